From an optimization exercise on the open Yosys and OpenROAD flow, aimed at small area, a short achievable clock period and few clock cycles per item; shortcuts taken in it are not production practice.
At most, simulation tests tie the RTL to the original design; equivalence was not proved.
The runs stand in the order in which they began. Some may have run side by side, so a run need not build on the results above it, and the first need not be the original design.
The series may have gaps, and a smaller design here may also do less where the tests do not look.
The RTL of runs 1, 2, 10 and 11 was laid out without a check of its function.
Power is estimated from default activity; no workload was simulated.

## flow/constraint.sdc

```tcl
create_clock -name core_clock -period 33.0 [get_ports {clk}]
set_input_delay 6.6000 -clock core_clock [delete_from_list [all_inputs] [get_ports {clk}]]
set_output_delay 6.6000 -clock core_clock [all_outputs]
set_load 0.01 [all_outputs]
```

## flow/design.v

```verilog
module alpha_compositor (
    input  wire         clk,
    input  wire         rst,         
    input  wire         cmd_valid,
    output wire         cmd_ready,
    input  wire [127:0] cmd,
    output reg          rsp_valid,
    input  wire         rsp_ready,
    output wire [47:0]  rsp
);
    localparam [7:0] OP_NOP     = 8'h00;
    localparam [7:0] OP_SQRT    = 8'h01;
    localparam [7:0] OP_MULCH   = 8'h02;
    localparam [7:0] OP_MULPX   = 8'h03;
    localparam [7:0] OP_BLENDCH = 8'h04;
    localparam [7:0] OP_BLENDPX = 8'h05;
    localparam [7:0] OP_UNITVEC = 8'h08;
    localparam [7:0] OP_SETFG   = 8'h10;
    localparam [7:0] OP_SETBG   = 8'h11;
    localparam [3:0] CAUSE_ILLEGAL  = 4'd1;
    localparam [3:0] CAUSE_RESERVED = 4'd2;
    localparam [3:0] CAUSE_RANGE    = 4'd3;
    function [5:0] isqrt6;
        input [11:0] n;
        reg   [5:0]  r;
        reg   [5:0]  c;
        integer      i;
        begin
            r = 6'd0;
            for (i = 5; i >= 0; i = i - 1) begin
                c = r | (6'd1 << i);
                if ({6'd0, c} * {6'd0, c} <= n)
                    r = c;
            end
            isqrt6 = r;
        end
    endfunction
    function [15:0] mulch;
        input [5:0] p;
        input [5:0] a;
        reg   [11:0] sq;
        begin
            sq    = {6'd0, p} * {6'd0, p};
            mulch = {6'd0, sq[11:2]} * {10'd0, a};
        end
    endfunction
    function [5:0] scale;
        input [5:0] c;
        input [5:0] a;
        reg   [15:0] m;
        begin
            m     = mulch(c, a);
            scale = isqrt6(m[15:4]);
        end
    endfunction
    function [5:0] blendch;
        input [5:0] f;
        input [5:0] b;
        input [5:0] a;
        reg   [15:0] s;
        begin
            s       = mulch(f, a) + mulch(b, 6'd63 - a);
            blendch = isqrt6(s[15:4]);
        end
    endfunction
    function [5:0] exp_r;
        input [15:0] px;
        exp_r = {px[15:11], 1'b0};
    endfunction
    function [5:0] exp_g;
        input [15:0] px;
        exp_g = px[10:5];
    endfunction
    function [5:0] exp_b;
        input [15:0] px;
        exp_b = {px[4:0], 1'b0};
    endfunction
    function [15:0] pack;
        input [5:0] r;
        input [5:0] g;
        input [5:0] b;
        pack = {r[5:1], g, b[5:1]};
    endfunction
    function [15:0] mulpx;
        input [15:0] px;
        input [15:0] alpha;
        begin
            if (alpha >= 16'd63)
                mulpx = px;
            else
                mulpx = pack(scale(exp_r(px), alpha[5:0]),
                             scale(exp_g(px), alpha[5:0]),
                             scale(exp_b(px), alpha[5:0]));
        end
    endfunction
    function [15:0] blendpx;
        input [15:0] fg;
        input [15:0] bg;
        input [15:0] alpha;
        begin
            if (bg == 16'h0000)
                blendpx = mulpx(fg, alpha);
            else if (alpha >= 16'd63)
                blendpx = fg;
            else if (alpha == 16'd0)
                blendpx = bg;
            else
                blendpx = pack(blendch(exp_r(fg), exp_r(bg), alpha[5:0]),
                               blendch(exp_g(fg), exp_g(bg), alpha[5:0]),
                               blendch(exp_b(fg), exp_b(bg), alpha[5:0]));
        end
    endfunction
    function [7:0] sine_q;
        input [6:0] idx;
        begin
            case (idx)
                7'd0:  sine_q = 8'd0;    7'd1:  sine_q = 8'd6;
                7'd2:  sine_q = 8'd11;   7'd3:  sine_q = 8'd17;
                7'd4:  sine_q = 8'd22;   7'd5:  sine_q = 8'd28;
                7'd6:  sine_q = 8'd33;   7'd7:  sine_q = 8'd39;
                7'd8:  sine_q = 8'd44;   7'd9:  sine_q = 8'd50;
                7'd10: sine_q = 8'd55;   7'd11: sine_q = 8'd61;
                7'd12: sine_q = 8'd66;   7'd13: sine_q = 8'd72;
                7'd14: sine_q = 8'd77;   7'd15: sine_q = 8'd82;
                7'd16: sine_q = 8'd88;   7'd17: sine_q = 8'd93;
                7'd18: sine_q = 8'd98;   7'd19: sine_q = 8'd103;
                7'd20: sine_q = 8'd108;  7'd21: sine_q = 8'd113;
                7'd22: sine_q = 8'd118;  7'd23: sine_q = 8'd123;
                7'd24: sine_q = 8'd128;  7'd25: sine_q = 8'd133;
                7'd26: sine_q = 8'd138;  7'd27: sine_q = 8'd142;
                7'd28: sine_q = 8'd147;  7'd29: sine_q = 8'd151;
                7'd30: sine_q = 8'd156;  7'd31: sine_q = 8'd160;
                7'd32: sine_q = 8'd165;  7'd33: sine_q = 8'd169;
                7'd34: sine_q = 8'd173;  7'd35: sine_q = 8'd177;
                7'd36: sine_q = 8'd181;  7'd37: sine_q = 8'd185;
                7'd38: sine_q = 8'd189;  7'd39: sine_q = 8'd192;
                7'd40: sine_q = 8'd196;  7'd41: sine_q = 8'd200;
                7'd42: sine_q = 8'd203;  7'd43: sine_q = 8'd206;
                7'd44: sine_q = 8'd210;  7'd45: sine_q = 8'd213;
                7'd46: sine_q = 8'd216;  7'd47: sine_q = 8'd219;
                7'd48: sine_q = 8'd222;  7'd49: sine_q = 8'd224;
                7'd50: sine_q = 8'd227;  7'd51: sine_q = 8'd230;
                7'd52: sine_q = 8'd232;  7'd53: sine_q = 8'd234;
                7'd54: sine_q = 8'd237;  7'd55: sine_q = 8'd239;
                7'd56: sine_q = 8'd241;  7'd57: sine_q = 8'd242;
                7'd58: sine_q = 8'd244;  7'd59: sine_q = 8'd246;
                7'd60: sine_q = 8'd247;  7'd61: sine_q = 8'd249;
                7'd62: sine_q = 8'd250;  7'd63: sine_q = 8'd251;
                7'd64: sine_q = 8'd252;  7'd65: sine_q = 8'd253;
                7'd66: sine_q = 8'd254;  7'd67: sine_q = 8'd254;
                default: sine_q = 8'd255;
            endcase
        end
    endfunction
    function [15:0] sine_full;
        input [8:0] t;
        reg   [1:0] q;
        reg   [6:0] r;
        reg   [6:0] idx;
        reg   [7:0] mag;
        begin
            q   = t / 9'd72;
            r   = t % 9'd72;
            idx = q[0] ? (7'd72 - r) : r;
            mag = sine_q(idx);
            sine_full = q[1] ? (16'd0 - {8'd0, mag}) : {8'd0, mag};
        end
    endfunction
    wire [7:0]  op  = cmd[127:120];
    wire [23:0] rsv = cmd[119:96];
    wire [15:0] f0  = cmd[95:80];
    wire [15:0] f1  = cmd[79:64];
    wire [15:0] f2  = cmd[63:48];
    wire [15:0] f3  = cmd[47:32];
    wire [15:0] f4  = cmd[31:16];
    wire [15:0] f5  = cmd[15:0];
    reg       legal;
    reg [2:0] n_slots;       
    reg       range_bad;
    always @(*) begin
        legal     = 1'b1;
        n_slots   = 3'd0;
        range_bad = 1'b0;
        case (op)
            OP_NOP:     n_slots = 3'd0;
            OP_SQRT: begin
                n_slots   = 3'd1;
                range_bad = (f0 > 16'd4095);
            end
            OP_MULCH: begin
                n_slots   = 3'd2;
                range_bad = (f0 > 16'd63) || (f1 > 16'd63);
            end
            OP_MULPX:   n_slots = 3'd2;
            OP_BLENDCH: begin
                n_slots   = 3'd3;
                range_bad = (f0 > 16'd63) || (f1 > 16'd63) || (f2 > 16'd63);
            end
            OP_BLENDPX: n_slots = 3'd3;
            OP_UNITVEC: n_slots = 3'd1;
            OP_SETFG:   n_slots = 3'd1;
            OP_SETBG:   n_slots = 3'd1;
            default:    legal = 1'b0;
        endcase
    end
    wire reserved_bad = (rsv != 24'd0)
                     || (n_slots < 3'd1 && f0 != 16'd0)
                     || (n_slots < 3'd2 && f1 != 16'd0)
                     || (n_slots < 3'd3 && f2 != 16'd0)
                     || (f3 != 16'd0) || (f4 != 16'd0) || (f5 != 16'd0);
    wire [16:0] th_sum = {1'b0, f0} + 17'd16;
    wire [8:0]  th     = th_sum % 17'd288;
    wire [8:0]  th_cos = (th >= 9'd216) ? (th - 9'd216) : (th + 9'd72);
    wire [15:0] uv_dx = 16'd0 - sine_full(th);
    wire [15:0] uv_dy = sine_full(th_cos);
    reg [15:0] result;
    always @(*) begin
        case (op)
            OP_SQRT:    result = {10'd0, isqrt6(f0[11:0])};
            OP_MULCH:   result = mulch(f0[5:0], f1[5:0]);
            OP_MULPX:   result = mulpx(f0, f1);
            OP_BLENDCH: result = {10'd0, blendch(f0[5:0], f1[5:0], f2[5:0])};
            OP_BLENDPX: result = blendpx(f0, f1, f2);
            OP_UNITVEC: result = uv_dx;
            default:    result = 16'd0;
        endcase
    end
    wire writes_res0 = (op == OP_SQRT) || (op == OP_MULCH) || (op == OP_MULPX)
                    || (op == OP_BLENDCH) || (op == OP_BLENDPX) || (op == OP_UNITVEC);
    reg [15:0] status;
    reg [15:0] res0;
    reg [15:0] res1;
    assign cmd_ready = !rsp_valid || rsp_ready;
    assign rsp       = {status, res1, res0};
    wire accept = cmd_valid && cmd_ready;
    always @(posedge clk) begin
        if (rst) begin
            status    <= 16'd0;
            res0      <= 16'd0;
            res1      <= 16'd0;
            rsp_valid <= 1'b0;
        end else begin
            if (accept) begin
                rsp_valid <= 1'b1;
                if (!status[0]) begin
                    if (!legal)
                        status <= {op, CAUSE_ILLEGAL, 3'b000, 1'b1};
                    else if (reserved_bad)
                        status <= {op, CAUSE_RESERVED, 3'b000, 1'b1};
                    else if (range_bad)
                        status <= {op, CAUSE_RANGE, 3'b000, 1'b1};
                    else begin
                        if (writes_res0)
                            res0 <= result;
                        if (op == OP_UNITVEC)
                            res1 <= uv_dy;
                    end
                end
            end else if (rsp_ready) begin
                rsp_valid <= 1'b0;
            end
        end
    end
endmodule
```

## flow/run.sh

```bash
#!/bin/bash
# synth_recipe.tcl (not shown) runs the flow's synth.tcl, then flattens the netlist and writes it again
# the make line also repeats each setting of config.mk as NAME=value (left out here)
make -C /OpenROAD-flow-scripts/flow DESIGN_CONFIG=/design/flow/config.mk WORK_HOME=/design/flow/orfs CLKGATE_MAP_FILE= SYNTH_SCRIPT=/design/flow/synth_recipe.tcl finish
```

## flow/config.mk

```make
export PLATFORM = sky130hd
export DESIGN_NAME = alpha_compositor
export DESIGN_NICKNAME = alpha_compositor
export VERILOG_FILES = /design/flow/design.v
export SDC_FILE = /design/flow/constraint.sdc
export NUM_CORES = 4
export LEC_CHECK = 0
export CAP_MARGIN = 20
export CORE_MARGIN = 2
export CORE_UTILIZATION = 40
export SLEW_MARGIN = 20
```

==> flow_summary.json, run 1 <==
{
  "root_buffer": "clkbuf_16",
  "syn_area_sq_um": 49300,
  "grt_pass1_vias": 42900,
  "h-tree-depth": 2,
  "clk_path_buf_depth": 2,
  "final-hold-violation-count": 0,
  "cts_setup_buffers": 0,
  "dieArea_sq_um": 126000,
  "dp_hpwl_mm": 111,
  "cts_tree": "done",
  "cts_made_buffers": 5,
  "clock_sinks": 37,
  "cp_top_family": "adder cells",
  "rsz0062_at_grt": "no",
  "grt_pass1_wl_mm": 224,
  "vias": 42000,
  "synthFlopType": "dfxtp_1",
  "hold_buffers": 0,
  "relSlewSlack_pct": 23.7,
  "grtUsageTotal_pct": 21.3,
  "ioPinCount": 182,
  "fin_setup_tns_ns": 0,
  "ant_nets": 0,
  "fp.dieW_microns": 355,
  "num-nets-final": 7811,
  "ys_seq_area_share_pct": 1.50,
  "critical_path_class": "input pin to flip-flop",
  "drc": 0,
  "gp_congestion": 0.931,
  "portBuffers": 176,
  "ys_ff_latch": 37,
  "slew_violations": 0,
  "ys_warn_count": 1,
  "period_share_pct": 94.6,
  "path_common_cell": "ha_1",
  "routedWlPerCell_microns": 17.2,
  "die_height_microns": 355,
  "clk_pin_slew_ns": 0.06,
  "cp_slowest_cell": "o31ai_1",
  "status": "no timing/DRC/antenna violations",
  "max_stage_delay_ns": 0.64,
  "crit_buf_inv": 14,
  "syn_inst": 6122,
  "row_count": 128,
  "fmax_ghz": 0.0320,
  "worstPathArrival_ns": 31.37,
  "grt_overflow": 0,
  "antenna_cells": 0,
  "antenna_found_initial": 2,
  "maxCapViolations": 0,
  "tightest_slew_ns": 1.14,
  "post_cts_resized": 0,
  "ys_types": 115,
  "cp.required_ns": 33.14,
  "first_pass_iters": 5,
  "dr.first_iter.drc_count": 2806,
  "rrSetupSlack_ns": 30.36,
  "grt_max_degree": 51,
  "crit_path_end_kind": "flip-flop",
  "critPathMaxFanout": 41,
  "wl_mm": 134,
  "final_layout_size_suffix_gt1_share_pct": 4.19,
  "core_sq_um": 122000,
  "clk_latency_ns": 0.29,
  "hp-class": "flip-flop to flip-flop",
  "synthArstFlopShare_pct": 0,
  "start_kind": "input pin",
  "fin_skew_ns": 0.0143,
  "syn2layout_area_growth_pct": 7.47,
  "timing.final.crit_period_ns": 31.23,
  "synth_area_per_cell_sq_um": 8.06,
  "start_util_pct": 40.4,
  "synth_enable_flop_cells": 0,
  "setup_viol": 0,
  "viasPerCell": 5.40
}
-- sequential cells by signal, summed over array words and instances, names as in the netlist --
name       flops
res0          16
rsp_valid      1
status        11
res1           9
-- cell families (layout without fill, tap and decap cells) --
group	after synthesis	count (layout)	share of synthesized area [%]
AO/OA/AOI/OAI	1142	1142	15.5
XOR/XNOR	432	432	7.82
adder cells (fa/ha/maj)	1531	1531	47.2
buffers and inverters	1131	1154	8.83
flip-flops	37	37	1.50
multiplexers	36	36	0.756
other	1	8	0.00760
AND/OR/NAND/NOR	1812	1812	18.4
-- area by class of cell --
| cell class | instances | area [sq um] |
|---|---|---|
| Clock buffer | 5 | 125 |
| Clock inverter | 3 | 46.3 |
| Fill cell | 12200 | 69000 |
| Inverter | 876 | 3290 |
| Multi-Input combinational cell | 4961 | 44400 |
| Sequential cell | 37 | 741 |
| Tap cell | 1625 | 2030 |
| Timing Repair Buffer | 270 | 2400 |
-- final timing paths --
check | from | endpoint | depth (start not counted)
worst min register to register | status[8] | status[8] | 2
worst min-delay path | status[8] | status[8] | 2
worst max register to register | rsp_valid | res0[5] | 11
worst max-delay path | cmd[67] | res0[0] | 97
-- worst register-to-register path: stages (launching register included) --
cell	delay, ns
dfxtp_1	0.31
nand2b_1	0.13
nand2_1	0.13
nor2_1	0.23
nand2_1	0.13
a41oi_2	0.46
buf_4	0.38
nor2_1	0.07
nor2_1	0.23
nand2_1	0.08
or3_1	0.36
nand3_1	0.09
-- metrics by stage --
stage / setup slack [ns] / instance area [sq um] / cells / utilization [%] / hold slack [ns]
CTS: 0.591 / 52900 / 7777 / 43.4 / 0.496
global route: 0.0443 / 53000 / 7777 / 43.4 / 0.521
global placement: 0.579 / 52800 / 7769 / 43.2 / 0.469
finish: 1.77 / 53000 / 7777 / 43.4 / 0.492
detailed placement: 0.346 / 52800 / 7769 / 43.2 / 0.481
floorplan: 3.51 / 49400 / 6129 / - / 0.510
-- layout by cell type, fill, tap and decap left out, types with 13 or more instances in the layout --
cell / Yosys / routed
nor4_1: 49 / 47
o31ai_1: 18 / 18
and2_1: 206 / 205
and3_1: 31 / 31
dfxtp_1: 37 / 37
o22ai_1: 16 / 15
xor2_1: 93 / 92
a21oi_1: 351 / 350
inv_1: 866 / 865
o21bai_1: 103 / 102
a211oi_1: 34 / 34
nor2_1: 386 / 386
nand2_1: 501 / 501
or2_2: 48 / 48
nand4_1: 67 / 67
or4_1: 13 / 13
clkdlybuf4s50_1: 0 / 162
ha_1: 976 / 976
a21o_1: 114 / 114
fa_1: 552 / 552
nor2b_1: 96 / 96
or3_1: 18 / 18
o211ai_1: 33 / 33
nand2b_1: 172 / 172
buf_4: 17 / 92
nand3_1: 85 / 85
xnor2_1: 332 / 327
mux2i_1: 26 / 26
a31oi_1: 55 / 53
nor3_1: 94 / 94
o21a_1: 51 / 51
buf_2: 26 / 14
o21ai_0: 152 / 152
-- routing by layer --
metal	track usage [%]	part of all wire, %	vias up
met3	0.933	3.8	145
met4	3.88	2.0	2
met5	0	0.013	-
li1	-	-	20500
met1	29.7	47	20400
met2	36.9	48	959
-- synth_stat cells, types with 55 or more instances --
cell	instances	share of area [%]
ha_1	976	25
inv_1	866	6.6
fa_1	552	22
nand2_1	501	3.8
nor2_1	386	2.9
a21oi_1	351	3.6
xnor2_1	332	5.9
and2_1	206	2.6
clkbuf_1	192	1.5
nand2b_1	172	2.2
o21ai_0	152	1.5
a21o_1	114	1.7
o21bai_1	103	1.6
nor2b_1	96	1.2
nor3_1	94	0.95
xor2_1	93	1.7
nand3_1	85	0.86
nand4_1	67	0.85
a31oi_1	55	0.70
Power of run 1 is left out: the tool's default activity adds up to more than one toggle a clock period on the data nets, which glitch-free logic cannot reach.
==> run 2: changes to the inputs <==
==> flow/design.v (replaced) <==
module alpha_compositor (
    input  wire         clk,
    input  wire         rst,         
    input  wire         cmd_valid,
    output wire         cmd_ready,
    input  wire [127:0] cmd,
    output reg          rsp_valid,
    input  wire         rsp_ready,
    output wire [47:0]  rsp
);
    function [5:0] isqrt6;
        input [11:0] n;
        reg   [8:0]  rem;
        reg   [8:0]  trial;
        reg   [5:0]  root;
        integer      i;
        begin
            rem  = 9'd0;
            root = 6'd0;
            for (i = 5; i >= 0; i = i - 1) begin
                rem   = {rem[6:0], n[2*i+1], n[2*i]};
                trial = {1'b0, root, 2'b01};
                if (rem >= trial) begin
                    rem  = rem - trial;
                    root = {root[4:0], 1'b1};
                end else begin
                    root = {root[4:0], 1'b0};
                end
            end
            isqrt6 = root;
        end
    endfunction
    function [9:0] sq4;
        input [5:0] p;
        reg   [11:0] t;
        begin
            t   = p * p;
            sq4 = t[11:2];
        end
    endfunction
    function [9:0] sq5;
        input [4:0] x;
        sq5 = x * x;
    endfunction
    function [15:0] wsum;
        input [9:0] F;
        input [9:0] B;
        input [5:0] a;
        begin
            wsum = {6'd0, a[0] ? F : B}
                 + {5'd0, a[1] ? F : B, 1'd0}
                 + {4'd0, a[2] ? F : B, 2'd0}
                 + {3'd0, a[3] ? F : B, 3'd0}
                 + {2'd0, a[4] ? F : B, 4'd0}
                 + {1'd0, a[5] ? F : B, 5'd0};
        end
    endfunction
    function [7:0] sine_q;
        input [6:0] idx;
        begin
            case (idx)
                7'd0:  sine_q = 8'd0;    7'd1:  sine_q = 8'd6;
                7'd2:  sine_q = 8'd11;   7'd3:  sine_q = 8'd17;
                7'd4:  sine_q = 8'd22;   7'd5:  sine_q = 8'd28;
                7'd6:  sine_q = 8'd33;   7'd7:  sine_q = 8'd39;
                7'd8:  sine_q = 8'd44;   7'd9:  sine_q = 8'd50;
                7'd10: sine_q = 8'd55;   7'd11: sine_q = 8'd61;
                7'd12: sine_q = 8'd66;   7'd13: sine_q = 8'd72;
                7'd14: sine_q = 8'd77;   7'd15: sine_q = 8'd82;
                7'd16: sine_q = 8'd88;   7'd17: sine_q = 8'd93;
                7'd18: sine_q = 8'd98;   7'd19: sine_q = 8'd103;
                7'd20: sine_q = 8'd108;  7'd21: sine_q = 8'd113;
                7'd22: sine_q = 8'd118;  7'd23: sine_q = 8'd123;
                7'd24: sine_q = 8'd128;  7'd25: sine_q = 8'd133;
                7'd26: sine_q = 8'd138;  7'd27: sine_q = 8'd142;
                7'd28: sine_q = 8'd147;  7'd29: sine_q = 8'd151;
                7'd30: sine_q = 8'd156;  7'd31: sine_q = 8'd160;
                7'd32: sine_q = 8'd165;  7'd33: sine_q = 8'd169;
                7'd34: sine_q = 8'd173;  7'd35: sine_q = 8'd177;
                7'd36: sine_q = 8'd181;  7'd37: sine_q = 8'd185;
                7'd38: sine_q = 8'd189;  7'd39: sine_q = 8'd192;
                7'd40: sine_q = 8'd196;  7'd41: sine_q = 8'd200;
                7'd42: sine_q = 8'd203;  7'd43: sine_q = 8'd206;
                7'd44: sine_q = 8'd210;  7'd45: sine_q = 8'd213;
                7'd46: sine_q = 8'd216;  7'd47: sine_q = 8'd219;
                7'd48: sine_q = 8'd222;  7'd49: sine_q = 8'd224;
                7'd50: sine_q = 8'd227;  7'd51: sine_q = 8'd230;
                7'd52: sine_q = 8'd232;  7'd53: sine_q = 8'd234;
                7'd54: sine_q = 8'd237;  7'd55: sine_q = 8'd239;
                7'd56: sine_q = 8'd241;  7'd57: sine_q = 8'd242;
                7'd58: sine_q = 8'd244;  7'd59: sine_q = 8'd246;
                7'd60: sine_q = 8'd247;  7'd61: sine_q = 8'd249;
                7'd62: sine_q = 8'd250;  7'd63: sine_q = 8'd251;
                7'd64: sine_q = 8'd252;  7'd65: sine_q = 8'd253;
                7'd66: sine_q = 8'd254;  7'd67: sine_q = 8'd254;
                default: sine_q = 8'd255;
            endcase
        end
    endfunction
    reg        ready_q;
    assign cmd_ready = ready_q;
    wire       accept = cmd_valid && ready_q;
    reg        v1;
    reg [7:0]  op1;
    reg [15:0] a0, a1, a2;      
    reg        xbad1;           
    always @(posedge clk) begin
        op1   <= cmd[127:120];
        a0    <= cmd[95:80];
        a1    <= cmd[79:64];
        a2    <= cmd[63:48];
        xbad1 <= (cmd[119:96] != 24'd0) || (cmd[47:0] != 48'd0);
        v1    <= accept && !rst;
    end
    wire is_nop  = op1 == 8'h00;
    wire is_sqrt = op1 == 8'h01;
    wire is_mch  = op1 == 8'h02;
    wire is_mpx  = op1 == 8'h03;
    wire is_bch  = op1 == 8'h04;
    wire is_bpx  = op1 == 8'h05;
    wire is_uv   = op1 == 8'h08;
    wire is_set  = (op1 == 8'h10) || (op1 == 8'h11);
    wire legal   = is_nop | is_sqrt | is_mch | is_mpx | is_bch | is_bpx | is_uv | is_set;
    wire use1 = !is_nop;                        
    wire use2 = is_mch | is_mpx | is_bch | is_bpx;    
    wire use3 = is_bch | is_bpx;                
    wire rsv_bad = xbad1 || (!use1 && a0 != 16'd0) || (!use2 && a1 != 16'd0)
                || (!use3 && a2 != 16'd0);
    wire rng_bad = (is_sqrt && a0[15:12] != 4'd0)
                || ((is_mch || is_bch) && (a0[15:6] != 10'd0 || a1[15:6] != 10'd0))
                || (is_bch && a2[15:6] != 10'd0);
    wire [1:0] cause = !legal ? 2'd1 : rsv_bad ? 2'd2 : rng_bad ? 2'd3 : 2'd0;
    wire [15:0] bgpx  = is_bpx ? a1 : 16'd0;
    wire [15:0] alpha = use3 ? a2 : a1;
    wire [5:0]  al    = alpha[5:0];
    wire        chan  = is_mch | is_bch;
    wire [5:0]  g_f   = chan ? a0[5:0] : a0[10:5];
    wire [5:0]  g_b   = is_bch ? a1[5:0] : bgpx[10:5];
    wire [15:0] sR = wsum(sq5(a0[15:11]), sq5(bgpx[15:11]), al);
    wire [15:0] sG = wsum(sq4(g_f), sq4(g_b), al);
    wire [15:0] sB = wsum(sq5(a0[4:0]), sq5(bgpx[4:0]), al);
    wire al_hi   = alpha[15:6] != 10'd0 || al == 6'd63;
    wire al_zero = alpha == 16'd0;
    wire pass    = al_hi | al_zero;
    wire [15:0] pval = al_zero ? a1 : a0;
    wire [16:0] x17  = {1'b0, a0} + 17'd16;
    wire [11:0] y12  = x17[16:5];
    wire [6:0]  ysum = {1'b0, y12[11:6]} + {1'b0, y12[5:0]};
    wire [3:0]  h9   = ysum % 7'd9;
    wire [8:0]  th   = {h9, x17[4:0]};
    wire [1:0]  q    = (th >= 9'd216) ? 2'd3 : (th >= 9'd144) ? 2'd2 : (th >= 9'd72) ? 2'd1 : 2'd0;
    wire [8:0]  r9   = th - {q, 3'd0} * 9'd9;
    reg        v2;
    reg [1:0]  cause2;
    reg [7:0]  op2;
    reg        px2, uv2, mch2, gch2;    
    reg [11:0] sR2, sB2;
    reg [15:0] sG2;
    reg        pass2;
    reg [15:0] pval2;
    always @(posedge clk) begin
        v2     <= v1 && !rst;
        cause2 <= cause;
        op2    <= op1;
        px2    <= is_mpx | is_bpx;
        uv2    <= is_uv;
        mch2   <= is_mch;
        gch2   <= is_sqrt | is_bch;
        sR2    <= sR[15:4];
        sB2    <= sB[15:4];
        sG2    <= is_sqrt ? {a0[11:0], 4'd0} : sG;
        pass2  <= pass;
        pval2  <= is_uv ? {7'd0, q, r9[6:0]} : pval;
    end
    wire [5:0] rR = isqrt6(sR2);
    wire [5:0] rG = isqrt6(sG2[15:4]);
    wire [5:0] rB = isqrt6(sB2);
    wire [15:0] pix = pass2 ? pval2 : {rR[5:1], rG, rB[5:1]};
    wire [1:0] uq = pval2[8:7];
    wire [6:0] ur = pval2[6:0];
    wire [7:0] mU = sine_q(ur);
    wire [7:0] mV = sine_q(7'd72 - ur);
    wire [7:0] mag_s = uq[0] ? mV : mU;
    wire [7:0] mag_c = uq[0] ? mU : mV;
    wire [8:0] dx = uq[1] ? {1'b0, mag_s} : 9'd0 - {1'b0, mag_s};
    wire [8:0] dy = (uq == 2'd1 || uq == 2'd2) ? 9'd0 - {1'b0, mag_c} : {1'b0, mag_c};
    reg [1:0]  kind_c;
    reg [17:0] pay_c;
    always @(*) begin
        if (cause2 != 2'd0) begin
            kind_c = 2'd3;
            pay_c  = {8'd0, op2, cause2};
        end else if (uv2) begin
            kind_c = 2'd2;
            pay_c  = {dy, dx};
        end else if (px2) begin
            kind_c = 2'd1;
            pay_c  = {2'd0, pix};
        end else if (mch2) begin
            kind_c = 2'd1;
            pay_c  = {2'd0, sG2};
        end else if (gch2) begin
            kind_c = 2'd1;
            pay_c  = {12'd0, rG};
        end else begin
            kind_c = 2'd0;
            pay_c  = 18'd0;
        end
    end
    reg [19:0] qm [0:2];
    reg [1:0]  wp, rp, cnt;
    wire [19:0] qhead = qm[rp];
    wire        take  = !rsp_valid || rsp_ready;
    wire        have  = (cnt != 2'd0) || v2;
    wire [19:0] nxt   = (cnt != 2'd0) ? qhead : {kind_c, pay_c};
    wire        pop   = take && (cnt != 2'd0);
    wire        push  = v2 && !(take && cnt == 2'd0);
    reg        fault;
    reg [7:0]  s_op;
    reg [1:0]  s_cause;
    reg [15:0] res0, res1;
    assign rsp = {s_op, 2'b00, s_cause, 3'b000, fault, res1, res0};
    wire [1:0] cnt_n = cnt + {1'b0, push} - {1'b0, pop};
    always @(posedge clk) begin
        if (push)
            qm[wp] <= {kind_c, pay_c};
    end
    always @(posedge clk) begin
        if (rst) begin
            wp        <= 2'd0;
            rp        <= 2'd0;
            cnt       <= 2'd0;
            ready_q   <= 1'b1;
            rsp_valid <= 1'b0;
            fault     <= 1'b0;
            s_op      <= 8'd0;
            s_cause   <= 2'd0;
            res0      <= 16'd0;
            res1      <= 16'd0;
        end else begin
            if (push) wp <= (wp == 2'd2) ? 2'd0 : wp + 2'd1;
            if (pop)  rp <= (rp == 2'd2) ? 2'd0 : rp + 2'd1;
            cnt     <= cnt_n;
            ready_q <= ({1'b0, cnt_n} + {2'd0, v1} + {2'd0, accept}) <= 3'd2;
            if (take) begin
                rsp_valid <= have;
                if (have && !fault) begin
                    case (nxt[19:18])
                        2'd1: res0 <= nxt[15:0];
                        2'd2: begin
                            res0 <= {{7{nxt[8]}}, nxt[8:0]};
                            res1 <= {{7{nxt[17]}}, nxt[17:9]};
                        end
                        2'd3: begin
                            fault   <= 1'b1;
                            s_op    <= nxt[9:2];
                            s_cause <= nxt[1:0];
                        end
                        default: ;
                    endcase
                end
            end
        end
    end
endmodule
==> flow_summary.json, run 2 <==
{
  "status": "no timing/DRC/antenna violations",
  "holdWs_ns": 0.346,
  "timing.final.crit_period_ns": 9.63,
  "place_ws_ns": 23.48,
  "ys_ff_latch": 240,
  "antenna_found_initial": 0,
  "critical_path_class": "flip-flop to flip-flop",
  "root_buffer": "clkbuf_16",
  "syn_area_sq_um": 23400,
  "cts_setup_buffers": 0,
  "clk_path_buf_depth": 3,
  "row_count": 88,
  "fin_setup_tns_ns": 0,
  "synthFlopType": "dfxtp_1",
  "core_sq_um": 57800,
  "ys_types": 115,
  "slew_violations": 0,
  "ys_warn_count": 1,
  "synth_most_common_cell": "nor2_1",
  "hold_buffers": 0,
  "final_layout_size_suffix_gt1_share_pct": 6.66,
  "synth_common_cells": "253 x nor2_1, 236 x nand2_1, 219 x ha_1",
  "irDropWorstVdd_v": 0.0000944,
  "grt_pass1_wl_mm": 107,
  "fmax_ghz": 0.104,
  "synthArstFlopShare_pct": 0,
  "largest_reg_flops": 60,
  "fin_skew_ns": 0.0208,
  "antenna_cells": 0,
  "yosysTopAreaCell": "dfxtp_1",
  "dr.first_iter.drc_count": 1323,
  "wl_mm": 67.5,
  "layout_common_cells": "252 x nor2_1, 236 x nand2_1, 219 x ha_1, 194 x a21oi_1, 180 x dfxtp_1",
  "max_stage_delay_ns": 0.65,
  "relSlewSlack_pct": 28.5,
  "grt_pass1_vias": 19600,
  "critPathMaxFanout": 21,
  "clock_sinks": 240,
  "layout_setup_ws_ns": 23.37,
  "synth_enable_flop_cells": 60,
  "viasPerCell": 5.65,
  "tightest_slew_ns": 1.07,
  "grtUsageTotal_pct": 21.8,
  "ys_seq_area_share_pct": 23.1,
  "routedWlPerCell_microns": 18.7,
  "post_cts_resized": 0,
  "clk_latency_ns": 0.59,
  "ant_nets": 0,
  "dieArea_sq_um": 60500,
  "rsz0062_at_grt": "no",
  "maxCapViolations": 0,
  "synth_area_per_cell_sq_um": 8.56,
  "vias": 20300,
  "fp.dieW_microns": 246,
  "period_share_pct": 29.2,
  "p_leak_uw": 0.0114,
  "drc": 0,
  "yosys.area.top_type_share_pct": 15.4,
  "synthTopCellsByArea": "dfxtp_1 15%, ha_1 12%, fa_1 10%",
  "regMostFlops": "qm",
  "clk_pin_slew_ns": 0.06,
  "worstPathArrival_ns": 10.05,
  "crit_path_end_kind": "flip-flop",
  "cts_tree": "done",
  "cp.required_ns": 33.42,
  "syn2layout_area_growth_pct": 13.7,
  "start_util_pct": 40.5,
  "start_kind": "flip-flop",
  "die_height_microns": 246,
  "final-hold-violation-count": 0,
  "first_pass_iters": 6,
  "cts_made_buffers": 28,
  "stdcell_count": 3601,
  "num-nets-final": 3286,
  "portBuffers": 176,
  "grt_overflow": 0,
  "hp-class": "flip-flop to flip-flop",
  "syn_inst": 2735,
  "final_common_cell": "nor2_1",
  "dp_hpwl_mm": 52.6,
  "power_density_nw_per_um2": 104,
  "setup_viol": 0,
  "ioPinCount": 182,
  "h-tree-depth": 1,
  "cp_slowest_cell": "mux2i_1",
  "dp.cells": 3549,
  "gp_congestion": 0.901,
  "grt_max_degree": 45
}
-- run 2: worst max-delay path: cells and delay by family (launching register included) --
family	cells	cell delay [ns]
buf+inv	1	0.21
compound gates	11	1.89
simple gates	10	2.18
flops	1	0.31
fa+ha+maj	8	3.47
xor+xnor	2	0.55
mux	2	0.85
-- run 2: power breakdown --
part,switching [uW],total [uW],internal (uW)
clock network,135,299,164
registers,56.8,415,358
logic,1170,2040,875
-- run 2: path summary, 6_finish.rpt --
kind	start	end	slack, ns	cells after the start
worst max register to register	op1[7]	sG2[15]	23.37	34
worst max-delay path	op1[7]	sG2[15]	23.37	34
worst min-delay path	op1[6]	op2[6]	0.35	0
worst min register to register	op1[6]	op2[6]	0.35	0
-- run 2: cell families after synthesis --
group                    Yosys count  share of synthesized area (%)
AO/OA/AOI/OAI                    714                           20.3
XOR/XNOR                         124                           4.70
adder cells (fa/ha/maj)          341                           22.1
buffers and inverters            337                           5.91
flip-flops                       240                           23.1
multiplexers                     165                           7.33
other                              1                         0.0160
AND/OR/NAND/NOR                  813                           16.6
-- run 2: final cells by class --
class	instances	area (sq um)
Fill cell	5559	31200
Multi-Input combinational cell	2162	16700
Sequential cell	240	5410
Timing Repair Buffer	203	1960
Tap cell	765	957
Clock buffer	35	747
Inverter	179	672
Clock inverter	17	145
-- run 2: through the flow --
step / cell area, sq um / util, % / power [uW]
after global placement: 25700 / 44.5 / 2370
after detailed placement: 25700 / 44.5 / 2430
final: 26600 / 46.1 / 2760
after CTS: 26600 / 46.1 / 2750
after floorplan: 23400 / - / 1970
after global routing: 26600 / 46.1 / 3020
-- run 2: routing by layer --
metal	wire [microns]	GRT usage, %	vias to the layer above
met3	2690	2.07	104
met4	2170	6.92	0
met5	0	0	-
met2	32300	37.3	525
met1	30300	28.8	9791
li1	-	-	9910
==> run 3: changes to the inputs <==
==> flow/design.v (replaced) <==
module alpha_compositor (
    input  wire         clk,
    input  wire         rst,         
    input  wire         cmd_valid,
    output wire         cmd_ready,
    input  wire [127:0] cmd,
    output reg          rsp_valid,
    input  wire         rsp_ready,
    output wire [47:0]  rsp
);
    function [9:0] sq4;
        input [5:0] p;
        integer k;
        begin
            sq4 = 10'd0;
            for (k = 0; k < 64; k = k + 1)
                if (p == k) sq4 = (k * k) / 4;
        end
    endfunction
    function [9:0] sq5;
        input [4:0] x;
        integer k;
        begin
            sq5 = 10'd0;
            for (k = 0; k < 32; k = k + 1)
                if (x == k) sq5 = k * k;
        end
    endfunction
    function [31:0] csa;
        input [15:0] x;
        input [15:0] y;
        input [15:0] z;
        reg   [15:0] s;
        reg   [15:0] c;
        begin
            s   = x ^ y ^ z;
            c   = (x & y) | (x & z) | (y & z);
            csa = {c[14:0], 1'b0, s};
        end
    endfunction
    function [15:0] wsum;
        input [9:0] F;
        input [9:0] B;
        input [5:0] a;
        reg   [15:0] r0, r1, r2, r3, r4, r5;
        reg   [31:0] t1, t2, t3, t4;
        begin
            r0 = {6'd0, a[0] ? F : B};
            r1 = {5'd0, a[1] ? F : B, 1'd0};
            r2 = {4'd0, a[2] ? F : B, 2'd0};
            r3 = {3'd0, a[3] ? F : B, 3'd0};
            r4 = {2'd0, a[4] ? F : B, 4'd0};
            r5 = {1'd0, a[5] ? F : B, 5'd0};
            t1 = csa(r0, r1, r2);
            t2 = csa(r3, r4, r5);
            t3 = csa(t1[15:0], t1[31:16], t2[15:0]);
            t4 = csa(t3[15:0], t3[31:16], t2[31:16]);
            wsum = t4[15:0] + t4[31:16];
        end
    endfunction
    function [6:0] isq_hi;
        input [5:0] m;
        reg   [2:0] r;
        reg   [5:0] d;
        integer     k;
        begin
            r = 3'd0;
            for (k = 1; k < 8; k = k + 1)
                if (m >= k * k) r = k;
            d = m - r * r;
            isq_hi = {r, d[3:0]};
        end
    endfunction
    function [7:0] isq_step;    
        input [5:0] root;
        input [5:0] rem;
        input [1:0] nb;
        reg   [7:0] t;
        reg   [8:0] d;
        begin
            t = {rem, nb};
            d = {1'b0, t} - {1'b0, root, 2'b01};
            if (!d[8]) isq_step = {1'b1, d[6:0]};
            else       isq_step = {1'b0, t[6:0]};
        end
    endfunction
    function [7:0] sine_q;
        input [6:0] idx;
        begin
            case (idx)
                7'd0:  sine_q = 8'd0;    7'd1:  sine_q = 8'd6;
                7'd2:  sine_q = 8'd11;   7'd3:  sine_q = 8'd17;
                7'd4:  sine_q = 8'd22;   7'd5:  sine_q = 8'd28;
                7'd6:  sine_q = 8'd33;   7'd7:  sine_q = 8'd39;
                7'd8:  sine_q = 8'd44;   7'd9:  sine_q = 8'd50;
                7'd10: sine_q = 8'd55;   7'd11: sine_q = 8'd61;
                7'd12: sine_q = 8'd66;   7'd13: sine_q = 8'd72;
                7'd14: sine_q = 8'd77;   7'd15: sine_q = 8'd82;
                7'd16: sine_q = 8'd88;   7'd17: sine_q = 8'd93;
                7'd18: sine_q = 8'd98;   7'd19: sine_q = 8'd103;
                7'd20: sine_q = 8'd108;  7'd21: sine_q = 8'd113;
                7'd22: sine_q = 8'd118;  7'd23: sine_q = 8'd123;
                7'd24: sine_q = 8'd128;  7'd25: sine_q = 8'd133;
                7'd26: sine_q = 8'd138;  7'd27: sine_q = 8'd142;
                7'd28: sine_q = 8'd147;  7'd29: sine_q = 8'd151;
                7'd30: sine_q = 8'd156;  7'd31: sine_q = 8'd160;
                7'd32: sine_q = 8'd165;  7'd33: sine_q = 8'd169;
                7'd34: sine_q = 8'd173;  7'd35: sine_q = 8'd177;
                7'd36: sine_q = 8'd181;  7'd37: sine_q = 8'd185;
                7'd38: sine_q = 8'd189;  7'd39: sine_q = 8'd192;
                7'd40: sine_q = 8'd196;  7'd41: sine_q = 8'd200;
                7'd42: sine_q = 8'd203;  7'd43: sine_q = 8'd206;
                7'd44: sine_q = 8'd210;  7'd45: sine_q = 8'd213;
                7'd46: sine_q = 8'd216;  7'd47: sine_q = 8'd219;
                7'd48: sine_q = 8'd222;  7'd49: sine_q = 8'd224;
                7'd50: sine_q = 8'd227;  7'd51: sine_q = 8'd230;
                7'd52: sine_q = 8'd232;  7'd53: sine_q = 8'd234;
                7'd54: sine_q = 8'd237;  7'd55: sine_q = 8'd239;
                7'd56: sine_q = 8'd241;  7'd57: sine_q = 8'd242;
                7'd58: sine_q = 8'd244;  7'd59: sine_q = 8'd246;
                7'd60: sine_q = 8'd247;  7'd61: sine_q = 8'd249;
                7'd62: sine_q = 8'd250;  7'd63: sine_q = 8'd251;
                7'd64: sine_q = 8'd252;  7'd65: sine_q = 8'd253;
                7'd66: sine_q = 8'd254;  7'd67: sine_q = 8'd254;
                default: sine_q = 8'd255;
            endcase
        end
    endfunction
    reg        ready_q;
    assign cmd_ready = ready_q;
    wire       accept = cmd_valid && ready_q;
    wire [7:0] cop = cmd[127:120];
    reg        v1;
    reg [7:0]  op1;
    reg [15:0] a0, a1;          
    reg [5:0]  a2;              
    reg        a2hi;            
    reg        xbad1;           
    reg        chan1, bch1, bpx1, use31;
    always @(posedge clk) begin
        op1   <= cop;
        a0    <= cmd[95:80];
        a1    <= cmd[79:64];
        a2    <= cmd[53:48];
        a2hi  <= cmd[63:54] != 10'd0;
        xbad1 <= (cmd[119:96] != 24'd0) || (cmd[47:0] != 48'd0);
        chan1 <= (cop == 8'h02) || (cop == 8'h04);
        bch1  <= (cop == 8'h04);
        bpx1  <= (cop == 8'h05);
        use31 <= (cop == 8'h04) || (cop == 8'h05);
        v1    <= accept && !rst;
    end
    wire is_nop  = op1 == 8'h00;
    wire is_sqrt = op1 == 8'h01;
    wire is_mch  = op1 == 8'h02;
    wire is_mpx  = op1 == 8'h03;
    wire is_bch  = op1 == 8'h04;
    wire is_bpx  = op1 == 8'h05;
    wire is_uv   = op1 == 8'h08;
    wire is_set  = (op1 == 8'h10) || (op1 == 8'h11);
    wire legal   = is_nop | is_sqrt | is_mch | is_mpx | is_bch | is_bpx | is_uv | is_set;
    wire use2 = is_mch | is_mpx | is_bch | is_bpx;
    wire rsv_bad = xbad1 || (is_nop && a0 != 16'd0) || (!use2 && a1 != 16'd0)
                || (!use31 && (a2hi || a2 != 6'd0));
    wire rng_bad = (is_sqrt && a0[15:12] != 4'd0)
                || (chan1 && (a0[15:6] != 10'd0 || a1[15:6] != 10'd0))
                || (is_bch && a2hi);
    wire [1:0] cause = !legal ? 2'd1 : rsv_bad ? 2'd2 : rng_bad ? 2'd3 : 2'd0;
    wire [15:0] bgpx  = bpx1 ? a1 : 16'd0;
    wire [5:0]  al    = use31 ? a2 : a1[5:0];
    wire        alhi  = use31 ? a2hi : (a1[15:6] != 10'd0);
    wire [5:0]  g_f   = chan1 ? a0[5:0] : a0[10:5];
    wire [5:0]  g_b   = bch1 ? a1[5:0] : bgpx[10:5];
    wire [15:0] sR = wsum(sq5(a0[15:11]), sq5(bgpx[15:11]), al);
    wire [15:0] sG = wsum(sq4(g_f), sq4(g_b), al);
    wire [15:0] sB = wsum(sq5(a0[4:0]), sq5(bgpx[4:0]), al);
    wire [15:0] gin = is_sqrt ? {a0[11:0], 4'd0} : sG;
    wire al_hi   = alhi || al == 6'd63;
    wire al_zero = !alhi && al == 6'd0;
    wire [16:0] x17  = {1'b0, a0} + 17'd16;
    wire [11:0] y12  = x17[16:5];
    wire [6:0]  ysum = {1'b0, y12[11:6]} + {1'b0, y12[5:0]};
    wire [3:0]  h9   = ysum % 7'd9;
    wire [8:0]  th   = {h9, x17[4:0]};
    wire [1:0]  q    = (th >= 9'd216) ? 2'd3 : (th >= 9'd144) ? 2'd2 : (th >= 9'd72) ? 2'd1 : 2'd0;
    wire [8:0]  r9   = th - {q, 3'd0} * 9'd9;
    reg [2:0]  kind;
    reg [15:0] side;
    always @(*) begin
        if (cause != 2'd0) begin
            kind = 3'd1; side = {6'd0, op1, cause};
        end else if (is_mch) begin
            kind = 3'd2; side = sG;
        end else if ((is_mpx || is_bpx) && al_hi) begin
            kind = 3'd2; side = a0;
        end else if ((is_mpx || is_bpx) && al_zero) begin
            kind = 3'd2; side = a1;
        end else if (is_mpx || is_bpx) begin
            kind = 3'd3; side = 16'd0;
        end else if (is_sqrt || is_bch) begin
            kind = 3'd4; side = 16'd0;
        end else if (is_uv) begin
            kind = 3'd5; side = {7'd0, q, r9[6:0]};
        end else begin
            kind = 3'd0; side = 16'd0;
        end
    end
    reg        v2;
    reg [2:0]  kind2;
    reg [15:0] side2;
    reg [6:0]  hR2, hG2, hB2;       
    reg [3:0]  lR2, lB2;            
    reg [5:0]  lG2;                 
    always @(posedge clk) begin
        v2    <= v1 && !rst;
        kind2 <= kind;
        side2 <= side;
        hR2   <= isq_hi(sR[15:10]);
        hG2   <= isq_hi(gin[15:10]);
        hB2   <= isq_hi(sB[15:10]);
        lR2   <= sR[9:6];
        lG2   <= gin[9:4];
        lB2   <= sB[9:6];
    end
    wire [7:0] eR1 = isq_step({3'd0, hR2[6:4]}, {2'd0, hR2[3:0]}, lR2[3:2]);
    wire [3:0] oR1 = {hR2[6:4], eR1[7]};
    wire [7:0] eR2 = isq_step({2'd0, oR1}, eR1[5:0], lR2[1:0]);
    wire [4:0] rR  = {oR1, eR2[7]};
    wire [7:0] eB1 = isq_step({3'd0, hB2[6:4]}, {2'd0, hB2[3:0]}, lB2[3:2]);
    wire [3:0] oB1 = {hB2[6:4], eB1[7]};
    wire [7:0] eB2 = isq_step({2'd0, oB1}, eB1[5:0], lB2[1:0]);
    wire [4:0] rB  = {oB1, eB2[7]};
    wire [7:0] eG1 = isq_step({3'd0, hG2[6:4]}, {2'd0, hG2[3:0]}, lG2[5:4]);
    wire [3:0] oG1 = {hG2[6:4], eG1[7]};
    wire [7:0] eG2 = isq_step({2'd0, oG1}, eG1[5:0], lG2[3:2]);
    wire [4:0] oG2 = {oG1, eG2[7]};
    wire [7:0] eG3 = isq_step({1'd0, oG2}, eG2[5:0], lG2[1:0]);
    wire [5:0] rG  = {oG2, eG3[7]};
    reg [1:0]  kc;
    reg [15:0] pc;
    always @(*) begin
        case (kind2)
            3'd1:    begin kc = 2'd3; pc = side2; end
            3'd2:    begin kc = 2'd1; pc = side2; end
            3'd3:    begin kc = 2'd1; pc = {rR, rG, rB}; end
            3'd4:    begin kc = 2'd1; pc = {10'd0, rG}; end
            3'd5:    begin kc = 2'd2; pc = side2; end
            default: begin kc = 2'd0; pc = side2; end
        endcase
    end
    reg [17:0] qm [0:2];
    reg [1:0]  wp, rp, cnt;
    wire        take  = !rsp_valid || rsp_ready;
    wire        have  = (cnt != 2'd0) || v2;
    wire [17:0] nxt   = (cnt != 2'd0) ? qm[rp] : {kc, pc};
    wire        pop   = take && (cnt != 2'd0);
    wire        push  = v2 && !(take && cnt == 2'd0);
    wire [1:0]  cnt_n = cnt + {1'b0, push} - {1'b0, pop};
    wire [8:0] uqr = (cnt != 2'd0) ? qm[rp][8:0] : side2[8:0];
    wire [1:0] uq = uqr[8:7];
    wire [6:0] ur = uqr[6:0];
    wire [7:0] mU = sine_q(ur);
    wire [7:0] mV = sine_q(7'd72 - ur);
    wire [7:0] mag_s = uq[0] ? mV : mU;
    wire [7:0] mag_c = uq[0] ? mU : mV;
    wire [8:0] dx = uq[1] ? {1'b0, mag_s} : 9'd0 - {1'b0, mag_s};
    wire [8:0] dy = (uq == 2'd1 || uq == 2'd2) ? 9'd0 - {1'b0, mag_c} : {1'b0, mag_c};
    reg        fault;
    reg [7:0]  s_op;
    reg [1:0]  s_cause;
    reg [15:0] res0;
    reg [8:0]  res1;            
    assign rsp = {s_op, 2'b00, s_cause, 3'b000, fault, {7{res1[8]}}, res1, res0};
    always @(posedge clk) begin
        if (push)
            qm[wp] <= {kc, pc};
    end
    always @(posedge clk) begin
        if (rst) begin
            wp        <= 2'd0;
            rp        <= 2'd0;
            cnt       <= 2'd0;
            ready_q   <= 1'b1;
            rsp_valid <= 1'b0;
            fault     <= 1'b0;
            s_op      <= 8'd0;
            s_cause   <= 2'd0;
            res0      <= 16'd0;
            res1      <= 9'd0;
        end else begin
            if (push) wp <= (wp == 2'd2) ? 2'd0 : wp + 2'd1;
            if (pop)  rp <= (rp == 2'd2) ? 2'd0 : rp + 2'd1;
            cnt     <= cnt_n;
            ready_q <= ({1'b0, cnt_n} + {2'd0, v1} + {2'd0, accept}) <= 3'd2;
            if (take) begin
                rsp_valid <= have;
                if (have && !fault) begin
                    case (nxt[17:16])
                        2'd1: res0 <= nxt[15:0];
                        2'd2: begin
                            res0 <= {{7{dx[8]}}, dx};
                            res1 <= dy;
                        end
                        2'd3: begin
                            fault   <= 1'b1;
                            s_op    <= nxt[9:2];
                            s_cause <= nxt[1:0];
                        end
                        default: ;
                    endcase
                end
            end
        end
    end
endmodule
==> flow_summary.json, run 3 <==
{
  "combPwrFrac_pct": 73.1,
  "grtUsageTotal_pct": 23.9,
  "viasPerCell": 5.88,
  "root_buffer": "clkbuf_16",
  "crit_buf_inv": 1,
  "power_density_nw_per_um2": 97.4,
  "start_util_pct": 40.4,
  "layout_common_cells": "292 x nand2_1, 247 x nor2_1, 222 x o21ai_0, 202 x a21oi_1, 180 x inv_1",
  "post_cts_resized": 0,
  "antenna_cells": 0,
  "period_share_pct": 26.6,
  "ant_nets": 0,
  "dp.cells": 3434,
  "die_height_microns": 234,
  "timing.final.crit_period_ns": 8.79,
  "final_layout_size_suffix_gt1_share_pct": 5.17,
  "yosysTopAreaCell": "dfxtp_1",
  "relSlewSlack_pct": 31.1,
  "slew_violations": 0,
  "clk_latency_ns": 0.55,
  "critical_path_class": "flip-flop to flip-flop",
  "ys_types": 98,
  "status": "no timing/DRC/antenna violations",
  "dp_hpwl_mm": 51.3,
  "dr.first_iter.drc_count": 1757,
  "grt_pass1_vias": 19700,
  "crit_path_end": "hG2[3]",
  "cp_slowest_cell": "a22oi_1",
  "irDropWorstVdd_v": 0.0000513,
  "syn2layout_area_growth_pct": 14.3,
  "startpoint": "bch1",
  "row_count": 84,
  "synth_enable_flop_cells": 54,
  "synthFlopType": "dfxtp_1",
  "cts_setup_buffers": 0,
  "start_kind": "flip-flop",
  "vias": 20400,
  "fp.dieW_microns": 234,
  "fin_setup_tns_ns": 0,
  "r2r_start": "bch1",
  "syn_inst": 2710,
  "fin_skew_ns": 0.0231,
  "multi_input_area_sq_um": 15200,
  "max_stage_delay_ns": 0.77,
  "synth_most_common_cell": "nand2_1",
  "gp_congestion": 0.932,
  "ys_warn_count": 1,
  "drc": 0,
  "cts_made_buffers": 24,
  "h-tree-depth": 1,
  "sequentialPowerShare_pct": 15.5,
  "grt_overflow": 0,
  "yosys.area.top_type_share_pct": 14.5,
  "hp-start": "res1[2]",
  "hp-class": "flip-flop to flip-flop",
  "ioPinCount": 182,
  "regMostFlops": "qm",
  "synthTopCellsByArea": "dfxtp_1 15%, fa_1 8.8%, ha_1 7.9%",
  "clk_pin_slew_ns": 0.06,
  "stdcell_count": 3475,
  "routedWlPerCell_microns": 19.1,
  "ys_ff_latch": 208,
  "ff_latch_area_sq_um": 4700,
  "core_sq_um": 52400,
  "dieArea_sq_um": 54900,
  "antenna_found_initial": 1,
  "cp.depth": 27,
  "synth_area_per_cell_sq_um": 7.83,
  "fillers": 5193,
  "synth_common_cells": "292 x nand2_1, 248 x nor2_1, 223 x o21ai_0",
  "cts_tree": "done",
  "p_int_uw": 1170,
  "tightest_slew_ns": 1.03,
  "portBuffers": 176,
  "final-hold-violation-count": 0,
  "wl_mm": 66.3,
  "crit_path_end_kind": "flip-flop",
  "grt_pass1_wl_mm": 106,
  "clk_path_buf_depth": 3,
  "largest_reg_flops": 54,
  "grt_max_degree": 47,
  "worstPathArrival_ns": 9.21,
  "rsz0062_at_grt": "no",
  "critPathMaxFanout": 14,
  "rrSetupSlack_ns": 24.21,
  "maxCapViolations": 0,
  "r2r_end": "hG2[3]",
  "swShare_pct": 50.4,
  "p_clk_share_pct": 11.3,
  "clock_sinks": 208,
  "p_leak_uw": 0.00967,
  "ys_seq_area_share_pct": 22.2,
  "syn_area_sq_um": 21200,
  "setup_viol": 0,
  "first_pass_iters": 7,
  "cp_top_family": "compound AO/OA/AOI/OAI gates",
  "synthArstFlopShare_pct": 0,
  "hold_buffers": 0,
  "num-nets-final": 3132,
  "reg2regPathDepth": 27,
  "cp.required_ns": 33.43,
  "final_common_cell": "nand2_1",
  "switching_power_uw": 1190,
  "fmax_ghz": 0.114
}
==> run 3: how the worst min path moves through the flow <==
stage,cells past startpoint,slack [ns],end
floorplan,1,0.43,side2[8]
global placement,2,0.45,res1[2]
detailed placement,2,0.45,res1[2]
CTS,2,0.46,res1[2]
global route,2,0.49,s_op[3]
finish,2,0.45,res1[2]
==> run 3: routing by layer <==
metal	part of all wire, %	vias up	wire length, microns	track usage (%)
li1	-	9872	-	-
met3	6.0	140	4010	2.97
met1	42	9635	27900	29.9
met2	49	779	32200	42.5
met4	3.3	0	2180	7.81
met5	0	-	0	0
==> run 3: power by group through the flow <==
stage / Combinational (uW) / Clock [uW] / Sequential (uW)
3_5_place_dp: 1690 / 0 / 372
6_report: 1730 / 267 / 367
5_1_grt: 1920 / 285 / 373
4_1_cts: 1710 / 276 / 367
2_1_floorplan: 1280 / 0 / 359
3_3_place_gp: 1670 / 0 / 371
==> run 3: cell type report <==
type | instances | area share (%)
Clock buffer | 28 | 2.62
Clock inverter | 12 | 0.630
Inverter | 185 | 2.86
Multi-Input combinational cell | 2147 | 62.7
Sequential cell | 208 | 19.4
Tap cell | 688 | 3.55
Timing Repair Buffer | 207 | 8.22
==> run 3: cells by family after synthesis <==
group	count (synthesis)	synth area share (%)
xor gates and xnor gates	108	4.46
adders and majority gates	229	16.8
and+or+nand+nor	862	18.7
muxes	118	5.82
buffers and inverters	359	6.75
other	1	0.0177
AOI/OAI and AO/OA	825	25.3
DFF	208	22.2
==> run 3: tightest hold or removal path: cells and delay by family (launching register included) <==
| family | cells | cell delay (ns) |
|---|---|---|
| and+or+nand+nor | 1 | 0.05 |
| AOI/OAI and AO/OA | 1 | 0.05 |
| DFF | 1 | 0.31 |
==> run 3: per-stage QoR <==
stage	worst slack, ns	power, uW	utilization (%)	hold slack, ns	area [sq um]
2_1_floorplan	24.18	1640	-	0.430	21200
3_3_place_gp	23.91	2040	44.6	0.447	23400
3_5_place_dp	23.89	2070	44.7	0.454	23400
4_1_cts	24.21	2350	46.2	0.462	24200
5_1_grt	23.56	2570	46.2	0.494	24200
6_report	24.21	2360	46.2	0.455	24200
Testbench counts for the RTL of run 3, summed over its fixed seeds: cycles 18,018, items 18,000.
==> run 4: changes to the inputs <==
==> flow/design.v (replaced) <==
module alpha_compositor (
    input  wire         clk,
    input  wire         rst,         
    input  wire         cmd_valid,
    output wire         cmd_ready,
    input  wire [127:0] cmd,
    output reg          rsp_valid,
    input  wire         rsp_ready,
    output wire [47:0]  rsp
);
    function [31:0] csa;
        input [15:0] x;
        input [15:0] y;
        input [15:0] z;
        reg   [15:0] s;
        reg   [15:0] c;
        begin
            s   = x ^ y ^ z;
            c   = (x & y) | (x & z) | (y & z);
            csa = {c[14:0], 1'b0, s};
        end
    endfunction
    function [15:0] wsum;
        input [9:0] F;
        input [9:0] B;
        input [5:0] a;
        reg   [15:0] r0, r1, r2, r3, r4, r5;
        reg   [31:0] t1, t2, t3, t4;
        begin
            r0 = {6'd0, a[0] ? F : B};
            r1 = {5'd0, a[1] ? F : B, 1'd0};
            r2 = {4'd0, a[2] ? F : B, 2'd0};
            r3 = {3'd0, a[3] ? F : B, 3'd0};
            r4 = {2'd0, a[4] ? F : B, 4'd0};
            r5 = {1'd0, a[5] ? F : B, 5'd0};
            t1 = csa(r0, r1, r2);
            t2 = csa(r3, r4, r5);
            t3 = csa(t1[15:0], t1[31:16], t2[15:0]);
            t4 = csa(t3[15:0], t3[31:16], t2[31:16]);
            wsum = t4[15:0] + t4[31:16];
        end
    endfunction
    reg        ready_q;
    assign cmd_ready = ready_q;
    wire       accept = cmd_valid && ready_q;
    wire [7:0] cop = cmd[127:120];
    reg        v1;
    reg [7:0]  op1;
    reg [15:0] a0, a1;          
    reg [5:0]  a2;              
    reg        a2hi;            
    reg        xbad1;           
    reg        chan1, bch1, bpx1, use31;
    always @(posedge clk) begin
        op1   <= cop;
        a0    <= cmd[95:80];
        a1    <= cmd[79:64];
        a2    <= cmd[53:48];
        a2hi  <= cmd[63:54] != 10'd0;
        xbad1 <= (cmd[119:96] != 24'd0) || (cmd[47:0] != 48'd0);
        chan1 <= (cop == 8'h02) || (cop == 8'h04);
        bch1  <= (cop == 8'h04);
        bpx1  <= (cop == 8'h05);
        use31 <= (cop == 8'h04) || (cop == 8'h05);
        v1    <= accept && !rst;
    end
    wire is_nop  = op1 == 8'h00;
    wire is_sqrt = op1 == 8'h01;
    wire is_mch  = op1 == 8'h02;
    wire is_mpx  = op1 == 8'h03;
    wire is_bch  = op1 == 8'h04;
    wire is_bpx  = op1 == 8'h05;
    wire is_uv   = op1 == 8'h08;
    wire is_set  = (op1 == 8'h10) || (op1 == 8'h11);
    wire legal   = is_nop | is_sqrt | is_mch | is_mpx | is_bch | is_bpx | is_uv | is_set;
    wire use2 = is_mch | is_mpx | is_bch | is_bpx;
    wire rsv_bad = xbad1 || (is_nop && a0 != 16'd0) || (!use2 && a1 != 16'd0)
                || (!use31 && (a2hi || a2 != 6'd0));
    wire rng_bad = (is_sqrt && a0[15:12] != 4'd0)
                || (chan1 && (a0[15:6] != 10'd0 || a1[15:6] != 10'd0))
                || (is_bch && a2hi);
    wire [1:0] cause = !legal ? 2'd1 : rsv_bad ? 2'd2 : rng_bad ? 2'd3 : 2'd0;
    wire [15:0] bgpx  = bpx1 ? a1 : 16'd0;
    wire [5:0]  al    = use31 ? a2 : a1[5:0];
    wire        alhi  = use31 ? a2hi : (a1[15:6] != 10'd0);
    wire [5:0]  g_f   = chan1 ? a0[5:0] : a0[10:5];
    wire [5:0]  g_b   = bch1 ? a1[5:0] : bgpx[10:5];
    wire [9:0]  FR, BR, FG, BG, FB, BB;
    ac_sq5 u_fr (.i(a0[15:11]),   .o(FR));
    ac_sq5 u_br (.i(bgpx[15:11]), .o(BR));
    ac_sq6 u_fg (.i(g_f),         .o(FG));
    ac_sq6 u_bg (.i(g_b),         .o(BG));
    ac_sq5 u_fb (.i(a0[4:0]),     .o(FB));
    ac_sq5 u_bb (.i(bgpx[4:0]),   .o(BB));
    wire [15:0] sR = wsum(FR, BR, al);
    wire [15:0] sG = wsum(FG, BG, al);
    wire [15:0] sB = wsum(FB, BB, al);
    wire [15:0] gin = is_sqrt ? {a0[11:0], 4'd0} : sG;
    wire al_hi   = alhi || al == 6'd63;
    wire al_zero = !alhi && al == 6'd0;
    wire [8:0]  uv_qr;
    ac_uv_angle u_ang (.f0(a0), .o(uv_qr));
    reg [2:0]  kind;
    reg [15:0] side;
    always @(*) begin
        if (cause != 2'd0) begin
            kind = 3'd1; side = {6'd0, op1, cause};
        end else if (is_mch) begin
            kind = 3'd2; side = sG;
        end else if ((is_mpx || is_bpx) && al_hi) begin
            kind = 3'd2; side = a0;
        end else if ((is_mpx || is_bpx) && al_zero) begin
            kind = 3'd2; side = a1;
        end else if (is_mpx || is_bpx) begin
            kind = 3'd3; side = 16'd0;
        end else if (is_sqrt || is_bch) begin
            kind = 3'd4; side = 16'd0;
        end else if (is_uv) begin
            kind = 3'd5; side = {7'd0, uv_qr};
        end else begin
            kind = 3'd0; side = 16'd0;
        end
    end
    reg        v2;
    reg [2:0]  kind2;
    reg [15:0] side2;
    reg [9:0]  sR2, sB2;            
    reg [11:0] sG2;                 
    always @(posedge clk) begin
        v2    <= v1 && !rst;
        kind2 <= kind;
        side2 <= side;
        sR2   <= sR[15:6];
        sG2   <= gin[15:4];
        sB2   <= sB[15:6];
    end
    wire [4:0] rR, rB;
    wire [5:0] rG;
    ac_isqrt10 u_qr (.n(sR2), .r(rR));
    ac_isqrt12 u_qg (.n(sG2), .r(rG));
    ac_isqrt10 u_qb (.n(sB2), .r(rB));
    reg [1:0]  kc;
    reg [15:0] pc;
    always @(*) begin
        case (kind2)
            3'd1:    begin kc = 2'd3; pc = side2; end
            3'd2:    begin kc = 2'd1; pc = side2; end
            3'd3:    begin kc = 2'd1; pc = {rR, rG, rB}; end
            3'd4:    begin kc = 2'd1; pc = {10'd0, rG}; end
            3'd5:    begin kc = 2'd2; pc = side2; end
            default: begin kc = 2'd0; pc = side2; end
        endcase
    end
    reg [17:0] qm [0:2];
    reg [1:0]  wp, rp, cnt;
    reg [1:0]  occ;             
    always @(posedge clk) begin
        if (v2)
            qm[wp] <= {kc, pc};
    end
    wire        qne   = cnt != 2'd0;
    wire        have  = qne || v2;
    wire [17:0] nxt   = qne ? qm[rp] : {kc, pc};
    wire [8:0] uqr = qne ? qm[rp][8:0] : side2[8:0];
    wire [17:0] uv;
    ac_uv_table u_tab (.i(uqr), .o(uv));
    wire [8:0] dx = uv[8:0];
    wire [8:0] dy = uv[17:9];
    reg        fault;
    reg [7:0]  s_op;
    reg [1:0]  s_cause;
    reg [15:0] res0;
    reg [8:0]  res1;            
    assign rsp = {s_op, 2'b00, s_cause, 3'b000, fault, {7{res1[8]}}, res1, res0};
    wire [1:0] wp_i  = (wp == 2'd2) ? 2'd0 : wp + 2'd1;
    wire [1:0] rp_i  = (rp == 2'd2) ? 2'd0 : rp + 2'd1;
    wire [1:0] t_wp  = (v2 && qne) ? wp_i : wp;
    wire [1:0] t_rp  = qne ? rp_i : rp;
    wire [1:0] t_cnt = cnt - {1'b0, qne} + {1'b0, v2 && qne};
    wire [1:0] h_wp  = v2 ? wp_i : wp;
    wire [1:0] h_cnt = cnt + {1'b0, v2};
    wire [1:0] occ_a = occ + {1'b0, accept};
    wire       t_rdy = (occ_a - {1'b0, have}) != 2'd3;
    wire       h_rdy = occ_a != 2'd3;
    wire [1:0] t_occ = occ_a - {1'b0, have};
    reg        t_fault;
    reg [7:0]  t_op;
    reg [1:0]  t_cause;
    reg [15:0] t_res0;
    reg [8:0]  t_res1;
    always @(*) begin
        t_fault = fault;
        t_op    = s_op;
        t_cause = s_cause;
        t_res0  = res0;
        t_res1  = res1;
        if (have && !fault) begin
            case (nxt[17:16])
                2'd1: t_res0 = nxt[15:0];
                2'd2: begin
                    t_res0 = {{7{dx[8]}}, dx};
                    t_res1 = dy;
                end
                2'd3: begin
                    t_fault = 1'b1;
                    t_op    = nxt[9:2];
                    t_cause = nxt[1:0];
                end
                default: ;
            endcase
        end
    end
    wire take = !rsp_valid || rsp_ready;
    always @(posedge clk) begin
        if (rst) begin
            wp        <= 2'd0;
            rp        <= 2'd0;
            cnt       <= 2'd0;
            occ       <= 2'd0;
            ready_q   <= 1'b1;
            rsp_valid <= 1'b0;
            fault     <= 1'b0;
            s_op      <= 8'd0;
            s_cause   <= 2'd0;
            res0      <= 16'd0;
            res1      <= 9'd0;
        end else if (take) begin
            wp        <= t_wp;
            rp        <= t_rp;
            cnt       <= t_cnt;
            occ       <= t_occ;
            ready_q   <= t_rdy;
            rsp_valid <= have;
            fault     <= t_fault;
            s_op      <= t_op;
            s_cause   <= t_cause;
            res0      <= t_res0;
            res1      <= t_res1;
        end else begin
            wp        <= h_wp;
            cnt       <= h_cnt;
            occ       <= occ_a;
            ready_q   <= h_rdy;
        end
    end
endmodule
module ac_sq5(i, o);
  input [4:0] i;
  wire [4:0] i;
  output [9:0] o;
  wire [9:0] o;
  wire n0;
  wire n1;
  wire n10;
  wire n11;
  wire n12;
  wire n13;
  wire n14;
  wire n15;
  wire n16;
  wire n17;
  wire n18;
  wire n19;
  wire n2;
  wire n20;
  wire n3;
  wire n4;
  wire n5;
  wire n6;
  wire n7;
  wire n8;
  wire n9;
  assign n7 = ~i[0];
  assign n6 = i[2] & ~(i[1]);
  assign n5 = ~(i[3] ^ i[2]);
  assign n4 = ~n5;
  assign o[4] = n7 ? n6 : n4;
  assign o[2] = i[1] & ~(i[0]);
  assign n3 = ~i[3];
  assign n2 = i[1] & ~(n5);
  assign n1 = n2 & ~(n7);
  assign n0 = n3 & ~(n1);
  assign o[9] = i[4] & ~(n0);
  assign n20 = ~(i[2] ^ i[1]);
  assign o[3] = i[0] & ~(n20);
  assign n19 = i[4] & i[0];
  assign n18 = n5 & ~(n7);
  assign n17 = ~((n18 & i[2]) | n2);
  assign o[5] = ~(n17 ^ n19);
  assign n16 = ~i[2];
  assign n15 = n1 | ~(i[4]);
  assign o[8] = ~((i[3] & n16) | n15);
  assign n14 = ~n0;
  assign n13 = ~(i[4] & i[1]);
  assign n12 = i[1] ? i[4] : i[2];
  assign n11 = n12 & ~(n19);
  assign o[6] = ~((n11 | n3) & (n13 | n14));
  assign n10 = i[3] | ~(i[2]);
  assign n9 = ~i[1];
  assign n8 = i[4] ? n9 : n16;
  assign o[7] = ~((n8 | n3) & (n15 | n10));
  assign o[1:0] = { 1'h0, i[0] };
endmodule
module ac_sq6(i, o);
  input [5:0] i;
  wire [5:0] i;
  output [9:0] o;
  wire [9:0] o;
  wire n0;
  wire n1;
  wire n10;
  wire n11;
  wire n12;
  wire n13;
  wire n14;
  wire n15;
  wire n16;
  wire n17;
  wire n18;
  wire n19;
  wire n2;
  wire n20;
  wire n21;
  wire n22;
  wire n23;
  wire n24;
  wire n25;
  wire n26;
  wire n27;
  wire n28;
  wire n29;
  wire n3;
  wire n30;
  wire n31;
  wire n32;
  wire n33;
  wire n34;
  wire n35;
  wire n36;
  wire n37;
  wire n38;
  wire n39;
  wire n4;
  wire n40;
  wire n41;
  wire n42;
  wire n43;
  wire n44;
  wire n45;
  wire n46;
  wire n47;
  wire n48;
  wire n49;
  wire n5;
  wire n50;
  wire n51;
  wire n52;
  wire n53;
  wire n6;
  wire n7;
  wire n8;
  wire n9;
  assign n51 = ~((n52 | i[5]) & i[2]);
  assign n50 = i[5] & ~(i[3]);
  assign n49 = i[3] & ~(i[5]);
  assign n48 = ~((n50 & n52) | n49);
  assign n47 = ~(n48 & i[4]);
  assign n46 = n51 & ~(n47);
  assign n45 = n32 | n18;
  assign o[7] = ~((n45 & n37) | n46);
  assign o[9] = i[5] & ~(n31);
  assign n44 = n32 & ~(n30);
  assign n43 = n46 | ~(n44);
  assign n42 = ~((n52 | i[4]) & n8);
  assign n41 = n48 & ~(n42);
  assign n40 = ~(o[9] & n17);
  assign n39 = ~((n41 | i[2]) & n40);
  assign o[6] = n43 & ~(n39);
  assign n38 = n13 & ~(n17);
  assign o[1] = i[0] & ~(n38);
  assign n37 = ~i[4];
  assign n36 = i[5] & ~(i[1]);
  assign n35 = ~i[5];
  assign n34 = i[2] & i[3];
  assign n33 = n34 | n35;
  assign n32 = n33 & ~(n36);
  assign n31 = n37 & ~(n32);
  assign n30 = i[4] & i[3];
  assign n29 = n30 & ~(n35);
  assign o[8] = n29 | n31;
  assign o[0] = i[1] & ~(i[0]);
  assign n28 = ~o[0];
  assign n27 = ~(i[2] | i[3]);
  assign n26 = ~(n27 | n34);
  assign n25 = ~n26;
  assign n24 = ~(n34 | i[1]);
  assign n23 = ~(n24 | n27);
  assign n22 = n37 & ~(n23);
  assign n21 = ~(n23 & i[4]);
  assign n20 = ~(n21 & i[0]);
  assign o[3] = ~((n20 | n22) & (n25 | n28));
  assign n19 = ~i[0];
  assign n18 = ~i[3];
  assign n17 = i[2] & ~(i[1]);
  assign n16 = ~(i[4] ^ i[3]);
  assign n15 = n17 & ~(n16);
  assign n14 = n15 | n18;
  assign n13 = i[2] | ~(i[1]);
  assign n12 = n13 | n37;
  assign n11 = ~((n12 & n14) | n19);
  assign n10 = i[5] & ~(n11);
  assign n9 = ~(n10 & i[0]);
  assign n8 = i[1] | ~(i[3]);
  assign n7 = n17 | i[0];
  assign n6 = ~((n7 | n8) & (n16 | n28));
  assign n5 = ~((n11 & n35) | n6);
  assign o[4] = ~(n5 & n9);
  assign o[2] = i[0] ? n26 : n17;
  assign n4 = i[4] & ~(i[0]);
  assign n3 = ~((n4 | i[3]) & (n30 | i[2]));
  assign n2 = n10 & ~(n3);
  assign n1 = ~n3;
  assign n0 = ~((n1 | n10) & i[1]);
  assign n53 = ~((n11 & n36) | n15);
  assign o[5] = ~((n0 | n2) & n53);
  assign n52 = i[0] & i[1];
endmodule
module ac_isqrt12(n, r);
  input [11:0] n;
  wire [11:0] n;
  output [5:0] r;
  wire [5:0] r;
  wire n0;
  wire n1;
  wire n10;
  wire n11;
  wire n12;
  wire n13;
  wire n14;
  wire n15;
  wire n16;
  wire n17;
  wire n18;
  wire n19;
  wire n2;
  wire n20;
  wire n21;
  wire n22;
  wire n23;
  wire n24;
  wire n25;
  wire n26;
  wire n27;
  wire n28;
  wire n29;
  wire n3;
  wire n30;
  wire n31;
  wire n32;
  wire n33;
  wire n34;
  wire n35;
  wire n36;
  wire n37;
  wire n38;
  wire n39;
  wire n4;
  wire n40;
  wire n41;
  wire n42;
  wire n43;
  wire n44;
  wire n45;
  wire n46;
  wire n47;
  wire n48;
  wire n49;
  wire n5;
  wire n50;
  wire n51;
  wire n52;
  wire n53;
  wire n54;
  wire n55;
  wire n56;
  wire n57;
  wire n58;
  wire n59;
  wire n6;
  wire n60;
  wire n61;
  wire n62;
  wire n63;
  wire n64;
  wire n65;
  wire n66;
  wire n67;
  wire n68;
  wire n69;
  wire n7;
  wire n70;
  wire n71;
  wire n72;
  wire n73;
  wire n74;
  wire n75;
  wire n76;
  wire n77;
  wire n78;
  wire n79;
  wire n8;
  wire n80;
  wire n81;
  wire n9;
  assign r[3] = ~n48;
  assign n47 = ~(n[5] | n[4]);
  assign n46 = ~n47;
  assign n45 = ~n53;
  assign n44 = n[11] & ~(n50);
  assign n43 = ~(n55 & n59);
  assign n42 = ~((n43 & n44) | (n48 & n45));
  assign n41 = n61 & ~(n49);
  assign n40 = ~((n48 & r[4]) | n41);
  assign n39 = n40 ^ n[8];
  assign n38 = ~(n39 & r[5]);
  assign n37 = n39 ^ n52;
  assign n36 = n[6] ? n48 : n46;
  assign n35 = r[4] & ~(n36);
  assign n34 = ~r[4];
  assign n33 = ~(n36 & n34);
  assign n32 = n48 | n[6];
  assign n31 = ~((n32 & n[7]) | n41);
  assign n30 = ~((n31 & n33) | n35);
  assign n29 = ~((n30 | n37) & n38);
  assign n28 = n29 & n42;
  assign n27 = n28 ? n48 : n46;
  assign n26 = n27 ^ n[6];
  assign n25 = n26 ^ r[4];
  assign n24 = ~n[4];
  assign n23 = n24 & ~(n28);
  assign n22 = n23 ^ n[5];
  assign n21 = n22 | n48;
  assign n20 = n22 ^ n48;
  assign n19 = n[3] | n[2];
  assign n18 = n[4] ? n28 : n19;
  assign n17 = n20 & ~(n18);
  assign n16 = n21 & ~(n17);
  assign n15 = n25 & ~(n16);
  assign n14 = ~((n26 & r[4]) | n15);
  assign n13 = n33 & ~(n35);
  assign n12 = n13 & ~(n28);
  assign n11 = n12 ^ n31;
  assign n10 = ~(n11 ^ n52);
  assign n9 = n10 & n14;
  assign n8 = n52 & ~(n11);
  assign n7 = n30 ^ n37;
  assign n6 = ~((n39 & n42) | n7);
  assign n5 = n6 | n8;
  assign n4 = ~(n5 | n9);
  assign r[1] = ~n4;
  assign r[2] = ~n28;
  assign n3 = n4 ? n28 : n19;
  assign n2 = n3 ^ n24;
  assign n1 = n2 | n48;
  assign n0 = n18 ^ n20;
  assign n81 = n4 ? n22 : n0;
  assign n80 = n4 | n[2];
  assign n79 = n80 ^ n[3];
  assign n78 = n79 & ~(n28);
  assign n77 = ~(n[1] | n[0]);
  assign n76 = n[2] ? r[1] : n77;
  assign n75 = n28 & ~(n79);
  assign n74 = n76 & ~(n75);
  assign n73 = ~n2;
  assign n72 = ~((n73 | r[3]) & (n74 | n78));
  assign n71 = ~((n72 & n1) | (n81 & n34));
  assign n70 = ~n26;
  assign n69 = n16 ^ n25;
  assign n68 = n4 ? n70 : n69;
  assign n67 = ~((n68 | n52) & (n81 | n34));
  assign n66 = n6 | ~(n11);
  assign n65 = n10 ^ n14;
  assign n64 = ~((n65 & n66) | (n68 & n52));
  assign r[0] = ~((n67 | n71) & n64);
  assign n63 = ~(n[8] | n[9]);
  assign n62 = ~n63;
  assign r[4] = n[10] ? n[11] : n62;
  assign n61 = ~(n[7] | n[6]);
  assign n60 = ~(n61 | n[8]);
  assign n59 = ~n60;
  assign n58 = ~(n[8] & n[9]);
  assign n57 = n[10] & ~(n[11]);
  assign n56 = ~(n57 & n[9]);
  assign n55 = n56 & n58;
  assign n54 = ~n55;
  assign n53 = ~((r[4] & n63) | n54);
  assign n52 = ~(n[11] | n[10]);
  assign r[5] = ~n52;
  assign n51 = ~((r[5] & n53) | n59);
  assign n50 = ~(n63 ^ n[10]);
  assign n49 = n[11] ? n50 : n58;
  assign n48 = n49 & ~(n51);
endmodule
module ac_isqrt10(n, r);
  input [9:0] n;
  wire [9:0] n;
  output [4:0] r;
  wire [4:0] r;
  wire n0;
  wire n1;
  wire n10;
  wire n11;
  wire n12;
  wire n13;
  wire n14;
  wire n15;
  wire n16;
  wire n17;
  wire n18;
  wire n19;
  wire n2;
  wire n20;
  wire n21;
  wire n22;
  wire n23;
  wire n24;
  wire n25;
  wire n26;
  wire n27;
  wire n28;
  wire n29;
  wire n3;
  wire n30;
  wire n31;
  wire n32;
  wire n33;
  wire n34;
  wire n35;
  wire n36;
  wire n37;
  wire n38;
  wire n39;
  wire n4;
  wire n40;
  wire n41;
  wire n42;
  wire n43;
  wire n44;
  wire n45;
  wire n46;
  wire n47;
  wire n48;
  wire n49;
  wire n5;
  wire n50;
  wire n51;
  wire n6;
  wire n7;
  wire n8;
  wire n9;
  assign n43 = ~((n44 & n47) | (n0 & n17));
  assign n42 = n12 | ~(n13);
  assign n41 = r[1] & ~(n42);
  assign n40 = n41 ^ n10;
  assign n39 = ~((n40 | n36) & (n0 | n17));
  assign n38 = n9 ? n19 : n3;
  assign n37 = ~((n40 & n36) | n38);
  assign r[0] = ~((n39 | n43) & n37);
  assign n36 = ~(n[8] | n[9]);
  assign r[4] = ~n36;
  assign n35 = ~n[7];
  assign n34 = ~n[9];
  assign n33 = ~(n[8] | n[6]);
  assign r[3] = ~((n33 & n35) | (n[8] & n34));
  assign n32 = ~(n[5] | n[4]);
  assign n31 = n[7] ? n34 : n33;
  assign n30 = n[8] & n[9];
  assign n29 = ~(n30 | n31);
  assign n28 = n32 & ~(n[6]);
  assign n27 = n33 ^ n35;
  assign n26 = n[9] & ~(n27);
  assign n25 = ~n26;
  assign r[2] = ~((n25 & n28) | n29);
  assign n24 = r[2] & n32;
  assign n23 = ~(n[8] & n[6]);
  assign n22 = n28 & ~(n34);
  assign n21 = n31 | ~(n33);
  assign n20 = n21 & ~(n22);
  assign n19 = ~((n23 | n24) & n20);
  assign n18 = ~(n19 | n36);
  assign n17 = ~r[3];
  assign n16 = ~n29;
  assign n15 = ~(n[3] | n[2]);
  assign n14 = n[4] ? n16 : n15;
  assign n13 = n17 | ~(n14);
  assign n12 = n17 & ~(n14);
  assign n11 = r[2] & ~(n[4]);
  assign n10 = n11 ^ n[5];
  assign n9 = ~((n10 | n12) & n13);
  assign n8 = n[9] | ~(n[7]);
  assign n7 = n28 & ~(n8);
  assign n6 = n33 | n35;
  assign n5 = n32 | n[8];
  assign n4 = ~((n5 | n6) & (n25 | n28));
  assign n3 = n4 | n7;
  assign n2 = ~((n22 & n35) | n3);
  assign r[1] = ~((n9 | n18) & n2);
  assign n1 = r[1] ? n15 : r[2];
  assign n0 = n1 ^ n[4];
  assign n51 = r[1] & ~(n[3]);
  assign n50 = ~n[3];
  assign n49 = ~n15;
  assign n48 = r[1] ? n49 : n50;
  assign n47 = ~((n51 | r[2]) & n48);
  assign n46 = n[0] | n[2];
  assign n45 = ~(n46 | n[1]);
  assign n44 = ~((n48 | r[2]) & n45);
endmodule
module ac_uv_angle(f0, o);
  input [15:0] f0;
  wire [15:0] f0;
  output [8:0] o;
  wire [8:0] o;
  wire n0;
  wire n1;
  wire n10;
  wire n100;
  wire n101;
  wire n102;
  wire n103;
  wire n104;
  wire n105;
  wire n106;
  wire n107;
  wire n108;
  wire n109;
  wire n11;
  wire n110;
  wire n111;
  wire n112;
  wire n113;
  wire n114;
  wire n115;
  wire n116;
  wire n12;
  wire n13;
  wire n14;
  wire n15;
  wire n16;
  wire n17;
  wire n18;
  wire n19;
  wire n2;
  wire n20;
  wire n21;
  wire n22;
  wire n23;
  wire n24;
  wire n25;
  wire n26;
  wire n27;
  wire n28;
  wire n29;
  wire n3;
  wire n30;
  wire n31;
  wire n32;
  wire n33;
  wire n34;
  wire n35;
  wire n36;
  wire n37;
  wire n38;
  wire n39;
  wire n4;
  wire n40;
  wire n41;
  wire n42;
  wire n43;
  wire n44;
  wire n45;
  wire n46;
  wire n47;
  wire n48;
  wire n49;
  wire n5;
  wire n50;
  wire n51;
  wire n52;
  wire n53;
  wire n54;
  wire n55;
  wire n56;
  wire n57;
  wire n58;
  wire n59;
  wire n6;
  wire n60;
  wire n61;
  wire n62;
  wire n63;
  wire n64;
  wire n65;
  wire n66;
  wire n67;
  wire n68;
  wire n69;
  wire n7;
  wire n70;
  wire n71;
  wire n72;
  wire n73;
  wire n74;
  wire n75;
  wire n76;
  wire n77;
  wire n78;
  wire n79;
  wire n8;
  wire n80;
  wire n81;
  wire n82;
  wire n83;
  wire n84;
  wire n85;
  wire n86;
  wire n87;
  wire n88;
  wire n89;
  wire n9;
  wire n90;
  wire n91;
  wire n92;
  wire n93;
  wire n94;
  wire n95;
  wire n96;
  wire n97;
  wire n98;
  wire n99;
  assign n94 = f0[4] & f0[5];
  assign n93 = n94 ^ f0[6];
  assign n92 = ~f0[8];
  assign n91 = n94 & f0[6];
  assign n90 = n91 & f0[7];
  assign n89 = n90 & ~(n92);
  assign n88 = n89 & f0[9];
  assign n87 = ~(n88 & f0[10]);
  assign n86 = ~(n88 | f0[10]);
  assign n85 = n87 & ~(n86);
  assign n84 = f0[14] & ~(f0[11]);
  assign n83 = f0[13] | ~(f0[10]);
  assign n82 = n88 & ~(n83);
  assign n81 = n84 & ~(n82);
  assign n80 = ~n81;
  assign n79 = f0[11] & ~(f0[14]);
  assign n78 = ~n79;
  assign n77 = f0[15] & ~(f0[12]);
  assign n76 = f0[13] & ~(n77);
  assign n75 = n76 | n84;
  assign n74 = n75 & n86;
  assign n73 = f0[12] & ~(f0[15]);
  assign n72 = ~n73;
  assign n71 = n82 & ~(n78);
  assign n70 = ~((n71 & n72) | (n74 & n78));
  assign n69 = ~(n73 | n77);
  assign n68 = ~n69;
  assign n67 = ~((n70 & n80) | n68);
  assign n66 = n71 | ~(n77);
  assign n65 = n66 & ~(n67);
  assign n64 = n65 ^ f0[13];
  assign n63 = n64 ^ n85;
  assign n62 = n89 ^ f0[9];
  assign n61 = ~n62;
  assign n60 = n65 | f0[13];
  assign n59 = ~(n79 | n84);
  assign n58 = n59 ^ n87;
  assign n57 = n78 & ~(n58);
  assign n56 = n60 ? n58 : n57;
  assign n55 = ~((n56 | f0[12]) & n81);
  assign n54 = n70 & ~(n69);
  assign n53 = ~((n54 & n55) | n67);
  assign n52 = n53 & ~(n61);
  assign n51 = ~n52;
  assign n50 = n90 ^ n92;
  assign n49 = n61 & ~(n53);
  assign n48 = ~((n56 & n50) | n49);
  assign n47 = ~n63;
  assign n46 = n47 | n52;
  assign n45 = ~((n46 | n48) & (n64 | n85));
  assign n44 = ~((n68 & n78) | n53);
  assign n43 = ~(n44 | n56);
  assign n42 = n45 ? n56 : n43;
  assign n41 = n50 & ~(n42);
  assign n40 = ~n49;
  assign n39 = ~((n43 & n63) | n40);
  assign n38 = ~((n41 & n51) | n39);
  assign n37 = n38 ^ n63;
  assign n36 = n91 ^ f0[7];
  assign n35 = n50 | ~(n42);
  assign n34 = n35 & ~(n41);
  assign n33 = n51 & ~(n39);
  assign n32 = ~(n33 & n34);
  assign n31 = ~((n32 | n36) & n37);
  assign n30 = ~(n38 & n47);
  assign n29 = ~(n46 | n48);
  assign n28 = ~(f0[10] ^ f0[13]);
  assign n27 = ~(n28 | n56);
  assign n26 = ~((n27 & n44) | n29);
  assign n25 = ~(n26 & n30);
  assign n24 = n25 & n31;
  assign n23 = n34 & ~(n33);
  assign n22 = n93 ? n24 : n23;
  assign n21 = n36 & ~(n25);
  assign n20 = n21 | ~(n22);
  assign n19 = ~((n26 & n31) | n36);
  assign n18 = ~((n19 & n35) | n41);
  assign n17 = n18 ^ n33;
  assign n16 = ~((n17 & n20) | n24);
  assign n15 = n16 ^ n93;
  assign n14 = f0[4] ^ f0[5];
  assign n13 = n15 & ~(n14);
  assign n12 = ~n34;
  assign n11 = n16 | n93;
  assign n10 = ~(n19 | n22);
  assign n9 = ~((n10 & n11) | n21);
  assign n8 = ~(n9 ^ n12);
  assign n7 = n13 & ~(n8);
  assign n6 = ~(n8 | n14);
  assign n5 = n6 | n15;
  assign n4 = n5 & ~(n7);
  assign n3 = ~n13;
  assign n2 = ~n22;
  assign n1 = ~(n19 | n21);
  assign n0 = ~n1;
  assign n116 = ~((n3 & n2) | n0);
  assign n115 = ~((n3 | n12) & n116);
  assign n114 = ~n115;
  assign n113 = n8 & n14;
  assign n112 = ~((n6 & n115) | n113);
  assign n111 = ~(n112 & f0[4]);
  assign n110 = n4 & ~(n111);
  assign n109 = n11 & ~(n7);
  assign n108 = n109 ^ n1;
  assign n107 = ~((n108 & n110) | n114);
  assign n106 = ~f0[3];
  assign n105 = ~((f0[4] & n106) | n108);
  assign n104 = ~((f0[4] | n106) & n112);
  assign n103 = ~(n104 | n105);
  assign o[7] = ~((n103 | n4) & n107);
  assign n102 = n108 & ~(n110);
  assign n101 = n115 & ~(n102);
  assign o[8] = ~n101;
  assign n100 = n4 | ~(n103);
  assign n99 = f0[4] & ~(n101);
  assign n98 = ~(o[7] & n106);
  assign n97 = ~(n101 ^ f0[4]);
  assign n96 = n97 & ~(n98);
  assign n95 = n96 | n99;
  assign o[6] = ~((n100 & n107) | n95);
  assign o[5] = ~(n95 ^ n112);
  assign o[4] = n97 ^ n98;
  assign o[3] = o[7] ^ f0[3];
  assign o[2:0] = f0[2:0];
endmodule
module ac_uv_table(i, o);
  input [8:0] i;
  wire [8:0] i;
  output [17:0] o;
  wire [17:0] o;
  wire n0;
  wire n1;
  wire n10;
  wire n100;
  wire n101;
  wire n102;
  wire n103;
  wire n104;
  wire n105;
  wire n106;
  wire n107;
  wire n108;
  wire n109;
  wire n11;
  wire n110;
  wire n111;
  wire n112;
  wire n113;
  wire n114;
  wire n115;
  wire n116;
  wire n117;
  wire n118;
  wire n119;
  wire n12;
  wire n120;
  wire n121;
  wire n122;
  wire n123;
  wire n124;
  wire n125;
  wire n126;
  wire n127;
  wire n128;
  wire n129;
  wire n13;
  wire n130;
  wire n131;
  wire n132;
  wire n133;
  wire n134;
  wire n135;
  wire n136;
  wire n137;
  wire n138;
  wire n139;
  wire n14;
  wire n140;
  wire n141;
  wire n142;
  wire n143;
  wire n144;
  wire n145;
  wire n146;
  wire n147;
  wire n148;
  wire n149;
  wire n15;
  wire n150;
  wire n151;
  wire n152;
  wire n153;
  wire n154;
  wire n155;
  wire n156;
  wire n157;
  wire n158;
  wire n159;
  wire n16;
  wire n160;
  wire n161;
  wire n162;
  wire n163;
  wire n164;
  wire n165;
  wire n166;
  wire n167;
  wire n168;
  wire n169;
  wire n17;
  wire n170;
  wire n171;
  wire n172;
  wire n173;
  wire n174;
  wire n175;
  wire n176;
  wire n177;
  wire n178;
  wire n179;
  wire n18;
  wire n180;
  wire n181;
  wire n182;
  wire n183;
  wire n184;
  wire n185;
  wire n186;
  wire n187;
  wire n188;
  wire n189;
  wire n19;
  wire n190;
  wire n191;
  wire n192;
  wire n193;
  wire n194;
  wire n195;
  wire n196;
  wire n197;
  wire n198;
  wire n199;
  wire n2;
  wire n20;
  wire n200;
  wire n201;
  wire n202;
  wire n203;
  wire n204;
  wire n205;
  wire n206;
  wire n207;
  wire n208;
  wire n209;
  wire n21;
  wire n210;
  wire n211;
  wire n212;
  wire n213;
  wire n214;
  wire n215;
  wire n216;
  wire n217;
  wire n218;
  wire n219;
  wire n22;
  wire n220;
  wire n221;
  wire n222;
  wire n223;
  wire n224;
  wire n225;
  wire n226;
  wire n227;
  wire n228;
  wire n229;
  wire n23;
  wire n230;
  wire n231;
  wire n232;
  wire n233;
  wire n234;
  wire n235;
  wire n236;
  wire n237;
  wire n238;
  wire n239;
  wire n24;
  wire n240;
  wire n241;
  wire n242;
  wire n243;
  wire n244;
  wire n245;
  wire n246;
  wire n247;
  wire n248;
  wire n249;
  wire n25;
  wire n250;
  wire n251;
  wire n252;
  wire n26;
  wire n27;
  wire n28;
  wire n29;
  wire n3;
  wire n30;
  wire n31;
  wire n32;
  wire n33;
  wire n34;
  wire n35;
  wire n36;
  wire n37;
  wire n38;
  wire n39;
  wire n4;
  wire n40;
  wire n41;
  wire n42;
  wire n43;
  wire n44;
  wire n45;
  wire n46;
  wire n47;
  wire n48;
  wire n49;
  wire n5;
  wire n50;
  wire n51;
  wire n52;
  wire n53;
  wire n54;
  wire n55;
  wire n56;
  wire n57;
  wire n58;
  wire n59;
  wire n6;
  wire n60;
  wire n61;
  wire n62;
  wire n63;
  wire n64;
  wire n65;
  wire n66;
  wire n67;
  wire n68;
  wire n69;
  wire n7;
  wire n70;
  wire n71;
  wire n72;
  wire n73;
  wire n74;
  wire n75;
  wire n76;
  wire n77;
  wire n78;
  wire n79;
  wire n8;
  wire n80;
  wire n81;
  wire n82;
  wire n83;
  wire n84;
  wire n85;
  wire n86;
  wire n87;
  wire n88;
  wire n89;
  wire n9;
  wire n90;
  wire n91;
  wire n92;
  wire n93;
  wire n94;
  wire n95;
  wire n96;
  wire n97;
  wire n98;
  wire n99;
  assign n225 = ~i[7];
  assign n224 = ~(i[5] | i[4]);
  assign n223 = ~(n224 & i[6]);
  assign n222 = ~(i[1] | i[2]);
  assign n221 = n222 & ~(i[0]);
  assign n220 = i[3] & ~(n221);
  assign n219 = ~(n220 | n223);
  assign n218 = ~n224;
  assign n217 = ~(n220 | n218);
  assign n216 = n217 & ~(n219);
  assign n215 = i[6] & ~(n219);
  assign n214 = ~(n215 | n216);
  assign n213 = ~n214;
  assign n212 = ~i[5];
  assign n211 = ~(i[0] | i[2]);
  assign n210 = i[3] & ~(n211);
  assign n209 = ~i[4];
  assign n208 = ~i[3];
  assign n207 = ~i[1];
  assign n206 = ~((n207 | n208) & n209);
  assign n205 = ~(n206 | n210);
  assign n204 = n205 ^ n212;
  assign n203 = i[1] & ~(i[3]);
  assign n202 = ~n203;
  assign n201 = i[0] | i[3];
  assign n200 = n222 & ~(n201);
  assign n199 = ~(n200 | n220);
  assign n198 = ~i[2];
  assign n197 = i[0] & ~(i[1]);
  assign n196 = i[1] & ~(i[0]);
  assign n195 = ~(n196 | n197);
  assign n194 = n198 & ~(n195);
  assign n193 = n199 & ~(n194);
  assign n192 = n202 & ~(n193);
  assign n191 = ~((n192 | i[4]) & n204);
  assign n190 = n191 | n213;
  assign n189 = i[0] & i[2];
  assign n188 = n200 | n209;
  assign n187 = n188 | n220;
  assign n186 = n188 & ~(n205);
  assign n185 = ~n186;
  assign n184 = ~((n185 | n196) & (n187 | n195));
  assign n183 = n184 & ~(n189);
  assign n182 = ~(i[3] & i[4]);
  assign n181 = n182 | n221;
  assign n180 = ~(n211 & i[1]);
  assign n179 = n196 | n198;
  assign n178 = ~(n179 & n180);
  assign n177 = ~(n178 | n181);
  assign n176 = ~(n177 | n183);
  assign n175 = n176 & ~(n190);
  assign n174 = i[2] & ~(n195);
  assign n173 = ~(n174 | n221);
  assign n172 = n216 & ~(n200);
  assign n171 = n172 & ~(n173);
  assign n170 = n181 & ~(n205);
  assign n169 = ~(i[1] | i[0]);
  assign n168 = i[2] & i[3];
  assign n167 = i[1] | ~(i[3]);
  assign n166 = ~((n167 & i[0]) | (n168 & n169));
  assign n165 = ~n222;
  assign n164 = ~n195;
  assign n163 = ~((n165 | n208) & n164);
  assign n162 = n170 ? n166 : n163;
  assign n161 = n214 & ~(n204);
  assign n160 = ~((n161 & n162) | n171);
  assign n159 = n160 & ~(n175);
  assign n158 = n198 & ~(n197);
  assign n157 = n208 & ~(n223);
  assign n156 = n189 & ~(n207);
  assign n155 = n156 | i[3];
  assign n154 = n155 & n180;
  assign n153 = n209 & ~(n154);
  assign n152 = i[1] & i[2];
  assign n151 = n208 & ~(n152);
  assign n150 = n151 & ~(n196);
  assign n149 = ~n150;
  assign n148 = i[3] & ~(n169);
  assign n147 = i[4] & ~(n148);
  assign n146 = ~((n147 & n149) | (n189 & i[3]));
  assign n145 = n146 & ~(n153);
  assign n144 = i[5] & ~(n145);
  assign n143 = ~n144;
  assign n142 = ~n196;
  assign n141 = n142 & ~(n158);
  assign n140 = ~((n141 & i[3]) | n218);
  assign n139 = i[4] & ~(i[5]);
  assign n138 = n139 & ~(n211);
  assign n137 = n208 ? i[0] : n207;
  assign n136 = ~((n137 & n138) | i[6]);
  assign n135 = ~n136;
  assign n134 = ~((n140 & i[1]) | n135);
  assign n133 = ~((n134 & n143) | (n157 & n158));
  assign o[9] = n225 ? n159 : n133;
  assign n132 = ~(i[8] ^ i[7]);
  assign n131 = ~n132;
  assign n130 = ~(n156 | n221);
  assign n129 = ~n130;
  assign n128 = n196 ? i[2] : n158;
  assign n127 = n186 & ~(n128);
  assign n126 = i[1] & i[0];
  assign n125 = n126 | n182;
  assign n124 = ~((n125 | n211) & n204);
  assign n123 = ~((n173 & n178) | n187);
  assign n122 = n123 | n124;
  assign n121 = n126 | n198;
  assign n120 = ~(n126 & n198);
  assign n119 = n120 & n121;
  assign n118 = n208 ? n195 : n119;
  assign n117 = n170 & ~(n118);
  assign n116 = ~n204;
  assign n115 = ~i[0];
  assign n114 = i[2] ? n115 : n197;
  assign n113 = ~(n114 | n152);
  assign n112 = ~((n113 | n170) & n116);
  assign n111 = ~((n112 | n117) & (n122 | n127));
  assign n110 = ~((n111 & n214) | (n129 & n172));
  assign n109 = ~n114;
  assign n108 = ~(n197 & i[2]);
  assign n107 = ~((n108 & n210) | (n109 & n208));
  assign n106 = n222 | n208;
  assign n105 = n209 & ~(n106);
  assign n104 = ~n105;
  assign n103 = ~((n104 | n174) & (n107 | n209));
  assign n102 = ~(n103 & i[5]);
  assign n101 = ~((n152 | n106) & n202);
  assign n100 = ~i[6];
  assign n99 = ~(n179 | n197);
  assign n98 = ~(n99 | n194);
  assign n97 = ~((n98 | n218) & n100);
  assign n96 = ~((n101 & n139) | n97);
  assign n95 = ~((n96 & n102) | (n157 & n222));
  assign n94 = n225 ? n110 : n95;
  assign n93 = ~((n94 | o[9]) & n131);
  assign n92 = ~(n113 & n154);
  assign n91 = ~(n92 & n201);
  assign n90 = n151 & ~(n209);
  assign n89 = ~((n164 | i[2]) & n90);
  assign n88 = n198 ? i[1] : n169;
  assign n87 = n88 | n182;
  assign n86 = ~(n87 & i[5]);
  assign n85 = n89 & ~(n86);
  assign n84 = ~((n91 | i[4]) & n85);
  assign n83 = ~((n107 | n179) & n138);
  assign n82 = n141 | i[3];
  assign n81 = ~((n82 & n140) | i[6]);
  assign n80 = ~(n81 & n83);
  assign n79 = n84 & ~(n80);
  assign n78 = ~((n121 | n208) & n170);
  assign n77 = i[0] ? i[1] : i[2];
  assign n76 = n199 & ~(n77);
  assign n75 = ~((n76 | n78) & (n91 | n170));
  assign n74 = ~(n106 | n195);
  assign n73 = n108 & ~(i[3]);
  assign n72 = ~((n73 & n142) | n74);
  assign n71 = n72 | n170;
  assign n70 = ~((n105 & n109) | n204);
  assign n69 = n178 & ~(n187);
  assign n68 = n70 & ~(n69);
  assign n67 = ~((n68 & n71) | (n75 & n204));
  assign n66 = n214 & ~(n67);
  assign n65 = i[7] ? n79 : n66;
  assign n64 = ~((n65 & n93) | n132);
  assign n63 = n165 & ~(n99);
  assign n62 = n199 & ~(n63);
  assign n61 = n74 | ~(n170);
  assign n60 = n199 | ~(n113);
  assign n59 = ~(n189 | n211);
  assign n58 = ~((n59 & n203) | n170);
  assign n57 = ~((n58 & n60) | n204);
  assign n56 = ~((n61 | n62) & n57);
  assign n55 = ~((n120 & n148) | n203);
  assign n54 = n170 | ~(n55);
  assign n53 = i[2] & ~(n169);
  assign n52 = i[4] ? n208 : n168;
  assign n51 = ~((n53 | n186) & n52);
  assign n50 = n51 & ~(n116);
  assign n49 = ~((n50 & n54) | n213);
  assign n48 = ~(n49 & n56);
  assign n47 = n187 | ~(n121);
  assign n46 = ~((n47 & n182) | n53);
  assign n45 = ~(n168 | n195);
  assign n44 = ~((n45 | n206) & i[5]);
  assign n43 = ~n139;
  assign n42 = ~((n141 & i[3]) | n43);
  assign n41 = ~((n99 | n192) & n42);
  assign n40 = n73 & n180;
  assign n39 = ~((n98 | n208) & n224);
  assign n38 = ~((n39 | n40) & n100);
  assign n37 = n41 & ~(n38);
  assign n36 = ~((n44 | n46) & n37);
  assign n35 = n225 ? n48 : n36;
  assign n34 = ~((n35 | n64) & n131);
  assign n33 = ~((n155 | i[4]) & i[5]);
  assign n32 = ~n33;
  assign n31 = n208 & ~(n222);
  assign n30 = ~((n31 | n156) & i[4]);
  assign n29 = n168 | i[4];
  assign n28 = ~(n29 | n151);
  assign n27 = n212 & ~(n28);
  assign n26 = ~((n27 & n30) | (n32 & n188));
  assign n25 = n100 & ~(n26);
  assign n24 = i[6] | i[5];
  assign n23 = n182 & ~(n24);
  assign n22 = n46 | n170;
  assign n21 = ~(n22 | n193);
  assign n20 = ~(n130 & n106);
  assign n19 = n20 | ~(n170);
  assign n18 = ~(n19 & n161);
  assign n17 = ~((n18 | n21) & (n23 | n190));
  assign n16 = i[7] ? n25 : n17;
  assign n15 = ~((n16 & n34) | n132);
  assign n14 = n22 & ~(n186);
  assign n13 = ~(n191 & n214);
  assign n12 = n13 | n14;
  assign n11 = n100 & ~(n52);
  assign n10 = ~(n11 & n33);
  assign n9 = n225 ? n12 : n10;
  assign n8 = ~((n9 | n15) & n131);
  assign n7 = n161 & ~(n186);
  assign n6 = i[7] ? n23 : n7;
  assign o[16] = n6 ^ n8;
  assign o[15] = n9 ^ n15;
  assign o[14] = n16 ^ n34;
  assign n5 = n88 & n186;
  assign n4 = n47 & ~(n5);
  assign n3 = n151 & n165;
  assign n2 = ~(n3 & n142);
  assign n1 = ~((n2 & n87) | n170);
  assign n0 = n161 & ~(n1);
  assign n252 = ~((n3 | n22) & (n187 | n221));
  assign n251 = n204 & ~(i[6]);
  assign n250 = ~((n251 & n252) | (n0 & n4));
  assign n249 = ~((n2 & n78) | n218);
  assign n248 = ~(n187 | n221);
  assign n247 = n208 & ~(n119);
  assign n246 = ~((n247 | n29) & i[5]);
  assign n245 = i[3] ? n121 : n88;
  assign n244 = ~((n245 | n43) & (n246 | n248));
  assign n243 = n244 | n249;
  assign n242 = n243 | i[6];
  assign n241 = n225 ? n250 : n242;
  assign o[13] = ~(n241 ^ n34);
  assign o[12] = n35 ^ n64;
  assign o[11] = n65 ^ n93;
  assign n240 = o[9] & ~(n132);
  assign o[10] = n94 ^ n240;
  assign o[0] = i[7] ? n159 : n133;
  assign n239 = ~i[8];
  assign n238 = i[7] ? n110 : n95;
  assign n237 = ~((n238 | o[0]) & n239);
  assign n236 = n225 ? n79 : n66;
  assign n235 = ~((n236 & n237) | i[8]);
  assign n234 = i[7] ? n48 : n36;
  assign n233 = ~((n234 | n235) & n239);
  assign n232 = n225 ? n25 : n17;
  assign n231 = ~((n232 & n233) | i[8]);
  assign n230 = i[7] ? n12 : n10;
  assign n229 = ~((n230 | n231) & n239);
  assign n228 = n225 ? n23 : n7;
  assign o[7] = n228 ^ n229;
  assign o[6] = n230 ^ n231;
  assign o[5] = n232 ^ n233;
  assign n227 = i[7] ? n250 : n242;
  assign o[4] = ~(n227 ^ n233);
  assign o[3] = n234 ^ n235;
  assign o[2] = n236 ^ n237;
  assign n226 = o[0] & ~(i[8]);
  assign o[1] = n238 ^ n226;
  assign o[17] = ~((n6 & n8) | n132);
  assign o[8] = ~((n228 & n229) | i[8]);
endmodule
--- a/flow/config.mk
+++ b/flow/config.mk
@@ -6,4 +6,5 @@
 export NUM_CORES = 4
 export LEC_CHECK = 0
+export ABC_AREA = 1
 export CAP_MARGIN = 20
 export CORE_MARGIN = 2
==> flow_summary.json, run 4 <==
{
  "final_layout_size_suffix_gt1_share_pct": 7.02,
  "swShare_pct": 50.4,
  "status": "no timing/DRC/antenna violations",
  "grt_max_degree": 46,
  "worstPathCellList": "clkdlybuf4s50_1, nor2_1, inv_1, nand3_1, nor2_1, inv_1, nor2_1, o21ai_0, a21oi_1",
  "syn_inst": 2536,
  "post_cts_resized": 0,
  "tightest_slew_ns": 1.04,
  "cp_top_family": "simple AND/OR/NAND/NOR gates",
  "cp.required_ns": 33.47,
  "final-hold-violation-count": 0,
  "drc": 0,
  "worstPathArrival_ns": 9.02,
  "regMostFlops": "qm",
  "fmax_ghz": 0.117,
  "row_count": 78,
  "sequentialPowerShare_pct": 17.8,
  "layout_common_cells": "562 x nand2_1, 381 x inv_1, 316 x o21ai_0, 176 x clkdlybuf4s50_1, 157 x nor2_1",
  "first_pass_iters": 5,
  "fp.dieW_microns": 218,
  "fin_setup_tns_ns": 0,
  "ioPinCount": 182,
  "synth_common_cells": "562 x nand2_1, 381 x inv_1, 317 x o21ai_0",
  "h-tree-depth": 1,
  "portBuffers": 176,
  "ant_nets": 0,
  "dp_hpwl_mm": 43.5,
  "ys_types": 72,
  "relSlewSlack_pct": 30.3,
  "rsz0062_at_grt": "no",
  "grt_overflow": 0,
  "start_util_pct": 40.5,
  "path_common_cell": "nor2_1",
  "hp-start": "v1",
  "grt_pass1_vias": 16800,
  "cp_slowest_cell": "nor2_1",
  "hold_buffers": 0,
  "r2r_start": "a0[4]",
  "reg2regPathDepth": 56,
  "synth_most_common_cell": "nand2_1",
  "min_path_cells": 2,
  "p_clk_share_pct": 16.0,
  "yosysTopAreaCell": "dfxtp_1",
  "root_buffer": "clkbuf_16",
  "power_density_nw_per_um2": 86.6,
  "maxCapViolations": 0,
  "vias": 17200,
  "fillers": 4532,
  "power.total_uw": 1870,
  "final_common_cell": "nand2_1",
  "hp-class": "flip-flop to flip-flop",
  "viasPerCell": 5.23,
  "p_int_uw": 926,
  "critPathMaxFanout": 15,
  "combPwrFrac_pct": 66.3,
  "syn2layout_area_growth_pct": 17.4,
  "max_stage_delay_ns": 0.73,
  "grtUsageTotal_pct": 23.2,
  "dr.first_iter.drc_count": 1165,
  "synth_area_per_cell_sq_um": 7.25,
  "period_share_pct": 25.9,
  "switching_power_uw": 942,
  "synthArstFlopShare_pct": 0,
  "largest_reg_flops": 54,
  "ys_warn_count": 1,
  "antenna_found_initial": 0,
  "irDropWorstVdd_v": 0.0000618,
  "ys_ff_latch": 207,
  "core_sq_um": 45400,
  "p_leak_uw": 0.00989,
  "die_height_microns": 218,
  "crit_path_end_kind": "flip-flop",
  "syn_area_sq_um": 18400,
  "synthFlopType": "dfxtp_1",
  "num-nets-final": 3034,
  "crit_buf_inv": 3,
  "antenna_cells": 0,
  "clock_sinks": 207,
  "slew_violations": 0,
  "grt_pass1_wl_mm": 89.2,
  "setup_viol": 0,
  "synthTopCellsByArea": "dfxtp_1 17%, nand2_1 11%, fa_1 10%",
  "ys_seq_area_share_pct": 25.5,
  "clk_latency_ns": 0.56,
  "fin_util_pct": 47.5,
  "timing.final.crit_period_ns": 8.55,
  "cts_tree": "done",
  "start_kind": "input pin",
  "wl_mm": 55.4,
  "cts_made_buffers": 26,
  "routedWlPerCell_microns": 16.8,
  "critical_path_class": "input pin to flip-flop",
  "fin_skew_ns": 0.0173,
  "yosys.area.top_type_share_pct": 16.7,
  "gp_congestion": 0.943,
  "cp.depth": 9,
  "clk_path_buf_depth": 3,
  "startpoint": "rsp_ready",
  "dieArea_sq_um": 47700,
  "synth_enable_flop_cells": 54,
  "clk_pin_slew_ns": 0.06,
  "cts_setup_buffers": 0
}
-- run 4: cell types whose count changed after synthesis, sizes merged, moves of 22 or more --
cell / delta
nor3: -47
mux2: -24
o21ai: +129
o21a: -26
inv: +226
clkbuf: -67
nand2: +298
xnor2: -56
mux2i: -85
buf: -22
nor2: -77
a21oi: -99
-- run 4: power by group through the flow --
stage	registers (uW)	clock network (uW)	logic, uW
floorplan	333	0	913
CTS	332	304	1240
detailed placement	337	0	1230
finish	332	298	1240
global route	336	313	1400
global placement	336	0	1220
-- run 4: cell families (layout without fill, tap and decap cells) --
family,count (synthesis),after routing,synth area share [%]
AO/OA/AOI/OAI,610,610,19.3
AND/OR/NAND/NOR,947,947,22.6
other,1,5,0.0204
adder cells (fa/ha/maj),230,230,19.5
flip-flops,207,207,25.5
XOR/XNOR,42,42,2.04
multiplexers,8,8,0.456
buffers and inverters,491,643,10.5
-- run 4: worst min-delay path: stages, from the launching register on --
cell     delay [ns]
dfxtp_1        0.29
inv_1          0.04
nor2_1         0.03
-- run 4: cell type report --
cell class | instances | area, sq um | area share [%]
Inverter | 406 | 1530 | 7.11
Multi-Input combinational cell | 1842 | 11800 | 54.9
Tap cell | 600 | 751 | 3.48
Sequential cell | 207 | 4680 | 21.7
Clock inverter | 8 | 113 | 0.522
Timing Repair Buffer | 189 | 1860 | 8.62
Clock buffer | 40 | 801 | 3.71
-- run 4: final timing paths --
path                    to  slack (ns)
setup reg to reg  side2[4]       25.19
hold reg to reg         v2        0.41
setup / recovery   res0[3]       24.45
hold / removal          v2        0.41
-- run 4: through the flow --
step	hold slack, ns	instance area (sq um)	worst slack, ns	cells
3_3_place_gp	0.402	20700	24.04	3244
4_1_cts	0.415	21600	24.46	3292
2_1_floorplan	0.388	18400	25.13	2540
5_1_grt	0.431	21600	24.17	3292
3_5_place_dp	0.406	20700	23.90	3244
6_report	0.409	21600	24.45	3292
-- run 4: per-layer routing --
layer	track usage (%)	routed length, microns	vias to the layer above
li1	-	-	8597
met1	30.8	24900	8085
met2	40.5	26700	436
met3	2.06	2420	96
met4	5.74	1400	0
met5	0	0	-
Testbench counts for the RTL of run 4, summed over its fixed seeds: cycles 18,018, items 18,000.
==> run 5: changes to the inputs <==
--- a/flow/config.mk
+++ b/flow/config.mk
@@ -7,6 +7,6 @@
 export LEC_CHECK = 0
 export ABC_AREA = 1
-export CAP_MARGIN = 20
+export CAP_MARGIN = 50
 export CORE_MARGIN = 2
 export CORE_UTILIZATION = 40
-export SLEW_MARGIN = 20
+export SLEW_MARGIN = 50
==> flow_summary.json, run 5 <==
{
  "status": "no timing/DRC/antenna violations",
  "root_buffer": "clkbuf_16",
  "sequentialPowerShare_pct": 17.9,
  "antenna_cells": 0,
  "routedWlPerCell_microns": 16.8,
  "hold_buffers": 0,
  "hp-class": "flip-flop to flip-flop",
  "power_density_nw_per_um2": 85.6,
  "fmax_ghz": 0.122,
  "rsz0062_at_grt": "no",
  "synthTopCellsByArea": "dfxtp_1 17%, nand2_1 11%, fa_1 10%",
  "p_leak_uw": 0.00991,
  "gp_congestion": 0.943,
  "p_int_uw": 911,
  "wl_mm": 55.3,
  "final_layout_size_suffix_gt1_share_pct": 7.52,
  "irDropWorstVdd_v": 0.0000588,
  "synth_comb_area_leader": "simple AND/OR/NAND/NOR gates",
  "slew_violations": 0,
  "worstPathArrival_ns": 1.59,
  "cp_slowest_cell": "clkdlybuf4s50_1",
  "synth_area_per_cell_sq_um": 7.25,
  "ys_seq_area_share_pct": 25.5,
  "start_kind": "flip-flop",
  "ioPinCount": 182,
  "cp_top_family": "buffers and inverters",
  "grt_pass1_vias": 16900,
  "yosysTopAreaCell": "dfxtp_1",
  "grtUsageTotal_pct": 23.1,
  "synth_enable_flop_cells": 54,
  "setup_viol": 0,
  "relSlewSlack_pct": 48.8,
  "largest_reg_flops": 54,
  "ys_ff_latch": 207,
  "first_pass_iters": 5,
  "final_common_cell": "nand2_1",
  "dp_hpwl_mm": 43.9,
  "drc": 0,
  "worstPathCellList": "clkdlybuf4s50_1",
  "stdcell_count": 3299,
  "grt_overflow": 0,
  "h-tree-depth": 1,
  "final-hold-violation-count": 0,
  "dr.first_iter.drc_count": 1155,
  "clk_path_buf_depth": 3,
  "layout_common_cells": "562 x nand2_1, 379 x inv_1, 307 x o21ai_0, 175 x clkdlybuf4s50_1, 154 x nor2_1",
  "cts_made_buffers": 26,
  "dieArea_sq_um": 47700,
  "synthMuxAreaShare_pct": 0.456,
  "grt_max_degree": 46,
  "fin_setup_tns_ns": 0,
  "die_height_microns": 218,
  "regMostFlops": "qm",
  "vias": 17300,
  "crit_path_end_kind": "output pin",
  "combPwrFrac_pct": 66.9,
  "fp.dieW_microns": 218,
  "ys_types": 72,
  "yosys.area.top_type_share_pct": 16.7,
  "grt_pass1_wl_mm": 88.9,
  "cts_setup_buffers": 0,
  "swShare_pct": 50.8,
  "cp.required_ns": 26.40,
  "antenna_found_initial": 0,
  "timing.final.crit_period_ns": 8.19,
  "maxCapViolations": 0,
  "critical_path_class": "flip-flop to output pin",
  "synth_xor_area_share_pct": 2.04,
  "ant_nets": 0,
  "switching_power_uw": 940,
  "fin_skew_ns": 0.0233,
  "critPathMaxFanout": 9,
  "syn2layout_area_growth_pct": 17.7,
  "synth_most_common_cell": "nand2_1",
  "cts_tree": "done",
  "row_count": 78,
  "clock_sinks": 207,
  "period_share_pct": 24.8,
  "dp.cells": 3252,
  "synth_common_cells": "562 x nand2_1, 381 x inv_1, 317 x o21ai_0",
  "tightest_slew_ns": 0.767,
  "synth-compound-area-share_pct": 19.3,
  "synth-simple-area-share_pct": 22.6,
  "crit_buf_inv": 1,
  "syn_area_sq_um": 18400,
  "core_sq_um": 45400,
  "post_cts_resized": 0,
  "synthFlopType": "dfxtp_1",
  "portBuffers": 176,
  "viasPerCell": 5.25,
  "max_stage_delay_ns": 0.59,
  "holdWs_ns": 0.410,
  "clk_pin_slew_ns": 0.06,
  "clk_latency_ns": 0.57,
  "synth_fa_ha_area_share_pct": 19.5,
  "start_util_pct": 40.5,
  "syn_inst": 2536,
  "synthArstFlopShare_pct": 0,
  "p_clk_share_pct": 15.2,
  "ys_warn_count": 1,
  "num-nets-final": 3042
}
==> run 5: cell counts after synthesis <==
Identical to the previous run, type by type.
==> run 5: final timing paths <==
kind / startpoint / end / slack (ns) / cells after the start
worst max register to register: a0[4] / side2[4] / 25.21 / 56
worst max-delay path: res1[8] / rsp[29] / 24.81 / 1
worst min register to register: v1 / v2 / 0.41 / 2
worst min-delay path: v1 / v2 / 0.41 / 2
==> run 5: cells by family (layout without fill, tap and decap cells) <==
logic type / after synthesis / count (layout)
compound gates: 610 / 610
xor+xnor: 42 / 42
fa+ha+maj: 230 / 230
buf+inv: 491 / 650
flops: 207 / 207
mux: 8 / 8
other cells: 1 / 5
simple gates: 947 / 947
==> run 5: cell type report <==
cell class / count / area, sq um
Fill cell: 4545 / 23800
Multi-Input combinational cell: 1842 / 11900
Tap cell: 600 / 751
Sequential cell: 207 / 4680
Clock inverter: 6 / 51.3
Clock buffer: 41 / 811
Inverter: 406 / 1530
Timing Repair Buffer: 197 / 1910
==> run 5: stage by stage <==
stage / total power (uW) / util, % / instance area, sq um / worst slack (ns)
finish: 1850 / 47.7 / 21600 / 24.81
global route: 2040 / 47.7 / 21600 / 24.47
CTS: 1860 / 47.6 / 21600 / 24.77
detailed placement: 1570 / 45.7 / 20700 / 24.20
global placement: 1550 / 45.5 / 20700 / 24.04
floorplan: 1250 / - / 18400 / 25.13
==> run 5: power by group through the flow <==
| stage | registers [uW] | logic [uW] | clock network, uW |
|---|---|---|---|
| CTS | 331 | 1240 | 287 |
| floorplan | 333 | 913 | 0 |
| global route | 336 | 1400 | 297 |
| global placement | 336 | 1220 | 0 |
| detailed placement | 337 | 1230 | 0 |
| finish | 332 | 1240 | 281 |
==> run 5: metal layers <==
| layer | global-route usage (%) | part of all wire (%) | vias up |
|---|---|---|---|
| met5 | 0 | 0 | - |
| met4 | 6.30 | 2.7 | 0 |
| met3 | 2.77 | 5.4 | 85 |
| met2 | 40.5 | 48 | 515 |
| met1 | 30.0 | 44 | 8099 |
| li1 | - | - | 8622 |
==> run 6: changes to the inputs <==
--- a/flow/config.mk
+++ b/flow/config.mk
@@ -7,6 +7,6 @@
 export LEC_CHECK = 0
 export ABC_AREA = 1
-export CAP_MARGIN = 50
+export CAP_MARGIN = 20
 export CORE_MARGIN = 2
 export CORE_UTILIZATION = 40
-export SLEW_MARGIN = 50
+export SLEW_MARGIN = 70
==> flow_summary.json, run 6 <==
{
  "worstPathArrival_ns": 1.59,
  "stdcell_count": 3303,
  "gp_congestion": 0.943,
  "multi_input_area_sq_um": 12100,
  "hold_buffers": 0,
  "swShare_pct": 50.9,
  "cp_top_family": "buffers and inverters",
  "power_density_nw_per_um2": 85.5,
  "synth_most_common_cell": "nand2_1",
  "synth-simple-area-share_pct": 22.6,
  "vias": 17300,
  "fillers": 4487,
  "synthTopCellsByArea": "dfxtp_1 17%, nand2_1 11%, fa_1 10%",
  "routedWlPerCell_microns": 16.9,
  "wl_mm": 55.7,
  "max_stage_delay_ns": 0.59,
  "first_pass_iters": 5,
  "ys_types": 72,
  "cts_tree": "done",
  "crit_buf_inv": 1,
  "start_kind": "flip-flop",
  "p_clk_share_pct": 15.2,
  "regMostFlops": "qm",
  "grtUsageTotal_pct": 23.3,
  "p_int_uw": 918,
  "combPwrFrac_pct": 67.1,
  "period_share_pct": 24.8,
  "synth_common_cells": "562 x nand2_1, 381 x inv_1, 317 x o21ai_0",
  "viasPerCell": 5.25,
  "dr.first_iter.drc_count": 1229,
  "synthArstFlopShare_pct": 0,
  "ant_nets": 0,
  "cts_made_buffers": 25,
  "portBuffers": 176,
  "slew_violations": 0,
  "maxCapViolations": 0,
  "antenna_found_initial": 0,
  "clk_path_buf_depth": 3,
  "fmax_ghz": 0.122,
  "switching_power_uw": 953,
  "final_layout_size_suffix_gt1_share_pct": 9.29,
  "largest_reg_flops": 54,
  "synth-compound-area-share_pct": 19.3,
  "hp-class": "flip-flop to flip-flop",
  "layout_common_cells": "561 x nand2_1, 372 x inv_1, 291 x o21ai_0, 175 x clkdlybuf4s50_1, 149 x nor2_1",
  "die_height_microns": 218,
  "cp_slowest_cell": "clkdlybuf4s50_1",
  "root_buffer": "clkbuf_16",
  "timing.final.crit_period_ns": 8.19,
  "cts_setup_buffers": 0,
  "grt_pass1_wl_mm": 89.2,
  "power.total_uw": 1870,
  "holdWs_ns": 0.413,
  "final-hold-violation-count": 0,
  "fin_skew_ns": 0.0224,
  "worstPathCellList": "clkdlybuf4s50_1",
  "stdcell_area_sq_um": 21900,
  "setup_viol": 0,
  "syn_inst": 2536,
  "synth_comb_area_leader": "simple AND/OR/NAND/NOR gates",
  "placedInstanceArea_sq_um": 20900,
  "antenna_cells": 0,
  "dp.cells": 3257,
  "syn_area_sq_um": 18400,
  "irDropWorstVdd_v": 0.0000617,
  "crit_path_end_kind": "output pin",
  "clock_sinks": 207,
  "critPathMaxFanout": 9,
  "final_common_cell": "nand2_1",
  "synth_fa_ha_area_share_pct": 19.5,
  "synth_xor_area_share_pct": 2.04,
  "num-nets-final": 3047,
  "cp.required_ns": 26.40,
  "row_count": 78,
  "synthMuxAreaShare_pct": 0.456,
  "fin_setup_tns_ns": 0,
  "syn2layout_area_growth_pct": 19.1,
  "yosysTopAreaCell": "dfxtp_1",
  "sequentialPowerShare_pct": 17.7,
  "ff_latch_area_sq_um": 4690,
  "yosys.area.top_type_share_pct": 16.7,
  "rsz0062_at_grt": "no",
  "clk_pin_slew_ns": 0.06,
  "core_sq_um": 45400,
  "start_util_pct": 40.5,
  "status": "no timing/DRC/antenna violations",
  "grt_max_degree": 46,
  "synth_area_per_cell_sq_um": 7.25,
  "clk_latency_ns": 0.57,
  "ys_ff_latch": 207,
  "ioPinCount": 182,
  "synth_enable_flop_cells": 54,
  "grt_overflow": 0,
  "synthFlopType": "dfxtp_1",
  "h-tree-depth": 1,
  "fp.dieW_microns": 218,
  "dp_hpwl_mm": 43.9,
  "ys_seq_area_share_pct": 25.5,
  "critical_path_class": "flip-flop to output pin",
  "post_cts_resized": 0,
  "drc": 0,
  "dieArea_sq_um": 47700,
  "p_leak_uw": 0.00997,
  "grt_pass1_vias": 16900,
  "ys_warn_count": 1
}
==> run 6: kinds of logic (layout without fill, tap and decap cells) <==
family,count (synthesis),in the layout
compound gates,610,610
xor+xnor,42,42
fa+ha+maj,230,230
buf+inv,491,654
flops,207,207
mux,8,8
other cells,1,5
simple gates,947,947
==> run 6: worst paths after layout <==
| kind | depth (start not counted) | slack [ns] | end | start |
|---|---|---|---|---|
| max | 1 | 24.81 | rsp[29] | res1[8] |
| max reg2reg | 56 | 25.37 | side2[4] | a0[5] |
| min | 2 | 0.41 | v2 | v1 |
| min reg2reg | 2 | 0.41 | v2 | v1 |
==> run 6: through the flow <==
| stage | setup slack [ns] | util [%] |
|---|---|---|
| 2_1_floorplan | 25.13 | - |
| 3_3_place_gp | 24.04 | 45.5 |
| 3_5_place_dp | 24.35 | 46.1 |
| 4_1_cts | 24.78 | 48.0 |
| 5_1_grt | 24.61 | 48.2 |
| 6_report | 24.81 | 48.2 |
==> run 6: metal layers <==
layer	up-vias	GRT usage, %	routed length (microns)
met5	-	0	0
met2	474	40.7	27000
met1	8140	30.5	24800
li1	8629	-	-
met3	89	2.71	2790
met4	0	5.74	1170
==> run 6: power groups by stage <==
| stage | sequential (uW) | clock [uW] | combinational, uW |
|---|---|---|---|
| floorplan | 333 | 0 | 913 |
| global placement | 336 | 0 | 1220 |
| detailed placement | 337 | 0 | 1240 |
| CTS | 332 | 290 | 1250 |
| global route | 336 | 299 | 1420 |
| finish | 332 | 284 | 1260 |
==> run 6: layout make-up <==
type,instances,area share (%)
clock inverter,10,0.675
inverter,406,7.05
timing repair buffer,203,8.88
clock buffer,35,3.12
multi-input combinational,1842,55.4
sequential,207,21.4
tap,600,3.43
==> run 7: changes to the inputs <==
==> flow/flow/run.sh (new file) <==
#!/bin/bash
# The standard layout, with sky130_fd_sc_hd__buf_2 as the buffer that
# buffer_ports puts on every input and output port.
set -euo pipefail
export BUFFER_PORTS_ARGS="-buffer_cell sky130_fd_sc_hd__buf_2"
bash standard.sh > standard_flow.log 2>&1
==> flow/standard.sh (new file) <==
#!/bin/bash
# synth_recipe.tcl (not shown) runs the flow's synth.tcl, then flattens the netlist and writes it again
# the make line also repeats each setting of config.mk as NAME=value (left out here)
make -C /OpenROAD-flow-scripts/flow DESIGN_CONFIG=/design/flow/config.mk WORK_HOME=/design/flow/orfs CLKGATE_MAP_FILE= SYNTH_SCRIPT=/design/flow/synth_recipe.tcl "${@:-finish}"
--- a/flow/config.mk
+++ b/flow/config.mk
@@ -10,3 +10,3 @@
 export CORE_MARGIN = 2
 export CORE_UTILIZATION = 40
-export SLEW_MARGIN = 70
+export SLEW_MARGIN = 20
removed: flow/run.sh
==> flow_summary.json, run 7 <==
{
  "clk_path_buf_depth": 3,
  "synthFlopType": "dfxtp_1",
  "ant_nets": 0,
  "gp_congestion": 0.935,
  "critical_path_class": "input pin to flip-flop",
  "syn_area_sq_um": 18400,
  "start_util_pct": 40.5,
  "yosysTopAreaCell": "dfxtp_1",
  "syn2layout_area_growth_pct": 12.6,
  "worstPathCellList": "buf_2, nor2_1, inv_1, nand3_1, nor2_1, inv_1, nor2_1, o21ai_0, a21oi_1",
  "grt_max_degree": 46,
  "tightest_slew_ns": 1.01,
  "dieArea_sq_um": 47700,
  "ys_warn_count": 1,
  "dp_hpwl_mm": 42.3,
  "h-tree-depth": 1,
  "rsz0062_at_grt": "no",
  "final-hold-violation-count": 0,
  "place_ws_ns": 24.34,
  "power_density_nw_per_um2": 89.2,
  "synth_most_common_cell": "nand2_1",
  "synthArstFlopShare_pct": 0,
  "viasPerCell": 5.22,
  "vias": 17200,
  "final_layout_size_suffix_gt1_share_pct": 13.6,
  "antenna_found_initial": 0,
  "die_height_microns": 218,
  "switching_power_uw": 941,
  "timing.final.crit_period_ns": 8.18,
  "syn_inst": 2536,
  "sequentialPowerShare_pct": 17.9,
  "crit_path_end_kind": "flip-flop",
  "start_kind": "input pin",
  "relSlewSlack_pct": 32.5,
  "combPwrFrac_pct": 66.2,
  "clk_latency_ns": 0.56,
  "hp-class": "flip-flop to flip-flop",
  "synthTopCellsByArea": "dfxtp_1 17%, nand2_1 11%, fa_1 10%",
  "clk_pin_slew_ns": 0.06,
  "regMostFlops": "qm",
  "cts_setup_buffers": 0,
  "grtUsageTotal_pct": 22.5,
  "routedWlPerCell_microns": 16.4,
  "fmax_ghz": 0.122,
  "cts_tree": "done",
  "root_buffer": "clkbuf_16",
  "cp_slowest_cell": "nor2_1",
  "irDropWorstVdd_v": 0.0000668,
  "swShare_pct": 51.0,
  "period_share_pct": 24.8,
  "fin_skew_ns": 0.0161,
  "largest_reg_flops": 54,
  "post_cts_resized": 0,
  "crit_buf_inv": 3,
  "core_sq_um": 45400,
  "p_int_uw": 903,
  "cts_made_buffers": 26,
  "final_common_cell": "nand2_1",
  "portBuffers": 176,
  "path_common_cell": "nor2_1",
  "setup_viol": 0,
  "p_clk_share_pct": 15.9,
  "fillers": 4655,
  "ioPinCount": 182,
  "row_count": 78,
  "ys_seq_area_share_pct": 25.5,
  "cp.required_ns": 33.48,
  "hold_buffers": 0,
  "synth_common_cells": "562 x nand2_1, 381 x inv_1, 317 x o21ai_0",
  "cp_top_family": "simple AND/OR/NAND/NOR gates",
  "dr.first_iter.drc_count": 1250,
  "status": "no timing/DRC/antenna violations",
  "first_pass_iters": 6,
  "p_leak_uw": 0.00997,
  "ys_ff_latch": 207,
  "clock_sinks": 207,
  "ys_types": 72,
  "wl_mm": 54.0,
  "fin_setup_tns_ns": 0,
  "num-nets-final": 3037,
  "synth_area_per_cell_sq_um": 7.25,
  "slew_violations": 0,
  "grt_pass1_wl_mm": 86.6,
  "synth_enable_flop_cells": 54,
  "grt_overflow": 0,
  "layout_setup_ws_ns": 24.82,
  "antenna_cells": 0,
  "worstPathArrival_ns": 8.66,
  "fp.dieW_microns": 218,
  "max_stage_delay_ns": 0.75,
  "grt_pass1_vias": 16600,
  "yosys.area.top_type_share_pct": 16.7,
  "critPathMaxFanout": 15,
  "drc": 0,
  "maxCapViolations": 0,
  "layout_common_cells": "562 x nand2_1, 381 x inv_1, 316 x o21ai_0, 176 x buf_2, 157 x nor2_1"
}
[run 7: cell counts after synthesis]
No cell type changed its count.
[run 7: layout make-up]
cell class,count,area (sq um),share of cell area [%]
tap,600,751,3.63
inverter,406,1530,7.42
timing repair buffer,192,1000,4.84
clock buffer,30,676,3.27
clock inverter,18,209,1.01
sequential,207,4680,22.6
multi-input combinational,1842,11800,57.2
[run 7: kinds of logic after synthesis]
group / synth area share [%]
AND/OR/NAND/NOR: 22.6
other: 0.0204
adder cells (fa/ha/maj): 19.5
XOR/XNOR: 2.04
AO/OA/AOI/OAI: 19.3
flip-flops: 25.5
buffers and inverters: 10.5
multiplexers: 0.456
[run 7: power groups by stage]
stage | registers, uW | clock network (uW) | logic (uW)
3_5_place_dp | 336 | 0 | 1210
3_3_place_gp | 335 | 0 | 1200
2_1_floorplan | 333 | 0 | 913
4_1_cts | 331 | 299 | 1220
6_report | 331 | 293 | 1220
5_1_grt | 336 | 308 | 1390
[run 7: per-stage QoR]
step	hold slack, ns	area [sq um]	power, uW	util, %	cells
final	0.410	20700	1840	45.6	3295
after global routing	0.449	20700	2030	45.6	3295
after CTS	0.417	20700	1850	45.6	3295
after detailed placement	0.401	19800	1540	43.6	3247
after global placement	0.401	19800	1530	43.6	3247
after floorplan	0.388	18400	1250	-	2540
[run 7: tightest hold or removal path, delay by kind of cell, from the launching register on]
kind	cells	cell delay (ns)
simple gates	1	0.03
flops	1	0.30
buf+inv	1	0.04
[run 7: final timing paths]
check,slack (ns),end,depth (start not counted),from
max,24.82,res0[3],9,rsp_ready
max reg2reg,25.20,side2[4],54,a0[4]
min,0.41,v2,2,v1
min reg2reg,0.41,v2,2,v1
[run 7: routing by layer]
metal,wire [microns],global-route usage (%),up-vias,part of all wire (%)
met5,0,0,-,0
met4,1840,7.82,0,3.4
met1,24200,29.3,8043,45
met3,2540,2.89,109,4.7
li1,-,-,8592,-
met2,25400,38.2,451,47
==> run 8: changes to the inputs <==
--- a/flow/design.v
+++ b/flow/design.v
@@ -99,6 +99,6 @@
     wire al_hi   = alhi || al == 6'd63;
     wire al_zero = !alhi && al == 6'd0;
-    wire [8:0]  uv_qr;
-    ac_uv_angle u_ang (.f0(a0), .o(uv_qr));
+    wire [8:0]  uv_th;
+    ac_uv_angle u_ang (.f0(a0), .th(uv_th));
     reg [2:0]  kind;
     reg [15:0] side;
@@ -117,5 +117,5 @@
             kind = 3'd4; side = 16'd0;
         end else if (is_uv) begin
-            kind = 3'd5; side = {7'd0, uv_qr};
+            kind = 3'd5; side = {7'd0, uv_th};
         end else begin
             kind = 3'd0; side = 16'd0;
@@ -164,5 +164,5 @@
     wire [8:0] uqr = qne ? qm[rp][8:0] : side2[8:0];
     wire [17:0] uv;
-    ac_uv_table u_tab (.i(uqr), .o(uv));
+    ac_uv_table u_tab (.th(uqr), .o(uv));
     wire [8:0] dx = uv[8:0];
     wire [8:0] dy = uv[17:9];
@@ -717,30 +717,13 @@
   assign n44 = ~((n48 | r[2]) & n45);
 endmodule
-module ac_uv_angle(f0, o);
+module ac_uv_angle(f0, th);
   input [15:0] f0;
   wire [15:0] f0;
-  output [8:0] o;
-  wire [8:0] o;
+  output [8:0] th;
+  wire [8:0] th;
   wire n0;
   wire n1;
   wire n10;
-  wire n100;
-  wire n101;
-  wire n102;
-  wire n103;
-  wire n104;
-  wire n105;
-  wire n106;
-  wire n107;
-  wire n108;
-  wire n109;
   wire n11;
-  wire n110;
-  wire n111;
-  wire n112;
-  wire n113;
-  wire n114;
-  wire n115;
-  wire n116;
   wire n12;
   wire n13;
@@ -778,193 +761,63 @@
   wire n42;
   wire n43;
-  wire n44;
-  wire n45;
-  wire n46;
-  wire n47;
-  wire n48;
-  wire n49;
   wire n5;
-  wire n50;
-  wire n51;
-  wire n52;
-  wire n53;
-  wire n54;
-  wire n55;
-  wire n56;
-  wire n57;
-  wire n58;
-  wire n59;
   wire n6;
-  wire n60;
-  wire n61;
-  wire n62;
-  wire n63;
-  wire n64;
-  wire n65;
-  wire n66;
-  wire n67;
-  wire n68;
-  wire n69;
   wire n7;
-  wire n70;
-  wire n71;
-  wire n72;
-  wire n73;
-  wire n74;
-  wire n75;
-  wire n76;
-  wire n77;
-  wire n78;
-  wire n79;
   wire n8;
-  wire n80;
-  wire n81;
-  wire n82;
-  wire n83;
-  wire n84;
-  wire n85;
-  wire n86;
-  wire n87;
-  wire n88;
-  wire n89;
   wire n9;
-  wire n90;
-  wire n91;
-  wire n92;
-  wire n93;
-  wire n94;
-  wire n95;
-  wire n96;
-  wire n97;
-  wire n98;
-  wire n99;
-  assign n94 = f0[4] & f0[5];
-  assign n93 = n94 ^ f0[6];
-  assign n92 = ~f0[8];
-  assign n91 = n94 & f0[6];
-  assign n90 = n91 & f0[7];
-  assign n89 = n90 & ~(n92);
-  assign n88 = n89 & f0[9];
-  assign n87 = ~(n88 & f0[10]);
-  assign n86 = ~(n88 | f0[10]);
-  assign n85 = n87 & ~(n86);
-  assign n84 = f0[14] & ~(f0[11]);
-  assign n83 = f0[13] | ~(f0[10]);
-  assign n82 = n88 & ~(n83);
-  assign n81 = n84 & ~(n82);
-  assign n80 = ~n81;
-  assign n79 = f0[11] & ~(f0[14]);
-  assign n78 = ~n79;
-  assign n77 = f0[15] & ~(f0[12]);
-  assign n76 = f0[13] & ~(n77);
-  assign n75 = n76 | n84;
-  assign n74 = n75 & n86;
-  assign n73 = f0[12] & ~(f0[15]);
-  assign n72 = ~n73;
-  assign n71 = n82 & ~(n78);
-  assign n70 = ~((n71 & n72) | (n74 & n78));
-  assign n69 = ~(n73 | n77);
-  assign n68 = ~n69;
-  assign n67 = ~((n70 & n80) | n68);
-  assign n66 = n71 | ~(n77);
-  assign n65 = n66 & ~(n67);
-  assign n64 = n65 ^ f0[13];
-  assign n63 = n64 ^ n85;
-  assign n62 = n89 ^ f0[9];
-  assign n61 = ~n62;
-  assign n60 = n65 | f0[13];
-  assign n59 = ~(n79 | n84);
-  assign n58 = n59 ^ n87;
-  assign n57 = n78 & ~(n58);
-  assign n56 = n60 ? n58 : n57;
-  assign n55 = ~((n56 | f0[12]) & n81);
-  assign n54 = n70 & ~(n69);
-  assign n53 = ~((n54 & n55) | n67);
-  assign n52 = n53 & ~(n61);
-  assign n51 = ~n52;
-  assign n50 = n90 ^ n92;
-  assign n49 = n61 & ~(n53);
-  assign n48 = ~((n56 & n50) | n49);
-  assign n47 = ~n63;
-  assign n46 = n47 | n52;
-  assign n45 = ~((n46 | n48) & (n64 | n85));
-  assign n44 = ~((n68 & n78) | n53);
-  assign n43 = ~(n44 | n56);
-  assign n42 = n45 ? n56 : n43;
-  assign n41 = n50 & ~(n42);
-  assign n40 = ~n49;
-  assign n39 = ~((n43 & n63) | n40);
-  assign n38 = ~((n41 & n51) | n39);
-  assign n37 = n38 ^ n63;
-  assign n36 = n91 ^ f0[7];
-  assign n35 = n50 | ~(n42);
-  assign n34 = n35 & ~(n41);
-  assign n33 = n51 & ~(n39);
-  assign n32 = ~(n33 & n34);
-  assign n31 = ~((n32 | n36) & n37);
-  assign n30 = ~(n38 & n47);
-  assign n29 = ~(n46 | n48);
-  assign n28 = ~(f0[10] ^ f0[13]);
-  assign n27 = ~(n28 | n56);
-  assign n26 = ~((n27 & n44) | n29);
-  assign n25 = ~(n26 & n30);
-  assign n24 = n25 & n31;
-  assign n23 = n34 & ~(n33);
-  assign n22 = n93 ? n24 : n23;
-  assign n21 = n36 & ~(n25);
-  assign n20 = n21 | ~(n22);
-  assign n19 = ~((n26 & n31) | n36);
-  assign n18 = ~((n19 & n35) | n41);
-  assign n17 = n18 ^ n33;
-  assign n16 = ~((n17 & n20) | n24);
-  assign n15 = n16 ^ n93;
-  assign n14 = f0[4] ^ f0[5];
-  assign n13 = n15 & ~(n14);
-  assign n12 = ~n34;
-  assign n11 = n16 | n93;
-  assign n10 = ~(n19 | n22);
-  assign n9 = ~((n10 & n11) | n21);
-  assign n8 = ~(n9 ^ n12);
-  assign n7 = n13 & ~(n8);
-  assign n6 = ~(n8 | n14);
-  assign n5 = n6 | n15;
-  assign n4 = n5 & ~(n7);
-  assign n3 = ~n13;
-  assign n2 = ~n22;
-  assign n1 = ~(n19 | n21);
-  assign n0 = ~n1;
-  assign n116 = ~((n3 & n2) | n0);
-  assign n115 = ~((n3 | n12) & n116);
-  assign n114 = ~n115;
-  assign n113 = n8 & n14;
-  assign n112 = ~((n6 & n115) | n113);
-  assign n111 = ~(n112 & f0[4]);
-  assign n110 = n4 & ~(n111);
-  assign n109 = n11 & ~(n7);
-  assign n108 = n109 ^ n1;
-  assign n107 = ~((n108 & n110) | n114);
-  assign n106 = ~f0[3];
-  assign n105 = ~((f0[4] & n106) | n108);
-  assign n104 = ~((f0[4] | n106) & n112);
-  assign n103 = ~(n104 | n105);
-  assign o[7] = ~((n103 | n4) & n107);
-  assign n102 = n108 & ~(n110);
-  assign n101 = n115 & ~(n102);
-  assign o[8] = ~n101;
-  assign n100 = n4 | ~(n103);
-  assign n99 = f0[4] & ~(n101);
-  assign n98 = ~(o[7] & n106);
-  assign n97 = ~(n101 ^ f0[4]);
-  assign n96 = n97 & ~(n98);
-  assign n95 = n96 | n99;
-  assign o[6] = ~((n100 & n107) | n95);
-  assign o[5] = ~(n95 ^ n112);
-  assign o[4] = n97 ^ n98;
-  assign o[3] = o[7] ^ f0[3];
-  assign o[2:0] = f0[2:0];
+  assign n26 = f0[14] & f0[8];
+  assign n25 = ~(f0[13] | f0[7]);
+  assign n24 = f0[12] & f0[6];
+  assign n23 = ~f0[5];
+  assign n22 = ~(f0[4] | f0[11]);
+  assign n21 = f0[4] ^ f0[11];
+  assign n20 = ~((n21 & n23) | n22);
+  assign n19 = f0[12] ^ f0[6];
+  assign n18 = ~((n19 & n20) | n24);
+  assign n17 = f0[13] ^ f0[7];
+  assign n16 = ~((n17 & n18) | n25);
+  assign n15 = f0[14] ^ f0[8];
+  assign n14 = ~((n15 & n16) | n26);
+  assign n13 = f0[15] ^ f0[9];
+  assign n12 = ~(n13 ^ n14);
+  assign n11 = n19 ^ n20;
+  assign n10 = n11 & ~(n12);
+  assign n9 = n15 ^ n16;
+  assign n8 = ~(n21 ^ f0[5]);
+  assign n7 = n8 | n9;
+  assign n6 = n17 ^ n18;
+  assign n5 = n6 & f0[10];
+  assign n4 = n13 & ~(n14);
+  assign n3 = ~((f0[15] & f0[9]) | n4);
+  assign n2 = n6 ^ f0[10];
+  assign n1 = n2 & ~(n3);
+  assign n0 = ~(n1 | n5);
+  assign n43 = n8 ^ n9;
+  assign n42 = n43 & ~(n0);
+  assign n41 = n7 & ~(n42);
+  assign n40 = ~(n11 ^ n12);
+  assign n39 = n40 & ~(n41);
+  assign n38 = ~(n39 | n10);
+  assign n37 = ~(n2 ^ n3);
+  assign n36 = n37 & n38;
+  assign n35 = ~(n43 ^ n0);
+  assign n34 = n35 | n36;
+  assign n33 = n40 ^ n41;
+  assign n32 = n34 & ~(n33);
+  assign n31 = ~(n37 | n38);
+  assign n30 = n35 & ~(n31);
+  assign th[8] = n32 & ~(n30);
+  assign n29 = ~(n31 | n36);
+  assign th[7] = ~(n29 ^ n32);
+  assign th[6] = ~(n33 ^ n34);
+  assign n28 = ~n30;
+  assign n27 = n29 | n32;
+  assign th[5] = ~((n27 | n28) & n34);
+  assign th[4] = ~f0[4];
+  assign th[3:0] = f0[3:0];
 endmodule
-module ac_uv_table(i, o);
-  input [8:0] i;
-  wire [8:0] i;
+module ac_uv_table(th, o);
+  input [8:0] th;
+  wire [8:0] th;
   output [17:0] o;
   wire [17:0] o;
@@ -1141,7 +994,42 @@
   wire n251;
   wire n252;
+  wire n253;
+  wire n254;
+  wire n255;
+  wire n256;
+  wire n257;
+  wire n258;
+  wire n259;
   wire n26;
+  wire n260;
+  wire n261;
+  wire n262;
+  wire n263;
+  wire n264;
+  wire n265;
+  wire n266;
+  wire n267;
+  wire n268;
+  wire n269;
   wire n27;
+  wire n270;
+  wire n271;
+  wire n272;
+  wire n273;
+  wire n274;
+  wire n275;
+  wire n276;
+  wire n277;
+  wire n278;
+  wire n279;
   wire n28;
+  wire n280;
+  wire n281;
+  wire n282;
+  wire n283;
+  wire n284;
+  wire n285;
+  wire n286;
+  wire n287;
   wire n29;
   wire n3;
@@ -1222,274 +1110,309 @@
   wire n98;
   wire n99;
-  assign n225 = ~i[7];
-  assign n224 = ~(i[5] | i[4]);
-  assign n223 = ~(n224 & i[6]);
-  assign n222 = ~(i[1] | i[2]);
-  assign n221 = n222 & ~(i[0]);
-  assign n220 = i[3] & ~(n221);
-  assign n219 = ~(n220 | n223);
-  assign n218 = ~n224;
-  assign n217 = ~(n220 | n218);
-  assign n216 = n217 & ~(n219);
-  assign n215 = i[6] & ~(n219);
-  assign n214 = ~(n215 | n216);
-  assign n213 = ~n214;
-  assign n212 = ~i[5];
-  assign n211 = ~(i[0] | i[2]);
-  assign n210 = i[3] & ~(n211);
-  assign n209 = ~i[4];
-  assign n208 = ~i[3];
-  assign n207 = ~i[1];
-  assign n206 = ~((n207 | n208) & n209);
-  assign n205 = ~(n206 | n210);
-  assign n204 = n205 ^ n212;
-  assign n203 = i[1] & ~(i[3]);
-  assign n202 = ~n203;
-  assign n201 = i[0] | i[3];
-  assign n200 = n222 & ~(n201);
-  assign n199 = ~(n200 | n220);
-  assign n198 = ~i[2];
-  assign n197 = i[0] & ~(i[1]);
-  assign n196 = i[1] & ~(i[0]);
-  assign n195 = ~(n196 | n197);
-  assign n194 = n198 & ~(n195);
-  assign n193 = n199 & ~(n194);
-  assign n192 = n202 & ~(n193);
-  assign n191 = ~((n192 | i[4]) & n204);
-  assign n190 = n191 | n213;
-  assign n189 = i[0] & i[2];
-  assign n188 = n200 | n209;
-  assign n187 = n188 | n220;
-  assign n186 = n188 & ~(n205);
+  assign n260 = ~th[6];
+  assign n259 = ~th[5];
+  assign n258 = ~th[3];
+  assign n257 = ~((n258 & n259) | n260);
+  assign n256 = ~((th[4] & th[6]) | th[7]);
+  assign n255 = n256 & ~(n257);
+  assign n254 = ~n255;
+  assign n253 = ~(th[4] | th[5]);
+  assign n252 = th[7] & ~(n253);
+  assign n251 = ~((th[6] & th[7]) | n252);
+  assign n250 = ~th[8];
+  assign n249 = n252 & n257;
+  assign n248 = n250 & ~(n249);
+  assign n247 = ~n248;
+  assign n246 = ~((n251 & n254) | n247);
+  assign n245 = ~n246;
+  assign n244 = n258 & ~(n246);
+  assign n243 = n251 & ~(th[8]);
+  assign n242 = n243 ^ th[4];
+  assign n241 = ~n242;
+  assign n240 = n241 ^ n244;
+  assign n239 = n246 ^ th[3];
+  assign n238 = ~(th[1] | th[2]);
+  assign n237 = n238 & ~(th[0]);
+  assign n236 = n237 | n239;
+  assign n235 = n236 & ~(n240);
+  assign n234 = ~(n243 & th[4]);
+  assign n233 = ~((n241 | n244) & n234);
+  assign n232 = n233 ^ th[5];
+  assign n231 = n232 & n235;
+  assign n230 = n246 ^ th[6];
+  assign n229 = n259 & ~(n233);
+  assign n228 = n230 ^ n229;
+  assign n227 = ~n228;
+  assign n226 = n231 ? n230 : n227;
+  assign n225 = ~n226;
+  assign n224 = ~n236;
+  assign n223 = ~n237;
+  assign n222 = n239 & ~(n223);
+  assign n221 = n222 | ~(n240);
+  assign n220 = n221 ? n235 : n224;
+  assign n219 = ~th[0];
+  assign n218 = th[1] & ~(th[0]);
+  assign n217 = th[0] ? th[1] : th[2];
+  assign n216 = n218 | ~(n217);
+  assign n215 = n239 ? n219 : n216;
+  assign n214 = n215 | n220;
+  assign n213 = th[0] & ~(th[1]);
+  assign n212 = ~(n218 | n213);
+  assign n211 = n239 & ~(n212);
+  assign n210 = th[1] & th[0];
+  assign n209 = th[0] ? th[2] : th[1];
+  assign n208 = n209 & ~(n210);
+  assign n207 = n239 | ~(n208);
+  assign n206 = n211 | ~(n207);
+  assign n205 = n232 ^ n235;
+  assign n204 = ~((n206 & n220) | n205);
+  assign n203 = ~n205;
+  assign n202 = n236 & ~(n222);
+  assign n201 = th[0] & ~(th[2]);
+  assign n200 = n201 & ~(th[1]);
+  assign n199 = n202 & ~(n200);
+  assign n198 = ~((n199 & n220) | n203);
+  assign n197 = th[0] & th[2];
+  assign n196 = th[1] & ~(n197);
+  assign n195 = ~n196;
+  assign n194 = ~((n195 | n239) & n240);
+  assign n193 = n239 & ~(th[1]);
+  assign n192 = n193 | n201;
+  assign n191 = ~(n192 | n194);
+  assign n190 = n240 & ~(n239);
+  assign n189 = th[2] & ~(n213);
+  assign n188 = ~((n189 | n201) & n190);
+  assign n187 = ~(n188 | n191);
+  assign n186 = n221 & ~(n235);
   assign n185 = ~n186;
-  assign n184 = ~((n185 | n196) & (n187 | n195));
-  assign n183 = n184 & ~(n189);
-  assign n182 = ~(i[3] & i[4]);
-  assign n181 = n182 | n221;
-  assign n180 = ~(n211 & i[1]);
-  assign n179 = n196 | n198;
-  assign n178 = ~(n179 & n180);
-  assign n177 = ~(n178 | n181);
-  assign n176 = ~(n177 | n183);
-  assign n175 = n176 & ~(n190);
-  assign n174 = i[2] & ~(n195);
-  assign n173 = ~(n174 | n221);
-  assign n172 = n216 & ~(n200);
-  assign n171 = n172 & ~(n173);
-  assign n170 = n181 & ~(n205);
-  assign n169 = ~(i[1] | i[0]);
-  assign n168 = i[2] & i[3];
-  assign n167 = i[1] | ~(i[3]);
-  assign n166 = ~((n167 & i[0]) | (n168 & n169));
-  assign n165 = ~n222;
-  assign n164 = ~n195;
-  assign n163 = ~((n165 | n208) & n164);
-  assign n162 = n170 ? n166 : n163;
-  assign n161 = n214 & ~(n204);
-  assign n160 = ~((n161 & n162) | n171);
-  assign n159 = n160 & ~(n175);
-  assign n158 = n198 & ~(n197);
-  assign n157 = n208 & ~(n223);
-  assign n156 = n189 & ~(n207);
-  assign n155 = n156 | i[3];
-  assign n154 = n155 & n180;
-  assign n153 = n209 & ~(n154);
-  assign n152 = i[1] & i[2];
-  assign n151 = n208 & ~(n152);
-  assign n150 = n151 & ~(n196);
-  assign n149 = ~n150;
-  assign n148 = i[3] & ~(n169);
-  assign n147 = i[4] & ~(n148);
-  assign n146 = ~((n147 & n149) | (n189 & i[3]));
-  assign n145 = n146 & ~(n153);
-  assign n144 = i[5] & ~(n145);
-  assign n143 = ~n144;
-  assign n142 = ~n196;
-  assign n141 = n142 & ~(n158);
-  assign n140 = ~((n141 & i[3]) | n218);
-  assign n139 = i[4] & ~(i[5]);
-  assign n138 = n139 & ~(n211);
-  assign n137 = n208 ? i[0] : n207;
-  assign n136 = ~((n137 & n138) | i[6]);
-  assign n135 = ~n136;
-  assign n134 = ~((n140 & i[1]) | n135);
-  assign n133 = ~((n134 & n143) | (n157 & n158));
-  assign o[9] = n225 ? n159 : n133;
-  assign n132 = ~(i[8] ^ i[7]);
-  assign n131 = ~n132;
-  assign n130 = ~(n156 | n221);
-  assign n129 = ~n130;
-  assign n128 = n196 ? i[2] : n158;
-  assign n127 = n186 & ~(n128);
-  assign n126 = i[1] & i[0];
-  assign n125 = n126 | n182;
-  assign n124 = ~((n125 | n211) & n204);
-  assign n123 = ~((n173 & n178) | n187);
-  assign n122 = n123 | n124;
-  assign n121 = n126 | n198;
-  assign n120 = ~(n126 & n198);
-  assign n119 = n120 & n121;
-  assign n118 = n208 ? n195 : n119;
-  assign n117 = n170 & ~(n118);
-  assign n116 = ~n204;
-  assign n115 = ~i[0];
-  assign n114 = i[2] ? n115 : n197;
-  assign n113 = ~(n114 | n152);
-  assign n112 = ~((n113 | n170) & n116);
-  assign n111 = ~((n112 | n117) & (n122 | n127));
-  assign n110 = ~((n111 & n214) | (n129 & n172));
-  assign n109 = ~n114;
-  assign n108 = ~(n197 & i[2]);
-  assign n107 = ~((n108 & n210) | (n109 & n208));
-  assign n106 = n222 | n208;
-  assign n105 = n209 & ~(n106);
-  assign n104 = ~n105;
-  assign n103 = ~((n104 | n174) & (n107 | n209));
-  assign n102 = ~(n103 & i[5]);
-  assign n101 = ~((n152 | n106) & n202);
-  assign n100 = ~i[6];
-  assign n99 = ~(n179 | n197);
-  assign n98 = ~(n99 | n194);
-  assign n97 = ~((n98 | n218) & n100);
-  assign n96 = ~((n101 & n139) | n97);
-  assign n95 = ~((n96 & n102) | (n157 & n222));
-  assign n94 = n225 ? n110 : n95;
-  assign n93 = ~((n94 | o[9]) & n131);
-  assign n92 = ~(n113 & n154);
-  assign n91 = ~(n92 & n201);
-  assign n90 = n151 & ~(n209);
-  assign n89 = ~((n164 | i[2]) & n90);
-  assign n88 = n198 ? i[1] : n169;
-  assign n87 = n88 | n182;
-  assign n86 = ~(n87 & i[5]);
-  assign n85 = n89 & ~(n86);
-  assign n84 = ~((n91 | i[4]) & n85);
-  assign n83 = ~((n107 | n179) & n138);
-  assign n82 = n141 | i[3];
-  assign n81 = ~((n82 & n140) | i[6]);
-  assign n80 = ~(n81 & n83);
-  assign n79 = n84 & ~(n80);
-  assign n78 = ~((n121 | n208) & n170);
-  assign n77 = i[0] ? i[1] : i[2];
-  assign n76 = n199 & ~(n77);
-  assign n75 = ~((n76 | n78) & (n91 | n170));
-  assign n74 = ~(n106 | n195);
-  assign n73 = n108 & ~(i[3]);
-  assign n72 = ~((n73 & n142) | n74);
-  assign n71 = n72 | n170;
-  assign n70 = ~((n105 & n109) | n204);
-  assign n69 = n178 & ~(n187);
-  assign n68 = n70 & ~(n69);
-  assign n67 = ~((n68 & n71) | (n75 & n204));
-  assign n66 = n214 & ~(n67);
-  assign n65 = i[7] ? n79 : n66;
-  assign n64 = ~((n65 & n93) | n132);
-  assign n63 = n165 & ~(n99);
-  assign n62 = n199 & ~(n63);
-  assign n61 = n74 | ~(n170);
-  assign n60 = n199 | ~(n113);
-  assign n59 = ~(n189 | n211);
-  assign n58 = ~((n59 & n203) | n170);
-  assign n57 = ~((n58 & n60) | n204);
-  assign n56 = ~((n61 | n62) & n57);
-  assign n55 = ~((n120 & n148) | n203);
-  assign n54 = n170 | ~(n55);
-  assign n53 = i[2] & ~(n169);
-  assign n52 = i[4] ? n208 : n168;
-  assign n51 = ~((n53 | n186) & n52);
-  assign n50 = n51 & ~(n116);
-  assign n49 = ~((n50 & n54) | n213);
-  assign n48 = ~(n49 & n56);
-  assign n47 = n187 | ~(n121);
-  assign n46 = ~((n47 & n182) | n53);
-  assign n45 = ~(n168 | n195);
-  assign n44 = ~((n45 | n206) & i[5]);
-  assign n43 = ~n139;
-  assign n42 = ~((n141 & i[3]) | n43);
-  assign n41 = ~((n99 | n192) & n42);
-  assign n40 = n73 & n180;
-  assign n39 = ~((n98 | n208) & n224);
-  assign n38 = ~((n39 | n40) & n100);
-  assign n37 = n41 & ~(n38);
-  assign n36 = ~((n44 | n46) & n37);
-  assign n35 = n225 ? n48 : n36;
-  assign n34 = ~((n35 | n64) & n131);
-  assign n33 = ~((n155 | i[4]) & i[5]);
-  assign n32 = ~n33;
-  assign n31 = n208 & ~(n222);
-  assign n30 = ~((n31 | n156) & i[4]);
-  assign n29 = n168 | i[4];
-  assign n28 = ~(n29 | n151);
-  assign n27 = n212 & ~(n28);
-  assign n26 = ~((n27 & n30) | (n32 & n188));
-  assign n25 = n100 & ~(n26);
-  assign n24 = i[6] | i[5];
-  assign n23 = n182 & ~(n24);
-  assign n22 = n46 | n170;
-  assign n21 = ~(n22 | n193);
-  assign n20 = ~(n130 & n106);
-  assign n19 = n20 | ~(n170);
-  assign n18 = ~(n19 & n161);
-  assign n17 = ~((n18 | n21) & (n23 | n190));
-  assign n16 = i[7] ? n25 : n17;
-  assign n15 = ~((n16 & n34) | n132);
-  assign n14 = n22 & ~(n186);
-  assign n13 = ~(n191 & n214);
-  assign n12 = n13 | n14;
-  assign n11 = n100 & ~(n52);
-  assign n10 = ~(n11 & n33);
-  assign n9 = n225 ? n12 : n10;
-  assign n8 = ~((n9 | n15) & n131);
-  assign n7 = n161 & ~(n186);
-  assign n6 = i[7] ? n23 : n7;
-  assign o[16] = n6 ^ n8;
-  assign o[15] = n9 ^ n15;
-  assign o[14] = n16 ^ n34;
-  assign n5 = n88 & n186;
-  assign n4 = n47 & ~(n5);
-  assign n3 = n151 & n165;
-  assign n2 = ~(n3 & n142);
-  assign n1 = ~((n2 & n87) | n170);
-  assign n0 = n161 & ~(n1);
-  assign n252 = ~((n3 | n22) & (n187 | n221));
-  assign n251 = n204 & ~(i[6]);
-  assign n250 = ~((n251 & n252) | (n0 & n4));
-  assign n249 = ~((n2 & n78) | n218);
-  assign n248 = ~(n187 | n221);
-  assign n247 = n208 & ~(n119);
-  assign n246 = ~((n247 | n29) & i[5]);
-  assign n245 = i[3] ? n121 : n88;
-  assign n244 = ~((n245 | n43) & (n246 | n248));
-  assign n243 = n244 | n249;
-  assign n242 = n243 | i[6];
-  assign n241 = n225 ? n250 : n242;
-  assign o[13] = ~(n241 ^ n34);
-  assign o[12] = n35 ^ n64;
-  assign o[11] = n65 ^ n93;
-  assign n240 = o[9] & ~(n132);
-  assign o[10] = n94 ^ n240;
-  assign o[0] = i[7] ? n159 : n133;
-  assign n239 = ~i[8];
-  assign n238 = i[7] ? n110 : n95;
-  assign n237 = ~((n238 | o[0]) & n239);
-  assign n236 = n225 ? n79 : n66;
-  assign n235 = ~((n236 & n237) | i[8]);
-  assign n234 = i[7] ? n48 : n36;
-  assign n233 = ~((n234 | n235) & n239);
-  assign n232 = n225 ? n25 : n17;
-  assign n231 = ~((n232 & n233) | i[8]);
-  assign n230 = i[7] ? n12 : n10;
-  assign n229 = ~((n230 | n231) & n239);
-  assign n228 = n225 ? n23 : n7;
-  assign o[7] = n228 ^ n229;
-  assign o[6] = n230 ^ n231;
-  assign o[5] = n232 ^ n233;
-  assign n227 = i[7] ? n250 : n242;
-  assign o[4] = ~(n227 ^ n233);
-  assign o[3] = n234 ^ n235;
-  assign o[2] = n236 ^ n237;
-  assign n226 = o[0] & ~(i[8]);
-  assign o[1] = n238 ^ n226;
-  assign o[17] = ~((n6 & n8) | n132);
-  assign o[8] = ~((n228 & n229) | i[8]);
+  assign n184 = n236 & ~(n221);
+  assign n183 = ~n184;
+  assign n182 = n197 | n212;
+  assign n181 = ~((n182 | n183) & (n209 | n185));
+  assign n180 = ~(n181 | n187);
+  assign n179 = ~((n180 & n198) | (n204 & n214));
+  assign n178 = n232 & ~(n240);
+  assign n177 = ~(th[1] | th[0]);
+  assign n176 = ~n177;
+  assign n175 = ~(th[0] | th[2]);
+  assign n174 = ~(n197 | n175);
+  assign n173 = n176 & ~(n174);
+  assign n172 = ~th[1];
+  assign n171 = n172 & ~(n175);
+  assign n170 = ~(n171 | n173);
+  assign n169 = ~(n189 | n200);
+  assign n168 = n169 & ~(n218);
+  assign n167 = ~(n168 | n170);
+  assign n166 = n167 | n210;
+  assign n165 = n202 & ~(n166);
+  assign n164 = ~(n165 & n178);
+  assign n163 = n225 ? n179 : n164;
+  assign n162 = th[1] & th[2];
+  assign n161 = n162 & ~(n219);
+  assign n160 = ~n161;
+  assign n159 = ~(n160 & n242);
+  assign n158 = n239 & ~(n159);
+  assign n157 = ~(n210 | n175);
+  assign n156 = n157 | th[5];
+  assign n155 = n156 | ~(n158);
+  assign n154 = ~(n232 & n240);
+  assign n153 = n239 ? th[0] : n171;
+  assign n152 = n239 & ~(n172);
+  assign n151 = n152 | ~(n178);
+  assign n150 = ~((n151 | n196) & (n153 | n154));
+  assign n149 = ~n173;
+  assign n148 = ~(n158 | n232);
+  assign n147 = n240 | n239;
+  assign n146 = ~((n147 | n149) & n148);
+  assign n145 = ~(n146 | n191);
+  assign n144 = ~(n145 | n150);
+  assign n143 = n227 ? n155 : n144;
+  assign o[9] = n245 ? n143 : n163;
+  assign n142 = n232 & ~(n190);
+  assign n141 = ~n142;
+  assign n140 = n226 | n205;
+  assign n139 = n185 & ~(n140);
+  assign n138 = ~n139;
+  assign n137 = ~((n138 | n245) & (n141 | n260));
+  assign n136 = n248 & ~(n255);
+  assign n135 = th[2] & ~(n210);
+  assign n134 = ~((n135 | n196) & n176);
+  assign n133 = ~(n134 & n202);
+  assign n132 = n133 | n193;
+  assign n131 = n220 & ~(n132);
+  assign n130 = n175 | n238;
+  assign n129 = n130 | n161;
+  assign n128 = n239 ? n212 : n129;
+  assign n127 = n220 ? n169 : n128;
+  assign n126 = n226 ? n131 : n127;
+  assign n125 = n201 | ~(n166);
+  assign n124 = n186 & ~(n170);
+  assign n123 = ~((n125 & n184) | n124);
+  assign n122 = ~n190;
+  assign n121 = ~n157;
+  assign n120 = ~((n121 | n122) & n228);
+  assign n119 = n205 & ~(n120);
+  assign n118 = ~((n119 & n123) | (n126 & n203));
+  assign n117 = ~n232;
+  assign n116 = ~n210;
+  assign n115 = ~th[2];
+  assign n114 = n115 ? th[1] : n177;
+  assign n113 = ~n114;
+  assign n112 = ~((n113 & n116) | n147);
+  assign n111 = n239 & ~(n242);
+  assign n110 = ~n111;
+  assign n109 = ~((n174 & n116) | n110);
+  assign n108 = n109 | ~(n188);
+  assign n107 = ~((n108 | n112) & n117);
+  assign n106 = th[2] & ~(n239);
+  assign n105 = n106 ^ n172;
+  assign n104 = n105 | n154;
+  assign n103 = n167 & n178;
+  assign n102 = n103 | n227;
+  assign n101 = n104 & ~(n102);
+  assign n100 = n230 | n229;
+  assign n99 = n238 & ~(n100);
+  assign n98 = ~((n99 & n259) | (n101 & n107));
+  assign n97 = n245 ? n98 : n118;
+  assign n96 = ~((n97 | o[9]) & n136);
+  assign n95 = n135 & ~(n239);
+  assign n94 = ~(n95 | n220);
+  assign n93 = n217 | ~(n202);
+  assign n92 = ~n168;
+  assign n91 = n239 ? th[0] : n92;
+  assign n90 = ~((n91 & n220) | (n93 & n94));
+  assign n89 = n208 ^ n239;
+  assign n88 = th[2] & ~(th[1]);
+  assign n87 = ~(n88 | n173);
+  assign n86 = th[2] ? n219 : n172;
+  assign n85 = ~((n86 | n185) & (n87 | n183));
+  assign n84 = ~((n89 & n220) | n85);
+  assign n83 = ~((n84 | n205) & n225);
+  assign n82 = ~((n90 & n205) | n83);
+  assign n81 = ~(n162 ^ n239);
+  assign n80 = n81 ^ n157;
+  assign n79 = n114 & n190;
+  assign n78 = n115 & ~(n212);
+  assign n77 = n78 | n88;
+  assign n76 = ~((n77 | n110) & (n91 | n240));
+  assign n75 = ~((n76 | n79) & n117);
+  assign n74 = ~n174;
+  assign n73 = n106 ? n212 : n74;
+  assign n72 = ~((n73 | n154) & n228);
+  assign n71 = n72 | ~(n75);
+  assign n70 = ~((n80 & n178) | n71);
+  assign n69 = n245 ? n70 : n82;
+  assign n68 = n69 & n96;
+  assign n67 = n136 & ~(n68);
+  assign n66 = ~n220;
+  assign n65 = n174 | n205;
+  assign n64 = n169 | n205;
+  assign n63 = n212 & ~(n197);
+  assign n62 = ~((n63 & n205) | n202);
+  assign n61 = ~((n62 & n64) | (n65 & n152));
+  assign n60 = ~n239;
+  assign n59 = n239 & ~(n176);
+  assign n58 = ~((n59 | n115) & (n223 | n60));
+  assign n57 = ~((n58 & n205) | n220);
+  assign n56 = ~(n133 & n207);
+  assign n55 = ~((n56 | n140) & (n57 | n226));
+  assign n54 = ~((n61 | n66) & n55);
+  assign n53 = n177 | n239;
+  assign n52 = n88 | n53;
+  assign n51 = ~(n211 | n240);
+  assign n50 = ~n240;
+  assign n49 = ~((n176 & th[2]) | n50);
+  assign n48 = n49 & ~(n59);
+  assign n47 = n48 | n232;
+  assign n46 = ~((n51 & n52) | n47);
+  assign n45 = n239 & ~(n162);
+  assign n44 = ~((n167 | n239) & n50);
+  assign n43 = ~((n45 & n209) | n44);
+  assign n42 = n134 & n239;
+  assign n41 = ~((n42 | n194) & n232);
+  assign n40 = ~((n41 | n43) & n228);
+  assign n39 = n40 | n46;
+  assign n38 = n245 ? n39 : n54;
+  assign n37 = ~(n38 | n67);
+  assign n36 = n136 & ~(n37);
+  assign n35 = n220 & ~(n49);
+  assign n34 = n78 | ~(n202);
+  assign n33 = ~(n34 & n35);
+  assign n32 = ~((n200 | n202) & n66);
+  assign n31 = n132 & ~(n32);
+  assign n30 = ~(n31 | n140);
+  assign n29 = n141 & ~(n226);
+  assign n28 = ~((n29 & n198) | (n30 & n33));
+  assign n27 = ~(n106 | n240);
+  assign n26 = n45 | ~(n27);
+  assign n25 = ~((n110 | n238) & (n160 | n50));
+  assign n24 = ~(n25 | n117);
+  assign n23 = ~((n24 & n26) | (n148 & n221));
+  assign n22 = n23 | n227;
+  assign n21 = n245 ? n22 : n28;
+  assign n20 = ~((n21 | n36) & n136);
+  assign n19 = ~(n198 | n226);
+  assign n18 = ~((n35 | n186) & n19);
+  assign n17 = n228 & ~(n148);
+  assign n16 = ~((n141 | n27) & n17);
+  assign n15 = n245 ? n16 : n18;
+  assign n14 = n20 & ~(n15);
+  assign n13 = n14 | ~(n136);
+  assign o[16] = n13 ^ n137;
+  assign o[15] = ~(n15 ^ n20);
+  assign o[14] = n21 ^ n36;
+  assign n12 = n238 | ~(n45);
+  assign n11 = ~(n12 | n218);
+  assign n10 = n50 & ~(n11);
+  assign n9 = n94 | ~(n10);
+  assign n8 = n239 & ~(n114);
+  assign n7 = n95 | ~(n240);
+  assign n6 = ~((n7 | n8) & n232);
+  assign n5 = n9 & ~(n6);
+  assign n4 = ~((n129 | n60) & n27);
+  assign n3 = n111 & ~(n237);
+  assign n2 = ~(n3 | n232);
+  assign n1 = ~((n2 & n4) | n227);
+  assign n0 = n1 & ~(n5);
+  assign n287 = ~((n11 | n70) & n220);
+  assign n286 = ~((n113 | n185) & (n135 | n183));
+  assign n285 = n286 | ~(n287);
+  assign n284 = n3 | ~(n205);
+  assign n283 = ~((n12 & n35) | n284);
+  assign n282 = n283 | n226;
+  assign n281 = ~((n285 & n203) | n282);
+  assign n280 = n245 ? n0 : n281;
+  assign o[13] = ~(n280 ^ n36);
+  assign o[12] = n38 ^ n67;
+  assign o[11] = n69 ^ n96;
+  assign n279 = n136 & o[9];
+  assign o[10] = n97 ^ n279;
+  assign o[0] = n245 ? n163 : n143;
+  assign n278 = ~n243;
+  assign n277 = n245 ? n118 : n98;
+  assign n276 = ~((n277 | o[0]) & n243);
+  assign n275 = n245 ? n82 : n70;
+  assign n274 = ~((n275 & n276) | n278);
+  assign n273 = n245 ? n54 : n39;
+  assign n272 = ~(n273 | n274);
+  assign n271 = n243 & ~(n272);
+  assign n270 = n245 ? n28 : n22;
+  assign n269 = ~((n270 | n271) & n243);
+  assign n268 = n245 ? n18 : n16;
+  assign n267 = n269 & ~(n268);
+  assign n266 = n267 | ~(n243);
+  assign n265 = n142 & ~(n245);
+  assign n264 = n139 ? n245 : n265;
+  assign o[7] = n264 ^ n266;
+  assign o[6] = ~(n268 ^ n269);
+  assign o[5] = n270 ^ n271;
+  assign n263 = n245 ? n281 : n0;
+  assign o[4] = ~(n263 ^ n271);
+  assign o[3] = n273 ^ n274;
+  assign o[2] = n275 ^ n276;
+  assign n262 = o[0] & n243;
+  assign o[1] = n277 ^ n262;
+  assign n261 = n13 & n137;
+  assign o[17] = n136 & ~(n261);
+  assign o[8] = ~((n264 & n267) | n278);
 endmodule
--- a/flow/config.mk
+++ b/flow/config.mk
@@ -9,4 +9,4 @@
 export CAP_MARGIN = 20
 export CORE_MARGIN = 2
-export CORE_UTILIZATION = 40
+export CORE_UTILIZATION = 60
 export SLEW_MARGIN = 20
==> flow_summary.json, run 8 <==
{
  "status": "no timing/DRC/antenna violations",
  "synth_most_common_cell": "nand2_1",
  "clk_pin_slew_ns": 0.06,
  "maxCapViolations": 0,
  "clock_sinks": 207,
  "ioPinCount": 182,
  "synth_enable_flop_cells": 54,
  "synthArstFlopShare_pct": 0,
  "fin_skew_ns": 0.0311,
  "clk_path_buf_depth": 3,
  "antenna_cells": 0,
  "placedInstanceArea_sq_um": 19000,
  "viasPerCell": 5.72,
  "post_cts_resized": 0,
  "ys_seq_area_share_pct": 26.2,
  "ys_types": 69,
  "whs_endpoint": "v2",
  "routedWlPerCell_microns": 17.0,
  "root_buffer": "clkbuf_16",
  "reg2regPathDepth": 32,
  "cts_setup_buffers": 0,
  "cp.required_ns": 33.44,
  "start_util_pct": 60.7,
  "critical_path_class": "input pin to flip-flop",
  "crit_path_end_kind": "flip-flop",
  "worstPathArrival_ns": 8.99,
  "fp.dieW_microns": 177,
  "hold_buffers": 0,
  "portBuffers": 176,
  "first_pass_iters": 6,
  "clk_latency_ns": 0.54,
  "synthFlopType": "dfxtp_1",
  "layout_common_cells": "555 x nand2_1, 382 x inv_1, 320 x o21ai_0, 183 x nor2_1, 176 x buf_2",
  "period_share_pct": 25.9,
  "ys_warn_count": 1,
  "vias": 17300,
  "grtUsageTotal_pct": 32.8,
  "synth_area_per_cell_sq_um": 7.20,
  "gr-max-usage-layer": "met2",
  "synthTopCellsByArea": "dfxtp_1 17%, nand2_1 12%, fa_1 11%",
  "gp_congestion": 0.976,
  "grtUsageMet1_pct": 40.7,
  "r2r_start": "cnt[1]",
  "antenna_found_initial": 0,
  "grtUsageMet3_pct": 3.48,
  "cts_made_buffers": 24,
  "final_common_cell": "nand2_1",
  "grt_overflow": 0,
  "largest_reg_flops": 54,
  "final-hold-violation-count": 0,
  "yosys.area.top_type_share_pct": 17.1,
  "yosysTopAreaCell": "dfxtp_1",
  "synth_common_cells": "555 x nand2_1, 382 x inv_1, 323 x o21ai_0",
  "regMostFlops": "qm",
  "rsz0062_at_grt": "no",
  "ant_nets": 0,
  "rrSetupSlack_ns": 25.16,
  "min_path_cells": 2,
  "syn_area_sq_um": 17900,
  "core_sq_um": 29500,
  "dr.first_iter.drc_count": 1427,
  "dp_hpwl_mm": 40.2,
  "syn_inst": 2486,
  "grt_pass1_vias": 16500,
  "relSlewSlack_pct": 35.3,
  "fin_setup_tns_ns": 0,
  "stdcell_area_sq_um": 19900,
  "hp-class": "flip-flop to flip-flop",
  "r2r_end": "res1[8]",
  "syn2layout_area_growth_pct": 11.1,
  "timing.final.crit_period_ns": 8.55,
  "tightest_slew_ns": 0.955,
  "hp-start": "v1",
  "h-tree-depth": 1,
  "row_count": 63,
  "die_height_microns": 177,
  "grt_pass1_wl_mm": 82.1,
  "fmax_ghz": 0.117,
  "setup_viol": 0,
  "critPathMaxFanout": 16,
  "dieArea_sq_um": 31200,
  "use_met2_pct": 57.3,
  "drc": 0,
  "num-nets-final": 2982,
  "final_layout_size_suffix_gt1_share_pct": 11.7,
  "slew_violations": 0,
  "holdWs_ns": 0.416,
  "wl_mm": 51.5,
  "start_kind": "input pin",
  "grt_max_degree": 42,
  "cts_tree": "done",
  "ys_ff_latch": 207
}
[run 8: changes by cell type in the layout (fill, tap and decap cells not counted), moves of 7 or more]
cell / before / now
nor2_1: 157 / 183
inv_2: 21 / 10
nand2_2: 17 / 6
ha_1: 135 / 125
o211ai_1: 25 / 34
o21bai_1: 20 / 11
nand2_4: 12 / 4
o21ai_2: 21 / 13
fa_1: 95 / 102
nand2_1: 562 / 555
o21ai_1: 24 / 17
o221ai_1: 8 / 1
xor2_1: 34 / 27
[run 8: how the worst max path moves through the flow]
stage                    from      end  slack, ns
floorplan           rsp_ready  res0[9]      25.00
global route        rsp_ready  res0[9]      24.24
global placement    rsp_ready  res0[9]      24.05
detailed placement  rsp_ready  res0[9]      24.01
CTS                 rsp_ready  res0[9]      24.55
finish              rsp_ready  res0[9]      24.45
[run 8: cell type report]
type / count / area, sq um
inverters: 399 / 1500
repair buffers: 191 / 993
clock inverters: 13 / 195
clock buffers: 31 / 669
fillers: 2600 / 9590
multi-input cells: 1800 / 11400
flip-flops and latches: 207 / 4680
well taps: 390 / 488
[run 8: cell families after synthesis]
kind of cell    after synthesis  synth area share (%)
mux                           6                 0.349
other cells                   1                0.0209
xor+xnor                     37                  1.81
simple gates                940                  22.1
buf+inv                     483                  10.6
compound gates              585                  18.8
fa+ha+maj                   227                  20.1
flops                       207                  26.2
[run 8: per-layer routing]
| metal | up-vias | routed length, microns |
|---|---|---|
| li1 | 8414 | - |
| met1 | 7991 | 20700 |
| met2 | 790 | 24700 |
| met3 | 145 | 3710 |
| met4 | 0 | 2380 |
| met5 | - | 0 |
[run 8: through the flow]
stage | setup slack [ns] | util [%] | cells
after floorplan | 25.00 | - | 2490
after global placement | 24.05 | 64.5 | 2987
after detailed placement | 24.01 | 64.5 | 2987
after CTS | 24.55 | 67.5 | 3031
after global routing | 24.24 | 67.5 | 3031
final | 24.45 | 67.5 | 3031
[run 8: critical path, stage by stage]
cell and delay, ns:
buf_2 0.07, nor2_1 0.08, inv_1 0.17, nand3_1 0.17, nor2_1 0.75, clkinv_1 0.56
a21oi_4 0.37, o21ai_1 0.11, nand2_1 0.08, inv_1 0.04
Testbench counts for the RTL of run 8, summed over its fixed seeds: cycles 18,018, items 18,000.
Power of run 8 is not shown: the default activity estimate is doubtful for this run.
==> run 9: changes to the inputs <==
--- a/flow/config.mk
+++ b/flow/config.mk
@@ -10,3 +10,3 @@
 export CORE_MARGIN = 2
 export CORE_UTILIZATION = 60
-export SLEW_MARGIN = 20
+export SLEW_MARGIN = 70
==> flow_summary.json, run 9 <==
{
  "portBuffers": 176,
  "antenna_cells": 0,
  "yosys.area.top_type_share_pct": 17.1,
  "grt_overflow": 0,
  "fin_setup_tns_ns": 0,
  "rsz0062_at_grt": "no",
  "synthArstFlopShare_pct": 0,
  "syn_area_sq_um": 17900,
  "ys_warn_count": 1,
  "final-hold-violation-count": 0,
  "place_ws_ns": 24.45,
  "clock_sinks": 207,
  "drc": 0,
  "layout_setup_ws_ns": 25.03,
  "final_common_cell": "nand2_1",
  "max_stage_delay_ns": 0.36,
  "synth_enable_flop_cells": 54,
  "layout_common_cells": "554 x nand2_1, 375 x inv_1, 298 x o21ai_0, 178 x buf_2, 168 x nor2_1",
  "clk_latency_ns": 0.53,
  "gp_congestion": 0.976,
  "start_util_pct": 60.7,
  "synth_area_per_cell_sq_um": 7.20,
  "syn_inst": 2486,
  "clk_pin_slew_ns": 0.06,
  "final_layout_size_suffix_gt1_share_pct": 14.0,
  "fmax_ghz": 0.125,
  "synth_most_common_cell": "nand2_1",
  "routedWlPerCell_microns": 17.0,
  "worstPathCellList": "buf_2, nor2_1, inv_1, nand3_1, nor2_4, clkinv_1, a21oi_4, o21ai_1, nand2_1, inv_1",
  "cp.required_ns": 33.43,
  "cp_top_family": "simple AND/OR/NAND/NOR gates",
  "viasPerCell": 5.74,
  "startpoint": "rsp_ready",
  "largest_reg_flops": 54,
  "root_buffer": "clkbuf_16",
  "crit_buf_inv": 4,
  "first_pass_iters": 6,
  "critPathMaxFanout": 16,
  "crit_path_end_kind": "flip-flop",
  "ys_types": 69,
  "fp.dieW_microns": 177,
  "hold_buffers": 0,
  "setup_viol": 0,
  "vias": 17400,
  "worstPathArrival_ns": 8.40,
  "cts_setup_buffers": 0,
  "dp_hpwl_mm": 40.6,
  "regMostFlops": "qm",
  "grt_pass1_wl_mm": 83.2,
  "grt_pass1_vias": 16800,
  "hp-start": "v1",
  "ys_ff_latch": 207,
  "syn2layout_area_growth_pct": 12.6,
  "critical_path_class": "input pin to flip-flop",
  "grtUsageTotal_pct": 33.1,
  "cp_slowest_cell": "clkinv_1",
  "wl_mm": 51.7,
  "yosysTopAreaCell": "dfxtp_1",
  "timing.final.crit_period_ns": 7.97,
  "antenna_found_initial": 0,
  "clk_path_buf_depth": 3,
  "r2r_start": "cnt[1]",
  "row_count": 63,
  "path_common_cell": "inv_1",
  "hp-class": "flip-flop to flip-flop",
  "period_share_pct": 24.2,
  "ioPinCount": 182,
  "fillers": 2537,
  "slew_violations": 0,
  "synthFlopType": "dfxtp_1",
  "ant_nets": 0,
  "fin_skew_ns": 0.0225,
  "post_cts_resized": 0,
  "num-nets-final": 2989,
  "start_kind": "input pin",
  "status": "no timing/DRC/antenna violations",
  "die_height_microns": 177,
  "synthTopCellsByArea": "dfxtp_1 17%, nand2_1 12%, fa_1 11%",
  "synth_common_cells": "555 x nand2_1, 382 x inv_1, 323 x o21ai_0",
  "core_sq_um": 29500,
  "cts_tree": "done",
  "cts_made_buffers": 23,
  "maxCapViolations": 0,
  "h-tree-depth": 1,
  "dr.first_iter.drc_count": 1376,
  "grt_max_degree": 42,
  "ys_seq_area_share_pct": 26.2,
  "dieArea_sq_um": 31200
}
[run 9: cell types whose count changed in the layout (fill, tap and decap cells not counted), sizes merged]
| cell | previous run | this run |
|---|---|---|
| buf | 191 | 199 |
| inv | 397 | 395 |
| bufinv | 3 | 1 |
| clkinvlp | 2 | 1 |
| clkbuf | 31 | 32 |
| clkinv | 10 | 12 |
[run 9: final timing paths]
path              slack [ns]  endpoint  depth (start not counted)
setup reg to reg       25.76   res1[8]                         37
hold reg to reg         0.41        v2                          2
hold / removal          0.41        v2                          2
setup / recovery       25.03   res0[9]                         10
[run 9: final cells by class]
cell class / count / area [sq um] / area share [%]
timing repair buffer: 199 / 1050 / 5.22
inverter: 399 / 1500 / 7.46
clock buffer: 32 / 681 / 3.38
multi-input combinational: 1800 / 11600 / 57.7
tap: 390 / 488 / 2.42
clock inverter: 10 / 105 / 0.521
sequential: 207 / 4690 / 23.3
[run 9: worst register-to-register path, delay by kind of cell, from the launching register on]
family / cells / cell delay [ns]
adder cells (fa/ha/maj): 8 / 2.23
flip-flops: 1 / 0.36
buffers and inverters: 6 / 1.04
AO/OA/AOI/OAI: 6 / 0.75
AND/OR/NAND/NOR: 17 / 2.81
[run 9: metal layers]
metal / routed length, microns / vias to the layer above / GRT usage, %
li1: - / 8423 / -
met1: 20900 / 8091 / 41.2
met2: 24800 / 759 / 57.8
met3: 3520 / 151 / 3.41
met4: 2410 / 0 / 15.2
met5: 0 / - / 0
[run 9: logic make-up after synthesis]
kind of cell             share of synthesized area (%)
AO/OA/AOI/OAI                                     18.8
other                                           0.0209
XOR/XNOR                                          1.81
buffers and inverters                             10.6
flip-flops                                        26.2
adder cells (fa/ha/maj)                           20.1
multiplexers                                     0.349
AND/OR/NAND/NOR                                   22.1
[run 9: through the flow]
step | std cells | area (sq um) | util (%) | hold WS, ns
after global placement | 2987 | 19000 | 64.5 | 0.395
after CTS | 3036 | 20100 | 68.1 | 0.411
after detailed placement | 2994 | 19300 | 65.5 | 0.402
after global routing | 3037 | 20200 | 68.4 | 0.456
final | 3037 | 20200 | 68.4 | 0.410
after floorplan | 2490 | 17900 | - | 0.388
Power of run 9 is not shown: the default activity estimate is doubtful for this run.
==> run 10: changes to the inputs <==
--- a/flow/design.v
+++ b/flow/design.v
@@ -184,32 +184,24 @@
     wire       h_rdy = occ_a != 2'd3;
     wire [1:0] t_occ = occ_a - {1'b0, have};
-    reg        t_fault;
-    reg [7:0]  t_op;
-    reg [1:0]  t_cause;
-    reg [15:0] t_res0;
-    reg [8:0]  t_res1;
-    always @(*) begin
-        t_fault = fault;
-        t_op    = s_op;
-        t_cause = s_cause;
-        t_res0  = res0;
-        t_res1  = res1;
-        if (have && !fault) begin
-            case (nxt[17:16])
-                2'd1: t_res0 = nxt[15:0];
-                2'd2: begin
-                    t_res0 = {{7{dx[8]}}, dx};
-                    t_res1 = dy;
-                end
-                2'd3: begin
-                    t_fault = 1'b1;
-                    t_op    = nxt[9:2];
-                    t_cause = nxt[1:0];
-                end
-                default: ;
-            endcase
+    wire [1:0] nk   = nxt[17:16];
+    wire       live = have && !fault;
+    wire       upd0 = live && (nk == 2'd1 || nk == 2'd2);
+    wire       upd1 = live && (nk == 2'd2);
+    wire       updf = live && (nk == 2'd3);
+    wire [15:0] r0n = (nk == 2'd2) ? {{7{dx[8]}}, dx} : nxt[15:0];
+    wire take = !rsp_valid || rsp_ready;
+    always @(posedge clk) begin
+        if (rst || (take && upd0)) res0 <= rst ? 16'd0 : r0n;
+    end
+    always @(posedge clk) begin
+        if (rst || (take && upd1)) res1 <= rst ? 9'd0 : dy;
+    end
+    always @(posedge clk) begin
+        if (rst || (take && updf)) begin
+            fault   <= !rst;
+            s_op    <= rst ? 8'd0 : nxt[9:2];
+            s_cause <= rst ? 2'd0 : nxt[1:0];
         end
     end
-    wire take = !rsp_valid || rsp_ready;
     always @(posedge clk) begin
         if (rst) begin
@@ -220,9 +212,4 @@
             ready_q   <= 1'b1;
             rsp_valid <= 1'b0;
-            fault     <= 1'b0;
-            s_op      <= 8'd0;
-            s_cause   <= 2'd0;
-            res0      <= 16'd0;
-            res1      <= 9'd0;
         end else if (take) begin
             wp        <= t_wp;
@@ -232,9 +219,4 @@
             ready_q   <= t_rdy;
             rsp_valid <= have;
-            fault     <= t_fault;
-            s_op      <= t_op;
-            s_cause   <= t_cause;
-            res0      <= t_res0;
-            res1      <= t_res1;
         end else begin
             wp        <= h_wp;
==> flow_summary.json, run 10 <==
{
  "ys_warn_count": 1,
  "fmax_ghz": 0.128,
  "ff_latch_area_sq_um": 5060,
  "dp_hpwl_mm": 39.8,
  "viasPerCell": 5.68,
  "fp.dieW_microns": 177,
  "syn_inst": 2439,
  "crit_buf_inv": 1,
  "cts_setup_buffers": 0,
  "cts_made_buffers": 25,
  "final_common_cell": "nand2_1",
  "synth_area_per_cell_sq_um": 7.35,
  "stdcell_area_sq_um": 20300,
  "yosysTopAreaCell": "edfxtp_1",
  "placedInstanceArea_sq_um": 19300,
  "ys_seq_area_share_pct": 28.1,
  "row_count": 63,
  "synthTopCellsByArea": "edfxtp_1 15%, dfxtp_1 13%, nand2_1 12%",
  "maxCapViolations": 0,
  "clk_path_buf_depth": 3,
  "synth_most_common_cell": "nand2_1",
  "first_pass_iters": 5,
  "worstPathCellList": "buf_2",
  "layout_setup_ws_ns": 25.20,
  "ant_nets": 0,
  "yosys.area.top_type_share_pct": 15.1,
  "synthArstFlopShare_pct": 0,
  "drc": 0,
  "layout_common_cells": "569 x nand2_1, 373 x inv_1, 264 x o21ai_0, 185 x buf_2, 174 x nor2_1",
  "clk_latency_ns": 0.57,
  "die_height_microns": 177,
  "grt_overflow": 0,
  "place_ws_ns": 25.09,
  "num-nets-final": 2950,
  "root_buffer": "clkbuf_16",
  "clk_pin_slew_ns": 0.06,
  "cp.required_ns": 26.40,
  "cp_slowest_cell": "edfxtp_1",
  "hold_buffers": 0,
  "antenna_found_initial": 0,
  "multi_input_area_sq_um": 11300,
  "grt_pass1_vias": 16800,
  "syn2layout_area_growth_pct": 13.0,
  "final-hold-violation-count": 0,
  "fin_skew_ns": 0.0208,
  "cts_tree": "done",
  "vias": 17000,
  "ys_types": 63,
  "cp_top_family": "flip-flops",
  "hp-class": "flip-flop to flip-flop",
  "critPathMaxFanout": 8,
  "final_layout_size_suffix_gt1_share_pct": 14.1,
  "timing.final.crit_period_ns": 7.80,
  "status": "no timing/DRC/antenna violations",
  "crit_path_end_kind": "output pin",
  "synth_enable_flop_cells": 90,
  "setup_viol": 0,
  "dieArea_sq_um": 31300,
  "holdWs_ns": 0.439,
  "fillers": 2476,
  "period_share_pct": 23.6,
  "dr.first_iter.drc_count": 1297,
  "wl_mm": 50.8,
  "worstPathArrival_ns": 1.20,
  "regMostFlops": "qm",
  "start_kind": "flip-flop",
  "core_sq_um": 29600,
  "gp_congestion": 1.04,
  "grtUsageTotal_pct": 32.7,
  "ys_ff_latch": 207,
  "antenna_cells": 0,
  "syn_area_sq_um": 17900,
  "clock_sinks": 207,
  "post_cts_resized": 0,
  "h-tree-depth": 1,
  "grt_pass1_wl_mm": 81.9,
  "ioPinCount": 182,
  "critical_path_class": "flip-flop to output pin",
  "grt_max_degree": 45,
  "portBuffers": 176,
  "routedWlPerCell_microns": 16.9,
  "rrSetupSlack_ns": 25.57,
  "synth_common_cells": "571 x nand2_1, 382 x inv_1, 286 x o21ai_0",
  "start_util_pct": 60.6,
  "fin_setup_tns_ns": 0,
  "synthFlopType": "dfxtp_1",
  "slew_violations": 0,
  "max_stage_delay_ns": 0.47,
  "largest_reg_flops": 54,
  "rsz0062_at_grt": "no"
}
run 10: tightest hold or removal path, cell delays in order, from the launching register on:
cell and delay [ns]:
dfxtp_1 0.29, inv_1 0.05, nor2_1 0.05
run 10: cell type report:
| class | count | area share, % |
|---|---|---|
| multi-input cells | 1759 | 55.8 |
| inverters | 398 | 7.40 |
| flip-flops and latches | 207 | 25.0 |
| clock inverters | 18 | 1.05 |
| repair buffers | 200 | 5.24 |
| well taps | 390 | 2.41 |
| clock buffers | 28 | 3.14 |
run 10: per-layer routing:
metal	GRT usage [%]	wire, microns
met5	0	0
met2	58.3	24900
met1	38.6	20000
met4	15.5	2550
met3	4.77	3440
run 10: path summary, 6_finish.rpt:
| check | start | endpoint | cells after the start |
|---|---|---|---|
| worst max-delay path | res1[8] | rsp[29] | 1 |
| worst min register to register | v1 | v2 | 2 |
| worst min-delay path | v1 | v2 | 2 |
| worst max register to register | cnt[1] | res1[7] | 33 |
run 10: metrics by stage:
stage / instances / utilization [%]
6_report: 3000 / 68.5
2_1_floorplan: 2443 / -
4_1_cts: 2999 / 68.2
5_1_grt: 3000 / 68.5
3_3_place_gp: 2941 / 64.5
3_5_place_dp: 2953 / 65.4
run 10: cells by family (layout without fill, tap and decap cells):
family          Yosys count  after routing  share of synthesized area [%]
mux                       1              1                         0.0628
xor+xnor                 35             35                           1.71
simple gates            968            968                           22.7
other cells               1              5                         0.0209
flops                   207            207                           28.1
buf+inv                 477            644                           10.5
fa+ha+maj               227            227                           20.1
compound gates          523            523                           16.8
Power of run 10 is not shown: the default activity estimate is doubtful for this run.
==> run 11: changes to the inputs <==
--- a/flow/config.mk
+++ b/flow/config.mk
@@ -10,3 +10,5 @@
 export CORE_MARGIN = 2
 export CORE_UTILIZATION = 60
+export CTS_CLUSTER_DIAMETER = 100
+export CTS_CLUSTER_SIZE = 30
 export SLEW_MARGIN = 70
==> flow_summary.json, run 11 <==
{
  "root_buffer": "clkbuf_16",
  "critical_path_class": "flip-flop to output pin",
  "first_pass_iters": 7,
  "fillers": 2521,
  "dieArea_sq_um": 31300,
  "ioPinCount": 182,
  "final-hold-violation-count": 0,
  "dp_hpwl_mm": 39.8,
  "maxCapViolations": 0,
  "antenna_found_initial": 0,
  "num-nets-final": 2937,
  "wl_met3_mm": 3.19,
  "ys_ff_latch": 207,
  "met1Wirelength_mm": 20.1,
  "r2r_end": "res1[7]",
  "cts_setup_buffers": 0,
  "dr.first_iter.drc_count": 1291,
  "clk_latency_ns": 0.51,
  "hp-class": "flip-flop to flip-flop",
  "synthArstFlopShare_pct": 0,
  "row_count": 63,
  "grt_pass1_vias": 16600,
  "worstPathCellList": "buf_2",
  "yosysTopAreaCell": "edfxtp_1",
  "highest_layer": "met4",
  "viasPerCell": 5.71,
  "fin_setup_tns_ns": 0,
  "worstPathArrival_ns": 1.14,
  "gp_congestion": 1.04,
  "status": "no timing/DRC/antenna violations",
  "timing.final.crit_period_ns": 7.74,
  "routedWlPerCell_microns": 16.9,
  "wl_met2_mm": 24.9,
  "max_stage_delay_ns": 0.48,
  "layout_common_cells": "569 x nand2_1, 373 x inv_1, 264 x o21ai_0, 185 x buf_2, 174 x nor2_1",
  "whs_endpoint": "v2",
  "stdcell_area_sq_um": 19800,
  "grt_overflow": 0,
  "cp_top_family": "flip-flops",
  "h-tree-depth": 1,
  "grt_max_degree": 45,
  "die_height_microns": 177,
  "setup_viol": 0,
  "core_sq_um": 29600,
  "wl_mm": 50.3,
  "ys_warn_count": 1,
  "post_cts_resized": 0,
  "clock_sinks": 207,
  "crit_path_end_kind": "output pin",
  "synthTopCellsByArea": "edfxtp_1 15%, dfxtp_1 13%, nand2_1 12%",
  "synth_most_common_cell": "nand2_1",
  "hp-start": "v1",
  "clk_path_buf_depth": 3,
  "clk_pin_slew_ns": 0.11,
  "largest_reg_flops": 54,
  "slew_violations": 0,
  "rrSetupSlack_ns": 25.57,
  "min_path_cells": 2,
  "grtUsageTotal_pct": 32.3,
  "portBuffers": 176,
  "hold_buffers": 0,
  "fmax_ghz": 0.129,
  "synthFlopType": "dfxtp_1",
  "cts_tree": "done",
  "ys_types": 63,
  "syn_area_sq_um": 17900,
  "final_layout_size_suffix_gt1_share_pct": 13.4,
  "synth_area_per_cell_sq_um": 7.35,
  "reg2regPathDepth": 33,
  "regMostFlops": "qm",
  "period_share_pct": 23.5,
  "cts_made_buffers": 12,
  "synth_common_cells": "571 x nand2_1, 382 x inv_1, 286 x o21ai_0",
  "placedInstanceArea_sq_um": 19300,
  "syn2layout_area_growth_pct": 10.6,
  "cp.required_ns": 26.40,
  "fin_skew_ns": 0.0359,
  "vias": 17000,
  "yosys.area.top_type_share_pct": 15.1,
  "start_util_pct": 60.6,
  "syn_inst": 2439,
  "cp_slowest_cell": "edfxtp_1",
  "rsz0062_at_grt": "no",
  "drc": 0,
  "ys_seq_area_share_pct": 28.1,
  "critPathMaxFanout": 8,
  "start_kind": "flip-flop",
  "grt_pass1_wl_mm": 81.2,
  "crit_buf_inv": 1,
  "r2r_start": "cnt[1]",
  "synth_enable_flop_cells": 90,
  "antenna_cells": 0,
  "fp.dieW_microns": 177,
  "ant_nets": 0,
  "final_common_cell": "nand2_1"
}
run 11: changes by cell type in the layout (fill, tap and decap cells not counted), sizes merged:
cell / change
clkbuf: -12
clkinv: -8
bufinv: -3
inv: -3
run 11: cells by family (layout without fill, tap and decap cells):
| group | Yosys count | in the layout | synth area share [%] |
|---|---|---|---|
| flops | 207 | 207 | 28.1 |
| compound gates | 523 | 523 | 16.8 |
| xor+xnor | 35 | 35 | 1.71 |
| mux | 1 | 1 | 0.0628 |
| buf+inv | 477 | 618 | 10.5 |
| simple gates | 968 | 968 | 22.7 |
| other cells | 1 | 5 | 0.0209 |
| fa+ha+maj | 227 | 227 | 20.1 |
run 11: worst max-delay path by stage:
stage          startpoint  slack (ns)  endpoint  depth (start not counted)
6_report          res1[8]       25.26   rsp[29]                          1
5_1_grt            cnt[0]       25.05   res1[7]                         34
4_1_cts           res1[8]       25.23   rsp[29]                          1
3_5_place_dp    cmd_valid       25.09   ready_q                          8
3_3_place_gp          rst       24.88   res0[1]                          4
2_1_floorplan   rsp_ready       24.59   res0[0]                          2
run 11: cell type report:
class                      count  area [sq um]  share of cell area [%]
timing repair buffer         200          1060                    5.36
clock inverter                 4          78.8                   0.398
inverter                     398          1500                    7.57
clock buffer                  16           337                    1.70
tap                          390           488                    2.46
sequential                   207          5060                    25.5
multi-input combinational   1759         11300                    57.0
run 11: worst min-delay path, cell delays in order, from the launching register on:
cell     delay, ns
dfxtp_1       0.31
inv_1         0.05
nor2_1        0.05
run 11: layer usage:
layer / vias to the layer above / GRT usage, %
li1: 8269 / -
met3: 144 / 3.67
met1: 7872 / 38.8
met2: 683 / 58.2
met4: 0 / 14.5
met5: - / 0
run 11: stage by stage:
step | util (%) | hold WS (ns) | worst slack, ns | cells
final | 67.1 | 0.450 | 25.26 | 2974
after global routing | 67.1 | 0.481 | 25.05 | 2974
after CTS | 66.8 | 0.452 | 25.23 | 2973
after detailed placement | 65.4 | 0.434 | 25.09 | 2953
after global placement | 64.5 | 0.418 | 24.88 | 2941
after floorplan | - | 0.388 | 24.59 | 2443
Power of run 11 is not shown: the default activity estimate is doubtful for this run.
==> run 12: changes to the inputs <==
--- a/flow/design.v
+++ b/flow/design.v
@@ -1008,10 +1008,4 @@
   wire n280;
   wire n281;
-  wire n282;
-  wire n283;
-  wire n284;
-  wire n285;
-  wire n286;
-  wire n287;
   wire n29;
   wire n3;
@@ -1092,309 +1086,303 @@
   wire n98;
   wire n99;
-  assign n260 = ~th[6];
-  assign n259 = ~th[5];
-  assign n258 = ~th[3];
-  assign n257 = ~((n258 & n259) | n260);
-  assign n256 = ~((th[4] & th[6]) | th[7]);
-  assign n255 = n256 & ~(n257);
-  assign n254 = ~n255;
-  assign n253 = ~(th[4] | th[5]);
-  assign n252 = th[7] & ~(n253);
-  assign n251 = ~((th[6] & th[7]) | n252);
-  assign n250 = ~th[8];
-  assign n249 = n252 & n257;
-  assign n248 = n250 & ~(n249);
-  assign n247 = ~n248;
-  assign n246 = ~((n251 & n254) | n247);
-  assign n245 = ~n246;
-  assign n244 = n258 & ~(n246);
-  assign n243 = n251 & ~(th[8]);
-  assign n242 = n243 ^ th[4];
-  assign n241 = ~n242;
-  assign n240 = n241 ^ n244;
-  assign n239 = n246 ^ th[3];
-  assign n238 = ~(th[1] | th[2]);
-  assign n237 = n238 & ~(th[0]);
-  assign n236 = n237 | n239;
-  assign n235 = n236 & ~(n240);
-  assign n234 = ~(n243 & th[4]);
-  assign n233 = ~((n241 | n244) & n234);
-  assign n232 = n233 ^ th[5];
-  assign n231 = n232 & n235;
-  assign n230 = n246 ^ th[6];
-  assign n229 = n259 & ~(n233);
-  assign n228 = n230 ^ n229;
-  assign n227 = ~n228;
-  assign n226 = n231 ? n230 : n227;
-  assign n225 = ~n226;
-  assign n224 = ~n236;
-  assign n223 = ~n237;
-  assign n222 = n239 & ~(n223);
-  assign n221 = n222 | ~(n240);
-  assign n220 = n221 ? n235 : n224;
-  assign n219 = ~th[0];
-  assign n218 = th[1] & ~(th[0]);
-  assign n217 = th[0] ? th[1] : th[2];
-  assign n216 = n218 | ~(n217);
-  assign n215 = n239 ? n219 : n216;
-  assign n214 = n215 | n220;
-  assign n213 = th[0] & ~(th[1]);
-  assign n212 = ~(n218 | n213);
-  assign n211 = n239 & ~(n212);
-  assign n210 = th[1] & th[0];
-  assign n209 = th[0] ? th[2] : th[1];
-  assign n208 = n209 & ~(n210);
-  assign n207 = n239 | ~(n208);
-  assign n206 = n211 | ~(n207);
-  assign n205 = n232 ^ n235;
-  assign n204 = ~((n206 & n220) | n205);
-  assign n203 = ~n205;
-  assign n202 = n236 & ~(n222);
-  assign n201 = th[0] & ~(th[2]);
-  assign n200 = n201 & ~(th[1]);
-  assign n199 = n202 & ~(n200);
-  assign n198 = ~((n199 & n220) | n203);
-  assign n197 = th[0] & th[2];
-  assign n196 = th[1] & ~(n197);
-  assign n195 = ~n196;
-  assign n194 = ~((n195 | n239) & n240);
-  assign n193 = n239 & ~(th[1]);
-  assign n192 = n193 | n201;
-  assign n191 = ~(n192 | n194);
-  assign n190 = n240 & ~(n239);
-  assign n189 = th[2] & ~(n213);
-  assign n188 = ~((n189 | n201) & n190);
-  assign n187 = ~(n188 | n191);
-  assign n186 = n221 & ~(n235);
-  assign n185 = ~n186;
-  assign n184 = n236 & ~(n221);
-  assign n183 = ~n184;
-  assign n182 = n197 | n212;
-  assign n181 = ~((n182 | n183) & (n209 | n185));
-  assign n180 = ~(n181 | n187);
-  assign n179 = ~((n180 & n198) | (n204 & n214));
-  assign n178 = n232 & ~(n240);
-  assign n177 = ~(th[1] | th[0]);
-  assign n176 = ~n177;
-  assign n175 = ~(th[0] | th[2]);
-  assign n174 = ~(n197 | n175);
-  assign n173 = n176 & ~(n174);
-  assign n172 = ~th[1];
-  assign n171 = n172 & ~(n175);
-  assign n170 = ~(n171 | n173);
-  assign n169 = ~(n189 | n200);
-  assign n168 = n169 & ~(n218);
-  assign n167 = ~(n168 | n170);
-  assign n166 = n167 | n210;
-  assign n165 = n202 & ~(n166);
-  assign n164 = ~(n165 & n178);
-  assign n163 = n225 ? n179 : n164;
-  assign n162 = th[1] & th[2];
-  assign n161 = n162 & ~(n219);
-  assign n160 = ~n161;
-  assign n159 = ~(n160 & n242);
-  assign n158 = n239 & ~(n159);
-  assign n157 = ~(n210 | n175);
-  assign n156 = n157 | th[5];
-  assign n155 = n156 | ~(n158);
-  assign n154 = ~(n232 & n240);
-  assign n153 = n239 ? th[0] : n171;
-  assign n152 = n239 & ~(n172);
-  assign n151 = n152 | ~(n178);
-  assign n150 = ~((n151 | n196) & (n153 | n154));
-  assign n149 = ~n173;
-  assign n148 = ~(n158 | n232);
-  assign n147 = n240 | n239;
-  assign n146 = ~((n147 | n149) & n148);
-  assign n145 = ~(n146 | n191);
-  assign n144 = ~(n145 | n150);
-  assign n143 = n227 ? n155 : n144;
-  assign o[9] = n245 ? n143 : n163;
-  assign n142 = n232 & ~(n190);
-  assign n141 = ~n142;
-  assign n140 = n226 | n205;
-  assign n139 = n185 & ~(n140);
-  assign n138 = ~n139;
-  assign n137 = ~((n138 | n245) & (n141 | n260));
-  assign n136 = n248 & ~(n255);
-  assign n135 = th[2] & ~(n210);
-  assign n134 = ~((n135 | n196) & n176);
-  assign n133 = ~(n134 & n202);
-  assign n132 = n133 | n193;
-  assign n131 = n220 & ~(n132);
-  assign n130 = n175 | n238;
-  assign n129 = n130 | n161;
-  assign n128 = n239 ? n212 : n129;
-  assign n127 = n220 ? n169 : n128;
-  assign n126 = n226 ? n131 : n127;
-  assign n125 = n201 | ~(n166);
-  assign n124 = n186 & ~(n170);
-  assign n123 = ~((n125 & n184) | n124);
-  assign n122 = ~n190;
-  assign n121 = ~n157;
-  assign n120 = ~((n121 | n122) & n228);
-  assign n119 = n205 & ~(n120);
-  assign n118 = ~((n119 & n123) | (n126 & n203));
-  assign n117 = ~n232;
-  assign n116 = ~n210;
-  assign n115 = ~th[2];
-  assign n114 = n115 ? th[1] : n177;
-  assign n113 = ~n114;
-  assign n112 = ~((n113 & n116) | n147);
-  assign n111 = n239 & ~(n242);
-  assign n110 = ~n111;
-  assign n109 = ~((n174 & n116) | n110);
-  assign n108 = n109 | ~(n188);
-  assign n107 = ~((n108 | n112) & n117);
-  assign n106 = th[2] & ~(n239);
-  assign n105 = n106 ^ n172;
-  assign n104 = n105 | n154;
-  assign n103 = n167 & n178;
-  assign n102 = n103 | n227;
-  assign n101 = n104 & ~(n102);
-  assign n100 = n230 | n229;
-  assign n99 = n238 & ~(n100);
-  assign n98 = ~((n99 & n259) | (n101 & n107));
-  assign n97 = n245 ? n98 : n118;
-  assign n96 = ~((n97 | o[9]) & n136);
-  assign n95 = n135 & ~(n239);
-  assign n94 = ~(n95 | n220);
-  assign n93 = n217 | ~(n202);
-  assign n92 = ~n168;
-  assign n91 = n239 ? th[0] : n92;
-  assign n90 = ~((n91 & n220) | (n93 & n94));
-  assign n89 = n208 ^ n239;
-  assign n88 = th[2] & ~(th[1]);
-  assign n87 = ~(n88 | n173);
-  assign n86 = th[2] ? n219 : n172;
-  assign n85 = ~((n86 | n185) & (n87 | n183));
-  assign n84 = ~((n89 & n220) | n85);
-  assign n83 = ~((n84 | n205) & n225);
-  assign n82 = ~((n90 & n205) | n83);
-  assign n81 = ~(n162 ^ n239);
-  assign n80 = n81 ^ n157;
-  assign n79 = n114 & n190;
-  assign n78 = n115 & ~(n212);
-  assign n77 = n78 | n88;
-  assign n76 = ~((n77 | n110) & (n91 | n240));
-  assign n75 = ~((n76 | n79) & n117);
-  assign n74 = ~n174;
-  assign n73 = n106 ? n212 : n74;
-  assign n72 = ~((n73 | n154) & n228);
-  assign n71 = n72 | ~(n75);
-  assign n70 = ~((n80 & n178) | n71);
-  assign n69 = n245 ? n70 : n82;
-  assign n68 = n69 & n96;
-  assign n67 = n136 & ~(n68);
-  assign n66 = ~n220;
-  assign n65 = n174 | n205;
-  assign n64 = n169 | n205;
-  assign n63 = n212 & ~(n197);
-  assign n62 = ~((n63 & n205) | n202);
-  assign n61 = ~((n62 & n64) | (n65 & n152));
-  assign n60 = ~n239;
-  assign n59 = n239 & ~(n176);
-  assign n58 = ~((n59 | n115) & (n223 | n60));
-  assign n57 = ~((n58 & n205) | n220);
-  assign n56 = ~(n133 & n207);
-  assign n55 = ~((n56 | n140) & (n57 | n226));
-  assign n54 = ~((n61 | n66) & n55);
-  assign n53 = n177 | n239;
-  assign n52 = n88 | n53;
-  assign n51 = ~(n211 | n240);
-  assign n50 = ~n240;
-  assign n49 = ~((n176 & th[2]) | n50);
-  assign n48 = n49 & ~(n59);
-  assign n47 = n48 | n232;
-  assign n46 = ~((n51 & n52) | n47);
-  assign n45 = n239 & ~(n162);
-  assign n44 = ~((n167 | n239) & n50);
-  assign n43 = ~((n45 & n209) | n44);
-  assign n42 = n134 & n239;
-  assign n41 = ~((n42 | n194) & n232);
-  assign n40 = ~((n41 | n43) & n228);
-  assign n39 = n40 | n46;
-  assign n38 = n245 ? n39 : n54;
-  assign n37 = ~(n38 | n67);
-  assign n36 = n136 & ~(n37);
-  assign n35 = n220 & ~(n49);
-  assign n34 = n78 | ~(n202);
-  assign n33 = ~(n34 & n35);
-  assign n32 = ~((n200 | n202) & n66);
-  assign n31 = n132 & ~(n32);
-  assign n30 = ~(n31 | n140);
-  assign n29 = n141 & ~(n226);
-  assign n28 = ~((n29 & n198) | (n30 & n33));
-  assign n27 = ~(n106 | n240);
-  assign n26 = n45 | ~(n27);
-  assign n25 = ~((n110 | n238) & (n160 | n50));
-  assign n24 = ~(n25 | n117);
-  assign n23 = ~((n24 & n26) | (n148 & n221));
-  assign n22 = n23 | n227;
-  assign n21 = n245 ? n22 : n28;
-  assign n20 = ~((n21 | n36) & n136);
-  assign n19 = ~(n198 | n226);
-  assign n18 = ~((n35 | n186) & n19);
-  assign n17 = n228 & ~(n148);
-  assign n16 = ~((n141 | n27) & n17);
-  assign n15 = n245 ? n16 : n18;
-  assign n14 = n20 & ~(n15);
-  assign n13 = n14 | ~(n136);
-  assign o[16] = n13 ^ n137;
-  assign o[15] = ~(n15 ^ n20);
-  assign o[14] = n21 ^ n36;
-  assign n12 = n238 | ~(n45);
-  assign n11 = ~(n12 | n218);
-  assign n10 = n50 & ~(n11);
-  assign n9 = n94 | ~(n10);
-  assign n8 = n239 & ~(n114);
-  assign n7 = n95 | ~(n240);
-  assign n6 = ~((n7 | n8) & n232);
-  assign n5 = n9 & ~(n6);
-  assign n4 = ~((n129 | n60) & n27);
-  assign n3 = n111 & ~(n237);
-  assign n2 = ~(n3 | n232);
-  assign n1 = ~((n2 & n4) | n227);
-  assign n0 = n1 & ~(n5);
-  assign n287 = ~((n11 | n70) & n220);
-  assign n286 = ~((n113 | n185) & (n135 | n183));
-  assign n285 = n286 | ~(n287);
-  assign n284 = n3 | ~(n205);
-  assign n283 = ~((n12 & n35) | n284);
-  assign n282 = n283 | n226;
-  assign n281 = ~((n285 & n203) | n282);
-  assign n280 = n245 ? n0 : n281;
-  assign o[13] = ~(n280 ^ n36);
-  assign o[12] = n38 ^ n67;
-  assign o[11] = n69 ^ n96;
-  assign n279 = n136 & o[9];
-  assign o[10] = n97 ^ n279;
-  assign o[0] = n245 ? n163 : n143;
-  assign n278 = ~n243;
-  assign n277 = n245 ? n118 : n98;
-  assign n276 = ~((n277 | o[0]) & n243);
-  assign n275 = n245 ? n82 : n70;
-  assign n274 = ~((n275 & n276) | n278);
-  assign n273 = n245 ? n54 : n39;
-  assign n272 = ~(n273 | n274);
-  assign n271 = n243 & ~(n272);
-  assign n270 = n245 ? n28 : n22;
-  assign n269 = ~((n270 | n271) & n243);
-  assign n268 = n245 ? n18 : n16;
-  assign n267 = n269 & ~(n268);
-  assign n266 = n267 | ~(n243);
-  assign n265 = n142 & ~(n245);
-  assign n264 = n139 ? n245 : n265;
-  assign o[7] = n264 ^ n266;
-  assign o[6] = ~(n268 ^ n269);
-  assign o[5] = n270 ^ n271;
-  assign n263 = n245 ? n281 : n0;
-  assign o[4] = ~(n263 ^ n271);
-  assign o[3] = n273 ^ n274;
-  assign o[2] = n275 ^ n276;
-  assign n262 = o[0] & n243;
-  assign o[1] = n277 ^ n262;
-  assign n261 = n13 & n137;
-  assign o[17] = n136 & ~(n261);
-  assign o[8] = ~((n264 & n267) | n278);
+  assign n254 = ~th[8];
+  assign n253 = ~(th[0] | th[1]);
+  assign n252 = n253 & ~(th[2]);
+  assign n251 = ~(th[4] | th[5]);
+  assign n250 = th[7] & ~(n251);
+  assign n249 = ~((th[6] & th[7]) | n250);
+  assign n248 = ~(th[3] | th[5]);
+  assign n247 = th[6] & ~(n248);
+  assign n246 = ~((th[4] & th[6]) | th[7]);
+  assign n245 = n246 & ~(n247);
+  assign n244 = n245 | ~(n249);
+  assign n243 = ~((n247 & n250) | th[8]);
+  assign n242 = n243 & n244;
+  assign n241 = n242 ^ th[3];
+  assign n240 = ~(n241 | n252);
+  assign n239 = n249 & ~(th[8]);
+  assign n238 = ~(n239 & th[4]);
+  assign n237 = ~(n239 | th[4]);
+  assign n236 = n238 & ~(n237);
+  assign n235 = ~th[3];
+  assign n234 = n235 & ~(n242);
+  assign n233 = n234 & n252;
+  assign n232 = n233 ^ n236;
+  assign n231 = n232 & ~(n240);
+  assign n230 = ~((n234 & n238) | n237);
+  assign n229 = n230 ^ th[5];
+  assign n228 = ~n229;
+  assign n227 = n231 & ~(n228);
+  assign n226 = ~n227;
+  assign n225 = ~(n230 | th[5]);
+  assign n224 = ~(n225 ^ th[6]);
+  assign n223 = ~n224;
+  assign n222 = ~((n226 & n254) | n223);
+  assign n221 = ~n222;
+  assign n220 = n252 & ~(n235);
+  assign n219 = ~n220;
+  assign n218 = n241 & ~(n252);
+  assign n217 = n219 & ~(n218);
+  assign n216 = n232 & ~(n217);
+  assign n215 = n216 & ~(n228);
+  assign n214 = ~th[1];
+  assign n213 = ~th[0];
+  assign n212 = n242 & ~(n213);
+  assign n211 = n212 ^ n214;
+  assign n210 = ~n211;
+  assign n209 = ~n253;
+  assign n208 = n209 & ~(n242);
+  assign n207 = n208 ^ th[2];
+  assign n206 = th[1] & ~(th[0]);
+  assign n205 = n206 & n207;
+  assign n204 = ~(n205 | n252);
+  assign n203 = n204 & ~(n210);
+  assign n202 = n209 & ~(n207);
+  assign n201 = n202 | n203;
+  assign n200 = n215 & ~(n201);
+  assign n199 = n231 | n242;
+  assign n198 = n199 ^ n228;
+  assign n197 = n231 ? n228 : n198;
+  assign n196 = ~(n206 | n211);
+  assign n195 = n196 & ~(n207);
+  assign n194 = n216 & ~(n195);
+  assign n193 = n197 & ~(n194);
+  assign n192 = ~(n232 ^ n240);
+  assign n191 = ~n192;
+  assign n190 = ~n206;
+  assign n189 = ~(n207 & n209);
+  assign n188 = n189 & n240;
+  assign n187 = ~(n188 & n190);
+  assign n186 = n207 ? n190 : n213;
+  assign n185 = ~((n191 | n253) & n217);
+  assign n184 = ~((n185 & n187) | (n186 & n191));
+  assign n183 = ~n236;
+  assign n182 = n183 & ~(n217);
+  assign n181 = n189 & ~(n252);
+  assign n180 = n181 & ~(n211);
+  assign n179 = ~((n180 | n205) & n182);
+  assign n178 = n184 | ~(n179);
+  assign n177 = n193 & ~(n178);
+  assign n176 = n252 ? n235 : n241;
+  assign n175 = n207 & ~(n176);
+  assign n174 = n213 & ~(n175);
+  assign n173 = n187 & ~(n211);
+  assign n172 = ~n217;
+  assign n171 = n192 & ~(n172);
+  assign n170 = ~n171;
+  assign n169 = ~((n170 | n203) & (n173 | n192));
+  assign n168 = ~((n174 & n182) | n169);
+  assign n167 = ~((n197 | n168) & n221);
+  assign o[9] = ~((n167 | n177) & (n200 | n221));
+  assign n166 = n243 & ~(n245);
+  assign n165 = ~n166;
+  assign n164 = ~n197;
+  assign n163 = ~n232;
+  assign n162 = n186 & ~(n253);
+  assign n161 = ~n207;
+  assign n160 = n161 & ~(n196);
+  assign n159 = ~(n160 | n162);
+  assign n158 = n159 | n163;
+  assign n157 = n186 & n218;
+  assign n156 = n158 & ~(n157);
+  assign n155 = th[0] & ~(n207);
+  assign n154 = ~n155;
+  assign n153 = n154 & ~(n203);
+  assign n152 = n153 ^ n217;
+  assign n151 = n192 ? n156 : n152;
+  assign n150 = ~(n211 & th[0]);
+  assign n149 = n150 & ~(n206);
+  assign n148 = n154 & ~(n149);
+  assign n147 = ~(n148 | n159);
+  assign n146 = n172 ? n213 : n147;
+  assign n145 = ~(n146 & n191);
+  assign n144 = n211 & ~(n181);
+  assign n143 = n144 | n202;
+  assign n142 = n205 | ~(n182);
+  assign n141 = ~((n142 | n203) & (n143 | n170));
+  assign n140 = n197 & ~(n141);
+  assign n139 = ~((n140 & n145) | (n151 & n164));
+  assign n138 = n139 | ~(n221);
+  assign n137 = n166 & o[9];
+  assign n136 = n144 & n215;
+  assign n135 = n207 & ~(n149);
+  assign n134 = n135 | n159;
+  assign n133 = n188 & ~(n210);
+  assign n132 = ~((n188 | n211) & n192);
+  assign n131 = ~((n132 | n133) & (n134 | n192));
+  assign n130 = ~(n131 | n197);
+  assign n129 = ~n130;
+  assign n128 = n186 & ~(n252);
+  assign n127 = n171 & ~(n196);
+  assign n126 = n128 | ~(n127);
+  assign n125 = ~n196;
+  assign n124 = n207 & ~(n150);
+  assign n123 = n124 | n176;
+  assign n122 = n123 | n160;
+  assign n121 = ~((n122 & n191) | (n157 & n125));
+  assign n120 = ~(n121 & n126);
+  assign n119 = n197 & ~(n120);
+  assign n118 = n221 & ~(n119);
+  assign n117 = ~((n118 & n129) | (n136 & n222));
+  assign n116 = n117 & n166;
+  assign n115 = n116 | n137;
+  assign n114 = ~((n115 | n138) & n166);
+  assign n113 = ~((n154 & n211) | n195);
+  assign n112 = n113 & ~(n182);
+  assign n111 = ~(n112 & n169);
+  assign n110 = ~(n134 | n192);
+  assign n109 = n182 & ~(n113);
+  assign n108 = n134 & n200;
+  assign n107 = n108 | n109;
+  assign n106 = ~((n110 & n217) | n107);
+  assign n105 = ~((n106 & n111) | n197);
+  assign n104 = n180 | ~(n189);
+  assign n103 = ~((n104 & n191) | (n185 & n189));
+  assign n102 = ~(n149 & n216);
+  assign n101 = ~(n102 & n197);
+  assign n100 = ~((n101 | n103) & n221);
+  assign n99 = ~(n100 | n105);
+  assign n98 = ~((n99 & n114) | n165);
+  assign n97 = ~(n197 | n222);
+  assign n96 = n195 | n172;
+  assign n95 = n192 & ~(n144);
+  assign n94 = ~(n188 | n192);
+  assign n93 = n180 | n217;
+  assign n92 = ~((n93 & n94) | (n95 & n96));
+  assign n91 = n183 & ~(n176);
+  assign n90 = n198 & ~(n91);
+  assign n89 = ~(n90 | n222);
+  assign n88 = ~((n89 & n193) | (n92 & n97));
+  assign n87 = ~((n88 | n98) & n166);
+  assign n86 = ~((n94 | n171) & n221);
+  assign n85 = n86 | n193;
+  assign n84 = n87 & ~(n85);
+  assign n83 = n84 | ~(n166);
+  assign n82 = n97 & ~(n171);
+  assign o[16] = n82 ^ n83;
+  assign o[15] = ~(n85 ^ n87);
+  assign o[14] = n88 ^ n98;
+  assign n81 = ~n97;
+  assign n80 = ~(n134 | n155);
+  assign n79 = n80 | n172;
+  assign n78 = ~(n144 | n180);
+  assign n77 = n78 & ~(n205);
+  assign n76 = n79 & ~(n77);
+  assign n75 = n133 | n192;
+  assign n74 = ~((n127 & n181) | (n143 & n182));
+  assign n73 = ~((n75 | n76) & n74);
+  assign n72 = n149 & ~(n207);
+  assign n71 = n135 | ~(n176);
+  assign n70 = n71 | n72;
+  assign n69 = n218 & ~(n236);
+  assign n68 = ~((n70 & n94) | n69);
+  assign n67 = n68 | n222;
+  assign n66 = ~((n67 & n81) | (n73 & n164));
+  assign o[13] = ~(n66 ^ n98);
+  assign o[12] = n99 ^ n114;
+  assign o[11] = n115 ^ n138;
+  assign o[10] = n117 ^ n137;
+  assign n65 = ~n160;
+  assign n64 = n227 | n242;
+  assign n63 = n64 ^ n223;
+  assign n62 = ~n63;
+  assign n61 = n198 & ~(n232);
+  assign n60 = ~((n149 | n176) & (n175 | th[0]));
+  assign n59 = ~n198;
+  assign n58 = ~(n232 & n176);
+  assign n57 = ~((n58 | n124) & n59);
+  assign n56 = n236 & ~(n176);
+  assign n55 = ~n56;
+  assign n54 = n162 & ~(n55);
+  assign n53 = ~n91;
+  assign n52 = ~n176;
+  assign n51 = n232 | n52;
+  assign n50 = n51 | ~(n148);
+  assign n49 = n155 | n206;
+  assign n48 = ~((n49 | n53) & n50);
+  assign n47 = n48 | n54;
+  assign n46 = ~(n198 & n232);
+  assign n45 = ~((n150 | n175) & n190);
+  assign n44 = ~((n45 | n46) & (n47 | n57));
+  assign n43 = ~((n60 & n61) | n44);
+  assign n42 = ~(n64 & n223);
+  assign n41 = n219 & ~(n42);
+  assign n40 = ~n41;
+  assign n39 = ~((n40 | n65) & (n43 | n62));
+  assign o[0] = ~n39;
+  assign n38 = ~n239;
+  assign n37 = ~n72;
+  assign n36 = n53 | n80;
+  assign n35 = ~((n51 | n159) & n59);
+  assign n34 = ~((n127 & n204) | n35);
+  assign n33 = ~n61;
+  assign n32 = ~(n149 ^ n175);
+  assign n31 = n204 & ~(n147);
+  assign n30 = ~((n31 | n46) & (n32 | n33));
+  assign n29 = ~((n34 & n36) | n30);
+  assign n28 = ~((n29 | n62) & (n40 | n37));
+  assign n27 = n239 & ~(n39);
+  assign n26 = n27 | ~(n28);
+  assign n25 = ~((n146 | n206) & n207);
+  assign n24 = ~((n25 & n154) | n33);
+  assign n23 = ~(n56 & n147);
+  assign n22 = n72 | ~(n181);
+  assign n21 = n22 | n53;
+  assign n20 = n150 & n204;
+  assign n19 = ~((n20 | n51) & (n58 | th[0]));
+  assign n18 = n21 & ~(n19);
+  assign n17 = ~((n18 & n23) | n198);
+  assign n16 = n190 & ~(n160);
+  assign n15 = n16 ^ n176;
+  assign n14 = ~((n15 | n46) & n63);
+  assign n13 = n14 | n17;
+  assign n12 = n13 | n24;
+  assign n11 = ~((n12 | n26) & n239);
+  assign n10 = n16 | ~(n176);
+  assign n9 = n10 ^ n31;
+  assign n8 = n9 | n46;
+  assign n7 = ~n241;
+  assign n6 = ~n113;
+  assign n5 = ~((n45 & n7) | (n6 & n176));
+  assign n4 = ~((n52 & n253) | n232);
+  assign n3 = n202 | ~(n4);
+  assign n2 = n149 & ~(n155);
+  assign n1 = ~((n2 | n55) & (n58 | n211));
+  assign n0 = n3 & ~(n1);
+  assign n281 = ~((n0 & n59) | (n5 & n61));
+  assign n280 = ~((n281 & n8) | n62);
+  assign n279 = ~((n280 & n11) | n38);
+  assign n278 = n175 | ~(n232);
+  assign n277 = n71 & ~(n278);
+  assign n276 = ~(n123 & n163);
+  assign n275 = ~((n276 | n72) & n198);
+  assign n274 = ~((n275 | n277) & n57);
+  assign n273 = n277 | n171;
+  assign n272 = ~((n273 | n57) & n63);
+  assign n271 = n272 | ~(n274);
+  assign n270 = ~((n271 | n279) & n239);
+  assign n269 = ~((n278 & n53) | n62);
+  assign n268 = n269 & n57;
+  assign n267 = ~(n268 & n270);
+  assign n266 = ~(n267 & n239);
+  assign n265 = n63 & n90;
+  assign o[7] = n265 ^ n266;
+  assign o[6] = n268 ^ n270;
+  assign o[5] = n271 ^ n279;
+  assign n264 = ~((n119 | n77) & n232);
+  assign n263 = ~((n119 & n77) | n264);
+  assign n262 = n51 | ~(n22);
+  assign n261 = ~((n53 | n143) & n262);
+  assign n260 = n261 | n263;
+  assign n259 = ~((n78 & n172) | n278);
+  assign n258 = n69 | n198;
+  assign n257 = ~((n258 | n259) & n63);
+  assign n256 = ~((n260 & n198) | n257);
+  assign o[4] = ~(n256 ^ n279);
+  assign o[3] = n280 ^ n11;
+  assign n255 = ~(n26 & n239);
+  assign o[2] = ~(n12 ^ n255);
+  assign o[1] = ~(n27 ^ n28);
+  assign o[17] = ~((n82 & n84) | n165);
+  assign o[8] = ~((n176 | n238) & n266);
 endmodule
==> flow_summary.json, run 12 <==
{
  "status": "no timing/DRC/antenna violations",
  "dr.first_iter.drc_count": 1731,
  "syn2layout_area_growth_pct": 12.0,
  "ys_types": 62,
  "gp_congestion": 0.943,
  "cp_slowest_cell": "edfxtp_1",
  "max_stage_delay_ns": 0.50,
  "fin_skew_ns": 0.0219,
  "cp.depth": 1,
  "clk_pin_slew_ns": 0.11,
  "rrSetupSlack_ns": 25.82,
  "layout_common_cells": "588 x nand2_1, 357 x inv_1, 263 x o21ai_0, 182 x buf_2, 156 x nor2_1",
  "ys_seq_area_share_pct": 28.4,
  "root_buffer": "clkbuf_16",
  "grt_overflow": 0,
  "crit_buf_inv": 1,
  "start_util_pct": 61.3,
  "clk_latency_ns": 0.49,
  "viasPerCell": 5.79,
  "grt_pass1_vias": 16400,
  "fmax_ghz": 0.129,
  "crit_path_end_kind": "output pin",
  "vias": 17100,
  "synth_area_per_cell_sq_um": 7.34,
  "synthTopCellsByArea": "edfxtp_1 15%, dfxtp_1 13%, nand2_1 12%",
  "rsz0062_at_grt": "no",
  "regMostFlops": "qm",
  "startpoint": "res1[8]",
  "hp-start": "v1",
  "num-nets-final": 2919,
  "dp_hpwl_mm": 41.7,
  "timing.final.crit_period_ns": 7.78,
  "cts_made_buffers": 14,
  "cts_tree": "done",
  "r2r_end": "res0[7]",
  "clock_sinks": 207,
  "ioPinCount": 182,
  "worstPathCellList": "buf_2",
  "cp.required_ns": 26.40,
  "syn_area_sq_um": 17700,
  "row_count": 62,
  "start_kind": "flip-flop",
  "cp_top_family": "flip-flops",
  "hp-class": "flip-flop to flip-flop",
  "synthArstFlopShare_pct": 0,
  "die_height_microns": 176,
  "drc": 0,
  "clk_path_buf_depth": 3,
  "grt_pass1_wl_mm": 83.9,
  "fin_setup_tns_ns": 0,
  "synth_most_common_cell": "nand2_1",
  "grt_max_degree": 44,
  "final-hold-violation-count": 0,
  "final_common_cell": "nand2_1",
  "r2r_start": "cnt[0]",
  "h-tree-depth": 1,
  "largest_reg_flops": 54,
  "dieArea_sq_um": 31000,
  "antenna_cells": 0,
  "final_layout_size_suffix_gt1_share_pct": 14.2,
  "routedWlPerCell_microns": 17.8,
  "portBuffers": 176,
  "reg2regPathDepth": 36,
  "post_cts_resized": 0,
  "core_sq_um": 28900,
  "maxCapViolations": 0,
  "synthFlopType": "dfxtp_1",
  "antenna_found_initial": 1,
  "crit_path_end": "rsp[30]",
  "setup_viol": 0,
  "hold_buffers": 0,
  "wl_mm": 52.7,
  "synth_common_cells": "588 x nand2_1, 363 x inv_1, 283 x o21ai_0",
  "period_share_pct": 23.6,
  "first_pass_iters": 6,
  "syn_inst": 2416,
  "critical_path_class": "flip-flop to output pin",
  "worstPathArrival_ns": 1.18,
  "yosys.area.top_type_share_pct": 15.2,
  "cts_setup_buffers": 0,
  "fp.dieW_microns": 176,
  "ant_nets": 0,
  "slew_violations": 0,
  "ys_warn_count": 1,
  "yosysTopAreaCell": "edfxtp_1",
  "synth_enable_flop_cells": 90,
  "grtUsageTotal_pct": 33.8,
  "critPathMaxFanout": 8,
  "ys_ff_latch": 207
}
-- run 12: cell types whose count changed after synthesis, moves of 9 or more --
cell      before  now
a21oi_1       84   98
clkbuf_1      57   48
inv_1        382  363
nand2_1      571  588
nand3_1       99  122
nor2_1       182  166
nor3_1        28   16
-- run 12: cell type report --
class / instances / area, sq um
tap: 384 / 480
clock buffer: 18 / 387
multi-input combinational: 1759 / 11300
inverter: 386 / 1460
timing repair buffer: 201 / 1050
clock inverter: 6 / 134
sequential: 207 / 5060
fill: 2456 / 9070
-- run 12: worst min-delay path, delay by kind of cell, from the launching register on --
family	cells	cell delay, ns
AND/OR/NAND/NOR	1	0.03
buffers and inverters	1	0.05
flip-flops	1	0.31
-- run 12: metrics by stage --
step,hold slack (ns),setup WS [ns],util (%),area (sq um),instances
4_1_cts,0.426,25.20,68.2,19700,2960
6_report,0.421,25.22,68.7,19900,2961
5_1_grt,0.441,25.17,68.7,19900,2961
2_1_floorplan,0.388,24.60,-,17800,2420
3_3_place_gp,0.399,24.88,65.5,19000,2925
3_5_place_dp,0.408,25.02,66.4,19200,2936
-- run 12: how the worst min path moves through the flow --
stage,cells after the start,endpoint
global route,2,v2
floorplan,2,v2
global placement,2,v2
detailed placement,2,v2
CTS,2,v2
finish,2,v2
-- run 12: per-layer routing --
layer | up-vias | part of all wire [%] | global-route usage, % | wire length (microns)
li1 | 8225 | - | - | -
met1 | 7981 | 40 | 42.8 | 21300
met2 | 789 | 49 | 59.2 | 25600
met3 | 154 | 7.0 | 4.41 | 3710
met4 | 0 | 4.0 | 12.3 | 2120
met5 | - | 0 | 0 | 0
-- run 12: kinds of logic after synthesis --
logic type                 Yosys count  share of synthesized area, %
adders and majority gates          218                          19.6
AOI/OAI and AO/OA                  514                          16.5
DFF                                207                          28.4
other                                1                        0.0211
and+or+nand+nor                    984                          23.4
buffers and inverters              454                          10.0
xor gates and xnor gates            38                          1.92
Testbench counts for the RTL of run 12, summed over its fixed seeds: cycles 18,018, items 18,000.
Power of run 12 is not shown: the default activity estimate is doubtful for this run.
==> run 13: changes to the inputs <==
--- a/flow/config.mk
+++ b/flow/config.mk
@@ -9,6 +9,6 @@
 export CAP_MARGIN = 20
 export CORE_MARGIN = 2
-export CORE_UTILIZATION = 60
+export CORE_UTILIZATION = 70
 export CTS_CLUSTER_DIAMETER = 100
 export CTS_CLUSTER_SIZE = 30
-export SLEW_MARGIN = 70
+export SLEW_MARGIN = 40
==> flow_summary.json, run 13 <==
{
  "clock_sinks": 207,
  "first_pass_iters": 8,
  "vias": 17600,
  "post_cts_resized": 0,
  "cp_top_family": "flip-flops",
  "yosys.area.top_type_share_pct": 15.2,
  "relSlewSlack_pct": 39.9,
  "worstPathCellList": "buf_2",
  "yosysTopAreaCell": "edfxtp_1",
  "start_util_pct": 70.9,
  "cp_slowest_cell": "edfxtp_1",
  "synth-compound-area-share_pct": 16.5,
  "synth_most_common_cell": "nand2_1",
  "crit_buf_inv": 1,
  "crit_path_end_kind": "output pin",
  "drc": 0,
  "final_common_cell": "nand2_1",
  "fin_util_pct": 77.4,
  "routedWlPerCell_microns": 18.1,
  "grt_pass1_wl_mm": 82.6,
  "antenna_found_initial": 0,
  "grt_max_degree": 45,
  "cts_setup_buffers": 0,
  "layout_common_cells": "588 x nand2_1, 362 x inv_1, 283 x o21ai_0, 176 x buf_2, 166 x nor2_1",
  "fin_skew_ns": 0.0486,
  "fp.dieW_microns": 163,
  "period_share_pct": 23.7,
  "synth_area_per_cell_sq_um": 7.34,
  "antenna_cells": 0,
  "syn_inst": 2416,
  "synth_xor_area_share_pct": 1.92,
  "timing.final.crit_period_ns": 7.83,
  "start_kind": "flip-flop",
  "final_layout_size_suffix_gt1_share_pct": 11.5,
  "synthFlopType": "dfxtp_1",
  "h-tree-depth": 1,
  "synth_enable_flop_cells": 90,
  "syn_area_sq_um": 17700,
  "dieArea_sq_um": 26600,
  "synth_fa_ha_area_share_pct": 19.6,
  "cp.depth": 1,
  "fin_setup_tns_ns": 0,
  "ys_seq_area_share_pct": 28.4,
  "dp_hpwl_mm": 40.5,
  "syn2layout_area_growth_pct": 9.17,
  "cp.required_ns": 26.40,
  "status": "no timing/DRC/antenna violations",
  "grtUsageTotal_pct": 39.1,
  "synthMuxAreaShare_pct": 0,
  "maxCapViolations": 0,
  "tightest_slew_ns": 0.892,
  "ioPinCount": 182,
  "fmax_ghz": 0.128,
  "clk_path_buf_depth": 3,
  "viasPerCell": 6.07,
  "setup_viol": 0,
  "cts_tree": "done",
  "max_stage_delay_ns": 0.54,
  "worstPathArrival_ns": 1.23,
  "row_count": 58,
  "dr.first_iter.drc_count": 1922,
  "clk_latency_ns": 0.52,
  "root_buffer": "clkbuf_16",
  "ys_warn_count": 1,
  "synthArstFlopShare_pct": 0,
  "hold_buffers": 0,
  "cts_made_buffers": 13,
  "reg2regPathDepth": 36,
  "regMostFlops": "qm",
  "critical_path_class": "flip-flop to output pin",
  "die_height_microns": 163,
  "slew_violations": 0,
  "ys_types": 62,
  "ant_nets": 0,
  "ys_ff_latch": 207,
  "synthTopCellsByArea": "edfxtp_1 15%, dfxtp_1 13%, nand2_1 12%",
  "synth_comb_area_leader": "simple AND/OR/NAND/NOR gates",
  "gp_congestion": 1.02,
  "critPathMaxFanout": 8,
  "final-hold-violation-count": 0,
  "hp-class": "flip-flop to flip-flop",
  "rsz0062_at_grt": "no",
  "synth_common_cells": "588 x nand2_1, 363 x inv_1, 283 x o21ai_0",
  "clk_pin_slew_ns": 0.11,
  "synth-simple-area-share_pct": 23.4,
  "min_path_cells": 2,
  "wl_mm": 52.5,
  "grt_pass1_vias": 16700,
  "portBuffers": 176,
  "num-nets-final": 2909,
  "core_sq_um": 25000,
  "largest_reg_flops": 54,
  "grt_overflow": 0
}
[run 13: cell families after synthesis]
family | Yosys count
adder cells (fa/ha/maj) | 218
flip-flops | 207
buffers and inverters | 454
AND/OR/NAND/NOR | 984
other | 1
XOR/XNOR | 38
AO/OA/AOI/OAI | 514
[run 13: cell type report]
type                       instances  area [sq um]
inverter                         386          1450
clock inverter                     6           104
fill                            1840          5670
timing repair buffer             192          1020
clock buffer                      16           337
tap                              330           413
sequential                       207          5040
multi-input combinational       1759         11000
[run 13: routing by layer]
| metal | share of wire, % | vias up | wire (microns) | global-route usage, % |
|---|---|---|---|---|
| li1 | - | 8187 | - | - |
| met1 | 37 | 7997 | 19300 | 48.2 |
| met2 | 47 | 1140 | 24700 | 65.7 |
| met3 | 10 | 250 | 5360 | 6.45 |
| met4 | 6.1 | 0 | 3200 | 21.5 |
| met5 | 0 | - | 0 | 0 |
[run 13: final timing paths]
path / start / endpoint / slack (ns)
max reg2reg: flip-flop / res0[15] / 25.24
min reg2reg: v1 / v2 / 0.42
max: res1[8] / rsp[30] / 25.17
min: v1 / v2 / 0.42
[run 13: stage by stage]
stage	hold WS (ns)	std cells	instance area, sq um	setup slack, ns
2_1_floorplan	0.388	2420	17800	24.60
3_3_place_gp	0.399	2870	18900	24.91
3_5_place_dp	0.406	2874	18900	24.80
4_1_cts	0.427	2896	19400	25.16
5_1_grt	0.458	2896	19400	24.73
6_report	0.421	2896	19400	25.17
Power of run 13 is not shown: the default activity estimate is doubtful for this run.
==> run 14: changes to the inputs <==
--- a/flow/design.v
+++ b/flow/design.v
@@ -172,5 +172,6 @@
     reg [15:0] res0;
     reg [8:0]  res1;            
-    assign rsp = {s_op, 2'b00, s_cause, 3'b000, fault, {7{res1[8]}}, res1, res0};
+    reg        res1_s;          
+    assign rsp = {s_op, 2'b00, s_cause, 3'b000, fault, {4{res1_s}}, {3{res1[8]}}, res1, res0};
     wire [1:0] wp_i  = (wp == 2'd2) ? 2'd0 : wp + 2'd1;
     wire [1:0] rp_i  = (rp == 2'd2) ? 2'd0 : rp + 2'd1;
@@ -198,4 +199,7 @@
     end
     always @(posedge clk) begin
+        if (rst || (take && upd1)) res1_s <= !rst && uqr > 9'd72 && uqr < 9'd216;
+    end
+    always @(posedge clk) begin
         if (rst || (take && updf)) begin
             fault   <= !rst;
--- a/flow/config.mk
+++ b/flow/config.mk
@@ -9,6 +9,6 @@
 export CAP_MARGIN = 20
 export CORE_MARGIN = 2
-export CORE_UTILIZATION = 70
+export CORE_UTILIZATION = 60
 export CTS_CLUSTER_DIAMETER = 100
 export CTS_CLUSTER_SIZE = 30
-export SLEW_MARGIN = 40
+export SLEW_MARGIN = 70
==> flow_summary.json, run 14 <==
{
  "root_buffer": "clkbuf_16",
  "core_sq_um": 29500,
  "yosys.area.top_type_share_pct": 15.3,
  "cp.required_ns": 26.40,
  "grt_max_degree": 47,
  "grt_pass1_vias": 16300,
  "regMostFlops": "qm",
  "slew_violations": 0,
  "worstPathArrival_ns": 1.17,
  "die_height_microns": 176,
  "cts_made_buffers": 12,
  "ioPinCount": 182,
  "synthArstFlopShare_pct": 0,
  "cts_tree": "done",
  "routedWlPerCell_microns": 17.2,
  "worstPathCellList": "buf_2",
  "clock_sinks": 208,
  "timing.final.crit_period_ns": 7.77,
  "layout_common_cells": "559 x nand2_1, 365 x inv_1, 266 x o21ai_0, 182 x buf_2, 147 x nor2_1",
  "grtUsageTotal_pct": 33.0,
  "start_kind": "flip-flop",
  "drc": 0,
  "post_cts_resized": 0,
  "portBuffers": 176,
  "syn_area_sq_um": 17800,
  "critical_path_class": "flip-flop to output pin",
  "first_pass_iters": 6,
  "ys_warn_count": 1,
  "num-nets-final": 2905,
  "crit_path_end_kind": "output pin",
  "ys_types": 65,
  "dr.first_iter.drc_count": 1366,
  "gp_congestion": 0.994,
  "h-tree-depth": 1,
  "fmax_ghz": 0.129,
  "setup_viol": 0,
  "hp-class": "flip-flop to flip-flop",
  "fin_setup_tns_ns": 0,
  "synthTopCellsByArea": "edfxtp_1 15%, dfxtp_1 13%, nand2_1 12%",
  "critPathMaxFanout": 4,
  "grt_overflow": 0,
  "antenna_found_initial": 1,
  "max_stage_delay_ns": 0.50,
  "final_layout_size_suffix_gt1_share_pct": 14.2,
  "cp_slowest_cell": "edfxtp_1",
  "ys_seq_area_share_pct": 28.5,
  "row_count": 63,
  "clk_pin_slew_ns": 0.11,
  "start_util_pct": 60.5,
  "synth_most_common_cell": "nand2_1",
  "period_share_pct": 23.5,
  "cp_top_family": "flip-flops",
  "yosysTopAreaCell": "edfxtp_1",
  "crit_buf_inv": 1,
  "fin_skew_ns": 0.0602,
  "final_common_cell": "nand2_1",
  "rsz0062_at_grt": "no",
  "fp.dieW_microns": 176,
  "syn_inst": 2404,
  "final-hold-violation-count": 0,
  "maxCapViolations": 0,
  "clk_latency_ns": 0.52,
  "ant_nets": 0,
  "synth_area_per_cell_sq_um": 7.41,
  "dp_hpwl_mm": 40.6,
  "viasPerCell": 5.70,
  "synthFlopType": "dfxtp_1",
  "clk_path_buf_depth": 3,
  "vias": 16800,
  "cts_setup_buffers": 0,
  "ys_ff_latch": 208,
  "syn2layout_area_growth_pct": 11.1,
  "dieArea_sq_um": 31100,
  "largest_reg_flops": 54,
  "grt_pass1_wl_mm": 81.7,
  "synth_common_cells": "559 x nand2_1, 371 x inv_1, 288 x o21ai_0",
  "hold_buffers": 0,
  "wl_mm": 50.8,
  "synth_enable_flop_cells": 91,
  "status": "no timing/DRC/antenna violations"
}
## run 14: worst paths after layout
kind / start / end / slack (ns) / cells after the start
min: v1 / v2 / 0.43 / 2
max: res1[8] / rsp[27] / 25.23 / 1
min reg2reg: v1 / v2 / 0.43 / 2
max reg2reg: cnt[1] / res0[14] / 25.78 / 33
## run 14: routing by layer
layer	vias to the layer above	part of all wire (%)	routed length, microns	track usage (%)
li1	8187	-	-	-
met1	7720	39	19900	39.7
met2	723	48	24200	56.9
met3	188	6.8	3450	4.07
met4	0	6.3	3210	19.1
met5	-	0	0	0
## run 14: cell type report
class	instances	area, sq um
Antenna cell	1	2.50
Clock buffer	15	312
Inverter	390	1470
Timing Repair Buffer	201	1050
Tap cell	390	488
Sequential cell	208	5090
Multi-Input combinational cell	1742	11300
Clock inverter	5	68.8
Fill cell	2605	9680
## run 14: through the flow
| step | cells | worst slack (ns) | area, sq um | hold WS [ns] | utilization, % |
|---|---|---|---|---|---|
| floorplan | 2408 | 24.59 | 17800 | 0.388 | - |
| global placement | 2917 | 24.79 | 19000 | 0.416 | 64.5 |
| detailed placement | 2930 | 24.93 | 19300 | 0.427 | 65.6 |
| CTS | 2950 | 25.22 | 19700 | 0.442 | 66.8 |
| global route | 2951 | 25.20 | 19800 | 0.461 | 67.1 |
| finish | 2952 | 25.23 | 19800 | 0.433 | 67.2 |
## run 14: logic make-up after synthesis
kind of cell    after synthesis  share of synthesized area, %
mux                           2                         0.126
other cells                   1                        0.0210
simple gates                960                          23.0
fa+ha+maj                   218                          19.6
buf+inv                     458                          10.0
compound gates              515                          16.5
xor+xnor                     42                          2.21
flops                       208                          28.5
## run 14: tightest hold or removal path, stage by stage (launching register included)
cell and delay [ns]:
dfxtp_1 0.32, inv_1 0.05, nor2_1 0.03
Testbench counts for the RTL of run 14, summed over its fixed seeds: cycles 18,018, items 18,000.
Power of run 14 is not shown: the default activity estimate is doubtful for this run.
==> run 15: changes to the inputs <==
==> flow/flow/run.sh (replaced) <==
#!/bin/bash
# The standard layout, with sky130_fd_sc_hd__buf_1 as the buffer that
# buffer_ports puts on every input and output port.
set -euo pipefail
export BUFFER_PORTS_ARGS="-buffer_cell sky130_fd_sc_hd__buf_1"
bash standard.sh > standard_flow.log 2>&1
==> flow_summary.json, run 15 <==
{
  "status": "no timing/DRC/antenna violations",
  "routedWlPerCell_microns": 17.5,
  "timing.final.crit_period_ns": 7.75,
  "root_buffer": "clkbuf_16",
  "ys_warn_count": 1,
  "syn_inst": 2404,
  "cts_tree": "done",
  "setup_viol": 0,
  "min_path_cells": 2,
  "antenna_cells": 0,
  "post_cts_resized": 0,
  "synthFlopType": "dfxtp_1",
  "regMostFlops": "qm",
  "critPathMaxFanout": 4,
  "grt_overflow": 0,
  "cp_slowest_cell": "edfxtp_1",
  "crit_path_end_kind": "output pin",
  "worstPathArrival_ns": 1.15,
  "reg2regPathDepth": 35,
  "dieArea_sq_um": 31100,
  "synth_most_common_cell": "nand2_1",
  "yosys.area.top_type_share_pct": 15.3,
  "start_kind": "flip-flop",
  "core_sq_um": 29500,
  "clk_latency_ns": 0.52,
  "fin_setup_tns_ns": 0,
  "critical_path_class": "flip-flop to output pin",
  "clock_sinks": 208,
  "layout_common_cells": "559 x nand2_1, 364 x inv_1, 265 x o21ai_0, 179 x buf_1, 147 x nor2_1",
  "ys_ff_latch": 208,
  "portBuffers": 176,
  "fillers": 2599,
  "clk_pin_slew_ns": 0.11,
  "die_height_microns": 176,
  "synthArstFlopShare_pct": 0,
  "final_common_cell": "nand2_1",
  "synth_enable_flop_cells": 91,
  "cp.required_ns": 26.40,
  "dp_hpwl_mm": 41.2,
  "grt_pass1_wl_mm": 82.8,
  "grt_max_degree": 47,
  "wl_mm": 51.6,
  "worstPathCellList": "buf_1",
  "viasPerCell": 5.69,
  "cts_made_buffers": 12,
  "dr.first_iter.drc_count": 1513,
  "first_pass_iters": 6,
  "cp_top_family": "flip-flops",
  "antenna_found_initial": 0,
  "rsz0062_at_grt": "no",
  "grtUsageTotal_pct": 33.5,
  "start_util_pct": 60.5,
  "hp-class": "flip-flop to flip-flop",
  "gp_congestion": 0.994,
  "cp.depth": 1,
  "num-nets-final": 2909,
  "synth_area_per_cell_sq_um": 7.41,
  "slew_violations": 0,
  "ioPinCount": 182,
  "row_count": 63,
  "ys_seq_area_share_pct": 28.5,
  "synthTopCellsByArea": "edfxtp_1 15%, dfxtp_1 13%, nand2_1 12%",
  "fp.dieW_microns": 176,
  "fmax_ghz": 0.129,
  "final_layout_size_suffix_gt1_share_pct": 7.52,
  "yosysTopAreaCell": "edfxtp_1",
  "syn2layout_area_growth_pct": 9.93,
  "syn_area_sq_um": 17800,
  "synth_common_cells": "559 x nand2_1, 371 x inv_1, 288 x o21ai_0",
  "final-hold-violation-count": 0,
  "period_share_pct": 23.5,
  "vias": 16800,
  "ant_nets": 0,
  "clk_path_buf_depth": 3,
  "ys_types": 65,
  "grt_pass1_vias": 16300,
  "drc": 0,
  "cts_setup_buffers": 0,
  "h-tree-depth": 1,
  "max_stage_delay_ns": 0.51,
  "fin_skew_ns": 0.0639,
  "hold_buffers": 0,
  "largest_reg_flops": 54,
  "crit_buf_inv": 1,
  "maxCapViolations": 0
}
==> run 15: cell counts after synthesis <==
No cell type changed its count.
==> run 15: per-stage QoR <==
step | instance area [sq um] | utilization, % | hold slack (ns) | instances | worst slack, ns
2_1_floorplan | 17800 | - | 0.388 | 2408 | 24.59
4_1_cts | 19500 | 66.1 | 0.417 | 2954 | 25.24
5_1_grt | 19600 | 66.5 | 0.440 | 2955 | 25.21
3_3_place_gp | 18800 | 63.9 | 0.398 | 2920 | 24.95
6_report | 19600 | 66.5 | 0.415 | 2955 | 25.25
3_5_place_dp | 19100 | 64.8 | 0.396 | 2934 | 24.88
==> run 15: cells by family (layout without fill, tap and decap cells) <==
group,after synthesis,count (layout),share of synthesized area (%)
muxes,2,2,0.126
buffers and inverters,458,615,10.0
xor gates and xnor gates,42,42,2.21
DFF,208,208,28.5
adders and majority gates,218,218,19.6
other,1,5,0.0210
AOI/OAI and AO/OA,515,515,16.5
and+or+nand+nor,960,960,23.0
==> run 15: layout make-up <==
cell class	instances	area, sq um	share of cell area, %
sequential	208	5090	26.0
clock inverter	5	67.6	0.345
inverter	390	1470	7.51
timing repair buffer	205	862	4.40
clock buffer	15	312	1.59
multi-input combinational	1742	11300	57.7
tap	390	488	2.49
==> run 15: worst paths after layout <==
path,startpoint,to,slack [ns]
worst max-delay path,res1[8],rsp[27],25.25
worst min-delay path,v1,v2,0.41
worst max register to register,flip-flop,res0[12],25.82
worst min register to register,v1,v2,0.41
==> run 15: per-layer routing <==
metal	GRT usage, %	part of all wire, %	vias to the layer above	wire [microns]
met5	0	0	-	0
met4	14.5	4.7	0	2420
met3	3.75	6.6	129	3400
met2	59.2	49	639	25200
met1	41.4	40	7858	20600
li1	-	-	8198	-
Power of run 15 is not shown: the default activity estimate is doubtful for this run.
==> run 16: changes to the inputs <==
--- a/flow/config.mk
+++ b/flow/config.mk
@@ -9,5 +9,5 @@
 export CAP_MARGIN = 20
 export CORE_MARGIN = 2
-export CORE_UTILIZATION = 60
+export CORE_UTILIZATION = 70
 export CTS_CLUSTER_DIAMETER = 100
 export CTS_CLUSTER_SIZE = 30
==> flow_summary.json, run 16 <==
{
  "status": "no timing/DRC/antenna violations",
  "regMostFlops": "qm",
  "grt_pass1_wl_mm": 84.7,
  "hp-class": "flip-flop to flip-flop",
  "critPathMaxFanout": 4,
  "start_kind": "flip-flop",
  "synth-simple-area-share_pct": 23.0,
  "h-tree-depth": 1,
  "root_buffer": "clkbuf_16",
  "ioPinCount": 182,
  "cts_made_buffers": 12,
  "syn_inst": 2404,
  "grt_max_degree": 43,
  "rsz0062_at_grt": "no",
  "first_pass_iters": 9,
  "synth_enable_flop_cells": 91,
  "grtUsageTotal_pct": 39.9,
  "max_stage_delay_ns": 0.52,
  "fin_skew_ns": 0.0476,
  "dieArea_sq_um": 26800,
  "r2r_start": "cnt[1]",
  "hold_buffers": 0,
  "clk_latency_ns": 0.52,
  "synth_fa_ha_area_share_pct": 19.6,
  "fmax_ghz": 0.128,
  "syn_area_sq_um": 17800,
  "die_height_microns": 164,
  "synthTopCellsByArea": "edfxtp_1 15%, dfxtp_1 13%, nand2_1 12%",
  "synthFlopType": "dfxtp_1",
  "fillers": 1844,
  "synth-compound-area-share_pct": 16.5,
  "worstPathArrival_ns": 1.18,
  "dp_hpwl_mm": 41.3,
  "cp.required_ns": 26.40,
  "synth_common_cells": "559 x nand2_1, 371 x inv_1, 288 x o21ai_0",
  "synth_area_per_cell_sq_um": 7.41,
  "min_path_cells": 2,
  "synthMuxAreaShare_pct": 0.126,
  "synth_comb_area_leader": "simple AND/OR/NAND/NOR gates",
  "fin_setup_tns_ns": 0,
  "grt_overflow": 0,
  "cts_setup_buffers": 0,
  "reg2regPathDepth": 36,
  "vias": 17600,
  "num-nets-final": 2911,
  "yosys.area.top_type_share_pct": 15.3,
  "synth_xor_area_share_pct": 2.21,
  "synth_most_common_cell": "nand2_1",
  "worstPathCellList": "buf_1",
  "cts_tree": "done",
  "timing.final.crit_period_ns": 7.78,
  "cp.depth": 1,
  "hp-start": "v1",
  "ys_seq_area_share_pct": 28.5,
  "post_cts_resized": 0,
  "period_share_pct": 23.6,
  "fp.dieW_microns": 164,
  "ys_types": 65,
  "grt_pass1_vias": 17000,
  "cp_top_family": "flip-flops",
  "critical_path_class": "flip-flop to output pin",
  "final_common_cell": "nand2_1",
  "viasPerCell": 6.08,
  "crit_buf_inv": 1,
  "syn2layout_area_growth_pct": 9.74,
  "row_count": 58,
  "crit_path_end_kind": "output pin",
  "synthArstFlopShare_pct": 0,
  "yosysTopAreaCell": "edfxtp_1",
  "clk_path_buf_depth": 3,
  "start_util_pct": 71.0,
  "clock_sinks": 208,
  "portBuffers": 176,
  "clk_pin_slew_ns": 0.11,
  "startpoint": "res1[8]",
  "slew_violations": 0,
  "maxCapViolations": 0,
  "largest_reg_flops": 54,
  "final-hold-violation-count": 0,
  "final_layout_size_suffix_gt1_share_pct": 7.17,
  "wl_mm": 53.2,
  "drc": 0,
  "core_sq_um": 25100,
  "gp_congestion": 1.05,
  "ys_warn_count": 1,
  "antenna_found_initial": 1,
  "layout_common_cells": "559 x nand2_1, 366 x inv_1, 265 x o21ai_0, 179 x buf_1, 151 x nor2_1",
  "routedWlPerCell_microns": 18.4,
  "ant_nets": 0,
  "dr.first_iter.drc_count": 2364,
  "setup_viol": 0,
  "cp_slowest_cell": "edfxtp_1",
  "ys_ff_latch": 208
}
## run 16: cell counts after synthesis
No cell type changed its count.
## run 16: cell type report
class                           count  area (sq um)  area share [%]
Antenna cell                        3          7.51          0.0384
Clock buffer                       14           308            1.57
Clock inverter                      6          85.1           0.435
Inverter                          390          1470            7.51
Multi-Input combinational cell   1742         11300            57.8
Sequential cell                   208          5080            26.0
Tap cell                          330           413            2.11
Timing Repair Buffer              207           887            4.53
## run 16: worst reg2reg max path: cells and delay by family, from the launching register on
family / cells / cell delay (ns)
DFF: 1 / 0.39
AOI/OAI and AO/OA: 5 / 0.58
and+or+nand+nor: 17 / 2.84
buffers and inverters: 7 / 1.19
xor gates and xnor gates: 1 / 0.27
adders and majority gates: 6 / 1.78
## run 16: worst paths after layout
path | end | slack, ns
min | v2 | 0.42
max | rsp[24] | 25.22
max reg2reg | res0[10] | 25.75
min reg2reg | v2 | 0.42
## run 16: per-stage QoR
step                      setup WS, ns  hold WS (ns)  utilization (%)  area [sq um]  std cells
after floorplan                  24.59         0.388                -         17800       2408
final                            25.22         0.419             77.9         19600       2900
after detailed placement         24.88         0.402             75.8         19000       2876
after global placement           25.00         0.404             74.7         18800       2860
after global routing             25.18         0.447             77.9         19600       2897
after CTS                        25.21         0.422             77.4         19400       2896
## run 16: cell families (layout without fill, tap and decap cells)
logic type / Yosys count / in the layout
and+or+nand+nor: 960 / 960
AOI/OAI and AO/OA: 515 / 515
buffers and inverters: 458 / 617
adders and majority gates: 218 / 218
DFF: 208 / 208
xor gates and xnor gates: 42 / 42
muxes: 2 / 2
other: 1 / 8
## run 16: routing by layer
metal / global-route usage, % / part of all wire (%) / up-vias
li1: - / - / 8191
met1: 47.8 / 36 / 8022
met2: 68.1 / 47 / 1132
met3: 5.76 / 9.8 / 280
met4: 24.0 / 7.3 / 0
met5: 0 / 0 / -
Power of run 16 is not shown: the default activity estimate is doubtful for this run.
==> run 17: changes to the inputs <==
--- a/flow/config.mk
+++ b/flow/config.mk
@@ -9,6 +9,7 @@
 export CAP_MARGIN = 20
 export CORE_MARGIN = 2
-export CORE_UTILIZATION = 70
+export CORE_UTILIZATION = 60
 export CTS_CLUSTER_DIAMETER = 100
 export CTS_CLUSTER_SIZE = 30
+export PLACE_DENSITY = 0.8
 export SLEW_MARGIN = 70
==> flow_summary.json, run 17 <==
{
  "max_stage_delay_ns": 0.51,
  "syn_inst": 2404,
  "layout_common_cells": "559 x nand2_1, 365 x inv_1, 263 x o21ai_0, 180 x buf_1, 151 x nor2_1",
  "core_sq_um": 29500,
  "crit_path_end_kind": "output pin",
  "r2r_end": "res0[12]",
  "yosysTopAreaCell": "edfxtp_1",
  "cts_tree": "done",
  "row_count": 63,
  "start_kind": "flip-flop",
  "start_util_pct": 60.5,
  "dr.first_iter.drc_count": 1701,
  "first_pass_iters": 8,
  "grt_overflow": 0,
  "hold_buffers": 0,
  "final_layout_size_suffix_gt1_share_pct": 7.36,
  "grt_pass1_vias": 16300,
  "clk_pin_slew_ns": 0.12,
  "synthTopCellsByArea": "edfxtp_1 15%, dfxtp_1 13%, nand2_1 12%",
  "maxCapViolations": 0,
  "clk_path_buf_depth": 3,
  "timing.final.crit_period_ns": 7.77,
  "whs_endpoint": "v2",
  "fin_setup_tns_ns": 0,
  "ioPinCount": 182,
  "grt_pass1_wl_mm": 82.7,
  "hp-start": "v1",
  "rrSetupSlack_ns": 25.82,
  "die_height_microns": 176,
  "cts_setup_buffers": 0,
  "ant_nets": 0,
  "dp_hpwl_mm": 41.2,
  "fin_util_pct": 66.6,
  "critPathMaxFanout": 4,
  "post_cts_resized": 0,
  "final_common_cell": "nand2_1",
  "fmax_ghz": 0.129,
  "fp.dieW_microns": 176,
  "vias": 17000,
  "syn2layout_area_growth_pct": 10.1,
  "synth_area_per_cell_sq_um": 7.41,
  "root_buffer": "clkbuf_16",
  "synthArstFlopShare_pct": 0,
  "hp-class": "flip-flop to flip-flop",
  "gp_congestion": 1.02,
  "cp.depth": 1,
  "setup_viol": 0,
  "wl_mm": 51.8,
  "ys_ff_latch": 208,
  "fillers": 2531,
  "ys_seq_area_share_pct": 28.5,
  "yosys.area.top_type_share_pct": 15.3,
  "crit_buf_inv": 1,
  "h-tree-depth": 1,
  "fin_skew_ns": 0.0482,
  "syn_area_sq_um": 17800,
  "critical_path_class": "flip-flop to output pin",
  "r2r_start": "cnt[1]",
  "synth_enable_flop_cells": 91,
  "final-hold-violation-count": 0,
  "worstPathArrival_ns": 1.17,
  "regMostFlops": "qm",
  "clk_latency_ns": 0.52,
  "num-nets-final": 2911,
  "rsz0062_at_grt": "no",
  "holdWs_ns": 0.435,
  "slew_violations": 0,
  "routedWlPerCell_microns": 17.5,
  "reg2regPathDepth": 32,
  "antenna_cells": 0,
  "grt_max_degree": 46,
  "synth_most_common_cell": "nand2_1",
  "status": "no timing/DRC/antenna violations",
  "cp.required_ns": 26.40,
  "min_path_cells": 2,
  "cp_top_family": "flip-flops",
  "worstPathCellList": "buf_1",
  "viasPerCell": 5.76,
  "dieArea_sq_um": 31100,
  "ys_warn_count": 1,
  "antenna_found_initial": 0,
  "grtUsageTotal_pct": 33.3,
  "drc": 0,
  "ys_types": 65,
  "cp_slowest_cell": "edfxtp_1",
  "period_share_pct": 23.5,
  "clock_sinks": 208,
  "largest_reg_flops": 54,
  "synth_common_cells": "559 x nand2_1, 371 x inv_1, 288 x o21ai_0",
  "cts_made_buffers": 12,
  "portBuffers": 176,
  "synthFlopType": "dfxtp_1"
}
[run 17: cell count changes in the layout (fill, tap and decap cells not counted), sizes merged]
cell and change:
clkinv -2, diode -3, inv +2, dlymetal6s2s +1, clkinvlp -1, clkbuf +1
clkdlybuf4s50 -1
[run 17: worst reg2reg max path, delay by kind of cell, from the launching register on]
family	cells	cell delay, ns
and+or+nand+nor	10	1.81
adders and majority gates	6	1.58
buffers and inverters	7	1.38
AOI/OAI and AO/OA	7	1.25
xor gates and xnor gates	2	0.60
DFF	1	0.38
[run 17: kinds of logic after synthesis]
logic type               count (synthesis)  share of synthesized area, %
AND/OR/NAND/NOR                        960                          23.0
AO/OA/AOI/OAI                          515                          16.5
buffers and inverters                  458                          10.0
adder cells (fa/ha/maj)                218                          19.6
flip-flops                             208                          28.5
XOR/XNOR                                42                          2.21
multiplexers                             2                         0.126
other                                    1                        0.0210
[run 17: layer usage]
metal  GRT usage (%)  vias to the layer above  share of wire (%)
met1            41.0                     7870                 39
met2            58.2                      797                 48
met4            16.0                        0                5.4
met5               0                        -                  0
li1                -                     8189                  -
met3            3.90                      172                7.8
[run 17: worst max path at each step]
stage / slack [ns] / startpoint / end
CTS: 25.22 / res1_s / rsp[29]
floorplan: 24.59 / rsp_ready / res0[0]
detailed placement: 24.76 / rst / res1[4]
global placement: 24.96 / rst / res1[4]
global route: 25.14 / rst / res1[4]
finish: 25.23 / res1[8] / rsp[27]
[run 17: cell type report]
cell class | count | area [sq um] | share of cell area [%]
multi-input combinational | 1742 | 11300 | 57.6
sequential | 208 | 5090 | 25.9
inverter | 390 | 1470 | 7.50
timing repair buffer | 207 | 871 | 4.44
tap | 390 | 488 | 2.49
clock buffer | 15 | 312 | 1.59
clock inverter | 5 | 83.8 | 0.427
[run 17: metrics by stage]
stage	cells	worst slack (ns)	area [sq um]
2_1_floorplan	2408	24.59	17800
3_3_place_gp	2919	24.96	18800
3_5_place_dp	2935	24.76	19100
4_1_cts	2955	25.22	19500
5_1_grt	2957	25.14	19600
6_report	2957	25.23	19600
Power of run 17 is not shown: the default activity estimate is doubtful for this run.
==> run 18: changes to the inputs <==
--- a/flow/design.v
+++ b/flow/design.v
@@ -629,77 +629,55 @@
   wire n4;
   wire n40;
-  wire n41;
-  wire n42;
-  wire n43;
-  wire n44;
-  wire n45;
-  wire n46;
-  wire n47;
-  wire n48;
-  wire n49;
   wire n5;
-  wire n50;
-  wire n51;
   wire n6;
   wire n7;
   wire n8;
   wire n9;
-  assign n43 = ~((n44 & n47) | (n0 & n17));
-  assign n42 = n12 | ~(n13);
-  assign n41 = r[1] & ~(n42);
-  assign n40 = n41 ^ n10;
-  assign n39 = ~((n40 | n36) & (n0 | n17));
-  assign n38 = n9 ? n19 : n3;
-  assign n37 = ~((n40 & n36) | n38);
-  assign r[0] = ~((n39 | n43) & n37);
-  assign n36 = ~(n[8] | n[9]);
-  assign r[4] = ~n36;
-  assign n35 = ~n[7];
-  assign n34 = ~n[9];
-  assign n33 = ~(n[8] | n[6]);
-  assign r[3] = ~((n33 & n35) | (n[8] & n34));
-  assign n32 = ~(n[5] | n[4]);
-  assign n31 = n[7] ? n34 : n33;
-  assign n30 = n[8] & n[9];
-  assign n29 = ~(n30 | n31);
-  assign n28 = n32 & ~(n[6]);
-  assign n27 = n33 ^ n35;
-  assign n26 = n[9] & ~(n27);
-  assign n25 = ~n26;
-  assign r[2] = ~((n25 & n28) | n29);
-  assign n24 = r[2] & n32;
-  assign n23 = ~(n[8] & n[6]);
-  assign n22 = n28 & ~(n34);
-  assign n21 = n31 | ~(n33);
-  assign n20 = n21 & ~(n22);
-  assign n19 = ~((n23 | n24) & n20);
-  assign n18 = ~(n19 | n36);
-  assign n17 = ~r[3];
-  assign n16 = ~n29;
-  assign n15 = ~(n[3] | n[2]);
-  assign n14 = n[4] ? n16 : n15;
-  assign n13 = n17 | ~(n14);
-  assign n12 = n17 & ~(n14);
-  assign n11 = r[2] & ~(n[4]);
-  assign n10 = n11 ^ n[5];
-  assign n9 = ~((n10 | n12) & n13);
-  assign n8 = n[9] | ~(n[7]);
-  assign n7 = n28 & ~(n8);
-  assign n6 = n33 | n35;
-  assign n5 = n32 | n[8];
-  assign n4 = ~((n5 | n6) & (n25 | n28));
-  assign n3 = n4 | n7;
-  assign n2 = ~((n22 & n35) | n3);
-  assign r[1] = ~((n9 | n18) & n2);
-  assign n1 = r[1] ? n15 : r[2];
-  assign n0 = n1 ^ n[4];
-  assign n51 = r[1] & ~(n[3]);
-  assign n50 = ~n[3];
-  assign n49 = ~n15;
-  assign n48 = r[1] ? n49 : n50;
-  assign n47 = ~((n51 | r[2]) & n48);
-  assign n46 = n[0] | n[2];
-  assign n45 = ~(n46 | n[1]);
-  assign n44 = ~((n48 | r[2]) & n45);
+  assign n25 = ~n[8];
+  assign n24 = ~(n[8] | n[7]);
+  assign n23 = n[6] | ~(n24);
+  assign n22 = ~((n25 | n[9]) & n23);
+  assign r[3] = ~n22;
+  assign n21 = ~((n25 | n[7]) & n[9]);
+  assign n20 = n[4] | n[6];
+  assign n19 = n20 | n[5];
+  assign n18 = n21 & ~(n19);
+  assign n17 = ~(n[9] | n[7]);
+  assign n16 = n18 & ~(n17);
+  assign n15 = n[9] & n[6];
+  assign n14 = n15 ^ n24;
+  assign n13 = n21 | ~(n14);
+  assign n12 = ~n[3];
+  assign n11 = n[2] | n[4];
+  assign n10 = n12 & ~(n11);
+  assign n9 = n10 | ~(n[5]);
+  assign n8 = ~n[7];
+  assign n7 = n[9] ? n25 : n8;
+  assign r[2] = ~((n7 & n23) | n18);
+  assign n6 = r[2] ^ r[3];
+  assign n5 = n[5] | ~(n10);
+  assign n4 = n24 | n[6];
+  assign n3 = n[9] ? n[7] : n4;
+  assign n2 = ~(n3 & n5);
+  assign n1 = ~((n6 & n9) | n2);
+  assign n0 = n13 & ~(n1);
+  assign r[1] = n16 | ~(n0);
+  assign n40 = n[0] | n[2];
+  assign n39 = ~(n40 | n[1]);
+  assign n38 = ~(n39 & n12);
+  assign n37 = n0 ^ r[2];
+  assign n36 = ~n[4];
+  assign n35 = ~((n39 | n12) & (n6 | n36));
+  assign n34 = ~((n37 & n38) | n35);
+  assign n33 = ~(n6 & n36);
+  assign n32 = r[4] & ~(n17);
+  assign n31 = n[9] ^ n[6];
+  assign n30 = ~((n31 | n36) & (n32 | n24));
+  assign n29 = ~((n30 & n[5]) | (n33 & n14));
+  assign n28 = ~(r[1] & n13);
+  assign n27 = n14 ? n[5] : n3;
+  assign n26 = ~((n27 & n28) | n16);
+  assign r[0] = ~((n29 | n34) & n26);
+  assign r[4] = n[8] | n[9];
 endmodule
 module ac_uv_angle(f0, th);
--- a/flow/config.mk
+++ b/flow/config.mk
@@ -12,4 +12,3 @@
 export CTS_CLUSTER_DIAMETER = 100
 export CTS_CLUSTER_SIZE = 30
-export PLACE_DENSITY = 0.8
 export SLEW_MARGIN = 70
==> flow_summary.json, run 18 <==
{
  "viasPerCell": 5.80,
  "gp_congestion": 0.962,
  "ys_types": 64,
  "regMostFlops": "qm",
  "fmax_ghz": 0.129,
  "critPathMaxFanout": 4,
  "grtUsageTotal_pct": 34.2,
  "grt_max_degree": 47,
  "num-nets-final": 2869,
  "cp.required_ns": 26.40,
  "hp-class": "flip-flop to flip-flop",
  "fin_setup_tns_ns": 0,
  "drc": 0,
  "critical_path_class": "flip-flop to output pin",
  "synth_enable_flop_cells": 91,
  "core_sq_um": 28900,
  "row_count": 62,
  "cp_top_family": "flip-flops",
  "timing.final.crit_period_ns": 7.76,
  "post_cts_resized": 0,
  "synthArstFlopShare_pct": 0,
  "wl_mm": 52.5,
  "portBuffers": 176,
  "clk_latency_ns": 0.52,
  "start_kind": "flip-flop",
  "yosysTopAreaCell": "edfxtp_1",
  "final_common_cell": "nand2_1",
  "cts_tree": "done",
  "cts_setup_buffers": 0,
  "grt_overflow": 0,
  "h-tree-depth": 1,
  "antenna_cells": 0,
  "worstPathArrival_ns": 1.16,
  "crit_path_end_kind": "output pin",
  "dp_hpwl_mm": 41.6,
  "synthTopCellsByArea": "edfxtp_1 15%, dfxtp_1 13%, nand2_1 12%",
  "yosys.area.top_type_share_pct": 15.5,
  "grt_pass1_wl_mm": 84.3,
  "fp.dieW_microns": 175,
  "largest_reg_flops": 54,
  "start_util_pct": 61.1,
  "syn_area_sq_um": 17600,
  "synthFlopType": "dfxtp_1",
  "dieArea_sq_um": 30800,
  "fin_skew_ns": 0.0591,
  "syn2layout_area_growth_pct": 9.54,
  "hold_buffers": 0,
  "grt_pass1_vias": 16600,
  "cp_slowest_cell": "edfxtp_1",
  "root_buffer": "clkbuf_16",
  "setup_viol": 0,
  "synth_area_per_cell_sq_um": 7.43,
  "clk_pin_slew_ns": 0.10,
  "max_stage_delay_ns": 0.50,
  "final-hold-violation-count": 0,
  "first_pass_iters": 7,
  "rsz0062_at_grt": "no",
  "final_layout_size_suffix_gt1_share_pct": 7.54,
  "vias": 16900,
  "syn_inst": 2374,
  "worstPathCellList": "buf_1",
  "clock_sinks": 208,
  "routedWlPerCell_microns": 18.0,
  "period_share_pct": 23.5,
  "ys_warn_count": 1,
  "antenna_found_initial": 1,
  "ant_nets": 0,
  "clk_path_buf_depth": 3,
  "dr.first_iter.drc_count": 1629,
  "fillers": 2543,
  "status": "no timing/DRC/antenna violations",
  "cts_made_buffers": 13,
  "ys_ff_latch": 208,
  "synth_common_cells": "553 x nand2_1, 350 x inv_1, 290 x o21ai_0",
  "synth_most_common_cell": "nand2_1",
  "crit_buf_inv": 1,
  "layout_common_cells": "552 x nand2_1, 346 x inv_1, 267 x o21ai_0, 178 x buf_1, 151 x nor2_1",
  "die_height_microns": 175,
  "slew_violations": 0,
  "maxCapViolations": 0,
  "ys_seq_area_share_pct": 28.8,
  "ioPinCount": 182
}
-- run 18: cell types whose count changed in the layout (fill, tap and decap cells not counted), sizes merged, moves of 4 or more --
| cell | change |
|---|---|
| inv | -15 |
| nand3 | -12 |
| a21oi | +7 |
| ha | -6 |
| nand2 | -6 |
| o21ai | +6 |
| o22ai | +5 |
| buf | -4 |
| o2111ai | -4 |
| o211ai | -4 |
-- run 18: cells by family after synthesis --
family / Yosys count / share of synthesized area, %
other: 1 / 0.0213
muxes: 1 / 0.0638
DFF: 208 / 28.8
AOI/OAI and AO/OA: 517 / 16.7
buffers and inverters: 447 / 10.0
adders and majority gates: 212 / 19.3
and+or+nand+nor: 945 / 22.9
xor gates and xnor gates: 43 / 2.24
-- run 18: final timing paths --
kind	from	slack, ns	cells past startpoint	to
max	res1[8]	25.24	1	rsp[26]
min	v1	0.42	2	v2
max reg2reg	cnt[0]	25.86	35	res0[15]
min reg2reg	v1	0.42	2	v2
-- run 18: per-stage QoR --
step / utilization (%) / hold WS (ns) / instances / cell area [sq um] / setup WS [ns]
4_1_cts: 66.9 / 0.427 / 2916 / 19300 / 25.22
6_report: 67.0 / 0.421 / 2916 / 19300 / 25.24
3_3_place_gp: 64.6 / 0.397 / 2887 / 18600 / 24.97
5_1_grt: 67.0 / 0.452 / 2916 / 19300 / 25.20
2_1_floorplan: - / 0.388 / 2378 / 17700 / 24.60
3_5_place_dp: 65.3 / 0.415 / 2894 / 18900 / 24.97
-- run 18: routing by layer --
metal	share of wire, %	track usage (%)	wire [microns]
met3	7.5	3.42	3960
met2	49	61.0	25700
met5	0.027	0	14
met4	4.5	15.1	2380
met1	39	41.9	20400
-- run 18: cell type report --
type	count	area, sq um	share of cell area (%)
Multi-Input combinational cell	1723	11000	57.1
Sequential cell	208	5090	26.3
Timing Repair Buffer	202	866	4.48
Clock inverter	6	100	0.518
Tap cell	384	480	2.49
Inverter	377	1420	7.35
Clock buffer	16	337	1.74
Testbench counts for the RTL of run 18, summed over its fixed seeds: cycles 18,018, items 18,000.
Power of run 18 is not shown: the default activity estimate is doubtful for this run.
==> run 19: changes to the inputs <==
--- a/flow/config.mk
+++ b/flow/config.mk
@@ -12,3 +12,3 @@
 export CTS_CLUSTER_DIAMETER = 100
 export CTS_CLUSTER_SIZE = 30
-export SLEW_MARGIN = 70
+export SLEW_MARGIN = 85
==> flow_summary.json, run 19 <==
{
  "status": "no timing/DRC/antenna violations",
  "grtUsageTotal_pct": 36.5,
  "synth_area_per_cell_sq_um": 7.43,
  "largest_reg_flops": 54,
  "cts_setup_buffers": 0,
  "root_buffer": "clkbuf_16",
  "vias": 18400,
  "cp_slowest_cell": "clkdlybuf4s50_1",
  "critical_path_class": "flip-flop to flip-flop",
  "gp_congestion": 0.962,
  "r2r_start": "bpx1",
  "maxCapViolations": 0,
  "grt_overflow": 0,
  "grt_pass1_vias": 18000,
  "clk_pin_slew_ns": 0.11,
  "grt_max_degree": 33,
  "gr-max-usage-layer": "met2",
  "period_share_pct": 36.3,
  "fillers": 1908,
  "multi_input_area_sq_um": 13200,
  "cp.required_ns": 33.42,
  "fin_setup_tns_ns": 0,
  "synthTopCellsByArea": "edfxtp_1 15%, dfxtp_1 13%, nand2_1 12%",
  "synth_common_cells": "553 x nand2_1, 350 x inv_1, 290 x o21ai_0",
  "ant_nets": 0,
  "fmax_ghz": 0.0834,
  "worstPathArrival_ns": 12.40,
  "final_common_cell": "nand2_1",
  "clk_path_buf_depth": 3,
  "cts_tree": "done",
  "synthArstFlopShare_pct": 0,
  "cts_made_buffers": 12,
  "routedWlPerCell_microns": 19.6,
  "viasPerCell": 5.97,
  "final_layout_size_suffix_gt1_share_pct": 22.9,
  "dr.first_iter.drc_count": 1828,
  "use_met2_pct": 64.6,
  "first_pass_iters": 6,
  "antenna_found_initial": 0,
  "ff_latch_area_sq_um": 5180,
  "wl_mm": 60.3,
  "critPathMaxFanout": 5,
  "path_common_cell": "clkdlybuf4s50_1",
  "synth_most_common_cell": "nand2_1",
  "die_height_microns": 175,
  "grt_pass1_wl_mm": 90.2,
  "reg2regPathDepth": 47,
  "clk_latency_ns": 0.50,
  "h-tree-depth": 1,
  "crit_path_end": "side2[15]",
  "syn_inst": 2374,
  "post_cts_resized": 0,
  "startpoint": "bpx1",
  "core_sq_um": 28900,
  "synthFlopType": "dfxtp_1",
  "num-nets-final": 3029,
  "clock_sinks": 208,
  "row_count": 62,
  "rrSetupSlack_ns": 21.02,
  "fin_skew_ns": 0.0240,
  "dieArea_sq_um": 30800,
  "fp.dieW_microns": 175,
  "slew_violations": 0,
  "yosys.area.top_type_share_pct": 15.5,
  "hold_buffers": 0,
  "syn2layout_area_growth_pct": 30.1,
  "start_util_pct": 61.1,
  "ys_warn_count": 1,
  "grtUsageMet3_pct": 3.85,
  "layout_common_cells": "520 x nand2_1, 303 x inv_1, 214 x buf_1, 124 x o21ai_1, 113 x nor2_1",
  "ioPinCount": 182,
  "ys_seq_area_share_pct": 28.8,
  "setup_viol": 0,
  "r2r_end": "side2[15]",
  "synth_enable_flop_cells": 91,
  "start_kind": "flip-flop",
  "rsz0062_at_grt": "no",
  "syn_area_sq_um": 17600,
  "ys_types": 64,
  "grtUsageMet1_pct": 43.0,
  "max_stage_delay_ns": 0.57,
  "yosysTopAreaCell": "edfxtp_1",
  "timing.final.crit_period_ns": 11.98,
  "final-hold-violation-count": 0,
  "hp-class": "flip-flop to flip-flop",
  "antenna_cells": 0,
  "crit_path_end_kind": "flip-flop",
  "portBuffers": 176,
  "regMostFlops": "qm",
  "dp_hpwl_mm": 45.5,
  "ys_ff_latch": 208,
  "drc": 0
}
run 19: cell types whose count changed in the layout (fill, tap and decap cells not counted), moves of 32 or more:
| cell | previous run | this run |
|---|---|---|
| nor2_1 | 151 | 113 |
| inv_1 | 346 | 303 |
| dfxtp_1 | 108 | 70 |
| nand2_1 | 552 | 520 |
| clkdlybuf4s50_1 | 0 | 61 |
| o21ai_2 | 19 | 54 |
| o21ai_4 | 3 | 38 |
| o21ai_1 | 17 | 124 |
| o21ai_0 | 267 | 90 |
| buf_1 | 178 | 214 |
run 19: through the flow:
stage | cell area, sq um | instances | setup WS (ns) | util [%] | hold slack, ns
6_report | 23000 | 3075 | 21.02 | 79.6 | 0.421
2_1_floorplan | 17700 | 2378 | 24.60 | - | 0.388
3_3_place_gp | 18600 | 2887 | 24.97 | 64.6 | 0.397
4_1_cts | 21900 | 3055 | 21.41 | 76.0 | 0.429
5_1_grt | 23000 | 3075 | 20.79 | 79.6 | 0.457
3_5_place_dp | 21600 | 3035 | 21.45 | 74.7 | 0.415
run 19: cell families (layout without fill, tap and decap cells):
group	count (synthesis)	after routing	share of synthesized area [%]
XOR/XNOR	43	43	2.24
AND/OR/NAND/NOR	945	945	22.9
other	1	5	0.0213
buffers and inverters	447	760	10.0
multiplexers	1	1	0.0638
AO/OA/AOI/OAI	517	517	16.7
flip-flops	208	208	28.8
adder cells (fa/ha/maj)	212	212	19.3
run 19: worst min-delay path by stage:
stage	cells past startpoint	startpoint	end	slack [ns]
4_1_cts	2	v1	v2	0.43
3_3_place_gp	2	v1	v2	0.40
2_1_floorplan	2	v1	v2	0.39
5_1_grt	2	v1	v2	0.46
6_report	2	v1	v2	0.42
3_5_place_dp	2	v1	v2	0.42
run 19: layer usage:
| metal | vias to the layer above | part of all wire [%] |
|---|---|---|
| li1 | 8427 | - |
| met1 | 8630 | 37 |
| met2 | 1007 | 49 |
| met3 | 303 | 7.6 |
| met4 | 0 | 6.9 |
| met5 | - | 0 |
run 19: critical path, delay by kind of cell (launching register included):
family	cells	cell delay, ns
buffers and inverters	21	6.90
DFF	1	0.40
AOI/OAI and AO/OA	8	1.21
xor gates and xnor gates	1	0.11
and+or+nand+nor	12	1.24
adders and majority gates	5	2.09
run 19: area by class of cell:
type	instances	share of cell area [%]
multi-input combinational	1723	57.5
sequential	208	22.6
timing repair buffer	363	9.64
inverter	377	6.51
tap	384	2.09
clock buffer	16	1.47
clock inverter	4	0.202
Power of run 19 is not shown: the default activity estimate is doubtful for this run.
==> run 20: changes to the inputs <==
--- a/flow/config.mk
+++ b/flow/config.mk
@@ -12,3 +12,3 @@
 export CTS_CLUSTER_DIAMETER = 100
 export CTS_CLUSTER_SIZE = 30
-export SLEW_MARGIN = 85
+export SLEW_MARGIN = 75
==> flow_summary.json, run 20 <==
{
  "status": "no timing/DRC/antenna violations",
  "max_stage_delay_ns": 0.51,
  "ys_ff_latch": 208,
  "core_sq_um": 28900,
  "grt_overflow": 0,
  "grtUsageTotal_pct": 33.7,
  "worstPathCellList": "buf_1",
  "synthArstFlopShare_pct": 0,
  "regMostFlops": "qm",
  "clock_sinks": 208,
  "cp_slowest_cell": "edfxtp_1",
  "final_common_cell": "nand2_1",
  "dr.first_iter.drc_count": 1586,
  "antenna_found_initial": 0,
  "synth_common_cells": "553 x nand2_1, 350 x inv_1, 290 x o21ai_0",
  "synth_most_common_cell": "nand2_1",
  "rrSetupSlack_ns": 25.98,
  "first_pass_iters": 8,
  "ant_nets": 0,
  "fin_setup_tns_ns": 0,
  "clk_pin_slew_ns": 0.11,
  "clk_path_buf_depth": 3,
  "cp.required_ns": 26.40,
  "synth_area_per_cell_sq_um": 7.43,
  "r2r_start": "cnt[0]",
  "critical_path_class": "flip-flop to output pin",
  "grt_pass1_vias": 16200,
  "crit_path_end_kind": "output pin",
  "cts_tree": "done",
  "final_layout_size_suffix_gt1_share_pct": 8.74,
  "fmax_ghz": 0.129,
  "fin_skew_ns": 0.0244,
  "die_height_microns": 175,
  "num-nets-final": 2878,
  "syn2layout_area_growth_pct": 10.9,
  "dieArea_sq_um": 30800,
  "drc": 0,
  "layout_common_cells": "552 x nand2_1, 344 x inv_1, 255 x o21ai_0, 183 x buf_1, 149 x nor2_1",
  "ys_seq_area_share_pct": 28.8,
  "post_cts_resized": 0,
  "ys_types": 64,
  "period_share_pct": 23.6,
  "row_count": 62,
  "reg2regPathDepth": 35,
  "fp.dieW_microns": 175,
  "min_path_cells": 2,
  "synth_enable_flop_cells": 91,
  "start_kind": "flip-flop",
  "portBuffers": 176,
  "layout_setup_ws_ns": 25.23,
  "place_ws_ns": 24.95,
  "routedWlPerCell_microns": 17.8,
  "hold_buffers": 0,
  "dp_hpwl_mm": 41.2,
  "ys_warn_count": 1,
  "timing.final.crit_period_ns": 7.77,
  "hp-start": "v1",
  "grt_pass1_wl_mm": 83.1,
  "cts_made_buffers": 12,
  "largest_reg_flops": 54,
  "yosys.area.top_type_share_pct": 15.5,
  "yosysTopAreaCell": "edfxtp_1",
  "fin_util_pct": 67.8,
  "cp_top_family": "flip-flops",
  "r2r_end": "res0[12]",
  "critPathMaxFanout": 4,
  "fillers": 2514,
  "root_buffer": "clkbuf_16",
  "cts_setup_buffers": 0,
  "final-hold-violation-count": 0,
  "slew_violations": 0,
  "setup_viol": 0,
  "viasPerCell": 5.75,
  "crit_buf_inv": 1,
  "synthFlopType": "dfxtp_1",
  "clk_latency_ns": 0.50,
  "rsz0062_at_grt": "no",
  "start_util_pct": 61.1,
  "grt_max_degree": 47,
  "h-tree-depth": 1,
  "whs_endpoint": "v2",
  "syn_area_sq_um": 17600,
  "vias": 16800,
  "hp-class": "flip-flop to flip-flop",
  "wl_mm": 51.9,
  "gp_congestion": 0.962,
  "maxCapViolations": 0,
  "syn_inst": 2374,
  "worstPathArrival_ns": 1.17,
  "ioPinCount": 182,
  "synthTopCellsByArea": "edfxtp_1 15%, dfxtp_1 13%, nand2_1 12%"
}
==> run 20: cell types whose count changed in the layout (fill, tap and decap cells not counted), moves of 36 or more <==
cell,change
nor2_1,+36
clkdlybuf4s50_1,-60
o21ai_1,-101
o21ai_0,+165
inv_1,+41
==> run 20: cell families after synthesis <==
logic type / Yosys count / share of synthesized area, %
and+or+nand+nor: 945 / 22.9
buffers and inverters: 447 / 10.0
xor gates and xnor gates: 43 / 2.24
AOI/OAI and AO/OA: 517 / 16.7
other: 1 / 0.0213
DFF: 208 / 28.8
muxes: 1 / 0.0638
adders and majority gates: 212 / 19.3
==> run 20: worst max-delay path by stage <==
stage | startpoint | end | depth (start not counted) | slack [ns]
2_1_floorplan | rsp_ready | res0[0] | 2 | 24.60
3_3_place_gp | rst | res0[10] | 5 | 24.97
3_5_place_dp | rst | res0[11] | 5 | 24.95
4_1_cts | res1[8] | rsp[27] | 1 | 25.22
5_1_grt | res1[8] | rsp[24] | 1 | 25.20
6_report | res1[8] | rsp[27] | 1 | 25.23
==> run 20: metal layers <==
metal / global-route usage, % / wire, microns / vias to the layer above
met5: 0 / 0 / -
met4: 15.2 / 2600 / 0
met3: 2.58 / 3560 / 156
met2: 60.0 / 25300 / 783
met1: 41.8 / 20400 / 7763
li1: - / - / 8104
==> run 20: layout make-up <==
cell class / count / area, sq um / share of cell area (%)
Clock buffer: 17 / 362 / 1.85
Timing Repair Buffer: 212 / 932 / 4.76
Clock inverter: 3 / 43.8 / 0.224
Inverter: 377 / 1430 / 7.32
Antenna cell: 1 / 2.50 / 0.0128
Tap cell: 384 / 480 / 2.46
Multi-Input combinational cell: 1723 / 11200 / 57.3
Sequential cell: 208 / 5100 / 26.1
==> run 20: per-stage QoR <==
stage / hold WS (ns) / area [sq um] / std cells
2_1_floorplan: 0.388 / 17700 / 2378
3_3_place_gp: 0.397 / 18600 / 2887
3_5_place_dp: 0.416 / 19000 / 2900
4_1_cts: 0.437 / 19400 / 2920
5_1_grt: 0.451 / 19600 / 2924
6_report: 0.430 / 19600 / 2925
Power of run 20 is not shown: the default activity estimate is doubtful for this run.
==> run 21: changes to the inputs <==
--- a/flow/config.mk
+++ b/flow/config.mk
@@ -12,3 +12,3 @@
 export CTS_CLUSTER_DIAMETER = 100
 export CTS_CLUSTER_SIZE = 30
-export SLEW_MARGIN = 75
+export SLEW_MARGIN = 60
==> flow_summary.json, run 21 <==
{
  "synth_common_cells": "553 x nand2_1, 350 x inv_1, 290 x o21ai_0",
  "antenna_found_initial": 1,
  "wl_mm": 52.1,
  "cp.required_ns": 26.40,
  "ys_warn_count": 1,
  "synthFlopType": "dfxtp_1",
  "h-tree-depth": 1,
  "fmax_ghz": 0.129,
  "dp_hpwl_mm": 41.4,
  "row_count": 62,
  "viasPerCell": 5.77,
  "period_share_pct": 23.5,
  "portBuffers": 176,
  "clock_sinks": 208,
  "timing.final.crit_period_ns": 7.75,
  "setup_viol": 0,
  "critPathMaxFanout": 4,
  "ys_seq_area_share_pct": 28.8,
  "fp.dieW_microns": 175,
  "max_stage_delay_ns": 0.51,
  "synthArstFlopShare_pct": 0,
  "min_path_cells": 2,
  "worstPathCellList": "buf_1",
  "fin_setup_tns_ns": 0,
  "crit_buf_inv": 1,
  "hold_buffers": 0,
  "cts_made_buffers": 12,
  "cp.depth": 1,
  "final_common_cell": "nand2_1",
  "gp_congestion": 0.962,
  "ys_types": 64,
  "synth_area_per_cell_sq_um": 7.43,
  "status": "no timing/DRC/antenna violations",
  "ys_ff_latch": 208,
  "root_buffer": "clkbuf_16",
  "yosys.area.top_type_share_pct": 15.5,
  "maxCapViolations": 0,
  "grt_pass1_wl_mm": 83.0,
  "synth_most_common_cell": "nand2_1",
  "grtUsageTotal_pct": 33.6,
  "die_height_microns": 175,
  "hp-class": "flip-flop to flip-flop",
  "relSlewSlack_pct": 55.0,
  "tightest_slew_ns": 0.669,
  "start_kind": "flip-flop",
  "syn2layout_area_growth_pct": 8.49,
  "slew_violations": 0,
  "clk_path_buf_depth": 3,
  "cts_tree": "done",
  "num-nets-final": 2862,
  "final_layout_size_suffix_gt1_share_pct": 6.18,
  "reg2regPathDepth": 33,
  "cts_setup_buffers": 0,
  "rsz0062_at_grt": "no",
  "cp_slowest_cell": "edfxtp_1",
  "routedWlPerCell_microns": 17.9,
  "fin_util_pct": 66.3,
  "synthTopCellsByArea": "edfxtp_1 15%, dfxtp_1 13%, nand2_1 12%",
  "drc": 0,
  "grt_max_degree": 47,
  "grt_overflow": 0,
  "critical_path_class": "flip-flop to output pin",
  "yosysTopAreaCell": "edfxtp_1",
  "syn_inst": 2374,
  "final-hold-violation-count": 0,
  "clk_latency_ns": 0.51,
  "cp_top_family": "flip-flops",
  "fin_skew_ns": 0.0624,
  "dieArea_sq_um": 30800,
  "vias": 16800,
  "start_util_pct": 61.1,
  "clk_pin_slew_ns": 0.10,
  "post_cts_resized": 0,
  "first_pass_iters": 6,
  "layout_common_cells": "553 x nand2_1, 347 x inv_1, 277 x o21ai_0, 176 x buf_1, 157 x nor2_1",
  "regMostFlops": "qm",
  "synth_enable_flop_cells": 91,
  "syn_area_sq_um": 17600,
  "largest_reg_flops": 54,
  "core_sq_um": 28900,
  "crit_path_end_kind": "output pin",
  "ioPinCount": 182,
  "ant_nets": 0,
  "dr.first_iter.drc_count": 1400,
  "grt_pass1_vias": 16400,
  "worstPathArrival_ns": 1.15
}
run 21: layout make-up:
cell class,count,area [sq um]
well taps,384,480
clock buffers,15,312
multi-input cells,1723,10900
repair buffers,196,808
inverters,377,1420
diodes,2,5.00
flip-flops and latches,208,5080
fillers,2550,9720
clock inverters,5,95.1
run 21: kinds of logic after synthesis:
kind of cell,count (synthesis),synth area share (%)
simple gates,945,22.9
compound gates,517,16.7
buf+inv,447,10.0
fa+ha+maj,212,19.3
flops,208,28.8
xor+xnor,43,2.24
other cells,1,0.0213
mux,1,0.0638
run 21: metrics by stage:
stage | cells | instance area [sq um] | worst slack (ns) | hold slack, ns
global placement | 2887 | 18600 | 24.97 | 0.397
finish | 2910 | 19100 | 25.25 | 0.421
floorplan | 2378 | 17700 | 24.60 | 0.388
global route | 2908 | 19100 | 25.21 | 0.457
CTS | 2908 | 19100 | 25.24 | 0.428
detailed placement | 2888 | 18700 | 24.95 | 0.416
run 21: worst paths after layout:
| kind | startpoint | end | slack (ns) |
|---|---|---|---|
| min reg2reg | v1 | v2 | 0.42 |
| max | res1[8] | rsp[27] | 25.25 |
| max reg2reg | flip-flop | res0[15] | 25.81 |
| min | v1 | v2 | 0.42 |
run 21: routing by layer:
metal  GRT usage, %  part of all wire [%]
met4           14.9                   4.7
met1           41.4                    39
met2           60.3                    49
met5              0                     0
met3           2.60                   7.6
Power of run 21 is not shown: the default activity estimate is doubtful for this run.
==> run 22: changes to the inputs <==
--- a/flow/config.mk
+++ b/flow/config.mk
@@ -12,3 +12,3 @@
 export CTS_CLUSTER_DIAMETER = 100
 export CTS_CLUSTER_SIZE = 30
-export SLEW_MARGIN = 60
+export SLEW_MARGIN = 50
==> flow_summary.json, run 22 <==
{
  "viasPerCell": 5.77,
  "start_kind": "flip-flop",
  "slew_violations": 0,
  "portBuffers": 176,
  "layout_common_cells": "553 x nand2_1, 348 x inv_1, 284 x o21ai_0, 176 x buf_1, 159 x nor2_1",
  "antenna_found_initial": 1,
  "grt_pass1_vias": 16200,
  "status": "no timing/DRC/antenna violations",
  "fillers": 2529,
  "tightest_slew_ns": 0.704,
  "h-tree-depth": 1,
  "clock_sinks": 208,
  "crit_buf_inv": 1,
  "largest_reg_flops": 54,
  "ys_ff_latch": 208,
  "worstPathArrival_ns": 1.17,
  "num-nets-final": 2862,
  "grt_overflow": 0,
  "hp-class": "flip-flop to flip-flop",
  "synth_most_common_cell": "nand2_1",
  "rsz0062_at_grt": "no",
  "first_pass_iters": 6,
  "ys_types": 64,
  "ioPinCount": 182,
  "synthFlopType": "dfxtp_1",
  "synth_common_cells": "553 x nand2_1, 350 x inv_1, 290 x o21ai_0",
  "maxCapViolations": 0,
  "cts_made_buffers": 12,
  "final_common_cell": "nand2_1",
  "fin_setup_tns_ns": 0,
  "regMostFlops": "qm",
  "core_sq_um": 28900,
  "synthTopCellsByArea": "edfxtp_1 15%, dfxtp_1 13%, nand2_1 12%",
  "clk_path_buf_depth": 3,
  "syn_inst": 2374,
  "worstPathCellList": "buf_1",
  "holdWs_ns": 0.422,
  "grt_pass1_wl_mm": 83.2,
  "timing.final.crit_period_ns": 7.77,
  "cp_top_family": "flip-flops",
  "final_layout_size_suffix_gt1_share_pct": 5.74,
  "gr-max-usage-layer": "met2",
  "yosys.area.top_type_share_pct": 15.5,
  "cts_setup_buffers": 0,
  "placedInstanceArea_sq_um": 18700,
  "clk_pin_slew_ns": 0.10,
  "grtUsageMet1_pct": 42.2,
  "synthArstFlopShare_pct": 0,
  "start_util_pct": 61.1,
  "routedWlPerCell_microns": 17.8,
  "hold_buffers": 0,
  "fin_skew_ns": 0.0189,
  "setup_viol": 0,
  "fp.dieW_microns": 175,
  "ys_warn_count": 1,
  "stdcell_area_sq_um": 19100,
  "gp_congestion": 0.962,
  "syn_area_sq_um": 17600,
  "syn2layout_area_growth_pct": 8.11,
  "wl_mm": 51.8,
  "dr.first_iter.drc_count": 1501,
  "cp.required_ns": 26.40,
  "yosysTopAreaCell": "edfxtp_1",
  "critPathMaxFanout": 4,
  "synth_enable_flop_cells": 91,
  "fmax_ghz": 0.129,
  "root_buffer": "clkbuf_16",
  "synth_area_per_cell_sq_um": 7.43,
  "vias": 16800,
  "dp_hpwl_mm": 41.2,
  "grtUsageMet3_pct": 2.34,
  "use_met2_pct": 59.9,
  "final-hold-violation-count": 0,
  "dieArea_sq_um": 30800,
  "crit_path_end_kind": "output pin",
  "period_share_pct": 23.6,
  "cts_tree": "done",
  "row_count": 62,
  "ant_nets": 0,
  "critical_path_class": "flip-flop to output pin",
  "max_stage_delay_ns": 0.51,
  "drc": 0,
  "grtUsageTotal_pct": 33.7,
  "cp_slowest_cell": "edfxtp_1",
  "ys_seq_area_share_pct": 28.8,
  "clk_latency_ns": 0.49,
  "die_height_microns": 175,
  "relSlewSlack_pct": 52.6,
  "grt_max_degree": 47,
  "post_cts_resized": 0
}
-- run 22: area by class of cell --
cell class | instances | area (sq um) | area share [%]
clock buffer | 17 | 362 | 1.90
clock inverter | 3 | 43.8 | 0.230
sequential | 208 | 5080 | 26.6
antenna | 1 | 2.50 | 0.0131
inverter | 377 | 1420 | 7.44
multi-input combinational | 1723 | 10900 | 57.0
timing repair buffer | 196 | 811 | 4.25
tap | 384 | 480 | 2.52
-- run 22: cells by family after synthesis --
group	share of synthesized area, %
mux	0.0638
flops	28.8
other cells	0.0213
buf+inv	10.0
fa+ha+maj	19.3
compound gates	16.7
xor+xnor	2.24
simple gates	22.9
-- run 22: stage by stage --
stage / instances / utilization (%) / setup slack, ns
after detailed placement: 2887 / 64.6 / 24.95
final: 2909 / 66.1 / 25.23
after global routing: 2908 / 66.1 / 25.17
after CTS: 2907 / 66.0 / 25.22
after global placement: 2887 / 64.6 / 24.97
after floorplan: 2378 / - / 24.60
-- run 22: worst paths after layout --
| path | slack [ns] | cells after the start | startpoint | to |
|---|---|---|---|---|
| hold reg to reg | 0.42 | 2 | v1 | v2 |
| hold / removal | 0.42 | 2 | v1 | v2 |
| setup / recovery | 25.23 | 1 | res1[8] | rsp[27] |
| setup reg to reg | 25.79 | 33 | flip-flop | res0[15] |
-- run 22: layer usage --
layer  up-vias  part of all wire [%]
li1       8069                     -
met1      7822                    39
met2       755                    49
met3       140                   7.4
met4         0                   5.1
met5         -                     0
Power of run 22 is not shown: the default activity estimate is doubtful for this run.

==> static timing again, ports no longer ideal <==
The flow's constraints put no driver on any port. The routed layouts listed below were extracted and timed again, unchanged, in two steps. Step 1 sets driving cells, clkbuf_16 on the clock port and buf_2 on the other inputs (assumed; they add their load-dependent delay and slew). Step 2, shift: input delay + t, output delay - t, t = (earliest + latest rising clock arrival at the registers) / 2. This alone moves slack from input paths to output paths. a / b / c = no drivers / after step 1 / after step 2; a / b = the first two.
run | t, ns | slack for setup (ns) | latest minus earliest clock arrival (ns)
run 1 | 0.323 | 1.769 / 1.767 / 1.444 | 0.015 / 0.014
run 2 | 0.630 | 23.369 / 23.369 / 23.369 | 0.021 / 0.020
run 3 | 0.601 | 24.213 / 24.213 / 23.867 | 0.024 / 0.023
run 4 | 0.607 | 24.453 / 24.480 / 23.874 | 0.017 / 0.017
run 5 | 0.609 | 24.812 / 24.756 / 24.233 | 0.023 / 0.023
run 6 | 0.611 | 24.808 / 24.753 / 24.309 | 0.024 / 0.023
run 7 | 0.609 | 24.820 / 24.851 / 24.243 | 0.017 / 0.017
run 8 | 0.581 | 24.453 / 24.483 / 23.902 | 0.032 / 0.031
run 9 | 0.570 | 25.027 / 25.058 / 24.489 | 0.023 / 0.023
run 10 | 0.611 | 25.200 / 25.147 / 25.093 | 0.020 / 0.021
run 11 | 0.548 | 25.258 / 25.206 / 25.113 | 0.036 / 0.036
run 12 | 0.530 | 25.223 / 25.177 / 25.041 | 0.022 / 0.022
run 13 | 0.552 | 25.170 / 25.111 / 24.765 | 0.049 / 0.049
run 14 | 0.546 | 25.233 / 25.177 / 24.944 | 0.063 / 0.063
run 15 | 0.547 | 25.250 / 25.194 / 24.881 | 0.064 / 0.064
run 16 | 0.536 | 25.216 / 25.173 / 24.813 | 0.048 / 0.049
run 17 | 0.550 | 25.232 / 25.175 / 24.748 | 0.049 / 0.050
run 18 | 0.532 | 25.245 / 25.204 / 24.944 | 0.060 / 0.059
run 19 | 0.534 | 21.016 / 21.016 / 21.016 | 0.024 / 0.024
run 20 | 0.520 | 25.227 / 25.190 / 24.957 | 0.024 / 0.024
run 21 | 0.520 | 25.248 / 25.209 / 24.927 | 0.063 / 0.062
run 22 | 0.529 | 25.226 / 25.183 / 24.920 | 0.021 / 0.022
After both steps every run listed still meets setup and hold.
